This is an optimization exercise on Yosys and OpenROAD, whose aim is a short achievable clock period and few clock cycles, not a production implementation.
Where RTL was checked, it was by simulation tests only, not by an equivalence proof against the original.
The runs stand in the order in which they began. Some may have run side by side, so a run need not build on the results above it, and the first need not be the original design.
Some runs may be left out. An edit can pass the tests and still lose a function that they never use.
The RTL of run 4 was laid out without a check of its function.
Power is estimated from default activity; no workload was simulated.

## design/flow/run.sh

```bash
#!/bin/bash
# synth_recipe.tcl (not shown) runs the flow's synth.tcl, then flattens the netlist and writes it again
# the make line also repeats each setting of config.mk as NAME=value (left out here)
make -C /OpenROAD-flow-scripts/flow DESIGN_CONFIG=/design/flow/config.mk WORK_HOME=/design/flow/orfs CLKGATE_MAP_FILE= SYNTH_SCRIPT=/design/flow/synth_recipe.tcl finish
```

## design/flow/config.mk

```make
export PLATFORM = sky130hd
export DESIGN_NAME = asd_jtag_engine
export DESIGN_NICKNAME = asd_jtag_engine
export VERILOG_FILES = /design/flow/design.v
export SDC_FILE = /design/flow/constraint.sdc
export NUM_CORES = 4
export LEC_CHECK = 0
export CAP_MARGIN = 20
export CORE_MARGIN = 2
export CORE_UTILIZATION = 40
export SLEW_MARGIN = 20
```

## design/flow/constraint.sdc

```tcl
create_clock -name core_clock -period 6.0 [get_ports {clk}]
set_input_delay 1.2000 -clock core_clock [delete_from_list [all_inputs] [get_ports {clk}]]
set_output_delay 1.2000 -clock core_clock [all_outputs]
set_load 0.01 [all_outputs]
```

## design/flow/design.v

```verilog
module asd_jtag_engine (
    input  wire        clk,
    input  wire        rst,
    input  wire        start,
    input  wire [11:0] data_size,
    input  wire        hw_mode,
    input  wire        chain_multi,
    input  wire        wscan_enforce,
    output wire        ready,
    output reg         done,
    output reg  [7:0]  status,
    output reg  [11:0] pl_addr,
    input  wire [7:0]  pl_data,
    output reg         call_valid,
    output reg  [3:0]  call_op,
    output reg  [15:0] call_arg,
    output reg  [15:0] call_arg2,
    output reg  [63:0] call_tdi,
    input  wire        call_ack,
    input  wire        call_fail,
    input  wire [63:0] call_rdata,
    output reg         rsp_valid,
    output reg  [7:0]  rsp_data
);
    localparam [3:0] TAP_TLR      = 4'd0;
    localparam [3:0] TAP_IDLE     = 4'd1;
    localparam [3:0] TAP_PAUSE_DR = 4'd6;
    localparam [3:0] TAP_PAUSE_IR = 4'd13;
    localparam [6:0] PIN_MUX_SELECT = 7'd16;
    localparam [6:0] EVENT_INDEX_LIMIT = 7'd48;
    localparam [3:0] C_SET_TAP_STATE  = 4'd1;
    localparam [3:0] C_SHIFT          = 4'd2;
    localparam [3:0] C_SET_TCK        = 4'd3;
    localparam [3:0] C_SET_PADDING    = 4'd4;
    localparam [3:0] C_WAIT_CYCLES    = 4'd5;
    localparam [3:0] C_TAP_RESET      = 4'd6;
    localparam [3:0] C_SET_CHAIN      = 4'd7;
    localparam [3:0] C_PIN_WRITE      = 4'd8;
    localparam [3:0] C_PIN_READ       = 4'd9;
    localparam [3:0] C_WAIT_PRDY      = 4'd10;
    localparam [3:0] C_WAIT_SYNC      = 4'd11;
    localparam [3:0] C_EVENT_CONFIG   = 4'd12;
    localparam [7:0] ST_SUCCESS   = 8'h00;
    localparam [7:0] ST_JTAG_FAIL = 8'h2A;
    localparam [4:0] S_IDLE      = 5'd0;
    localparam [4:0] S_FETCH     = 5'd1;
    localparam [4:0] S_OP_W      = 5'd2;
    localparam [4:0] S_OP_D      = 5'd3;
    localparam [4:0] S_DECODE    = 5'd4;
    localparam [4:0] S_OPND_W    = 5'd5;
    localparam [4:0] S_OPND_D    = 5'd6;
    localparam [4:0] S_EXEC      = 5'd7;
    localparam [4:0] S_CALL      = 5'd8;
    localparam [4:0] S_MUX_PIN   = 5'd9;
    localparam [4:0] S_EMIT      = 5'd10;
    localparam [4:0] S_LA_START  = 5'd11;
    localparam [4:0] S_LA1_W     = 5'd12;
    localparam [4:0] S_LA1_D     = 5'd13;
    localparam [4:0] S_LA2_W     = 5'd14;
    localparam [4:0] S_LA2_D     = 5'd15;
    localparam [4:0] S_SHIFT     = 5'd16;
    localparam [4:0] S_FAIL      = 5'd17;
    reg [4:0]  state;
    reg [11:0] total;
    reg        m_hw_mode;
    reg        m_chain_multi;
    reg        m_wscan_enforce;
    reg [11:0] pc;
    reg [3:0]  tap_state;
    reg [7:0]  prdy_timeout;
    reg [7:0]  op;
    reg [63:0] opnd;           
    reg [3:0]  opnd_cnt;       
    reg [3:0]  opnd_idx;       
    reg [3:0]  end_state;
    reg [71:0] ebuf;
    reg [3:0]  ecnt;
    assign ready = (state == S_IDLE);
    wire [5:0] n6        = op[5:0];
    wire [6:0] num_bits  = (n6 == 6'd0) ? 7'd64 : {1'b0, n6};
    wire [6:0] num_bits_up = num_bits + 7'd7;
    wire [3:0] num_bytes   = num_bits_up[6:3];
    wire is_tap_state = (op[7:4] == 4'h2);
    wire is_wscan     = (op[7:6] == 2'b01);
    wire is_rscan     = (op[7:6] == 2'b10);
    wire is_rwscan    = (op[7:6] == 2'b11);
    wire is_scan      = is_wscan | is_rscan | is_rwscan;
    reg       op_legal;
    reg [3:0] op_opnd_len;    
    always @(*) begin
        op_legal    = 1'b1;
        op_opnd_len = 4'd0;
        if (is_scan) begin
            op_opnd_len = (is_rscan) ? 4'd0 : num_bytes;
        end else if (is_tap_state) begin
            op_opnd_len = 4'd0;
        end else begin
            case (op)
                8'h00, 8'h01, 8'h02, 8'h03,
                8'h06, 8'h07,
                8'h08, 8'h09, 8'h0A, 8'h0B,
                8'h0C, 8'h0D, 8'h0E, 8'h0F,
                8'h10, 8'h11:            op_opnd_len = 4'd1;
                8'h04, 8'h05:            op_opnd_len = 4'd2;
                8'h12, 8'h13, 8'h14:     op_opnd_len = 4'd0;
                8'h19:                   op_opnd_len = 4'd4;
                default:                 op_legal    = 1'b0;
            endcase
        end
    end
    wire [7:0]  d0 = opnd[7:0];
    wire [15:0] v16_lo = opnd[15:0];
    wire [15:0] v16_hi = opnd[31:16];
    wire [6:0] jtag_div  = (d0[5:0] == 6'd0) ? 7'd64 : {1'b0, d0[5:0]};
    wire [9:0] jtag_tck  = {3'b000, jtag_div} << d0[7:6];
    wire [8:0] wait_n    = (d0 == 8'd0) ? 9'd256 : {1'b0, d0};
    wire [4:0] multi_k   = {1'b0, d0[3:0]} + 5'd1;
    wire la_is_tap   = (pl_data[7:4] == 4'h2);
    wire la_skip2    = (pl_data == 8'h00) || (pl_data == 8'h01) ||
                       (pl_data == 8'h02) || (pl_data == 8'h03) ||
                       (pl_data == 8'h10) || (pl_data == 8'h11);
    wire la_skip3    = (pl_data == 8'h04) || (pl_data == 8'h05);
    wire la_adopt    = (pl_data[3:0] == TAP_PAUSE_DR) ||
                       (pl_data[3:0] == TAP_PAUSE_IR) ||
                       (pl_data[3:0] == TAP_IDLE);
    wire la_seq_ok   = (is_wscan  && (pl_data[7:6] == 2'b01)) ||
                       (is_rscan  && (pl_data[7:6] == 2'b10)) ||
                       (is_rwscan && (pl_data[7:6] == 2'b11)) ||
                       (is_wscan  && !m_wscan_enforce);
    wire [12:0] la_next2 = {1'b0, pl_addr} + 13'd2;
    wire [12:0] la_next3 = {1'b0, pl_addr} + 13'd3;
    always @(posedge clk) begin
        if (rst) begin
            state        <= S_IDLE;
            tap_state    <= TAP_TLR;
            prdy_timeout <= 8'd0;
            done         <= 1'b0;
            status       <= ST_SUCCESS;
            call_valid   <= 1'b0;
            rsp_valid    <= 1'b0;
            rsp_data     <= 8'd0;
            pl_addr      <= 12'd0;
            total        <= 12'd0;
            pc           <= 12'd0;
            op           <= 8'd0;
            opnd         <= 64'd0;
            opnd_cnt     <= 4'd0;
            opnd_idx     <= 4'd0;
            end_state    <= TAP_TLR;
            ebuf         <= 72'd0;
            ecnt         <= 4'd0;
            m_hw_mode       <= 1'b0;
            m_chain_multi   <= 1'b0;
            m_wscan_enforce <= 1'b0;
            call_op      <= 4'd0;
            call_arg     <= 16'd0;
            call_arg2    <= 16'd0;
            call_tdi     <= 64'd0;
        end else begin
            done      <= 1'b0;
            rsp_valid <= 1'b0;
            case (state)
                S_IDLE: begin
                    if (start) begin
                        total           <= data_size;
                        m_hw_mode       <= hw_mode;
                        m_chain_multi   <= chain_multi;
                        m_wscan_enforce <= wscan_enforce;
                        pc              <= 12'd0;
                        state           <= S_FETCH;
                    end
                end
                S_FETCH: begin
                    if (pc >= total) begin
                        done   <= 1'b1;
                        status <= ST_SUCCESS;
                        state  <= S_IDLE;
                    end else begin
                        pl_addr <= pc;
                        state   <= S_OP_W;
                    end
                end
                S_OP_W: state <= S_OP_D;
                S_OP_D: begin
                    op    <= pl_data;
                    pc    <= pc + 12'd1;
                    state <= S_DECODE;
                end
                S_DECODE: begin
                    if (!op_legal) begin
                        state <= S_FAIL;
                    end else if ({1'b0, pc} + {9'd0, op_opnd_len} > {1'b0, total}) begin
                        state <= S_FAIL;                  
                    end else if (op_opnd_len == 4'd0) begin
                        opnd  <= 64'd0;
                        state <= S_EXEC;
                    end else begin
                        opnd     <= 64'd0;
                        opnd_cnt <= op_opnd_len;
                        opnd_idx <= 4'd0;
                        pl_addr  <= pc;
                        state    <= S_OPND_W;
                    end
                end
                S_OPND_W: state <= S_OPND_D;
                S_OPND_D: begin
                    opnd[opnd_idx*8 +: 8] <= pl_data;
                    pc       <= pc + 12'd1;
                    opnd_idx <= opnd_idx + 4'd1;
                    opnd_cnt <= opnd_cnt - 4'd1;
                    if (opnd_cnt == 4'd1) begin
                        state <= S_EXEC;
                    end else begin
                        pl_addr <= pc + 12'd1;
                        state   <= S_OPND_W;
                    end
                end
                S_EXEC: begin
                    state <= S_CALL;
                    call_arg  <= 16'd0;
                    call_arg2 <= 16'd0;
                    if (is_scan) begin
                        state <= S_LA_START;
                    end else if (is_tap_state) begin
                        call_op    <= C_SET_TAP_STATE;
                        call_arg   <= {12'd0, op[3:0]};
                        call_valid <= 1'b1;
                        tap_state  <= op[3:0];
                    end else begin
                        case (op)
                            8'h00: begin
                                if (d0[6:0] < EVENT_INDEX_LIMIT) begin
                                    call_op    <= C_EVENT_CONFIG;
                                    call_arg   <= {9'd0, d0[6:0]};
                                    call_arg2  <= {15'd0, d0[7]};
                                    call_valid <= 1'b1;
                                end else begin
                                    state <= S_FETCH;
                                end
                            end
                            8'h01: begin
                                call_op    <= C_SET_TCK;
                                call_arg   <= {6'd0, jtag_tck};
                                call_valid <= 1'b1;
                            end
                            8'h02, 8'h03: begin
                                call_op    <= C_SET_PADDING;
                                call_arg   <= {8'd0, d0};
                                call_arg2  <= {14'd0, op[1:0] - 2'd2};
                                call_valid <= 1'b1;
                            end
                            8'h04, 8'h05: begin
                                call_op    <= C_SET_PADDING;
                                call_arg   <= v16_lo;
                                call_arg2  <= {14'd0, op[1:0] - 2'd2};
                                call_valid <= 1'b1;
                            end
                            8'h06: begin
                                prdy_timeout <= d0;
                                state        <= S_FETCH;
                            end
                            8'h07: begin
                                if (!d0[6]) begin
                                    call_op    <= C_PIN_WRITE;
                                    call_arg   <= {10'd0, d0[5:0]};
                                    call_arg2  <= {15'd0, d0[7]};
                                    call_valid <= 1'b1;
                                end else if (!m_chain_multi) begin
                                    if (d0[3:0] >= 4'd2) begin
                                        state <= S_FAIL;    
                                    end else begin
                                        call_op    <= C_SET_CHAIN;
                                        call_arg   <= {15'd0, d0[0]};
                                        call_valid <= 1'b1;
                                    end
                                end else begin
                                    if ({1'b0, pc} + {8'd0, multi_k} > {1'b0, total}) begin
                                        state <= S_FAIL;
                                    end else begin
                                        pc    <= pc + {7'd0, multi_k};
                                        state <= S_FETCH;
                                    end
                                end
                            end
                            8'h08, 8'h09, 8'h0A, 8'h0B,
                            8'h0C, 8'h0D, 8'h0E, 8'h0F: begin
                                call_op    <= C_PIN_READ;
                                call_arg   <= {9'd0, d0[6:0]};
                                call_valid <= 1'b1;
                            end
                            8'h10, 8'h11: begin
                                call_op    <= C_WAIT_CYCLES;
                                call_arg   <= {7'd0, wait_n};
                                call_arg2  <= {15'd0, op[0]};
                                call_valid <= 1'b1;
                            end
                            8'h12: begin
                                call_op    <= C_WAIT_PRDY;
                                call_arg   <= {8'd0, prdy_timeout};
                                call_valid <= 1'b1;
                            end
                            8'h13: begin
                                state <= S_FETCH;           
                            end
                            8'h14: begin
                                call_op    <= C_TAP_RESET;
                                call_valid <= 1'b1;
                                tap_state  <= TAP_TLR;
                            end
                            8'h19: begin
                                call_op    <= C_WAIT_SYNC;
                                call_arg   <= v16_lo;
                                call_arg2  <= v16_hi;
                                call_valid <= 1'b1;
                            end
                            default: state <= S_FAIL;
                        endcase
                    end
                end
                S_CALL: begin
                    if (call_ack) begin
                        call_valid <= 1'b0;
                        if (call_fail) begin
                            state <= S_FAIL;
                        end else if (call_op == C_SET_CHAIN) begin
                            state <= S_MUX_PIN;
                        end else if (call_op == C_PIN_READ) begin
                            ebuf  <= {56'd0, call_rdata[0], d0[6:0], op};
                            ecnt  <= 4'd2;
                            state <= S_EMIT;
                        end else if (call_op == C_SHIFT && !is_wscan) begin
                            ebuf  <= {call_rdata, op};
                            ecnt  <= num_bytes + 4'd1;
                            state <= S_EMIT;
                        end else begin
                            state <= S_FETCH;
                        end
                    end
                end
                S_MUX_PIN: begin
                    call_op    <= C_PIN_WRITE;
                    call_arg   <= {9'd0, PIN_MUX_SELECT};
                    call_arg2  <= {15'd0, d0[0]};
                    call_valid <= 1'b1;
                    state      <= S_CALL;
                end
                S_EMIT: begin
                    rsp_valid <= 1'b1;
                    rsp_data  <= ebuf[7:0];
                    ebuf      <= {8'd0, ebuf[71:8]};
                    ecnt      <= ecnt - 4'd1;
                    if (ecnt == 4'd1)
                        state <= S_FETCH;
                end
                S_LA_START: begin
                    end_state <= tap_state;
                    if (pc >= total) begin
                        state <= S_SHIFT;
                    end else begin
                        pl_addr <= pc;
                        state   <= S_LA1_W;
                    end
                end
                S_LA1_W: state <= S_LA1_D;
                S_LA1_D: begin
                    if (la_is_tap) begin
                        end_state <= pl_data[3:0];
                        if (m_hw_mode && (pc + 12'd1 < total)) begin
                            pl_addr <= pc + 12'd1;
                            state   <= S_LA2_W;
                        end else begin
                            state <= S_SHIFT;
                        end
                    end else if (la_seq_ok) begin
                        state <= S_SHIFT;
                    end else begin
                        state <= S_FAIL;                  
                    end
                end
                S_LA2_W: state <= S_LA2_D;
                S_LA2_D: begin
                    if (la_skip2) begin
                        if (la_next2 < {1'b0, total}) begin
                            pl_addr <= la_next2[11:0];
                            state   <= S_LA2_W;
                        end else begin
                            state <= S_SHIFT;
                        end
                    end else if (la_skip3) begin
                        if (la_next3 < {1'b0, total}) begin
                            pl_addr <= la_next3[11:0];
                            state   <= S_LA2_W;
                        end else begin
                            state <= S_SHIFT;
                        end
                    end else begin
                        if (la_is_tap && la_adopt)
                            end_state <= pl_data[3:0];
                        state <= S_SHIFT;
                    end
                end
                S_SHIFT: begin
                    call_op    <= C_SHIFT;
                    call_arg   <= {6'd0, !is_rscan, !is_wscan, 1'b0, num_bits};
                    call_arg2  <= {12'd0, end_state};
                    call_tdi   <= opnd;
                    call_valid <= 1'b1;
                    tap_state  <= end_state;
                    state      <= S_CALL;
                end
                S_FAIL: begin
                    done   <= 1'b1;
                    status <= ST_JTAG_FAIL;
                    state  <= S_IDLE;
                end
                default: state <= S_IDLE;
            endcase
        end
    end
endmodule
```

==> metrics.md, run 1 <==
| Metric | Value |
|---|---|
| Run status | no timing/DRC/antenna violations |
| Share of the clock period used by the worst path | 87.97% |
| Clk Tree Root Cell | sky130_fd_sc_hd__clkbuf_16 |
| Average wire per cell in the routed design | just over 20 um |
| Post-route setup TNS | 0 ns |
| Power per unit of standard cell area | about 250 nW/um^2 |
| Number of antenna violations at the first check in global routing | 0 |
| Buffering stage count on the worst path with inverters included | 2 |
| Worst-path cell with the longest stage delay | sky130_fd_sc_hd__or4_1 |
| Synth top area share | 37.37% |
| Quantity of I/O buffers inserted on ports | ~220 |
| Crit path cell chain | buf_4, o31a_1, xor2_1, a22o_1, ha_1, a21o_1, a21oi_1, nor2b_1, o2111ai_1, nor2_1, xor2_1, ha_1, nand3_1, nor2_1, or4_1, o21bai_1, a21oi_1, a2111oi_2, buf_4, o211ai_1, a221oi_1 |
| Remaining DRCs | 0 |
| Via total after detailed routing | 17440 |
| Clock transition at path regs | roughly 0.060 ns |
| Wire length of the first global-routing pass | about 95000 um |
| Global placement routability congestion | 0.9229 |
| Number of standard-cell rows in the floorplan | between 70 and 80 |
| Path class of the lowest-slack min-delay path | flip-flop to flip-flop |
| Fraction of layout cells with a size suffix above 1 | 5.936% |
| Post-Syn Instances | around 2300 |
| Final Critical Period | between 5 and 6 ns |
| Dominant cell type by area after synthesis | sky130_fd_sc_hd__dfxtp_1 |
| Peak clock frequency supported by timing | between 0.15 and 0.2 GHz |
| Nature of the critical path startpoint | flip-flop |
| Per-cell via count in the routed design | between 5 and 6 |
| Number of buffers inserted to repair setup after CTS | 0 |
| Element type at the critical path end | flip-flop |
| Grt total ovfl | 0 |
| PostCTS Resize Cnt | 0 |
| Commonest register cell after synthesis | sky130_fd_sc_hd__dfxtp_1 |
| Signal arrival time at the worst endpoint | between 5 and 6 ns |
| Clock latency at the later pin of the worst-skew pair | about 0.56 ns |
| Synthesized area per cell | ~7.9 sq um |
| Number of maximum-capacitance violations | 0 |
| Layout Cells excl Fill | approximately 3000 |
| Number of enable-type register cells in the synthesized netlist | 0 |
| Cell area reported after detailed placement | between 20000 and 25000 sq um |
| Initial core utilization | approximately two fifths |
| Count of synthesis-stage warnings from yosys | 1 |
| Leakage | around 7.9 nW |
| CTS tree | done |
| Pin count of the biggest net entering global routing | 76 |
| Total wire length | 60970 um |
| Slew HR | between 30 and 40% |
| Hold Fails Final Rpt | 0 |
| Post-route cell area | around 22000 sq um |
| Count of hold buffers inserted by post-cts repair | 0 |
| Share of the yosys chip area belonging to registers | a little under two fifths |
| Count of nets left with antenna violations after detail routing | 0 |
| Number of global-route vias before repair | between 15000 and 20000 |
| Overall power | 5.382 mW |
| Post-DP HPWL | 43520 um |
| Slew of the pin with the lowest slew margin | ~1.0 ns |
| TritonCTS Sinks | around 330 |
| Maximum clock skew at final layout | roughly 0.019 ns |
| Data required time at the worst endpoint | 6.46 ns |
| Number of H-tree levels | 2 |
| Async set-reset flop share out of synthesis | 0% |
| Family with the most delay on the worst path | compound AO/OA/AOI/OAI gates |
| Area added between synthesis and finish | 21.38% |
| Chip width | between 200 and 250 um |
| Overall Global Routing Usage | around a quarter |
| Overall die height | about 210 um |
| Syn Std Cell Area | approximately 18000 sq um |
| Deepest clock path buffer count | 3 |
| Min Hold Slack | between 0.4 and 0.5 ns |
| Maximum VDD drop | 0.1765 mV |
| Final number of max-transition violations | 0 |
| Critical setup path kind | flip-flop to flip-flop |
| Fin nets | between 2000 and 3000 |
| # IOs | 224 |
| Yosys cell types | between 80 and 90 |
| Floorplan die area | 46160 sq um |
| RSZ-0062 raised after global routing | no |
| Drt first pass iters | 8 |
| Number of storage elements in the synthesis netlist | approximately 330 |
| Top cells by area in the synthesized netlist | sky130_fd_sc_hd__dfxtp_1, sky130_fd_sc_hd__nand2_1, sky130_fd_sc_hd__ha_1 |
| Core area | 44030 sq um |
| Number of clock buffers inserted by TritonCTS | 38 |
| Critical Path Max Stage Delay | 0.52 ns |
| Number of setup violations in the final report | 0 |
| Maximum fanout along the worst path | 25 |
| Initial drt markers | roughly 1400 |
| Placed instance count | 2933 |
-- logic make-up after synthesis --
| group | count (synthesis) | synth area share (%) |
|---|---|---|
| AND/OR/NAND/NOR | 888 | 22.20 |
| AO/OA/AOI/OAI | 610 | 23.37 |
| flip-flops | 332 | 37.37 |
| buffers and inverters | 229 | 5.136 |
| adder cells (fa/ha/maj) | 95 | 6.768 |
| XOR/XNOR | 60 | 2.955 |
| multiplexers | 38 | 2.181 |
| other | 1 | 0.02109 |
-- stage by stage --
stage / setup WS [ns] / utilization (%)
floorplan: 1.440 / -
global placement: 0.9470 / 46.31
detailed placement: 0.8233 / 46.31
CTS: 0.7855 / 48.98
global route: 0.2588 / 49.02
finish: 0.7221 / 49.02
-- state kept, by name (all words and copies together), names as in the netlist, 8 cells and up, named ones only --
name,cells
opnd,64
call_tdi,64
total,12
prdy_timeout,8
rsp_data,8
call_arg2,16
ebuf,72
pc,12
pl_addr,12
op,8
call_arg,16
-- power breakdown --
| part | internal [mW] | total, mW | leakage, nW | switching [mW] |
|---|---|---|---|---|
| logic | 0.344 | 0.837 | 4.64 | 0.492 |
| registers | 2.24 | 2.32 | 2.68 | 0.0806 |
| clock network | 1.26 | 2.22 | 0.591 | 0.963 |
-- cells in the mapped netlist (6+ instances only) --
| cell | number |
|---|---|
| sky130_fd_sc_hd__nor3b_1 | 7 |
| sky130_fd_sc_hd__or2_2 | 7 |
| sky130_fd_sc_hd__buf_1 | 14 |
| sky130_fd_sc_hd__xor2_1 | 33 |
| sky130_fd_sc_hd__o311ai_0 | 6 |
| sky130_fd_sc_hd__a22oi_1 | 29 |
| sky130_fd_sc_hd__a31oi_1 | 20 |
| sky130_fd_sc_hd__a311o_1 | 9 |
| sky130_fd_sc_hd__nand2_1 | 360 |
| sky130_fd_sc_hd__a211oi_1 | 28 |
| sky130_fd_sc_hd__buf_2 | 13 |
| sky130_fd_sc_hd__nor2b_1 | 26 |
| sky130_fd_sc_hd__nor2_1 | 239 |
| sky130_fd_sc_hd__o22ai_1 | 6 |
| sky130_fd_sc_hd__dfxtp_1 | 332 |
| sky130_fd_sc_hd__clkbuf_1 | 145 |
| sky130_fd_sc_hd__nand3_1 | 120 |
| sky130_fd_sc_hd__a22o_1 | 57 |
| sky130_fd_sc_hd__a21o_1 | 12 |
| sky130_fd_sc_hd__and3_1 | 8 |
| sky130_fd_sc_hd__a222oi_1 | 8 |
| sky130_fd_sc_hd__xnor2_1 | 27 |
| sky130_fd_sc_hd__nand2b_1 | 12 |
| sky130_fd_sc_hd__ha_1 | 93 |
| sky130_fd_sc_hd__a32oi_1 | 6 |
| sky130_fd_sc_hd__mux2_2 | 6 |
| sky130_fd_sc_hd__mux2i_1 | 32 |
| sky130_fd_sc_hd__inv_1 | 47 |
| sky130_fd_sc_hd__nor4_1 | 10 |
| sky130_fd_sc_hd__a311oi_1 | 62 |
| sky130_fd_sc_hd__o221ai_1 | 7 |
| sky130_fd_sc_hd__nand3b_1 | 6 |
| sky130_fd_sc_hd__nand4_1 | 14 |
| sky130_fd_sc_hd__o211ai_1 | 12 |
| sky130_fd_sc_hd__a21oi_1 | 212 |
| sky130_fd_sc_hd__buf_4 | 8 |
| sky130_fd_sc_hd__o21ai_0 | 72 |
| sky130_fd_sc_hd__nor3_1 | 44 |
-- worst min-delay path, delay by kind of cell, from the launching register on --
kind,cells,cell delay (ns)
flip-flops,1,0.30
AO/OA/AOI/OAI,1,0.05
AND/OR/NAND/NOR,1,0.05
-- path summary, 6_finish.rpt --
check,startpoint,end,slack [ns],cells past startpoint
setup / recovery,op[3],pl_addr[0],0.72,21
hold / removal,call_tdi[41],call_tdi[41],0.45,2
setup reg to reg,op[3],pl_addr[0],0.72,21
hold reg to reg,call_tdi[41],call_tdi[41],0.45,2
-- final cells by class --
| type | instances | area, sq um |
|---|---|---|
| Sequential cell | 332 | 6646 |
| Inverter | 48 | 180.2 |
| Fill cell | 4400 | 22440 |
| Clock buffer | 52 | 1074 |
| Timing Repair Buffer | 266 | 2566 |
| Multi-Input combinational cell | 1696 | 10270 |
| Clock inverter | 15 | 105.1 |
| Antenna cell | 1 | 2.502 |
| Tap cell | 592 | 740.7 |
-- metal layers --
layer,up-vias,GRT usage (%),part of all wire [%]
li1,8358,-,-
met1,8328,34.97,45
met2,642,40.41,45
met3,114,4.473,6.9
met4,0,10.12,3.6
met5,-,0,0
-- placed cells by master (no fill, tap or decap), drive strengths merged, types with 8 or more instances in the layout --
cell type,synthesis,layout
a21o,12,12
a21oi,212,212
clkbuf,145,53
mux2i,32,32
o211ai,12,12
a211oi,29,29
inv,47,50
xnor2,27,27
nor3,45,45
nand2b,12,12
a22oi,29,29
a311oi,63,63
o21ai,74,74
nor4,12,12
nand3,120,120
nor2,240,240
clkdlybuf4s50,0,217
a22o,57,57
nand2,361,361
nand4,14,14
and3,8,8
ha,93,93
xor2,33,33
dfxtp,332,332
a31oi,21,21
buf,36,48
a222oi,8,8
nor2b,27,27
clkinv,1,13
a311o,9,9
Testbench counts, summed over its fixed seeds: cycles 383,560.
==> run 2: changes to the inputs <==
==> design/flow/design.v (replaced) <==
module asd_jtag_engine (
    input  wire        clk,
    input  wire        rst,
    input  wire        start,
    input  wire [11:0] data_size,
    input  wire        hw_mode,
    input  wire        chain_multi,
    input  wire        wscan_enforce,
    output wire        ready,
    output reg         done,
    output reg  [7:0]  status,
    output reg  [11:0] pl_addr,
    input  wire [7:0]  pl_data,
    output reg         call_valid,
    output reg  [3:0]  call_op,
    output reg  [15:0] call_arg,
    output reg  [15:0] call_arg2,
    output reg  [63:0] call_tdi,
    input  wire        call_ack,
    input  wire        call_fail,
    input  wire [63:0] call_rdata,
    output reg         rsp_valid,
    output reg  [7:0]  rsp_data
);
    localparam [3:0] C_SET_TAP_STATE  = 4'd1;
    localparam [3:0] C_SHIFT          = 4'd2;
    localparam [3:0] C_SET_TCK        = 4'd3;
    localparam [3:0] C_SET_PADDING    = 4'd4;
    localparam [3:0] C_WAIT_CYCLES    = 4'd5;
    localparam [3:0] C_TAP_RESET      = 4'd6;
    localparam [3:0] C_SET_CHAIN      = 4'd7;
    localparam [3:0] C_PIN_WRITE      = 4'd8;
    localparam [3:0] C_PIN_READ       = 4'd9;
    localparam [3:0] C_WAIT_PRDY      = 4'd10;
    localparam [3:0] C_WAIT_SYNC      = 4'd11;
    localparam [3:0] C_EVENT_CONFIG   = 4'd12;
    localparam [7:0] ST_SUCCESS   = 8'h00;
    localparam [7:0] ST_JTAG_FAIL = 8'h2A;
    localparam [2:0] D_IDLE = 3'd0;
    localparam [2:0] D_OP   = 3'd1;
    localparam [2:0] D_OPND = 3'd2;
    localparam [2:0] D_PEEK = 3'd3;
    localparam [2:0] D_END  = 3'd4;
    localparam [1:0] E_NONE = 2'd0;
    localparam [1:0] E_PIN  = 2'd1;
    localparam [1:0] E_SCAN = 2'd2;
    reg        rdy;
    assign ready = rdy;
    reg [11:0] na;             
    reg        rv;             
    reg        dv;             
    reg [2:0]  dst;
    reg        dfail;
    reg [11:0] pc;             
    reg [11:0] rem;            
    reg [7:0]  cur_op;
    reg [3:0]  ocnt;           
    reg [2:0]  oidx;           
    reg [63:0] opnd;
    reg        m_hw, m_cm, m_we;
    reg [3:0]  tap;            
    reg [7:0]  x6;             
    reg        unres;          
    reg        uwalk;          
    reg [1:0]  skind;
    reg [1:0]  sidx;           
    reg [3:0]  cand;           
    reg [11:0] wpc, wrem;      
    reg [3:0]  f_cop   [0:3];
    reg [15:0] f_arg   [0:3];
    reg [15:0] f_arg2  [0:3];
    reg [63:0] f_tdi   [0:3];
    reg [1:0]  f_emit  [0:3];
    reg [3:0]  f_nb    [0:3];
    reg        f_chain [0:3];
    reg [7:0]  f_op    [0:3];
    reg [3:0]  f_tap   [0:3];
    reg [7:0]  f_x6    [0:3];
    reg        f_res   [0:3];
    reg [1:0]  wp, rp;
    reg [2:0]  count;
    reg [1:0]  c_emit;
    reg [3:0]  c_nb;
    reg        c_chain;
    reg [7:0]  c_op;
    reg [3:0]  c_tap;
    reg [7:0]  c_x6;
    reg [63:0] ebuf;
    reg [3:0]  ecnt;           
    wire [7:0] b = pl_data;
    function [3:0] scan_nb(input [5:0] n6);
        scan_nb = (n6 == 6'd0) ? 4'd8 : ({1'b0, n6[5:3]} + {3'd0, (n6[2:0] != 3'd0)});
    endfunction
    function [1:0] skip_len(input [7:0] o);    
        case (o)
            8'h00, 8'h01, 8'h02, 8'h03, 8'h10, 8'h11: skip_len = 2'd1;
            8'h04, 8'h05:                             skip_len = 2'd2;
            default:                                  skip_len = 2'd0;
        endcase
    endfunction
    function adopt(input [7:0] o);
        adopt = (o[7:4] == 4'h2) &&
                ((o[3:0] == 4'd1) || (o[3:0] == 4'd6) || (o[3:0] == 4'd13));
    endfunction
    wire [1:0]  b_skip   = skip_len(b);
    wire [3:0]  b_nb     = scan_nb(b[5:0]);
    wire [6:0]  b_nbits  = (b[5:0] == 6'd0) ? 7'd64 : {1'b0, b[5:0]};
    wire [6:0]  cur_nbits = (cur_op[5:0] == 6'd0) ? 7'd64 : {1'b0, cur_op[5:0]};
    wire [3:0]  cur_nb   = scan_nb(cur_op[5:0]);
    wire [11:0] rem_m1   = rem - 12'd1;
    wire [11:0] pc_p1    = pc + 12'd1;
    wire        rem_small = (rem[11:4] == 8'd0);
    wire [6:0]  jtag_div = (b[5:0] == 6'd0) ? 7'd64 : {1'b0, b[5:0]};
    wire [9:0]  jtag_tck = {3'b000, jtag_div} << b[7:6];
    wire [4:0]  multi_k  = {1'b0, b[3:0]} + 5'd1;
    reg        t_push;
    reg [3:0]  t_cop;
    reg [15:0] t_arg, t_arg2;
    reg [63:0] t_tdi;
    reg [1:0]  t_emit;
    reg [3:0]  t_nb;
    reg        t_chain;
    reg [3:0]  t_tap;
    reg        t_res;
    reg        t_patch;
    reg [3:0]  t_pend;
    reg        t_unpush;
    reg        t_jump;
    reg [11:0] t_jt;
    reg        t_proc;
    reg        t_fail;
    reg [2:0]  n_dst;
    reg        t_pop;
    reg        t_hs;
    reg        t_cv;
    reg [3:0]  t_ecnt;
    reg [2:0]  t_count;
    reg [11:0] t_base;
    reg        t_req;
    reg        t_cfail;
    always @(posedge clk) begin
        if (rst) begin
            rdy        <= 1'b1;
            done       <= 1'b0;
            status     <= ST_SUCCESS;
            pl_addr    <= 12'd0;
            call_valid <= 1'b0;
            call_op    <= 4'd0;
            call_arg   <= 16'd0;
            call_arg2  <= 16'd0;
            call_tdi   <= 64'd0;
            rsp_valid  <= 1'b0;
            rsp_data   <= 8'd0;
            na         <= 12'd0;
            rv         <= 1'b0;
            dv         <= 1'b0;
            dst        <= D_IDLE;
            dfail      <= 1'b0;
            pc         <= 12'd0;
            rem        <= 12'd0;
            cur_op     <= 8'd0;
            ocnt       <= 4'd0;
            oidx       <= 3'd0;
            opnd       <= 64'd0;
            m_hw       <= 1'b0;
            m_cm       <= 1'b0;
            m_we       <= 1'b0;
            tap        <= 4'd0;
            x6         <= 8'd0;
            unres      <= 1'b0;
            uwalk      <= 1'b0;
            skind      <= 2'd0;
            sidx       <= 2'd0;
            cand       <= 4'd0;
            wpc        <= 12'd0;
            wrem       <= 12'd0;
            wp         <= 2'd0;
            rp         <= 2'd0;
            count      <= 3'd0;
            c_emit     <= E_NONE;
            c_nb       <= 4'd0;
            c_chain    <= 1'b0;
            c_op       <= 8'd0;
            c_tap      <= 4'd0;
            c_x6       <= 8'd0;
            ebuf       <= 64'd0;
            ecnt       <= 4'd0;
        end else if (rdy) begin
            done      <= 1'b0;
            rsp_valid <= 1'b0;
            if (start) begin
                rdy     <= 1'b0;
                m_hw    <= hw_mode;
                m_cm    <= chain_multi;
                m_we    <= wscan_enforce;
                pc      <= 12'd0;
                rem     <= data_size;
                dst     <= D_OP;
                dfail   <= 1'b0;
                unres   <= 1'b0;
                uwalk   <= 1'b0;
                wp      <= 2'd0;
                rp      <= 2'd0;
                count   <= 3'd0;
                dv      <= 1'b1;
                rv      <= 1'b1;
                pl_addr <= 12'd1;
                na      <= 12'd2;
            end else begin
                pl_addr <= 12'd0;
                rv      <= 1'b0;
                dv      <= 1'b0;
            end
        end else begin
            done <= 1'b0;
            t_push   = 1'b0;
            t_cop    = 4'd0;
            t_arg    = 16'd0;
            t_arg2   = 16'd0;
            t_tdi    = opnd;
            t_emit   = E_NONE;
            t_nb     = 4'd0;
            t_chain  = 1'b0;
            t_tap    = tap;
            t_res    = 1'b1;
            t_patch  = 1'b0;
            t_pend   = tap;
            t_unpush = 1'b0;
            t_jump   = 1'b0;
            t_jt     = 12'd0;
            t_proc   = 1'b0;
            t_fail   = 1'b0;
            n_dst    = dst;
            case (dst)
                D_OP: begin
                    if (rem == 12'd0) begin
                        if (unres) begin
                            t_patch = 1'b1;
                            t_pend  = uwalk ? cand : tap;
                        end
                        n_dst = D_END;
                        dfail <= 1'b0;
                    end else if (dv) begin
                        t_proc = 1'b1;
                        if (unres && !uwalk) begin
                            if (b[7:4] == 4'h2) begin
                                if (m_hw && (rem != 12'd1)) begin
                                    uwalk <= 1'b1;
                                    cand  <= b[3:0];
                                end else begin
                                    t_patch = 1'b1;
                                    t_pend  = b[3:0];
                                end
                            end else if ((b[7:6] == skind) || ((skind == 2'b01) && !m_we)) begin
                                t_patch = 1'b1;
                                t_pend  = tap;
                            end else begin
                                t_unpush = 1'b1;
                                t_proc   = 1'b0;
                                unres    <= 1'b0;
                                n_dst    = D_END;
                                dfail    <= 1'b1;
                            end
                        end else if (unres && uwalk) begin
                            if (b_skip != 2'd0) begin
                                if (rem > {9'd0, b_skip} + 12'd1) begin
                                    t_proc = 1'b0;
                                    t_jump = 1'b1;
                                    t_jt   = pc_p1 + {10'd0, b_skip};
                                    wpc    <= pc_p1 + {10'd0, b_skip};
                                    wrem   <= rem_m1 - {10'd0, b_skip};
                                    n_dst  = D_PEEK;
                                end else begin
                                    t_patch = 1'b1;
                                    t_pend  = cand;
                                end
                            end else begin
                                t_patch = 1'b1;
                                t_pend  = adopt(b) ? b[3:0] : cand;
                            end
                        end
                        if (t_proc) begin
                            pc  <= pc_p1;
                            rem <= rem_m1;
                            if (b[7:6] != 2'b00) begin
                                if (b[7:6] == 2'b10) begin
                                    t_push = 1'b1;
                                    t_res  = 1'b0;
                                    t_cop  = C_SHIFT;
                                    t_arg  = {6'd0, 1'b0, 1'b1, 1'b0, b_nbits};
                                    t_emit = E_SCAN;
                                    t_nb   = b_nb;
                                    unres  <= 1'b1;
                                    uwalk  <= 1'b0;
                                    skind  <= b[7:6];
                                    sidx   <= wp;
                                end else if (rem_small && (rem[3:0] <= b_nb)) begin
                                    t_fail = 1'b1;
                                end else begin
                                    cur_op <= b;
                                    ocnt   <= b_nb;
                                    oidx   <= 3'd0;
                                    n_dst  = D_OPND;
                                end
                            end else if (b[7:4] == 4'h2) begin
                                t_push = 1'b1;
                                t_cop  = C_SET_TAP_STATE;
                                t_arg  = {12'd0, b[3:0]};
                                t_tap  = b[3:0];
                                tap    <= b[3:0];
                            end else begin
                                case (b)
                                    8'h00, 8'h01, 8'h02, 8'h03, 8'h06, 8'h07,
                                    8'h08, 8'h09, 8'h0A, 8'h0B, 8'h0C, 8'h0D,
                                    8'h0E, 8'h0F, 8'h10, 8'h11: begin
                                        if (rem_small && (rem[3:0] <= 4'd1)) t_fail = 1'b1;
                                        else begin
                                            cur_op <= b; ocnt <= 4'd1; oidx <= 3'd0; n_dst = D_OPND;
                                        end
                                    end
                                    8'h04, 8'h05: begin
                                        if (rem_small && (rem[3:0] <= 4'd2)) t_fail = 1'b1;
                                        else begin
                                            cur_op <= b; ocnt <= 4'd2; oidx <= 3'd0; n_dst = D_OPND;
                                        end
                                    end
                                    8'h19: begin
                                        if (rem_small && (rem[3:0] <= 4'd4)) t_fail = 1'b1;
                                        else begin
                                            cur_op <= b; ocnt <= 4'd4; oidx <= 3'd0; n_dst = D_OPND;
                                        end
                                    end
                                    8'h12: begin
                                        t_push = 1'b1;
                                        t_cop  = C_WAIT_PRDY;
                                        t_arg  = {8'd0, x6};
                                    end
                                    8'h13: ;
                                    8'h14: begin
                                        t_push = 1'b1;
                                        t_cop  = C_TAP_RESET;
                                        t_tap  = 4'd0;
                                        tap    <= 4'd0;
                                    end
                                    default: t_fail = 1'b1;
                                endcase
                            end
                        end
                    end
                end
                D_OPND: begin
                    if (dv) begin
                        pc   <= pc_p1;
                        rem  <= rem_m1;
                        opnd[oidx*8 +: 8] <= b;
                        t_tdi[oidx*8 +: 8] = b;
                        oidx <= oidx + 3'd1;
                        ocnt <= ocnt - 4'd1;
                        if (ocnt == 4'd1) begin
                            n_dst = D_OP;
                            if (cur_op[7:6] != 2'b00) begin
                                t_push = 1'b1;
                                t_res  = 1'b0;
                                t_cop  = C_SHIFT;
                                t_arg  = {6'd0, 1'b1, (cur_op[7:6] == 2'b11), 1'b0, cur_nbits};
                                t_emit = (cur_op[7:6] == 2'b11) ? E_SCAN : E_NONE;
                                t_nb   = cur_nb;
                                unres  <= 1'b1;
                                uwalk  <= 1'b0;
                                skind  <= cur_op[7:6];
                                sidx   <= wp;
                            end else begin
                                case (cur_op)
                                    8'h00: begin
                                        if (b[6:0] < 7'd48) begin
                                            t_push = 1'b1;
                                            t_cop  = C_EVENT_CONFIG;
                                            t_arg  = {9'd0, b[6:0]};
                                            t_arg2 = {15'd0, b[7]};
                                        end
                                    end
                                    8'h01: begin
                                        t_push = 1'b1;
                                        t_cop  = C_SET_TCK;
                                        t_arg  = {6'd0, jtag_tck};
                                    end
                                    8'h02, 8'h03: begin
                                        t_push = 1'b1;
                                        t_cop  = C_SET_PADDING;
                                        t_arg  = {8'd0, b};
                                        t_arg2 = {15'd0, cur_op[0]};
                                    end
                                    8'h04, 8'h05: begin
                                        t_push = 1'b1;
                                        t_cop  = C_SET_PADDING;
                                        t_arg  = {b, opnd[7:0]};
                                        t_arg2 = {14'd0, 1'b1, cur_op[0]};
                                    end
                                    8'h06: x6 <= b;
                                    8'h07: begin
                                        if (!b[6]) begin
                                            t_push = 1'b1;
                                            t_cop  = C_PIN_WRITE;
                                            t_arg  = {10'd0, b[5:0]};
                                            t_arg2 = {15'd0, b[7]};
                                        end else if (!m_cm) begin
                                            if (b[3:1] != 3'd0) t_fail = 1'b1;
                                            else begin
                                                t_push  = 1'b1;
                                                t_cop   = C_SET_CHAIN;
                                                t_arg   = {15'd0, b[0]};
                                                t_chain = 1'b1;
                                            end
                                        end else begin
                                            if ((rem_m1[11:5] == 7'd0) && (rem_m1[4:0] < multi_k)) begin
                                                t_fail = 1'b1;
                                            end else begin
                                                t_jump = 1'b1;
                                                t_jt   = pc_p1 + {7'd0, multi_k};
                                                pc     <= pc_p1 + {7'd0, multi_k};
                                                rem    <= rem_m1 - {7'd0, multi_k};
                                            end
                                        end
                                    end
                                    8'h08, 8'h09, 8'h0A, 8'h0B,
                                    8'h0C, 8'h0D, 8'h0E, 8'h0F: begin
                                        t_push = 1'b1;
                                        t_cop  = C_PIN_READ;
                                        t_arg  = {9'd0, b[6:0]};
                                        t_emit = E_PIN;
                                        t_nb   = 4'd1;
                                    end
                                    8'h10, 8'h11: begin
                                        t_push = 1'b1;
                                        t_cop  = C_WAIT_CYCLES;
                                        t_arg  = {7'd0, (b == 8'd0), b};
                                        t_arg2 = {15'd0, cur_op[0]};
                                    end
                                    8'h19: begin
                                        t_push = 1'b1;
                                        t_cop  = C_WAIT_SYNC;
                                        t_arg  = opnd[15:0];
                                        t_arg2 = {b, opnd[23:16]};
                                    end
                                    default: t_fail = 1'b1;
                                endcase
                            end
                        end
                    end
                end
                D_PEEK: begin
                    if (dv) begin
                        if ((b_skip != 2'd0) && (wrem > {9'd0, b_skip} + 12'd1)) begin
                            t_jump = 1'b1;
                            t_jt   = wpc + {10'd0, b_skip} + 12'd1;
                            wpc    <= wpc + {10'd0, b_skip} + 12'd1;
                            wrem   <= wrem - {10'd0, b_skip} - 12'd1;
                        end else begin
                            t_patch = 1'b1;
                            t_pend  = ((b_skip == 2'd0) && adopt(b)) ? b[3:0] : cand;
                            t_jump  = 1'b1;
                            t_jt    = pc;
                            n_dst   = D_OP;
                        end
                    end
                end
                default: ;
            endcase
            if (t_fail) begin
                n_dst = D_END;
                dfail <= 1'b1;
            end
            if (t_patch) begin
                f_arg2[sidx] <= {12'd0, t_pend};
                f_tap[sidx]  <= t_pend;
                f_res[sidx]  <= 1'b1;
                if (!(t_push && !t_res))
                    unres <= 1'b0;
            end
            if (t_push) begin
                f_cop[wp]   <= t_cop;
                f_arg[wp]   <= t_arg;
                f_arg2[wp]  <= t_arg2;
                f_tdi[wp]   <= t_tdi;
                f_emit[wp]  <= t_emit;
                f_nb[wp]    <= t_nb;
                f_chain[wp] <= t_chain;
                f_op[wp]    <= (dst == D_OPND) ? cur_op : b;
                f_tap[wp]   <= t_tap;
                f_x6[wp]    <= x6;
                f_res[wp]   <= t_res;
                wp          <= wp + 2'd1;
            end
            if (t_unpush)
                wp <= wp - 2'd1;
            t_hs    = call_valid && call_ack;
            t_cfail = t_hs && call_fail;
            t_pop   = 1'b0;
            t_cv    = call_valid;
            t_ecnt  = (ecnt == 4'd0) ? 4'd0 : (ecnt - 4'd1);
            if (ecnt != 4'd0) begin
                rsp_valid <= 1'b1;
                rsp_data  <= ebuf[7:0];
                ebuf      <= {8'd0, ebuf[63:8]};
                ecnt      <= ecnt - 4'd1;
            end else begin
                rsp_valid <= 1'b0;
            end
            if (t_hs) begin
                if (call_fail) begin
                    t_cv = 1'b0;
                end else if (c_chain) begin
                    call_op   <= C_PIN_WRITE;
                    call_arg  <= 16'd16;
                    call_arg2 <= {15'd0, call_arg[0]};
                    c_chain   <= 1'b0;
                end else if (c_emit != E_NONE) begin
                    t_cv      = 1'b0;
                    rsp_valid <= 1'b1;
                    rsp_data  <= c_op;
                    ebuf      <= (c_emit == E_PIN) ? {56'd0, call_rdata[0], call_arg[6:0]}
                                                   : call_rdata;
                    ecnt      <= c_nb;
                    t_ecnt    = c_nb;
                end else if ((count != 3'd0) && f_res[rp]) begin
                    t_pop = 1'b1;
                end else begin
                    t_cv = 1'b0;
                end
            end else if (!call_valid && (count != 3'd0) && f_res[rp] && (ecnt[3:1] == 3'd0)) begin
                t_pop = 1'b1;
            end
            if (t_pop) begin
                t_cv      = 1'b1;
                call_op   <= f_cop[rp];
                call_arg  <= f_arg[rp];
                call_arg2 <= f_arg2[rp];
                call_tdi  <= f_tdi[rp];
                c_emit    <= f_emit[rp];
                c_nb      <= f_nb[rp];
                c_chain   <= f_chain[rp];
                c_op      <= f_op[rp];
                c_tap     <= f_tap[rp];
                c_x6      <= f_x6[rp];
                rp        <= rp + 2'd1;
            end
            call_valid <= t_cv;
            t_count = count + {2'd0, t_push} - {2'd0, t_pop} - {2'd0, t_unpush};
            t_base = t_jump ? t_jt : na;
            t_req  = ((n_dst == D_OP) || (n_dst == D_OPND) || (n_dst == D_PEEK)) &&
                     ((n_dst == D_PEEK) || (t_count <= 3'd2));
            dv <= rv && !t_jump;
            if (t_req) begin
                pl_addr <= t_base;
                rv      <= 1'b1;
                na      <= t_base + 12'd1;
            end else begin
                pl_addr <= 12'd0;
                rv      <= 1'b0;
                na      <= t_base;
            end
            dst   <= n_dst;
            count <= t_count;
            if (t_cfail) begin
                done    <= 1'b1;
                status  <= ST_JTAG_FAIL;
                rdy     <= 1'b1;
                tap     <= c_tap;
                x6      <= c_x6;
                dst     <= D_IDLE;
                count   <= 3'd0;
                unres   <= 1'b0;
                pl_addr <= 12'd0;
                rv      <= 1'b0;
                dv      <= 1'b0;
            end else if ((dst == D_END) && (count == 3'd0) && !t_cv && (t_ecnt == 4'd0)) begin
                done    <= 1'b1;
                status  <= dfail ? ST_JTAG_FAIL : ST_SUCCESS;
                rdy     <= 1'b1;
                dst     <= D_IDLE;
                pl_addr <= 12'd0;
                rv      <= 1'b0;
                dv      <= 1'b0;
            end
        end
    end
endmodule
==> run 2 against run 1 <==
Effect of this change:
- area after synthesis up 130%
- hold slack got worse by 0.0036 ns
- via count up 76%
- power grew to 2.5 times the previous value
- critical endpoint is now na[11]
- highest routed layer is now met5
==> metrics.md, run 2 <==
| Metric | Value |
|---|---|
| Startpoint of the worst setup timing path | pl_data[4] |
| CTS tree | done |
| FF-to-FF setup slack | 0.95 ns (+0.23 ns) |
| Post-DP HPWL | 81490 um (+87%) |
| Number of global-route vias before repair | 29420 (+76%) |
| Commonest register cell after synthesis | sky130_fd_sc_hd__edfxtp_1 |
| Signal arrival time at the worst endpoint | 6.06 ns (+0.33 ns) |
| Area added between synthesis and finish | 18.38% |
| Floorplan die area | 105500 sq um (+130%) |
| Number of H-tree levels | 3 (+1) |
| Flip-flop count of the largest register after layout | 256 (+260%) |
| Leakage | 16.27 nW (+110%) |
| Synthesized area per cell | 11.05 sq um (+40%) |
| Syn Std Cell Area | 41150 sq um (+130%) |
| Final number of max-transition violations | 0 (unchanged) |
| Crit path cell chain | clkdlybuf4s50_1, nor3_1, nand4_1, buf_4, ha_1, nor3_1, a2111oi_4, nand3_2, a21oi_4, nand2_4, o41ai_4, ha_1, ha_1, xnor2_1, xnor2_1, a21o_1, maj3_1, nor4b_4, buf_4, nand4b_1, xnor2_1, o21ai_1 |
| Deepest clock path buffer count | 3 (unchanged) |
| Nature of the critical path startpoint | primary input |
| Slew of the pin with the lowest slew margin | 1.134 ns (+0.1152 ns) |
| Critical Path Max Stage Delay | 0.47 ns (-0.05 ns) |
| Element type at the critical path end | flip-flop |
| Average wire per cell in the routed design | 22.27 um (+9.6%) |
| Number of maximum-capacitance violations | 0 (unchanged) |
| Clk Tree Root Cell | sky130_fd_sc_hd__clkbuf_16 |
| Run status | no timing/DRC/antenna violations |
| Peak clock frequency supported by timing | 0.1809 GHz (-4.5%) |
| Top library cells by usage in the layout, fill and taps aside | sky130_fd_sc_hd__edfxtp_1, sky130_fd_sc_hd__nand2_1, sky130_fd_sc_hd__nor2_1 |
| TritonCTS Sinks | 911 (+170%) |
| Per-cell via count in the routed design | 5.696 (-2.0%) |
| Synth top area share | 37.07% (-0.30 points) |
| Pin count of the biggest net entering global routing | 128 (+68%) |
| Worst-path cell with the longest stage delay | sky130_fd_sc_hd__clkdlybuf4s50_1 |
| Path class of the lowest-slack min-delay path | flip-flop to flip-flop |
| Most frequent cell after synthesis | sky130_fd_sc_hd__edfxtp_1 |
| PostCTS Resize Cnt | 0 (unchanged) |
| Slew HR | 23.58% (-8.5 points) |
| List of most frequent post-synthesis cells | sky130_fd_sc_hd__edfxtp_1, sky130_fd_sc_hd__nand2_1, sky130_fd_sc_hd__nor2_1, sky130_fd_sc_hd__dfxtp_1, sky130_fd_sc_hd__a21oi_1 |
| Number of enable-type register cells in the synthesized netlist | 508 (+508) |
| Placed instance count | 5195 (+77%) |
| Initial core utilization | 40.39% (about the same) |
| Number of cells on the critical path | 22 (+4.8%) |
| Dominant cell type by area after synthesis | sky130_fd_sc_hd__edfxtp_1 |
| Post-Syn Instances | 3723 (+65%) |
| Power per unit of standard cell area | 277.5 nW/um^2 (+11%) |
| Post-route setup TNS | 0 ns (unchanged) |
| Yosys cell types | 100 (+12%) |
| Share of the yosys chip area belonging to registers | 56.68% (+19 points) |
| Overall Global Routing Usage | 22.27% (-3.4 points) |
| Number of clock buffers inserted by TritonCTS | 98 (+160%) |
| Clock latency at the later pin of the worst-skew pair | 0.68 ns (+0.12 ns) |
| Number of antenna violations at the first check in global routing | 4 (+4) |
| Number of buffers inserted to repair setup after CTS | 0 (unchanged) |
| Fraction of layout cells with a size suffix above 1 | 12.66% (+6.7 points) |
| Share of the clock period used by the worst path | 92.14% (+4.2 points) |
| Most common cell after layout, fill and taps aside | sky130_fd_sc_hd__edfxtp_1 |
| Maximum clock skew at final layout | 0.03600 ns (+0.01706 ns) |
| Initial drt markers | 3063 (+120%) |
| Count of hold buffers inserted by post-cts repair | 0 (unchanged) |
| Destination of the worst register-to-register timing path | na[11] |
| Wire length of the first global-routing pass | 183300 um (+92%) |
| Fin worst setup slack | 0.4717 ns (-0.2504 ns) |
| Clock transition at path regs | 0.06 ns (about the same) |
| Overall die height | 324.7 um (+51%) |
| Remaining DRCs | 0 (unchanged) |
| Total wire length | 119800 um (+97%) |
| Count of synthesis-stage warnings from yosys | 1 (unchanged) |
| RSZ-0062 raised after global routing | no |
| Top cells by area in the synthesized netlist | sky130_fd_sc_hd__edfxtp_1, sky130_fd_sc_hd__dfxtp_1, sky130_fd_sc_hd__mux4_2 |
| Number of standard-cell rows in the floorplan | 117 (+52%) |
| Quantity of I/O buffers inserted on ports | 218 (unchanged) |
| Async set-reset flop share out of synthesis | 0% (unchanged) |
| Logic depth of the worst register-to-register path | 18 (-14%) |
| Chip width | 324.7 um (+51%) |
| Data required time at the worst endpoint | 6.53 ns (+0.07 ns) |
| Grt total ovfl | 0 (unchanged) |
| Final Critical Period | 5.528 ns (+0.2504 ns) |
| Drt first pass iters | 7 (-1) |
| Overall power | 13.52 mW (+150%) |
| Worst reg2reg startpoint | rem[0] |
| Number of setup violations in the final report | 0 (unchanged) |
| Hold Fails Final Rpt | 0 (unchanged) |
| Buffering stage count on the worst path with inverters included | 3 (+1) |
| Core area | 101900 sq um (+130%) |
| Via total after detailed routing | 30650 (+76%) |
| Pre-CTS WS | -0.1177 ns (-0.9410 ns) |
| Global placement routability congestion | 0.9596 (+4.0%) |
| Family with the most delay on the worst path | compound AO/OA/AOI/OAI gates |
| Number of storage elements in the synthesis netlist | 911 (+170%) |
| # IOs | 224 (unchanged) |
| Layout Cells excl Fill | 5382 (+79%) |
| Worst setup path endpoint | na[11] |
| Register ranked first by flip-flop count | f_tdi |
| Maximum VDD drop | 0.2017 mV (+14%) |
| Critical setup path kind | primary input to flip-flop |
| Count of nets left with antenna violations after detail routing | 0 (unchanged) |
| Fin nets | 4081 (+59%) |
| Final-layout fill cell count | 9369 (+110%) |
| Maximum fanout along the worst path | 5 (-80%) |
[run 2: cell families after synthesis]
logic type      Yosys count  synth area share (%)
flops                   911                 56.68
other cells               1              0.009113
mux                     168                 8.012
fa+ha+maj                62                 2.007
simple gates           1319                 14.46
compound gates          842                 13.62
buf+inv                 323                 3.150
xor+xnor                 97                 2.065
[run 2: worst min path at each step]
stage                       startpoint           end  cells after the start
final                               rv            dv                      2
after global routing                rv            dv                      2
after CTS                 call_tdi[47]  call_tdi[47]                      2
after detailed placement         na[8]         na[8]                      2
after global placement    call_tdi[32]  call_tdi[32]                      2
after floorplan                  na[8]         na[8]                      2
[run 2: through the flow]
step / util, % / area (sq um) / hold WS (ns)
floorplan: - / 41190 / 0.4168
global placement: 44.54 / 45380 / 0.4418
detailed placement: 44.56 / 45400 / 0.4428
CTS: 47.78 / 48680 / 0.4536
global route: 47.81 / 48710 / 0.4663
finish: 47.81 / 48710 / 0.4490
[run 2: cell type report]
cell class / instances / area (sq um) / share of cell area (%)
flip-flops and latches: 911 / 23340 / 47.90
well taps: 1368 / 1712 / 3.514
repair buffers: 360 / 3498 / 7.181
multi-input cells: 2493 / 16630 / 34.14
inverters: 64 / 255.2 / 0.5240
clock buffers: 130 / 2720 / 5.584
clock inverters: 54 / 558.0 / 1.146
diodes: 2 / 5.005 / 0.01027
[run 2: worst register-to-register path, stage by stage (launching register included)]
cell and delay (ns):
sky130_fd_sc_hd__dfxtp_1 0.30, sky130_fd_sc_hd__buf_4 0.16, sky130_fd_sc_hd__inv_1 0.23, sky130_fd_sc_hd__ha_1 0.38, sky130_fd_sc_hd__or3b_2 0.51, sky130_fd_sc_hd__xor2_1 0.34, sky130_fd_sc_hd__inv_1 0.16, sky130_fd_sc_hd__ha_1 0.39
sky130_fd_sc_hd__o2111ai_1 0.13, sky130_fd_sc_hd__nand3_1 0.13, sky130_fd_sc_hd__nor3_1 0.47, sky130_fd_sc_hd__a211oi_1 0.20, sky130_fd_sc_hd__buf_4 0.19, sky130_fd_sc_hd__and2_1 0.12, sky130_fd_sc_hd__o31ai_1 0.63, sky130_fd_sc_hd__nor3_2 0.19
sky130_fd_sc_hd__nand4b_1 0.17, sky130_fd_sc_hd__xnor2_1 0.13, sky130_fd_sc_hd__o21ai_1 0.07
[run 2: report_power, final]
part,internal (mW),total (mW),switching [mW]
Sequential,6.56,6.61,0.0509
Clock,3.60,6.14,2.54
Combinational,0.279,0.762,0.483
[run 2: metal layers]
layer	up-vias	track usage (%)	wire length [um]
li1	14210	-	-
met1	15210	30.98	52540
met2	1068	35.99	56410
met3	170	3.163	7762
met4	2	7.015	3128
met5	-	0	9
Testbench counts for the RTL of run 2, summed over its fixed seeds: cycles 129,915.
==> run 3: changes to the inputs <==
==> design/flow/design.v (replaced) <==
module asd_jtag_engine (
    input  wire        clk,
    input  wire        rst,
    input  wire        start,
    input  wire [11:0] data_size,
    input  wire        hw_mode,
    input  wire        chain_multi,
    input  wire        wscan_enforce,
    output wire        ready,
    output reg         done,
    output reg  [7:0]  status,
    output reg  [11:0] pl_addr,
    input  wire [7:0]  pl_data,
    output reg         call_valid,
    output reg  [3:0]  call_op,
    output reg  [15:0] call_arg,
    output reg  [15:0] call_arg2,
    output reg  [63:0] call_tdi,
    input  wire        call_ack,
    input  wire        call_fail,
    input  wire [63:0] call_rdata,
    output reg         rsp_valid,
    output reg  [7:0]  rsp_data
);
    localparam [3:0] C_SET_TAP_STATE  = 4'd1;
    localparam [3:0] C_SHIFT          = 4'd2;
    localparam [3:0] C_SET_TCK        = 4'd3;
    localparam [3:0] C_SET_PADDING    = 4'd4;
    localparam [3:0] C_WAIT_CYCLES    = 4'd5;
    localparam [3:0] C_TAP_RESET      = 4'd6;
    localparam [3:0] C_SET_CHAIN      = 4'd7;
    localparam [3:0] C_PIN_WRITE      = 4'd8;
    localparam [3:0] C_PIN_READ       = 4'd9;
    localparam [3:0] C_WAIT_PRDY      = 4'd10;
    localparam [3:0] C_WAIT_SYNC      = 4'd11;
    localparam [3:0] C_EVENT_CONFIG   = 4'd12;
    localparam [7:0] ST_SUCCESS   = 8'h00;
    localparam [7:0] ST_JTAG_FAIL = 8'h2A;
    localparam [2:0] D_IDLE = 3'd0;
    localparam [2:0] D_OP   = 3'd1;
    localparam [2:0] D_OPND = 3'd2;
    localparam [2:0] D_PEEK = 3'd3;
    localparam [2:0] D_END  = 3'd4;
    localparam [1:0] E_NONE = 2'd0;
    localparam [1:0] E_PIN  = 2'd1;
    localparam [1:0] E_SCAN = 2'd2;
    reg        rdy;
    assign ready = rdy;
    reg [11:0] na;             
    reg        rv;             
    reg        dv;             
    reg [7:0]  pd;             
    reg        pdv;            
    reg [2:0]  dst;
    reg        dfail;
    reg [11:0] pc;             
    reg [11:0] rem;            
    reg [7:0]  cur_op;
    reg [3:0]  ocnt;           
    reg [2:0]  oidx;           
    reg [63:0] opnd;
    reg        m_hw, m_cm, m_we;
    reg [3:0]  tap;            
    reg [7:0]  x6;             
    reg        unres;          
    reg        uwalk;          
    reg [1:0]  skind;
    reg [2:0]  sidx;           
    reg [3:0]  cand;           
    reg [11:0] wpc, wrem;      
    reg [3:0]  f_cop   [0:7];
    reg [15:0] f_arg   [0:7];
    reg [15:0] f_arg2  [0:7];
    reg [63:0] f_tdi   [0:7];
    reg [1:0]  f_emit  [0:7];
    reg [3:0]  f_nb    [0:7];
    reg        f_chain [0:7];
    reg [7:0]  f_op    [0:7];
    reg [3:0]  f_tap   [0:7];
    reg [7:0]  f_x6    [0:7];
    reg        f_res   [0:7];
    reg [2:0]  wp, rp;
    reg [3:0]  count;
    reg [1:0]  c_emit;
    reg [3:0]  c_nb;
    reg        c_chain;
    reg [7:0]  c_op;
    reg [3:0]  c_tap;
    reg [7:0]  c_x6;
    reg [63:0] ebuf;
    reg [3:0]  ecnt;           
    wire [7:0] b = pd;
    function [3:0] scan_nb(input [5:0] n6);
        scan_nb = (n6 == 6'd0) ? 4'd8 : ({1'b0, n6[5:3]} + {3'd0, (n6[2:0] != 3'd0)});
    endfunction
    function [1:0] skip_len(input [7:0] o);    
        case (o)
            8'h00, 8'h01, 8'h02, 8'h03, 8'h10, 8'h11: skip_len = 2'd1;
            8'h04, 8'h05:                             skip_len = 2'd2;
            default:                                  skip_len = 2'd0;
        endcase
    endfunction
    function adopt(input [7:0] o);
        adopt = (o[7:4] == 4'h2) &&
                ((o[3:0] == 4'd1) || (o[3:0] == 4'd6) || (o[3:0] == 4'd13));
    endfunction
    wire [1:0]  b_skip    = skip_len(b);
    wire [3:0]  b_nb      = scan_nb(b[5:0]);
    wire [6:0]  b_nbits   = (b[5:0] == 6'd0) ? 7'd64 : {1'b0, b[5:0]};
    wire [6:0]  cur_nbits = (cur_op[5:0] == 6'd0) ? 7'd64 : {1'b0, cur_op[5:0]};
    wire [3:0]  cur_nb    = scan_nb(cur_op[5:0]);
    wire [11:0] rem_m1    = rem - 12'd1;
    wire [11:0] pc_p1     = pc + 12'd1;
    wire [11:0] pc_p2     = pc + 12'd2;
    wire [11:0] pc_p3     = pc + 12'd3;
    wire [11:0] pc_p4     = pc + 12'd4;
    wire [11:0] wpc_p2    = wpc + 12'd2;
    wire [11:0] wpc_p3    = wpc + 12'd3;
    wire [11:0] wpc_p4    = wpc + 12'd4;
    wire [11:0] na_p1     = na + 12'd1;
    wire        rem_small = (rem[11:4] == 8'd0);
    wire        rem_zero  = (rem == 12'd0);
    wire        rem_gt2   = !rem_small || (rem[3:0] > 4'd2);
    wire        rem_gt3   = !rem_small || (rem[3:0] > 4'd3);
    wire        wrem_gt2  = (wrem[11:4] != 8'd0) || (wrem[3:0] > 4'd2);
    wire        wrem_gt3  = (wrem[11:4] != 8'd0) || (wrem[3:0] > 4'd3);
    wire [6:0]  jtag_div = (b[5:0] == 6'd0) ? 7'd64 : {1'b0, b[5:0]};
    wire [9:0]  jtag_tck = {3'b000, jtag_div} << b[7:6];
    wire [4:0]  multi_k  = {1'b0, b[3:0]} + 5'd1;
    wire [11:0] mc_jt    = pc_p2 + {8'd0, b[3:0]};
    wire [11:0] mc_jt1   = pc_p3 + {8'd0, b[3:0]};
    wire [11:0] mc_rem   = rem_m1 - {7'd0, multi_k};
    reg        t_push;
    reg [3:0]  t_cop;
    reg [15:0] t_arg, t_arg2;
    reg [63:0] t_tdi;
    reg [1:0]  t_emit;
    reg [3:0]  t_nb;
    reg        t_chain;
    reg [3:0]  t_tap;
    reg        t_res;
    reg [7:0]  t_op;
    reg        t_patch;
    reg [3:0]  t_pend;
    reg        t_unpush;
    reg        t_jump;
    reg        t_pjump;        
    reg [11:0] t_jt, t_jt1;
    reg        t_proc;
    reg        t_fail;
    reg        t_end;
    reg        t_opnd;         
    reg        t_newop;        
    reg [3:0]  t_ocnt;
    reg        t_newscan;      
    reg        t_walk;         
    reg        t_peek;         
    reg        t_rewind;       
    reg        t_mc;           
    reg        t_setx6;
    reg        t_settap;
    reg [3:0]  t_newtap;
    always @(*) begin
        t_push    = 1'b0;
        t_cop     = 4'd0;
        t_arg     = 16'd0;
        t_arg2    = 16'd0;
        t_tdi     = opnd;
        t_tdi[oidx*8 +: 8] = b;
        t_emit    = E_NONE;
        t_nb      = 4'd0;
        t_chain   = 1'b0;
        t_tap     = tap;
        t_res     = 1'b1;
        t_op      = (dst == D_OPND) ? cur_op : b;
        t_patch   = 1'b0;
        t_pend    = tap;
        t_unpush  = 1'b0;
        t_jump    = 1'b0;
        t_pjump   = 1'b0;
        t_jt      = pc;
        t_jt1     = pc_p1;
        t_proc    = 1'b0;
        t_fail    = 1'b0;
        t_end     = 1'b0;
        t_opnd    = 1'b0;
        t_newop   = 1'b0;
        t_ocnt    = 4'd1;
        t_newscan = 1'b0;
        t_walk    = 1'b0;
        t_peek    = 1'b0;
        t_rewind  = 1'b0;
        t_mc      = 1'b0;
        t_setx6   = 1'b0;
        t_settap  = 1'b0;
        t_newtap  = b[3:0];
        case (dst)
            D_OP: begin
                if (rem_zero) begin
                    if (unres) begin
                        t_patch = 1'b1;
                        t_pend  = uwalk ? cand : tap;
                    end
                    t_end = 1'b1;
                end else if (pdv) begin
                    t_proc = 1'b1;
                    if (unres && !uwalk) begin
                        if (b[7:4] == 4'h2) begin
                            if (m_hw && (rem != 12'd1)) begin
                                t_walk = 1'b1;
                            end else begin
                                t_patch = 1'b1;
                                t_pend  = b[3:0];
                            end
                        end else if ((b[7:6] == skind) || ((skind == 2'b01) && !m_we)) begin
                            t_patch = 1'b1;
                            t_pend  = tap;
                        end else begin
                            t_unpush = 1'b1;
                            t_proc   = 1'b0;
                            t_fail   = 1'b1;
                        end
                    end else if (unres && uwalk) begin
                        if ((b_skip == 2'd1) ? rem_gt2 : (b_skip == 2'd2) ? rem_gt3 : 1'b0) begin
                            t_proc  = 1'b0;
                            t_jump  = 1'b1;
                            t_pjump = 1'b1;
                            t_peek  = 1'b1;
                            t_jt    = (b_skip == 2'd1) ? pc_p2 : pc_p3;
                            t_jt1   = (b_skip == 2'd1) ? pc_p3 : pc_p4;
                        end else begin
                            t_patch = 1'b1;
                            t_pend  = ((b_skip == 2'd0) && adopt(b)) ? b[3:0] : cand;
                        end
                    end
                    if (t_proc) begin
                        if (b[7:6] != 2'b00) begin
                            if (b[7:6] == 2'b10) begin
                                t_push    = 1'b1;
                                t_res     = 1'b0;
                                t_cop     = C_SHIFT;
                                t_arg     = {6'd0, 1'b0, 1'b1, 1'b0, b_nbits};
                                t_emit    = E_SCAN;
                                t_nb      = b_nb;
                                t_newscan = 1'b1;
                            end else if (rem_small && (rem[3:0] <= b_nb)) begin
                                t_fail = 1'b1;
                            end else begin
                                t_newop = 1'b1;
                                t_ocnt  = b_nb;
                            end
                        end else if (b[7:4] == 4'h2) begin
                            t_push   = 1'b1;
                            t_cop    = C_SET_TAP_STATE;
                            t_arg    = {12'd0, b[3:0]};
                            t_tap    = b[3:0];
                            t_settap = 1'b1;
                        end else begin
                            case (b)
                                8'h00, 8'h01, 8'h02, 8'h03, 8'h06, 8'h07,
                                8'h08, 8'h09, 8'h0A, 8'h0B, 8'h0C, 8'h0D,
                                8'h0E, 8'h0F, 8'h10, 8'h11: begin
                                    if (rem_small && (rem[3:0] <= 4'd1)) t_fail = 1'b1;
                                    else begin t_newop = 1'b1; t_ocnt = 4'd1; end
                                end
                                8'h04, 8'h05: begin
                                    if (rem_small && (rem[3:0] <= 4'd2)) t_fail = 1'b1;
                                    else begin t_newop = 1'b1; t_ocnt = 4'd2; end
                                end
                                8'h19: begin
                                    if (rem_small && (rem[3:0] <= 4'd4)) t_fail = 1'b1;
                                    else begin t_newop = 1'b1; t_ocnt = 4'd4; end
                                end
                                8'h12: begin
                                    t_push = 1'b1;
                                    t_cop  = C_WAIT_PRDY;
                                    t_arg  = {8'd0, x6};
                                end
                                8'h13: ;
                                8'h14: begin
                                    t_push   = 1'b1;
                                    t_cop    = C_TAP_RESET;
                                    t_tap    = 4'd0;
                                    t_settap = 1'b1;
                                    t_newtap = 4'd0;
                                end
                                default: t_fail = 1'b1;
                            endcase
                        end
                    end
                end
            end
            D_OPND: begin
                if (pdv) begin
                    t_opnd = 1'b1;
                    if (ocnt == 4'd1) begin
                        if (cur_op[7:6] != 2'b00) begin
                            t_push    = 1'b1;
                            t_res     = 1'b0;
                            t_cop     = C_SHIFT;
                            t_arg     = {6'd0, 1'b1, (cur_op[7:6] == 2'b11), 1'b0, cur_nbits};
                            t_emit    = (cur_op[7:6] == 2'b11) ? E_SCAN : E_NONE;
                            t_nb      = cur_nb;
                            t_newscan = 1'b1;
                        end else begin
                            case (cur_op)
                                8'h00: begin
                                    if (b[6:0] < 7'd48) begin
                                        t_push = 1'b1;
                                        t_cop  = C_EVENT_CONFIG;
                                        t_arg  = {9'd0, b[6:0]};
                                        t_arg2 = {15'd0, b[7]};
                                    end
                                end
                                8'h01: begin
                                    t_push = 1'b1;
                                    t_cop  = C_SET_TCK;
                                    t_arg  = {6'd0, jtag_tck};
                                end
                                8'h02, 8'h03: begin
                                    t_push = 1'b1;
                                    t_cop  = C_SET_PADDING;
                                    t_arg  = {8'd0, b};
                                    t_arg2 = {15'd0, cur_op[0]};
                                end
                                8'h04, 8'h05: begin
                                    t_push = 1'b1;
                                    t_cop  = C_SET_PADDING;
                                    t_arg  = {b, opnd[7:0]};
                                    t_arg2 = {14'd0, 1'b1, cur_op[0]};
                                end
                                8'h06: t_setx6 = 1'b1;
                                8'h07: begin
                                    if (!b[6]) begin
                                        t_push = 1'b1;
                                        t_cop  = C_PIN_WRITE;
                                        t_arg  = {10'd0, b[5:0]};
                                        t_arg2 = {15'd0, b[7]};
                                    end else if (!m_cm) begin
                                        if (b[3:1] != 3'd0) t_fail = 1'b1;
                                        else begin
                                            t_push  = 1'b1;
                                            t_cop   = C_SET_CHAIN;
                                            t_arg   = {15'd0, b[0]};
                                            t_chain = 1'b1;
                                        end
                                    end else begin
                                        if ((rem_m1[11:5] == 7'd0) && (rem_m1[4:0] < multi_k)) begin
                                            t_fail = 1'b1;
                                        end else begin
                                            t_mc   = 1'b1;
                                            t_jump = 1'b1;
                                            t_jt   = mc_jt;
                                            t_jt1  = mc_jt1;
                                        end
                                    end
                                end
                                8'h08, 8'h09, 8'h0A, 8'h0B,
                                8'h0C, 8'h0D, 8'h0E, 8'h0F: begin
                                    t_push = 1'b1;
                                    t_cop  = C_PIN_READ;
                                    t_arg  = {9'd0, b[6:0]};
                                    t_emit = E_PIN;
                                    t_nb   = 4'd1;
                                end
                                8'h10, 8'h11: begin
                                    t_push = 1'b1;
                                    t_cop  = C_WAIT_CYCLES;
                                    t_arg  = {7'd0, (b == 8'd0), b};
                                    t_arg2 = {15'd0, cur_op[0]};
                                end
                                8'h19: begin
                                    t_push = 1'b1;
                                    t_cop  = C_WAIT_SYNC;
                                    t_arg  = opnd[15:0];
                                    t_arg2 = {b, opnd[23:16]};
                                end
                                default: ;
                            endcase
                        end
                    end
                end
            end
            D_PEEK: begin
                if (pdv) begin
                    if ((b_skip == 2'd1) ? wrem_gt2 : (b_skip == 2'd2) ? wrem_gt3 : 1'b0) begin
                        t_jump  = 1'b1;
                        t_pjump = 1'b1;
                        t_jt    = (b_skip == 2'd1) ? wpc_p2 : wpc_p3;
                        t_jt1   = (b_skip == 2'd1) ? wpc_p3 : wpc_p4;
                    end else begin
                        t_patch  = 1'b1;
                        t_pend   = ((b_skip == 2'd0) && adopt(b)) ? b[3:0] : cand;
                        t_jump   = 1'b1;
                        t_rewind = 1'b1;
                    end
                end
            end
            default: ;
        endcase
    end
    wire        i_hs     = call_valid && call_ack;
    wire        i_cfail  = i_hs && call_fail;
    wire        i_chain  = i_hs && !call_fail && c_chain;
    wire        i_emit   = i_hs && !call_fail && !c_chain && (c_emit != E_NONE);
    wire        i_want   = (call_valid ? (call_ack && !call_fail && !c_chain && (c_emit == E_NONE))
                                       : (ecnt[3:1] == 3'd0));
    wire        i_qne    = (count != 4'd0);
    wire        i_hres   = f_res[rp] || (t_patch && (sidx == rp));
    wire        i_pop    = i_want && i_qne && i_hres;
    wire        i_byp    = i_want && !i_qne && t_push && t_res;
    wire        i_cv     = (call_valid && !call_ack) || i_chain || i_pop || i_byp;
    wire [3:0]  i_ecnt   = i_emit ? c_nb : ((ecnt == 4'd0) ? 4'd0 : (ecnt - 4'd1));
    wire        i_done   = (dst == D_END) && !i_qne && !i_cv && (i_ecnt == 4'd0);
    wire        t_credit = (count <= 4'd3);
    wire        t_req    = t_jump ? (t_pjump || t_credit)
                                  : ((((dst == D_OP) || (dst == D_OPND)) && t_credit) || (dst == D_PEEK));
    always @(posedge clk) begin
        pd <= pl_data;
        if (t_opnd)
            opnd[oidx*8 +: 8] <= b;
        if (t_newop) begin
            cur_op <= b;
            ocnt   <= t_ocnt;
            oidx   <= 3'd0;
        end else if (t_opnd) begin
            ocnt   <= ocnt - 4'd1;
            oidx   <= oidx + 3'd1;
        end
        if (rdy) begin
            m_hw <= hw_mode;
            m_cm <= chain_multi;
            m_we <= wscan_enforce;
        end
        if (t_newscan) begin
            skind <= (dst == D_OPND) ? cur_op[7:6] : b[7:6];
            sidx  <= wp;
        end
        if (t_walk)
            cand <= b[3:0];
        if (t_peek) begin
            wpc  <= t_jt;
            wrem <= rem - ((b_skip == 2'd1) ? 12'd2 : 12'd3);
        end else if ((dst == D_PEEK) && t_jump && !t_rewind) begin
            wpc  <= t_jt;
            wrem <= wrem - ((b_skip == 2'd1) ? 12'd2 : 12'd3);
        end
        f_cop[wp]   <= t_cop;
        f_arg[wp]   <= t_arg;
        f_arg2[wp]  <= t_arg2;
        f_tdi[wp]   <= t_tdi;
        f_emit[wp]  <= t_emit;
        f_nb[wp]    <= t_nb;
        f_chain[wp] <= t_chain;
        f_op[wp]    <= t_op;
        f_tap[wp]   <= t_tap;
        f_x6[wp]    <= x6;
        f_res[wp]   <= t_res;
        if (t_patch) begin
            f_arg2[sidx] <= {12'd0, t_pend};
            f_tap[sidx]  <= t_pend;
            f_res[sidx]  <= 1'b1;
        end
        if (!call_valid || call_ack) begin
            if (i_chain) begin
                call_op   <= C_PIN_WRITE;
                call_arg  <= 16'd16;
                call_arg2 <= {15'd0, call_arg[0]};
                c_chain   <= 1'b0;
            end else if (i_qne) begin
                call_op   <= f_cop[rp];
                call_arg  <= f_arg[rp];
                call_arg2 <= f_res[rp] ? f_arg2[rp] : {12'd0, t_pend};
                call_tdi  <= f_tdi[rp];
                c_emit    <= f_emit[rp];
                c_nb      <= f_nb[rp];
                c_chain   <= f_chain[rp];
                c_op      <= f_op[rp];
                c_tap     <= f_res[rp] ? f_tap[rp] : t_pend;
                c_x6      <= f_x6[rp];
            end else begin
                call_op   <= t_cop;
                call_arg  <= t_arg;
                call_arg2 <= t_arg2;
                call_tdi  <= t_tdi;
                c_emit    <= t_emit;
                c_nb      <= t_nb;
                c_chain   <= t_chain;
                c_op      <= t_op;
                c_tap     <= t_tap;
                c_x6      <= x6;
            end
        end
        if (i_hs) begin
            rsp_data <= c_op;
            ebuf     <= (c_emit == E_PIN) ? {56'd0, call_rdata[0], call_arg[6:0]} : call_rdata;
        end else begin
            rsp_data <= ebuf[7:0];
            ebuf     <= {8'd0, ebuf[63:8]};
        end
        if (i_cfail)
            status <= ST_JTAG_FAIL;
        else
            status <= dfail ? ST_JTAG_FAIL : ST_SUCCESS;
    end
    always @(posedge clk) begin
        if (rst) begin
            rdy        <= 1'b1;
            done       <= 1'b0;
            pl_addr    <= 12'd0;
            na         <= 12'd0;
            call_valid <= 1'b0;
            rsp_valid  <= 1'b0;
            ecnt       <= 4'd0;
            rv         <= 1'b0;
            dv         <= 1'b0;
            pdv        <= 1'b0;
            dst        <= D_IDLE;
            dfail      <= 1'b0;
            pc         <= 12'd0;
            rem        <= 12'd0;
            tap        <= 4'd0;
            x6         <= 8'd0;
            unres      <= 1'b0;
            uwalk      <= 1'b0;
            wp         <= 3'd0;
            rp         <= 3'd0;
            count      <= 4'd0;
        end else if (rdy) begin
            done      <= 1'b0;
            rsp_valid <= 1'b0;
            pdv       <= 1'b0;
            if (start) begin
                rdy     <= 1'b0;
                pc      <= 12'd0;
                rem     <= data_size;
                dst     <= D_OP;
                dfail   <= 1'b0;
                unres   <= 1'b0;
                uwalk   <= 1'b0;
                wp      <= 3'd0;
                rp      <= 3'd0;
                count   <= 4'd0;
                dv      <= 1'b1;
                rv      <= 1'b1;
                pl_addr <= 12'd1;
                na      <= 12'd2;
            end else begin
                pl_addr <= 12'd0;
                rv      <= 1'b0;
                dv      <= 1'b0;
            end
        end else begin
            if (t_proc) begin
                pc  <= pc_p1;
                rem <= rem_m1;
            end else if (t_opnd) begin
                if (t_mc) begin
                    pc  <= mc_jt;
                    rem <= mc_rem;
                end else begin
                    pc  <= pc_p1;
                    rem <= rem_m1;
                end
            end
            if (t_end)
                dst <= D_END;
            else if (t_fail)
                dst <= D_END;
            else if (t_peek)
                dst <= D_PEEK;
            else if (t_rewind)
                dst <= D_OP;
            else if (t_newop)
                dst <= D_OPND;
            else if (t_opnd && (ocnt == 4'd1))
                dst <= D_OP;
            if (t_end)
                dfail <= 1'b0;
            else if (t_fail)
                dfail <= 1'b1;
            if (t_settap)
                tap <= t_newtap;
            if (t_setx6)
                x6 <= b;
            if (t_newscan) begin
                unres <= 1'b1;
                uwalk <= 1'b0;
            end else if (t_walk) begin
                uwalk <= 1'b1;
            end else if (t_patch || t_unpush) begin
                unres <= 1'b0;
            end
            if (t_unpush)
                wp <= wp - 3'd1;
            else if (t_push && !i_byp)
                wp <= wp + 3'd1;
            if (i_pop)
                rp <= rp + 3'd1;
            count <= count + {3'd0, t_push && !i_byp} - {3'd0, i_pop} - {3'd0, t_unpush};
            dv  <= rv && !t_jump;
            pdv <= dv && !t_jump;
            if (t_req) begin
                pl_addr <= t_jump ? (t_rewind ? pc : t_jt) : na;
                rv      <= 1'b1;
                na      <= t_jump ? (t_rewind ? pc_p1 : t_jt1) : na_p1;
            end else begin
                pl_addr <= 12'd0;
                rv      <= 1'b0;
                if (t_jump)
                    na <= t_rewind ? pc : t_jt;
            end
            call_valid <= i_cv;
            rsp_valid  <= i_emit || (ecnt != 4'd0);
            ecnt       <= i_ecnt;
            done <= 1'b0;
            if (i_cfail) begin
                done    <= 1'b1;
                rdy     <= 1'b1;
                tap     <= c_tap;
                x6      <= c_x6;
                dst     <= D_IDLE;
                unres   <= 1'b0;
                pl_addr <= 12'd0;
                rv      <= 1'b0;
                dv      <= 1'b0;
            end else if (i_done) begin
                done    <= 1'b1;
                rdy     <= 1'b1;
                dst     <= D_IDLE;
                pl_addr <= 12'd0;
                rv      <= 1'b0;
                dv      <= 1'b0;
            end
        end
    end
endmodule
--- a/design/flow/config.mk
+++ b/design/flow/config.mk
@@ -5,7 +5,9 @@
 export SDC_FILE = /design/flow/constraint.sdc
 export NUM_CORES = 4
 export LEC_CHECK = 0
+export ABC_CLOCK_PERIOD_IN_PS = 2500
 export CAP_MARGIN = 20
 export CORE_MARGIN = 2
 export CORE_UTILIZATION = 40
+export SETUP_SLACK_MARGIN = 3.2
 export SLEW_MARGIN = 20
==> run 3 against run 2 <==
Effect of this change:
- core utilization is 3.2 points higher
- die area is 52% higher
- global-route usage is 1.0 points higher
- register-to-register slack better by 1.3 ns
- largest power group unchanged
==> metrics.md, run 3 <==
| Metric | Value |
|---|---|
| Run status | no timing/DRC/antenna violations |
| Commonest register cell after synthesis | sky130_fd_sc_hd__edfxtp_1 |
| Peak clock frequency supported by timing | 0.2636 GHz (+46%) |
| TritonCTS Sinks | 1439 (+58%) |
| Overall die height | 400.6 um (+23%) |
| Most common cell after layout, fill and taps aside | sky130_fd_sc_hd__edfxtp_1 |
| Power per unit of standard cell area | 289.1 nW/um^2 (+4.2%) |
| Count of synthesis-stage warnings from yosys | 1 (unchanged) |
| Internal power summed over all cells | 17.56 mW (+68%) |
| # IOs | 224 (unchanged) |
| Syn Std Cell Area | 62910 sq um (+53%) |
| List of most frequent post-synthesis cells | sky130_fd_sc_hd__edfxtp_1, sky130_fd_sc_hd__nor2_1, sky130_fd_sc_hd__nand2_1, sky130_fd_sc_hd__dfxtp_1, sky130_fd_sc_hd__mux4_2 |
| Number of enable-type register cells in the synthesized netlist | 1159 (+130%) |
| Drt first pass iters | 6 (-1) |
| Number of antenna violations at the first check in global routing | 7 (+3) |
| Critical Path Max Stage Delay | 0.56 ns (+0.09 ns) |
| Share of the yosys chip area belonging to registers | 64.23% (+7.6 points) |
| Pin count of the biggest net entering global routing | 108 (-16%) |
| Leakage | 27.02 nW (+66%) |
| Number of standard-cell rows in the floorplan | 145 (+24%) |
| Data required time at the worst endpoint | 6.65 ns (+0.12 ns) |
| Crit path cell chain | or4_4, nor4_4, buf_6, a21oi_1, o31ai_4, a21oi_2, buf_6, o41ai_4, and2_4, inv_2, fa_2, ha_4, ha_4, inv_2, fa_2, o22ai_1 |
| Post-route cell area | 79660 sq um (+64%) |
| Maximum VDD drop | 0.2911 mV (+44%) |
| Flip-flop count of the largest register after layout | 512 (+100%) |
| Core area | 156200 sq um (+53%) |
| Post-route setup TNS | 0 ns (unchanged) |
| Average wire per cell in the routed design | 26.84 um (+21%) |
| Min Hold Slack | 0.4288 ns (-0.02018 ns) |
| Initial core utilization | 40.28% (-0.11 points) |
| Number of H-tree levels | 4 (+1) |
| Register ranked first by flip-flop count | f_tdi |
| Switching power share of the total | 23.73% (+0.96 points) |
| Synthesized area per cell | 14.01 sq um (+27%) |
| Per-cell via count in the routed design | 5.895 (+3.5%) |
| Fraction of layout cells with a size suffix above 1 | 29.28% (+17 points) |
| Maximum clock skew at final layout | 0.03109 ns (-0.004911 ns) |
| Signal arrival time at the worst endpoint | 4.45 ns (-1.61 ns) |
| Overall Global Routing Usage | 23.28% (+1.0 points) |
| Nature of the critical path startpoint | flip-flop |
| Number of clock buffers inserted by TritonCTS | 153 (+56%) |
| Most frequent cell after synthesis | sky130_fd_sc_hd__edfxtp_1 |
| Wire length of the first global-routing pass | 278700 um (+52%) |
| Top library cells by usage in the layout, fill and taps aside | sky130_fd_sc_hd__edfxtp_1, sky130_fd_sc_hd__nor2_1, sky130_fd_sc_hd__nand2_1 |
| Slew of the pin with the lowest slew margin | 1.152 ns (+0.01779 ns) |
| Worst-path cell with the longest stage delay | sky130_fd_sc_hd__or4_4 |
| Share of the clock period used by the worst path | 63.23% (-29 points) |
| Path class of the lowest-slack min-delay path | flip-flop to flip-flop |
| Post-Syn Instances | 4490 (+21%) |
| RSZ-0062 raised after global routing | yes |
| Number of storage elements in the synthesis netlist | 1439 (+58%) |
| Grt total ovfl | 0 (unchanged) |
| Clk Tree Root Cell | sky130_fd_sc_hd__clkbuf_16 |
| Maximum fanout along the worst path | 5 (unchanged) |
| Element type at the critical path end | flip-flop |
| Comb power frac | 9.3% (+3.7 points) |
| Layout Cells excl Fill | 7189 (+34%) |
| Via total after detailed routing | 42380 (+38%) |
| Yosys cell types | 103 (+3.0%) |
| Chip width | 400.6 um (+23%) |
| Slew HR | 22.91% (-0.67 points) |
| Post-DP HPWL | 108100 um (+33%) |
| Clock latency at the later pin of the worst-skew pair | 0.80 ns (+0.12 ns) |
| Remaining DRCs | 0 (unchanged) |
| Deepest clock path buffer count | 3 (unchanged) |
| Fin nets | 5155 (+26%) |
| Number of setup violations in the final report | 0 (unchanged) |
| Global placement routability congestion | 0.9473 (-1.3%) |
| Async set-reset flop share out of synthesis | 0% (unchanged) |
| Initial drt markers | 4610 (+51%) |
| Synth top area share | 55.32% (+18 points) |
| Portion of total power attributed to sequential cells | 49.3% (+0.4 points) |
| CTS tree | done |
| Clock transition at path regs | 0.06 ns (about the same) |
| Hold Fails Final Rpt | 0 (unchanged) |
| Number of maximum-capacitance violations | 0 (unchanged) |
| Final number of max-transition violations | 0 (unchanged) |
| Cell area reported after detailed placement | 67890 sq um (+50%) |
| Net Switching | 5.464 mW (+78%) |
| Critical setup path kind | flip-flop to flip-flop |
| Floorplan die area | 160500 sq um (+52%) |
| Dominant cell type by area after synthesis | sky130_fd_sc_hd__edfxtp_1 |
| Top cells by area in the synthesized netlist | sky130_fd_sc_hd__edfxtp_1, sky130_fd_sc_hd__mux4_2, sky130_fd_sc_hd__dfxtp_1 |
| Count of nets left with antenna violations after detail routing | 0 (unchanged) |
| Share of total power in the clock network | 41.4% (-4.0 points) |
| Count of hold buffers inserted by post-cts repair | 0 (unchanged) |
| Final Critical Period | 3.794 ns (-1.735 ns) |
| Final Core Density | 51.00% (+3.2 points) |
| Total wire length | 192900 um (+61%) |
| Final-layout fill cell count | 12930 (+38%) |
| Area added between synthesis and finish | 26.62% |
| Largest registers | f_tdi: 512 flops, f_arg2: 128 flops, f_arg: 128 flops |
| Quantity of I/O buffers inserted on ports | 218 (unchanged) |
| Placed instance count | 6551 (+26%) |
| Number of global-route vias before repair | 41120 (+40%) |
==> run 3: cell types whose count changed in the layout (fill, tap and decap cells not counted), sizes merged, moves of 123 or more <==
cell and change:
mux2i +131, edfxtp +651, dfxtp -123, buf +269
clkdlybuf4s50 -123, mux4 +128
==> run 3: routing by layer <==
layer,GRT usage [%],up-vias,part of all wire [%]
met5,0,-,0.021
met4,9.204,6,4.1
met3,3.856,434,7.7
met2,36.51,1976,46
met1,32.41,21530,42
li1,-,18430,-
==> run 3: path summary, 6_finish.rpt <==
check	startpoint	endpoint	slack (ns)	depth (start not counted)
worst min register to register	ebuf[14]	ebuf[6]	0.43	2
worst max-delay path	rem[7]	count[2]	2.21	16
worst min-delay path	ebuf[14]	ebuf[6]	0.43	2
worst max register to register	rem[7]	count[2]	2.21	16
==> run 3: area by class of cell <==
type | count | area, sq um | area share [%]
sequential | 1439 | 40500 | 50.84
multi-input combinational | 2695 | 24440 | 30.68
timing repair buffer | 642 | 6730 | 8.449
clock buffer | 208 | 4283 | 5.376
tap | 2058 | 2575 | 3.232
clock inverter | 77 | 787.0 | 0.9880
inverter | 67 | 334.1 | 0.4194
timing repair inverter | 1 | 5.005 | 0.006283
antenna | 2 | 5.005 | 0.006283
==> run 3: metrics by stage <==
stage                     total power, mW  setup WS [ns]
after global routing                23.72          2.122
after detailed placement            13.30          1.250
after CTS                           23.03          2.001
after floorplan                     12.56          1.651
final                               23.03          2.206
after global placement              13.27          1.242
==> run 3: timing repair <==
item,4_1_cts,5_1_grt
cloned,30,8
pin swaps,109,204
gates resized for setup,711,288
setup endpoints to repair,1555,652
setup buffers,232,81
==> run 3: logic make-up after synthesis <==
logic type,after synthesis,share of synthesized area (%)
AOI/OAI and AO/OA,889,9.558
xor gates and xnor gates,134,1.877
adders and majority gates,65,1.360
buffers and inverters,378,2.367
DFF,1439,64.23
muxes,451,12.36
other,1,0.005961
and+or+nand+nor,1133,8.247
==> run 3: worst max-delay path: cells and delay by family (launching register included) <==
family | cells | cell delay [ns]
compound gates | 5 | 0.70
fa+ha+maj | 4 | 1.31
buf+inv | 4 | 0.36
flops | 1 | 0.35
simple gates | 3 | 0.93
==> run 3: power by group through the flow <==
stage,combinational [mW],clock [mW],sequential [mW]
global placement,1.72,0,11.6
CTS,2.01,9.68,11.3
detailed placement,1.73,0,11.6
finish,2.15,9.54,11.3
global route,2.29,10.1,11.4
floorplan,1.02,0,11.5
Testbench counts for the RTL of run 3, summed over its fixed seeds: cycles 128,224.
==> run 4: changes to the inputs <==
--- a/design/flow/design.v
+++ b/design/flow/design.v
@@ -55,6 +55,11 @@
     reg        dfail;
     reg [11:0] pc;             
     reg [11:0] rem;            
+    reg [4:0]  rs;             
+    reg        rs_fix;         
+    reg        jpend;          
+    reg        jpeek;          
+    reg [11:0] jtgt;
     reg [7:0]  cur_op;
     reg [3:0]  ocnt;           
     reg [2:0]  oidx;           
@@ -118,10 +123,11 @@
     wire [11:0] wpc_p3    = wpc + 12'd3;
     wire [11:0] wpc_p4    = wpc + 12'd4;
     wire [11:0] na_p1     = na + 12'd1;
-    wire        rem_small = (rem[11:4] == 8'd0);
-    wire        rem_zero  = (rem == 12'd0);
-    wire        rem_gt2   = !rem_small || (rem[3:0] > 4'd2);
-    wire        rem_gt3   = !rem_small || (rem[3:0] > 4'd3);
+    wire        rem_zero  = (rs == 5'd0) && !rs_fix;
+    wire        rem_gt2   = (rs > 5'd2);
+    wire        rem_gt3   = (rs > 5'd3);
+    wire [4:0]  rs_m1     = (rem[11:5] != 7'd0) ? 5'd31 : (rs - 5'd1);
+    wire [4:0]  rs_sat    = (rem[11:5] != 7'd0) ? 5'd31 : rem[4:0];
     wire        wrem_gt2  = (wrem[11:4] != 8'd0) || (wrem[3:0] > 4'd2);
     wire        wrem_gt3  = (wrem[11:4] != 8'd0) || (wrem[3:0] > 4'd3);
     wire [6:0]  jtag_div = (b[5:0] == 6'd0) ? 7'd64 : {1'b0, b[5:0]};
@@ -206,7 +212,7 @@
                     t_proc = 1'b1;
                     if (unres && !uwalk) begin
                         if (b[7:4] == 4'h2) begin
-                            if (m_hw && (rem != 12'd1)) begin
+                            if (m_hw && (rs != 5'd1)) begin
                                 t_walk = 1'b1;
                             end else begin
                                 t_patch = 1'b1;
@@ -243,7 +249,7 @@
                                 t_emit    = E_SCAN;
                                 t_nb      = b_nb;
                                 t_newscan = 1'b1;
-                            end else if (rem_small && (rem[3:0] <= b_nb)) begin
+                            end else if (rs <= {1'b0, b_nb}) begin
                                 t_fail = 1'b1;
                             end else begin
                                 t_newop = 1'b1;
@@ -260,15 +266,15 @@
                                 8'h00, 8'h01, 8'h02, 8'h03, 8'h06, 8'h07,
                                 8'h08, 8'h09, 8'h0A, 8'h0B, 8'h0C, 8'h0D,
                                 8'h0E, 8'h0F, 8'h10, 8'h11: begin
-                                    if (rem_small && (rem[3:0] <= 4'd1)) t_fail = 1'b1;
+                                    if (rs <= 5'd1) t_fail = 1'b1;
                                     else begin t_newop = 1'b1; t_ocnt = 4'd1; end
                                 end
                                 8'h04, 8'h05: begin
-                                    if (rem_small && (rem[3:0] <= 4'd2)) t_fail = 1'b1;
+                                    if (rs <= 5'd2) t_fail = 1'b1;
                                     else begin t_newop = 1'b1; t_ocnt = 4'd2; end
                                 end
                                 8'h19: begin
-                                    if (rem_small && (rem[3:0] <= 4'd4)) t_fail = 1'b1;
+                                    if (rs <= 5'd4) t_fail = 1'b1;
                                     else begin t_newop = 1'b1; t_ocnt = 4'd4; end
                                 end
                                 8'h12: begin
@@ -345,7 +351,7 @@
                                             t_chain = 1'b1;
                                         end
                                     end else begin
-                                        if ((rem_m1[11:5] == 7'd0) && (rem_m1[4:0] < multi_k)) begin
+                                        if (rs <= multi_k) begin
                                             t_fail = 1'b1;
                                         end else begin
                                             t_mc   = 1'b1;
@@ -413,8 +419,14 @@
     wire [3:0]  i_ecnt   = i_emit ? c_nb : ((ecnt == 4'd0) ? 4'd0 : (ecnt - 4'd1));
     wire        i_done   = (dst == D_END) && !i_qne && !i_cv && (i_ecnt == 4'd0);
     wire        t_credit = (count <= 4'd3);
-    wire        t_req    = t_jump ? (t_pjump || t_credit)
-                                  : ((((dst == D_OP) || (dst == D_OPND)) && t_credit) || (dst == D_PEEK));
+    wire        t_jreq   = jpend && (jpeek || t_credit);
+    wire        t_req    = !jpend && !t_jump && ((dst == D_OP) || (dst == D_OPND)) && t_credit;
+    wire        t_qin    = t_push && !i_byp;
+    wire        t_qout   = i_pop || t_unpush;
+    wire [3:0]  cnt_p1   = count + 4'd1;
+    wire [3:0]  cnt_m1   = count - 4'd1;
+    wire [3:0]  cnt_m2   = count - 4'd2;
+    wire [11:0] jtgt_p1  = jtgt + 12'd1;
     always @(posedge clk) begin
         pd <= pl_data;
         if (t_opnd)
@@ -519,6 +531,9 @@
             dfail      <= 1'b0;
             pc         <= 12'd0;
             rem        <= 12'd0;
+            rs         <= 5'd0;
+            rs_fix     <= 1'b0;
+            jpend      <= 1'b0;
             tap        <= 4'd0;
             x6         <= 8'd0;
             unres      <= 1'b0;
@@ -534,6 +549,9 @@
                 rdy     <= 1'b0;
                 pc      <= 12'd0;
                 rem     <= data_size;
+                rs      <= (data_size[11:5] != 7'd0) ? 5'd31 : data_size[4:0];
+                rs_fix  <= 1'b0;
+                jpend   <= 1'b0;
                 dst     <= D_OP;
                 dfail   <= 1'b0;
                 unres   <= 1'b0;
@@ -551,17 +569,23 @@
                 dv      <= 1'b0;
             end
         end else begin
+            rs_fix <= 1'b0;
             if (t_proc) begin
                 pc  <= pc_p1;
                 rem <= rem_m1;
+                rs  <= rs_m1;
             end else if (t_opnd) begin
                 if (t_mc) begin
-                    pc  <= mc_jt;
-                    rem <= mc_rem;
+                    pc     <= mc_jt;
+                    rem    <= mc_rem;
+                    rs_fix <= 1'b1;
                 end else begin
                     pc  <= pc_p1;
                     rem <= rem_m1;
+                    rs  <= rs_m1;
                 end
+            end else if (rs_fix) begin
+                rs <= rs_sat;
             end
             if (t_end)
                 dst <= D_END;
@@ -597,19 +621,27 @@
                 wp <= wp + 3'd1;
             if (i_pop)
                 rp <= rp + 3'd1;
-            count <= count + {3'd0, t_push && !i_byp} - {3'd0, i_pop} - {3'd0, t_unpush};
+            if (t_qin && !t_qout)
+                count <= cnt_p1;
+            else if (!t_qin && i_pop && t_unpush)
+                count <= cnt_m2;
+            else if (!t_qin && t_qout)
+                count <= cnt_m1;
             dv  <= rv && !t_jump;
             pdv <= dv && !t_jump;
-            if (t_req) begin
-                pl_addr <= t_jump ? (t_rewind ? pc : t_jt) : na;
-                rv      <= 1'b1;
-                na      <= t_jump ? (t_rewind ? pc_p1 : t_jt1) : na_p1;
-            end else begin
-                pl_addr <= 12'd0;
-                rv      <= 1'b0;
-                if (t_jump)
-                    na <= t_rewind ? pc : t_jt;
+            if (t_jump) begin
+                jpend <= 1'b1;
+                jpeek <= t_pjump;
+                jtgt  <= t_rewind ? pc : t_jt;
+            end else if (t_jreq) begin
+                jpend <= 1'b0;
             end
+            pl_addr <= ((dst == D_END) || (dst == D_IDLE)) ? 12'd0 : (jpend ? jtgt : na);
+            rv      <= t_jreq || t_req;
+            if (t_jreq)
+                na <= jtgt_p1;
+            else if (t_req)
+                na <= na_p1;
             call_valid <= i_cv;
             rsp_valid  <= i_emit || (ecnt != 4'd0);
             ecnt       <= i_ecnt;
@@ -628,9 +660,6 @@
                 done    <= 1'b1;
                 rdy     <= 1'b1;
                 dst     <= D_IDLE;
-                pl_addr <= 12'd0;
-                rv      <= 1'b0;
-                dv      <= 1'b0;
             end
         end
     end
==> run 4 against run 3 <==
Effect of this change:
- via count fell by 2.9%
- sequential power barely moved
- count of clock-buffer cells in the layout fell by 10
- power rose by 0.85%
- critical path depth fell by 2
- highest routed layer unchanged
==> metrics.md, run 4 <==
| Metric | Value |
|---|---|
| Global placement routability congestion | 0.9069 (-4.3%) |
| Number of storage elements in the synthesis netlist | 1459 (+1.4%) |
| Largest family of logic cells by synthesized area | multiplexers |
| Top cells by area in the synthesized netlist | sky130_fd_sc_hd__edfxtp_1, sky130_fd_sc_hd__mux4_2, sky130_fd_sc_hd__dfxtp_1 |
| Chip width | 399.8 um (-0.21%) |
| Logic depth of the worst register-to-register path | 14 (-2) |
| Element type at the critical path end | flip-flop |
| Final Critical Period | 3.153 ns (-0.6410 ns) |
| Critical setup path kind | flip-flop to flip-flop |
| Post-route setup TNS | 0 ns (unchanged) |
| FF-to-FF setup slack | 2.85 ns (+0.64 ns) |
| Critical Path Max Stage Delay | 0.52 ns (-0.04 ns) |
| Fraction of layout cells with a size suffix above 1 | 30.07% (+0.78 points) |
| Wire length of the first global-routing pass | 263600 um (-5.4%) |
| Overall die height | 399.8 um (-0.21%) |
| Number of enable-type register cells in the synthesized netlist | 1172 (+1.1%) |
| Count of synthesis-stage warnings from yosys | 1 (unchanged) |
| Final Core Density | 50.57% (-0.43 points) |
| Fin nets | 5069 (-1.7%) |
| Worst reg2reg startpoint | pd[0] |
| Number of standard-cell rows in the floorplan | 145 (unchanged) |
| Destination of the worst register-to-register timing path | na[10] |
| Post-DP HPWL | 99780 um (-7.7%) |
| RSZ-0062 raised after global routing | yes |
| Maximum fanout along the worst path | 4 (-1) |
| Post-synthesis simple-gate area fraction | 8.222% (-0.025 points) |
| Via total after detailed routing | 41140 (-2.9%) |
| Peak clock frequency supported by timing | 0.3172 GHz (+20%) |
| Final number of max-transition violations | 0 (unchanged) |
| Mux contribution to synthesized area | 12.59% (+0.23 points) |
| Nature of the critical path startpoint | flip-flop |
| Power per unit of standard cell area | 294.7 nW/um^2 (+1.9%) |
| CTS tree | done |
| Yosys cell types | 100 (-2.9%) |
| Synthesized area per cell | 14.24 sq um (+1.6%) |
| Deepest clock path buffer count | 3 (unchanged) |
| Leakage | 26.42 nW (-2.2%) |
| Most common cell after layout, fill and taps aside | sky130_fd_sc_hd__edfxtp_1 |
| Worst hold start | ebuf[12] |
| Number of global-route vias before repair | 39930 (-2.9%) |
| Overall power | 23.22 mW (+0.85%) |
| Per-cell via count in the routed design | 5.797 (-1.7%) |
| Core area | 155800 sq um (-0.23%) |
| Initial core utilization | 40.20% (-0.074 points) |
| Post-route cell area | 78800 sq um (-1.1%) |
| Arithmetic-cell share of the synthesized area counting full adders, half adders and majority gates | 1.294% (-0.066 points) |
| Synth top area share | 56.17% (+0.85 points) |
| Worst Hold Path Cells | 2 (unchanged) |
| List of most frequent post-synthesis cells | sky130_fd_sc_hd__edfxtp_1, sky130_fd_sc_hd__nor2_1, sky130_fd_sc_hd__nand2_1, sky130_fd_sc_hd__dfxtp_1, sky130_fd_sc_hd__mux4_2 |
| Clock latency at the later pin of the worst-skew pair | 0.82 ns (+0.02 ns) |
| Worst Hold End | ebuf[4] |
| Count of nets left with antenna violations after detail routing | 0 (unchanged) |
| Syn Std Cell Area | 62650 sq um (-0.42%) |
| Pin count of the biggest net entering global routing | 143 (+32%) |
| Number of antenna cells inserted | 0 (-2) |
| Cell area reported after detailed placement | 67330 sq um (-0.82%) |
| Drt first pass iters | 8 (+2) |
| Share of the clock period used by the worst path | 52.54% (-11 points) |
| Buffering stage count on the worst path with inverters included | 3 (-1) |
| Number of maximum-capacitance violations | 0 (unchanged) |
| Placed instance count | 6461 (-1.4%) |
| Floorplan die area | 159800 sq um (-0.41%) |
| Area added between synthesis and finish | 25.78% |
| Family with the most delay on the worst path | compound AO/OA/AOI/OAI gates |
| Clk Tree Root Cell | sky130_fd_sc_hd__clkbuf_16 |
| Register ranked first by flip-flop count | f_tdi |
| XOR/XNOR Fraction of Synth Area | 1.216% (-0.66 points) |
| Dominant cell type by area after synthesis | sky130_fd_sc_hd__edfxtp_1 |
| Share of the yosys chip area belonging to registers | 65.34% (+1.1 points) |
| Remaining DRCs | 0 (unchanged) |
| Compound-cell area share of the yosys netlist | 9.033% (-0.53 points) |
| Pre-CTS WS | 1.988 ns (+0.7381 ns) |
| Async set-reset flop share out of synthesis | 0% (unchanged) |
| Number of H-tree levels | 4 (unchanged) |
| Clock transition at path regs | 0.06 ns (about the same) |
| Quantity of I/O buffers inserted on ports | 218 (unchanged) |
| Slew of the pin with the lowest slew margin | 1.255 ns (+0.1031 ns) |
| Path class of the lowest-slack min-delay path | flip-flop to flip-flop |
| Average wire per cell in the routed design | 25.61 um (-4.6%) |
| TritonCTS Sinks | 1459 (+1.4%) |
| Initial drt markers | 4432 (-3.9%) |
| Largest registers | f_tdi: 512 flops, f_arg2: 128 flops, f_arg: 128 flops |
| Post-Syn Instances | 4399 (-2.0%) |
| Fin worst setup slack | 2.847 ns (+0.6410 ns) |
| Flip-flop count of the largest register after layout | 512 (unchanged) |
| # IOs | 224 (unchanged) |
| Min Hold Slack | 0.4293 ns (+0.0004360 ns) |
| Worst-path cell with the longest stage delay | sky130_fd_sc_hd__or4b_4 |
| Data required time at the worst endpoint | 6.73 ns (+0.08 ns) |
| Most frequent cell after synthesis | sky130_fd_sc_hd__edfxtp_1 |
| Number of clock buffers inserted by TritonCTS | 155 (+1.3%) |
| Number of setup violations in the final report | 0 (unchanged) |
| Top library cells by usage in the layout, fill and taps aside | sky130_fd_sc_hd__edfxtp_1, sky130_fd_sc_hd__nor2_1, sky130_fd_sc_hd__nand2_1 |
| Signal arrival time at the worst endpoint | 3.88 ns (-0.57 ns) |
| Hold Fails Final Rpt | 0 (unchanged) |
| Number of antenna violations at the first check in global routing | 3 (-4) |
| Maximum clock skew at final layout | 0.05971 ns (+0.02863 ns) |
| Total wire length | 181700 um (-5.8%) |
| Slew HR | 15.55% (-7.4 points) |
| Layout Cells excl Fill | 7097 (-1.3%) |
| Crit path cell chain | inv_8, ha_4, inv_4, ha_4, nor2b_4, o21a_1, o21a_1, o21ai_4, a2111oi_4, buf_6, o311ai_4, nand2_2, or4b_4, a21oi_2 |
| Commonest register cell after synthesis | sky130_fd_sc_hd__edfxtp_1 |
| Overall Global Routing Usage | 22.11% (-1.2 points) |
| Maximum VDD drop | 0.3017 mV (+3.6%) |
| Grt total ovfl | 0 (unchanged) |
| Run status | no timing/DRC/antenna violations |
==> run 4: changes by cell type in the layout (fill, tap and decap cells not counted), moves of 12 or more <==
cell                            before   now
sky130_fd_sc_hd__nand2_2            20    36
sky130_fd_sc_hd__xnor2_1            65    50
sky130_fd_sc_hd__xor2_1             61    33
sky130_fd_sc_hd__nor2_2             57    44
sky130_fd_sc_hd__dlygate4sd2_1     118    99
sky130_fd_sc_hd__o22ai_1            26    14
sky130_fd_sc_hd__nor2_1            339   322
sky130_fd_sc_hd__buf_4             237   251
sky130_fd_sc_hd__edfxtp_1         1159  1172
sky130_fd_sc_hd__inv_6              15     3
sky130_fd_sc_hd__nor2_4             29    45
==> run 4: logic make-up (layout without fill, tap and decap cells) <==
family | Yosys count | in the layout
other cells | 1 | 5
fa+ha+maj | 63 | 63
xor+xnor | 87 | 87
mux | 464 | 464
simple gates | 1124 | 1132
buf+inv | 361 | 985
flops | 1459 | 1459
compound gates | 840 | 844
==> run 4: cell type report <==
type,instances,area (sq um)
inverters,67,331.6
clock buffers,198,4164
fillers,12820,77040
multi-input cells,2595,23510
flip-flops and latches,1459,41030
repair buffers,632,6355
well taps,2058,2575
repair inverters,4,28.78
clock inverters,84,815.8
==> run 4: per-layer routing <==
layer  global-route usage (%)  part of all wire, %  up-vias
li1                         -                    -    17990
met1                    30.18                   42    20960
met2                    35.56                   47     1781
met3                    3.539                  7.1      413
met4                    8.519                  3.7        2
met5                        0                0.011        -
==> run 4: worst min-delay path, stage by stage, from the launching register on <==
cell                      delay, ns
sky130_fd_sc_hd__dfxtp_1       0.31
sky130_fd_sc_hd__nand2_1       0.04
sky130_fd_sc_hd__o21ai_0       0.05
==> run 4: worst max path at each step <==
stage | depth (start not counted) | slack [ns] | endpoint | from
final | 14 | 2.85 | na[10] | pd[0]
after floorplan | 7 | 2.89 | dst[2] | call_ack
after CTS | 14 | 2.85 | na[10] | pd[0]
after global placement | 7 | 2.02 | call_op[2] | pdv
after detailed placement | 7 | 1.99 | call_op[2] | pdv
after global routing | 16 | 2.80 | jtgt[9] | pd[0]
==> run 4: what timing repair did <==
action,in CTS,in global routing
setup buffers,223,99
pin swaps,173,195
gates resized for setup,690,363
setup endpoints to repair,1562,656
hold endpoints to repair,0,0
hold buffers,0,0
cloned,26,6
==> run 4: power by group <==
group | switching (mW) | total [mW] | internal [mW] | leakage [nW]
Sequential | 0.185 | 11.5 | 11.3 | 13.1
Combinational | 1.39 | 2.41 | 1.01 | 10.9
Clock | 4.12 | 9.35 | 5.23 | 2.40
==> run 5: changes to the inputs <==
--- a/design/flow/design.v
+++ b/design/flow/design.v
@@ -50,6 +50,16 @@
     reg        rv;             
     reg        dv;             
     reg [7:0]  pd;             
+    reg        k_tap;          
+    reg        k_adopt;        
+    reg [1:0]  k_skip;         
+    reg [3:0]  k_nb;           
+    reg [6:0]  k_nbits;        
+    reg        k_len1, k_len2, k_len4;
+    reg        k_op12, k_op13, k_op14;
+    reg        k_lt48;         
+    reg        k_zero;         
+    reg [9:0]  k_tck;          
     reg        pdv;            
     reg [2:0]  dst;
     reg        dfail;
@@ -60,6 +70,8 @@
     reg        jpend;          
     reg        jpeek;          
     reg [11:0] jtgt;
+    reg        jmc;            
+    reg [4:0]  jk;
     reg [7:0]  cur_op;
     reg [3:0]  ocnt;           
     reg [2:0]  oidx;           
@@ -109,9 +121,10 @@
         adopt = (o[7:4] == 4'h2) &&
                 ((o[3:0] == 4'd1) || (o[3:0] == 4'd6) || (o[3:0] == 4'd13));
     endfunction
-    wire [1:0]  b_skip    = skip_len(b);
-    wire [3:0]  b_nb      = scan_nb(b[5:0]);
-    wire [6:0]  b_nbits   = (b[5:0] == 6'd0) ? 7'd64 : {1'b0, b[5:0]};
+    wire [1:0]  b_skip    = k_skip;
+    wire [3:0]  b_nb      = k_nb;
+    wire [6:0]  b_nbits   = k_nbits;
+    wire [6:0]  p_div     = (pl_data[5:0] == 6'd0) ? 7'd64 : {1'b0, pl_data[5:0]};
     wire [6:0]  cur_nbits = (cur_op[5:0] == 6'd0) ? 7'd64 : {1'b0, cur_op[5:0]};
     wire [3:0]  cur_nb    = scan_nb(cur_op[5:0]);
     wire [11:0] rem_m1    = rem - 12'd1;
@@ -127,15 +140,14 @@
     wire        rem_gt2   = (rs > 5'd2);
     wire        rem_gt3   = (rs > 5'd3);
     wire [4:0]  rs_m1     = (rem[11:5] != 7'd0) ? 5'd31 : (rs - 5'd1);
+    wire [4:0]  rs_dec    = rs - 5'd1;
     wire [4:0]  rs_sat    = (rem[11:5] != 7'd0) ? 5'd31 : rem[4:0];
     wire        wrem_gt2  = (wrem[11:4] != 8'd0) || (wrem[3:0] > 4'd2);
     wire        wrem_gt3  = (wrem[11:4] != 8'd0) || (wrem[3:0] > 4'd3);
-    wire [6:0]  jtag_div = (b[5:0] == 6'd0) ? 7'd64 : {1'b0, b[5:0]};
-    wire [9:0]  jtag_tck = {3'b000, jtag_div} << b[7:6];
+    wire [9:0]  jtag_tck = k_tck;
     wire [4:0]  multi_k  = {1'b0, b[3:0]} + 5'd1;
     wire [11:0] mc_jt    = pc_p2 + {8'd0, b[3:0]};
     wire [11:0] mc_jt1   = pc_p3 + {8'd0, b[3:0]};
-    wire [11:0] mc_rem   = rem_m1 - {7'd0, multi_k};
     reg        t_push;
     reg [3:0]  t_cop;
     reg [15:0] t_arg, t_arg2;
@@ -211,7 +223,7 @@
                 end else if (pdv) begin
                     t_proc = 1'b1;
                     if (unres && !uwalk) begin
-                        if (b[7:4] == 4'h2) begin
+                        if (k_tap) begin
                             if (m_hw && (rs != 5'd1)) begin
                                 t_walk = 1'b1;
                             end else begin
@@ -236,7 +248,7 @@
                             t_jt1   = (b_skip == 2'd1) ? pc_p3 : pc_p4;
                         end else begin
                             t_patch = 1'b1;
-                            t_pend  = ((b_skip == 2'd0) && adopt(b)) ? b[3:0] : cand;
+                            t_pend  = k_adopt ? b[3:0] : cand;
                         end
                     end
                     if (t_proc) begin
@@ -249,49 +261,41 @@
                                 t_emit    = E_SCAN;
                                 t_nb      = b_nb;
                                 t_newscan = 1'b1;
-                            end else if (rs <= {1'b0, b_nb}) begin
+                            end else if (rs <= {1'b0, k_nb}) begin
                                 t_fail = 1'b1;
                             end else begin
                                 t_newop = 1'b1;
                                 t_ocnt  = b_nb;
                             end
-                        end else if (b[7:4] == 4'h2) begin
+                        end else if (k_tap) begin
                             t_push   = 1'b1;
                             t_cop    = C_SET_TAP_STATE;
                             t_arg    = {12'd0, b[3:0]};
                             t_tap    = b[3:0];
                             t_settap = 1'b1;
                         end else begin
-                            case (b)
-                                8'h00, 8'h01, 8'h02, 8'h03, 8'h06, 8'h07,
-                                8'h08, 8'h09, 8'h0A, 8'h0B, 8'h0C, 8'h0D,
-                                8'h0E, 8'h0F, 8'h10, 8'h11: begin
-                                    if (rs <= 5'd1) t_fail = 1'b1;
-                                    else begin t_newop = 1'b1; t_ocnt = 4'd1; end
-                                end
-                                8'h04, 8'h05: begin
-                                    if (rs <= 5'd2) t_fail = 1'b1;
-                                    else begin t_newop = 1'b1; t_ocnt = 4'd2; end
-                                end
-                                8'h19: begin
-                                    if (rs <= 5'd4) t_fail = 1'b1;
-                                    else begin t_newop = 1'b1; t_ocnt = 4'd4; end
-                                end
-                                8'h12: begin
-                                    t_push = 1'b1;
-                                    t_cop  = C_WAIT_PRDY;
-                                    t_arg  = {8'd0, x6};
-                                end
-                                8'h13: ;
-                                8'h14: begin
-                                    t_push   = 1'b1;
-                                    t_cop    = C_TAP_RESET;
-                                    t_tap    = 4'd0;
-                                    t_settap = 1'b1;
-                                    t_newtap = 4'd0;
-                                end
-                                default: t_fail = 1'b1;
-                            endcase
+                            if (k_len1) begin
+                                if (rs <= 5'd1) t_fail = 1'b1;
+                                else begin t_newop = 1'b1; t_ocnt = 4'd1; end
+                            end else if (k_len2) begin
+                                if (rs <= 5'd2) t_fail = 1'b1;
+                                else begin t_newop = 1'b1; t_ocnt = 4'd2; end
+                            end else if (k_len4) begin
+                                if (rs <= 5'd4) t_fail = 1'b1;
+                                else begin t_newop = 1'b1; t_ocnt = 4'd4; end
+                            end else if (k_op12) begin
+                                t_push = 1'b1;
+                                t_cop  = C_WAIT_PRDY;
+                                t_arg  = {8'd0, x6};
+                            end else if (k_op14) begin
+                                t_push   = 1'b1;
+                                t_cop    = C_TAP_RESET;
+                                t_tap    = 4'd0;
+                                t_settap = 1'b1;
+                                t_newtap = 4'd0;
+                            end else if (!k_op13) begin
+                                t_fail = 1'b1;
+                            end
                         end
                     end
                 end
@@ -311,7 +315,7 @@
                         end else begin
                             case (cur_op)
                                 8'h00: begin
-                                    if (b[6:0] < 7'd48) begin
+                                    if (k_lt48) begin
                                         t_push = 1'b1;
                                         t_cop  = C_EVENT_CONFIG;
                                         t_arg  = {9'd0, b[6:0]};
@@ -351,7 +355,7 @@
                                             t_chain = 1'b1;
                                         end
                                     end else begin
-                                        if (rs <= multi_k) begin
+                                        if (!rs_dec[4] && (rs_dec[3:0] <= b[3:0])) begin
                                             t_fail = 1'b1;
                                         end else begin
                                             t_mc   = 1'b1;
@@ -372,7 +376,7 @@
                                 8'h10, 8'h11: begin
                                     t_push = 1'b1;
                                     t_cop  = C_WAIT_CYCLES;
-                                    t_arg  = {7'd0, (b == 8'd0), b};
+                                    t_arg  = {7'd0, k_zero, b};
                                     t_arg2 = {15'd0, cur_op[0]};
                                 end
                                 8'h19: begin
@@ -396,7 +400,7 @@
                         t_jt1   = (b_skip == 2'd1) ? wpc_p3 : wpc_p4;
                     end else begin
                         t_patch  = 1'b1;
-                        t_pend   = ((b_skip == 2'd0) && adopt(b)) ? b[3:0] : cand;
+                        t_pend   = k_adopt ? b[3:0] : cand;
                         t_jump   = 1'b1;
                         t_rewind = 1'b1;
                     end
@@ -420,7 +424,7 @@
     wire        i_done   = (dst == D_END) && !i_qne && !i_cv && (i_ecnt == 4'd0);
     wire        t_credit = (count <= 4'd3);
     wire        t_jreq   = jpend && (jpeek || t_credit);
-    wire        t_req    = !jpend && !t_jump && ((dst == D_OP) || (dst == D_OPND)) && t_credit;
+    wire        t_req    = !jpend && ((dst == D_OP) || (dst == D_OPND)) && t_credit;
     wire        t_qin    = t_push && !i_byp;
     wire        t_qout   = i_pop || t_unpush;
     wire [3:0]  cnt_p1   = count + 4'd1;
@@ -428,7 +432,22 @@
     wire [3:0]  cnt_m2   = count - 4'd2;
     wire [11:0] jtgt_p1  = jtgt + 12'd1;
     always @(posedge clk) begin
-        pd <= pl_data;
+        pd      <= pl_data;
+        k_tap   <= (pl_data[7:4] == 4'h2);
+        k_adopt <= adopt(pl_data);
+        k_skip  <= skip_len(pl_data);
+        k_nb    <= scan_nb(pl_data[5:0]);
+        k_nbits <= (pl_data[5:0] == 6'd0) ? 7'd64 : {1'b0, pl_data[5:0]};
+        k_len1  <= ((pl_data[7:4] == 4'h0) && (pl_data[7:1] != 7'b0000010)) ||
+                   (pl_data[7:1] == 7'b0001000);
+        k_len2  <= (pl_data[7:1] == 7'b0000010);
+        k_len4  <= (pl_data == 8'h19);
+        k_op12  <= (pl_data == 8'h12);
+        k_op13  <= (pl_data == 8'h13);
+        k_op14  <= (pl_data == 8'h14);
+        k_lt48  <= (pl_data[6:0] < 7'd48);
+        k_zero  <= (pl_data == 8'd0);
+        k_tck   <= {3'b000, p_div} << pl_data[7:6];
         if (t_opnd)
             opnd[oidx*8 +: 8] <= b;
         if (t_newop) begin
@@ -552,6 +571,7 @@
                 rs      <= (data_size[11:5] != 7'd0) ? 5'd31 : data_size[4:0];
                 rs_fix  <= 1'b0;
                 jpend   <= 1'b0;
+                jmc     <= 1'b0;
                 dst     <= D_OP;
                 dfail   <= 1'b0;
                 unres   <= 1'b0;
@@ -575,15 +595,13 @@
                 rem <= rem_m1;
                 rs  <= rs_m1;
             end else if (t_opnd) begin
-                if (t_mc) begin
-                    pc     <= mc_jt;
-                    rem    <= mc_rem;
-                    rs_fix <= 1'b1;
-                end else begin
-                    pc  <= pc_p1;
-                    rem <= rem_m1;
-                    rs  <= rs_m1;
-                end
+                pc  <= pc_p1;
+                rem <= rem_m1;
+                rs  <= rs_m1;
+            end else if (t_jreq && jmc) begin
+                pc     <= jtgt;
+                rem    <= rem - {7'd0, jk};
+                rs_fix <= 1'b1;
             end else if (rs_fix) begin
                 rs <= rs_sat;
             end
@@ -627,14 +645,17 @@
                 count <= cnt_m2;
             else if (!t_qin && t_qout)
                 count <= cnt_m1;
-            dv  <= rv && !t_jump;
+            dv  <= rv && !t_jump && !jpend;
             pdv <= dv && !t_jump;
             if (t_jump) begin
                 jpend <= 1'b1;
                 jpeek <= t_pjump;
+                jmc   <= t_mc;
+                jk    <= multi_k;
                 jtgt  <= t_rewind ? pc : t_jt;
             end else if (t_jreq) begin
                 jpend <= 1'b0;
+                jmc   <= 1'b0;
             end
             pl_addr <= ((dst == D_END) || (dst == D_IDLE)) ? 12'd0 : (jpend ? jtgt : na);
             rv      <= t_jreq || t_req;
==> design/flow/flow/run.sh (new file) <==
#!/bin/bash
export BUFFER_PORTS_ARGS="-buffer_cell sky130_fd_sc_hd__buf_4"
bash standard.sh > standard.log 2>&1
==> design/flow/standard.sh (new file) <==
#!/bin/bash
# synth_recipe.tcl (not shown) runs the flow's synth.tcl, then flattens the netlist and writes it again
# the make line also repeats each setting of config.mk as NAME=value (left out here)
make -C /OpenROAD-flow-scripts/flow DESIGN_CONFIG=/design/flow/config.mk WORK_HOME=/design/flow/orfs CLKGATE_MAP_FILE= SYNTH_SCRIPT=/design/flow/synth_recipe.tcl "${@:-finish}"
removed: design/flow/run.sh
==> run 5 against run 4 <==
Effect of this change:
- clock skew decreased by 0.029 ns
- worst setup slack improved by 0.17 ns
- critical endpoint is now rem[11]
- via count decreased by 1.7%
- first-iteration DRC count decreased by 4.3%
- hold slack about the same
- highest routed layer is now met4
==> metrics.md, run 5 <==
| Metric | Value |
|---|---|
| Element type at the critical path end | flip-flop |
| Top cells by area in the synthesized netlist | sky130_fd_sc_hd__edfxtp_1, sky130_fd_sc_hd__dfxtp_1, sky130_fd_sc_hd__mux4_2 |
| Post-route setup TNS | 0 ns (unchanged) |
| Total wire length | 179900 um (-0.99%) |
| Number of storage elements in the synthesis netlist | 1496 (+2.5%) |
| Count of hold buffers inserted by post-cts repair | 0 (unchanged) |
| Slew of the pin with the lowest slew margin | 1.279 ns (+0.02392 ns) |
| Quantity of I/O buffers inserted on ports | 218 (unchanged) |
| Clk Tree Root Cell | sky130_fd_sc_hd__clkbuf_16 |
| Chip width | 402.0 um (+0.55%) |
| Largest registers | f_tdi: 512 flops, f_arg2: 128 flops, f_arg: 128 flops |
| Yosys cell types | 109 (+9.0%) |
| Number of antenna violations at the first check in global routing | 3 (unchanged) |
| Number of setup violations in the final report | 0 (unchanged) |
| Initial core utilization | 40.14% (-0.061 points) |
| Most common cell after layout, fill and taps aside | sky130_fd_sc_hd__edfxtp_1 |
| Grt total ovfl | 0 (unchanged) |
| Core area | 157800 sq um (+1.3%) |
| Final Critical Period | 2.981 ns (-0.1719 ns) |
| Slew HR | 14.55% (-1.0 points) |
| Nature of the critical path startpoint | flip-flop |
| Via total after detailed routing | 40420 (-1.7%) |
| Maximum fanout along the worst path | 10 (+6) |
| Buffering stage count on the worst path with inverters included | 4 (+1) |
| Deepest clock path buffer count | 3 (unchanged) |
| Critical Path Max Stage Delay | 0.42 ns (-0.10 ns) |
| Number of H-tree levels | 4 (unchanged) |
| Async set-reset flop share out of synthesis | 0% (unchanged) |
| Number of standard-cell rows in the floorplan | 146 (+0.69%) |
| Count of nets left with antenna violations after detail routing | 0 (unchanged) |
| Number of enable-type register cells in the synthesized netlist | 1178 (+0.51%) |
| Worst reg2reg startpoint | k_tap |
| Path class of the lowest-slack min-delay path | flip-flop to flip-flop |
| Signal arrival time at the worst endpoint | 3.68 ns (-0.20 ns) |
| Fin nets | 4942 (-2.5%) |
| Remaining DRCs | 0 (unchanged) |
| Worst-path cell with the longest stage delay | sky130_fd_sc_hd__or3b_4 |
| Per-cell via count in the routed design | 5.777 (-0.33%) |
| Crit path cell chain | or3b_4, a211oi_4, a311o_2, buf_4, buf_6, o21ai_4, buf_12, a211oi_4, buf_4, o21ai_0, mux2i_1, nor4_1 |
| Clock transition at path regs | 0.06 ns (about the same) |
| Final Core Density | 48.43% (-2.1 points) |
| Floorplan die area | 161600 sq um (+1.1%) |
| Hold Fails Final Rpt | 0 (unchanged) |
| Final number of max-transition violations | 0 (unchanged) |
| Maximum VDD drop | 0.2813 mV (-6.8%) |
| Grt met2 use | 34.56% (-1.0 points) |
| Number of global-route vias before repair | 39390 (-1.4%) |
| Final-layout fill cell count | 13490 (+5.2%) |
| RSZ-0062 raised after global routing | yes |
| Synth top area share | 55.83% (-0.34 points) |
| Count of synthesis-stage warnings from yosys | 1 (unchanged) |
| Number of clock buffers inserted by TritonCTS | 155 (unchanged) |
| Leakage | 26.12 nW (-1.1%) |
| Pin count of the biggest net entering global routing | 124 (-13%) |
| Family with the most delay on the worst path | compound AO/OA/AOI/OAI gates |
| Worst hold start | ebuf[14] |
| Initial drt markers | 4241 (-4.3%) |
| Maximum clock skew at final layout | 0.03049 ns (-0.02922 ns) |
| Power per unit of standard cell area | 292.5 nW/um^2 (-0.75%) |
| Average wire per cell in the routed design | 25.72 um (+0.43%) |
| CTS tree | done |
| Routing usage on met3 | 3.823% (+0.28 points) |
| Register ranked first by flip-flop count | f_tdi |
| Syn Std Cell Area | 63360 sq um (+1.1%) |
| Startpoint of the worst setup timing path | k_tap |
| List of most frequent post-synthesis cells | sky130_fd_sc_hd__edfxtp_1, sky130_fd_sc_hd__nor2_1, sky130_fd_sc_hd__nand2_1, sky130_fd_sc_hd__dfxtp_1, sky130_fd_sc_hd__mux4_2 |
| Post-Syn Instances | 4410 (+0.25%) |
| Data required time at the worst endpoint | 6.70 ns (-0.03 ns) |
| Commonest register cell after synthesis | sky130_fd_sc_hd__edfxtp_1 |
| Global placement routability congestion | 0.8989 (-0.88%) |
| Most frequent cell after synthesis | sky130_fd_sc_hd__edfxtp_1 |
| Area added between synthesis and finish | 20.64% |
| Run status | no timing/DRC/antenna violations |
| Fraction of layout cells with a size suffix above 1 | 28.19% (-1.9 points) |
| Overall die height | 402.0 um (+0.55%) |
| Share of the clock period used by the worst path | 49.68% (-2.9 points) |
| Met1 global-route usage | 30.28% (+0.10 points) |
| Flip-flop count of the largest register after layout | 512 (unchanged) |
| Synthesized area per cell | 14.37 sq um (+0.87%) |
| Number of maximum-capacitance violations | 0 (unchanged) |
| TritonCTS Sinks | 1496 (+2.5%) |
| Drt first pass iters | 6 (-2) |
| Top library cells by usage in the layout, fill and taps aside | sky130_fd_sc_hd__edfxtp_1, sky130_fd_sc_hd__buf_4, sky130_fd_sc_hd__nor2_1 |
| Critical setup path kind | flip-flop to flip-flop |
| Most congested layer reported by global routing | met2 |
| Dominant cell type by area after synthesis | sky130_fd_sc_hd__edfxtp_1 |
| Overall Global Routing Usage | 21.51% (-0.60 points) |
| # IOs | 224 (unchanged) |
| Wire length of the first global-routing pass | 260600 um (-1.1%) |
| Post-DP HPWL | 100900 um (+1.1%) |
| Share of the yosys chip area belonging to registers | 65.88% (+0.54 points) |
| Clock latency at the later pin of the worst-skew pair | 0.80 ns (-0.02 ns) |
| Peak clock frequency supported by timing | 0.3355 GHz (+5.8%) |
-- run 5: changes by cell type after synthesis, sizes merged, moves of 8 or more --
cell    before  now
xnor2       53   45
or3         30   18
mux2i      178  197
and2        38   27
nand2      360  340
o31ai        5   13
nor2       412  424
a21oi      207  196
clkbuf     201  187
buf         93  107
a22oi       28   47
nor3        56   68
dfxtp      287  318
-- run 5: worst paths after layout --
kind                                end  slack (ns)  depth (start not counted)
worst max-delay path            rem[11]        3.02                         12
worst min-delay path            ebuf[6]        0.43                          2
worst max register to register  rem[11]        3.02                         12
worst min register to register  ebuf[6]        0.43                          2
-- run 5: worst min-delay path, stage by stage, from the launching register on --
cell	delay, ns
sky130_fd_sc_hd__dfxtp_1	0.31
sky130_fd_sc_hd__nand2_1	0.04
sky130_fd_sc_hd__o21ai_0	0.05
-- run 5: report_power, final --
group	leakage, nW	internal [mW]	total, mW	switching, mW
registers	13.6	11.3	11.4	0.109
clock network	2.53	5.75	9.85	4.09
logic	10.0	0.467	1.10	0.636
total	26.1	17.5	22.4	4.84
-- run 5: per-stage QoR --
stage                     std cells  hold slack, ns  cell area (sq um)  power (mW)  setup slack, ns
after floorplan                4414          0.4014              63670       12.14            2.623
after global placement         6482          0.4114              67240       12.53            1.807
after detailed placement       6482          0.4132              67240       12.54            1.608
after CTS                      6886          0.4281              74420       22.45            3.127
after global routing           6996          0.4567              76430       23.00            2.965
final                          6997          0.4296              76430       22.36            3.019
-- run 5: cell families (layout without fill, tap and decap cells) --
logic type | after synthesis | after routing | synth area share, %
flip-flops | 1496 | 1496 | 65.88
AND/OR/NAND/NOR | 1091 | 1103 | 7.834
adder cells (fa/ha/maj) | 56 | 56 | 1.141
XOR/XNOR | 86 | 86 | 1.189
buffers and inverters | 368 | 865 | 2.366
AO/OA/AOI/OAI | 833 | 834 | 8.889
multiplexers | 479 | 479 | 12.69
other | 1 | 6 | 0.005919
-- run 5: layout make-up --
cell class	count	area (sq um)	area share [%]
clock buffer	211	4263	5.577
timing repair buffer	500	4501	5.888
inverter	74	337.8	0.4420
sequential	1496	41810	54.70
clock inverter	76	948.4	1.241
antenna	1	2.502	0.003274
tap	2072	2592	3.392
multi-input combinational	2563	21950	28.72
timing repair inverter	4	27.53	0.03601
-- run 5: timing repair --
item / 4_1_cts / 5_1_grt
pin swaps: 43 / 82
resized for setup: 253 / 246
endpoints found under the setup margin: 1402 / 714
gates cloned: 9 / 15
setup buffers: 108 / 93
-- run 5: layer usage --
| metal | vias to the layer above | routed length [um] |
|---|---|---|
| met2 | 1701 | 85550 |
| met5 | - | 0 |
| met1 | 20620 | 76230 |
| met4 | 0 | 4388 |
| li1 | 17810 | - |
| met3 | 302 | 13780 |
Testbench counts for the RTL of run 5, summed over its fixed seeds: cycles 128,716.
==> run 6: changes to the inputs <==
--- a/design/flow/design.v
+++ b/design/flow/design.v
@@ -65,7 +65,7 @@
     reg        dfail;
     reg [11:0] pc;             
     reg [11:0] rem;            
-    reg [4:0]  rs;             
+    reg [16:0] le;             
     reg        rs_fix;         
     reg        jpend;          
     reg        jpeek;          
@@ -136,12 +136,18 @@
     wire [11:0] wpc_p3    = wpc + 12'd3;
     wire [11:0] wpc_p4    = wpc + 12'd4;
     wire [11:0] na_p1     = na + 12'd1;
-    wire        rem_zero  = (rs == 5'd0) && !rs_fix;
-    wire        rem_gt2   = (rs > 5'd2);
-    wire        rem_gt3   = (rs > 5'd3);
-    wire [4:0]  rs_m1     = (rem[11:5] != 7'd0) ? 5'd31 : (rs - 5'd1);
-    wire [4:0]  rs_dec    = rs - 5'd1;
-    wire [4:0]  rs_sat    = (rem[11:5] != 7'd0) ? 5'd31 : rem[4:0];
+    wire        rem_zero  = le[0] && !rs_fix;
+    wire        le_nb     = le[k_nb];                   
+    wire        le_mc     = le[{1'b0, b[3:0]} + 5'd1];  
+    wire [16:0] le_m1     = {(rem <= 12'd17), le[16:1]};
+    reg  [16:0] le_rem, le_ds;
+    integer     li;
+    always @(*) begin
+        for (li = 0; li < 17; li = li + 1) begin
+            le_rem[li] = (rem <= li);
+            le_ds[li]  = (data_size <= li);
+        end
+    end
     wire        wrem_gt2  = (wrem[11:4] != 8'd0) || (wrem[3:0] > 4'd2);
     wire        wrem_gt3  = (wrem[11:4] != 8'd0) || (wrem[3:0] > 4'd3);
     wire [9:0]  jtag_tck = k_tck;
@@ -163,7 +169,7 @@
     reg        t_unpush;
     reg        t_jump;
     reg        t_pjump;        
-    reg [11:0] t_jt, t_jt1;
+    reg [11:0] t_jt;
     reg        t_proc;
     reg        t_fail;
     reg        t_end;
@@ -177,27 +183,103 @@
     reg        t_mc;           
     reg        t_setx6;
     reg        t_settap;
-    reg [3:0]  t_newtap;
     always @(*) begin
-        t_push    = 1'b0;
-        t_cop     = 4'd0;
-        t_arg     = 16'd0;
-        t_arg2    = 16'd0;
         t_tdi     = opnd;
         t_tdi[oidx*8 +: 8] = b;
+        t_cop     = C_TAP_RESET;
+        t_arg     = 16'd0;
+        t_arg2    = 16'd0;
         t_emit    = E_NONE;
-        t_nb      = 4'd0;
+        t_nb      = 4'd1;
         t_chain   = 1'b0;
         t_tap     = tap;
         t_res     = 1'b1;
         t_op      = (dst == D_OPND) ? cur_op : b;
+        if (dst == D_OPND) begin
+            if (cur_op[7:6] != 2'b00) begin
+                t_cop  = C_SHIFT;
+                t_arg  = {6'd0, 1'b1, (cur_op[7:6] == 2'b11), 1'b0, cur_nbits};
+                t_emit = (cur_op[7:6] == 2'b11) ? E_SCAN : E_NONE;
+                t_nb   = cur_nb;
+                t_res  = 1'b0;
+            end else begin
+                case (cur_op[4:0])
+                    5'h00: begin
+                        t_cop  = C_EVENT_CONFIG;
+                        t_arg  = {9'd0, b[6:0]};
+                        t_arg2 = {15'd0, b[7]};
+                    end
+                    5'h01: begin
+                        t_cop  = C_SET_TCK;
+                        t_arg  = {6'd0, k_tck};
+                    end
+                    5'h02, 5'h03: begin
+                        t_cop  = C_SET_PADDING;
+                        t_arg  = {8'd0, b};
+                        t_arg2 = {15'd0, cur_op[0]};
+                    end
+                    5'h04, 5'h05: begin
+                        t_cop  = C_SET_PADDING;
+                        t_arg  = {b, opnd[7:0]};
+                        t_arg2 = {14'd0, 1'b1, cur_op[0]};
+                    end
+                    5'h07: begin
+                        if (!b[6]) begin
+                            t_cop  = C_PIN_WRITE;
+                            t_arg  = {10'd0, b[5:0]};
+                            t_arg2 = {15'd0, b[7]};
+                        end else begin
+                            t_cop   = C_SET_CHAIN;
+                            t_arg   = {15'd0, b[0]};
+                            t_chain = 1'b1;
+                        end
+                    end
+                    5'h08, 5'h09, 5'h0A, 5'h0B,
+                    5'h0C, 5'h0D, 5'h0E, 5'h0F: begin
+                        t_cop  = C_PIN_READ;
+                        t_arg  = {9'd0, b[6:0]};
+                        t_emit = E_PIN;
+                    end
+                    5'h10, 5'h11: begin
+                        t_cop  = C_WAIT_CYCLES;
+                        t_arg  = {7'd0, k_zero, b};
+                        t_arg2 = {15'd0, cur_op[0]};
+                    end
+                    default: begin
+                        t_cop  = C_WAIT_SYNC;
+                        t_arg  = opnd[15:0];
+                        t_arg2 = {b, opnd[23:16]};
+                    end
+                endcase
+            end
+        end else begin
+            if (b[7]) begin
+                t_cop  = C_SHIFT;
+                t_arg  = {6'd0, 1'b0, 1'b1, 1'b0, k_nbits};
+                t_emit = E_SCAN;
+                t_nb   = k_nb;
+                t_res  = 1'b0;
+            end else if (k_tap) begin
+                t_cop  = C_SET_TAP_STATE;
+                t_arg  = {12'd0, b[3:0]};
+                t_tap  = b[3:0];
+            end else if (k_op12) begin
+                t_cop  = C_WAIT_PRDY;
+                t_arg  = {8'd0, x6};
+            end else begin
+                t_cop  = C_TAP_RESET;
+                t_tap  = 4'd0;
+            end
+        end
+    end
+    always @(*) begin
+        t_push    = 1'b0;
         t_patch   = 1'b0;
         t_pend    = tap;
         t_unpush  = 1'b0;
         t_jump    = 1'b0;
         t_pjump   = 1'b0;
         t_jt      = pc;
-        t_jt1     = pc_p1;
         t_proc    = 1'b0;
         t_fail    = 1'b0;
         t_end     = 1'b0;
@@ -211,7 +293,6 @@
         t_mc      = 1'b0;
         t_setx6   = 1'b0;
         t_settap  = 1'b0;
-        t_newtap  = b[3:0];
         case (dst)
             D_OP: begin
                 if (rem_zero) begin
@@ -224,7 +305,7 @@
                     t_proc = 1'b1;
                     if (unres && !uwalk) begin
                         if (k_tap) begin
-                            if (m_hw && (rs != 5'd1)) begin
+                            if (m_hw && !le[1]) begin
                                 t_walk = 1'b1;
                             end else begin
                                 t_patch = 1'b1;
@@ -239,13 +320,12 @@
                             t_fail   = 1'b1;
                         end
                     end else if (unres && uwalk) begin
-                        if ((b_skip == 2'd1) ? rem_gt2 : (b_skip == 2'd2) ? rem_gt3 : 1'b0) begin
+                        if ((k_skip == 2'd1) ? !le[2] : (k_skip == 2'd2) ? !le[3] : 1'b0) begin
                             t_proc  = 1'b0;
                             t_jump  = 1'b1;
                             t_pjump = 1'b1;
                             t_peek  = 1'b1;
-                            t_jt    = (b_skip == 2'd1) ? pc_p2 : pc_p3;
-                            t_jt1   = (b_skip == 2'd1) ? pc_p3 : pc_p4;
+                            t_jt    = (k_skip == 2'd1) ? pc_p2 : pc_p3;
                         end else begin
                             t_patch = 1'b1;
                             t_pend  = k_adopt ? b[3:0] : cand;
@@ -255,47 +335,32 @@
                         if (b[7:6] != 2'b00) begin
                             if (b[7:6] == 2'b10) begin
                                 t_push    = 1'b1;
-                                t_res     = 1'b0;
-                                t_cop     = C_SHIFT;
-                                t_arg     = {6'd0, 1'b0, 1'b1, 1'b0, b_nbits};
-                                t_emit    = E_SCAN;
-                                t_nb      = b_nb;
                                 t_newscan = 1'b1;
-                            end else if (rs <= {1'b0, k_nb}) begin
+                            end else if (le_nb) begin
                                 t_fail = 1'b1;
                             end else begin
                                 t_newop = 1'b1;
-                                t_ocnt  = b_nb;
+                                t_ocnt  = k_nb;
                             end
                         end else if (k_tap) begin
                             t_push   = 1'b1;
-                            t_cop    = C_SET_TAP_STATE;
-                            t_arg    = {12'd0, b[3:0]};
-                            t_tap    = b[3:0];
                             t_settap = 1'b1;
-                        end else begin
-                            if (k_len1) begin
-                                if (rs <= 5'd1) t_fail = 1'b1;
-                                else begin t_newop = 1'b1; t_ocnt = 4'd1; end
-                            end else if (k_len2) begin
-                                if (rs <= 5'd2) t_fail = 1'b1;
-                                else begin t_newop = 1'b1; t_ocnt = 4'd2; end
-                            end else if (k_len4) begin
-                                if (rs <= 5'd4) t_fail = 1'b1;
-                                else begin t_newop = 1'b1; t_ocnt = 4'd4; end
-                            end else if (k_op12) begin
-                                t_push = 1'b1;
-                                t_cop  = C_WAIT_PRDY;
-                                t_arg  = {8'd0, x6};
-                            end else if (k_op14) begin
-                                t_push   = 1'b1;
-                                t_cop    = C_TAP_RESET;
-                                t_tap    = 4'd0;
-                                t_settap = 1'b1;
-                                t_newtap = 4'd0;
-                            end else if (!k_op13) begin
-                                t_fail = 1'b1;
-                            end
+                        end else if (k_len1) begin
+                            if (le[1]) t_fail = 1'b1;
+                            else begin t_newop = 1'b1; t_ocnt = 4'd1; end
+                        end else if (k_len2) begin
+                            if (le[2]) t_fail = 1'b1;
+                            else begin t_newop = 1'b1; t_ocnt = 4'd2; end
+                        end else if (k_len4) begin
+                            if (le[4]) t_fail = 1'b1;
+                            else begin t_newop = 1'b1; t_ocnt = 4'd4; end
+                        end else if (k_op12) begin
+                            t_push = 1'b1;
+                        end else if (k_op14) begin
+                            t_push   = 1'b1;
+                            t_settap = 1'b1;
+                        end else if (!k_op13) begin
+                            t_fail = 1'b1;
                         end
                     end
                 end
@@ -306,86 +371,28 @@
                     if (ocnt == 4'd1) begin
                         if (cur_op[7:6] != 2'b00) begin
                             t_push    = 1'b1;
-                            t_res     = 1'b0;
-                            t_cop     = C_SHIFT;
-                            t_arg     = {6'd0, 1'b1, (cur_op[7:6] == 2'b11), 1'b0, cur_nbits};
-                            t_emit    = (cur_op[7:6] == 2'b11) ? E_SCAN : E_NONE;
-                            t_nb      = cur_nb;
                             t_newscan = 1'b1;
                         end else begin
-                            case (cur_op)
-                                8'h00: begin
-                                    if (k_lt48) begin
-                                        t_push = 1'b1;
-                                        t_cop  = C_EVENT_CONFIG;
-                                        t_arg  = {9'd0, b[6:0]};
-                                        t_arg2 = {15'd0, b[7]};
-                                    end
-                                end
-                                8'h01: begin
-                                    t_push = 1'b1;
-                                    t_cop  = C_SET_TCK;
-                                    t_arg  = {6'd0, jtag_tck};
-                                end
-                                8'h02, 8'h03: begin
-                                    t_push = 1'b1;
-                                    t_cop  = C_SET_PADDING;
-                                    t_arg  = {8'd0, b};
-                                    t_arg2 = {15'd0, cur_op[0]};
-                                end
-                                8'h04, 8'h05: begin
-                                    t_push = 1'b1;
-                                    t_cop  = C_SET_PADDING;
-                                    t_arg  = {b, opnd[7:0]};
-                                    t_arg2 = {14'd0, 1'b1, cur_op[0]};
-                                end
-                                8'h06: t_setx6 = 1'b1;
-                                8'h07: begin
+                            case (cur_op[4:0])
+                                5'h00: t_push = k_lt48;
+                                5'h06: t_setx6 = 1'b1;
+                                5'h07: begin
                                     if (!b[6]) begin
                                         t_push = 1'b1;
-                                        t_cop  = C_PIN_WRITE;
-                                        t_arg  = {10'd0, b[5:0]};
-                                        t_arg2 = {15'd0, b[7]};
                                     end else if (!m_cm) begin
                                         if (b[3:1] != 3'd0) t_fail = 1'b1;
-                                        else begin
-                                            t_push  = 1'b1;
-                                            t_cop   = C_SET_CHAIN;
-                                            t_arg   = {15'd0, b[0]};
-                                            t_chain = 1'b1;
-                                        end
+                                        else                t_push = 1'b1;
                                     end else begin
-                                        if (!rs_dec[4] && (rs_dec[3:0] <= b[3:0])) begin
+                                        if (le_mc) begin
                                             t_fail = 1'b1;
                                         end else begin
                                             t_mc   = 1'b1;
                                             t_jump = 1'b1;
                                             t_jt   = mc_jt;
-                                            t_jt1  = mc_jt1;
                                         end
                                     end
                                 end
-                                8'h08, 8'h09, 8'h0A, 8'h0B,
-                                8'h0C, 8'h0D, 8'h0E, 8'h0F: begin
-                                    t_push = 1'b1;
-                                    t_cop  = C_PIN_READ;
-                                    t_arg  = {9'd0, b[6:0]};
-                                    t_emit = E_PIN;
-                                    t_nb   = 4'd1;
-                                end
-                                8'h10, 8'h11: begin
-                                    t_push = 1'b1;
-                                    t_cop  = C_WAIT_CYCLES;
-                                    t_arg  = {7'd0, k_zero, b};
-                                    t_arg2 = {15'd0, cur_op[0]};
-                                end
-                                8'h19: begin
-                                    t_push = 1'b1;
-                                    t_cop  = C_WAIT_SYNC;
-                                    t_arg  = opnd[15:0];
-                                    t_arg2 = {b, opnd[23:16]};
-                                end
-                                default: ;
+                                default: t_push = 1'b1;
                             endcase
                         end
                     end
@@ -393,11 +400,10 @@
             end
             D_PEEK: begin
                 if (pdv) begin
-                    if ((b_skip == 2'd1) ? wrem_gt2 : (b_skip == 2'd2) ? wrem_gt3 : 1'b0) begin
+                    if ((k_skip == 2'd1) ? wrem_gt2 : (k_skip == 2'd2) ? wrem_gt3 : 1'b0) begin
                         t_jump  = 1'b1;
                         t_pjump = 1'b1;
-                        t_jt    = (b_skip == 2'd1) ? wpc_p2 : wpc_p3;
-                        t_jt1   = (b_skip == 2'd1) ? wpc_p3 : wpc_p4;
+                        t_jt    = (k_skip == 2'd1) ? wpc_p2 : wpc_p3;
                     end else begin
                         t_patch  = 1'b1;
                         t_pend   = k_adopt ? b[3:0] : cand;
@@ -550,7 +556,7 @@
             dfail      <= 1'b0;
             pc         <= 12'd0;
             rem        <= 12'd0;
-            rs         <= 5'd0;
+            le         <= 17'd1;
             rs_fix     <= 1'b0;
             jpend      <= 1'b0;
             tap        <= 4'd0;
@@ -568,7 +574,7 @@
                 rdy     <= 1'b0;
                 pc      <= 12'd0;
                 rem     <= data_size;
-                rs      <= (data_size[11:5] != 7'd0) ? 5'd31 : data_size[4:0];
+                le      <= le_ds;
                 rs_fix  <= 1'b0;
                 jpend   <= 1'b0;
                 jmc     <= 1'b0;
@@ -593,17 +599,17 @@
             if (t_proc) begin
                 pc  <= pc_p1;
                 rem <= rem_m1;
-                rs  <= rs_m1;
+                le  <= le_m1;
             end else if (t_opnd) begin
                 pc  <= pc_p1;
                 rem <= rem_m1;
-                rs  <= rs_m1;
+                le  <= le_m1;
             end else if (t_jreq && jmc) begin
                 pc     <= jtgt;
                 rem    <= rem - {7'd0, jk};
                 rs_fix <= 1'b1;
             end else if (rs_fix) begin
-                rs <= rs_sat;
+                le <= le_rem;
             end
             if (t_end)
                 dst <= D_END;
@@ -622,7 +628,7 @@
             else if (t_fail)
                 dfail <= 1'b1;
             if (t_settap)
-                tap <= t_newtap;
+                tap <= t_tap;
             if (t_setx6)
                 x6 <= b;
             if (t_newscan) begin
--- a/design/flow/config.mk
+++ b/design/flow/config.mk
@@ -8,6 +8,6 @@
 export ABC_CLOCK_PERIOD_IN_PS = 2500
 export CAP_MARGIN = 20
 export CORE_MARGIN = 2
-export CORE_UTILIZATION = 40
-export SETUP_SLACK_MARGIN = 3.2
+export CORE_UTILIZATION = 55
+export SETUP_SLACK_MARGIN = 3.4
 export SLEW_MARGIN = 20
==> run 6 against run 5 <==
Effect of this change:
- via count increased by 2.7%
- clock power decreased by 2.8%
- critical path depth decreased by 2
- power decreased by 0.54%
- critical endpoint is now count[0]
- core utilization increased by 19 points
- maximum frequency increased by 4.1%
- clock skew increased by 0.011 ns
- highest routed layer unchanged
- first-iteration DRC count increased by 9.1%
- hold slack improved by 0.0016 ns
- sequential share of layout area decreased by 0.55 points
==> metrics.md, run 6 <==
| Metric | Value |
|---|---|
| Run status | no timing/DRC/antenna violations |
| Pin count of the biggest net entering global routing | 140 (+13%) |
| Share of the clock period used by the worst path | 47.72% (-2.0 points) |
| Fin nets | 5056 (+2.3%) |
| List of most frequent post-synthesis cells | sky130_fd_sc_hd__edfxtp_1, sky130_fd_sc_hd__nor2_1, sky130_fd_sc_hd__nand2_1, sky130_fd_sc_hd__dfxtp_1, sky130_fd_sc_hd__mux4_2 |
| Path class of the lowest-slack min-delay path | flip-flop to flip-flop |
| Clock latency at the later pin of the worst-skew pair | 0.79 ns (about the same) |
| Count of hold buffers inserted by post-cts repair | 0 (unchanged) |
| Number of storage elements in the synthesis netlist | 1508 (+0.80%) |
| Initial core utilization | 55.27% (+15 points) |
| Area added between synthesis and finish | 21.43% |
| Clock transition at path regs | 0.06 ns (about the same) |
| Worst hold start | ebuf[11] |
| Min Hold Slack | 0.4312 ns (+0.001598 ns) |
| Synth top area share | 55.30% (-0.54 points) |
| Net Switching | 4.848 mW (+0.19%) |
| Element type at the critical path end | flip-flop |
| Worst reg2reg startpoint | pd[3] |
| Final number of max-transition violations | 0 (unchanged) |
| Count of synthesis-stage warnings from yosys | 1 (unchanged) |
| Peak clock frequency supported by timing | 0.3493 GHz (+4.1%) |
| Top cells by area in the synthesized netlist | sky130_fd_sc_hd__edfxtp_1, sky130_fd_sc_hd__dfxtp_1, sky130_fd_sc_hd__mux4_2 |
| Initial drt markers | 4627 (+9.1%) |
| Buffering stage count on the worst path with inverters included | 2 (-2) |
| Dominant cell type by area after synthesis | sky130_fd_sc_hd__edfxtp_1 |
| Number of antenna violations at the first check in global routing | 8 (+5) |
| RSZ-0062 raised after global routing | yes |
| Yosys cell types | 101 (-7.3%) |
| Number of global-route vias before repair | 39860 (+1.2%) |
| Remaining DRCs | 0 (unchanged) |
| Number of standard-cell rows in the floorplan | 125 (-14%) |
| Slew of the pin with the lowest slew margin | 1.180 ns (-0.09880 ns) |
| Startpoint of the worst setup timing path | pd[3] |
| Critical setup path kind | flip-flop to flip-flop |
| Fraction of layout cells with a size suffix above 1 | 29.41% (+1.2 points) |
| Count of nets left with antenna violations after detail routing | 0 (unchanged) |
| Share of total power in the clock network | 43.0% (-1.0 points) |
| Syn Std Cell Area | 63970 sq um (+0.97%) |
| Switching power share of the total | 21.80% (+0.16 points) |
| Commonest register cell after synthesis | sky130_fd_sc_hd__edfxtp_1 |
| Largest registers | f_tdi: 512 flops, f_arg2: 128 flops, f_arg: 128 flops |
| Post-DP HPWL | 95170 um (-5.7%) |
| Slew HR | 20.78% (+6.2 points) |
| Register ranked first by flip-flop count | f_tdi |
| Grt total ovfl | 0 (unchanged) |
| Comb power frac | 5.1% (+0.2 points) |
| Number of setup violations in the final report | 0 (unchanged) |
| Critical Path Max Stage Delay | 0.56 ns (+0.14 ns) |
| Most frequent cell after synthesis | sky130_fd_sc_hd__edfxtp_1 |
| Hold Fails Final Rpt | 0 (unchanged) |
| Deepest clock path buffer count | 3 (unchanged) |
| Clk Tree Root Cell | sky130_fd_sc_hd__clkbuf_16 |
| Overall die height | 345.1 um (-14%) |
| Global placement routability congestion | 0.8777 (-2.4%) |
| Overall Global Routing Usage | 29.81% (+8.3 points) |
| Signal arrival time at the worst endpoint | 3.54 ns (-0.14 ns) |
| Maximum clock skew at final layout | 0.04153 ns (+0.01104 ns) |
| Core area | 115700 sq um (-27%) |
| Top library cells by usage in the layout, fill and taps aside | sky130_fd_sc_hd__edfxtp_1, sky130_fd_sc_hd__buf_4, sky130_fd_sc_hd__nor2_1 |
| Number of clock buffers inserted by TritonCTS | 158 (+1.9%) |
| Most common cell after layout, fill and taps aside | sky130_fd_sc_hd__edfxtp_1 |
| Post-route cell area | 77680 sq um (+1.6%) |
| Data required time at the worst endpoint | 6.67 ns (-0.03 ns) |
| Via total after detailed routing | 41530 (+2.7%) |
| Async set-reset flop share out of synthesis | 0% (unchanged) |
| Maximum VDD drop | 0.2760 mV (-1.9%) |
| Synthesized area per cell | 14.18 sq um (-1.3%) |
| Final Critical Period | 2.863 ns (-0.1174 ns) |
| Worst-path cell with the longest stage delay | sky130_fd_sc_hd__or4_4 |
| Chip width | 345.1 um (-14%) |
| TritonCTS Sinks | 1508 (+0.80%) |
| Power per unit of standard cell area | 286.2 nW/um^2 (-2.1%) |
| Crit path cell chain | buf_12, or4_4, a2111oi_4, a211oi_2, o22ai_4, o31ai_4, buf_4, xor2_4, nor3b_2, mux2_1 |
| Post-route setup TNS | 0 ns (unchanged) |
| Floorplan die area | 119100 sq um (-26%) |
| Number of H-tree levels | 4 (unchanged) |
| Cell area reported after detailed placement | 67370 sq um (+0.19%) |
| Drt first pass iters | 7 (+1) |
| Number of maximum-capacitance violations | 0 (unchanged) |
| Internal power summed over all cells | 17.39 mW (-0.74%) |
| Flip-flop count of the largest register after layout | 512 (unchanged) |
| Per-cell via count in the routed design | 6.320 (+9.4%) |
| Quantity of I/O buffers inserted on ports | 218 (unchanged) |
| Nature of the critical path startpoint | flip-flop |
| Total wire length | 181700 um (+0.98%) |
| Number of enable-type register cells in the synthesized netlist | 1178 (unchanged) |
| Average wire per cell in the routed design | 27.65 um (+7.5%) |
| Portion of total power attributed to sequential cells | 51.9% (+0.9 points) |
| Final-layout fill cell count | 8197 (-39%) |
| CTS tree | done |
| Maximum fanout along the worst path | 5 (-5) |
| # IOs | 224 (unchanged) |
| Family with the most delay on the worst path | compound AO/OA/AOI/OAI gates |
| Leakage | 26.52 nW (+1.5%) |
| Post-Syn Instances | 4513 (+2.3%) |
| Wire length of the first global-routing pass | 264600 um (+1.6%) |
| Share of the yosys chip area belonging to registers | 65.62% (-0.26 points) |
==> run 6: cell count changes in the layout (fill, tap and decap cells not counted), moves of 15 or more <==
cell                       previous run  this run
sky130_fd_sc_hd__buf_4              415       396
sky130_fd_sc_hd__a22o_1              66        90
sky130_fd_sc_hd__o22ai_1             41        22
sky130_fd_sc_hd__o22ai_2              5        24
sky130_fd_sc_hd__nand2_2             14        30
sky130_fd_sc_hd__nor2_4              19        34
sky130_fd_sc_hd__buf_6               39        92
sky130_fd_sc_hd__o211ai_1            25        44
==> run 6: power groups by stage <==
stage,Combinational [mW],Clock [mW],Sequential (mW)
2_1_floorplan,0.548,0,11.7
3_5_place_dp,0.928,0,11.8
4_1_cts,1.05,9.72,11.5
6_report,1.13,9.57,11.5
3_3_place_gp,0.923,0,11.8
5_1_grt,1.21,10.1,11.5
==> run 6: cell families after synthesis <==
family,after synthesis,synth area share (%)
AO/OA/AOI/OAI,879,9.157
XOR/XNOR,78,1.068
other,1,0.005862
buffers and inverters,379,2.322
adder cells (fa/ha/maj),46,0.9349
multiplexers,482,12.82
flip-flops,1508,65.62
AND/OR/NAND/NOR,1140,8.068
==> run 6: tightest hold or removal path: stages, from the launching register on <==
cell	delay, ns
sky130_fd_sc_hd__dfxtp_1	0.31
sky130_fd_sc_hd__nand2_1	0.04
sky130_fd_sc_hd__o21ai_0	0.05
==> run 6: final cells by class <==
cell class / instances / area (sq um) / share of cell area, %
timing repair buffer: 550 / 5346 / 6.882
sequential: 1508 / 42070 / 54.16
inverter: 64 / 285.3 / 0.3672
multi-input combinational: 2636 / 22980 / 29.58
clock inverter: 53 / 651.9 / 0.8391
clock buffer: 232 / 4431 / 5.703
antenna: 4 / 10.01 / 0.01289
tap: 1524 / 1907 / 2.455
==> run 6: layer usage <==
metal	vias to the layer above	track usage [%]	share of wire, %
met2	1847	46.59	47
met5	-	0	0
met3	331	4.912	8.0
li1	18260	-	-
met1	21090	43.30	42
met4	0	9.175	2.9
==> run 6: final timing paths <==
kind	depth (start not counted)	slack, ns	end
max reg2reg	10	3.14	count[0]
max	10	3.14	count[0]
min	2	0.43	ebuf[3]
min reg2reg	2	0.43	ebuf[3]
==> run 6: through the flow <==
| step | util [%] | instances | total power, mW | setup WS (ns) |
|---|---|---|---|---|
| floorplan | - | 4517 | 12.26 | 2.626 |
| finish | 67.12 | 6571 | 22.24 | 3.137 |
| global placement | 58.21 | 6009 | 12.67 | 2.390 |
| detailed placement | 58.21 | 6009 | 12.69 | 2.348 |
| CTS | 65.14 | 6464 | 22.30 | 3.076 |
| global route | 67.12 | 6571 | 22.88 | 3.058 |
==> run 6: timing repair <==
item	CTS	global route
pin swaps	97	107
setup buffers	157	94
setup endpoints to repair	1505	635
cloned	13	7
gates resized for setup	340	323
Testbench counts for the RTL of run 6, summed over its fixed seeds: cycles 128,716.
==> run 7: changes to the inputs <==
--- a/design/flow/design.v
+++ b/design/flow/design.v
@@ -85,6 +85,8 @@
     reg [2:0]  sidx;           
     reg [3:0]  cand;           
     reg [11:0] wpc, wrem;      
+    reg [11:0] rwpc, rwrem;    
+    reg        jrw;            
     reg [3:0]  f_cop   [0:7];
     reg [15:0] f_arg   [0:7];
     reg [15:0] f_arg2  [0:7];
@@ -476,6 +478,8 @@
         if (t_walk)
             cand <= b[3:0];
         if (t_peek) begin
+            rwpc  <= pc;
+            rwrem <= rem;
             wpc  <= t_jt;
             wrem <= rem - ((b_skip == 2'd1) ? 12'd2 : 12'd3);
         end else if ((dst == D_PEEK) && t_jump && !t_rewind) begin
@@ -578,6 +582,7 @@
                 rs_fix  <= 1'b0;
                 jpend   <= 1'b0;
                 jmc     <= 1'b0;
+                jrw     <= 1'b0;
                 dst     <= D_OP;
                 dfail   <= 1'b0;
                 unres   <= 1'b0;
@@ -596,11 +601,7 @@
             end
         end else begin
             rs_fix <= 1'b0;
-            if (t_proc) begin
-                pc  <= pc_p1;
-                rem <= rem_m1;
-                le  <= le_m1;
-            end else if (t_opnd) begin
+            if (pdv && ((dst == D_OP) || (dst == D_OPND))) begin
                 pc  <= pc_p1;
                 rem <= rem_m1;
                 le  <= le_m1;
@@ -608,6 +609,10 @@
                 pc     <= jtgt;
                 rem    <= rem - {7'd0, jk};
                 rs_fix <= 1'b1;
+            end else if (t_jreq && jrw) begin
+                pc     <= rwpc;
+                rem    <= rwrem;
+                rs_fix <= 1'b1;
             end else if (rs_fix) begin
                 le <= le_rem;
             end
@@ -658,10 +663,12 @@
                 jpeek <= t_pjump;
                 jmc   <= t_mc;
                 jk    <= multi_k;
-                jtgt  <= t_rewind ? pc : t_jt;
+                jrw   <= t_rewind;
+                jtgt  <= t_rewind ? rwpc : t_jt;
             end else if (t_jreq) begin
                 jpend <= 1'b0;
                 jmc   <= 1'b0;
+                jrw   <= 1'b0;
             end
             pl_addr <= ((dst == D_END) || (dst == D_IDLE)) ? 12'd0 : (jpend ? jtgt : na);
             rv      <= t_jreq || t_req;
==> run 7 against run 6 <==
Effect of this change:
- non-clock buffer count decreased by 12
- sequential power about the same
- core utilization decreased by 0.91 points
- wire length decreased by 0.67%
- combinational power increased by 4%
- clock skew decreased by 0.0071 ns
- power increased by 0.17%
- critical path depth increased by 1
- synthesized cell count increased by 1.5%
- design area increased by 0.38%
- maximum frequency increased by 1.5%
- critical path type unchanged
- critical endpoint is now jtgt[7]
- largest cell class unchanged
- largest power group unchanged
==> metrics.md, run 7 <==
| Metric | Value |
|---|---|
| Number of clock buffers inserted by TritonCTS | 160 (+1.3%) |
| Grt total ovfl | 0 (unchanged) |
| Multi-input combinational cell area | 23020 sq um (+0.17%) |
| Via total after detailed routing | 41920 (+0.94%) |
| Path class of the lowest-slack min-delay path | flip-flop to flip-flop |
| Number of global-route vias before repair | 40670 (+2.0%) |
| Critical Path Max Stage Delay | 0.38 ns (-0.18 ns) |
| Most common cell after layout, fill and taps aside | sky130_fd_sc_hd__edfxtp_1 |
| Post-DP HPWL | 101700 um (+6.8%) |
| Share of the clock period used by the worst path | 47.00% (-0.72 points) |
| Top cells by area in the synthesized netlist | sky130_fd_sc_hd__edfxtp_1, sky130_fd_sc_hd__dfxtp_1, sky130_fd_sc_hd__mux4_2 |
| List of most frequent post-synthesis cells | sky130_fd_sc_hd__edfxtp_1, sky130_fd_sc_hd__nor2_1, sky130_fd_sc_hd__dfxtp_1, sky130_fd_sc_hd__nand2_1, sky130_fd_sc_hd__mux4_2 |
| TritonCTS Sinks | 1533 (+1.7%) |
| Count of nets left with antenna violations after detail routing | 0 (unchanged) |
| Final number of max-transition violations | 0 (unchanged) |
| Dominant cell type by area after synthesis | sky130_fd_sc_hd__edfxtp_1 |
| Flip-flop count of the largest register after layout | 512 (unchanged) |
| Final Critical Period | 2.820 ns (-0.04333 ns) |
| Leakage | 26.40 nW (-0.45%) |
| Final Core Density | 66.22% (-0.91 points) |
| Commonest register cell after synthesis | sky130_fd_sc_hd__edfxtp_1 |
| Number of setup violations in the final report | 0 (unchanged) |
| Deepest clock path buffer count | 3 (unchanged) |
| # IOs | 224 (unchanged) |
| Area added between synthesis and finish | 19.72% |
| RSZ-0062 raised after global routing | yes |
| Maximum clock skew at final layout | 0.03444 ns (-0.007089 ns) |
| Count of synthesis-stage warnings from yosys | 1 (unchanged) |
| Number of standard-cell rows in the floorplan | 126 (+0.80%) |
| Placed instance count | 6094 (+1.4%) |
| Fraction of layout cells with a size suffix above 1 | 28.21% (-1.2 points) |
| Wire length of the first global-routing pass | 264200 um (-0.17%) |
| Initial drt markers | 4588 (-0.84%) |
| Top library cells by usage in the layout, fill and taps aside | sky130_fd_sc_hd__edfxtp_1, sky130_fd_sc_hd__buf_4, sky130_fd_sc_hd__nor2_1 |
| Chip width | 348.1 um (+0.89%) |
| Overall Global Routing Usage | 29.22% (-0.59 points) |
| Nature of the critical path startpoint | flip-flop |
| Min Hold Slack | 0.4430 ns (+0.01182 ns) |
| Global placement routability congestion | 0.9231 (+5.2%) |
| Clock transition at path regs | 0.06 ns (about the same) |
| Drt first pass iters | 6 (-1) |
| Worst-path cell with the longest stage delay | sky130_fd_sc_hd__dfxtp_4 |
| Post-Syn Instances | 4582 (+1.5%) |
| Crit path cell chain | ha_4, xor2_1, ha_1, o21a_1, a21oi_2, nor2_2, maj3_2, nand2_2, o311ai_4, o211ai_1, mux2_4 |
| Signal arrival time at the worst endpoint | 3.35 ns (-0.19 ns) |
| Largest registers | f_tdi: 512 flops, f_arg2: 128 flops, f_arg: 128 flops |
| Register ranked first by flip-flop count | f_tdi |
| Final-layout fill cell count | 8473 (+3.4%) |
| Core area | 117800 sq um (+1.8%) |
| Most frequent cell after synthesis | sky130_fd_sc_hd__edfxtp_1 |
| Power per unit of standard cell area | 285.6 nW/um^2 (-0.21%) |
| Element type at the critical path end | flip-flop |
| Data required time at the worst endpoint | 6.53 ns (-0.14 ns) |
| Layout Cells excl Fill | 6616 (+0.68%) |
| Synthesized area per cell | 14.21 sq um (+0.28%) |
| Share of the yosys chip area belonging to registers | 65.61% (about the same) |
| Hold Fails Final Rpt | 0 (unchanged) |
| Number of H-tree levels | 4 (unchanged) |
| Post-route setup TNS | 0 ns (unchanged) |
| Yosys cell types | 90 (-11%) |
| Critical setup path kind | flip-flop to flip-flop |
| Pin count of the biggest net entering global routing | 131 (-6.4%) |
| Clk Tree Root Cell | sky130_fd_sc_hd__clkbuf_16 |
| Per-cell via count in the routed design | 6.336 (+0.26%) |
| Maximum fanout along the worst path | 5 (unchanged) |
| Slew HR | 11.42% (-9.4 points) |
| Synth top area share | 55.46% (+0.17 points) |
| Number of enable-type register cells in the synthesized netlist | 1203 (+2.1%) |
| Async set-reset flop share out of synthesis | 0% (unchanged) |
| Number of storage elements in the synthesis netlist | 1533 (+1.7%) |
| Maximum VDD drop | 0.2721 mV (-1.4%) |
| Remaining DRCs | 0 (unchanged) |
| Run status | no timing/DRC/antenna violations |
| Quantity of I/O buffers inserted on ports | 218 (unchanged) |
| Average wire per cell in the routed design | 27.28 um (-1.3%) |
| Floorplan die area | 121200 sq um (+1.8%) |
| Clock latency at the later pin of the worst-skew pair | 0.78 ns (about the same) |
| Initial core utilization | 55.31% (about the same) |
| CTS tree | done |
| Overall die height | 348.1 um (+0.89%) |
| Number of antenna violations at the first check in global routing | 7 (-1) |
| Count of hold buffers inserted by post-cts repair | 0 (unchanged) |
| Peak clock frequency supported by timing | 0.3546 GHz (+1.5%) |
| Slew of the pin with the lowest slew margin | 1.320 ns (+0.1395 ns) |
| Syn Std Cell Area | 65130 sq um (+1.8%) |
| Total wire length | 180500 um (-0.67%) |
| Area taken by flip-flops and latches | 42850 sq um (+1.9%) |
| Number of maximum-capacitance violations | 0 (unchanged) |
| Fin nets | 5097 (+0.81%) |
[run 7: area by class of cell]
class | count | share of cell area, %
flip-flops and latches | 1533 | 54.95
clock inverters | 61 | 0.5359
multi-input cells | 2657 | 29.52
diodes | 1 | 0.003209
clock buffers | 224 | 5.762
repair buffers | 538 | 6.381
well taps | 1536 | 2.465
inverters | 66 | 0.3787
[run 7: through the flow]
step	setup WS (ns)	power, mW	area (sq um)
after floorplan	3.110	12.47	65530
after global placement	2.161	12.90	68410
after detailed placement	2.145	12.91	68440
after CTS	3.183	22.32	75850
after global routing	3.080	22.91	77980
final	3.180	22.27	77980
[run 7: final timing paths]
path,startpoint,to,slack (ns),cells after the start
max,pc[1],jtgt[7],3.18,11
min,ebuf[53],ebuf[45],0.44,1
max reg2reg,pc[1],jtgt[7],3.18,11
min reg2reg,ebuf[53],ebuf[45],0.44,1
[run 7: worst max-delay path: cells and delay by family, from the launching register on]
kind | cells | cell delay (ns)
fa+ha+maj | 3 | 0.79
simple gates | 2 | 0.25
compound gates | 4 | 0.69
mux | 1 | 0.31
xor+xnor | 1 | 0.14
flops | 1 | 0.38
[run 7: cell families after synthesis]
logic type | count (synthesis) | synth area share, %
DFF | 1533 | 65.61
muxes | 503 | 12.91
AOI/OAI and AO/OA | 890 | 9.098
and+or+nand+nor | 1112 | 7.701
xor gates and xnor gates | 95 | 1.277
other | 1 | 0.005757
adders and majority gates | 50 | 0.9912
buffers and inverters | 398 | 2.415
[run 7: timing repair]
| action | CTS | global route |
|---|---|---|
| setup buffers | 120 | 100 |
| gates cloned | 6 | 10 |
| resized for setup | 339 | 233 |
| setup endpoints to repair | 1650 | 691 |
| pin swaps | 51 | 72 |
| endpoints found under the hold margin | 0 | 0 |
[run 7: power breakdown]
| part | total [mW] | internal (mW) | switching, mW |
|---|---|---|---|
| registers | 11.7 | 11.6 | 0.143 |
| clock network | 9.37 | 5.31 | 4.06 |
| logic | 1.18 | 0.509 | 0.669 |
[run 7: metal layers]
layer / GRT usage (%) / routed length [um]
met5: 0 / 56
met4: 9.983 / 5394
met3: 4.093 / 13530
met2: 46.03 / 84730
met1: 42.18 / 76770
Testbench counts for the RTL of run 7, summed over its fixed seeds: cycles 128,716.
==> run 8: changes to the inputs <==
--- a/design/flow/design.v
+++ b/design/flow/design.v
@@ -6,7 +6,7 @@
     input  wire        hw_mode,
     input  wire        chain_multi,
     input  wire        wscan_enforce,
-    output wire        ready,
+    output reg         ready,
     output reg         done,
     output reg  [7:0]  status,
     output reg  [11:0] pl_addr,
@@ -36,16 +36,20 @@
     localparam [3:0] C_EVENT_CONFIG   = 4'd12;
     localparam [7:0] ST_SUCCESS   = 8'h00;
     localparam [7:0] ST_JTAG_FAIL = 8'h2A;
-    localparam [2:0] D_IDLE = 3'd0;
-    localparam [2:0] D_OP   = 3'd1;
-    localparam [2:0] D_OPND = 3'd2;
-    localparam [2:0] D_PEEK = 3'd3;
-    localparam [2:0] D_END  = 3'd4;
+    localparam       I_IDLE = 0;
+    localparam       I_OP   = 1;
+    localparam       I_OPND = 2;
+    localparam       I_PEEK = 3;
+    localparam       I_END  = 4;
+    localparam [4:0] D_IDLE = 5'b00001;
+    localparam [4:0] D_OP   = 5'b00010;
+    localparam [4:0] D_OPND = 5'b00100;
+    localparam [4:0] D_PEEK = 5'b01000;
+    localparam [4:0] D_END  = 5'b10000;
     localparam [1:0] E_NONE = 2'd0;
     localparam [1:0] E_PIN  = 2'd1;
     localparam [1:0] E_SCAN = 2'd2;
     reg        rdy;
-    assign ready = rdy;
     reg [11:0] na;             
     reg        rv;             
     reg        dv;             
@@ -59,9 +63,10 @@
     reg        k_op12, k_op13, k_op14;
     reg        k_lt48;         
     reg        k_zero;         
+    reg        k_b31;          
     reg [9:0]  k_tck;          
     reg        pdv;            
-    reg [2:0]  dst;
+    reg [4:0]  dst;
     reg        dfail;
     reg [11:0] pc;             
     reg [11:0] rem;            
@@ -100,6 +105,9 @@
     reg        f_res   [0:7];
     reg [2:0]  wp, rp;
     reg [3:0]  count;
+    reg [3:0]  c_cop;
+    reg [15:0] c_arg, c_arg2;
+    reg [63:0] c_tdi;
     reg [1:0]  c_emit;
     reg [3:0]  c_nb;
     reg        c_chain;
@@ -196,8 +204,8 @@
         t_chain   = 1'b0;
         t_tap     = tap;
         t_res     = 1'b1;
-        t_op      = (dst == D_OPND) ? cur_op : b;
-        if (dst == D_OPND) begin
+        t_op      = (dst[I_OPND]) ? cur_op : b;
+        if (dst[I_OPND]) begin
             if (cur_op[7:6] != 2'b00) begin
                 t_cop  = C_SHIFT;
                 t_arg  = {6'd0, 1'b1, (cur_op[7:6] == 2'b11), 1'b0, cur_nbits};
@@ -295,8 +303,8 @@
         t_mc      = 1'b0;
         t_setx6   = 1'b0;
         t_settap  = 1'b0;
-        case (dst)
-            D_OP: begin
+        case (1'b1)
+            dst[I_OP]: begin
                 if (rem_zero) begin
                     if (unres) begin
                         t_patch = 1'b1;
@@ -367,7 +375,7 @@
                     end
                 end
             end
-            D_OPND: begin
+            dst[I_OPND]: begin
                 if (pdv) begin
                     t_opnd = 1'b1;
                     if (ocnt == 4'd1) begin
@@ -382,7 +390,7 @@
                                     if (!b[6]) begin
                                         t_push = 1'b1;
                                     end else if (!m_cm) begin
-                                        if (b[3:1] != 3'd0) t_fail = 1'b1;
+                                        if (k_b31) t_fail = 1'b1;
                                         else                t_push = 1'b1;
                                     end else begin
                                         if (le_mc) begin
@@ -400,7 +408,7 @@
                     end
                 end
             end
-            D_PEEK: begin
+            dst[I_PEEK]: begin
                 if (pdv) begin
                     if ((k_skip == 2'd1) ? wrem_gt2 : (k_skip == 2'd2) ? wrem_gt3 : 1'b0) begin
                         t_jump  = 1'b1;
@@ -429,16 +437,23 @@
     wire        i_byp    = i_want && !i_qne && t_push && t_res;
     wire        i_cv     = (call_valid && !call_ack) || i_chain || i_pop || i_byp;
     wire [3:0]  i_ecnt   = i_emit ? c_nb : ((ecnt == 4'd0) ? 4'd0 : (ecnt - 4'd1));
-    wire        i_done   = (dst == D_END) && !i_qne && !i_cv && (i_ecnt == 4'd0);
+    wire        i_done   = (dst[I_END]) && !i_qne && !i_cv && (i_ecnt == 4'd0);
     wire        t_credit = (count <= 4'd3);
     wire        t_jreq   = jpend && (jpeek || t_credit);
-    wire        t_req    = !jpend && ((dst == D_OP) || (dst == D_OPND)) && t_credit;
+    wire        t_req    = !jpend && (dst[I_OP] || (dst[I_OPND])) && t_credit;
     wire        t_qin    = t_push && !i_byp;
     wire        t_qout   = i_pop || t_unpush;
     wire [3:0]  cnt_p1   = count + 4'd1;
     wire [3:0]  cnt_m1   = count - 4'd1;
     wire [3:0]  cnt_m2   = count - 4'd2;
     wire [11:0] jtgt_p1  = jtgt + 12'd1;
+    wire [3:0]  n_cop  = i_chain ? C_PIN_WRITE : i_qne ? f_cop[rp] : t_cop;
+    wire [15:0] n_arg  = i_chain ? 16'd16 : i_qne ? f_arg[rp] : t_arg;
+    wire [15:0] n_arg2 = i_chain ? {15'd0, c_arg[0]} :
+                         i_qne ? (f_res[rp] ? f_arg2[rp] : {12'd0, t_pend}) : t_arg2;
+    wire [63:0] n_tdi  = i_chain ? c_tdi : i_qne ? f_tdi[rp] : t_tdi;
+    always @(posedge clk)
+        ready <= rst || (rdy ? !start : (i_cfail || i_done));
     always @(posedge clk) begin
         pd      <= pl_data;
         k_tap   <= (pl_data[7:4] == 4'h2);
@@ -455,10 +470,11 @@
         k_op14  <= (pl_data == 8'h14);
         k_lt48  <= (pl_data[6:0] < 7'd48);
         k_zero  <= (pl_data == 8'd0);
+        k_b31   <= (pl_data[3:1] != 3'd0);
         k_tck   <= {3'b000, p_div} << pl_data[7:6];
         if (t_opnd)
             opnd[oidx*8 +: 8] <= b;
-        if (t_newop) begin
+        if (pdv && (dst[I_OP])) begin
             cur_op <= b;
             ocnt   <= t_ocnt;
             oidx   <= 3'd0;
@@ -471,20 +487,22 @@
             m_cm <= chain_multi;
             m_we <= wscan_enforce;
         end
-        if (t_newscan) begin
-            skind <= (dst == D_OPND) ? cur_op[7:6] : b[7:6];
+        if (pdv && (dst[I_OP]))
+            skind <= b[7:6];
+        else if (pdv && (dst[I_OPND]) && (ocnt == 4'd1))
+            skind <= cur_op[7:6];
+        if (t_newscan)
             sidx  <= wp;
-        end
         if (t_walk)
             cand <= b[3:0];
-        if (t_peek) begin
+        if (pdv && (dst[I_OP])) begin
             rwpc  <= pc;
             rwrem <= rem;
-            wpc  <= t_jt;
-            wrem <= rem - ((b_skip == 2'd1) ? 12'd2 : 12'd3);
-        end else if ((dst == D_PEEK) && t_jump && !t_rewind) begin
-            wpc  <= t_jt;
-            wrem <= wrem - ((b_skip == 2'd1) ? 12'd2 : 12'd3);
+            wpc   <= t_jt;
+            wrem  <= rem - ((b_skip == 2'd1) ? 12'd2 : 12'd3);
+        end else if (pdv && (dst[I_PEEK])) begin
+            wpc   <= t_jt;
+            wrem  <= wrem - ((b_skip == 2'd1) ? 12'd2 : 12'd3);
         end
         f_cop[wp]   <= t_cop;
         f_arg[wp]   <= t_arg;
@@ -502,17 +520,27 @@
             f_tap[sidx]  <= t_pend;
             f_res[sidx]  <= 1'b1;
         end
+        if ((!call_valid || call_ack) && (i_chain || i_pop || i_byp)) begin
+            c_cop  <= n_cop;
+            c_arg  <= n_arg;
+            c_arg2 <= n_arg2;
+            c_tdi  <= n_tdi;
+        end
+        if (!call_valid || call_ack) begin
+            call_op   <= n_cop;
+            call_arg  <= n_arg;
+            call_arg2 <= n_arg2;
+            call_tdi  <= n_tdi;
+        end else begin
+            call_op   <= c_cop;
+            call_arg  <= c_arg;
+            call_arg2 <= c_arg2;
+            call_tdi  <= c_tdi;
+        end
         if (!call_valid || call_ack) begin
             if (i_chain) begin
-                call_op   <= C_PIN_WRITE;
-                call_arg  <= 16'd16;
-                call_arg2 <= {15'd0, call_arg[0]};
                 c_chain   <= 1'b0;
             end else if (i_qne) begin
-                call_op   <= f_cop[rp];
-                call_arg  <= f_arg[rp];
-                call_arg2 <= f_res[rp] ? f_arg2[rp] : {12'd0, t_pend};
-                call_tdi  <= f_tdi[rp];
                 c_emit    <= f_emit[rp];
                 c_nb      <= f_nb[rp];
                 c_chain   <= f_chain[rp];
@@ -520,10 +548,6 @@
                 c_tap     <= f_res[rp] ? f_tap[rp] : t_pend;
                 c_x6      <= f_x6[rp];
             end else begin
-                call_op   <= t_cop;
-                call_arg  <= t_arg;
-                call_arg2 <= t_arg2;
-                call_tdi  <= t_tdi;
                 c_emit    <= t_emit;
                 c_nb      <= t_nb;
                 c_chain   <= t_chain;
@@ -534,7 +558,7 @@
         end
         if (i_hs) begin
             rsp_data <= c_op;
-            ebuf     <= (c_emit == E_PIN) ? {56'd0, call_rdata[0], call_arg[6:0]} : call_rdata;
+            ebuf     <= (c_emit == E_PIN) ? {56'd0, call_rdata[0], c_arg[6:0]} : call_rdata;
         end else begin
             rsp_data <= ebuf[7:0];
             ebuf     <= {8'd0, ebuf[63:8]};
@@ -601,7 +625,7 @@
             end
         end else begin
             rs_fix <= 1'b0;
-            if (pdv && ((dst == D_OP) || (dst == D_OPND))) begin
+            if (pdv && (dst[I_OP] || (dst[I_OPND]))) begin
                 pc  <= pc_p1;
                 rem <= rem_m1;
                 le  <= le_m1;
@@ -658,19 +682,18 @@
                 count <= cnt_m1;
             dv  <= rv && !t_jump && !jpend;
             pdv <= dv && !t_jump;
-            if (t_jump) begin
-                jpend <= 1'b1;
+            if (!jpend) begin
                 jpeek <= t_pjump;
                 jmc   <= t_mc;
                 jk    <= multi_k;
                 jrw   <= t_rewind;
                 jtgt  <= t_rewind ? rwpc : t_jt;
-            end else if (t_jreq) begin
-                jpend <= 1'b0;
-                jmc   <= 1'b0;
-                jrw   <= 1'b0;
             end
-            pl_addr <= ((dst == D_END) || (dst == D_IDLE)) ? 12'd0 : (jpend ? jtgt : na);
+            if (t_jump)
+                jpend <= 1'b1;
+            else if (t_jreq)
+                jpend <= 1'b0;
+            pl_addr <= (dst[I_END] || (dst[I_IDLE])) ? 12'd0 : (jpend ? jtgt : na);
             rv      <= t_jreq || t_req;
             if (t_jreq)
                 na <= jtgt_p1;
==> run 8 against run 7 <==
Effect of this change:
- still clean
- clock skew increased by 0.0048 ns
- area after synthesis increased by 5.9%
- power increased by 8.0%
- design area increased by 7.9%
- via count increased by 11%
- synthesized cell count increased by 13%
- count of clock-buffer cells in the layout increased by 20
- critical path type unchanged
- critical endpoint is now f_tap[3][2]
- largest power group unchanged
==> metrics.md, run 8 <==
| Metric | Value |
|---|---|
| Run status | no timing/DRC/antenna violations |
| Global placement routability congestion | 0.8922 (-3.3%) |
| Grt total ovfl | 0 (unchanged) |
| Signal arrival time at the worst endpoint | 3.58 ns (+0.23 ns) |
| Initial core utilization | 55.60% (+0.29 points) |
| CP most frequent cell | sky130_fd_sc_hd__buf_6 |
| Share of the yosys chip area belonging to registers | 64.94% (-0.67 points) |
| Overall Global Routing Usage | 31.39% (+2.2 points) |
| Crit path cell chain | or3_4, nor3_4, a32oi_4, buf_6, nor3_4, or3_4, buf_12, buf_6, nor2b_4, buf_6, nand3_4, nor2_1, a21oi_1 |
| Slew HR | 21.87% (+10 points) |
| Pin count of the biggest net entering global routing | 153 (+17%) |
| Floorplan die area | 128300 sq um (+5.9%) |
| Dominant cell type by area after synthesis | sky130_fd_sc_hd__edfxtp_1 |
| Maximum VDD drop | 0.3200 mV (+18%) |
| Post-DP HPWL | 110100 um (+8.3%) |
| Via total after detailed routing | 46440 (+11%) |
| Quantity of I/O buffers inserted on ports | 218 (unchanged) |
| Clk Tree Root Cell | sky130_fd_sc_hd__clkbuf_16 |
| Data required time at the worst endpoint | 6.52 ns (about the same) |
| Element type at the critical path end | flip-flop |
| Hold Fails Final Rpt | 0 (unchanged) |
| Clock transition at path regs | 0.06 ns (about the same) |
| Async set-reset flop share out of synthesis | 0% (unchanged) |
| Area added between synthesis and finish | 21.98% |
| Post-route setup TNS | 0 ns (unchanged) |
| Critical setup path kind | flip-flop to flip-flop |
| TritonCTS Sinks | 1637 (+6.8%) |
| Core area | 124100 sq um (+5.4%) |
| Deepest clock path buffer count | 3 (unchanged) |
| Chip width | 358.2 um (+2.9%) |
| Number of maximum-capacitance violations | 0 (unchanged) |
| Number of H-tree levels | 4 (unchanged) |
| Number of clock buffers inserted by TritonCTS | 170 (+6.3%) |
| Fin nets | 5748 (+13%) |
| Buffering stage count on the worst path with inverters included | 4 (+4) |
| Total wire length | 204300 um (+13%) |
| Path class of the lowest-slack min-delay path | flip-flop to flip-flop |
| Worst-path cell with the longest stage delay | sky130_fd_sc_hd__or3_4 |
| Most common cell after layout, fill and taps aside | sky130_fd_sc_hd__edfxtp_1 |
| Top cells by area in the synthesized netlist | sky130_fd_sc_hd__edfxtp_1, sky130_fd_sc_hd__dfxtp_1, sky130_fd_sc_hd__mux4_2 |
| Most frequent cell after synthesis | sky130_fd_sc_hd__edfxtp_1 |
| Critical Path Max Stage Delay | 0.42 ns (+0.04 ns) |
| Register ranked first by flip-flop count | f_tdi |
| Synth top area share | 52.35% (-3.1 points) |
| Number of global-route vias before repair | 44470 (+9.3%) |
| Family with the most delay on the worst path | simple AND/OR/NAND/NOR gates |
| Remaining DRCs | 0 (unchanged) |
| Fraction of layout cells with a size suffix above 1 | 29.18% (+0.97 points) |
| Number of standard-cell rows in the floorplan | 129 (+2.4%) |
| Peak clock frequency supported by timing | 0.3268 GHz (-7.9%) |
| Count of synthesis-stage warnings from yosys | 1 (unchanged) |
| Number of enable-type register cells in the synthesized netlist | 1203 (unchanged) |
| Number of antenna violations at the first check in global routing | 6 (-1) |
| Number of storage elements in the synthesis netlist | 1637 (+6.8%) |
| Nature of the critical path startpoint | flip-flop |
| Maximum clock skew at final layout | 0.03921 ns (+0.004766 ns) |
| Average wire per cell in the routed design | 27.63 um (+1.3%) |
| Per-cell via count in the routed design | 6.282 (-0.84%) |
| Post-Syn Instances | 5190 (+13%) |
| Power per unit of standard cell area | 285.8 nW/um^2 (about the same) |
| Final Critical Period | 3.060 ns (+0.2404 ns) |
| Drt first pass iters | 6 (unchanged) |
| Syn Std Cell Area | 69010 sq um (+5.9%) |
| Synthesized area per cell | 13.30 sq um (-6.5%) |
| Initial drt markers | 5110 (+11%) |
| Count of nets left with antenna violations after detail routing | 0 (unchanged) |
| Slew of the pin with the lowest slew margin | 1.163 ns (-0.1568 ns) |
| Overall die height | 358.2 um (+2.9%) |
| Leakage | 28.39 nW (+7.5%) |
| Number of setup violations in the final report | 0 (unchanged) |
| Final number of max-transition violations | 0 (unchanged) |
| Share of the clock period used by the worst path | 51.00% (+4.0 points) |
| CTS tree | done |
| Commonest register cell after synthesis | sky130_fd_sc_hd__edfxtp_1 |
| Count of hold buffers inserted by post-cts repair | 0 (unchanged) |
| Wire length of the first global-routing pass | 296000 um (+12%) |
| Top library cells by usage in the layout, fill and taps aside | sky130_fd_sc_hd__edfxtp_1, sky130_fd_sc_hd__nor2_1, sky130_fd_sc_hd__nand2_1 |
| List of most frequent post-synthesis cells | sky130_fd_sc_hd__edfxtp_1, sky130_fd_sc_hd__nor2_1, sky130_fd_sc_hd__nand2_1, sky130_fd_sc_hd__dfxtp_1, sky130_fd_sc_hd__a21oi_1 |
| Yosys cell types | 93 (+3.3%) |
| Clock latency at the later pin of the worst-skew pair | 0.82 ns (+0.04 ns) |
| Maximum fanout along the worst path | 5 (unchanged) |
| Flip-flop count of the largest register after layout | 512 (unchanged) |
| RSZ-0062 raised after global routing | yes |
| Largest registers | f_tdi: 512 flops, f_arg2: 128 flops, f_arg: 128 flops |
| Final Core Density | 67.82% (+1.6 points) |
| # IOs | 224 (unchanged) |
run 8: layout make-up:
class | count | area [sq um]
Sequential cell | 1637 | 44920
Fill cell | 8815 | 39940
Multi-Input combinational cell | 3165 | 25680
Timing Repair Buffer | 568 | 5807
Clock buffer | 244 | 4810
Tap cell | 1637 | 2048
Clock inverter | 74 | 599.3
Inverter | 64 | 297.8
Timing Repair inverter | 1 | 5.005
Antenna cell | 2 | 5.005
run 8: metal layers:
layer | track usage [%] | wire length, um | vias to the layer above
met2 | 50.19 | 97240 | 2123
met4 | 9.531 | 6479 | 6
li1 | - | - | 20560
met1 | 44.37 | 84110 | 23370
met3 | 5.452 | 16390 | 382
met5 | 0 | 45 | -
run 8: power by group:
| group | switching [mW] | leakage [nW] | internal [mW] |
|---|---|---|---|
| Sequential | 0.153 | 14.5 | 12.3 |
| Clock | 4.45 | 2.65 | 5.81 |
| Combinational | 0.782 | 11.2 | 0.533 |
| Total | 5.38 | 28.4 | 18.7 |
run 8: worst paths after layout:
kind           start          end  slack, ns  cells past startpoint
max          wrem[4]  f_tap[3][2]       2.94                     13
min          ebuf[8]      ebuf[0]       0.43                      2
max reg2reg  wrem[4]  f_tap[3][2]       2.94                     13
min reg2reg  ebuf[8]      ebuf[0]       0.43                      2
run 8: metrics by stage:
step                std cells  hold WS, ns  setup WS (ns)  power (mW)  cell area, sq um
finish                   7392       0.4283          2.940       24.06             84180
global route             7390       0.4523          2.867       24.75             84170
CTS                      7293       0.4334          2.997       24.09             81700
detailed placement       6760       0.4206          1.696       13.85             72400
global placement         6760       0.4098          1.710       13.84             72400
floorplan                5194       0.3952          2.795       13.34             69530
run 8: repair_timing:
item	CTS	global route
pin swaps	80	158
gates resized for setup	441	406
cloned	52	7
setup endpoints to repair	1681	682
setup buffers	163	89
run 8: cells by family after synthesis:
logic type	count (synthesis)	synth area share, %
adder cells (fa/ha/maj)	49	0.9211
other	1	0.005434
flip-flops	1637	64.94
buffers and inverters	434	2.484
XOR/XNOR	75	0.9519
AO/OA/AOI/OAI	1090	9.895
AND/OR/NAND/NOR	1418	8.890
multiplexers	486	11.91
run 8: worst reg2reg max path, stage by stage, from the launching register on:
cell and delay, ns:
sky130_fd_sc_hd__edfxtp_1 0.39, sky130_fd_sc_hd__or3_4 0.42, sky130_fd_sc_hd__nor3_4 0.20, sky130_fd_sc_hd__a32oi_4 0.18
sky130_fd_sc_hd__buf_6 0.16, sky130_fd_sc_hd__nor3_4 0.15, sky130_fd_sc_hd__or3_4 0.23, sky130_fd_sc_hd__buf_12 0.13
sky130_fd_sc_hd__buf_6 0.10, sky130_fd_sc_hd__nor2b_4 0.20, sky130_fd_sc_hd__buf_6 0.15, sky130_fd_sc_hd__nand3_4 0.18
sky130_fd_sc_hd__nor2_1 0.22, sky130_fd_sc_hd__a21oi_1 0.08
Testbench counts for the RTL of run 8, summed over its fixed seeds: cycles 128,716.
==> run 9: changes to the inputs <==
--- a/design/flow/design.v
+++ b/design/flow/design.v
@@ -89,6 +89,9 @@
     reg [1:0]  skind;
     reg [2:0]  sidx;           
     reg [3:0]  cand;           
+    reg        p_valid;        
+    reg [3:0]  p_end;
+    reg [2:0]  p_idx;
     reg [11:0] wpc, wrem;      
     reg [11:0] rwpc, rwrem;    
     reg        jrw;            
@@ -162,8 +165,8 @@
     wire        wrem_gt3  = (wrem[11:4] != 8'd0) || (wrem[3:0] > 4'd3);
     wire [9:0]  jtag_tck = k_tck;
     wire [4:0]  multi_k  = {1'b0, b[3:0]} + 5'd1;
-    wire [11:0] mc_jt    = pc_p2 + {8'd0, b[3:0]};
-    wire [11:0] mc_jt1   = pc_p3 + {8'd0, b[3:0]};
+    wire [11:0] pc_jk    = pc + {7'd0, jk};
+    wire [11:0] pc_jk1   = pc + {7'd0, jk} + 12'd1;
     reg        t_push;
     reg [3:0]  t_cop;
     reg [15:0] t_arg, t_arg2;
@@ -398,7 +401,6 @@
                                         end else begin
                                             t_mc   = 1'b1;
                                             t_jump = 1'b1;
-                                            t_jt   = mc_jt;
                                         end
                                     end
                                 end
@@ -432,7 +434,9 @@
     wire        i_want   = (call_valid ? (call_ack && !call_fail && !c_chain && (c_emit == E_NONE))
                                        : (ecnt[3:1] == 3'd0));
     wire        i_qne    = (count != 4'd0);
-    wire        i_hres   = f_res[rp] || (t_patch && (sidx == rp));
+    wire        i_ppend  = p_valid && (p_idx == rp);
+    wire [3:0]  i_hend   = i_ppend ? p_end : t_pend;
+    wire        i_hres   = f_res[rp] || i_ppend || (t_patch && (sidx == rp));
     wire        i_pop    = i_want && i_qne && i_hres;
     wire        i_byp    = i_want && !i_qne && t_push && t_res;
     wire        i_cv     = (call_valid && !call_ack) || i_chain || i_pop || i_byp;
@@ -450,7 +454,7 @@
     wire [3:0]  n_cop  = i_chain ? C_PIN_WRITE : i_qne ? f_cop[rp] : t_cop;
     wire [15:0] n_arg  = i_chain ? 16'd16 : i_qne ? f_arg[rp] : t_arg;
     wire [15:0] n_arg2 = i_chain ? {15'd0, c_arg[0]} :
-                         i_qne ? (f_res[rp] ? f_arg2[rp] : {12'd0, t_pend}) : t_arg2;
+                         i_qne ? (f_res[rp] ? f_arg2[rp] : {12'd0, i_hend}) : t_arg2;
     wire [63:0] n_tdi  = i_chain ? c_tdi : i_qne ? f_tdi[rp] : t_tdi;
     always @(posedge clk)
         ready <= rst || (rdy ? !start : (i_cfail || i_done));
@@ -515,11 +519,13 @@
         f_tap[wp]   <= t_tap;
         f_x6[wp]    <= x6;
         f_res[wp]   <= t_res;
-        if (t_patch) begin
-            f_arg2[sidx] <= {12'd0, t_pend};
-            f_tap[sidx]  <= t_pend;
-            f_res[sidx]  <= 1'b1;
+        if (p_valid) begin
+            f_arg2[p_idx] <= {12'd0, p_end};
+            f_tap[p_idx]  <= p_end;
+            f_res[p_idx]  <= 1'b1;
         end
+        p_end <= t_pend;
+        p_idx <= sidx;
         if ((!call_valid || call_ack) && (i_chain || i_pop || i_byp)) begin
             c_cop  <= n_cop;
             c_arg  <= n_arg;
@@ -545,7 +551,7 @@
                 c_nb      <= f_nb[rp];
                 c_chain   <= f_chain[rp];
                 c_op      <= f_op[rp];
-                c_tap     <= f_res[rp] ? f_tap[rp] : t_pend;
+                c_tap     <= f_res[rp] ? f_tap[rp] : i_hend;
                 c_x6      <= f_x6[rp];
             end else begin
                 c_emit    <= t_emit;
@@ -591,6 +597,7 @@
             x6         <= 8'd0;
             unres      <= 1'b0;
             uwalk      <= 1'b0;
+            p_valid    <= 1'b0;
             wp         <= 3'd0;
             rp         <= 3'd0;
             count      <= 4'd0;
@@ -611,6 +618,7 @@
                 dfail   <= 1'b0;
                 unres   <= 1'b0;
                 uwalk   <= 1'b0;
+                p_valid <= 1'b0;
                 wp      <= 3'd0;
                 rp      <= 3'd0;
                 count   <= 4'd0;
@@ -630,7 +638,7 @@
                 rem <= rem_m1;
                 le  <= le_m1;
             end else if (t_jreq && jmc) begin
-                pc     <= jtgt;
+                pc     <= pc_jk;
                 rem    <= rem - {7'd0, jk};
                 rs_fix <= 1'b1;
             end else if (t_jreq && jrw) begin
@@ -668,6 +676,7 @@
             end else if (t_patch || t_unpush) begin
                 unres <= 1'b0;
             end
+            p_valid <= t_patch && !(i_pop && (sidx == rp));
             if (t_unpush)
                 wp <= wp - 3'd1;
             else if (t_push && !i_byp)
@@ -693,10 +702,10 @@
                 jpend <= 1'b1;
             else if (t_jreq)
                 jpend <= 1'b0;
-            pl_addr <= (dst[I_END] || (dst[I_IDLE])) ? 12'd0 : (jpend ? jtgt : na);
+            pl_addr <= (dst[I_END] || (dst[I_IDLE])) ? 12'd0 : (jpend ? (jmc ? pc_jk : jtgt) : na);
             rv      <= t_jreq || t_req;
             if (t_jreq)
-                na <= jtgt_p1;
+                na <= jmc ? pc_jk1 : jtgt_p1;
             else if (t_req)
                 na <= na_p1;
             call_valid <= i_cv;
==> run 9 against run 8 <==
Effect of this change:
- critical endpoint is now na[11]
- still clean
- hold slack got worse by 0.035 ns
- flip-flop and latch count up 8
- sequential power rose by 6%
- first-iteration DRC count is 2.7% higher
- clock power about the same
- synthesized cell count is 0.54% lower
- non-clock buffer count shrank 74
- via count down 2.3%
==> metrics.md, run 9 <==
| Metric | Value |
|---|---|
| Area added between synthesis and finish | 19.31% |
| CP most frequent cell | sky130_fd_sc_hd__buf_4 |
| Syn Std Cell Area | 68900 sq um (-0.15%) |
| Crit path cell chain | ha_4, fa_2, a21o_1, buf_4, a221o_2, buf_4, mux2i_2, nor2_1, a22oi_2, nand4_1, mux2i_1, a21oi_1, nand2_1 |
| Global placement routability congestion | 0.8675 (-2.8%) |
| Most common cell after layout, fill and taps aside | sky130_fd_sc_hd__edfxtp_1 |
| Quantity of I/O buffers inserted on ports | 218 (unchanged) |
| Clock transition at path regs | 0.06 ns (about the same) |
| Synth top area share | 52.43% (+0.077 points) |
| Leakage | 27.97 nW (-1.5%) |
| Synthesized area per cell | 13.35 sq um (+0.39%) |
| Final Critical Period | 3.049 ns (-0.01116 ns) |
| Remaining DRCs | 0 (unchanged) |
| Post-route cell area | 82210 sq um (-2.3%) |
| Internal power summed over all cells | 20.20 mW (+8.2%) |
| Number of setup violations in the final report | 0 (unchanged) |
| Via total after detailed routing | 45350 (-2.3%) |
| Switching power share of the total | 24.60% (+2.2 points) |
| Most frequent cell after synthesis | sky130_fd_sc_hd__edfxtp_1 |
| Fraction of layout cells with a size suffix above 1 | 26.69% (-2.5 points) |
| Overall power | 26.80 mW (+11%) |
| Nature of the critical path startpoint | flip-flop |
| Chip width | 358.0 um (about the same) |
| Average wire per cell in the routed design | 27.38 um (-0.92%) |
| Top library cells by usage in the layout, fill and taps aside | sky130_fd_sc_hd__edfxtp_1, sky130_fd_sc_hd__nor2_1, sky130_fd_sc_hd__nand2_1 |
| Flip-flop count of the largest register after layout | 512 (unchanged) |
| Count of nets left with antenna violations after detail routing | 0 (unchanged) |
| Power per unit of standard cell area | 325.9 nW/um^2 (+14%) |
| Critical setup path kind | flip-flop to flip-flop |
| Multi-input combinational cell area | 24460 sq um (-4.8%) |
| Number of enable-type register cells in the synthesized netlist | 1203 (unchanged) |
| Element type at the critical path end | flip-flop |
| Top cells by area in the synthesized netlist | sky130_fd_sc_hd__edfxtp_1, sky130_fd_sc_hd__dfxtp_1, sky130_fd_sc_hd__mux4_2 |
| Number of antenna violations at the first check in global routing | 4 (-2) |
| Overall Global Routing Usage | 29.91% (-1.5 points) |
| Number of clock buffers inserted by TritonCTS | 172 (+1.2%) |
| Share of total power in the clock network | 39.6% (-3.0 points) |
| Count of hold buffers inserted by post-cts repair | 0 (unchanged) |
| List of most frequent post-synthesis cells | sky130_fd_sc_hd__edfxtp_1, sky130_fd_sc_hd__nor2_1, sky130_fd_sc_hd__nand2_1, sky130_fd_sc_hd__dfxtp_1, sky130_fd_sc_hd__a21oi_1 |
| Post-Syn Instances | 5162 (-0.54%) |
| Dominant cell type by area after synthesis | sky130_fd_sc_hd__edfxtp_1 |
| Initial core utilization | 55.59% (about the same) |
| Clk Tree Root Cell | sky130_fd_sc_hd__clkbuf_16 |
| Deepest clock path buffer count | 3 (unchanged) |
| Slew of the pin with the lowest slew margin | 1.112 ns (-0.05113 ns) |
| Drt first pass iters | 8 (+2) |
| Peak clock frequency supported by timing | 0.3280 GHz (+0.37%) |
| Buffering stage count on the worst path with inverters included | 2 (-2) |
| Register ranked first by flip-flop count | f_tdi |
| RSZ-0062 raised after global routing | yes |
| Core area | 124000 sq um (-0.13%) |
| Critical Path Max Stage Delay | 0.46 ns (+0.04 ns) |
| Signal arrival time at the worst endpoint | 3.74 ns (+0.16 ns) |
| Maximum fanout along the worst path | 5 (unchanged) |
| Post-route setup TNS | 0 ns (unchanged) |
| Placed instance count | 6745 (-0.22%) |
| # IOs | 224 (unchanged) |
| Clock latency at the later pin of the worst-skew pair | 0.80 ns (-0.02 ns) |
| Count of synthesis-stage warnings from yosys | 1 (unchanged) |
| Async set-reset flop share out of synthesis | 0% (unchanged) |
| Portion of total power attributed to sequential cells | 49.1% (-2.8 points) |
| Pin count of the biggest net entering global routing | 144 (-5.9%) |
| Path class of the lowest-slack min-delay path | flip-flop to flip-flop |
| Family with the most delay on the worst path | compound AO/OA/AOI/OAI gates |
| Wire length of the first global-routing pass | 282300 um (-4.6%) |
| Largest registers | f_tdi: 512 flops, f_arg2: 128 flops, f_arg: 128 flops |
| Initial drt markers | 5249 (+2.7%) |
| Final number of max-transition violations | 0 (unchanged) |
| Share of the clock period used by the worst path | 50.82% (-0.19 points) |
| Floorplan die area | 128100 sq um (-0.14%) |
| Net Switching | 6.592 mW (+23%) |
| Commonest register cell after synthesis | sky130_fd_sc_hd__edfxtp_1 |
| Yosys cell types | 92 (-1.1%) |
| TritonCTS Sinks | 1645 (+0.49%) |
| Layout Cells excl Fill | 7269 (-1.7%) |
| Total wire length | 199000 um (-2.6%) |
| Comb power frac | 11.2% (+5.7 points) |
| Number of H-tree levels | 4 (unchanged) |
| Fin nets | 5622 (-2.2%) |
| Area taken by flip-flops and latches | 45080 sq um (+0.34%) |
| CTS tree | done |
| Data required time at the worst endpoint | 6.69 ns (+0.17 ns) |
| Grt total ovfl | 0 (unchanged) |
| Post-DP HPWL | 108400 um (-1.6%) |
| Share of the yosys chip area belonging to registers | 65.27% (+0.33 points) |
| Run status | no timing/DRC/antenna violations |
| Final-layout fill cell count | 8969 (+1.7%) |
| Cell area reported after detailed placement | 72360 sq um (about the same) |
| Overall die height | 358.0 um (about the same) |
| Number of standard-cell rows in the floorplan | 129 (unchanged) |
| Number of storage elements in the synthesis netlist | 1645 (+0.49%) |
| Maximum VDD drop | 0.3261 mV (+1.9%) |
| Number of maximum-capacitance violations | 0 (unchanged) |
| Worst-path cell with the longest stage delay | sky130_fd_sc_hd__a221o_2 |
| Per-cell via count in the routed design | 6.239 (-0.69%) |
| Slew HR | 25.79% (+3.9 points) |
| Number of global-route vias before repair | 43220 (-2.8%) |
| Maximum clock skew at final layout | 0.02312 ns (-0.01609 ns) |
| Hold Fails Final Rpt | 0 (unchanged) |
-- run 9: changes by cell type in the layout (fill, tap and decap cells not counted), moves of 19 or more --
| cell | change |
|---|---|
| sky130_fd_sc_hd__nand3_1 | -23 |
| sky130_fd_sc_hd__buf_12 | -32 |
| sky130_fd_sc_hd__o21ai_1 | +24 |
| sky130_fd_sc_hd__nor2_2 | -51 |
| sky130_fd_sc_hd__buf_6 | -57 |
| sky130_fd_sc_hd__nor2_1 | +59 |
| sky130_fd_sc_hd__mux2i_1 | -29 |
| sky130_fd_sc_hd__nand2_8 | -22 |
| sky130_fd_sc_hd__nand2_1 | +19 |
-- run 9: layer usage --
layer  wire (um)  global-route usage [%]  vias to the layer above
met5           0                       0                        -
met4        5140                   8.393                        0
met3       15620                   4.173                      324
met2       93160                   47.47                     1967
met1       85100                   43.59                    22880
li1            -                       -                    20180
-- run 9: final cells by class --
class | instances | area share, %
diodes | 1 | 0.003044
clock buffers | 242 | 6.031
clock inverters | 80 | 0.8553
inverters | 59 | 0.3470
multi-input cells | 3107 | 29.75
flip-flops and latches | 1645 | 54.83
well taps | 1637 | 2.491
repair buffers | 494 | 5.660
repair inverters | 4 | 0.03044
-- run 9: path summary, 6_finish.rpt --
check,cells after the start,slack [ns],end,from
max,13,2.95,na[11],jk[0]
min,0,0.39,p_idx[0],sidx[0]
max reg2reg,13,2.95,na[11],jk[0]
min reg2reg,0,0.39,p_idx[0],sidx[0]
-- run 9: timing repair --
action,4_1_cts,5_1_grt
resized for setup,293,291
setup buffers,91,82
gates cloned,16,12
setup endpoints to repair,1762,548
pin swaps,40,103
-- run 9: logic make-up (layout without fill, tap and decap cells) --
group | after synthesis | count (layout) | share of synthesized area, %
buf+inv | 422 | 879 | 2.390
simple gates | 1426 | 1434 | 9.043
other cells | 1 | 6 | 0.005442
fa+ha+maj | 47 | 47 | 0.8861
flops | 1645 | 1645 | 65.27
compound gates | 1075 | 1075 | 9.729
mux | 463 | 463 | 11.62
xor+xnor | 83 | 83 | 1.055
-- run 9: power groups by stage --
stage	logic, mW	registers [mW]	clock network (mW)
finish	3.01	13.2	10.6
global route	3.24	13.2	11.2
CTS	2.72	13.2	10.8
detailed placement	2.48	13.4	0
global placement	2.44	13.4	0
floorplan	1.48	13.3	0
-- run 9: through the flow --
step	setup slack [ns]	utilization, %	hold WS (ns)
after floorplan	2.936	-	0.3687
after global placement	1.760	58.32	0.3864
after detailed placement	1.748	58.38	0.3892
after CTS	2.923	64.60	0.4002
after global routing	2.825	66.32	0.4056
final	2.951	66.32	0.3931
-- run 9: worst reg2reg max path, delay by kind of cell, from the launching register on --
family / cells / cell delay (ns)
compound gates: 4 / 0.94
fa+ha+maj: 2 / 0.54
flops: 1 / 0.44
mux: 2 / 0.35
simple gates: 3 / 0.35
buf+inv: 2 / 0.32
Testbench counts for the RTL of run 9, summed over its fixed seeds: cycles 128,716.
==> run 10: changes to the inputs <==
--- a/design/flow/design.v
+++ b/design/flow/design.v
@@ -73,6 +73,7 @@
     reg [16:0] le;             
     reg        rs_fix;         
     reg        jpend;          
+    reg        jprep;          
     reg        jpeek;          
     reg [11:0] jtgt;
     reg        jmc;            
@@ -107,7 +108,7 @@
     reg [7:0]  f_x6    [0:7];
     reg        f_res   [0:7];
     reg [2:0]  wp, rp;
-    reg [3:0]  count;
+    wire [2:0] count = wp - rp;    
     reg [3:0]  c_cop;
     reg [15:0] c_arg, c_arg2;
     reg [63:0] c_tdi;
@@ -166,7 +167,6 @@
     wire [9:0]  jtag_tck = k_tck;
     wire [4:0]  multi_k  = {1'b0, b[3:0]} + 5'd1;
     wire [11:0] pc_jk    = pc + {7'd0, jk};
-    wire [11:0] pc_jk1   = pc + {7'd0, jk} + 12'd1;
     reg        t_push;
     reg [3:0]  t_cop;
     reg [15:0] t_arg, t_arg2;
@@ -433,7 +433,7 @@
     wire        i_emit   = i_hs && !call_fail && !c_chain && (c_emit != E_NONE);
     wire        i_want   = (call_valid ? (call_ack && !call_fail && !c_chain && (c_emit == E_NONE))
                                        : (ecnt[3:1] == 3'd0));
-    wire        i_qne    = (count != 4'd0);
+    wire        i_qne    = (wp != rp);
     wire        i_ppend  = p_valid && (p_idx == rp);
     wire [3:0]  i_hend   = i_ppend ? p_end : t_pend;
     wire        i_hres   = f_res[rp] || i_ppend || (t_patch && (sidx == rp));
@@ -442,14 +442,11 @@
     wire        i_cv     = (call_valid && !call_ack) || i_chain || i_pop || i_byp;
     wire [3:0]  i_ecnt   = i_emit ? c_nb : ((ecnt == 4'd0) ? 4'd0 : (ecnt - 4'd1));
     wire        i_done   = (dst[I_END]) && !i_qne && !i_cv && (i_ecnt == 4'd0);
-    wire        t_credit = (count <= 4'd3);
-    wire        t_jreq   = jpend && (jpeek || t_credit);
+    wire        t_credit = !count[2];
+    wire        t_jreq   = jpend && !jprep && (jpeek || t_credit);
     wire        t_req    = !jpend && (dst[I_OP] || (dst[I_OPND])) && t_credit;
     wire        t_qin    = t_push && !i_byp;
     wire        t_qout   = i_pop || t_unpush;
-    wire [3:0]  cnt_p1   = count + 4'd1;
-    wire [3:0]  cnt_m1   = count - 4'd1;
-    wire [3:0]  cnt_m2   = count - 4'd2;
     wire [11:0] jtgt_p1  = jtgt + 12'd1;
     wire [3:0]  n_cop  = i_chain ? C_PIN_WRITE : i_qne ? f_cop[rp] : t_cop;
     wire [15:0] n_arg  = i_chain ? 16'd16 : i_qne ? f_arg[rp] : t_arg;
@@ -526,7 +523,7 @@
         end
         p_end <= t_pend;
         p_idx <= sidx;
-        if ((!call_valid || call_ack) && (i_chain || i_pop || i_byp)) begin
+        if ((!call_valid || call_ack) && (i_chain || i_qne || pdv)) begin
             c_cop  <= n_cop;
             c_arg  <= n_arg;
             c_arg2 <= n_arg2;
@@ -593,6 +590,7 @@
             le         <= 17'd1;
             rs_fix     <= 1'b0;
             jpend      <= 1'b0;
+            jprep      <= 1'b0;
             tap        <= 4'd0;
             x6         <= 8'd0;
             unres      <= 1'b0;
@@ -600,7 +598,6 @@
             p_valid    <= 1'b0;
             wp         <= 3'd0;
             rp         <= 3'd0;
-            count      <= 4'd0;
         end else if (rdy) begin
             done      <= 1'b0;
             rsp_valid <= 1'b0;
@@ -612,6 +609,7 @@
                 le      <= le_ds;
                 rs_fix  <= 1'b0;
                 jpend   <= 1'b0;
+                jprep   <= 1'b0;
                 jmc     <= 1'b0;
                 jrw     <= 1'b0;
                 dst     <= D_OP;
@@ -621,7 +619,6 @@
                 p_valid <= 1'b0;
                 wp      <= 3'd0;
                 rp      <= 3'd0;
-                count   <= 4'd0;
                 dv      <= 1'b1;
                 rv      <= 1'b1;
                 pl_addr <= 12'd1;
@@ -638,7 +635,7 @@
                 rem <= rem_m1;
                 le  <= le_m1;
             end else if (t_jreq && jmc) begin
-                pc     <= pc_jk;
+                pc     <= jtgt;
                 rem    <= rem - {7'd0, jk};
                 rs_fix <= 1'b1;
             end else if (t_jreq && jrw) begin
@@ -683,12 +680,6 @@
                 wp <= wp + 3'd1;
             if (i_pop)
                 rp <= rp + 3'd1;
-            if (t_qin && !t_qout)
-                count <= cnt_p1;
-            else if (!t_qin && i_pop && t_unpush)
-                count <= cnt_m2;
-            else if (!t_qin && t_qout)
-                count <= cnt_m1;
             dv  <= rv && !t_jump && !jpend;
             pdv <= dv && !t_jump;
             if (!jpend) begin
@@ -698,14 +689,17 @@
                 jrw   <= t_rewind;
                 jtgt  <= t_rewind ? rwpc : t_jt;
             end
+            if (jprep)
+                jtgt <= pc_jk;
+            jprep <= t_jump && t_mc;
             if (t_jump)
                 jpend <= 1'b1;
             else if (t_jreq)
                 jpend <= 1'b0;
-            pl_addr <= (dst[I_END] || (dst[I_IDLE])) ? 12'd0 : (jpend ? (jmc ? pc_jk : jtgt) : na);
+            pl_addr <= (dst[I_END] || (dst[I_IDLE])) ? 12'd0 : (jpend ? jtgt : na);
             rv      <= t_jreq || t_req;
             if (t_jreq)
-                na <= jmc ? pc_jk1 : jtgt_p1;
+                na <= jtgt_p1;
             else if (t_req)
                 na <= na_p1;
             call_valid <= i_cv;
==> run 10 against run 9 <==
Effect of this change:
- power decreased by 2.6%
- largest cell class unchanged
- sequential power about the same
- critical endpoint is now c_arg[3]
- hold slack improved by 0.0053 ns
- final cell count decreased by 0.96%
- register-to-register slack improved by 0.47 ns
- combinational power decreased by 9.3%
- count of clock-buffer cells in the layout decreased by 18
- critical path type unchanged
- largest power group unchanged
- global-route usage decreased by 0.33 points
==> metrics.md, run 10 <==
| Metric | Value |
|---|---|
| Count of synthesis-stage warnings from yosys | 1 (unchanged) |
| Number of antenna violations at the first check in global routing | 13 (+9) |
| Hold Fails Final Rpt | 0 (unchanged) |
| RSZ-0062 raised after global routing | yes |
| Number of storage elements in the synthesis netlist | 1642 (-0.18%) |
| Maximum clock skew at final layout | 0.02000 ns (-0.003125 ns) |
| Power per unit of standard cell area | 321.5 nW/um^2 (-1.4%) |
| Number of global-route vias before repair | 42970 (-0.57%) |
| Family with the most delay on the worst path | compound AO/OA/AOI/OAI gates |
| Pin count of the biggest net entering global routing | 145 (+0.69%) |
| Register ranked first by flip-flop count | f_tdi |
| Chip width | 358.9 um (+0.28%) |
| Critical Path Max Stage Delay | 0.43 ns (-0.03 ns) |
| Peak clock frequency supported by timing | 0.3883 GHz (+18%) |
| Buffering stage count on the worst path with inverters included | 2 (unchanged) |
| Overall die height | 358.9 um (+0.28%) |
| Top library cells by usage in the layout, fill and taps aside | sky130_fd_sc_hd__edfxtp_1, sky130_fd_sc_hd__nand2_1, sky130_fd_sc_hd__buf_4 |
| Worst hold start | sidx[1] |
| Async set-reset flop share out of synthesis | 0% (unchanged) |
| Post-Syn Instances | 5103 (-1.1%) |
| Overall Global Routing Usage | 29.58% (-0.33 points) |
| Quantity of I/O buffers inserted on ports | 218 (unchanged) |
| Remaining DRCs | 0 (unchanged) |
| Startpoint of the worst setup timing path | cur_op[1] |
| Maximum fanout along the worst path | 14 (+9) |
| Fraction of layout cells with a size suffix above 1 | 24.95% (-1.7 points) |
| CTS tree | done |
| Final Critical Period | 2.576 ns (-0.4735 ns) |
| Count of hold buffers inserted by post-cts repair | 0 (unchanged) |
| Wire length of the first global-routing pass | 284200 um (+0.67%) |
| Deepest clock path buffer count | 3 (unchanged) |
| Synth top area share | 52.13% (-0.29 points) |
| Syn Std Cell Area | 69290 sq um (+0.56%) |
| Element type at the critical path end | flip-flop |
| Signal arrival time at the worst endpoint | 3.11 ns (-0.63 ns) |
| Number of H-tree levels | 4 (unchanged) |
| Run status | no timing/DRC/antenna violations |
| Path class of the lowest-slack min-delay path | flip-flop to flip-flop |
| Per-cell via count in the routed design | 6.209 (-0.48%) |
| # IOs | 224 (unchanged) |
| Share of the yosys chip area belonging to registers | 64.82% (-0.45 points) |
| Slew HR | 29.32% (+3.5 points) |
| Clk Tree Root Cell | sky130_fd_sc_hd__clkbuf_16 |
| Core area | 125200 sq um (+1.0%) |
| Number of standard-cell rows in the floorplan | 130 (+0.78%) |
| Post-route setup TNS | 0 ns (unchanged) |
| Layout Cells excl Fill | 7199 (-0.96%) |
| Top cells by area in the synthesized netlist | sky130_fd_sc_hd__edfxtp_1, sky130_fd_sc_hd__dfxtp_1, sky130_fd_sc_hd__mux4_2 |
| Slew of the pin with the lowest slew margin | 1.059 ns (-0.05285 ns) |
| Area added between synthesis and finish | 17.13% |
| Largest registers | f_tdi: 512 flops, f_arg2: 128 flops, f_arg: 128 flops |
| Drt first pass iters | 6 (-2) |
| Number of maximum-capacitance violations | 0 (unchanged) |
| Via total after detailed routing | 44700 (-1.4%) |
| Fin nets | 5534 (-1.6%) |
| TritonCTS Sinks | 1642 (-0.18%) |
| Flip-flop count of the largest register after layout | 512 (unchanged) |
| Placed instance count | 6692 (-0.79%) |
| Most common cell after layout, fill and taps aside | sky130_fd_sc_hd__edfxtp_1 |
| Dominant cell type by area after synthesis | sky130_fd_sc_hd__edfxtp_1 |
| Number of setup violations in the final report | 0 (unchanged) |
| Yosys cell types | 124 (+35%) |
| Total wire length | 193700 um (-2.7%) |
| Worst-path cell with the longest stage delay | sky130_fd_sc_hd__edfxtp_1 |
| Leakage | 27.51 nW (-1.6%) |
| Average wire per cell in the routed design | 26.91 um (-1.7%) |
| Floorplan die area | 128800 sq um (+0.56%) |
| Nature of the critical path startpoint | flip-flop |
| Data required time at the worst endpoint | 6.53 ns (-0.16 ns) |
| Count of nets left with antenna violations after detail routing | 0 (unchanged) |
| Number of enable-type register cells in the synthesized netlist | 1203 (unchanged) |
| Critical setup path kind | flip-flop to flip-flop |
| Clock latency at the later pin of the worst-skew pair | 0.80 ns (about the same) |
| Global placement routability congestion | 0.9007 (+3.8%) |
| Share of the clock period used by the worst path | 42.93% (-7.9 points) |
| Clock transition at path regs | 0.07 ns (about the same) |
| Crit path cell chain | buf_12, o21ai_4, o21ai_2, a221o_1, a21oi_1, a2111oi_4, buf_4, a21oi_2, nor2_1 |
| Min Hold Slack | 0.3984 ns (+0.005314 ns) |
| List of most frequent post-synthesis cells | sky130_fd_sc_hd__edfxtp_1, sky130_fd_sc_hd__nand2_1, sky130_fd_sc_hd__dfxtp_1, sky130_fd_sc_hd__nor2_1, sky130_fd_sc_hd__a21oi_1 |
| Number of clock buffers inserted by TritonCTS | 170 (-1.2%) |
| Worst reg2reg startpoint | cur_op[1] |
| Commonest register cell after synthesis | sky130_fd_sc_hd__edfxtp_1 |
| Final number of max-transition violations | 0 (unchanged) |
| Maximum VDD drop | 0.3122 mV (-4.3%) |
| Initial core utilization | 55.33% (-0.26 points) |
| Initial drt markers | 4892 (-6.8%) |
| Grt total ovfl | 0 (unchanged) |
| FF-to-FF setup slack | 3.42 ns (+0.47 ns) |
| Most frequent cell after synthesis | sky130_fd_sc_hd__edfxtp_1 |
| Synthesized area per cell | 13.58 sq um (+1.7%) |
| Post-DP HPWL | 113000 um (+4.2%) |
run 10: changes by cell type after synthesis, moves of 32 or more:
cell / before / now
sky130_fd_sc_hd__buf_2: 26 / 58
sky130_fd_sc_hd__nand2_1: 507 / 643
sky130_fd_sc_hd__nor2_1: 557 / 328
sky130_fd_sc_hd__clkbuf_1: 287 / 244
sky130_fd_sc_hd__mux2i_1: 160 / 192
run 10: worst reg2reg max path, stage by stage, from the launching register on:
cell	delay (ns)
sky130_fd_sc_hd__edfxtp_1	0.43
sky130_fd_sc_hd__buf_12	0.18
sky130_fd_sc_hd__o21ai_4	0.28
sky130_fd_sc_hd__o21ai_2	0.21
sky130_fd_sc_hd__a221o_1	0.33
sky130_fd_sc_hd__a21oi_1	0.25
sky130_fd_sc_hd__a2111oi_4	0.09
sky130_fd_sc_hd__buf_4	0.18
sky130_fd_sc_hd__a21oi_2	0.28
sky130_fd_sc_hd__nor2_1	0.07
run 10: repair_timing:
item	CTS	global route
cloned	11	2
setup endpoints to repair	1882	289
resized for setup	264	119
hold endpoints to repair	0	0
setup buffers	99	72
pin swaps	30	37
run 10: through the flow:
step | total power [mW] | setup WS [ns] | util, % | area [sq um]
final | 26.10 | 3.424 | 64.80 | 81160
after global placement | 15.62 | 1.644 | 57.90 | 72520
after CTS | 26.05 | 3.299 | 63.91 | 80050
after floorplan | 14.66 | 3.007 | - | 69610
after global routing | 26.91 | 3.367 | 64.79 | 81150
after detailed placement | 15.66 | 1.554 | 57.91 | 72530
run 10: cell type report:
| cell class | instances | area [sq um] |
|---|---|---|
| diodes | 5 | 12.51 |
| inverters | 73 | 406.6 |
| repair buffers | 475 | 4204 |
| multi-input cells | 3035 | 24090 |
| clock buffers | 224 | 4579 |
| clock inverters | 94 | 784.5 |
| fillers | 9260 | 44080 |
| flip-flops and latches | 1642 | 45010 |
| well taps | 1650 | 2064 |
| repair inverters | 1 | 8.758 |
run 10: where the power goes:
group	internal (mW)	total [mW]	switching, mW
clock network	5.75	10.2	4.46
logic	1.12	2.73	1.61
registers	12.9	13.1	0.293
total	19.7	26.1	6.37
run 10: cells by family after synthesis:
kind of cell,count (synthesis),share of synthesized area [%]
buf+inv,437,2.577
other cells,1,0.005412
mux,503,12.09
simple gates,1321,8.535
compound gates,1080,10.19
fa+ha+maj,44,0.8270
flops,1642,64.82
xor+xnor,75,0.9588
run 10: layer usage:
metal / vias to the layer above / global-route usage (%) / wire, um
met5: - / 0 / 84
met4: 12 / 8.654 / 5475
met3: 355 / 5.031 / 15250
met2: 1863 / 46.38 / 89800
met1: 22500 / 42.83 / 83140
li1: 19970 / - / -
run 10: path summary, 6_finish.rpt:
check              to  cells past startpoint
min          p_idx[1]                      0
max          c_arg[3]                      9
min reg2reg  p_idx[1]                      0
max reg2reg  c_arg[3]                      9
Testbench counts for the RTL of run 10, summed over its fixed seeds: cycles 128,749.
==> run 11: changes to the inputs <==
--- a/design/flow/config.mk
+++ b/design/flow/config.mk
@@ -9,5 +9,5 @@
 export CAP_MARGIN = 20
 export CORE_MARGIN = 2
 export CORE_UTILIZATION = 55
-export SETUP_SLACK_MARGIN = 3.4
+export SETUP_SLACK_MARGIN = 3.8
 export SLEW_MARGIN = 20
==> run 11 against run 10 <==
Effect of this change:
- worst setup slack worse by 0.051 ns
- first-iteration DRC count is 27% higher
- clock skew grew 0.0086 ns
- global-route usage grew 3.7 points
- maximum frequency is 1.9% lower
- hold slack gained 0.0068 ns
- design area up 12%
- via count is 8.9% higher
- area after synthesis is the same
- core utilization is 8.1 points higher
- non-clock buffer count up 395
- sequential share of layout area decreased by 5.9 points
- largest power group unchanged
==> metrics.md, run 11 <==
| Metric | Value |
|---|---|
| Run status | no timing/DRC/antenna violations |
| Fin worst setup slack | 3.374 ns (-0.05061 ns) |
| Chip width | 358.9 um (unchanged) |
| Power per unit of standard cell area | 299.0 nW/um^2 (-7.0%) |
| # IOs | 224 (unchanged) |
| Overall power | 27.30 mW (+4.6%) |
| Async set-reset flop share out of synthesis | 0% (unchanged) |
| Via total after detailed routing | 48690 (+8.9%) |
| Number of H-tree levels | 4 (unchanged) |
| Slew HR | 36.80% (+7.5 points) |
| Maximum clock skew at final layout | 0.02861 ns (+0.008615 ns) |
| RSZ-0062 raised after global routing | yes |
| Maximum fanout along the worst path | 4 (-10) |
| Post-route setup TNS | 0 ns (unchanged) |
| Flip-flop count of the largest register after layout | 512 (unchanged) |
| Hold Fails Final Rpt | 0 (unchanged) |
| Post-DP HPWL | 113400 um (+0.39%) |
| Layout Cells excl Fill | 7606 (+5.7%) |
| Crit path cell chain | buf_6, or3_4, nor3b_4, buf_4, buf_6, buf_16, a221o_1, a21oi_2, o31ai_4, o21ai_2, nor2_1 |
| Most common cell after layout, fill and taps aside | sky130_fd_sc_hd__edfxtp_1 |
| Number of setup violations in the final report | 0 (unchanged) |
| Most frequent cell after synthesis | sky130_fd_sc_hd__edfxtp_1 |
| Number of maximum-capacitance violations | 0 (unchanged) |
| Clock latency at the later pin of the worst-skew pair | 0.80 ns (about the same) |
| Leakage | 31.59 nW (+15%) |
| Quantity of I/O buffers inserted on ports | 218 (unchanged) |
| Signal arrival time at the worst endpoint | 3.27 ns (+0.16 ns) |
| Final-layout fill cell count | 7998 (-14%) |
| Syn Std Cell Area | 69290 sq um (unchanged) |
| TritonCTS Sinks | 1642 (unchanged) |
| Top library cells by usage in the layout, fill and taps aside | sky130_fd_sc_hd__edfxtp_1, sky130_fd_sc_hd__nand2_1, sky130_fd_sc_hd__buf_4 |
| Initial drt markers | 6225 (+27%) |
| Initial core utilization | 55.33% (unchanged) |
| Path class of the lowest-slack min-delay path | flip-flop to flip-flop |
| Overall die height | 358.9 um (unchanged) |
| Maximum VDD drop | 0.3401 mV (+8.9%) |
| Number of storage elements in the synthesis netlist | 1642 (unchanged) |
| Post-Syn Instances | 5103 (unchanged) |
| Top cells by area in the synthesized netlist | sky130_fd_sc_hd__edfxtp_1, sky130_fd_sc_hd__dfxtp_1, sky130_fd_sc_hd__mux4_2 |
| Peak clock frequency supported by timing | 0.3808 GHz (-1.9%) |
| Worst Hold End | p_idx[2] |
| Floorplan die area | 128800 sq um (unchanged) |
| Slew of the pin with the lowest slew margin | 0.9393 ns (-0.1198 ns) |
| Worst Hold Path Cells | 0 (unchanged) |
| Count of synthesis-stage warnings from yosys | 1 (unchanged) |
| Register ranked first by flip-flop count | f_tdi |
| Fraction of layout cells with a size suffix above 1 | 39.79% (+15 points) |
| Critical Path Max Stage Delay | 0.45 ns (+0.02 ns) |
| Drt first pass iters | 5 (-1) |
| Count of nets left with antenna violations after detail routing | 0 (unchanged) |
| Number of global-route vias before repair | 46170 (+7.4%) |
| Total wire length | 225000 um (+16%) |
| Core area | 125200 sq um (unchanged) |
| Worst hold start | sidx[2] |
| CTS tree | done |
| Data required time at the worst endpoint | 6.64 ns (+0.11 ns) |
| Number of standard-cell rows in the floorplan | 130 (unchanged) |
| Synth top area share | 52.13% (unchanged) |
| Commonest register cell after synthesis | sky130_fd_sc_hd__edfxtp_1 |
| Element type at the critical path end | flip-flop |
| FF-to-FF setup slack | 3.37 ns (-0.05 ns) |
| Dominant cell type by area after synthesis | sky130_fd_sc_hd__edfxtp_1 |
| CP most frequent cell | sky130_fd_sc_hd__buf_6 |
| Synthesized area per cell | 13.58 sq um (unchanged) |
| Share of the yosys chip area belonging to registers | 64.82% (unchanged) |
| Wire length of the first global-routing pass | 316000 um (+11%) |
| Grt total ovfl | 0 (unchanged) |
| List of most frequent post-synthesis cells | sky130_fd_sc_hd__edfxtp_1, sky130_fd_sc_hd__nand2_1, sky130_fd_sc_hd__dfxtp_1, sky130_fd_sc_hd__nor2_1, sky130_fd_sc_hd__a21oi_1 |
| Final Critical Period | 2.626 ns (+0.05061 ns) |
| Average wire per cell in the routed design | 29.59 um (+9.9%) |
| Pin count of the biggest net entering global routing | 80 (-45%) |
| Final number of max-transition violations | 0 (unchanged) |
| Pre-CTS WS | 1.266 ns (-0.2881 ns) |
| Fin nets | 5940 (+7.3%) |
| Worst reg2reg startpoint | cur_op[1] |
| Per-cell via count in the routed design | 6.402 (+3.1%) |
| Destination of the worst register-to-register timing path | c_arg[2] |
| Placed instance count | 6684 (-0.12%) |
| Nature of the critical path startpoint | flip-flop |
| Deepest clock path buffer count | 3 (unchanged) |
| Logic depth of the worst register-to-register path | 11 (+2) |
| Overall Global Routing Usage | 33.24% (+3.7 points) |
| Number of clock buffers inserted by TritonCTS | 172 (+1.2%) |
| Largest registers | f_tdi: 512 flops, f_arg2: 128 flops, f_arg: 128 flops |
| Area added between synthesis and finish | 31.73% |
| Number of antenna violations at the first check in global routing | 10 (-3) |
| Remaining DRCs | 0 (unchanged) |
| Number of enable-type register cells in the synthesized netlist | 1203 (unchanged) |
| Clock transition at path regs | 0.06 ns (about the same) |
| Critical setup path kind | flip-flop to flip-flop |
| Yosys cell types | 124 (unchanged) |
| Share of the clock period used by the worst path | 43.77% (+0.84 points) |
| Global placement routability congestion | 0.8720 (-3.2%) |
| Clk Tree Root Cell | sky130_fd_sc_hd__clkbuf_16 |
| Worst-path cell with the longest stage delay | sky130_fd_sc_hd__o31ai_4 |
run 11: cells by family after synthesis:
logic type / count (synthesis) / share of synthesized area [%]
other: 1 / 0.005412
adders and majority gates: 44 / 0.8270
AOI/OAI and AO/OA: 1080 / 10.19
xor gates and xnor gates: 75 / 0.9588
muxes: 503 / 12.09
and+or+nand+nor: 1321 / 8.535
buffers and inverters: 437 / 2.577
DFF: 1642 / 64.82
run 11: stage by stage:
| stage | util, % | hold slack, ns | instance area, sq um |
|---|---|---|---|
| after detailed placement | 58.35 | 0.3960 | 73080 |
| final | 72.88 | 0.4052 | 91280 |
| after CTS | 69.19 | 0.3926 | 86660 |
| after floorplan | - | 0.3674 | 70580 |
| after global placement | 58.35 | 0.3862 | 73080 |
| after global routing | 72.87 | 0.4144 | 91270 |
run 11: worst max-delay path by stage:
stage              start       end  slack [ns]  cells past startpoint
6_report       cur_op[1]  c_arg[2]        3.37                     11
5_1_grt            rp[1]    rem[0]        3.30                     15
4_1_cts            wp[0]    na[10]        3.45                     11
3_5_place_dp    call_ack    dst[1]        1.27                      9
3_3_place_gp    call_ack    dst[1]        1.33                      9
2_1_floorplan      rp[1]    na[10]        3.02                     17
run 11: critical path: cells and delay by family (launching register included):
family | cells | cell delay (ns)
AOI/OAI and AO/OA | 4 | 0.78
DFF | 1 | 0.43
buffers and inverters | 4 | 0.50
and+or+nand+nor | 3 | 0.76
run 11: power breakdown:
group	total (mW)	leakage, nW	internal (mW)	switching, mW
Clock	10.3	2.63	5.91	4.44
Combinational	3.72	14.2	1.73	1.99
Sequential	13.2	14.8	12.9	0.345
Total	27.3	31.6	20.5	6.78
run 11: final cells by class:
cell class                      instances  area [sq um]  area share, %
Timing Repair Buffer                  870         10580          11.60
Sequential cell                      1642         45220          49.54
Antenna cell                            8         20.02        0.02193
Clock inverter                         80         681.9         0.7471
Inverter                               73         467.9         0.5127
Tap cell                             1650          2064          2.262
Clock buffer                          238          4706          5.155
Timing Repair inverter                  8         72.57        0.07950
Multi-Input combinational cell       3037         27460          30.08
run 11: per-layer routing:
metal	track usage [%]	up-vias	wire length [um]
met5	0	-	21
met4	9.597	4	7096
met3	5.926	434	22930
met2	50.43	2680	102300
met1	49.56	24730	92660
li1	-	20850	-
run 11: what timing repair did:
| item | in CTS | in global routing |
|---|---|---|
| cloned | 61 | 35 |
| pin swaps | 177 | 205 |
| hold buffers | 0 | 0 |
| resized for setup | 1054 | 589 |
| setup buffers | 315 | 185 |
| setup endpoints to repair | 2413 | 964 |
==> run 12: changes to the inputs <==
--- a/design/flow/config.mk
+++ b/design/flow/config.mk
@@ -9,5 +9,7 @@
 export CAP_MARGIN = 20
 export CORE_MARGIN = 2
 export CORE_UTILIZATION = 55
+export CTS_CLUSTER_DIAMETER = 50
+export CTS_CLUSTER_SIZE = 30
 export SETUP_SLACK_MARGIN = 3.8
 export SLEW_MARGIN = 20
==> run 12 against run 11 <==
Effect of this change:
- still clean
- design area down 0.29%
- non-clock buffer count up 6
- sequential share of layout area up 0.14 points
- critical path depth down 4
- clock skew up 0.0023 ns
- area after synthesis unchanged
- hold slack worse by 0.00077 ns
- register-to-register slack about the same
- flip-flop and latch count unchanged
- via count up 0.92%
- power up 1.7%
- highest routed layer is now met4
==> metrics.md, run 12 <==
| Metric | Value |
|---|---|
| Most congested layer reported by global routing | met2 |
| Register ranked first by flip-flop count | f_tdi |
| Fraction of layout cells with a size suffix above 1 | 39.69% (-0.10 points) |
| Via total after detailed routing | 49140 (+0.92%) |
| Hold Fails Final Rpt | 0 (unchanged) |
| Grt met2 use | 50.06% (-0.37 points) |
| Leakage | 31.54 nW (-0.17%) |
| Flip-flop count of the largest register after layout | 512 (unchanged) |
| Number of antenna violations at the first check in global routing | 10 (unchanged) |
| Post-DP HPWL | 113400 um (unchanged) |
| Floorplan die area | 128800 sq um (unchanged) |
| Commonest register cell after synthesis | sky130_fd_sc_hd__edfxtp_1 |
| Per-cell via count in the routed design | 6.472 (+1.1%) |
| Chip width | 358.9 um (unchanged) |
| Share of the yosys chip area belonging to registers | 64.82% (unchanged) |
| Element type at the critical path end | flip-flop |
| Count of nets left with antenna violations after detail routing | 0 (unchanged) |
| Number of enable-type register cells in the synthesized netlist | 1203 (unchanged) |
| Synthesized area per cell | 13.58 sq um (unchanged) |
| Final-layout fill cell count | 8052 (+0.68%) |
| Count of synthesis-stage warnings from yosys | 1 (unchanged) |
| Yosys cell types | 124 (unchanged) |
| Quantity of I/O buffers inserted on ports | 218 (unchanged) |
| Worst Hold Path Cells | 0 (unchanged) |
| Post-route setup TNS | 0 ns (unchanged) |
| # IOs | 224 (unchanged) |
| Pin count of the biggest net entering global routing | 145 (+81%) |
| Final Critical Period | 2.624 ns (-0.002590 ns) |
| Number of H-tree levels | 4 (unchanged) |
| Worst reg2reg startpoint | rdy |
| Final number of max-transition violations | 0 (unchanged) |
| Clk Tree Root Cell | sky130_fd_sc_hd__clkbuf_16 |
| Logic depth of the worst register-to-register path | 7 (-4) |
| Met1 global-route usage | 49.28% (-0.28 points) |
| Clock transition at path regs | 0.08 ns (+0.02 ns) |
| Initial core utilization | 55.33% (unchanged) |
| Slew HR | 34.25% (-2.6 points) |
| RSZ-0062 raised after global routing | yes |
| Worst hold start | sidx[2] |
| Average wire per cell in the routed design | 29.97 um (+1.3%) |
| Signal arrival time at the worst endpoint | 3.30 ns (+0.03 ns) |
| Family with the most delay on the worst path | buffers and inverters |
| Remaining DRCs | 0 (unchanged) |
| Number of clock buffers inserted by TritonCTS | 157 (-8.7%) |
| Fin nets | 5937 (-0.051%) |
| Most common cell after layout, fill and taps aside | sky130_fd_sc_hd__edfxtp_1 |
| Top library cells by usage in the layout, fill and taps aside | sky130_fd_sc_hd__edfxtp_1, sky130_fd_sc_hd__nand2_1, sky130_fd_sc_hd__buf_4 |
| Nature of the critical path startpoint | flip-flop |
| Maximum fanout along the worst path | 34 (+30) |
| CTS tree | done |
| Worst Hold End | p_idx[2] |
| Largest registers | f_tdi: 512 flops, f_arg2: 128 flops, f_arg: 128 flops |
| CP most frequent cell | sky130_fd_sc_hd__buf_4 |
| Power per unit of standard cell area | 305.1 nW/um^2 (+2.0%) |
| Crit path cell chain | buf_4, buf_4, and2_1, nor2_1, and3_1, a211o_1, o21bai_1 |
| Maximum VDD drop | 0.3305 mV (-2.8%) |
| FF-to-FF setup slack | 3.38 ns (about the same) |
| Number of global-route vias before repair | 46010 (-0.34%) |
| List of most frequent post-synthesis cells | sky130_fd_sc_hd__edfxtp_1, sky130_fd_sc_hd__nand2_1, sky130_fd_sc_hd__dfxtp_1, sky130_fd_sc_hd__nor2_1, sky130_fd_sc_hd__a21oi_1 |
| Number of maximum-capacitance violations | 0 (unchanged) |
| Pre-CTS WS | 1.266 ns (unchanged) |
| Global placement routability congestion | 0.8720 (unchanged) |
| Data required time at the worst endpoint | 6.68 ns (+0.04 ns) |
| Fin worst setup slack | 3.376 ns (+0.002590 ns) |
| Async set-reset flop share out of synthesis | 0% (unchanged) |
| Routing usage on met3 | 6.229% (+0.30 points) |
| Critical setup path kind | flip-flop to flip-flop |
| Post-Syn Instances | 5103 (unchanged) |
| Deepest clock path buffer count | 3 (unchanged) |
| Peak clock frequency supported by timing | 0.3812 GHz (about the same) |
| Share of the clock period used by the worst path | 43.73% (about the same) |
| Buffering stage count on the worst path with inverters included | 2 (-2) |
| Wire length of the first global-routing pass | 314600 um (-0.45%) |
| Dominant cell type by area after synthesis | sky130_fd_sc_hd__edfxtp_1 |
| Slew of the pin with the lowest slew margin | 0.9826 ns (+0.04329 ns) |
| Overall die height | 358.9 um (unchanged) |
| Initial drt markers | 6663 (+7.0%) |
| Final Core Density | 72.67% (-0.21 points) |
| Number of standard-cell rows in the floorplan | 130 (unchanged) |
| Drt first pass iters | 5 (unchanged) |
| Number of storage elements in the synthesis netlist | 1642 (unchanged) |
| Destination of the worst register-to-register timing path | na[10] |
| Clock latency at the later pin of the worst-skew pair | 0.81 ns (about the same) |
| Core area | 125200 sq um (unchanged) |
| Total wire length | 227500 um (+1.1%) |
| Most frequent cell after synthesis | sky130_fd_sc_hd__edfxtp_1 |
| Synth top area share | 52.13% (unchanged) |
| Number of setup violations in the final report | 0 (unchanged) |
| Critical Path Max Stage Delay | 0.50 ns (+0.05 ns) |
| Area taken by flip-flops and latches | 45220 sq um (about the same) |
| Maximum clock skew at final layout | 0.03088 ns (+0.002273 ns) |
| Multi-input combinational cell area | 26950 sq um (-1.9%) |
| Path class of the lowest-slack min-delay path | flip-flop to flip-flop |
| Top cells by area in the synthesized netlist | sky130_fd_sc_hd__edfxtp_1, sky130_fd_sc_hd__dfxtp_1, sky130_fd_sc_hd__mux4_2 |
| Worst-path cell with the longest stage delay | sky130_fd_sc_hd__buf_4 |
| Area added between synthesis and finish | 31.35% |
| Run status | no timing/DRC/antenna violations |
| Syn Std Cell Area | 69290 sq um (unchanged) |
| Grt total ovfl | 0 (unchanged) |
| TritonCTS Sinks | 1642 (unchanged) |
| Overall Global Routing Usage | 33.14% (-0.10 points) |
| Startpoint of the worst setup timing path | rdy |
==> run 12: cell count changes in the layout (fill, tap and decap cells not counted), moves of 12 or more <==
cell | before | now
sky130_fd_sc_hd__clkinv_2 | 27 | 11
sky130_fd_sc_hd__clkbuf_1 | 54 | 4
sky130_fd_sc_hd__inv_6 | 13 | 42
sky130_fd_sc_hd__buf_6 | 263 | 285
sky130_fd_sc_hd__buf_12 | 92 | 80
sky130_fd_sc_hd__nor2_4 | 55 | 40
sky130_fd_sc_hd__nand2_1 | 569 | 596
sky130_fd_sc_hd__clkinv_1 | 30 | 10
sky130_fd_sc_hd__nand2_2 | 41 | 25
sky130_fd_sc_hd__inv_8 | 2 | 20
==> run 12: cell families (layout without fill, tap and decap cells) <==
kind of cell / count (synthesis) / count (layout) / synth area share [%]
xor gates and xnor gates: 75 / 75 / 0.9588
muxes: 503 / 503 / 12.09
DFF: 1642 / 1642 / 64.82
other: 1 / 11 / 0.005412
buffers and inverters: 437 / 1251 / 2.577
adders and majority gates: 44 / 44 / 0.8270
AOI/OAI and AO/OA: 1080 / 1081 / 10.19
and+or+nand+nor: 1321 / 1335 / 8.535
==> run 12: cell type report <==
| cell class | count | share of cell area (%) |
|---|---|---|
| inverter | 73 | 0.5196 |
| clock buffer | 179 | 4.779 |
| tap | 1650 | 2.268 |
| clock inverter | 115 | 1.415 |
| sequential | 1642 | 49.68 |
| timing repair buffer | 876 | 11.63 |
| antenna | 6 | 0.01650 |
| timing repair inverter | 8 | 0.07973 |
| multi-input combinational | 3043 | 29.61 |
==> run 12: per-layer routing <==
metal / up-vias / share of wire [%]
met5: - / 0
met1: 24970 / 41
met4: 0 / 3.1
met3: 452 / 11
li1: 20870 / -
met2: 2853 / 45
==> run 12: worst max path at each step <==
stage                     cells after the start  slack, ns     endpoint
after floorplan                              17       3.02       na[10]
after global placement                        9       1.33       dst[1]
after detailed placement                      9       1.27       dst[1]
after CTS                                     1       3.44  call_arg[4]
after global routing                          7       3.33       na[10]
final                                         7       3.38       na[10]
==> run 12: power by group <==
part / internal (mW) / total (mW) / leakage, nW / switching (mW)
sequential: 12.9 / 13.2 / 14.8 / 0.347
combinational: 1.79 / 3.82 / 14.0 / 2.03
clock: 5.94 / 10.7 / 2.75 / 4.79
==> run 12: per-stage QoR <==
stage	instance area (sq um)	power (mW)	hold slack [ns]	cells
finish	91010	27.77	0.4045	7592
global route	91010	28.51	0.4189	7591
CTS	87030	27.25	0.4014	7378
detailed placement	73080	15.80	0.3960	6684
global placement	73080	15.76	0.3862	6684
floorplan	70580	14.84	0.3674	5107
==> run 12: repair_timing <==
item                                    in CTS  in global routing
gates cloned                                66                 39
setup buffers                              334                169
gates resized for setup                   1034                490
hold buffers                                 0                  0
pin swaps                                  194                194
endpoints found under the setup margin    2413               1172
==> run 13: changes to the inputs <==
--- a/design/flow/design.v
+++ b/design/flow/design.v
@@ -196,6 +196,12 @@
     reg        t_mc;           
     reg        t_setx6;
     reg        t_settap;
+    wire [1:0]  e_kind = (dst[I_OPND]) ? cur_op[7:6] : b[7:6];
+    wire        x_tap  = (pl_data[7:4] == 4'h2);
+    wire        e_ok   = le[1] ||
+                         (dv && (x_tap ? !(m_hw && !le[2])
+                                       : ((pl_data[7:6] == e_kind) || ((e_kind == 2'b01) && !m_we))));
+    wire [3:0]  e_end  = (!le[1] && x_tap) ? pl_data[3:0] : tap;
     always @(*) begin
         t_tdi     = opnd;
         t_tdi[oidx*8 +: 8] = b;
@@ -214,7 +220,9 @@
                 t_arg  = {6'd0, 1'b1, (cur_op[7:6] == 2'b11), 1'b0, cur_nbits};
                 t_emit = (cur_op[7:6] == 2'b11) ? E_SCAN : E_NONE;
                 t_nb   = cur_nb;
-                t_res  = 1'b0;
+                t_res  = e_ok;
+                t_arg2 = {12'd0, e_end};
+                t_tap  = e_end;
             end else begin
                 case (cur_op[4:0])
                     5'h00: begin
@@ -271,7 +279,9 @@
                 t_arg  = {6'd0, 1'b0, 1'b1, 1'b0, k_nbits};
                 t_emit = E_SCAN;
                 t_nb   = k_nb;
-                t_res  = 1'b0;
+                t_res  = e_ok;
+                t_arg2 = {12'd0, e_end};
+                t_tap  = e_end;
             end else if (k_tap) begin
                 t_cop  = C_SET_TAP_STATE;
                 t_arg  = {12'd0, b[3:0]};
@@ -666,7 +676,7 @@
             if (t_setx6)
                 x6 <= b;
             if (t_newscan) begin
-                unres <= 1'b1;
+                unres <= !e_ok;
                 uwalk <= 1'b0;
             end else if (t_walk) begin
                 uwalk <= 1'b1;
--- a/design/flow/config.mk
+++ b/design/flow/config.mk
@@ -9,7 +9,5 @@
 export CAP_MARGIN = 20
 export CORE_MARGIN = 2
 export CORE_UTILIZATION = 55
-export CTS_CLUSTER_DIAMETER = 50
-export CTS_CLUSTER_SIZE = 30
-export SETUP_SLACK_MARGIN = 3.8
+export SETUP_SLACK_MARGIN = 3.4
 export SLEW_MARGIN = 20
==> run 13 against run 12 <==
Effect of this change:
- clock skew shrank 0.0076 ns
- synthesized cell count grew 1.9%
- count of clock-buffer cells in the layout grew 60
- via count shrank 7.1%
- design area shrank 10%
- critical path depth is the same
- maximum frequency shrank 1.3%
- area after synthesis grew 0.22%
- largest power group unchanged
- highest routed layer is now met5
==> metrics.md, run 13 <==
| Metric | Value |
|---|---|
| Run status | no timing/DRC/antenna violations |
| Post-route setup TNS | 0 ns (unchanged) |
| Final Core Density | 65.28% (-7.4 points) |
| Placed instance count | 6787 (+1.5%) |
| Synth top area share | 52.02% (-0.12 points) |
| Top library cells by usage in the layout, fill and taps aside | sky130_fd_sc_hd__edfxtp_1, sky130_fd_sc_hd__nand2_1, sky130_fd_sc_hd__dfxtp_1 |
| Logic depth of the worst register-to-register path | 7 (unchanged) |
| Async set-reset flop share out of synthesis | 0% (unchanged) |
| Number of enable-type register cells in the synthesized netlist | 1203 (unchanged) |
| Critical setup path kind | flip-flop to flip-flop |
| Initial drt markers | 4883 (-27%) |
| Number of clock buffers inserted by TritonCTS | 170 (+8.3%) |
| Number of standard-cell rows in the floorplan | 130 (unchanged) |
| Leakage | 27.85 nW (-12%) |
| FF-to-FF setup slack | 3.34 ns (-0.03 ns) |
| Slew of the pin with the lowest slew margin | 1.102 ns (+0.1196 ns) |
| TritonCTS Sinks | 1642 (unchanged) |
| Dominant cell type by area after synthesis | sky130_fd_sc_hd__edfxtp_1 |
| Area added between synthesis and finish | 17.89% |
| Via total after detailed routing | 45670 (-7.1%) |
| Most common cell after layout, fill and taps aside | sky130_fd_sc_hd__edfxtp_1 |
| Share of the yosys chip area belonging to registers | 64.67% (-0.14 points) |
| Path class of the lowest-slack min-delay path | flip-flop to flip-flop |
| Syn Std Cell Area | 69450 sq um (+0.22%) |
| Cell area reported after detailed placement | 72850 sq um (-0.31%) |
| Peak clock frequency supported by timing | 0.3764 GHz (-1.3%) |
| # IOs | 224 (unchanged) |
| Number of setup violations in the final report | 0 (unchanged) |
| Signal arrival time at the worst endpoint | 3.17 ns (-0.13 ns) |
| Number of maximum-capacitance violations | 0 (unchanged) |
| Number of H-tree levels | 4 (unchanged) |
| Total wire length | 200500 um (-12%) |
| Number of antenna violations at the first check in global routing | 9 (-1) |
| Wire length of the first global-routing pass | 291400 um (-7.4%) |
| Clock latency at the later pin of the worst-skew pair | 0.80 ns (about the same) |
| Post-DP HPWL | 116400 um (+2.6%) |
| Commonest register cell after synthesis | sky130_fd_sc_hd__edfxtp_1 |
| Element type at the critical path end | flip-flop |
| Chip width | 359.3 um (+0.11%) |
| List of most frequent post-synthesis cells | sky130_fd_sc_hd__edfxtp_1, sky130_fd_sc_hd__nand2_1, sky130_fd_sc_hd__dfxtp_1, sky130_fd_sc_hd__a21oi_1, sky130_fd_sc_hd__nor2_1 |
| Core area | 125400 sq um (+0.13%) |
| Count of synthesis-stage warnings from yosys | 1 (unchanged) |
| Average wire per cell in the routed design | 27.64 um (-7.8%) |
| Floorplan die area | 129100 sq um (+0.22%) |
| Slew HR | 26.44% (-7.8 points) |
| Share of the clock period used by the worst path | 44.28% (+0.56 points) |
| Nature of the critical path startpoint | flip-flop |
| Most frequent cell after synthesis | sky130_fd_sc_hd__edfxtp_1 |
| Maximum fanout along the worst path | 5 (-85%) |
| Fraction of layout cells with a size suffix above 1 | 25.13% (-15 points) |
| Flip-flop count of the largest register after layout | 512 (unchanged) |
| Global placement routability congestion | 0.9138 (+4.8%) |
| Number of storage elements in the synthesis netlist | 1642 (unchanged) |
| Hold Fails Final Rpt | 0 (unchanged) |
| CTS tree | done |
| Post-route cell area | 81870 sq um (-10%) |
| Final number of max-transition violations | 0 (unchanged) |
| Count of nets left with antenna violations after detail routing | 0 (unchanged) |
| RSZ-0062 raised after global routing | yes |
| Final Critical Period | 2.657 ns (+0.03342 ns) |
| Clk Tree Root Cell | sky130_fd_sc_hd__clkbuf_16 |
| Deepest clock path buffer count | 3 (unchanged) |
| Quantity of I/O buffers inserted on ports | 218 (unchanged) |
| Final-layout fill cell count | 9240 (+15%) |
| Yosys cell types | 100 (-19%) |
| Pin count of the biggest net entering global routing | 108 (-26%) |
| Power per unit of standard cell area | 332.7 nW/um^2 (+9.1%) |
| Fin nets | 5599 (-5.7%) |
| Largest registers | f_tdi: 512 flops, f_arg2: 128 flops, f_arg: 128 flops |
| Data required time at the worst endpoint | 6.52 ns (-0.16 ns) |
| Startpoint of the worst setup timing path | le[3] |
| Top cells by area in the synthesized netlist | sky130_fd_sc_hd__edfxtp_1, sky130_fd_sc_hd__dfxtp_1, sky130_fd_sc_hd__mux4_2 |
| Maximum clock skew at final layout | 0.02327 ns (-0.007619 ns) |
| Number of global-route vias before repair | 44690 (-2.9%) |
| Register ranked first by flip-flop count | f_tdi |
| Post-Syn Instances | 5200 (+1.9%) |
| Per-cell via count in the routed design | 6.295 (-2.7%) |
| Drt first pass iters | 6 (+1) |
| Initial core utilization | 55.38% (about the same) |
| Destination of the worst register-to-register timing path | jtgt[7] |
| Worst reg2reg startpoint | le[3] |
| Min Hold Slack | 0.3723 ns (-0.03212 ns) |
| Layout Cells excl Fill | 7254 (-4.5%) |
| Clock transition at path regs | 0.07 ns (about the same) |
| Overall die height | 359.3 um (+0.11%) |
| Grt total ovfl | 0 (unchanged) |
| Synthesized area per cell | 13.36 sq um (-1.6%) |
| Overall Global Routing Usage | 30.34% (-2.8 points) |
| Remaining DRCs | 0 (unchanged) |
| Worst setup path endpoint | jtgt[7] |
| Maximum VDD drop | 0.2919 mV (-12%) |
run 13: worst min path at each step:
stage                       start  endpoint  slack [ns]  cells past startpoint
after floorplan           sidx[0]  p_idx[0]        0.37                      0
after global placement    sidx[1]  p_idx[1]        0.38                      0
after detailed placement  sidx[2]  p_idx[2]        0.38                      0
after CTS                 sidx[2]  p_idx[2]        0.38                      0
after global routing      sidx[1]  p_idx[1]        0.40                      0
final                     sidx[2]  p_idx[2]        0.37                      0
run 13: power breakdown:
group | internal [mW] | switching, mW
logic | 1.27 | 1.94
registers | 13.1 | 0.335
clock network | 6.22 | 4.41
run 13: critical path, cell delays in order (launching register included):
cell and delay, ns:
sky130_fd_sc_hd__dfxtp_4 0.36, sky130_fd_sc_hd__or3b_4 0.41, sky130_fd_sc_hd__a2111o_2 0.61, sky130_fd_sc_hd__nor4_4 0.33
sky130_fd_sc_hd__xor2_1 0.11, sky130_fd_sc_hd__a221o_2 0.37, sky130_fd_sc_hd__nor3_2 0.13, sky130_fd_sc_hd__a211oi_2 0.06
run 13: per-stage QoR:
step                power [mW]  setup WS (ns)
finish                   27.24          3.343
global route             28.12          3.283
CTS                      27.24          3.288
detailed placement       16.44          1.942
global placement         16.40          1.948
floorplan                15.21          2.033
run 13: layout make-up:
| cell class | instances | area [sq um] | area share [%] |
|---|---|---|---|
| diodes | 1 | 2.502 | 0.003057 |
| clock buffers | 239 | 4911 | 5.999 |
| clock inverters | 76 | 720.7 | 0.8803 |
| inverters | 88 | 419.2 | 0.5120 |
| multi-input cells | 3105 | 24560 | 30.00 |
| flip-flops and latches | 1642 | 45020 | 54.99 |
| well taps | 1650 | 2064 | 2.522 |
| repair buffers | 453 | 4170 | 5.094 |
run 13: what timing repair did:
| action | CTS | global route |
|---|---|---|
| setup buffers | 97 | 42 |
| endpoints found under the hold margin | 0 | 0 |
| gates resized for setup | 301 | 193 |
| hold buffers | 0 | 0 |
| gates cloned | 5 | 7 |
| setup endpoints to repair | 1635 | 485 |
| pin swaps | 28 | 36 |
run 13: cells by family after synthesis:
logic type      after synthesis  synth area share [%]
xor+xnor                     80                 1.009
flops                      1642                 64.67
buf+inv                     463                 2.648
compound gates             1116                 10.29
other cells                   1              0.005400
mux                         471                 11.64
simple gates               1380                 8.862
fa+ha+maj                    47                0.8792
run 13: layer usage:
layer	GRT usage (%)	vias up	wire length, um
met3	5.617	389	14950
met1	41.13	23160	82190
met5	0	-	57
met2	49.34	1803	96120
met4	10.91	8	7177
li1	-	20300	-
Testbench counts for the RTL of run 13, summed over its fixed seeds: cycles 128,088.
==> run 14: changes to the inputs <==
--- a/design/flow/config.mk
+++ b/design/flow/config.mk
@@ -5,7 +5,7 @@
 export SDC_FILE = /design/flow/constraint.sdc
 export NUM_CORES = 4
 export LEC_CHECK = 0
-export ABC_CLOCK_PERIOD_IN_PS = 2500
+export ABC_CLOCK_PERIOD_IN_PS = 1800
 export CAP_MARGIN = 20
 export CORE_MARGIN = 2
 export CORE_UTILIZATION = 55
==> run 14 against run 13 <==
Effect of this change:
- final cell count is the same
- power is the same
- non-clock buffer count is the same
- via count is the same
- register-to-register slack is essentially flat
- flip-flop and latch count is the same
- design area is the same
- first-iteration DRC count is the same
- critical path type unchanged
- largest cell class unchanged
==> metrics.md, run 14 <==
| Metric | Value |
|---|---|
| Number of enable-type register cells in the synthesized netlist | 1203 (unchanged) |
| Number of clock buffers inserted by TritonCTS | 170 (unchanged) |
| Commonest register cell after synthesis | sky130_fd_sc_hd__edfxtp_1 |
| Overall die height | 359.3 um (unchanged) |
| Clk Tree Root Cell | sky130_fd_sc_hd__clkbuf_16 |
| Count of hold buffers inserted by post-cts repair | 0 (unchanged) |
| # IOs | 224 (unchanged) |
| Met1 global-route usage | 41.13% (unchanged) |
| Post-DP HPWL | 116400 um (unchanged) |
| Worst reg2reg startpoint | le[3] |
| CTS tree | done |
| Per-cell via count in the routed design | 6.295 (unchanged) |
| Most common cell after layout, fill and taps aside | sky130_fd_sc_hd__edfxtp_1 |
| Drt first pass iters | 6 (unchanged) |
| Number of storage elements in the synthesis netlist | 1642 (unchanged) |
| Flip-flop count of the largest register after layout | 512 (unchanged) |
| Total wire length | 200500 um (unchanged) |
| Top cells by area in the synthesized netlist | sky130_fd_sc_hd__edfxtp_1, sky130_fd_sc_hd__dfxtp_1, sky130_fd_sc_hd__mux4_2 |
| Clock latency at the later pin of the worst-skew pair | 0.80 ns (about the same) |
| Critical setup path kind | flip-flop to flip-flop |
| Register ranked first by flip-flop count | f_tdi |
| Family with the most delay on the worst path | compound AO/OA/AOI/OAI gates |
| Signal arrival time at the worst endpoint | 3.17 ns (about the same) |
| Post-route setup TNS | 0 ns (unchanged) |
| Post-Syn Instances | 5200 (unchanged) |
| Via total after detailed routing | 45670 (unchanged) |
| Remaining DRCs | 0 (unchanged) |
| Path class of the lowest-slack min-delay path | flip-flop to flip-flop |
| Average wire per cell in the routed design | 27.64 um (unchanged) |
| Number of standard-cell rows in the floorplan | 130 (unchanged) |
| Number of maximum-capacitance violations | 0 (unchanged) |
| Core area | 125400 sq um (unchanged) |
| Deepest clock path buffer count | 3 (unchanged) |
| RSZ-0062 raised after global routing | yes |
| Hold Fails Final Rpt | 0 (unchanged) |
| Comb power frac | 11.8% (about the same) |
| Peak clock frequency supported by timing | 0.3764 GHz (unchanged) |
| Buffering stage count on the worst path with inverters included | 0 (unchanged) |
| Count of nets left with antenna violations after detail routing | 0 (unchanged) |
| Grt met2 use | 49.34% (unchanged) |
| Nature of the critical path startpoint | flip-flop |
| Min Hold Slack | 0.3723 ns (unchanged) |
| Synthesized area per cell | 13.36 sq um (unchanged) |
| Slew HR | 26.44% (unchanged) |
| Share of the yosys chip area belonging to registers | 64.67% (unchanged) |
| Initial drt markers | 4883 (unchanged) |
| Final Critical Period | 2.657 ns (unchanged) |
| Final Core Density | 65.28% (unchanged) |
| Run status | no timing/DRC/antenna violations |
| Wire length of the first global-routing pass | 291400 um (unchanged) |
| Share of the clock period used by the worst path | 44.28% (unchanged) |
| Crit path cell chain | or3b_4, a2111o_2, nor4_4, xor2_1, a221o_2, nor3_2, a211oi_2 |
| Quantity of I/O buffers inserted on ports | 218 (unchanged) |
| Pin count of the biggest net entering global routing | 108 (unchanged) |
| TritonCTS Sinks | 1642 (unchanged) |
| Global placement routability congestion | 0.9138 (unchanged) |
| Most frequent cell after synthesis | sky130_fd_sc_hd__edfxtp_1 |
| Most congested layer reported by global routing | met2 |
| Startpoint of the worst setup timing path | le[3] |
| Final number of max-transition violations | 0 (unchanged) |
| Maximum VDD drop | 0.2919 mV (unchanged) |
| Yosys cell types | 100 (unchanged) |
| Worst hold start | sidx[2] |
| Largest registers | f_tdi: 512 flops, f_arg2: 128 flops, f_arg: 128 flops |
| Initial core utilization | 55.38% (unchanged) |
| Element type at the critical path end | flip-flop |
| Switching power share of the total | 24.52% (unchanged) |
| Net Switching | 6.678 mW (unchanged) |
| List of most frequent post-synthesis cells | sky130_fd_sc_hd__edfxtp_1, sky130_fd_sc_hd__nand2_1, sky130_fd_sc_hd__dfxtp_1, sky130_fd_sc_hd__a21oi_1, sky130_fd_sc_hd__nor2_1 |
| Data required time at the worst endpoint | 6.52 ns (about the same) |
| Count of synthesis-stage warnings from yosys | 1 (unchanged) |
| Overall Global Routing Usage | 30.34% (unchanged) |
| Power per unit of standard cell area | 332.7 nW/um^2 (unchanged) |
| Top library cells by usage in the layout, fill and taps aside | sky130_fd_sc_hd__edfxtp_1, sky130_fd_sc_hd__nand2_1, sky130_fd_sc_hd__dfxtp_1 |
| Area added between synthesis and finish | 17.89% (unchanged) |
| Share of total power in the clock network | 39.0% (about the same) |
| Internal power summed over all cells | 20.56 mW (unchanged) |
| Clock transition at path regs | 0.07 ns (about the same) |
| Worst-path cell with the longest stage delay | sky130_fd_sc_hd__a2111o_2 |
| Fin nets | 5599 (unchanged) |
| Portion of total power attributed to sequential cells | 49.2% (about the same) |
| Chip width | 359.3 um (unchanged) |
| Routing usage on met3 | 5.617% (unchanged) |
| Critical Path Max Stage Delay | 0.61 ns (about the same) |
| Number of H-tree levels | 4 (unchanged) |
| Maximum fanout along the worst path | 5 (unchanged) |
| Maximum clock skew at final layout | 0.02327 ns (unchanged) |
| Grt total ovfl | 0 (unchanged) |
| Number of global-route vias before repair | 44690 (unchanged) |
| Async set-reset flop share out of synthesis | 0% (unchanged) |
| Slew of the pin with the lowest slew margin | 1.102 ns (unchanged) |
| Floorplan die area | 129100 sq um (unchanged) |
| Syn Std Cell Area | 69450 sq um (unchanged) |
| Dominant cell type by area after synthesis | sky130_fd_sc_hd__edfxtp_1 |
| Synth top area share | 52.02% (unchanged) |
| Number of setup violations in the final report | 0 (unchanged) |
| Number of antenna violations at the first check in global routing | 9 (unchanged) |
| Fraction of layout cells with a size suffix above 1 | 25.13% (unchanged) |
| Leakage | 27.85 nW (unchanged) |
[run 14: cell counts in the layout (fill, tap and decap cells not counted)]
No cell type changed its count.
[run 14: layer usage]
layer	vias to the layer above	wire length, um
li1	20300	-
met1	23160	82190
met2	1803	96120
met3	389	14950
met4	8	7177
met5	-	57
[run 14: power by group through the flow]
stage	registers, mW	clock network [mW]	logic, mW
final	13.4	10.6	3.20
after global routing	13.5	11.2	3.44
after CTS	13.4	10.8	3.07
after detailed placement	13.7	0	2.79
after global placement	13.6	0	2.75
after floorplan	13.6	0	1.65
[run 14: per-stage QoR]
step	setup slack [ns]	area (sq um)	std cells	total power [mW]
4_1_cts	3.288	80600	7204	27.24
3_3_place_gp	1.948	72850	6787	16.40
6_report	3.343	81870	7254	27.24
3_5_place_dp	1.942	72850	6787	16.44
5_1_grt	3.283	81870	7254	28.12
2_1_floorplan	2.033	69760	5204	15.21
[run 14: what timing repair did]
| item | 4_1_cts | 5_1_grt |
|---|---|---|
| endpoints found under the setup margin | 1635 | 485 |
| pin swaps | 28 | 36 |
| cloned | 5 | 7 |
| resized for setup | 301 | 193 |
| setup buffers | 97 | 42 |
[run 14: worst paths after layout]
check	endpoint	slack, ns	depth (start not counted)
worst min-delay path	p_idx[2]	0.37	0
worst max-delay path	jtgt[7]	3.34	7
worst min register to register	p_idx[2]	0.37	0
worst max register to register	jtgt[7]	3.34	7
[run 14: logic make-up after synthesis]
group	synth area share [%]
compound gates	10.29
xor+xnor	1.009
fa+ha+maj	0.8792
buf+inv	2.648
flops	64.67
mux	11.64
other cells	0.005400
simple gates	8.862
[run 14: area by class of cell]
class / count / area, sq um
diodes: 1 / 2.502
clock buffers: 239 / 4911
clock inverters: 76 / 720.7
fillers: 9240 / 43540
inverters: 88 / 419.2
multi-input cells: 3105 / 24560
flip-flops and latches: 1642 / 45020
well taps: 1650 / 2064
repair buffers: 453 / 4170
[run 14: worst register-to-register path, cell delays in order, from the launching register on]
cell and delay (ns):
sky130_fd_sc_hd__dfxtp_4 0.36, sky130_fd_sc_hd__or3b_4 0.41, sky130_fd_sc_hd__a2111o_2 0.61, sky130_fd_sc_hd__nor4_4 0.34, sky130_fd_sc_hd__xor2_1 0.12, sky130_fd_sc_hd__a221o_2 0.37, sky130_fd_sc_hd__nor3_2 0.13, sky130_fd_sc_hd__a211oi_2 0.06
==> run 15: changes to the inputs <==
--- a/design/flow/design.v
+++ b/design/flow/design.v
@@ -79,6 +79,7 @@
     reg        jmc;            
     reg [4:0]  jk;
     reg [7:0]  cur_op;
+    reg [9:0]  ck;             
     reg [3:0]  ocnt;           
     reg [2:0]  oidx;           
     reg [63:0] opnd;
@@ -215,7 +216,7 @@
         t_res     = 1'b1;
         t_op      = (dst[I_OPND]) ? cur_op : b;
         if (dst[I_OPND]) begin
-            if (cur_op[7:6] != 2'b00) begin
+            if (ck[0]) begin
                 t_cop  = C_SHIFT;
                 t_arg  = {6'd0, 1'b1, (cur_op[7:6] == 2'b11), 1'b0, cur_nbits};
                 t_emit = (cur_op[7:6] == 2'b11) ? E_SCAN : E_NONE;
@@ -224,54 +225,21 @@
                 t_arg2 = {12'd0, e_end};
                 t_tap  = e_end;
             end else begin
-                case (cur_op[4:0])
-                    5'h00: begin
-                        t_cop  = C_EVENT_CONFIG;
-                        t_arg  = {9'd0, b[6:0]};
-                        t_arg2 = {15'd0, b[7]};
-                    end
-                    5'h01: begin
-                        t_cop  = C_SET_TCK;
-                        t_arg  = {6'd0, k_tck};
-                    end
-                    5'h02, 5'h03: begin
-                        t_cop  = C_SET_PADDING;
-                        t_arg  = {8'd0, b};
-                        t_arg2 = {15'd0, cur_op[0]};
-                    end
-                    5'h04, 5'h05: begin
-                        t_cop  = C_SET_PADDING;
-                        t_arg  = {b, opnd[7:0]};
-                        t_arg2 = {14'd0, 1'b1, cur_op[0]};
-                    end
-                    5'h07: begin
-                        if (!b[6]) begin
-                            t_cop  = C_PIN_WRITE;
-                            t_arg  = {10'd0, b[5:0]};
-                            t_arg2 = {15'd0, b[7]};
-                        end else begin
-                            t_cop   = C_SET_CHAIN;
-                            t_arg   = {15'd0, b[0]};
-                            t_chain = 1'b1;
-                        end
-                    end
-                    5'h08, 5'h09, 5'h0A, 5'h0B,
-                    5'h0C, 5'h0D, 5'h0E, 5'h0F: begin
-                        t_cop  = C_PIN_READ;
-                        t_arg  = {9'd0, b[6:0]};
-                        t_emit = E_PIN;
-                    end
-                    5'h10, 5'h11: begin
-                        t_cop  = C_WAIT_CYCLES;
-                        t_arg  = {7'd0, k_zero, b};
-                        t_arg2 = {15'd0, cur_op[0]};
-                    end
-                    default: begin
-                        t_cop  = C_WAIT_SYNC;
-                        t_arg  = opnd[15:0];
-                        t_arg2 = {b, opnd[23:16]};
-                    end
-                endcase
+                t_cop   = ({4{ck[1]}} & C_EVENT_CONFIG) | ({4{ck[2]}} & C_SET_TCK) |
+                          ({4{ck[3] | ck[4]}} & C_SET_PADDING) |
+                          ({4{ck[6] && !b[6]}} & C_PIN_WRITE) | ({4{ck[6] && b[6]}} & C_SET_CHAIN) |
+                          ({4{ck[7]}} & C_PIN_READ) | ({4{ck[8]}} & C_WAIT_CYCLES) |
+                          ({4{ck[9]}} & C_WAIT_SYNC);
+                t_arg   = ({16{ck[1] | ck[7]}} & {9'd0, b[6:0]}) | ({16{ck[2]}} & {6'd0, k_tck}) |
+                          ({16{ck[3]}} & {8'd0, b}) | ({16{ck[4]}} & {b, opnd[7:0]}) |
+                          ({16{ck[6] && !b[6]}} & {10'd0, b[5:0]}) | ({16{ck[6] && b[6]}} & {15'd0, b[0]}) |
+                          ({16{ck[8]}} & {7'd0, k_zero, b}) | ({16{ck[9]}} & opnd[15:0]);
+                t_arg2  = ({16{ck[1] | (ck[6] && !b[6])}} & {15'd0, b[7]}) |
+                          ({16{ck[3] | ck[8]}} & {15'd0, cur_op[0]}) |
+                          ({16{ck[4]}} & {14'd0, 1'b1, cur_op[0]}) |
+                          ({16{ck[9]}} & {b, opnd[23:16]});
+                t_emit  = ck[7] ? E_PIN : E_NONE;
+                t_chain = ck[6] && b[6];
             end
         end else begin
             if (b[7]) begin
@@ -392,14 +360,13 @@
                 if (pdv) begin
                     t_opnd = 1'b1;
                     if (ocnt == 4'd1) begin
-                        if (cur_op[7:6] != 2'b00) begin
+                        if (ck[0]) begin
                             t_push    = 1'b1;
                             t_newscan = 1'b1;
                         end else begin
-                            case (cur_op[4:0])
-                                5'h00: t_push = k_lt48;
-                                5'h06: t_setx6 = 1'b1;
-                                5'h07: begin
+                            if (ck[1]) t_push = k_lt48;
+                            else if (ck[5]) t_setx6 = 1'b1;
+                            else if (ck[6]) begin
                                     if (!b[6]) begin
                                         t_push = 1'b1;
                                     end else if (!m_cm) begin
@@ -414,8 +381,7 @@
                                         end
                                     end
                                 end
-                                default: t_push = 1'b1;
-                            endcase
+                            else t_push = 1'b1;
                         end
                     end
                 end
@@ -452,12 +418,16 @@
     wire        i_cv     = (call_valid && !call_ack) || i_chain || i_pop || i_byp;
     wire [3:0]  i_ecnt   = i_emit ? c_nb : ((ecnt == 4'd0) ? 4'd0 : (ecnt - 4'd1));
     wire        i_done   = (dst[I_END]) && !i_qne && !i_cv && (i_ecnt == 4'd0);
-    wire        t_credit = !count[2];
+    reg         credit_r;       
+    wire        t_credit = credit_r;
     wire        t_jreq   = jpend && !jprep && (jpeek || t_credit);
     wire        t_req    = !jpend && (dst[I_OP] || (dst[I_OPND])) && t_credit;
     wire        t_qin    = t_push && !i_byp;
     wire        t_qout   = i_pop || t_unpush;
     wire [11:0] jtgt_p1  = jtgt + 12'd1;
+    wire        j_step   = (k_skip == 2'd1) ? wrem_gt2 : (k_skip == 2'd2) ? wrem_gt3 : 1'b0;
+    wire [11:0] j_tgt    = (dst[I_PEEK]) ? (j_step ? ((k_skip == 2'd1) ? wpc_p2 : wpc_p3) : rwpc)
+                                         : ((k_skip == 2'd1) ? pc_p2 : pc_p3);
     wire [3:0]  n_cop  = i_chain ? C_PIN_WRITE : i_qne ? f_cop[rp] : t_cop;
     wire [15:0] n_arg  = i_chain ? 16'd16 : i_qne ? f_arg[rp] : t_arg;
     wire [15:0] n_arg2 = i_chain ? {15'd0, c_arg[0]} :
@@ -487,6 +457,9 @@
             opnd[oidx*8 +: 8] <= b;
         if (pdv && (dst[I_OP])) begin
             cur_op <= b;
+            ck     <= {(b == 8'h19), (b[7:1] == 7'h08), (b[7:3] == 5'h01), (b == 8'h07),
+                       (b == 8'h06), (b[7:1] == 7'h02), (b[7:1] == 7'h01), (b == 8'h01),
+                       (b == 8'h00), (b[7:6] != 2'b00)};
             ocnt   <= t_ocnt;
             oidx   <= 3'd0;
         end else if (t_opnd) begin
@@ -601,6 +574,7 @@
             rs_fix     <= 1'b0;
             jpend      <= 1'b0;
             jprep      <= 1'b0;
+            credit_r   <= 1'b1;
             tap        <= 4'd0;
             x6         <= 8'd0;
             unres      <= 1'b0;
@@ -620,6 +594,7 @@
                 rs_fix  <= 1'b0;
                 jpend   <= 1'b0;
                 jprep   <= 1'b0;
+                credit_r <= 1'b1;
                 jmc     <= 1'b0;
                 jrw     <= 1'b0;
                 dst     <= D_OP;
@@ -683,6 +658,14 @@
             end else if (t_patch || t_unpush) begin
                 unres <= 1'b0;
             end
+            if (t_qin)
+                credit_r <= i_pop ? (count <= 3'd3) : (count <= 3'd2);
+            else if (i_pop && t_unpush)
+                credit_r <= (count <= 3'd5);
+            else if (i_pop || t_unpush)
+                credit_r <= (count <= 3'd4);
+            else
+                credit_r <= (count <= 3'd3);
             p_valid <= t_patch && !(i_pop && (sidx == rp));
             if (t_unpush)
                 wp <= wp - 3'd1;
@@ -697,7 +680,7 @@
                 jmc   <= t_mc;
                 jk    <= multi_k;
                 jrw   <= t_rewind;
-                jtgt  <= t_rewind ? rwpc : t_jt;
+                jtgt  <= j_tgt;
             end
             if (jprep)
                 jtgt <= pc_jk;
--- a/design/flow/config.mk
+++ b/design/flow/config.mk
@@ -5,7 +5,7 @@
 export SDC_FILE = /design/flow/constraint.sdc
 export NUM_CORES = 4
 export LEC_CHECK = 0
-export ABC_CLOCK_PERIOD_IN_PS = 1800
+export ABC_CLOCK_PERIOD_IN_PS = 2500
 export CAP_MARGIN = 20
 export CORE_MARGIN = 2
 export CORE_UTILIZATION = 55
==> run 15 against run 14 <==
Effect of this change:
- still clean
- hold slack better by 0.029 ns
- register-to-register slack worse by 0.02 ns
- sequential share of layout area is 0.73 points higher
- global-route usage is 0.22 points lower
- core utilization is 0.49 points lower
- critical path depth is 2 higher
- worst setup slack worse by 0.076 ns
- wire length is 0.44% lower
- largest cell class unchanged
- largest power group unchanged
==> metrics.md, run 15 <==
| Metric | Value |
|---|---|
| CTS tree | done |
| Per-cell via count in the routed design | 6.328 (+0.51%) |
| Overall die height | 359.5 um (about the same) |
| Critical setup path kind | primary input to flip-flop |
| Share of the clock period used by the worst path | 45.56% (+1.3 points) |
| Peak clock frequency supported by timing | 0.3659 GHz (-2.8%) |
| Path class of the lowest-slack min-delay path | flip-flop to flip-flop |
| Hold Fails Final Rpt | 0 (unchanged) |
| Via total after detailed routing | 46040 (+0.82%) |
| Drt first pass iters | 6 (unchanged) |
| Count of nets left with antenna violations after detail routing | 0 (unchanged) |
| Async set-reset flop share out of synthesis | 0% (unchanged) |
| Chip width | 359.5 um (about the same) |
| Core area | 125600 sq um (+0.13%) |
| Post-DP HPWL | 112100 um (-3.7%) |
| Leakage | 27.21 nW (-2.3%) |
| Worst setup path endpoint | c_arg2[0] |
| Synthesized area per cell | 13.31 sq um (-0.30%) |
| Final-layout fill cell count | 9399 (+1.7%) |
| Multi-input combinational cell area | 24050 sq um (-2.1%) |
| Initial core utilization | 55.36% (about the same) |
| Number of H-tree levels | 4 (unchanged) |
| Overall power | 25.52 mW (-6.3%) |
| Average wire per cell in the routed design | 27.43 um (-0.74%) |
| Cell area reported after detailed placement | 72970 sq um (+0.16%) |
| Data required time at the worst endpoint | 6.55 ns (+0.03 ns) |
| Fin nets | 5613 (+0.25%) |
| Run status | no timing/DRC/antenna violations |
| List of most frequent post-synthesis cells | sky130_fd_sc_hd__edfxtp_1, sky130_fd_sc_hd__nor2_1, sky130_fd_sc_hd__nand2_1, sky130_fd_sc_hd__dfxtp_1, sky130_fd_sc_hd__a21oi_1 |
| Floorplan die area | 129300 sq um (about the same) |
| Area taken by flip-flops and latches | 45340 sq um (+0.70%) |
| Number of maximum-capacitance violations | 0 (unchanged) |
| Destination of the worst register-to-register timing path | dst[3] |
| Power per unit of standard cell area | 313.6 nW/um^2 (-5.7%) |
| Startpoint of the worst setup timing path | pl_data[7] |
| Number of enable-type register cells in the synthesized netlist | 1213 (+0.83%) |
| Number of antenna violations at the first check in global routing | 7 (-2) |
| Post-route cell area | 81360 sq um (-0.62%) |
| Maximum fanout along the worst path | 5 (unchanged) |
| Number of global-route vias before repair | 44420 (-0.59%) |
| # IOs | 224 (unchanged) |
| Nature of the critical path startpoint | primary input |
| Flip-flop count of the largest register after layout | 512 (unchanged) |
| Element type at the critical path end | flip-flop |
| Count of hold buffers inserted by post-cts repair | 0 (unchanged) |
| Post-route setup TNS | 0 ns (unchanged) |
| Yosys cell types | 85 (-15%) |
| Overall Global Routing Usage | 30.12% (-0.22 points) |
| Global placement routability congestion | 0.8995 (-1.6%) |
| Number of setup violations in the final report | 0 (unchanged) |
| TritonCTS Sinks | 1653 (+0.67%) |
| Initial drt markers | 5285 (+8.2%) |
| Largest registers | f_tdi: 512 flops, f_arg2: 128 flops, f_arg: 128 flops |
| Remaining DRCs | 0 (unchanged) |
| Synth top area share | 52.40% (+0.38 points) |
| Grt total ovfl | 0 (unchanged) |
| Maximum clock skew at final layout | 0.02867 ns (+0.005402 ns) |
| Post-Syn Instances | 5221 (+0.40%) |
| Logic depth of the worst register-to-register path | 8 (+1) |
| Syn Std Cell Area | 69520 sq um (about the same) |
| Number of clock buffers inserted by TritonCTS | 171 (+0.59%) |
| Most frequent cell after synthesis | sky130_fd_sc_hd__edfxtp_1 |
| Clock latency at the later pin of the worst-skew pair | 0.82 ns (+0.02 ns) |
| Area added between synthesis and finish | 17.04% |
| RSZ-0062 raised after global routing | yes |
| Signal arrival time at the worst endpoint | 3.29 ns (+0.12 ns) |
| Total wire length | 199600 um (-0.44%) |
| Clk Tree Root Cell | sky130_fd_sc_hd__clkbuf_16 |
| Quantity of I/O buffers inserted on ports | 218 (unchanged) |
| Slew HR | 23.26% (-3.2 points) |
| Pin count of the biggest net entering global routing | 144 (+33%) |
| Top library cells by usage in the layout, fill and taps aside | sky130_fd_sc_hd__edfxtp_1, sky130_fd_sc_hd__nor2_1, sky130_fd_sc_hd__nand2_1 |
| Most common cell after layout, fill and taps aside | sky130_fd_sc_hd__edfxtp_1 |
| Dominant cell type by area after synthesis | sky130_fd_sc_hd__edfxtp_1 |
| Number of standard-cell rows in the floorplan | 130 (unchanged) |
| Number of storage elements in the synthesis netlist | 1653 (+0.67%) |
| Top cells by area in the synthesized netlist | sky130_fd_sc_hd__edfxtp_1, sky130_fd_sc_hd__dfxtp_1, sky130_fd_sc_hd__mux4_2 |
| Fraction of layout cells with a size suffix above 1 | 23.15% (-2.0 points) |
| Register ranked first by flip-flop count | f_tdi |
| Commonest register cell after synthesis | sky130_fd_sc_hd__edfxtp_1 |
| Share of the yosys chip area belonging to registers | 65.07% (+0.40 points) |
| Count of synthesis-stage warnings from yosys | 1 (unchanged) |
| Deepest clock path buffer count | 3 (unchanged) |
| Wire length of the first global-routing pass | 290200 um (-0.42%) |
| Slew of the pin with the lowest slew margin | 1.150 ns (+0.04773 ns) |
| Final Core Density | 64.79% (-0.49 points) |
| Worst reg2reg startpoint | dst[1] |
| Final Critical Period | 2.733 ns (+0.07630 ns) |
| Final number of max-transition violations | 0 (unchanged) |
| Maximum VDD drop | 0.2902 mV (-0.59%) |
| FF-to-FF setup slack | 3.32 ns (-0.02 ns) |
| Clock transition at path regs | 0.06 ns (about the same) |
-- run 15: changes by cell type in the layout (fill, tap and decap cells not counted), sizes merged, moves of 11 or more --
cell | previous run | this run
nor2 | 330 | 572
nand2 | 639 | 499
buf | 445 | 413
inv | 87 | 64
o22ai | 12 | 32
nor4 | 34 | 16
nand3 | 83 | 66
mux2 | 40 | 25
clkinvlp | 7 | 21
mux2i | 166 | 179
or2 | 8 | 21
a21oi | 337 | 325
o41ai | 13 | 2
-- run 15: kinds of logic after synthesis --
kind of cell / count (synthesis) / share of synthesized area, %
and+or+nand+nor: 1450 / 9.077
other: 1 / 0.005394
adders and majority gates: 48 / 0.9072
AOI/OAI and AO/OA: 1077 / 9.727
DFF: 1653 / 65.07
muxes: 470 / 11.61
buffers and inverters: 428 / 2.419
xor gates and xnor gates: 94 / 1.184
-- run 15: layout make-up --
class / instances / share of cell area (%)
diodes: 2 / 0.006151
flip-flops and latches: 1653 / 55.72
repair buffers: 423 / 4.815
clock inverters: 85 / 1.067
clock buffers: 239 / 5.856
well taps: 1650 / 2.537
inverters: 68 / 0.3922
multi-input cells: 3150 / 29.56
repair inverters: 6 / 0.04614
-- run 15: how the worst min path moves through the flow --
| stage | end | startpoint | slack (ns) | cells after the start |
|---|---|---|---|---|
| floorplan | p_idx[0] | sidx[0] | 0.37 | 0 |
| global placement | p_idx[0] | sidx[0] | 0.38 | 0 |
| detailed placement | p_idx[0] | sidx[0] | 0.38 | 0 |
| CTS | p_idx[0] | sidx[0] | 0.40 | 0 |
| global route | p_idx[0] | sidx[0] | 0.42 | 0 |
| finish | p_idx[1] | sidx[1] | 0.40 | 0 |
-- run 15: timing repair --
action                                  in CTS  in global routing
endpoints found under the setup margin    1774                453
pin swaps                                   22                 24
gates cloned                                14                 10
setup buffers                               50                 52
gates resized for setup                    235                155
-- run 15: worst max-delay path, stage by stage --
cell and delay (ns):
sky130_fd_sc_hd__buf_12 0.11, sky130_fd_sc_hd__or4b_4 0.62, sky130_fd_sc_hd__nor2_4 0.14, sky130_fd_sc_hd__buf_4 0.12, sky130_fd_sc_hd__mux2_4 0.31, sky130_fd_sc_hd__a21oi_4 0.26
sky130_fd_sc_hd__a31oi_1 0.13, sky130_fd_sc_hd__a211oi_1 0.28, sky130_fd_sc_hd__nor2_1 0.09
-- run 15: per-layer routing --
layer  wire length, um  vias up  track usage, %
met5                25        -               0
met4              5605        4           9.277
met3             17310      377           4.738
met2             92900     2091           47.35
met1             83770    23300           43.60
li1                  -    20270               -
-- run 15: through the flow --
stage               hold slack [ns]  worst slack, ns  instances
floorplan                    0.3687            2.125       5225
global placement             0.3814            1.910       6822
detailed placement           0.3822            2.036       6823
CTS                          0.4039            3.243       7211
global route                 0.4209            3.249       7275
finish                       0.4016            3.267       7276
-- run 15: report_power, final --
group	total (mW)	switching [mW]	internal, mW
registers	12.9	0.242	12.7
clock network	10.6	4.54	6.04
logic	2.00	1.21	0.786
Testbench counts for the RTL of run 15, summed over its fixed seeds: cycles 128,088.
==> run 16: changes to the inputs <==
--- a/design/flow/design.v
+++ b/design/flow/design.v
@@ -197,12 +197,8 @@
     reg        t_mc;           
     reg        t_setx6;
     reg        t_settap;
-    wire [1:0]  e_kind = (dst[I_OPND]) ? cur_op[7:6] : b[7:6];
-    wire        x_tap  = (pl_data[7:4] == 4'h2);
-    wire        e_ok   = le[1] ||
-                         (dv && (x_tap ? !(m_hw && !le[2])
-                                       : ((pl_data[7:6] == e_kind) || ((e_kind == 2'b01) && !m_we))));
-    wire [3:0]  e_end  = (!le[1] && x_tap) ? pl_data[3:0] : tap;
+    wire        e_ok   = 1'b0;
+    wire [3:0]  e_end  = tap;
     always @(*) begin
         t_tdi     = opnd;
         t_tdi[oidx*8 +: 8] = b;
==> run 16 against run 15 <==
Effect of this change:
- count of clock-buffer cells in the layout is 12 higher
- critical endpoint is now c_tap[0]
- combinational power is 7% lower
- die area is 0.26% lower
- largest cell class unchanged
- worst setup slack worse by 0.085 ns
- first-iteration DRC count is 4.4% lower
- non-clock buffer count is 8 lower
- flip-flop and latch count stayed put
- sequential power hardly changed
- core utilization is 0.22 points lower
- final cell count is 0.67% lower
- global-route usage is 0.58 points higher
- register-to-register slack worse by 0.14 ns
==> metrics.md, run 16 <==
| Metric | Value |
|---|---|
| Number of enable-type register cells in the synthesized netlist | 1213 (unchanged) |
| Signal arrival time at the worst endpoint | 3.36 ns (+0.07 ns) |
| Final number of max-transition violations | 0 (unchanged) |
| Syn Std Cell Area | 69330 sq um (-0.26%) |
| Number of maximum-capacitance violations | 0 (unchanged) |
| Grt total ovfl | 0 (unchanged) |
| Fin nets | 5566 (-0.84%) |
| Internal power summed over all cells | 19.29 mW (-1.2%) |
| Data required time at the worst endpoint | 6.54 ns (about the same) |
| Number of storage elements in the synthesis netlist | 1653 (unchanged) |
| Path class of the lowest-slack min-delay path | flip-flop to flip-flop |
| Clk Tree Root Cell | sky130_fd_sc_hd__clkbuf_16 |
| Post-route setup TNS | 0 ns (unchanged) |
| Initial drt markers | 5053 (-4.4%) |
| Critical setup path kind | flip-flop to flip-flop |
| Dominant cell type by area after synthesis | sky130_fd_sc_hd__edfxtp_1 |
| RSZ-0062 raised after global routing | yes |
| Overall Global Routing Usage | 30.70% (+0.58 points) |
| Overall power | 25.14 mW (-1.5%) |
| Yosys cell types | 89 (+4.7%) |
| Worst Hold Path Cells | 0 (unchanged) |
| Quantity of I/O buffers inserted on ports | 218 (unchanged) |
| Run status | no timing/DRC/antenna violations |
| Slew of the pin with the lowest slew margin | 1.176 ns (+0.02596 ns) |
| Nature of the critical path startpoint | flip-flop |
| # IOs | 224 (unchanged) |
| Worst-path cell with the longest stage delay | sky130_fd_sc_hd__or4_4 |
| Async set-reset flop share out of synthesis | 0% (unchanged) |
| Count of synthesis-stage warnings from yosys | 1 (unchanged) |
| Leakage | 27.31 nW (+0.37%) |
| Number of cells on the critical path | 9 (unchanged) |
| Number of standard-cell rows in the floorplan | 130 (unchanged) |
| Comb power frac | 7.4% (-0.4 points) |
| Critical Path Max Stage Delay | 0.55 ns (-0.07 ns) |
| Largest registers | f_tdi: 512 flops, f_arg2: 128 flops, f_arg: 128 flops |
| Chip width | 359.0 um (-0.13%) |
| Number of setup violations in the final report | 0 (unchanged) |
| Synth top area share | 52.54% (+0.14 points) |
| Buffering stage count on the worst path with inverters included | 2 (unchanged) |
| Final Core Density | 64.58% (-0.22 points) |
| Count of hold buffers inserted by post-cts repair | 0 (unchanged) |
| Floorplan die area | 128900 sq um (-0.26%) |
| Portion of total power attributed to sequential cells | 51.4% (+0.7 points) |
| Flip-flop count of the largest register after layout | 512 (unchanged) |
| List of most frequent post-synthesis cells | sky130_fd_sc_hd__edfxtp_1, sky130_fd_sc_hd__nor2_1, sky130_fd_sc_hd__nand2_1, sky130_fd_sc_hd__dfxtp_1, sky130_fd_sc_hd__o21ai_0 |
| Power per unit of standard cell area | 310.4 nW/um^2 (-1.0%) |
| Clock transition at path regs | 0.06 ns (about the same) |
| Number of H-tree levels | 4 (unchanged) |
| Share of the yosys chip area belonging to registers | 65.24% (+0.17 points) |
| Count of nets left with antenna violations after detail routing | 0 (unchanged) |
| Share of total power in the clock network | 41.1% (-0.3 points) |
| Logic depth of the worst register-to-register path | 9 (+1) |
| Number of global-route vias before repair | 43870 (-1.2%) |
| Switching power share of the total | 23.25% (-0.23 points) |
| Slew HR | 21.61% (-1.6 points) |
| Area added between synthesis and finish | 16.81% |
| TritonCTS Sinks | 1653 (unchanged) |
| Fin worst setup slack | 3.182 ns (-0.08475 ns) |
| Overall die height | 359.0 um (-0.13%) |
| Hold Fails Final Rpt | 0 (unchanged) |
| Wire length of the first global-routing pass | 294400 um (+1.4%) |
| Family with the most delay on the worst path | simple AND/OR/NAND/NOR gates |
| Number of clock buffers inserted by TritonCTS | 171 (unchanged) |
| Maximum clock skew at final layout | 0.03818 ns (+0.009511 ns) |
| Maximum fanout along the worst path | 4 (-1) |
| Clock latency at the later pin of the worst-skew pair | 0.81 ns (about the same) |
| Crit path cell chain | or4_4, or4_4, o21ai_4, buf_12, buf_12, and4_4, nor4_4, a22oi_2, a21oi_1 |
| Total wire length | 200200 um (+0.32%) |
| Deepest clock path buffer count | 3 (unchanged) |
| Final-layout fill cell count | 9298 (-1.1%) |
| Element type at the critical path end | flip-flop |
| Commonest register cell after synthesis | sky130_fd_sc_hd__edfxtp_1 |
| Synthesized area per cell | 13.35 sq um (+0.25%) |
| Most common cell after layout, fill and taps aside | sky130_fd_sc_hd__edfxtp_1 |
| Pin count of the biggest net entering global routing | 116 (-19%) |
| Per-cell via count in the routed design | 6.291 (-0.58%) |
| Maximum VDD drop | 0.3229 mV (+11%) |
| Pre-CTS WS | 2.044 ns (+0.007420 ns) |
| Global placement routability congestion | 0.8973 (-0.24%) |
| Register ranked first by flip-flop count | f_tdi |
| Peak clock frequency supported by timing | 0.3549 GHz (-3.0%) |
| Net Switching | 5.843 mW (-2.5%) |
| Initial core utilization | 55.28% (-0.075 points) |
| Average wire per cell in the routed design | 27.71 um (+1.0%) |
| CTS tree | done |
| Remaining DRCs | 0 (unchanged) |
| Post-DP HPWL | 109700 um (-2.1%) |
| Fraction of layout cells with a size suffix above 1 | 23.23% (+0.078 points) |
| Post-Syn Instances | 5194 (-0.52%) |
| Number of antenna violations at the first check in global routing | 11 (+4) |
| Top cells by area in the synthesized netlist | sky130_fd_sc_hd__edfxtp_1, sky130_fd_sc_hd__dfxtp_1, sky130_fd_sc_hd__mux4_2 |
| Share of the clock period used by the worst path | 46.97% (+1.4 points) |
| Final Critical Period | 2.818 ns (+0.08475 ns) |
| Most frequent cell after synthesis | sky130_fd_sc_hd__edfxtp_1 |
| Core area | 125400 sq um (-0.13%) |
| Top library cells by usage in the layout, fill and taps aside | sky130_fd_sc_hd__edfxtp_1, sky130_fd_sc_hd__nor2_1, sky130_fd_sc_hd__nand2_1 |
| Via total after detailed routing | 45460 (-1.3%) |
| Drt first pass iters | 6 (unchanged) |
run 16: cell types whose count changed in the layout (fill, tap and decap cells not counted), sizes merged, moves of 9 or more:
| cell | before | now |
|---|---|---|
| inv | 64 | 50 |
| o21ai | 309 | 318 |
| a21oi | 325 | 303 |
| nor3 | 81 | 93 |
| buf | 413 | 404 |
| a211oi | 63 | 52 |
| nand2 | 499 | 513 |
| and2 | 33 | 16 |
| a31oi | 29 | 20 |
run 16: per-layer routing:
| layer | routed length (um) | track usage [%] | vias up |
|---|---|---|---|
| met5 | 106 | 0 | - |
| met4 | 5251 | 8.861 | 14 |
| met3 | 17470 | 5.458 | 339 |
| met2 | 92790 | 47.63 | 2080 |
| met1 | 84630 | 44.82 | 22930 |
| li1 | - | - | 20100 |
run 16: through the flow:
step	instance area [sq um]	std cells	hold slack, ns
finish	80980	7227	0.4040
global route	80980	7225	0.4189
CTS	79890	7177	0.4043
floorplan	69570	5198	0.3687
detailed placement	72560	6773	0.3775
global placement	72560	6773	0.3936
run 16: repair_timing:
item | in CTS | in global routing
setup endpoints to repair | 1660 | 423
setup buffers | 63 | 44
pin swaps | 40 | 48
cloned | 19 | 4
resized for setup | 258 | 178
run 16: power groups by stage:
stage / clock network (mW) / registers (mW) / logic, mW
after floorplan: 0 / 13.1 / 0.991
after global placement: 0 / 13.2 / 1.66
after detailed placement: 0 / 13.2 / 1.68
after CTS: 10.5 / 12.9 / 1.82
after global routing: 10.9 / 13.0 / 2.01
final: 10.3 / 12.9 / 1.87
run 16: path summary, 6_finish.rpt:
| kind | slack (ns) | endpoint | from |
|---|---|---|---|
| worst max-delay path | 3.18 | c_tap[0] | wrem[6] |
| worst min-delay path | 0.40 | p_idx[0] | sidx[0] |
| worst max register to register | 3.18 | c_tap[0] | wrem[6] |
| worst min register to register | 0.40 | p_idx[0] | sidx[0] |
run 16: layout make-up:
type | count | area (sq um) | share of cell area, %
clock buffers | 251 | 4886 | 6.033
well taps | 1650 | 2064 | 2.549
repair inverters | 3 | 20.02 | 0.02472
repair buffers | 415 | 3899 | 4.814
inverters | 57 | 267.8 | 0.3306
clock inverters | 71 | 573.1 | 0.7076
multi-input cells | 3125 | 23930 | 29.55
diodes | 2 | 5.005 | 0.006180
flip-flops and latches | 1653 | 45340 | 55.98
run 16: cells by family after synthesis:
family,share of synthesized area [%]
AND/OR/NAND/NOR,9.211
AO/OA/AOI/OAI,9.451
XOR/XNOR,1.225
buffers and inverters,2.402
flip-flops,65.24
other,0.005409
multiplexers,11.55
adder cells (fa/ha/maj),0.9096
Testbench counts for the RTL of run 16, summed over its fixed seeds: cycles 128,749.
==> run 17: changes to the inputs <==
--- a/design/flow/design.v
+++ b/design/flow/design.v
@@ -163,8 +163,8 @@
             le_ds[li]  = (data_size <= li);
         end
     end
-    wire        wrem_gt2  = (wrem[11:4] != 8'd0) || (wrem[3:0] > 4'd2);
-    wire        wrem_gt3  = (wrem[11:4] != 8'd0) || (wrem[3:0] > 4'd3);
+    reg         wrem_gt2, wrem_gt3;    
+    wire [11:0] wrem_n    = ((dst[I_OP]) ? rem : wrem) - ((b_skip == 2'd1) ? 12'd2 : 12'd3);
     wire [9:0]  jtag_tck = k_tck;
     wire [4:0]  multi_k  = {1'b0, b[3:0]} + 5'd1;
     wire [11:0] pc_jk    = pc + {7'd0, jk};
@@ -259,6 +259,15 @@
             end
         end
     end
+    reg  [3:0]  t_pend_op;
+    always @(*) begin
+        if (rem_zero)
+            t_pend_op = uwalk ? cand : tap;
+        else if (!uwalk)
+            t_pend_op = k_tap ? b[3:0] : tap;
+        else
+            t_pend_op = k_adopt ? b[3:0] : cand;
+    end
     always @(*) begin
         t_push    = 1'b0;
         t_patch   = 1'b0;
@@ -407,8 +416,8 @@
                                        : (ecnt[3:1] == 3'd0));
     wire        i_qne    = (wp != rp);
     wire        i_ppend  = p_valid && (p_idx == rp);
-    wire [3:0]  i_hend   = i_ppend ? p_end : t_pend;
-    wire        i_hres   = f_res[rp] || i_ppend || (t_patch && (sidx == rp));
+    wire [3:0]  i_hend   = i_ppend ? p_end : t_pend_op;
+    wire        i_hres   = f_res[rp] || i_ppend || (t_patch && (dst[I_OP]) && (sidx == rp));
     wire        i_pop    = i_want && i_qne && i_hres;
     wire        i_byp    = i_want && !i_qne && t_push && t_res;
     wire        i_cv     = (call_valid && !call_ack) || i_chain || i_pop || i_byp;
@@ -479,10 +488,14 @@
             rwpc  <= pc;
             rwrem <= rem;
             wpc   <= t_jt;
-            wrem  <= rem - ((b_skip == 2'd1) ? 12'd2 : 12'd3);
+            wrem  <= wrem_n;
+            wrem_gt2 <= (wrem_n > 12'd2);
+            wrem_gt3 <= (wrem_n > 12'd3);
         end else if (pdv && (dst[I_PEEK])) begin
             wpc   <= t_jt;
-            wrem  <= wrem - ((b_skip == 2'd1) ? 12'd2 : 12'd3);
+            wrem  <= wrem_n;
+            wrem_gt2 <= (wrem_n > 12'd2);
+            wrem_gt3 <= (wrem_n > 12'd3);
         end
         f_cop[wp]   <= t_cop;
         f_arg[wp]   <= t_arg;
==> run 17 against run 16 <==
Effect of this change:
- sequential power is essentially flat
- area after synthesis is essentially flat
- power grew 2.1%
- synthesized cell count is essentially flat
- worst setup slack gained 0.24 ns
- largest cell class unchanged
- non-clock buffer count grew 16
- clock power grew 5%
- register-to-register slack gained 0.24 ns
- combinational power grew 4%
- wire length shrank 3.4%
- final cell count is essentially flat
==> metrics.md, run 17 <==
| Metric | Value |
|---|---|
| Run status | no timing/DRC/antenna violations |
| Quantity of I/O buffers inserted on ports | 218 (unchanged) |
| Slew of the pin with the lowest slew margin | 1.079 ns (-0.09718 ns) |
| Signal arrival time at the worst endpoint | 3.27 ns (-0.09 ns) |
| Syn Std Cell Area | 69280 sq um (about the same) |
| Worst Hold Path Cells | 0 (unchanged) |
| FF-to-FF setup slack | 3.42 ns (+0.24 ns) |
| Core area | 125200 sq um (-0.13%) |
| Number of H-tree levels | 4 (unchanged) |
| Power per unit of standard cell area | 317.1 nW/um^2 (+2.2%) |
| Register ranked first by flip-flop count | f_tdi |
| Peak clock frequency supported by timing | 0.3877 GHz (+9.2%) |
| Logic depth of the worst register-to-register path | 9 (unchanged) |
| Total wire length | 193500 um (-3.4%) |
| Count of synthesis-stage warnings from yosys | 1 (unchanged) |
| Clock latency at the later pin of the worst-skew pair | 0.81 ns (about the same) |
| Portion of total power attributed to sequential cells | 50.2% (-1.2 points) |
| Async set-reset flop share out of synthesis | 0% (unchanged) |
| Worst hold start | sidx[1] |
| Post-DP HPWL | 108400 um (-1.2%) |
| Area added between synthesis and finish | 16.78% (about the same) |
| CTS tree | done |
| Leakage | 27.69 nW (+1.4%) |
| Commonest register cell after synthesis | sky130_fd_sc_hd__edfxtp_1 |
| Net Switching | 5.820 mW (-0.41%) |
| Chip width | 358.9 um (about the same) |
| Grt met2 use | 46.23% (-1.4 points) |
| Top library cells by usage in the layout, fill and taps aside | sky130_fd_sc_hd__edfxtp_1, sky130_fd_sc_hd__nor2_1, sky130_fd_sc_hd__nand2_1 |
| Yosys cell types | 92 (+3.4%) |
| Grt total ovfl | 0 (unchanged) |
| XOR/XNOR Fraction of Synth Area | 0.9860% (-0.24 points) |
| Most common cell after layout, fill and taps aside | sky130_fd_sc_hd__edfxtp_1 |
| Element type at the critical path end | flip-flop |
| Count of hold buffers inserted by post-cts repair | 0 (unchanged) |
| Number of setup violations in the final report | 0 (unchanged) |
| Most frequent cell after synthesis | sky130_fd_sc_hd__edfxtp_1 |
| Post-synthesis simple-gate area fraction | 8.938% (-0.27 points) |
| Average wire per cell in the routed design | 26.76 um (-3.4%) |
| Largest registers | f_tdi: 512 flops, f_arg2: 128 flops, f_arg: 128 flops |
| Synth top area share | 52.66% (+0.12 points) |
| Share of the yosys chip area belonging to registers | 65.37% (+0.13 points) |
| Compound-cell area share of the yosys netlist | 9.602% (+0.15 points) |
| Post-route setup TNS | 0 ns (unchanged) |
| Clock transition at path regs | 0.06 ns (about the same) |
| Remaining DRCs | 0 (unchanged) |
| Overall die height | 358.9 um (about the same) |
| Dominant cell type by area after synthesis | sky130_fd_sc_hd__edfxtp_1 |
| Crit path cell chain | buf_12, or3b_1, a221o_1, nand4_1, a31oi_4, o21a_1, nor3b_4, a21o_1, a211o_1 |
| Layout Cells excl Fill | 7230 (+0.042%) |
| Most congested layer reported by global routing | met2 |
| Data required time at the worst endpoint | 6.69 ns (+0.15 ns) |
| Maximum VDD drop | 0.3218 mV (-0.35%) |
| Top cells by area in the synthesized netlist | sky130_fd_sc_hd__edfxtp_1, sky130_fd_sc_hd__dfxtp_1, sky130_fd_sc_hd__mux4_2 |
| RSZ-0062 raised after global routing | yes |
| Mux contribution to synthesized area | 11.66% (+0.10 points) |
| Pin count of the biggest net entering global routing | 148 (+28%) |
| Placed instance count | 6782 (+0.13%) |
| Per-cell via count in the routed design | 6.246 (-0.70%) |
| Fraction of layout cells with a size suffix above 1 | 22.83% (-0.40 points) |
| Comb power frac | 7.6% (+0.2 points) |
| Routing usage on met3 | 4.931% (-0.53 points) |
| Fin nets | 5573 (+0.13%) |
| Wire length of the first global-routing pass | 284400 um (-3.4%) |
| Worst Hold End | p_idx[1] |
| Number of enable-type register cells in the synthesized netlist | 1215 (+0.16%) |
| Drt first pass iters | 7 (+1) |
| Arithmetic-cell share of the synthesized area counting full adders, half adders and majority gates | 0.9283% (+0.019 points) |
| Worst reg2reg startpoint | k_tap |
| Worst-path cell with the longest stage delay | sky130_fd_sc_hd__dfxtp_4 |
| Switching power share of the total | 22.68% (-0.57 points) |
| Critical Path Max Stage Delay | 0.35 ns (-0.20 ns) |
| Nature of the critical path startpoint | flip-flop |
| Post-Syn Instances | 5189 (-0.096%) |
| Number of global-route vias before repair | 43290 (-1.3%) |
| Clk Tree Root Cell | sky130_fd_sc_hd__clkbuf_16 |
| Final Critical Period | 2.579 ns (-0.2386 ns) |
| Count of nets left with antenna violations after detail routing | 0 (unchanged) |
| Number of antenna violations at the first check in global routing | 10 (-1) |
| Maximum clock skew at final layout | 0.02312 ns (-0.01506 ns) |
| Via total after detailed routing | 45160 (-0.66%) |
| Critical setup path kind | flip-flop to flip-flop |
| Synthesized area per cell | 13.35 sq um (about the same) |
| Hold Fails Final Rpt | 0 (unchanged) |
| Internal power summed over all cells | 19.84 mW (+2.8%) |
| Number of storage elements in the synthesis netlist | 1655 (+0.12%) |
| Overall power | 25.66 mW (+2.1%) |
| Share of the clock period used by the worst path | 42.99% (-4.0 points) |
| Destination of the worst register-to-register timing path | dst[0] |
| Path class of the lowest-slack min-delay path | flip-flop to flip-flop |
| Global placement routability congestion | 0.8845 (-1.4%) |
| Met1 global-route usage | 43.27% (-1.5 points) |
| Min Hold Slack | 0.3930 ns (-0.01105 ns) |
| # IOs | 224 (unchanged) |
| Number of maximum-capacitance violations | 0 (unchanged) |
| Number of antenna cells inserted | 0 (-2) |
| Final number of max-transition violations | 0 (unchanged) |
| Slew HR | 28.09% (+6.5 points) |
| Number of clock buffers inserted by TritonCTS | 169 (-1.2%) |
| Largest family of logic cells by synthesized area | multiplexers |
| Overall Global Routing Usage | 29.53% (-1.2 points) |
| Floorplan die area | 128800 sq um (about the same) |
| Share of total power in the clock network | 42.2% (+1.1 points) |
| Flip-flop count of the largest register after layout | 512 (unchanged) |
| Maximum fanout along the worst path | 8 (+4) |
| Number of standard-cell rows in the floorplan | 130 (unchanged) |
| TritonCTS Sinks | 1655 (+0.12%) |
| Initial drt markers | 5328 (+5.4%) |
| Deepest clock path buffer count | 3 (unchanged) |
| List of most frequent post-synthesis cells | sky130_fd_sc_hd__edfxtp_1, sky130_fd_sc_hd__nor2_1, sky130_fd_sc_hd__nand2_1, sky130_fd_sc_hd__dfxtp_1, sky130_fd_sc_hd__a21oi_1 |
| Initial core utilization | 55.32% (about the same) |
| Final Core Density | 64.60% (about the same) |
-- run 17: cell count changes after synthesis, sizes merged, moves of 16 or more --
cell | previous run | this run
clkbuf | 292 | 276
buf | 79 | 97
a21oi | 303 | 348
nand2 | 511 | 485
nand3 | 60 | 80
a211oi | 52 | 69
nor2 | 565 | 596
nor3 | 93 | 66
-- run 17: per-stage QoR --
step	worst slack, ns	area [sq um]
floorplan	2.129	69520
global placement	1.490	72490
detailed placement	1.425	72530
CTS	3.348	79880
global route	3.318	80910
finish	3.421	80910
-- run 17: logic make-up (layout without fill, tap and decap cells) --
kind of cell,count (synthesis),count (layout)
and+or+nand+nor,1427,1433
AOI/OAI and AO/OA,1069,1069
buffers and inverters,435,816
muxes,475,475
DFF,1655,1655
other,1,5
adders and majority gates,49,49
xor gates and xnor gates,78,78
-- run 17: worst max-delay path by stage --
stage / startpoint / to / slack (ns) / cells past startpoint
detailed placement: call_ack / dst[1] / 1.42 / 11
finish: k_tap / dst[0] / 3.42 / 9
global route: dst[1] / tap[0] / 3.32 / 11
floorplan: call_fail / c_arg2[0] / 2.13 / 5
CTS: oidx[1] / c_tdi[25] / 3.35 / 8
global placement: call_ack / dst[1] / 1.49 / 11
-- run 17: layout make-up --
class,instances,area (sq um)
clock buffers,231,4750
clock inverters,88,1018
fillers,9384,44330
inverters,62,290.3
multi-input cells,3109,23390
flip-flops and latches,1655,45420
well taps,1650,2064
repair buffers,431,3948
repair inverters,4,25.02
-- run 17: timing repair --
action,4_1_cts,5_1_grt
pin swaps,21,40
setup buffers,69,44
resized for setup,231,139
endpoints found under the setup margin,1766,375
cloned,10,6
-- run 17: layer usage --
| layer | vias to the layer above | part of all wire (%) |
|---|---|---|
| met2 | 1979 | 47 |
| met5 | - | 0.042 |
| met4 | 12 | 2.2 |
| li1 | 20040 | - |
| met1 | 22810 | 43 |
| met3 | 316 | 8.2 |
-- run 17: worst max-delay path, delay by kind of cell, from the launching register on --
family | cells | cell delay (ns)
buffers and inverters | 1 | 0.13
DFF | 1 | 0.35
and+or+nand+nor | 3 | 0.77
AOI/OAI and AO/OA | 5 | 1.21
-- run 17: power by group through the flow --
stage          Combinational, mW  Sequential [mW]  Clock (mW)
6_report                    1.95             12.9        10.8
5_1_grt                     2.09             12.9        11.4
4_1_cts                     1.79             12.9        11.0
3_5_place_dp                1.57             13.1           0
3_3_place_gp                1.54             13.1           0
2_1_floorplan              0.970             13.0           0
Testbench counts for the RTL of run 17, summed over its fixed seeds: cycles 128,939.
==> run 18: changes to the inputs <==
--- a/design/flow/config.mk
+++ b/design/flow/config.mk
@@ -8,6 +8,6 @@
 export ABC_CLOCK_PERIOD_IN_PS = 2500
 export CAP_MARGIN = 20
 export CORE_MARGIN = 2
-export CORE_UTILIZATION = 55
+export CORE_UTILIZATION = 45
 export SETUP_SLACK_MARGIN = 3.4
 export SLEW_MARGIN = 20
==> run 18 against run 17 <==
Effect of this change:
- still clean
- power decreased by 0.63%
- clock skew rose by 0.0082 ns
- combinational power hardly changed
- core utilization decreased by 11 points
- hold slack got worse by 0.0027 ns
- non-clock buffer count grew 3
- final cell count rose by 5.3%
- wire length grew 2.2%
- register-to-register slack worse by 0.09 ns
- synthesized cell count stayed put
- critical path depth fell by 5
- via count is 0.22% higher
==> metrics.md, run 18 <==
| Metric | Value |
|---|---|
| Most common cell after layout, fill and taps aside | sky130_fd_sc_hd__edfxtp_1 |
| Run status | no timing/DRC/antenna violations |
| Leakage | 27.82 nW (+0.47%) |
| Global placement routability congestion | 0.8894 (+0.55%) |
| Share of the clock period used by the worst path | 44.45% (+1.5 points) |
| List of most frequent post-synthesis cells | sky130_fd_sc_hd__edfxtp_1, sky130_fd_sc_hd__nor2_1, sky130_fd_sc_hd__nand2_1, sky130_fd_sc_hd__dfxtp_1, sky130_fd_sc_hd__a21oi_1 |
| Count of hold buffers inserted by post-cts repair | 0 (unchanged) |
| Final number of max-transition violations | 0 (unchanged) |
| Slew of the pin with the lowest slew margin | 1.152 ns (+0.07337 ns) |
| Initial core utilization | 45.45% (-9.9 points) |
| Count of synthesis-stage warnings from yosys | 1 (unchanged) |
| Critical setup path kind | flip-flop to flip-flop |
| Clk Tree Root Cell | sky130_fd_sc_hd__clkbuf_16 |
| Path class of the lowest-slack min-delay path | flip-flop to flip-flop |
| Async set-reset flop share out of synthesis | 0% (unchanged) |
| Clock transition at path regs | 0.07 ns (about the same) |
| Top cells by area in the synthesized netlist | sky130_fd_sc_hd__edfxtp_1, sky130_fd_sc_hd__dfxtp_1, sky130_fd_sc_hd__mux4_2 |
| Most frequent cell after synthesis | sky130_fd_sc_hd__edfxtp_1 |
| Share of the yosys chip area belonging to registers | 65.37% (unchanged) |
| Average wire per cell in the routed design | 25.98 um (-2.9%) |
| RSZ-0062 raised after global routing | yes |
| Nature of the critical path startpoint | flip-flop |
| Power per unit of standard cell area | 311.8 nW/um^2 (-1.7%) |
| TritonCTS Sinks | 1655 (unchanged) |
| Post-route cell area | 81780 sq um (+1.1%) |
| Number of H-tree levels | 4 (unchanged) |
| Count of nets left with antenna violations after detail routing | 0 (unchanged) |
| Number of setup violations in the final report | 0 (unchanged) |
| Commonest register cell after synthesis | sky130_fd_sc_hd__edfxtp_1 |
| Crit path cell chain | nand3_4, clkinvlp_4, buf_4, buf_8 |
| Post-DP HPWL | 111400 um (+2.8%) |
| Top library cells by usage in the layout, fill and taps aside | sky130_fd_sc_hd__edfxtp_1, sky130_fd_sc_hd__nor2_1, sky130_fd_sc_hd__nand2_1 |
| Initial drt markers | 4545 (-15%) |
| Number of standard-cell rows in the floorplan | 143 (+10%) |
| Final Core Density | 53.65% (-11 points) |
| Number of enable-type register cells in the synthesized netlist | 1215 (unchanged) |
| Fraction of layout cells with a size suffix above 1 | 23.85% (+1.0 points) |
| Dominant cell type by area after synthesis | sky130_fd_sc_hd__edfxtp_1 |
| Via total after detailed routing | 45260 (+0.22%) |
| Element type at the critical path end | flip-flop |
| Register ranked first by flip-flop count | f_tdi |
| Number of global-route vias before repair | 43850 (+1.3%) |
| Post-Syn Instances | 5189 (unchanged) |
| Core area | 152400 sq um (+22%) |
| Pre-CTS WS | 1.154 ns (-0.2709 ns) |
| Syn Std Cell Area | 69280 sq um (unchanged) |
| Critical Path Max Stage Delay | 0.56 ns (+0.21 ns) |
| Number of clock buffers inserted by TritonCTS | 172 (+1.8%) |
| Number of maximum-capacitance violations | 0 (unchanged) |
| Number of storage elements in the synthesis netlist | 1655 (unchanged) |
| Signal arrival time at the worst endpoint | 3.12 ns (-0.15 ns) |
| Final Critical Period | 2.667 ns (+0.08736 ns) |
| Total wire length | 197800 um (+2.2%) |
| Grt total ovfl | 0 (unchanged) |
| Placed instance count | 7158 (+5.5%) |
| CTS tree | done |
| Pin count of the biggest net entering global routing | 134 (-9.5%) |
| Per-cell via count in the routed design | 5.945 (-4.8%) |
| Drt first pass iters | 6 (-1) |
| Slew HR | 23.11% (-5.0 points) |
| Maximum clock skew at final layout | 0.03128 ns (+0.008164 ns) |
| Floorplan die area | 157100 sq um (+22%) |
| Largest registers | f_tdi: 512 flops, f_arg2: 128 flops, f_arg: 128 flops |
| # IOs | 224 (unchanged) |
| Clock latency at the later pin of the worst-skew pair | 0.82 ns (about the same) |
| Overall Global Routing Usage | 24.67% (-4.9 points) |
| Maximum VDD drop | 0.2837 mV (-12%) |
| Remaining DRCs | 0 (unchanged) |
| Fin nets | 5574 (+0.018%) |
| Synth top area share | 52.66% (unchanged) |
| Chip width | 396.4 um (+10%) |
| Flip-flop count of the largest register after layout | 512 (unchanged) |
| Deepest clock path buffer count | 3 (unchanged) |
| Quantity of I/O buffers inserted on ports | 218 (unchanged) |
| Fin worst setup slack | 3.333 ns (-0.08736 ns) |
| Overall die height | 396.4 um (+10%) |
| Peak clock frequency supported by timing | 0.3750 GHz (-3.3%) |
| Area added between synthesis and finish | 18.04% |
| Data required time at the worst endpoint | 6.45 ns (-0.24 ns) |
| Synthesized area per cell | 13.35 sq um (unchanged) |
| Maximum fanout along the worst path | 34 (+26) |
| Post-route setup TNS | 0 ns (unchanged) |
| Yosys cell types | 92 (unchanged) |
| Cell area reported after detailed placement | 72990 sq um (+0.64%) |
| Hold Fails Final Rpt | 0 (unchanged) |
| Layout Cells excl Fill | 7613 (+5.3%) |
| Wire length of the first global-routing pass | 289600 um (+1.8%) |
| Worst-path cell with the longest stage delay | sky130_fd_sc_hd__dfxtp_2 |
| Number of antenna violations at the first check in global routing | 7 (-3) |
==> run 18: cell counts after synthesis <==
Identical to the previous run, type by type.
==> run 18: repair_timing <==
| item | in CTS | in global routing |
|---|---|---|
| setup endpoints to repair | 1590 | 356 |
| cloned | 14 | 7 |
| setup buffers | 58 | 52 |
| pin swaps | 16 | 32 |
| gates resized for setup | 321 | 133 |
| hold endpoints to repair | 0 | 0 |
==> run 18: per-layer routing <==
metal	vias up	GRT usage (%)	wire length [um]
met5	-	0	69
met4	10	7.435	5596
met3	335	4.084	14810
met2	1782	39.37	93990
met1	23070	34.77	83320
li1	20060	-	-
==> run 18: where the power goes <==
part           leakage (nW)  internal, mW  total (mW)  switching (mW)
registers              15.0          12.7        12.9           0.215
clock network          2.79          6.13        10.7            4.53
logic                  9.99         0.833        1.95            1.12
==> run 18: worst max-delay path, delay by kind of cell (launching register included) <==
kind                   cells  cell delay (ns)
and+or+nand+nor            1             0.46
buffers and inverters      3             1.21
DFF                        1             0.56
==> run 18: worst paths after layout <==
| check | from | to | slack, ns | cells past startpoint |
|---|---|---|---|---|
| max | wp[2] | f_tdi[7][51] | 3.33 | 4 |
| min | sidx[1] | p_idx[1] | 0.39 | 0 |
| max reg2reg | wp[2] | f_tdi[7][51] | 3.33 | 4 |
| min reg2reg | sidx[1] | p_idx[1] | 0.39 | 0 |
==> run 18: kinds of logic (layout without fill, tap and decap cells) <==
logic type	Yosys count	count (layout)	synth area share (%)
AO/OA/AOI/OAI	1069	1069	9.602
XOR/XNOR	78	78	0.9860
flip-flops	1655	1655	65.37
other	1	7	0.005413
adder cells (fa/ha/maj)	49	49	0.9283
buffers and inverters	435	821	2.508
multiplexers	475	475	11.66
AND/OR/NAND/NOR	1427	1429	8.938
==> run 18: stage by stage <==
step	power, mW	hold slack (ns)
final	25.50	0.3903
after global routing	26.28	0.3934
after CTS	25.55	0.3870
after detailed placement	14.72	0.3777
after global placement	14.68	0.3722
after floorplan	14.02	0.3687
==> run 18: area by class of cell <==
class	count	area, sq um
Antenna cell	2	5.005
Clock buffer	233	4780
Clock inverter	89	862.1
Fill cell	12650	70660
Inverter	62	287.8
Multi-Input combinational cell	3105	23600
Sequential cell	1655	45450
Tap cell	2030	2540
Timing Repair Buffer	434	4245
Timing Repair inverter	3	17.52

==> separate check: timing with driven ports <==
How much do the figures lean on ideal ports? The routed layouts below were timed once more, with nothing changed but the port constraints. Step 1 (the two cells are an assumption about what drives the block):
set clk [get_ports {clk}]
set_driving_cell -lib_cell sky130_fd_sc_hd__clkbuf_16 $clk
set_driving_cell -lib_cell sky130_fd_sc_hd__buf_2 [delete_from_list [all_inputs] $clk]
Step 2 adds t to the input delays and takes it off the output delays; t is the mean of the earliest and latest rising clock arrival at the registers after step 1. Input paths then give back, and output paths get back, about the clock's delay inside the block. Three values: ideal, step 1, step 2; two values: the first two.
| run | t, ns | slack for setup (ns) | worst setup path at the end | cell pins on the clock port's net |
|---|---|---|---|---|
| run 1 | 0.605 | 0.722 / 0.722 / 0.722 | register to register | 1 |
| run 2 | 0.739 | 0.472 / 0.523 / -0.216 | input to register | 1 |
| run 3 | 0.869 | 2.206 / 2.206 / 1.515 | input to register | 1 |
| run 4 | 0.875 | 2.847 / 2.847 / 2.065 | input to register | 1 |
| run 5 | 0.869 | 3.019 / 3.019 / 2.466 | input to register | 1 |
| run 6 | 0.853 | 3.137 / 3.137 / 2.615 | input to register | 1 |
| run 7 | 0.841 | 3.180 / 3.180 / 2.635 | input to register | 1 |
| run 8 | 0.877 | 2.940 / 2.940 / 2.357 | input to register | 1 |
| run 9 | 0.866 | 2.951 / 2.951 / 2.556 | input to register | 1 |
| run 10 | 0.869 | 3.424 / 3.353 / 2.619 | input to register | 1 |
| run 11 | 0.869 | 3.374 / 3.374 / 2.692 | input to register | 1 |
| run 12 | 0.874 | 3.376 / 3.376 / 2.600 | input to register | 1 |
| run 13 | 0.868 | 3.343 / 3.308 / 2.474 | input to register | 1 |
| run 14 | 0.868 | 3.343 / 3.308 / 2.474 | input to register | 1 |
| run 15 | 0.877 | 3.267 / 3.167 / 2.289 | input to register | 1 |
| run 16 | 0.873 | 3.182 / 3.182 / 2.724 | input to register | 1 |
| run 17 | 0.882 | 3.421 / 3.369 / 2.556 | input to register | 1 |
| run 18 | 0.893 | 3.333 / 3.333 / 2.599 | input to register | 1 |
With both steps, setup timing fails in run 2, where it was met with ideal ports. The setup slack of run 15, which loses most, moves by -0.100 ns with the drivers and by -0.978 ns with both steps.
